Source: an optimization exercise on an open RTL-to-GDS flow (aim: small area, a short achievable clock period and few clock cycles per item). Production flows keep margins and buffers that such runs may drop. The RTL was checked by simulation tests, not by an equivalence proof against the original design. Runs are listed by start time; runs that overlapped did not see each other's results, and the first one shown may already differ from the original design. The series may have gaps, and a smaller design here may also do less where the tests do not look. Power and IR drop assume default switching activity.

**design/flow/run.sh**
```bash
#!/bin/bash
# synth_recipe.tcl (not shown) runs the flow's synth.tcl, then flattens the netlist and writes it again
# the make line also repeats each setting of config.mk as NAME=value (left out here)
make -C /OpenROAD-flow-scripts/flow DESIGN_CONFIG=/design/flow/config.mk WORK_HOME=/design/flow/orfs CLKGATE_MAP_FILE= SYNTH_SCRIPT=/design/flow/synth_recipe.tcl finish
```
**design/flow/config.mk**
```make
export PLATFORM = sky130hd
export DESIGN_NAME = amy_num
export DESIGN_NICKNAME = amy_num
export VERILOG_FILES = /design/flow/design.v
export SDC_FILE = /design/flow/constraint.sdc
export NUM_CORES = 4
export LEC_CHECK = 0
export CAP_MARGIN = 20
export CORE_MARGIN = 2
export CORE_UTILIZATION = 40
export SLEW_MARGIN = 20
```
**design/flow/constraint.sdc**
```tcl
create_clock -name core_clock -period 14.0 [get_ports {clk}]
set_input_delay 2.8000 -clock core_clock [delete_from_list [all_inputs] [get_ports {clk}]]
set_output_delay 2.8000 -clock core_clock [all_outputs]
set_load 0.01 [all_outputs]
```
**design/flow/design.v**
```verilog
module amy_num (
    input  wire        clk,
    input  wire        rst,         
    input  wire        cmd_valid,
    output wire        cmd_ready,
    input  wire [31:0] cmd,
    input  wire [31:0] opa,
    input  wire [31:0] opb,
    output reg         res_valid,
    output reg  [31:0] res,
    output reg  [3:0]  status
);
    localparam [3:0] ST_OK      = 4'd0;
    localparam [3:0] ST_ILLEGAL = 4'd1;
    localparam [7:0] OP_S2P     = 8'h10;
    localparam [7:0] OP_P2S     = 8'h11;
    localparam [7:0] OP_L2S     = 8'h12;
    localparam [7:0] OP_S2L     = 8'h13;
    localparam [7:0] OP_IDX_P   = 8'h14;
    localparam [7:0] OP_IDX_S   = 8'h15;
    localparam [7:0] OP_FRAC_P  = 8'h16;
    localparam [7:0] OP_FRAC_S  = 8'h17;
    localparam [7:0] OP_SFRAC_P = 8'h18;
    localparam [7:0] OP_PADD    = 8'h19;
    localparam [7:0] OP_MUL     = 8'h20;
    localparam [7:0] OP_R1      = 8'h21;
    localparam [7:0] OP_R16     = 8'h22;
    localparam [7:0] OP_R256    = 8'h23;
    localparam [7:0] OP_R16R    = 8'h24;
    localparam [7:0] OP_R256R   = 8'h25;
    localparam [7:0] OP_R32D8   = 8'h26;
    reg        in_valid;
    reg [31:0] in_cmd;
    reg [31:0] in_a;
    reg [31:0] in_b;
    assign cmd_ready = 1'b1;
    always @(posedge clk) begin
        if (rst) begin
            in_valid <= 1'b0;
        end else begin
            in_valid <= cmd_valid;
            if (cmd_valid) begin
                in_cmd <= cmd;
                in_a   <= opa;
                in_b   <= opb;
            end
        end
    end
    wire [7:0] op     = in_cmd[31:24];
    wire [4:0] fld_b  = in_cmd[4:0];
    wire       z_ok   = (in_cmd[23:0] == 24'd0);    
    wire       b_ok   = (in_cmd[23:5] == 19'd0);    
    wire       m_ok   = (in_cmd[23:16] == 8'd0);    
    reg        legal;
    reg        mul_rnd;
    reg  [4:0] sh_a, sh_b, sh_o;
    always @(*) begin
        legal   = 1'b0;
        mul_rnd = 1'b0;
        sh_a    = 5'd0;
        sh_b    = 5'd0;
        sh_o    = 5'd0;
        case (op)
            OP_S2P, OP_P2S, OP_L2S, OP_S2L, OP_PADD: legal = z_ok;
            OP_IDX_P, OP_FRAC_P, OP_SFRAC_P:         legal = b_ok;
            OP_IDX_S, OP_FRAC_S:                     legal = b_ok && (fld_b <= 5'd23);
            OP_MUL: begin
                legal   = m_ok;
                mul_rnd = in_cmd[15];
                sh_o    = in_cmd[14:10];
                sh_b    = in_cmd[9:5];
                sh_a    = in_cmd[4:0];
            end
            OP_R1: begin
                legal = z_ok;
                sh_a = 5'd8;  sh_b = 5'd7;  sh_o = 5'd8;
            end
            OP_R16: begin
                legal = z_ok;
                sh_a = 5'd10; sh_b = 5'd9;  sh_o = 5'd4;
            end
            OP_R256: begin
                legal = z_ok;
                sh_a = 5'd12; sh_b = 5'd11; sh_o = 5'd0;
            end
            OP_R16R: begin
                legal = z_ok; mul_rnd = 1'b1;
                sh_a = 5'd10; sh_b = 5'd9;  sh_o = 5'd4;
            end
            OP_R256R: begin
                legal = z_ok; mul_rnd = 1'b1;
                sh_a = 5'd12; sh_b = 5'd11; sh_o = 5'd0;
            end
            OP_R32D8: begin
                legal = z_ok; mul_rnd = 1'b1;
                sh_a = 5'd10; sh_b = 5'd10; sh_o = 5'd6;
            end
            default: legal = 1'b0;
        endcase
    end
    function [31:0] pre_shift;
        input [31:0] x;
        input [4:0]  n;
        input        rnd;
        reg signed [32:0] xe;
        reg signed [32:0] t;
        begin
            xe = {x[31], x};
            if (rnd && n != 5'd0) begin
                t = (xe >>> (n - 5'd1)) + 33'sd1;
                t = t >>> 1;
            end else begin
                t = xe >>> n;
            end
            pre_shift = t[31:0];
        end
    endfunction
    wire [31:0] mul_pa   = pre_shift(in_a, sh_a, mul_rnd);
    wire [31:0] mul_pb   = pre_shift(in_b, sh_b, mul_rnd);
    wire [31:0] mul_prod = mul_pa * mul_pb;             
    wire [31:0] mul_res  = $signed(mul_prod) >>> sh_o;
    wire [31:0] a_nosign  = {1'b0, in_a[30:0]};
    wire [31:0] mask_p    = 32'h7FFFFFFF >> fld_b;       
    wire [31:0] mask_s    = 32'h007FFFFF >> fld_b;       
    wire [31:0] frac_p    = (in_a & mask_p) << fld_b;
    wire [31:0] frac_s    = (in_a & mask_s) << fld_b;
    reg [31:0] alu_res;
    always @(*) begin
        case (op)
            OP_S2P:     alu_res = in_a << 8;
            OP_P2S:     alu_res = $signed(in_a) >>> 8;
            OP_L2S:     alu_res = {{8{in_a[15]}}, in_a[15:0], 8'd0};
            OP_S2L:     alu_res = {{16{in_a[23]}}, in_a[23:8]};
            OP_IDX_P:   alu_res = a_nosign >> (5'd31 - fld_b);
            OP_IDX_S:   alu_res = a_nosign >> (5'd23 - fld_b);
            OP_FRAC_P:  alu_res = frac_p;
            OP_FRAC_S:  alu_res = frac_s;
            OP_SFRAC_P: alu_res = frac_p >> 8;
            OP_PADD:    alu_res = in_a + in_b;
            default:    alu_res = mul_res;
        endcase
    end
    always @(posedge clk) begin
        if (rst) begin
            res_valid <= 1'b0;
            res       <= 32'd0;
            status    <= ST_OK;
        end else begin
            res_valid <= in_valid;
            if (in_valid) begin
                res    <= legal ? alu_res : 32'd0;
                status <= legal ? ST_OK : ST_ILLEGAL;
            end
        end
    end
endmodule
```
==> reports/results.ini, run 1 <==
[global_route]
total_global_routing_overflow = 0
total_routing_resource_utilization_after_global_routing = 0.340
grt_antenna_before_repair = 5
grt_start_max_net_pins = 86
first_pass_grt_wire_length_um = 247000
grt_pass1_vias = 37100

[synth]
post-synth-top-area-fraction = 0.217
async_flop_share = 0
yosys-top-cells-count = sky130_fd_sc_hd__nor2_1, sky130_fd_sc_hd__nand2_1, sky130_fd_sc_hd__inv_1, sky130_fd_sc_hd__fa_1, sky130_fd_sc_hd__a21oi_1
synth_cells = 4875
post_synth_fa_ha_maj_area_fraction = 0.271
main_synth_ff_type = sky130_fd_sc_hd__edfxtp_1
synth_comb_area_leader = adder cells
ys_types = 102
synth_sequential_area_ratio = 0.0951
synth_top_cells_by_area = sky130_fd_sc_hd__fa_1, sky130_fd_sc_hd__edfxtp_1, sky130_fd_sc_hd__mux2i_1
muxShareOfSynthArea = 0.113
synth-warning-count = 1
post-synth-top-count-cell = sky130_fd_sc_hd__nor2_1
syn-mean-instance-area_sq_um = 7.73
synth_enable_flop_cells = 96
postSynthRegisterBits = 131
synth_xor_xnor_area_share = 0.0346
mappedNetlistArea_sq_um = 37700
post-synth-top-area-cell = sky130_fd_sc_hd__fa_1
yosys.area_share.simple = 0.204
synth_compound_area_frac = 0.193

[placement]
dp_hpwl_um = 133000
port-buffer-count = 132
pre_cts_ws_ns = 0.0798
globalplace.congestion = 1.01

[clock_tree]
htree_num_levels = 4
insertion_delay_to_the_later_sink_of_the_worst_skew_pair_ns = 0.47
cts_buffers = 17
path_clk_slew_ns = 0.07
cts_tree = done
cts-root-to-sink-buffers = 2
cts_num_sinks = 131
hold_buf_count_cts = 0
cts_root_buf = sky130_fd_sc_hd__clkbuf_16

[final_layout]
antenna_cells = 0
finish.net_count = 5571
syn2layout_area_growth_pct = 11.2
drive_above_1_share = 0.0968

[setup_path]
crit_slowest_cell = sky130_fd_sc_hd__or4b_1
crit_path_frequent_cell = sky130_fd_sc_hd__fa_1
worstPathRequired_ns = 14.35
critical_path_capture_point_type = flop
crit_arrival_ns = 13.82
path_class = reg2reg
critical_path_peak_fanout = 8
reg2reg_slack_ns = 0.52
start_kind = flop
crit_path_max_incr_delay_ns = 0.63

[run_status]
status = finished clean

[routing]
vias = 37400
detail_route.first_pass.iterations = 6
detailedRoute.firstIterationViolations = 4298
detail_route.wirelength_um = 167000
vias_per_cell = 6.06
avgRoutedWirePerCell_um = 27.1
drcViolationCount = 0
drt.antenna.violating_nets = 0

[die]
die_area_sq_um = 96700
die-height_um = 311
dieWidth_um = 311
standard_cell_core_area_sq_um = 93300
placement_rows = 112
floorplan.io_pins = 137
initial_core_util = 0.404

[worst_hold_path]
hold_path.class = reg2reg

[sta]
period_share = 0.963
worst_pin_slew_ns = 1.27
max_slew_violation_count = 0
setup_viol = 0
worst_slack_ns = 0.522
slew-limit-headroom = 0.146
minimum_period_implied_by_the_final_worst_setup_slack_ns = 13.48
max_clock_freq_mhz = 74.2
finalHoldViolations = 0
finalClockSkew_ns = 0.0189

[run]
drv.max_cap_violation_count = 0

==> state kept, by name, summed over array words and instances, names as in the netlist <==
signal     cells
in_valid       1
status         1
in_cmd        32
in_b          32
res           32
res_valid      1
in_a          32
==> repair_timing <==
item / in CTS / in global routing
setup endpoints to repair: 0 / 32
resized for setup: 0 / 43
setup buffers: 0 / 16
==> final timing paths <==
check,start,end,depth (start not counted)
hold reg to reg,res[26]$_SDFFE_PP0P_,res[26]$_SDFFE_PP0P_,2
setup / recovery,in_cmd[31]$_DFFE_PP_,res[3]$_SDFFE_PP0P_,45
setup reg to reg,in_cmd[31]$_DFFE_PP_,res[3]$_SDFFE_PP0P_,45
hold / removal,res[26]$_SDFFE_PP0P_,res[26]$_SDFFE_PP0P_,2
==> cells in the final DEF, fill, tap and decap left out, types with 26 or more instances in the layout <==
cell type	Yosys	layout
sky130_fd_sc_hd__edfxtp_1	96	96
sky130_fd_sc_hd__ha_1	161	161
sky130_fd_sc_hd__a21oi_1	311	297
sky130_fd_sc_hd__and3_1	40	39
sky130_fd_sc_hd__nor3_1	68	67
sky130_fd_sc_hd__nand3_1	135	133
sky130_fd_sc_hd__o221ai_1	26	26
sky130_fd_sc_hd__a211oi_1	85	83
sky130_fd_sc_hd__xnor2_1	100	97
sky130_fd_sc_hd__nor2_1	556	552
sky130_fd_sc_hd__o21ai_0	219	207
sky130_fd_sc_hd__a31oi_1	44	42
sky130_fd_sc_hd__inv_1	530	529
sky130_fd_sc_hd__mux2_2	34	34
sky130_fd_sc_hd__nor2b_1	53	52
sky130_fd_sc_hd__buf_4	6	214
sky130_fd_sc_hd__fa_1	409	409
sky130_fd_sc_hd__dfxtp_1	35	35
sky130_fd_sc_hd__xor2_1	28	28
sky130_fd_sc_hd__or2_2	34	34
sky130_fd_sc_hd__mux2i_1	272	269
sky130_fd_sc_hd__mux4_2	52	52
sky130_fd_sc_hd__nand2b_1	86	86
sky130_fd_sc_hd__o22ai_1	29	29
sky130_fd_sc_hd__a21o_1	46	45
sky130_fd_sc_hd__o211ai_1	48	48
sky130_fd_sc_hd__and2_1	65	65
sky130_fd_sc_hd__clkdlybuf4s50_1	0	132
sky130_fd_sc_hd__nand2_1	547	546
==> critical path, delay by kind of cell, from the launching register on <==
| family | cells | cell delay, ns |
|---|---|---|
| buf+inv | 7 | 0.92 |
| flops | 1 | 0.45 |
| compound gates | 6 | 1.58 |
| xor+xnor | 10 | 2.49 |
| simple gates | 11 | 3.27 |
| fa+ha+maj | 10 | 4.09 |
| mux | 1 | 0.52 |
==> per-layer routing <==
metal | vias up | GRT usage | routed length, um
li1 | 16800 | - | -
met2 | 1804 | 0.549 | 76100
met3 | 334 | 0.0469 | 12300
met4 | 0 | 0.189 | 10900
met1 | 18400 | 0.438 | 67700
met5 | - | 0 | 0
==> stage by stage <==
stage	std cells	instance area, sq um	hold slack (ns)	util	TNS, ns
after global routing	6169	41900	0.509	0.449	-0.0243
final	6169	41900	0.474	0.449	0
after CTS	6152	41600	0.484	0.446	0
after floorplan	4877	37800	0.467	-	0
after detailed placement	6120	41000	0.474	0.439	0
after global placement	6119	41000	0.454	0.439	0
==> logic make-up after synthesis <==
logic type / count (synthesis)
fa+ha+maj: 570
xor+xnor: 136
simple gates: 1690
compound gates: 1110
buf+inv: 878
mux: 358
flops: 131
other cells: 2
==> area by class of cell <==
| class | instances | area, sq um |
|---|---|---|
| multi-input cells | 3869 | 31200 |
| clock buffers | 17 | 425 |
| flip-flops and latches | 131 | 3580 |
| well taps | 1254 | 1570 |
| fillers | 9590 | 51400 |
| clock inverters | 15 | 189 |
| inverters | 535 | 2010 |
| repair buffers | 348 | 2950 |
Testbench counts, summed over its fixed seeds: cycles 32,016, items 32,000.
Power of run 1 is left out: the tool's default activity adds up to more than one toggle a clock period on the data nets, which glitch-free logic cannot reach.
==> run 2: changes to the inputs <==
==> design/flow/design.v (replaced) <==
module amy_num (
    input  wire        clk,
    input  wire        rst,         
    input  wire        cmd_valid,
    output wire        cmd_ready,
    input  wire [31:0] cmd,
    input  wire [31:0] opa,
    input  wire [31:0] opb,
    output reg         res_valid,
    output reg  [31:0] res,
    output reg  [3:0]  status
);
    assign cmd_ready = 1'b1;
    reg        v0;
    reg [7:0]  c0_op;
    reg        c0_hz;           
    reg [15:0] c0_lo;           
    reg [31:0] a0, b0;
    always @(posedge clk) begin
        v0    <= cmd_valid & ~rst;
        c0_op <= cmd[31:24];
        c0_hz <= |cmd[23:16];
        c0_lo <= cmd[15:0];
        a0    <= opa;
        b0    <= opb;
    end
    wire [4:0] fb   = c0_lo[4:0];
    wire       z_ok = ~c0_hz & (c0_lo == 16'd0);
    wire       b_ok = ~c0_hz & (c0_lo[15:5] == 11'd0);
    wire       m_ok = ~c0_hz;
    reg        legal, mulf, padd, rnd, m31, m23;
    reg  [4:0] sa, sb, so;
    always @(*) begin
        legal = 1'b0; mulf = 1'b0; padd = 1'b0; rnd = 1'b0;
        m31 = 1'b0; m23 = 1'b0;
        sa = 5'd0; sb = 5'd31; so = 5'd0;
        case (c0_op)
            8'h10: begin legal = z_ok; sb = 5'd23; end                       
            8'h11: begin legal = z_ok; so = 5'd8; end                        
            8'h12: begin legal = z_ok; sb = 5'd15; so = 5'd8; end            
            8'h13: begin legal = z_ok; sb = 5'd23; so = 5'd16; end           
            8'h14: begin legal = b_ok; m31 = 1'b1; so = ~fb; end             
            8'h15: begin legal = b_ok & (fb <= 5'd23); m31 = 1'b1; so = 5'd23 - fb; end
            8'h16: begin legal = b_ok; m31 = 1'b1; sb = ~fb; end             
            8'h17: begin legal = b_ok & (fb <= 5'd23); m23 = 1'b1; sb = ~fb; end
            8'h18: begin legal = b_ok; m31 = 1'b1; sb = ~fb; so = 5'd8; end  
            8'h19: begin legal = z_ok; padd = 1'b1; sb = 5'd0; end           
            8'h20: begin legal = m_ok; mulf = 1'b1; rnd = c0_lo[15];
                         so = c0_lo[14:10]; sb = c0_lo[9:5]; sa = c0_lo[4:0]; end
            8'h21: begin legal = z_ok; mulf = 1'b1; sa = 5'd8;  sb = 5'd7;  so = 5'd8; end
            8'h22: begin legal = z_ok; mulf = 1'b1; sa = 5'd10; sb = 5'd9;  so = 5'd4; end
            8'h23: begin legal = z_ok; mulf = 1'b1; sa = 5'd12; sb = 5'd11; so = 5'd0; end
            8'h24: begin legal = z_ok; mulf = 1'b1; rnd = 1'b1; sa = 5'd10; sb = 5'd9;  so = 5'd4; end
            8'h25: begin legal = z_ok; mulf = 1'b1; rnd = 1'b1; sa = 5'd12; sb = 5'd11; so = 5'd0; end
            8'h26: begin legal = z_ok; mulf = 1'b1; rnd = 1'b1; sa = 5'd10; sb = 5'd10; so = 5'd6; end
            default: legal = 1'b0;
        endcase
    end
    wire        bsel = mulf | padd;
    wire [31:0] bin  = bsel ? b0 : 32'h80000000;
    wire        bsg  = bsel & b0[31];
    wire [32:0] sha_in = {a0, 1'b0};
    wire [32:0] shb_in = {bin, 1'b0};
    wire [32:0] sha_l0 = sa[4] ? {{16{a0[31]}}, sha_in[32:16]} : sha_in;
    wire [32:0] sha_l1 = sa[3] ? {{8{a0[31]}}, sha_l0[32:8]} : sha_l0;
    wire [32:0] sha_l2 = sa[2] ? {{4{a0[31]}}, sha_l1[32:4]} : sha_l1;
    wire [32:0] sha_l3 = sa[1] ? {{2{a0[31]}}, sha_l2[32:2]} : sha_l2;
    wire [32:0] sha_l4 = sa[0] ? {{1{a0[31]}}, sha_l3[32:1]} : sha_l3;
    wire [32:0] shb_l0 = sb[4] ? {{16{bsg}}, shb_in[32:16]} : shb_in;
    wire [32:0] shb_l1 = sb[3] ? {{8{bsg}}, shb_l0[32:8]} : shb_l0;
    wire [32:0] shb_l2 = sb[2] ? {{4{bsg}}, shb_l1[32:4]} : shb_l1;
    wire [32:0] shb_l3 = sb[1] ? {{2{bsg}}, shb_l2[32:2]} : shb_l2;
    wire [32:0] shb_l4 = sb[0] ? {{1{bsg}}, shb_l3[32:1]} : shb_l3;
    reg        v1;
    reg [31:0] a1, b1;
    reg        esel1, bm1, bit01, pz1, legal1, m311, m231;
    reg [4:0]  so1;
    always @(posedge clk) begin
        v1     <= v0 & ~rst;
        a1     <= sha_l4[32:1];
        b1     <= shb_l4[32:1];
        esel1  <= (rnd & sha_l4[0]) | padd;      
        bm1    <= (rnd & shb_l4[0]) | padd;      
        bit01  <= rnd & sha_l4[0] & shb_l4[0];    
        pz1    <= padd;                         
        legal1 <= legal;
        m311   <= m31 & legal;
        m231   <= m23 & legal;
        so1    <= so;
    end
    wire [31:0] bq = b1 & {32{~pz1}};
    wire [32:0] bx = {bq, bm1};           
    wire [31:0] erow = b1 & {32{esel1}};
    wire bo0 = bx[1] ^ bx[0];
    wire bt0 = (bx[2] & ~bx[1] & ~bx[0]) | (~bx[2] & bx[1] & bx[0]);
    wire bn0 = bx[2];
    wire bo1 = bx[3] ^ bx[2];
    wire bt1 = (bx[4] & ~bx[3] & ~bx[2]) | (~bx[4] & bx[3] & bx[2]);
    wire bn1 = bx[4];
    wire bo2 = bx[5] ^ bx[4];
    wire bt2 = (bx[6] & ~bx[5] & ~bx[4]) | (~bx[6] & bx[5] & bx[4]);
    wire bn2 = bx[6];
    wire bo3 = bx[7] ^ bx[6];
    wire bt3 = (bx[8] & ~bx[7] & ~bx[6]) | (~bx[8] & bx[7] & bx[6]);
    wire bn3 = bx[8];
    wire bo4 = bx[9] ^ bx[8];
    wire bt4 = (bx[10] & ~bx[9] & ~bx[8]) | (~bx[10] & bx[9] & bx[8]);
    wire bn4 = bx[10];
    wire bo5 = bx[11] ^ bx[10];
    wire bt5 = (bx[12] & ~bx[11] & ~bx[10]) | (~bx[12] & bx[11] & bx[10]);
    wire bn5 = bx[12];
    wire bo6 = bx[13] ^ bx[12];
    wire bt6 = (bx[14] & ~bx[13] & ~bx[12]) | (~bx[14] & bx[13] & bx[12]);
    wire bn6 = bx[14];
    wire bo7 = bx[15] ^ bx[14];
    wire bt7 = (bx[16] & ~bx[15] & ~bx[14]) | (~bx[16] & bx[15] & bx[14]);
    wire bn7 = bx[16];
    wire bo8 = bx[17] ^ bx[16];
    wire bt8 = (bx[18] & ~bx[17] & ~bx[16]) | (~bx[18] & bx[17] & bx[16]);
    wire bn8 = bx[18];
    wire bo9 = bx[19] ^ bx[18];
    wire bt9 = (bx[20] & ~bx[19] & ~bx[18]) | (~bx[20] & bx[19] & bx[18]);
    wire bn9 = bx[20];
    wire bo10 = bx[21] ^ bx[20];
    wire bt10 = (bx[22] & ~bx[21] & ~bx[20]) | (~bx[22] & bx[21] & bx[20]);
    wire bn10 = bx[22];
    wire bo11 = bx[23] ^ bx[22];
    wire bt11 = (bx[24] & ~bx[23] & ~bx[22]) | (~bx[24] & bx[23] & bx[22]);
    wire bn11 = bx[24];
    wire bo12 = bx[25] ^ bx[24];
    wire bt12 = (bx[26] & ~bx[25] & ~bx[24]) | (~bx[26] & bx[25] & bx[24]);
    wire bn12 = bx[26];
    wire bo13 = bx[27] ^ bx[26];
    wire bt13 = (bx[28] & ~bx[27] & ~bx[26]) | (~bx[28] & bx[27] & bx[26]);
    wire bn13 = bx[28];
    wire bo14 = bx[29] ^ bx[28];
    wire bt14 = (bx[30] & ~bx[29] & ~bx[28]) | (~bx[30] & bx[29] & bx[28]);
    wire bn14 = bx[30];
    wire bo15 = bx[31] ^ bx[30];
    wire bt15 = (bx[32] & ~bx[31] & ~bx[30]) | (~bx[32] & bx[31] & bx[30]);
    wire bn15 = bx[32];
    wire [31:0] pp0;
    assign pp0[0] = ((bo0 & a1[0]) | (bt0 & 1'b0)) ^ bn0;
    assign pp0[1] = ((bo0 & a1[1]) | (bt0 & a1[0])) ^ bn0;
    assign pp0[2] = ((bo0 & a1[2]) | (bt0 & a1[1])) ^ bn0;
    assign pp0[3] = ((bo0 & a1[3]) | (bt0 & a1[2])) ^ bn0;
    assign pp0[4] = ((bo0 & a1[4]) | (bt0 & a1[3])) ^ bn0;
    assign pp0[5] = ((bo0 & a1[5]) | (bt0 & a1[4])) ^ bn0;
    assign pp0[6] = ((bo0 & a1[6]) | (bt0 & a1[5])) ^ bn0;
    assign pp0[7] = ((bo0 & a1[7]) | (bt0 & a1[6])) ^ bn0;
    assign pp0[8] = ((bo0 & a1[8]) | (bt0 & a1[7])) ^ bn0;
    assign pp0[9] = ((bo0 & a1[9]) | (bt0 & a1[8])) ^ bn0;
    assign pp0[10] = ((bo0 & a1[10]) | (bt0 & a1[9])) ^ bn0;
    assign pp0[11] = ((bo0 & a1[11]) | (bt0 & a1[10])) ^ bn0;
    assign pp0[12] = ((bo0 & a1[12]) | (bt0 & a1[11])) ^ bn0;
    assign pp0[13] = ((bo0 & a1[13]) | (bt0 & a1[12])) ^ bn0;
    assign pp0[14] = ((bo0 & a1[14]) | (bt0 & a1[13])) ^ bn0;
    assign pp0[15] = ((bo0 & a1[15]) | (bt0 & a1[14])) ^ bn0;
    assign pp0[16] = ((bo0 & a1[16]) | (bt0 & a1[15])) ^ bn0;
    assign pp0[17] = ((bo0 & a1[17]) | (bt0 & a1[16])) ^ bn0;
    assign pp0[18] = ((bo0 & a1[18]) | (bt0 & a1[17])) ^ bn0;
    assign pp0[19] = ((bo0 & a1[19]) | (bt0 & a1[18])) ^ bn0;
    assign pp0[20] = ((bo0 & a1[20]) | (bt0 & a1[19])) ^ bn0;
    assign pp0[21] = ((bo0 & a1[21]) | (bt0 & a1[20])) ^ bn0;
    assign pp0[22] = ((bo0 & a1[22]) | (bt0 & a1[21])) ^ bn0;
    assign pp0[23] = ((bo0 & a1[23]) | (bt0 & a1[22])) ^ bn0;
    assign pp0[24] = ((bo0 & a1[24]) | (bt0 & a1[23])) ^ bn0;
    assign pp0[25] = ((bo0 & a1[25]) | (bt0 & a1[24])) ^ bn0;
    assign pp0[26] = ((bo0 & a1[26]) | (bt0 & a1[25])) ^ bn0;
    assign pp0[27] = ((bo0 & a1[27]) | (bt0 & a1[26])) ^ bn0;
    assign pp0[28] = ((bo0 & a1[28]) | (bt0 & a1[27])) ^ bn0;
    assign pp0[29] = ((bo0 & a1[29]) | (bt0 & a1[28])) ^ bn0;
    assign pp0[30] = ((bo0 & a1[30]) | (bt0 & a1[29])) ^ bn0;
    assign pp0[31] = ((bo0 & a1[31]) | (bt0 & a1[30])) ^ bn0;
    wire [29:0] pp1;
    assign pp1[0] = ((bo1 & a1[0]) | (bt1 & 1'b0)) ^ bn1;
    assign pp1[1] = ((bo1 & a1[1]) | (bt1 & a1[0])) ^ bn1;
    assign pp1[2] = ((bo1 & a1[2]) | (bt1 & a1[1])) ^ bn1;
    assign pp1[3] = ((bo1 & a1[3]) | (bt1 & a1[2])) ^ bn1;
    assign pp1[4] = ((bo1 & a1[4]) | (bt1 & a1[3])) ^ bn1;
    assign pp1[5] = ((bo1 & a1[5]) | (bt1 & a1[4])) ^ bn1;
    assign pp1[6] = ((bo1 & a1[6]) | (bt1 & a1[5])) ^ bn1;
    assign pp1[7] = ((bo1 & a1[7]) | (bt1 & a1[6])) ^ bn1;
    assign pp1[8] = ((bo1 & a1[8]) | (bt1 & a1[7])) ^ bn1;
    assign pp1[9] = ((bo1 & a1[9]) | (bt1 & a1[8])) ^ bn1;
    assign pp1[10] = ((bo1 & a1[10]) | (bt1 & a1[9])) ^ bn1;
    assign pp1[11] = ((bo1 & a1[11]) | (bt1 & a1[10])) ^ bn1;
    assign pp1[12] = ((bo1 & a1[12]) | (bt1 & a1[11])) ^ bn1;
    assign pp1[13] = ((bo1 & a1[13]) | (bt1 & a1[12])) ^ bn1;
    assign pp1[14] = ((bo1 & a1[14]) | (bt1 & a1[13])) ^ bn1;
    assign pp1[15] = ((bo1 & a1[15]) | (bt1 & a1[14])) ^ bn1;
    assign pp1[16] = ((bo1 & a1[16]) | (bt1 & a1[15])) ^ bn1;
    assign pp1[17] = ((bo1 & a1[17]) | (bt1 & a1[16])) ^ bn1;
    assign pp1[18] = ((bo1 & a1[18]) | (bt1 & a1[17])) ^ bn1;
    assign pp1[19] = ((bo1 & a1[19]) | (bt1 & a1[18])) ^ bn1;
    assign pp1[20] = ((bo1 & a1[20]) | (bt1 & a1[19])) ^ bn1;
    assign pp1[21] = ((bo1 & a1[21]) | (bt1 & a1[20])) ^ bn1;
    assign pp1[22] = ((bo1 & a1[22]) | (bt1 & a1[21])) ^ bn1;
    assign pp1[23] = ((bo1 & a1[23]) | (bt1 & a1[22])) ^ bn1;
    assign pp1[24] = ((bo1 & a1[24]) | (bt1 & a1[23])) ^ bn1;
    assign pp1[25] = ((bo1 & a1[25]) | (bt1 & a1[24])) ^ bn1;
    assign pp1[26] = ((bo1 & a1[26]) | (bt1 & a1[25])) ^ bn1;
    assign pp1[27] = ((bo1 & a1[27]) | (bt1 & a1[26])) ^ bn1;
    assign pp1[28] = ((bo1 & a1[28]) | (bt1 & a1[27])) ^ bn1;
    assign pp1[29] = ((bo1 & a1[29]) | (bt1 & a1[28])) ^ bn1;
    wire [27:0] pp2;
    assign pp2[0] = ((bo2 & a1[0]) | (bt2 & 1'b0)) ^ bn2;
    assign pp2[1] = ((bo2 & a1[1]) | (bt2 & a1[0])) ^ bn2;
    assign pp2[2] = ((bo2 & a1[2]) | (bt2 & a1[1])) ^ bn2;
    assign pp2[3] = ((bo2 & a1[3]) | (bt2 & a1[2])) ^ bn2;
    assign pp2[4] = ((bo2 & a1[4]) | (bt2 & a1[3])) ^ bn2;
    assign pp2[5] = ((bo2 & a1[5]) | (bt2 & a1[4])) ^ bn2;
    assign pp2[6] = ((bo2 & a1[6]) | (bt2 & a1[5])) ^ bn2;
    assign pp2[7] = ((bo2 & a1[7]) | (bt2 & a1[6])) ^ bn2;
    assign pp2[8] = ((bo2 & a1[8]) | (bt2 & a1[7])) ^ bn2;
    assign pp2[9] = ((bo2 & a1[9]) | (bt2 & a1[8])) ^ bn2;
    assign pp2[10] = ((bo2 & a1[10]) | (bt2 & a1[9])) ^ bn2;
    assign pp2[11] = ((bo2 & a1[11]) | (bt2 & a1[10])) ^ bn2;
    assign pp2[12] = ((bo2 & a1[12]) | (bt2 & a1[11])) ^ bn2;
    assign pp2[13] = ((bo2 & a1[13]) | (bt2 & a1[12])) ^ bn2;
    assign pp2[14] = ((bo2 & a1[14]) | (bt2 & a1[13])) ^ bn2;
    assign pp2[15] = ((bo2 & a1[15]) | (bt2 & a1[14])) ^ bn2;
    assign pp2[16] = ((bo2 & a1[16]) | (bt2 & a1[15])) ^ bn2;
    assign pp2[17] = ((bo2 & a1[17]) | (bt2 & a1[16])) ^ bn2;
    assign pp2[18] = ((bo2 & a1[18]) | (bt2 & a1[17])) ^ bn2;
    assign pp2[19] = ((bo2 & a1[19]) | (bt2 & a1[18])) ^ bn2;
    assign pp2[20] = ((bo2 & a1[20]) | (bt2 & a1[19])) ^ bn2;
    assign pp2[21] = ((bo2 & a1[21]) | (bt2 & a1[20])) ^ bn2;
    assign pp2[22] = ((bo2 & a1[22]) | (bt2 & a1[21])) ^ bn2;
    assign pp2[23] = ((bo2 & a1[23]) | (bt2 & a1[22])) ^ bn2;
    assign pp2[24] = ((bo2 & a1[24]) | (bt2 & a1[23])) ^ bn2;
    assign pp2[25] = ((bo2 & a1[25]) | (bt2 & a1[24])) ^ bn2;
    assign pp2[26] = ((bo2 & a1[26]) | (bt2 & a1[25])) ^ bn2;
    assign pp2[27] = ((bo2 & a1[27]) | (bt2 & a1[26])) ^ bn2;
    wire [25:0] pp3;
    assign pp3[0] = ((bo3 & a1[0]) | (bt3 & 1'b0)) ^ bn3;
    assign pp3[1] = ((bo3 & a1[1]) | (bt3 & a1[0])) ^ bn3;
    assign pp3[2] = ((bo3 & a1[2]) | (bt3 & a1[1])) ^ bn3;
    assign pp3[3] = ((bo3 & a1[3]) | (bt3 & a1[2])) ^ bn3;
    assign pp3[4] = ((bo3 & a1[4]) | (bt3 & a1[3])) ^ bn3;
    assign pp3[5] = ((bo3 & a1[5]) | (bt3 & a1[4])) ^ bn3;
    assign pp3[6] = ((bo3 & a1[6]) | (bt3 & a1[5])) ^ bn3;
    assign pp3[7] = ((bo3 & a1[7]) | (bt3 & a1[6])) ^ bn3;
    assign pp3[8] = ((bo3 & a1[8]) | (bt3 & a1[7])) ^ bn3;
    assign pp3[9] = ((bo3 & a1[9]) | (bt3 & a1[8])) ^ bn3;
    assign pp3[10] = ((bo3 & a1[10]) | (bt3 & a1[9])) ^ bn3;
    assign pp3[11] = ((bo3 & a1[11]) | (bt3 & a1[10])) ^ bn3;
    assign pp3[12] = ((bo3 & a1[12]) | (bt3 & a1[11])) ^ bn3;
    assign pp3[13] = ((bo3 & a1[13]) | (bt3 & a1[12])) ^ bn3;
    assign pp3[14] = ((bo3 & a1[14]) | (bt3 & a1[13])) ^ bn3;
    assign pp3[15] = ((bo3 & a1[15]) | (bt3 & a1[14])) ^ bn3;
    assign pp3[16] = ((bo3 & a1[16]) | (bt3 & a1[15])) ^ bn3;
    assign pp3[17] = ((bo3 & a1[17]) | (bt3 & a1[16])) ^ bn3;
    assign pp3[18] = ((bo3 & a1[18]) | (bt3 & a1[17])) ^ bn3;
    assign pp3[19] = ((bo3 & a1[19]) | (bt3 & a1[18])) ^ bn3;
    assign pp3[20] = ((bo3 & a1[20]) | (bt3 & a1[19])) ^ bn3;
    assign pp3[21] = ((bo3 & a1[21]) | (bt3 & a1[20])) ^ bn3;
    assign pp3[22] = ((bo3 & a1[22]) | (bt3 & a1[21])) ^ bn3;
    assign pp3[23] = ((bo3 & a1[23]) | (bt3 & a1[22])) ^ bn3;
    assign pp3[24] = ((bo3 & a1[24]) | (bt3 & a1[23])) ^ bn3;
    assign pp3[25] = ((bo3 & a1[25]) | (bt3 & a1[24])) ^ bn3;
    wire [23:0] pp4;
    assign pp4[0] = ((bo4 & a1[0]) | (bt4 & 1'b0)) ^ bn4;
    assign pp4[1] = ((bo4 & a1[1]) | (bt4 & a1[0])) ^ bn4;
    assign pp4[2] = ((bo4 & a1[2]) | (bt4 & a1[1])) ^ bn4;
    assign pp4[3] = ((bo4 & a1[3]) | (bt4 & a1[2])) ^ bn4;
    assign pp4[4] = ((bo4 & a1[4]) | (bt4 & a1[3])) ^ bn4;
    assign pp4[5] = ((bo4 & a1[5]) | (bt4 & a1[4])) ^ bn4;
    assign pp4[6] = ((bo4 & a1[6]) | (bt4 & a1[5])) ^ bn4;
    assign pp4[7] = ((bo4 & a1[7]) | (bt4 & a1[6])) ^ bn4;
    assign pp4[8] = ((bo4 & a1[8]) | (bt4 & a1[7])) ^ bn4;
    assign pp4[9] = ((bo4 & a1[9]) | (bt4 & a1[8])) ^ bn4;
    assign pp4[10] = ((bo4 & a1[10]) | (bt4 & a1[9])) ^ bn4;
    assign pp4[11] = ((bo4 & a1[11]) | (bt4 & a1[10])) ^ bn4;
    assign pp4[12] = ((bo4 & a1[12]) | (bt4 & a1[11])) ^ bn4;
    assign pp4[13] = ((bo4 & a1[13]) | (bt4 & a1[12])) ^ bn4;
    assign pp4[14] = ((bo4 & a1[14]) | (bt4 & a1[13])) ^ bn4;
    assign pp4[15] = ((bo4 & a1[15]) | (bt4 & a1[14])) ^ bn4;
    assign pp4[16] = ((bo4 & a1[16]) | (bt4 & a1[15])) ^ bn4;
    assign pp4[17] = ((bo4 & a1[17]) | (bt4 & a1[16])) ^ bn4;
    assign pp4[18] = ((bo4 & a1[18]) | (bt4 & a1[17])) ^ bn4;
    assign pp4[19] = ((bo4 & a1[19]) | (bt4 & a1[18])) ^ bn4;
    assign pp4[20] = ((bo4 & a1[20]) | (bt4 & a1[19])) ^ bn4;
    assign pp4[21] = ((bo4 & a1[21]) | (bt4 & a1[20])) ^ bn4;
    assign pp4[22] = ((bo4 & a1[22]) | (bt4 & a1[21])) ^ bn4;
    assign pp4[23] = ((bo4 & a1[23]) | (bt4 & a1[22])) ^ bn4;
    wire [21:0] pp5;
    assign pp5[0] = ((bo5 & a1[0]) | (bt5 & 1'b0)) ^ bn5;
    assign pp5[1] = ((bo5 & a1[1]) | (bt5 & a1[0])) ^ bn5;
    assign pp5[2] = ((bo5 & a1[2]) | (bt5 & a1[1])) ^ bn5;
    assign pp5[3] = ((bo5 & a1[3]) | (bt5 & a1[2])) ^ bn5;
    assign pp5[4] = ((bo5 & a1[4]) | (bt5 & a1[3])) ^ bn5;
    assign pp5[5] = ((bo5 & a1[5]) | (bt5 & a1[4])) ^ bn5;
    assign pp5[6] = ((bo5 & a1[6]) | (bt5 & a1[5])) ^ bn5;
    assign pp5[7] = ((bo5 & a1[7]) | (bt5 & a1[6])) ^ bn5;
    assign pp5[8] = ((bo5 & a1[8]) | (bt5 & a1[7])) ^ bn5;
    assign pp5[9] = ((bo5 & a1[9]) | (bt5 & a1[8])) ^ bn5;
    assign pp5[10] = ((bo5 & a1[10]) | (bt5 & a1[9])) ^ bn5;
    assign pp5[11] = ((bo5 & a1[11]) | (bt5 & a1[10])) ^ bn5;
    assign pp5[12] = ((bo5 & a1[12]) | (bt5 & a1[11])) ^ bn5;
    assign pp5[13] = ((bo5 & a1[13]) | (bt5 & a1[12])) ^ bn5;
    assign pp5[14] = ((bo5 & a1[14]) | (bt5 & a1[13])) ^ bn5;
    assign pp5[15] = ((bo5 & a1[15]) | (bt5 & a1[14])) ^ bn5;
    assign pp5[16] = ((bo5 & a1[16]) | (bt5 & a1[15])) ^ bn5;
    assign pp5[17] = ((bo5 & a1[17]) | (bt5 & a1[16])) ^ bn5;
    assign pp5[18] = ((bo5 & a1[18]) | (bt5 & a1[17])) ^ bn5;
    assign pp5[19] = ((bo5 & a1[19]) | (bt5 & a1[18])) ^ bn5;
    assign pp5[20] = ((bo5 & a1[20]) | (bt5 & a1[19])) ^ bn5;
    assign pp5[21] = ((bo5 & a1[21]) | (bt5 & a1[20])) ^ bn5;
    wire [19:0] pp6;
    assign pp6[0] = ((bo6 & a1[0]) | (bt6 & 1'b0)) ^ bn6;
    assign pp6[1] = ((bo6 & a1[1]) | (bt6 & a1[0])) ^ bn6;
    assign pp6[2] = ((bo6 & a1[2]) | (bt6 & a1[1])) ^ bn6;
    assign pp6[3] = ((bo6 & a1[3]) | (bt6 & a1[2])) ^ bn6;
    assign pp6[4] = ((bo6 & a1[4]) | (bt6 & a1[3])) ^ bn6;
    assign pp6[5] = ((bo6 & a1[5]) | (bt6 & a1[4])) ^ bn6;
    assign pp6[6] = ((bo6 & a1[6]) | (bt6 & a1[5])) ^ bn6;
    assign pp6[7] = ((bo6 & a1[7]) | (bt6 & a1[6])) ^ bn6;
    assign pp6[8] = ((bo6 & a1[8]) | (bt6 & a1[7])) ^ bn6;
    assign pp6[9] = ((bo6 & a1[9]) | (bt6 & a1[8])) ^ bn6;
    assign pp6[10] = ((bo6 & a1[10]) | (bt6 & a1[9])) ^ bn6;
    assign pp6[11] = ((bo6 & a1[11]) | (bt6 & a1[10])) ^ bn6;
    assign pp6[12] = ((bo6 & a1[12]) | (bt6 & a1[11])) ^ bn6;
    assign pp6[13] = ((bo6 & a1[13]) | (bt6 & a1[12])) ^ bn6;
    assign pp6[14] = ((bo6 & a1[14]) | (bt6 & a1[13])) ^ bn6;
    assign pp6[15] = ((bo6 & a1[15]) | (bt6 & a1[14])) ^ bn6;
    assign pp6[16] = ((bo6 & a1[16]) | (bt6 & a1[15])) ^ bn6;
    assign pp6[17] = ((bo6 & a1[17]) | (bt6 & a1[16])) ^ bn6;
    assign pp6[18] = ((bo6 & a1[18]) | (bt6 & a1[17])) ^ bn6;
    assign pp6[19] = ((bo6 & a1[19]) | (bt6 & a1[18])) ^ bn6;
    wire [17:0] pp7;
    assign pp7[0] = ((bo7 & a1[0]) | (bt7 & 1'b0)) ^ bn7;
    assign pp7[1] = ((bo7 & a1[1]) | (bt7 & a1[0])) ^ bn7;
    assign pp7[2] = ((bo7 & a1[2]) | (bt7 & a1[1])) ^ bn7;
    assign pp7[3] = ((bo7 & a1[3]) | (bt7 & a1[2])) ^ bn7;
    assign pp7[4] = ((bo7 & a1[4]) | (bt7 & a1[3])) ^ bn7;
    assign pp7[5] = ((bo7 & a1[5]) | (bt7 & a1[4])) ^ bn7;
    assign pp7[6] = ((bo7 & a1[6]) | (bt7 & a1[5])) ^ bn7;
    assign pp7[7] = ((bo7 & a1[7]) | (bt7 & a1[6])) ^ bn7;
    assign pp7[8] = ((bo7 & a1[8]) | (bt7 & a1[7])) ^ bn7;
    assign pp7[9] = ((bo7 & a1[9]) | (bt7 & a1[8])) ^ bn7;
    assign pp7[10] = ((bo7 & a1[10]) | (bt7 & a1[9])) ^ bn7;
    assign pp7[11] = ((bo7 & a1[11]) | (bt7 & a1[10])) ^ bn7;
    assign pp7[12] = ((bo7 & a1[12]) | (bt7 & a1[11])) ^ bn7;
    assign pp7[13] = ((bo7 & a1[13]) | (bt7 & a1[12])) ^ bn7;
    assign pp7[14] = ((bo7 & a1[14]) | (bt7 & a1[13])) ^ bn7;
    assign pp7[15] = ((bo7 & a1[15]) | (bt7 & a1[14])) ^ bn7;
    assign pp7[16] = ((bo7 & a1[16]) | (bt7 & a1[15])) ^ bn7;
    assign pp7[17] = ((bo7 & a1[17]) | (bt7 & a1[16])) ^ bn7;
    wire [15:0] pp8;
    assign pp8[0] = ((bo8 & a1[0]) | (bt8 & 1'b0)) ^ bn8;
    assign pp8[1] = ((bo8 & a1[1]) | (bt8 & a1[0])) ^ bn8;
    assign pp8[2] = ((bo8 & a1[2]) | (bt8 & a1[1])) ^ bn8;
    assign pp8[3] = ((bo8 & a1[3]) | (bt8 & a1[2])) ^ bn8;
    assign pp8[4] = ((bo8 & a1[4]) | (bt8 & a1[3])) ^ bn8;
    assign pp8[5] = ((bo8 & a1[5]) | (bt8 & a1[4])) ^ bn8;
    assign pp8[6] = ((bo8 & a1[6]) | (bt8 & a1[5])) ^ bn8;
    assign pp8[7] = ((bo8 & a1[7]) | (bt8 & a1[6])) ^ bn8;
    assign pp8[8] = ((bo8 & a1[8]) | (bt8 & a1[7])) ^ bn8;
    assign pp8[9] = ((bo8 & a1[9]) | (bt8 & a1[8])) ^ bn8;
    assign pp8[10] = ((bo8 & a1[10]) | (bt8 & a1[9])) ^ bn8;
    assign pp8[11] = ((bo8 & a1[11]) | (bt8 & a1[10])) ^ bn8;
    assign pp8[12] = ((bo8 & a1[12]) | (bt8 & a1[11])) ^ bn8;
    assign pp8[13] = ((bo8 & a1[13]) | (bt8 & a1[12])) ^ bn8;
    assign pp8[14] = ((bo8 & a1[14]) | (bt8 & a1[13])) ^ bn8;
    assign pp8[15] = ((bo8 & a1[15]) | (bt8 & a1[14])) ^ bn8;
    wire [13:0] pp9;
    assign pp9[0] = ((bo9 & a1[0]) | (bt9 & 1'b0)) ^ bn9;
    assign pp9[1] = ((bo9 & a1[1]) | (bt9 & a1[0])) ^ bn9;
    assign pp9[2] = ((bo9 & a1[2]) | (bt9 & a1[1])) ^ bn9;
    assign pp9[3] = ((bo9 & a1[3]) | (bt9 & a1[2])) ^ bn9;
    assign pp9[4] = ((bo9 & a1[4]) | (bt9 & a1[3])) ^ bn9;
    assign pp9[5] = ((bo9 & a1[5]) | (bt9 & a1[4])) ^ bn9;
    assign pp9[6] = ((bo9 & a1[6]) | (bt9 & a1[5])) ^ bn9;
    assign pp9[7] = ((bo9 & a1[7]) | (bt9 & a1[6])) ^ bn9;
    assign pp9[8] = ((bo9 & a1[8]) | (bt9 & a1[7])) ^ bn9;
    assign pp9[9] = ((bo9 & a1[9]) | (bt9 & a1[8])) ^ bn9;
    assign pp9[10] = ((bo9 & a1[10]) | (bt9 & a1[9])) ^ bn9;
    assign pp9[11] = ((bo9 & a1[11]) | (bt9 & a1[10])) ^ bn9;
    assign pp9[12] = ((bo9 & a1[12]) | (bt9 & a1[11])) ^ bn9;
    assign pp9[13] = ((bo9 & a1[13]) | (bt9 & a1[12])) ^ bn9;
    wire [11:0] pp10;
    assign pp10[0] = ((bo10 & a1[0]) | (bt10 & 1'b0)) ^ bn10;
    assign pp10[1] = ((bo10 & a1[1]) | (bt10 & a1[0])) ^ bn10;
    assign pp10[2] = ((bo10 & a1[2]) | (bt10 & a1[1])) ^ bn10;
    assign pp10[3] = ((bo10 & a1[3]) | (bt10 & a1[2])) ^ bn10;
    assign pp10[4] = ((bo10 & a1[4]) | (bt10 & a1[3])) ^ bn10;
    assign pp10[5] = ((bo10 & a1[5]) | (bt10 & a1[4])) ^ bn10;
    assign pp10[6] = ((bo10 & a1[6]) | (bt10 & a1[5])) ^ bn10;
    assign pp10[7] = ((bo10 & a1[7]) | (bt10 & a1[6])) ^ bn10;
    assign pp10[8] = ((bo10 & a1[8]) | (bt10 & a1[7])) ^ bn10;
    assign pp10[9] = ((bo10 & a1[9]) | (bt10 & a1[8])) ^ bn10;
    assign pp10[10] = ((bo10 & a1[10]) | (bt10 & a1[9])) ^ bn10;
    assign pp10[11] = ((bo10 & a1[11]) | (bt10 & a1[10])) ^ bn10;
    wire [9:0] pp11;
    assign pp11[0] = ((bo11 & a1[0]) | (bt11 & 1'b0)) ^ bn11;
    assign pp11[1] = ((bo11 & a1[1]) | (bt11 & a1[0])) ^ bn11;
    assign pp11[2] = ((bo11 & a1[2]) | (bt11 & a1[1])) ^ bn11;
    assign pp11[3] = ((bo11 & a1[3]) | (bt11 & a1[2])) ^ bn11;
    assign pp11[4] = ((bo11 & a1[4]) | (bt11 & a1[3])) ^ bn11;
    assign pp11[5] = ((bo11 & a1[5]) | (bt11 & a1[4])) ^ bn11;
    assign pp11[6] = ((bo11 & a1[6]) | (bt11 & a1[5])) ^ bn11;
    assign pp11[7] = ((bo11 & a1[7]) | (bt11 & a1[6])) ^ bn11;
    assign pp11[8] = ((bo11 & a1[8]) | (bt11 & a1[7])) ^ bn11;
    assign pp11[9] = ((bo11 & a1[9]) | (bt11 & a1[8])) ^ bn11;
    wire [7:0] pp12;
    assign pp12[0] = ((bo12 & a1[0]) | (bt12 & 1'b0)) ^ bn12;
    assign pp12[1] = ((bo12 & a1[1]) | (bt12 & a1[0])) ^ bn12;
    assign pp12[2] = ((bo12 & a1[2]) | (bt12 & a1[1])) ^ bn12;
    assign pp12[3] = ((bo12 & a1[3]) | (bt12 & a1[2])) ^ bn12;
    assign pp12[4] = ((bo12 & a1[4]) | (bt12 & a1[3])) ^ bn12;
    assign pp12[5] = ((bo12 & a1[5]) | (bt12 & a1[4])) ^ bn12;
    assign pp12[6] = ((bo12 & a1[6]) | (bt12 & a1[5])) ^ bn12;
    assign pp12[7] = ((bo12 & a1[7]) | (bt12 & a1[6])) ^ bn12;
    wire [5:0] pp13;
    assign pp13[0] = ((bo13 & a1[0]) | (bt13 & 1'b0)) ^ bn13;
    assign pp13[1] = ((bo13 & a1[1]) | (bt13 & a1[0])) ^ bn13;
    assign pp13[2] = ((bo13 & a1[2]) | (bt13 & a1[1])) ^ bn13;
    assign pp13[3] = ((bo13 & a1[3]) | (bt13 & a1[2])) ^ bn13;
    assign pp13[4] = ((bo13 & a1[4]) | (bt13 & a1[3])) ^ bn13;
    assign pp13[5] = ((bo13 & a1[5]) | (bt13 & a1[4])) ^ bn13;
    wire [3:0] pp14;
    assign pp14[0] = ((bo14 & a1[0]) | (bt14 & 1'b0)) ^ bn14;
    assign pp14[1] = ((bo14 & a1[1]) | (bt14 & a1[0])) ^ bn14;
    assign pp14[2] = ((bo14 & a1[2]) | (bt14 & a1[1])) ^ bn14;
    assign pp14[3] = ((bo14 & a1[3]) | (bt14 & a1[2])) ^ bn14;
    wire pp15_0 = bo15 & a1[0];
    wire pp15_1 = ((bo15 & a1[1]) | (bt15 & a1[0])) ^ (bn15 & bo15 & a1[0]);
    wire hs0 = pp0[22] ^ pp1[20];
    wire hc0 = pp0[22] & pp1[20];
    wire hs1 = pp0[23] ^ pp1[21];
    wire hc1 = pp0[23] & pp1[21];
    wire fs2 = pp0[24] ^ pp1[22] ^ pp2[20];
    wire fc2 = (pp0[24] & pp1[22]) | (pp0[24] & pp2[20]) | (pp1[22] & pp2[20]);
    wire hs3 = pp3[18] ^ pp4[16];
    wire hc3 = pp3[18] & pp4[16];
    wire fs4 = pp0[25] ^ pp1[23] ^ pp2[21];
    wire fc4 = (pp0[25] & pp1[23]) | (pp0[25] & pp2[21]) | (pp1[23] & pp2[21]);
    wire hs5 = pp3[19] ^ pp4[17];
    wire hc5 = pp3[19] & pp4[17];
    wire fs6 = pp0[26] ^ pp1[24] ^ pp2[22];
    wire fc6 = (pp0[26] & pp1[24]) | (pp0[26] & pp2[22]) | (pp1[24] & pp2[22]);
    wire fs7 = pp3[20] ^ pp4[18] ^ pp5[16];
    wire fc7 = (pp3[20] & pp4[18]) | (pp3[20] & pp5[16]) | (pp4[18] & pp5[16]);
    wire hs8 = pp6[14] ^ pp7[12];
    wire hc8 = pp6[14] & pp7[12];
    wire fs9 = pp0[27] ^ pp1[25] ^ pp2[23];
    wire fc9 = (pp0[27] & pp1[25]) | (pp0[27] & pp2[23]) | (pp1[25] & pp2[23]);
    wire fs10 = pp3[21] ^ pp4[19] ^ pp5[17];
    wire fc10 = (pp3[21] & pp4[19]) | (pp3[21] & pp5[17]) | (pp4[19] & pp5[17]);
    wire hs11 = pp6[15] ^ pp7[13];
    wire hc11 = pp6[15] & pp7[13];
    wire fs12 = pp0[28] ^ pp1[26] ^ pp2[24];
    wire fc12 = (pp0[28] & pp1[26]) | (pp0[28] & pp2[24]) | (pp1[26] & pp2[24]);
    wire fs13 = pp3[22] ^ pp4[20] ^ pp5[18];
    wire fc13 = (pp3[22] & pp4[20]) | (pp3[22] & pp5[18]) | (pp4[20] & pp5[18]);
    wire fs14 = pp6[16] ^ pp7[14] ^ pp8[12];
    wire fc14 = (pp6[16] & pp7[14]) | (pp6[16] & pp8[12]) | (pp7[14] & pp8[12]);
    wire hs15 = pp9[10] ^ pp10[8];
    wire hc15 = pp9[10] & pp10[8];
    wire fs16 = pp0[29] ^ pp1[27] ^ pp2[25];
    wire fc16 = (pp0[29] & pp1[27]) | (pp0[29] & pp2[25]) | (pp1[27] & pp2[25]);
    wire fs17 = pp3[23] ^ pp4[21] ^ pp5[19];
    wire fc17 = (pp3[23] & pp4[21]) | (pp3[23] & pp5[19]) | (pp4[21] & pp5[19]);
    wire fs18 = pp6[17] ^ pp7[15] ^ pp8[13];
    wire fc18 = (pp6[17] & pp7[15]) | (pp6[17] & pp8[13]) | (pp7[15] & pp8[13]);
    wire hs19 = pp9[11] ^ pp10[9];
    wire hc19 = pp9[11] & pp10[9];
    wire fs20 = pp0[30] ^ pp1[28] ^ pp2[26];
    wire fc20 = (pp0[30] & pp1[28]) | (pp0[30] & pp2[26]) | (pp1[28] & pp2[26]);
    wire fs21 = pp3[24] ^ pp4[22] ^ pp5[20];
    wire fc21 = (pp3[24] & pp4[22]) | (pp3[24] & pp5[20]) | (pp4[22] & pp5[20]);
    wire fs22 = pp6[18] ^ pp7[16] ^ pp8[14];
    wire fc22 = (pp6[18] & pp7[16]) | (pp6[18] & pp8[14]) | (pp7[16] & pp8[14]);
    wire fs23 = pp9[12] ^ pp10[10] ^ pp11[8];
    wire fc23 = (pp9[12] & pp10[10]) | (pp9[12] & pp11[8]) | (pp10[10] & pp11[8]);
    wire fs24 = pp0[31] ^ pp1[29] ^ pp2[27];
    wire fs25 = pp3[25] ^ pp4[23] ^ pp5[21];
    wire fs26 = pp6[19] ^ pp7[17] ^ pp8[15];
    wire fs27 = pp9[13] ^ pp10[11] ^ pp11[9];
    wire hs28 = pp0[14] ^ pp1[12];
    wire hc28 = pp0[14] & pp1[12];
    wire hs29 = pp0[15] ^ pp1[13];
    wire hc29 = pp0[15] & pp1[13];
    wire fs30 = pp0[16] ^ pp1[14] ^ pp2[12];
    wire fc30 = (pp0[16] & pp1[14]) | (pp0[16] & pp2[12]) | (pp1[14] & pp2[12]);
    wire hs31 = pp3[10] ^ pp4[8];
    wire hc31 = pp3[10] & pp4[8];
    wire fs32 = pp0[17] ^ pp1[15] ^ pp2[13];
    wire fc32 = (pp0[17] & pp1[15]) | (pp0[17] & pp2[13]) | (pp1[15] & pp2[13]);
    wire hs33 = pp3[11] ^ pp4[9];
    wire hc33 = pp3[11] & pp4[9];
    wire fs34 = pp0[18] ^ pp1[16] ^ pp2[14];
    wire fc34 = (pp0[18] & pp1[16]) | (pp0[18] & pp2[14]) | (pp1[16] & pp2[14]);
    wire fs35 = pp3[12] ^ pp4[10] ^ pp5[8];
    wire fc35 = (pp3[12] & pp4[10]) | (pp3[12] & pp5[8]) | (pp4[10] & pp5[8]);
    wire hs36 = pp6[6] ^ pp7[4];
    wire hc36 = pp6[6] & pp7[4];
    wire fs37 = pp0[19] ^ pp1[17] ^ pp2[15];
    wire fc37 = (pp0[19] & pp1[17]) | (pp0[19] & pp2[15]) | (pp1[17] & pp2[15]);
    wire fs38 = pp3[13] ^ pp4[11] ^ pp5[9];
    wire fc38 = (pp3[13] & pp4[11]) | (pp3[13] & pp5[9]) | (pp4[11] & pp5[9]);
    wire hs39 = pp6[7] ^ pp7[5];
    wire hc39 = pp6[7] & pp7[5];
    wire fs40 = pp0[20] ^ pp1[18] ^ pp2[16];
    wire fc40 = (pp0[20] & pp1[18]) | (pp0[20] & pp2[16]) | (pp1[18] & pp2[16]);
    wire fs41 = pp3[14] ^ pp4[12] ^ pp5[10];
    wire fc41 = (pp3[14] & pp4[12]) | (pp3[14] & pp5[10]) | (pp4[12] & pp5[10]);
    wire fs42 = pp6[8] ^ pp7[6] ^ pp8[4];
    wire fc42 = (pp6[8] & pp7[6]) | (pp6[8] & pp8[4]) | (pp7[6] & pp8[4]);
    wire hs43 = pp9[2] ^ pp10[0];
    wire hc43 = pp9[2] & pp10[0];
    wire fs44 = pp0[21] ^ pp1[19] ^ pp2[17];
    wire fc44 = (pp0[21] & pp1[19]) | (pp0[21] & pp2[17]) | (pp1[19] & pp2[17]);
    wire fs45 = pp3[15] ^ pp4[13] ^ pp5[11];
    wire fc45 = (pp3[15] & pp4[13]) | (pp3[15] & pp5[11]) | (pp4[13] & pp5[11]);
    wire fs46 = pp6[9] ^ pp7[7] ^ pp8[5];
    wire fc46 = (pp6[9] & pp7[7]) | (pp6[9] & pp8[5]) | (pp7[7] & pp8[5]);
    wire hs47 = pp9[3] ^ pp10[1];
    wire hc47 = pp9[3] & pp10[1];
    wire fs48 = hs0 ^ pp2[18] ^ pp3[16];
    wire fc48 = (hs0 & pp2[18]) | (hs0 & pp3[16]) | (pp2[18] & pp3[16]);
    wire fs49 = pp4[14] ^ pp5[12] ^ pp6[10];
    wire fc49 = (pp4[14] & pp5[12]) | (pp4[14] & pp6[10]) | (pp5[12] & pp6[10]);
    wire fs50 = pp7[8] ^ pp8[6] ^ pp9[4];
    wire fc50 = (pp7[8] & pp8[6]) | (pp7[8] & pp9[4]) | (pp8[6] & pp9[4]);
    wire fs51 = pp10[2] ^ pp11[0] ^ bn11;
    wire fc51 = (pp10[2] & pp11[0]) | (pp10[2] & bn11) | (pp11[0] & bn11);
    wire fs52 = hs1 ^ pp2[19] ^ pp3[17];
    wire fc52 = (hs1 & pp2[19]) | (hs1 & pp3[17]) | (pp2[19] & pp3[17]);
    wire fs53 = pp4[15] ^ pp5[13] ^ pp6[11];
    wire fc53 = (pp4[15] & pp5[13]) | (pp4[15] & pp6[11]) | (pp5[13] & pp6[11]);
    wire fs54 = pp7[9] ^ pp8[7] ^ pp9[5];
    wire fc54 = (pp7[9] & pp8[7]) | (pp7[9] & pp9[5]) | (pp8[7] & pp9[5]);
    wire fs55 = pp10[3] ^ pp11[1] ^ erow[23];
    wire fc55 = (pp10[3] & pp11[1]) | (pp10[3] & erow[23]) | (pp11[1] & erow[23]);
    wire fs56 = fs2 ^ hs3 ^ pp5[14];
    wire fc56 = (fs2 & hs3) | (fs2 & pp5[14]) | (hs3 & pp5[14]);
    wire fs57 = pp6[12] ^ pp7[10] ^ pp8[8];
    wire fc57 = (pp6[12] & pp7[10]) | (pp6[12] & pp8[8]) | (pp7[10] & pp8[8]);
    wire fs58 = pp9[6] ^ pp10[4] ^ pp11[2];
    wire fc58 = (pp9[6] & pp10[4]) | (pp9[6] & pp11[2]) | (pp10[4] & pp11[2]);
    wire fs59 = pp12[0] ^ bn12 ^ erow[24];
    wire fc59 = (pp12[0] & bn12) | (pp12[0] & erow[24]) | (bn12 & erow[24]);
    wire fs60 = fs4 ^ hs5 ^ pp5[15];
    wire fc60 = (fs4 & hs5) | (fs4 & pp5[15]) | (hs5 & pp5[15]);
    wire fs61 = pp6[13] ^ pp7[11] ^ pp8[9];
    wire fc61 = (pp6[13] & pp7[11]) | (pp6[13] & pp8[9]) | (pp7[11] & pp8[9]);
    wire fs62 = pp9[7] ^ pp10[5] ^ pp11[3];
    wire fc62 = (pp9[7] & pp10[5]) | (pp9[7] & pp11[3]) | (pp10[5] & pp11[3]);
    wire fs63 = pp12[1] ^ erow[25] ^ fc2;
    wire fc63 = (pp12[1] & erow[25]) | (pp12[1] & fc2) | (erow[25] & fc2);
    wire fs64 = fs6 ^ fs7 ^ hs8;
    wire fc64 = (fs6 & fs7) | (fs6 & hs8) | (fs7 & hs8);
    wire fs65 = pp8[10] ^ pp9[8] ^ pp10[6];
    wire fc65 = (pp8[10] & pp9[8]) | (pp8[10] & pp10[6]) | (pp9[8] & pp10[6]);
    wire fs66 = pp11[4] ^ pp12[2] ^ pp13[0];
    wire fc66 = (pp11[4] & pp12[2]) | (pp11[4] & pp13[0]) | (pp12[2] & pp13[0]);
    wire fs67 = bn13 ^ erow[26] ^ fc4;
    wire fc67 = (bn13 & erow[26]) | (bn13 & fc4) | (erow[26] & fc4);
    wire fs68 = fs9 ^ fs10 ^ hs11;
    wire fc68 = (fs9 & fs10) | (fs9 & hs11) | (fs10 & hs11);
    wire fs69 = pp8[11] ^ pp9[9] ^ pp10[7];
    wire fc69 = (pp8[11] & pp9[9]) | (pp8[11] & pp10[7]) | (pp9[9] & pp10[7]);
    wire fs70 = pp11[5] ^ pp12[3] ^ pp13[1];
    wire fc70 = (pp11[5] & pp12[3]) | (pp11[5] & pp13[1]) | (pp12[3] & pp13[1]);
    wire fs71 = erow[27] ^ fc6 ^ fc7;
    wire fc71 = (erow[27] & fc6) | (erow[27] & fc7) | (fc6 & fc7);
    wire fs72 = fs12 ^ fs13 ^ fs14;
    wire fc72 = (fs12 & fs13) | (fs12 & fs14) | (fs13 & fs14);
    wire fs73 = hs15 ^ pp11[6] ^ pp12[4];
    wire fc73 = (hs15 & pp11[6]) | (hs15 & pp12[4]) | (pp11[6] & pp12[4]);
    wire fs74 = pp13[2] ^ pp14[0] ^ bn14;
    wire fc74 = (pp13[2] & pp14[0]) | (pp13[2] & bn14) | (pp14[0] & bn14);
    wire fs75 = erow[28] ^ fc9 ^ fc10;
    wire fc75 = (erow[28] & fc9) | (erow[28] & fc10) | (fc9 & fc10);
    wire fs76 = fs16 ^ fs17 ^ fs18;
    wire fc76 = (fs16 & fs17) | (fs16 & fs18) | (fs17 & fs18);
    wire fs77 = hs19 ^ pp11[7] ^ pp12[5];
    wire fc77 = (hs19 & pp11[7]) | (hs19 & pp12[5]) | (pp11[7] & pp12[5]);
    wire fs78 = pp13[3] ^ pp14[1] ^ erow[29];
    wire fc78 = (pp13[3] & pp14[1]) | (pp13[3] & erow[29]) | (pp14[1] & erow[29]);
    wire fs79 = fc12 ^ fc13 ^ fc14;
    wire fc79 = (fc12 & fc13) | (fc12 & fc14) | (fc13 & fc14);
    wire fs80 = fs20 ^ fs21 ^ fs22;
    wire fc80 = (fs20 & fs21) | (fs20 & fs22) | (fs21 & fs22);
    wire fs81 = fs23 ^ pp12[6] ^ pp13[4];
    wire fc81 = (fs23 & pp12[6]) | (fs23 & pp13[4]) | (pp12[6] & pp13[4]);
    wire fs82 = pp14[2] ^ pp15_0 ^ erow[30];
    wire fc82 = (pp14[2] & pp15_0) | (pp14[2] & erow[30]) | (pp15_0 & erow[30]);
    wire fs83 = fc16 ^ fc17 ^ fc18;
    wire fc83 = (fc16 & fc17) | (fc16 & fc18) | (fc17 & fc18);
    wire fs84 = fs24 ^ fs25 ^ fs26;
    wire fs85 = fs27 ^ pp12[7] ^ pp13[5];
    wire fs86 = pp14[3] ^ pp15_1 ^ erow[31];
    wire fs87 = fc20 ^ fc21 ^ fc22;
    wire hs88 = pp0[8] ^ pp1[6];
    wire hc88 = pp0[8] & pp1[6];
    wire hs89 = pp0[9] ^ pp1[7];
    wire hc89 = pp0[9] & pp1[7];
    wire fs90 = pp0[10] ^ pp1[8] ^ pp2[6];
    wire fc90 = (pp0[10] & pp1[8]) | (pp0[10] & pp2[6]) | (pp1[8] & pp2[6]);
    wire hs91 = pp3[4] ^ pp4[2];
    wire hc91 = pp3[4] & pp4[2];
    wire fs92 = pp0[11] ^ pp1[9] ^ pp2[7];
    wire fc92 = (pp0[11] & pp1[9]) | (pp0[11] & pp2[7]) | (pp1[9] & pp2[7]);
    wire hs93 = pp3[5] ^ pp4[3];
    wire hc93 = pp3[5] & pp4[3];
    wire fs94 = pp0[12] ^ pp1[10] ^ pp2[8];
    wire fc94 = (pp0[12] & pp1[10]) | (pp0[12] & pp2[8]) | (pp1[10] & pp2[8]);
    wire fs95 = pp3[6] ^ pp4[4] ^ pp5[2];
    wire fc95 = (pp3[6] & pp4[4]) | (pp3[6] & pp5[2]) | (pp4[4] & pp5[2]);
    wire hs96 = pp6[0] ^ bn6;
    wire hc96 = pp6[0] & bn6;
    wire fs97 = pp0[13] ^ pp1[11] ^ pp2[9];
    wire fc97 = (pp0[13] & pp1[11]) | (pp0[13] & pp2[9]) | (pp1[11] & pp2[9]);
    wire fs98 = pp3[7] ^ pp4[5] ^ pp5[3];
    wire fc98 = (pp3[7] & pp4[5]) | (pp3[7] & pp5[3]) | (pp4[5] & pp5[3]);
    wire hs99 = pp6[1] ^ erow[13];
    wire hc99 = pp6[1] & erow[13];
    wire fs100 = hs28 ^ pp2[10] ^ pp3[8];
    wire fc100 = (hs28 & pp2[10]) | (hs28 & pp3[8]) | (pp2[10] & pp3[8]);
    wire fs101 = pp4[6] ^ pp5[4] ^ pp6[2];
    wire fc101 = (pp4[6] & pp5[4]) | (pp4[6] & pp6[2]) | (pp5[4] & pp6[2]);
    wire fs102 = pp7[0] ^ bn7 ^ erow[14];
    wire fc102 = (pp7[0] & bn7) | (pp7[0] & erow[14]) | (bn7 & erow[14]);
    wire fs103 = hs29 ^ pp2[11] ^ pp3[9];
    wire fc103 = (hs29 & pp2[11]) | (hs29 & pp3[9]) | (pp2[11] & pp3[9]);
    wire fs104 = pp4[7] ^ pp5[5] ^ pp6[3];
    wire fc104 = (pp4[7] & pp5[5]) | (pp4[7] & pp6[3]) | (pp5[5] & pp6[3]);
    wire fs105 = pp7[1] ^ erow[15] ^ hc28;
    wire fc105 = (pp7[1] & erow[15]) | (pp7[1] & hc28) | (erow[15] & hc28);
    wire fs106 = fs30 ^ hs31 ^ pp5[6];
    wire fc106 = (fs30 & hs31) | (fs30 & pp5[6]) | (hs31 & pp5[6]);
    wire fs107 = pp6[4] ^ pp7[2] ^ pp8[0];
    wire fc107 = (pp6[4] & pp7[2]) | (pp6[4] & pp8[0]) | (pp7[2] & pp8[0]);
    wire fs108 = bn8 ^ erow[16] ^ hc29;
    wire fc108 = (bn8 & erow[16]) | (bn8 & hc29) | (erow[16] & hc29);
    wire fs109 = fs32 ^ hs33 ^ pp5[7];
    wire fc109 = (fs32 & hs33) | (fs32 & pp5[7]) | (hs33 & pp5[7]);
    wire fs110 = pp6[5] ^ pp7[3] ^ pp8[1];
    wire fc110 = (pp6[5] & pp7[3]) | (pp6[5] & pp8[1]) | (pp7[3] & pp8[1]);
    wire fs111 = erow[17] ^ fc30 ^ hc31;
    wire fc111 = (erow[17] & fc30) | (erow[17] & hc31) | (fc30 & hc31);
    wire fs112 = fs34 ^ fs35 ^ hs36;
    wire fc112 = (fs34 & fs35) | (fs34 & hs36) | (fs35 & hs36);
    wire fs113 = pp8[2] ^ pp9[0] ^ bn9;
    wire fc113 = (pp8[2] & pp9[0]) | (pp8[2] & bn9) | (pp9[0] & bn9);
    wire fs114 = erow[18] ^ fc32 ^ hc33;
    wire fc114 = (erow[18] & fc32) | (erow[18] & hc33) | (fc32 & hc33);
    wire fs115 = fs37 ^ fs38 ^ hs39;
    wire fc115 = (fs37 & fs38) | (fs37 & hs39) | (fs38 & hs39);
    wire fs116 = pp8[3] ^ pp9[1] ^ erow[19];
    wire fc116 = (pp8[3] & pp9[1]) | (pp8[3] & erow[19]) | (pp9[1] & erow[19]);
    wire fs117 = fc34 ^ fc35 ^ hc36;
    wire fc117 = (fc34 & fc35) | (fc34 & hc36) | (fc35 & hc36);
    wire fs118 = fs40 ^ fs41 ^ fs42;
    wire fc118 = (fs40 & fs41) | (fs40 & fs42) | (fs41 & fs42);
    wire fs119 = hs43 ^ bn10 ^ erow[20];
    wire fc119 = (hs43 & bn10) | (hs43 & erow[20]) | (bn10 & erow[20]);
    wire fs120 = fc37 ^ fc38 ^ hc39;
    wire fc120 = (fc37 & fc38) | (fc37 & hc39) | (fc38 & hc39);
    wire fs121 = fs44 ^ fs45 ^ fs46;
    wire fc121 = (fs44 & fs45) | (fs44 & fs46) | (fs45 & fs46);
    wire fs122 = hs47 ^ erow[21] ^ fc40;
    wire fc122 = (hs47 & erow[21]) | (hs47 & fc40) | (erow[21] & fc40);
    wire fs123 = fc41 ^ fc42 ^ hc43;
    wire fc123 = (fc41 & fc42) | (fc41 & hc43) | (fc42 & hc43);
    wire fs124 = fs48 ^ fs49 ^ fs50;
    wire fc124 = (fs48 & fs49) | (fs48 & fs50) | (fs49 & fs50);
    wire fs125 = fs51 ^ erow[22] ^ fc44;
    wire fc125 = (fs51 & erow[22]) | (fs51 & fc44) | (erow[22] & fc44);
    wire fs126 = fc45 ^ fc46 ^ hc47;
    wire fc126 = (fc45 & fc46) | (fc45 & hc47) | (fc46 & hc47);
    wire fs127 = fs52 ^ fs53 ^ fs54;
    wire fc127 = (fs52 & fs53) | (fs52 & fs54) | (fs53 & fs54);
    wire fs128 = fs55 ^ hc0 ^ fc48;
    wire fc128 = (fs55 & hc0) | (fs55 & fc48) | (hc0 & fc48);
    wire fs129 = fc49 ^ fc50 ^ fc51;
    wire fc129 = (fc49 & fc50) | (fc49 & fc51) | (fc50 & fc51);
    wire fs130 = fs56 ^ fs57 ^ fs58;
    wire fc130 = (fs56 & fs57) | (fs56 & fs58) | (fs57 & fs58);
    wire fs131 = fs59 ^ hc1 ^ fc52;
    wire fc131 = (fs59 & hc1) | (fs59 & fc52) | (hc1 & fc52);
    wire fs132 = fc53 ^ fc54 ^ fc55;
    wire fc132 = (fc53 & fc54) | (fc53 & fc55) | (fc54 & fc55);
    wire fs133 = fs60 ^ fs61 ^ fs62;
    wire fc133 = (fs60 & fs61) | (fs60 & fs62) | (fs61 & fs62);
    wire fs134 = fs63 ^ hc3 ^ fc56;
    wire fc134 = (fs63 & hc3) | (fs63 & fc56) | (hc3 & fc56);
    wire fs135 = fc57 ^ fc58 ^ fc59;
    wire fc135 = (fc57 & fc58) | (fc57 & fc59) | (fc58 & fc59);
    wire fs136 = fs64 ^ fs65 ^ fs66;
    wire fc136 = (fs64 & fs65) | (fs64 & fs66) | (fs65 & fs66);
    wire fs137 = fs67 ^ hc5 ^ fc60;
    wire fc137 = (fs67 & hc5) | (fs67 & fc60) | (hc5 & fc60);
    wire fs138 = fc61 ^ fc62 ^ fc63;
    wire fc138 = (fc61 & fc62) | (fc61 & fc63) | (fc62 & fc63);
    wire fs139 = fs68 ^ fs69 ^ fs70;
    wire fc139 = (fs68 & fs69) | (fs68 & fs70) | (fs69 & fs70);
    wire fs140 = fs71 ^ hc8 ^ fc64;
    wire fc140 = (fs71 & hc8) | (fs71 & fc64) | (hc8 & fc64);
    wire fs141 = fc65 ^ fc66 ^ fc67;
    wire fc141 = (fc65 & fc66) | (fc65 & fc67) | (fc66 & fc67);
    wire fs142 = fs72 ^ fs73 ^ fs74;
    wire fc142 = (fs72 & fs73) | (fs72 & fs74) | (fs73 & fs74);
    wire fs143 = fs75 ^ hc11 ^ fc68;
    wire fc143 = (fs75 & hc11) | (fs75 & fc68) | (hc11 & fc68);
    wire fs144 = fc69 ^ fc70 ^ fc71;
    wire fc144 = (fc69 & fc70) | (fc69 & fc71) | (fc70 & fc71);
    wire fs145 = fs76 ^ fs77 ^ fs78;
    wire fc145 = (fs76 & fs77) | (fs76 & fs78) | (fs77 & fs78);
    wire fs146 = fs79 ^ hc15 ^ fc72;
    wire fc146 = (fs79 & hc15) | (fs79 & fc72) | (hc15 & fc72);
    wire fs147 = fc73 ^ fc74 ^ fc75;
    wire fc147 = (fc73 & fc74) | (fc73 & fc75) | (fc74 & fc75);
    wire fs148 = fs80 ^ fs81 ^ fs82;
    wire fc148 = (fs80 & fs81) | (fs80 & fs82) | (fs81 & fs82);
    wire fs149 = fs83 ^ hc19 ^ fc76;
    wire fc149 = (fs83 & hc19) | (fs83 & fc76) | (hc19 & fc76);
    wire fs150 = fc77 ^ fc78 ^ fc79;
    wire fc150 = (fc77 & fc78) | (fc77 & fc79) | (fc78 & fc79);
    wire fs151 = fs84 ^ fs85 ^ fs86;
    wire fs152 = fs87 ^ fc23 ^ fc80;
    wire fs153 = fc81 ^ fc82 ^ fc83;
    wire hs154 = pp0[4] ^ pp1[2];
    wire hc154 = pp0[4] & pp1[2];
    wire hs155 = pp0[5] ^ pp1[3];
    wire hc155 = pp0[5] & pp1[3];
    wire fs156 = pp0[6] ^ pp1[4] ^ pp2[2];
    wire fc156 = (pp0[6] & pp1[4]) | (pp0[6] & pp2[2]) | (pp1[4] & pp2[2]);
    wire hs157 = pp3[0] ^ bn3;
    wire hc157 = pp3[0] & bn3;
    wire fs158 = pp0[7] ^ pp1[5] ^ pp2[3];
    wire fc158 = (pp0[7] & pp1[5]) | (pp0[7] & pp2[3]) | (pp1[5] & pp2[3]);
    wire hs159 = pp3[1] ^ erow[7];
    wire hc159 = pp3[1] & erow[7];
    wire fs160 = hs88 ^ pp2[4] ^ pp3[2];
    wire fc160 = (hs88 & pp2[4]) | (hs88 & pp3[2]) | (pp2[4] & pp3[2]);
    wire fs161 = pp4[0] ^ bn4 ^ erow[8];
    wire fc161 = (pp4[0] & bn4) | (pp4[0] & erow[8]) | (bn4 & erow[8]);
    wire fs162 = hs89 ^ pp2[5] ^ pp3[3];
    wire fc162 = (hs89 & pp2[5]) | (hs89 & pp3[3]) | (pp2[5] & pp3[3]);
    wire fs163 = pp4[1] ^ erow[9] ^ hc88;
    wire fc163 = (pp4[1] & erow[9]) | (pp4[1] & hc88) | (erow[9] & hc88);
    wire fs164 = fs90 ^ hs91 ^ pp5[0];
    wire fc164 = (fs90 & hs91) | (fs90 & pp5[0]) | (hs91 & pp5[0]);
    wire fs165 = bn5 ^ erow[10] ^ hc89;
    wire fc165 = (bn5 & erow[10]) | (bn5 & hc89) | (erow[10] & hc89);
    wire fs166 = fs92 ^ hs93 ^ pp5[1];
    wire fc166 = (fs92 & hs93) | (fs92 & pp5[1]) | (hs93 & pp5[1]);
    wire fs167 = erow[11] ^ fc90 ^ hc91;
    wire fc167 = (erow[11] & fc90) | (erow[11] & hc91) | (fc90 & hc91);
    wire fs168 = fs94 ^ fs95 ^ hs96;
    wire fc168 = (fs94 & fs95) | (fs94 & hs96) | (fs95 & hs96);
    wire fs169 = erow[12] ^ fc92 ^ hc93;
    wire fc169 = (erow[12] & fc92) | (erow[12] & hc93) | (fc92 & hc93);
    wire fs170 = fs97 ^ fs98 ^ hs99;
    wire fc170 = (fs97 & fs98) | (fs97 & hs99) | (fs98 & hs99);
    wire fs171 = fc94 ^ fc95 ^ hc96;
    wire fc171 = (fc94 & fc95) | (fc94 & hc96) | (fc95 & hc96);
    wire fs172 = fs100 ^ fs101 ^ fs102;
    wire fc172 = (fs100 & fs101) | (fs100 & fs102) | (fs101 & fs102);
    wire fs173 = fc97 ^ fc98 ^ hc99;
    wire fc173 = (fc97 & fc98) | (fc97 & hc99) | (fc98 & hc99);
    wire fs174 = fs103 ^ fs104 ^ fs105;
    wire fc174 = (fs103 & fs104) | (fs103 & fs105) | (fs104 & fs105);
    wire fs175 = fc100 ^ fc101 ^ fc102;
    wire fc175 = (fc100 & fc101) | (fc100 & fc102) | (fc101 & fc102);
    wire fs176 = fs106 ^ fs107 ^ fs108;
    wire fc176 = (fs106 & fs107) | (fs106 & fs108) | (fs107 & fs108);
    wire fs177 = fc103 ^ fc104 ^ fc105;
    wire fc177 = (fc103 & fc104) | (fc103 & fc105) | (fc104 & fc105);
    wire fs178 = fs109 ^ fs110 ^ fs111;
    wire fc178 = (fs109 & fs110) | (fs109 & fs111) | (fs110 & fs111);
    wire fs179 = fc106 ^ fc107 ^ fc108;
    wire fc179 = (fc106 & fc107) | (fc106 & fc108) | (fc107 & fc108);
    wire fs180 = fs112 ^ fs113 ^ fs114;
    wire fc180 = (fs112 & fs113) | (fs112 & fs114) | (fs113 & fs114);
    wire fs181 = fc109 ^ fc110 ^ fc111;
    wire fc181 = (fc109 & fc110) | (fc109 & fc111) | (fc110 & fc111);
    wire fs182 = fs115 ^ fs116 ^ fs117;
    wire fc182 = (fs115 & fs116) | (fs115 & fs117) | (fs116 & fs117);
    wire fs183 = fc112 ^ fc113 ^ fc114;
    wire fc183 = (fc112 & fc113) | (fc112 & fc114) | (fc113 & fc114);
    wire fs184 = fs118 ^ fs119 ^ fs120;
    wire fc184 = (fs118 & fs119) | (fs118 & fs120) | (fs119 & fs120);
    wire fs185 = fc115 ^ fc116 ^ fc117;
    wire fc185 = (fc115 & fc116) | (fc115 & fc117) | (fc116 & fc117);
    wire fs186 = fs121 ^ fs122 ^ fs123;
    wire fc186 = (fs121 & fs122) | (fs121 & fs123) | (fs122 & fs123);
    wire fs187 = fc118 ^ fc119 ^ fc120;
    wire fc187 = (fc118 & fc119) | (fc118 & fc120) | (fc119 & fc120);
    wire fs188 = fs124 ^ fs125 ^ fs126;
    wire fc188 = (fs124 & fs125) | (fs124 & fs126) | (fs125 & fs126);
    wire fs189 = fc121 ^ fc122 ^ fc123;
    wire fc189 = (fc121 & fc122) | (fc121 & fc123) | (fc122 & fc123);
    wire fs190 = fs127 ^ fs128 ^ fs129;
    wire fc190 = (fs127 & fs128) | (fs127 & fs129) | (fs128 & fs129);
    wire fs191 = fc124 ^ fc125 ^ fc126;
    wire fc191 = (fc124 & fc125) | (fc124 & fc126) | (fc125 & fc126);
    wire fs192 = fs130 ^ fs131 ^ fs132;
    wire fc192 = (fs130 & fs131) | (fs130 & fs132) | (fs131 & fs132);
    wire fs193 = fc127 ^ fc128 ^ fc129;
    wire fc193 = (fc127 & fc128) | (fc127 & fc129) | (fc128 & fc129);
    wire fs194 = fs133 ^ fs134 ^ fs135;
    wire fc194 = (fs133 & fs134) | (fs133 & fs135) | (fs134 & fs135);
    wire fs195 = fc130 ^ fc131 ^ fc132;
    wire fc195 = (fc130 & fc131) | (fc130 & fc132) | (fc131 & fc132);
    wire fs196 = fs136 ^ fs137 ^ fs138;
    wire fc196 = (fs136 & fs137) | (fs136 & fs138) | (fs137 & fs138);
    wire fs197 = fc133 ^ fc134 ^ fc135;
    wire fc197 = (fc133 & fc134) | (fc133 & fc135) | (fc134 & fc135);
    wire fs198 = fs139 ^ fs140 ^ fs141;
    wire fc198 = (fs139 & fs140) | (fs139 & fs141) | (fs140 & fs141);
    wire fs199 = fc136 ^ fc137 ^ fc138;
    wire fc199 = (fc136 & fc137) | (fc136 & fc138) | (fc137 & fc138);
    wire fs200 = fs142 ^ fs143 ^ fs144;
    wire fc200 = (fs142 & fs143) | (fs142 & fs144) | (fs143 & fs144);
    wire fs201 = fc139 ^ fc140 ^ fc141;
    wire fc201 = (fc139 & fc140) | (fc139 & fc141) | (fc140 & fc141);
    wire fs202 = fs145 ^ fs146 ^ fs147;
    wire fc202 = (fs145 & fs146) | (fs145 & fs147) | (fs146 & fs147);
    wire fs203 = fc142 ^ fc143 ^ fc144;
    wire fc203 = (fc142 & fc143) | (fc142 & fc144) | (fc143 & fc144);
    wire fs204 = fs148 ^ fs149 ^ fs150;
    wire fc204 = (fs148 & fs149) | (fs148 & fs150) | (fs149 & fs150);
    wire fs205 = fc145 ^ fc146 ^ fc147;
    wire fc205 = (fc145 & fc146) | (fc145 & fc147) | (fc146 & fc147);
    wire fs206 = fs151 ^ fs152 ^ fs153;
    wire fs207 = fc148 ^ fc149 ^ fc150;
    wire hs208 = pp0[0] ^ bn0;
    wire hc208 = pp0[0] & bn0;
    wire hs209 = pp0[2] ^ pp1[0];
    wire hc209 = pp0[2] & pp1[0];
    wire hs210 = pp0[3] ^ pp1[1];
    wire hc210 = pp0[3] & pp1[1];
    wire fs211 = hs154 ^ pp2[0] ^ bn2;
    wire fc211 = (hs154 & pp2[0]) | (hs154 & bn2) | (pp2[0] & bn2);
    wire fs212 = hs155 ^ pp2[1] ^ erow[5];
    wire fc212 = (hs155 & pp2[1]) | (hs155 & erow[5]) | (pp2[1] & erow[5]);
    wire fs213 = fs156 ^ hs157 ^ erow[6];
    wire fc213 = (fs156 & hs157) | (fs156 & erow[6]) | (hs157 & erow[6]);
    wire fs214 = fs158 ^ hs159 ^ fc156;
    wire fc214 = (fs158 & hs159) | (fs158 & fc156) | (hs159 & fc156);
    wire fs215 = fs160 ^ fs161 ^ fc158;
    wire fc215 = (fs160 & fs161) | (fs160 & fc158) | (fs161 & fc158);
    wire fs216 = fs162 ^ fs163 ^ fc160;
    wire fc216 = (fs162 & fs163) | (fs162 & fc160) | (fs163 & fc160);
    wire fs217 = fs164 ^ fs165 ^ fc162;
    wire fc217 = (fs164 & fs165) | (fs164 & fc162) | (fs165 & fc162);
    wire fs218 = fs166 ^ fs167 ^ fc164;
    wire fc218 = (fs166 & fs167) | (fs166 & fc164) | (fs167 & fc164);
    wire fs219 = fs168 ^ fs169 ^ fc166;
    wire fc219 = (fs168 & fs169) | (fs168 & fc166) | (fs169 & fc166);
    wire fs220 = fs170 ^ fs171 ^ fc168;
    wire fc220 = (fs170 & fs171) | (fs170 & fc168) | (fs171 & fc168);
    wire fs221 = fs172 ^ fs173 ^ fc170;
    wire fc221 = (fs172 & fs173) | (fs172 & fc170) | (fs173 & fc170);
    wire fs222 = fs174 ^ fs175 ^ fc172;
    wire fc222 = (fs174 & fs175) | (fs174 & fc172) | (fs175 & fc172);
    wire fs223 = fs176 ^ fs177 ^ fc174;
    wire fc223 = (fs176 & fs177) | (fs176 & fc174) | (fs177 & fc174);
    wire fs224 = fs178 ^ fs179 ^ fc176;
    wire fc224 = (fs178 & fs179) | (fs178 & fc176) | (fs179 & fc176);
    wire fs225 = fs180 ^ fs181 ^ fc178;
    wire fc225 = (fs180 & fs181) | (fs180 & fc178) | (fs181 & fc178);
    wire fs226 = fs182 ^ fs183 ^ fc180;
    wire fc226 = (fs182 & fs183) | (fs182 & fc180) | (fs183 & fc180);
    wire fs227 = fs184 ^ fs185 ^ fc182;
    wire fc227 = (fs184 & fs185) | (fs184 & fc182) | (fs185 & fc182);
    wire fs228 = fs186 ^ fs187 ^ fc184;
    wire fc228 = (fs186 & fs187) | (fs186 & fc184) | (fs187 & fc184);
    wire fs229 = fs188 ^ fs189 ^ fc186;
    wire fc229 = (fs188 & fs189) | (fs188 & fc186) | (fs189 & fc186);
    wire fs230 = fs190 ^ fs191 ^ fc188;
    wire fc230 = (fs190 & fs191) | (fs190 & fc188) | (fs191 & fc188);
    wire fs231 = fs192 ^ fs193 ^ fc190;
    wire fc231 = (fs192 & fs193) | (fs192 & fc190) | (fs193 & fc190);
    wire fs232 = fs194 ^ fs195 ^ fc192;
    wire fc232 = (fs194 & fs195) | (fs194 & fc192) | (fs195 & fc192);
    wire fs233 = fs196 ^ fs197 ^ fc194;
    wire fc233 = (fs196 & fs197) | (fs196 & fc194) | (fs197 & fc194);
    wire fs234 = fs198 ^ fs199 ^ fc196;
    wire fc234 = (fs198 & fs199) | (fs198 & fc196) | (fs199 & fc196);
    wire fs235 = fs200 ^ fs201 ^ fc198;
    wire fc235 = (fs200 & fs201) | (fs200 & fc198) | (fs201 & fc198);
    wire fs236 = fs202 ^ fs203 ^ fc200;
    wire fc236 = (fs202 & fs203) | (fs202 & fc200) | (fs203 & fc200);
    wire fs237 = fs204 ^ fs205 ^ fc202;
    wire fc237 = (fs204 & fs205) | (fs204 & fc202) | (fs205 & fc202);
    wire fs238 = fs206 ^ fs207 ^ fc204;
    wire hs239 = hs208 ^ erow[0];
    wire hc239 = hs208 & erow[0];
    wire fs240 = pp0[1] ^ erow[1] ^ hc208;
    wire fc240 = (pp0[1] & erow[1]) | (pp0[1] & hc208) | (erow[1] & hc208);
    wire fs241 = hs209 ^ bn1 ^ erow[2];
    wire fc241 = (hs209 & bn1) | (hs209 & erow[2]) | (bn1 & erow[2]);
    wire fs242 = hs210 ^ erow[3] ^ hc209;
    wire fc242 = (hs210 & erow[3]) | (hs210 & hc209) | (erow[3] & hc209);
    wire fs243 = fs211 ^ erow[4] ^ hc210;
    wire fc243 = (fs211 & erow[4]) | (fs211 & hc210) | (erow[4] & hc210);
    wire fs244 = fs212 ^ hc154 ^ fc211;
    wire fc244 = (fs212 & hc154) | (fs212 & fc211) | (hc154 & fc211);
    wire fs245 = fs213 ^ hc155 ^ fc212;
    wire fc245 = (fs213 & hc155) | (fs213 & fc212) | (hc155 & fc212);
    wire fs246 = fs214 ^ hc157 ^ fc213;
    wire fc246 = (fs214 & hc157) | (fs214 & fc213) | (hc157 & fc213);
    wire fs247 = fs215 ^ hc159 ^ fc214;
    wire fc247 = (fs215 & hc159) | (fs215 & fc214) | (hc159 & fc214);
    wire fs248 = fs216 ^ fc161 ^ fc215;
    wire fc248 = (fs216 & fc161) | (fs216 & fc215) | (fc161 & fc215);
    wire fs249 = fs217 ^ fc163 ^ fc216;
    wire fc249 = (fs217 & fc163) | (fs217 & fc216) | (fc163 & fc216);
    wire fs250 = fs218 ^ fc165 ^ fc217;
    wire fc250 = (fs218 & fc165) | (fs218 & fc217) | (fc165 & fc217);
    wire fs251 = fs219 ^ fc167 ^ fc218;
    wire fc251 = (fs219 & fc167) | (fs219 & fc218) | (fc167 & fc218);
    wire fs252 = fs220 ^ fc169 ^ fc219;
    wire fc252 = (fs220 & fc169) | (fs220 & fc219) | (fc169 & fc219);
    wire fs253 = fs221 ^ fc171 ^ fc220;
    wire fc253 = (fs221 & fc171) | (fs221 & fc220) | (fc171 & fc220);
    wire fs254 = fs222 ^ fc173 ^ fc221;
    wire fc254 = (fs222 & fc173) | (fs222 & fc221) | (fc173 & fc221);
    wire fs255 = fs223 ^ fc175 ^ fc222;
    wire fc255 = (fs223 & fc175) | (fs223 & fc222) | (fc175 & fc222);
    wire fs256 = fs224 ^ fc177 ^ fc223;
    wire fc256 = (fs224 & fc177) | (fs224 & fc223) | (fc177 & fc223);
    wire fs257 = fs225 ^ fc179 ^ fc224;
    wire fc257 = (fs225 & fc179) | (fs225 & fc224) | (fc179 & fc224);
    wire fs258 = fs226 ^ fc181 ^ fc225;
    wire fc258 = (fs226 & fc181) | (fs226 & fc225) | (fc181 & fc225);
    wire fs259 = fs227 ^ fc183 ^ fc226;
    wire fc259 = (fs227 & fc183) | (fs227 & fc226) | (fc183 & fc226);
    wire fs260 = fs228 ^ fc185 ^ fc227;
    wire fc260 = (fs228 & fc185) | (fs228 & fc227) | (fc185 & fc227);
    wire fs261 = fs229 ^ fc187 ^ fc228;
    wire fc261 = (fs229 & fc187) | (fs229 & fc228) | (fc187 & fc228);
    wire fs262 = fs230 ^ fc189 ^ fc229;
    wire fc262 = (fs230 & fc189) | (fs230 & fc229) | (fc189 & fc229);
    wire fs263 = fs231 ^ fc191 ^ fc230;
    wire fc263 = (fs231 & fc191) | (fs231 & fc230) | (fc191 & fc230);
    wire fs264 = fs232 ^ fc193 ^ fc231;
    wire fc264 = (fs232 & fc193) | (fs232 & fc231) | (fc193 & fc231);
    wire fs265 = fs233 ^ fc195 ^ fc232;
    wire fc265 = (fs233 & fc195) | (fs233 & fc232) | (fc195 & fc232);
    wire fs266 = fs234 ^ fc197 ^ fc233;
    wire fc266 = (fs234 & fc197) | (fs234 & fc233) | (fc197 & fc233);
    wire fs267 = fs235 ^ fc199 ^ fc234;
    wire fc267 = (fs235 & fc199) | (fs235 & fc234) | (fc199 & fc234);
    wire fs268 = fs236 ^ fc201 ^ fc235;
    wire fc268 = (fs236 & fc201) | (fs236 & fc235) | (fc201 & fc235);
    wire fs269 = fs237 ^ fc203 ^ fc236;
    wire fc269 = (fs237 & fc203) | (fs237 & fc236) | (fc203 & fc236);
    wire fs270 = fs238 ^ fc205 ^ fc237;
    reg         v2;
    reg  [31:0] s2;
    wire [31:0] c2;
    reg c2_0;
    assign c2[0] = c2_0;
    reg c2_1;
    assign c2[1] = c2_1;
    reg c2_2;
    assign c2[2] = c2_2;
    reg c2_3;
    assign c2[3] = c2_3;
    reg c2_4;
    assign c2[4] = c2_4;
    reg c2_5;
    assign c2[5] = c2_5;
    reg c2_6;
    assign c2[6] = c2_6;
    reg c2_7;
    assign c2[7] = c2_7;
    reg c2_8;
    assign c2[8] = c2_8;
    reg c2_9;
    assign c2[9] = c2_9;
    reg c2_10;
    assign c2[10] = c2_10;
    reg c2_11;
    assign c2[11] = c2_11;
    reg c2_12;
    assign c2[12] = c2_12;
    reg c2_13;
    assign c2[13] = c2_13;
    reg c2_14;
    assign c2[14] = c2_14;
    reg c2_15;
    assign c2[15] = c2_15;
    reg c2_16;
    assign c2[16] = c2_16;
    reg c2_17;
    assign c2[17] = c2_17;
    reg c2_18;
    assign c2[18] = c2_18;
    reg c2_19;
    assign c2[19] = c2_19;
    reg c2_20;
    assign c2[20] = c2_20;
    reg c2_21;
    assign c2[21] = c2_21;
    reg c2_22;
    assign c2[22] = c2_22;
    reg c2_23;
    assign c2[23] = c2_23;
    reg c2_24;
    assign c2[24] = c2_24;
    reg c2_25;
    assign c2[25] = c2_25;
    reg c2_26;
    assign c2[26] = c2_26;
    reg c2_27;
    assign c2[27] = c2_27;
    reg c2_28;
    assign c2[28] = c2_28;
    reg c2_29;
    assign c2[29] = c2_29;
    reg c2_30;
    assign c2[30] = c2_30;
    reg c2_31;
    assign c2[31] = c2_31;
    reg         legal2, m312, m232;
    reg  [4:0]  so2;
    always @(posedge clk) begin
        v2     <= v1 & ~rst;
        legal2 <= legal1;
        m312   <= m311;
        m232   <= m231;
        so2    <= so1;
        s2[0] <= hs239;
        c2_0 <= bit01;
        s2[1] <= fs240;
        c2_1 <= hc239;
        s2[2] <= fs241;
        c2_2 <= fc240;
        s2[3] <= fs242;
        c2_3 <= fc241;
        s2[4] <= fs243;
        c2_4 <= fc242;
        s2[5] <= fs244;
        c2_5 <= fc243;
        s2[6] <= fs245;
        c2_6 <= fc244;
        s2[7] <= fs246;
        c2_7 <= fc245;
        s2[8] <= fs247;
        c2_8 <= fc246;
        s2[9] <= fs248;
        c2_9 <= fc247;
        s2[10] <= fs249;
        c2_10 <= fc248;
        s2[11] <= fs250;
        c2_11 <= fc249;
        s2[12] <= fs251;
        c2_12 <= fc250;
        s2[13] <= fs252;
        c2_13 <= fc251;
        s2[14] <= fs253;
        c2_14 <= fc252;
        s2[15] <= fs254;
        c2_15 <= fc253;
        s2[16] <= fs255;
        c2_16 <= fc254;
        s2[17] <= fs256;
        c2_17 <= fc255;
        s2[18] <= fs257;
        c2_18 <= fc256;
        s2[19] <= fs258;
        c2_19 <= fc257;
        s2[20] <= fs259;
        c2_20 <= fc258;
        s2[21] <= fs260;
        c2_21 <= fc259;
        s2[22] <= fs261;
        c2_22 <= fc260;
        s2[23] <= fs262;
        c2_23 <= fc261;
        s2[24] <= fs263;
        c2_24 <= fc262;
        s2[25] <= fs264;
        c2_25 <= fc263;
        s2[26] <= fs265;
        c2_26 <= fc264;
        s2[27] <= fs266;
        c2_27 <= fc265;
        s2[28] <= fs267;
        c2_28 <= fc266;
        s2[29] <= fs268;
        c2_29 <= fc267;
        s2[30] <= fs269;
        c2_30 <= fc268;
        s2[31] <= fs270;
        c2_31 <= fc269;
    end
    wire [31:0] p3 = s2 + c2;
    wire [31:0] q3 = p3 & {~m312 & ~m232 & legal2, {8{~m232 & legal2}}, {23{legal2}}};
    reg         v3, legal3, sg3;
    reg  [31:0] t3;
    reg  [4:0]  so3;
    always @(posedge clk) begin
        v3     <= v2 & ~rst;
        legal3 <= legal2;
        t3     <= q3;
        sg3    <= q3[31];
        so3    <= so2;
    end
    wire [31:0] sh4_l0 = so3[4] ? {{16{sg3}}, t3[31:16]} : t3;
    wire [31:0] sh4_l1 = so3[3] ? {{8{sg3}}, sh4_l0[31:8]} : sh4_l0;
    wire [31:0] sh4_l2 = so3[2] ? {{4{sg3}}, sh4_l1[31:4]} : sh4_l1;
    wire [31:0] sh4_l3 = so3[1] ? {{2{sg3}}, sh4_l2[31:2]} : sh4_l2;
    wire [31:0] sh4_l4 = so3[0] ? {{1{sg3}}, sh4_l3[31:1]} : sh4_l3;
    reg st0;
    always @(posedge clk) begin
        res_valid <= v3 & ~rst;
        res       <= sh4_l4;
        st0       <= ~legal3;
    end
    always @(*) status = {3'b000, st0};
endmodule
==> reports/results.ini, run 2 <==
[clock_tree]
cts_tree = done
postCtsSetupBuffers = 0
hold_buf_count_cts = 0
cts_buffers = 36
cts_root_buf = sky130_fd_sc_hd__clkbuf_16
cts-root-to-sink-buffers = 3
ctsResizeCount = 0
path_clk_slew_ns = 0.07
cts_num_sinks = 313
htree_num_levels = 2
insertion_delay_to_the_later_sink_of_the_worst_skew_pair_ns = 0.56

[worst_hold_path]
whs_path_depth = 0
hold_path.class = reg2reg
worstHoldEndpoint = so2[4]$_DFF_P_
hp-start = so1[4]$_DFF_P_

[placement]
globalplace.congestion = 0.934
port-buffer-count = 132
dp_hpwl_um = 66600
dpl_cell_area_sq_um = 31000

[synth]
yosys.area_share.simple = 0.125
postSynthRegisterBits = 313
yosys-top-cells-count = sky130_fd_sc_hd__dfxtp_1, sky130_fd_sc_hd__a21oi_1, sky130_fd_sc_hd__nor2_1, sky130_fd_sc_hd__inv_1, sky130_fd_sc_hd__clkbuf_1
ys_types = 97
muxShareOfSynthArea = 0.0826
synth-warning-count = 1
mappedNetlistArea_sq_um = 29200
synth_sequential_area_ratio = 0.215
synth_comb_area_leader = compound AO/OA/AOI/OAI gates
synth_top_cells_by_area = sky130_fd_sc_hd__dfxtp_1, sky130_fd_sc_hd__fa_1, sky130_fd_sc_hd__a22oi_1
synth_xor_xnor_area_share = 0.0630
syn-mean-instance-area_sq_um = 8.21
post-synth-top-count-cell = sky130_fd_sc_hd__dfxtp_1
async_flop_share = 0
main_synth_ff_type = sky130_fd_sc_hd__dfxtp_1
post-synth-top-area-cell = sky130_fd_sc_hd__dfxtp_1
post_synth_fa_ha_maj_area_fraction = 0.202
synth_cells = 3559
synth_compound_area_frac = 0.229
synth_enable_flop_cells = 0
post-synth-top-area-fraction = 0.215

[die]
dieWidth_um = 274
placement_rows = 99
die-height_um = 274
floorplan.io_pins = 137
die_area_sq_um = 75200
standard_cell_core_area_sq_um = 72600
initial_core_util = 0.402

[final_layout]
antenna_cells = 0
sequential_cell_area_sq_um = 6280
commonest_cells_after_routing_fill_and_taps_aside = sky130_fd_sc_hd__a21oi_1, sky130_fd_sc_hd__dfxtp_1, sky130_fd_sc_hd__nor2_1
layout.cells.most_common = sky130_fd_sc_hd__a21oi_1
finish.net_count = 3832
postLayoutCoreUtil = 0.443
filler_cell_count = 7303
multiInputGateArea_sq_um = 20600
final_cell_area_sq_um = 32200
syn2layout_area_growth_pct = 10.1
drive_above_1_share = 0.0811

[setup_path]
crit_path_frequent_cell = sky130_fd_sc_hd__xnor2_1
r2r_cells = 20
worstPathRequired_ns = 14.48
reg2reg_slack_ns = 7.87
reg2reg_from = b1[17]$_DFF_P_
critical_path_peak_fanout = 49
path_class = reg2reg
path_cells = buf_4 > nor2b_1 > a211oi_1 > a21oi_1 > a21oi_1 > or2_2 > fa_1 > fa_1 > fa_1 > inv_1 > fa_1 > inv_1 > fa_1 > xnor2_1 > xnor2_1 > xnor2_1 > xnor2_1 > xnor2_1 > xnor2_1 > xnor2_1
start_kind = flop
crit_arrival_ns = 6.61
critical_path_capture_point_type = flop
crit_slowest_cell = sky130_fd_sc_hd__nor2b_1
critical_path.reg2reg.endpoint = s2[31]$_DFF_P_
crit_path_max_incr_delay_ns = 0.73

[sta]
setup_viol = 0
finalClockSkew_ns = 0.0274
timing.setup.tns_ns = 0
minimum_period_implied_by_the_final_worst_setup_slack_ns = 6.13
finalHoldViolations = 0
rsz0062_at_grt = no
slew-limit-headroom = 0.284
max_slew_violation_count = 0
period_share = 0.438
worst_pin_slew_ns = 1.07
max_clock_freq_mhz = 163

[routing]
topRoutingLayerUsed = met4
detail_route.wirelength_um = 93200
vias = 25400
drcViolationCount = 0
detailedRoute.firstIterationViolations = 2968
met1_length_um = 39600
met2RoutedLength_um = 41300
vias_per_cell = 5.72
dr_wl_met3_um = 7770
avgRoutedWirePerCell_um = 21.0
drt.antenna.violating_nets = 0
detail_route.first_pass.iterations = 6

[global_route]
first_pass_grt_wire_length_um = 144000
total_global_routing_overflow = 0
grt_antenna_before_repair = 0
total_routing_resource_utilization_after_global_routing = 0.245
grt_start_max_net_pins = 66
grt_pass1_vias = 23800

[power]
net-switching-power_mw = 1.49
seqPwrFrac = 0.283
cellInternalPower_mw = 2.32
peakVddDrop_uv = 107
swShare = 0.391
clockPowerShare = 0.254
share_comb_of_total_power = 0.463
leakage_power_nw = 13.3
powerDensity_nw_per_um2 = 119

[run_status]
status = finished clean

[run]
drv.max_cap_violation_count = 0

-- run 2: cell types whose count changed in the layout (fill, tap and decap cells not counted), sizes merged, moves of 47 or more --
cell / previous run / this run
a22oi: 13 / 245
mux4: 52 / 5
nand2b: 86 / 27
edfxtp: 96 / 0
inv: 542 / 268
maj3: 0 / 72
fa: 409 / 220
nand2: 547 / 205
ha: 161 / 63
buf: 216 / 71
mux2i: 272 / 177
dfxtp: 35 / 313
nand3: 135 / 30
nor2: 556 / 285
-- run 2: cells by family (layout without fill, tap and decap cells) --
group | count (synthesis) | in the layout
and+or+nand+nor | 768 | 768
AOI/OAI and AO/OA | 1059 | 1059
adders and majority gates | 355 | 355
xor gates and xnor gates | 210 | 210
muxes | 229 | 229
other | 2 | 4
DFF | 313 | 313
buffers and inverters | 623 | 538
-- run 2: critical path: cells and delay by family, from the launching register on --
family	cells	cell delay, ns
xor gates and xnor gates	7	1.10
buffers and inverters	3	0.54
adders and majority gates	5	2.62
DFF	1	0.31
AOI/OAI and AO/OA	3	0.41
and+or+nand+nor	2	1.04
-- run 2: per-layer routing --
layer  vias to the layer above  GRT usage
met4                         0      0.112
met2                      1143      0.377
li1                      12000          -
met1                     12000      0.338
met3                       220     0.0365
met5                         -          0
-- run 2: worst max path at each step --
| stage | from | cells after the start | end |
|---|---|---|---|
| floorplan | pz1$_DFF_P_ | 20 | s2[31]$_DFF_P_ |
| global placement | b1[17]$_DFF_P_ | 20 | s2[31]$_DFF_P_ |
| detailed placement | b1[17]$_DFF_P_ | 20 | s2[31]$_DFF_P_ |
| CTS | b1[17]$_DFF_P_ | 20 | s2[31]$_DFF_P_ |
| global route | b1[17]$_DFF_P_ | 20 | s2[31]$_DFF_P_ |
| finish | b1[17]$_DFF_P_ | 20 | s2[31]$_DFF_P_ |
-- run 2: area by class of cell --
class / count / area share
well taps: 959 / 0.0373
multi-input cells: 2625 / 0.641
flip-flops and latches: 313 / 0.195
clock inverters: 14 / 0.00537
clock buffers: 50 / 0.0322
inverters: 271 / 0.0316
repair buffers: 203 / 0.0577
-- run 2: power groups by stage --
stage          clock network [mW]  registers (mW)  logic, mW
6_report                    0.969            1.08       1.77
5_1_grt                      1.03            1.09       2.01
4_1_cts                     0.996            1.08       1.77
3_5_place_dp                    0            1.09       1.76
3_3_place_gp                    0            1.09       1.73
2_1_floorplan                   0            1.05       1.29
-- run 2: through the flow --
stage / setup slack [ns] / hold slack (ns) / power [mW] / instances
4_1_cts: 7.91 / 0.323 / 3.84 / 4435
6_report: 7.87 / 0.323 / 3.81 / 4435
3_5_place_dp: 7.95 / 0.312 / 2.86 / 4371
3_3_place_gp: 7.94 / 0.311 / 2.83 / 4371
2_1_floorplan: 8.37 / 0.310 / 2.35 / 3561
5_1_grt: 7.59 / 0.328 / 4.12 / 4435
Testbench counts for the RTL of run 2, summed over its fixed seeds: cycles 32,040, items 32,000.
==> run 3: changes to the inputs <==
==> design/flow/design.v (replaced) <==
module amy_num (
    input  wire        clk,
    input  wire        rst,         
    input  wire        cmd_valid,
    output wire        cmd_ready,
    input  wire [31:0] cmd,
    input  wire [31:0] opa,
    input  wire [31:0] opb,
    output reg         res_valid,
    output reg  [31:0] res,
    output reg  [3:0]  status
);
    assign cmd_ready = 1'b1;
    reg        v0;
    reg [7:0]  c0_op;
    reg        c0_hz;           
    reg [15:0] c0_lo;           
    reg [31:0] a0, b0;
    always @(posedge clk) begin
        v0    <= cmd_valid & ~rst;
        c0_op <= cmd[31:24];
        c0_hz <= |cmd[23:16];
        c0_lo <= cmd[15:0];
        a0    <= opa;
        b0    <= opb;
    end
    wire [4:0] fb   = c0_lo[4:0];
    wire       z_ok = ~c0_hz & (c0_lo == 16'd0);
    wire       b_ok = ~c0_hz & (c0_lo[15:5] == 11'd0);
    wire       m_ok = ~c0_hz;
    reg        legal, mulf, padd, rnd, m31, m23;
    reg  [4:0] sa, sb, so;
    always @(*) begin
        legal = 1'b0; mulf = 1'b0; padd = 1'b0; rnd = 1'b0;
        m31 = 1'b0; m23 = 1'b0;
        sa = 5'd0; sb = 5'd31; so = 5'd0;
        case (c0_op)
            8'h10: begin legal = z_ok; sb = 5'd23; end                       
            8'h11: begin legal = z_ok; so = 5'd8; end                        
            8'h12: begin legal = z_ok; sb = 5'd15; so = 5'd8; end            
            8'h13: begin legal = z_ok; sb = 5'd23; so = 5'd16; end           
            8'h14: begin legal = b_ok; m31 = 1'b1; so = ~fb; end             
            8'h15: begin legal = b_ok & (fb <= 5'd23); m31 = 1'b1; so = 5'd23 - fb; end
            8'h16: begin legal = b_ok; m31 = 1'b1; sb = ~fb; end             
            8'h17: begin legal = b_ok & (fb <= 5'd23); m23 = 1'b1; sb = ~fb; end
            8'h18: begin legal = b_ok; m31 = 1'b1; sb = ~fb; so = 5'd8; end  
            8'h19: begin legal = z_ok; padd = 1'b1; sb = 5'd0; end           
            8'h20: begin legal = m_ok; mulf = 1'b1; rnd = c0_lo[15];
                         so = c0_lo[14:10]; sb = c0_lo[9:5]; sa = c0_lo[4:0]; end
            8'h21: begin legal = z_ok; mulf = 1'b1; sa = 5'd8;  sb = 5'd7;  so = 5'd8; end
            8'h22: begin legal = z_ok; mulf = 1'b1; sa = 5'd10; sb = 5'd9;  so = 5'd4; end
            8'h23: begin legal = z_ok; mulf = 1'b1; sa = 5'd12; sb = 5'd11; so = 5'd0; end
            8'h24: begin legal = z_ok; mulf = 1'b1; rnd = 1'b1; sa = 5'd10; sb = 5'd9;  so = 5'd4; end
            8'h25: begin legal = z_ok; mulf = 1'b1; rnd = 1'b1; sa = 5'd12; sb = 5'd11; so = 5'd0; end
            8'h26: begin legal = z_ok; mulf = 1'b1; rnd = 1'b1; sa = 5'd10; sb = 5'd10; so = 5'd6; end
            default: legal = 1'b0;
        endcase
    end
    wire        bsel = mulf | padd;
    wire [31:0] bin  = bsel ? b0 : 32'h80000000;
    wire        bsg  = bsel & b0[31];
    wire [32:0] sha_in = {a0, 1'b0};
    wire [32:0] shb_in = {bin, 1'b0};
    wire [32:0] sha_l0 = sa[4] ? {{16{a0[31]}}, sha_in[32:16]} : sha_in;
    wire [32:0] sha_l1 = sa[3] ? {{8{a0[31]}}, sha_l0[32:8]} : sha_l0;
    wire [32:0] sha_l2 = sa[2] ? {{4{a0[31]}}, sha_l1[32:4]} : sha_l1;
    wire [32:0] sha_l3 = sa[1] ? {{2{a0[31]}}, sha_l2[32:2]} : sha_l2;
    wire [32:0] sha_l4 = sa[0] ? {{1{a0[31]}}, sha_l3[32:1]} : sha_l3;
    wire [32:0] shb_l0 = sb[4] ? {{16{bsg}}, shb_in[32:16]} : shb_in;
    wire [32:0] shb_l1 = sb[3] ? {{8{bsg}}, shb_l0[32:8]} : shb_l0;
    wire [32:0] shb_l2 = sb[2] ? {{4{bsg}}, shb_l1[32:4]} : shb_l1;
    wire [32:0] shb_l3 = sb[1] ? {{2{bsg}}, shb_l2[32:2]} : shb_l2;
    wire [32:0] shb_l4 = sb[0] ? {{1{bsg}}, shb_l3[32:1]} : shb_l3;
    wire [31:0] ash = sha_l4[32:1];              
    wire [31:0] bsh = shb_l4[32:1];              
    wire        ra  = rnd & sha_l4[0];
    wire        rb  = rnd & shb_l4[0];
    wire [32:0] bx  = padd ? 33'd1 : {bsh, rb};
    wire [31:0] erow = (ra | padd) ? bsh : 32'd0;
    wire bo0_d = bx[1] ^ bx[0];
    wire bt0_d = (bx[2] & ~bx[1] & ~bx[0]) | (~bx[2] & bx[1] & bx[0]);
    wire bo1_d = bx[3] ^ bx[2];
    wire bt1_d = (bx[4] & ~bx[3] & ~bx[2]) | (~bx[4] & bx[3] & bx[2]);
    wire bo2_d = bx[5] ^ bx[4];
    wire bt2_d = (bx[6] & ~bx[5] & ~bx[4]) | (~bx[6] & bx[5] & bx[4]);
    wire bo3_d = bx[7] ^ bx[6];
    wire bt3_d = (bx[8] & ~bx[7] & ~bx[6]) | (~bx[8] & bx[7] & bx[6]);
    wire bo4_d = bx[9] ^ bx[8];
    wire bt4_d = (bx[10] & ~bx[9] & ~bx[8]) | (~bx[10] & bx[9] & bx[8]);
    wire bo5_d = bx[11] ^ bx[10];
    wire bt5_d = (bx[12] & ~bx[11] & ~bx[10]) | (~bx[12] & bx[11] & bx[10]);
    wire bo6_d = bx[13] ^ bx[12];
    wire bt6_d = (bx[14] & ~bx[13] & ~bx[12]) | (~bx[14] & bx[13] & bx[12]);
    wire bo7_d = bx[15] ^ bx[14];
    wire bt7_d = (bx[16] & ~bx[15] & ~bx[14]) | (~bx[16] & bx[15] & bx[14]);
    wire bo8_d = bx[17] ^ bx[16];
    wire bt8_d = (bx[18] & ~bx[17] & ~bx[16]) | (~bx[18] & bx[17] & bx[16]);
    wire bo9_d = bx[19] ^ bx[18];
    wire bt9_d = (bx[20] & ~bx[19] & ~bx[18]) | (~bx[20] & bx[19] & bx[18]);
    wire bo10_d = bx[21] ^ bx[20];
    wire bt10_d = (bx[22] & ~bx[21] & ~bx[20]) | (~bx[22] & bx[21] & bx[20]);
    wire bo11_d = bx[23] ^ bx[22];
    wire bt11_d = (bx[24] & ~bx[23] & ~bx[22]) | (~bx[24] & bx[23] & bx[22]);
    wire bo12_d = bx[25] ^ bx[24];
    wire bt12_d = (bx[26] & ~bx[25] & ~bx[24]) | (~bx[26] & bx[25] & bx[24]);
    wire bo13_d = bx[27] ^ bx[26];
    wire bt13_d = (bx[28] & ~bx[27] & ~bx[26]) | (~bx[28] & bx[27] & bx[26]);
    wire bo14_d = bx[29] ^ bx[28];
    wire bt14_d = (bx[30] & ~bx[29] & ~bx[28]) | (~bx[30] & bx[29] & bx[28]);
    wire bo15_d = bx[31] ^ bx[30];
    wire bt15_d = (bx[32] & ~bx[31] & ~bx[30]) | (~bx[32] & bx[31] & bx[30]);
    reg        v1;
    reg [31:0] a1, e1;
    reg [15:0] bo, bt, bn;                       
    reg        bit01, legal1, m311, m231;
    reg [4:0]  so1;
    always @(posedge clk) begin
        v1     <= v0 & ~rst;
        a1     <= ash;
        e1     <= erow;
        bo     <= {bo15_d, bo14_d, bo13_d, bo12_d, bo11_d, bo10_d, bo9_d, bo8_d, bo7_d, bo6_d, bo5_d, bo4_d, bo3_d, bo2_d, bo1_d, bo0_d};
        bt     <= {bt15_d, bt14_d, bt13_d, bt12_d, bt11_d, bt10_d, bt9_d, bt8_d, bt7_d, bt6_d, bt5_d, bt4_d, bt3_d, bt2_d, bt1_d, bt0_d};
        bn     <= {bx[32], bx[30], bx[28], bx[26], bx[24], bx[22], bx[20], bx[18], bx[16], bx[14], bx[12], bx[10], bx[8], bx[6], bx[4], bx[2]};
        bit01  <= ra & rb;                       
        legal1 <= legal;
        m311   <= m31 & legal;
        m231   <= m23 & legal;
        so1    <= so;
    end
    wire [31:0] pp0;
    assign pp0[0] = ((bo[0] & a1[0]) | (bt[0] & 1'b0)) ^ bn[0];
    assign pp0[1] = ((bo[0] & a1[1]) | (bt[0] & a1[0])) ^ bn[0];
    assign pp0[2] = ((bo[0] & a1[2]) | (bt[0] & a1[1])) ^ bn[0];
    assign pp0[3] = ((bo[0] & a1[3]) | (bt[0] & a1[2])) ^ bn[0];
    assign pp0[4] = ((bo[0] & a1[4]) | (bt[0] & a1[3])) ^ bn[0];
    assign pp0[5] = ((bo[0] & a1[5]) | (bt[0] & a1[4])) ^ bn[0];
    assign pp0[6] = ((bo[0] & a1[6]) | (bt[0] & a1[5])) ^ bn[0];
    assign pp0[7] = ((bo[0] & a1[7]) | (bt[0] & a1[6])) ^ bn[0];
    assign pp0[8] = ((bo[0] & a1[8]) | (bt[0] & a1[7])) ^ bn[0];
    assign pp0[9] = ((bo[0] & a1[9]) | (bt[0] & a1[8])) ^ bn[0];
    assign pp0[10] = ((bo[0] & a1[10]) | (bt[0] & a1[9])) ^ bn[0];
    assign pp0[11] = ((bo[0] & a1[11]) | (bt[0] & a1[10])) ^ bn[0];
    assign pp0[12] = ((bo[0] & a1[12]) | (bt[0] & a1[11])) ^ bn[0];
    assign pp0[13] = ((bo[0] & a1[13]) | (bt[0] & a1[12])) ^ bn[0];
    assign pp0[14] = ((bo[0] & a1[14]) | (bt[0] & a1[13])) ^ bn[0];
    assign pp0[15] = ((bo[0] & a1[15]) | (bt[0] & a1[14])) ^ bn[0];
    assign pp0[16] = ((bo[0] & a1[16]) | (bt[0] & a1[15])) ^ bn[0];
    assign pp0[17] = ((bo[0] & a1[17]) | (bt[0] & a1[16])) ^ bn[0];
    assign pp0[18] = ((bo[0] & a1[18]) | (bt[0] & a1[17])) ^ bn[0];
    assign pp0[19] = ((bo[0] & a1[19]) | (bt[0] & a1[18])) ^ bn[0];
    assign pp0[20] = ((bo[0] & a1[20]) | (bt[0] & a1[19])) ^ bn[0];
    assign pp0[21] = ((bo[0] & a1[21]) | (bt[0] & a1[20])) ^ bn[0];
    assign pp0[22] = ((bo[0] & a1[22]) | (bt[0] & a1[21])) ^ bn[0];
    assign pp0[23] = ((bo[0] & a1[23]) | (bt[0] & a1[22])) ^ bn[0];
    assign pp0[24] = ((bo[0] & a1[24]) | (bt[0] & a1[23])) ^ bn[0];
    assign pp0[25] = ((bo[0] & a1[25]) | (bt[0] & a1[24])) ^ bn[0];
    assign pp0[26] = ((bo[0] & a1[26]) | (bt[0] & a1[25])) ^ bn[0];
    assign pp0[27] = ((bo[0] & a1[27]) | (bt[0] & a1[26])) ^ bn[0];
    assign pp0[28] = ((bo[0] & a1[28]) | (bt[0] & a1[27])) ^ bn[0];
    assign pp0[29] = ((bo[0] & a1[29]) | (bt[0] & a1[28])) ^ bn[0];
    assign pp0[30] = ((bo[0] & a1[30]) | (bt[0] & a1[29])) ^ bn[0];
    assign pp0[31] = ((bo[0] & a1[31]) | (bt[0] & a1[30])) ^ bn[0];
    wire [29:0] pp1;
    assign pp1[0] = ((bo[1] & a1[0]) | (bt[1] & 1'b0)) ^ bn[1];
    assign pp1[1] = ((bo[1] & a1[1]) | (bt[1] & a1[0])) ^ bn[1];
    assign pp1[2] = ((bo[1] & a1[2]) | (bt[1] & a1[1])) ^ bn[1];
    assign pp1[3] = ((bo[1] & a1[3]) | (bt[1] & a1[2])) ^ bn[1];
    assign pp1[4] = ((bo[1] & a1[4]) | (bt[1] & a1[3])) ^ bn[1];
    assign pp1[5] = ((bo[1] & a1[5]) | (bt[1] & a1[4])) ^ bn[1];
    assign pp1[6] = ((bo[1] & a1[6]) | (bt[1] & a1[5])) ^ bn[1];
    assign pp1[7] = ((bo[1] & a1[7]) | (bt[1] & a1[6])) ^ bn[1];
    assign pp1[8] = ((bo[1] & a1[8]) | (bt[1] & a1[7])) ^ bn[1];
    assign pp1[9] = ((bo[1] & a1[9]) | (bt[1] & a1[8])) ^ bn[1];
    assign pp1[10] = ((bo[1] & a1[10]) | (bt[1] & a1[9])) ^ bn[1];
    assign pp1[11] = ((bo[1] & a1[11]) | (bt[1] & a1[10])) ^ bn[1];
    assign pp1[12] = ((bo[1] & a1[12]) | (bt[1] & a1[11])) ^ bn[1];
    assign pp1[13] = ((bo[1] & a1[13]) | (bt[1] & a1[12])) ^ bn[1];
    assign pp1[14] = ((bo[1] & a1[14]) | (bt[1] & a1[13])) ^ bn[1];
    assign pp1[15] = ((bo[1] & a1[15]) | (bt[1] & a1[14])) ^ bn[1];
    assign pp1[16] = ((bo[1] & a1[16]) | (bt[1] & a1[15])) ^ bn[1];
    assign pp1[17] = ((bo[1] & a1[17]) | (bt[1] & a1[16])) ^ bn[1];
    assign pp1[18] = ((bo[1] & a1[18]) | (bt[1] & a1[17])) ^ bn[1];
    assign pp1[19] = ((bo[1] & a1[19]) | (bt[1] & a1[18])) ^ bn[1];
    assign pp1[20] = ((bo[1] & a1[20]) | (bt[1] & a1[19])) ^ bn[1];
    assign pp1[21] = ((bo[1] & a1[21]) | (bt[1] & a1[20])) ^ bn[1];
    assign pp1[22] = ((bo[1] & a1[22]) | (bt[1] & a1[21])) ^ bn[1];
    assign pp1[23] = ((bo[1] & a1[23]) | (bt[1] & a1[22])) ^ bn[1];
    assign pp1[24] = ((bo[1] & a1[24]) | (bt[1] & a1[23])) ^ bn[1];
    assign pp1[25] = ((bo[1] & a1[25]) | (bt[1] & a1[24])) ^ bn[1];
    assign pp1[26] = ((bo[1] & a1[26]) | (bt[1] & a1[25])) ^ bn[1];
    assign pp1[27] = ((bo[1] & a1[27]) | (bt[1] & a1[26])) ^ bn[1];
    assign pp1[28] = ((bo[1] & a1[28]) | (bt[1] & a1[27])) ^ bn[1];
    assign pp1[29] = ((bo[1] & a1[29]) | (bt[1] & a1[28])) ^ bn[1];
    wire [27:0] pp2;
    assign pp2[0] = ((bo[2] & a1[0]) | (bt[2] & 1'b0)) ^ bn[2];
    assign pp2[1] = ((bo[2] & a1[1]) | (bt[2] & a1[0])) ^ bn[2];
    assign pp2[2] = ((bo[2] & a1[2]) | (bt[2] & a1[1])) ^ bn[2];
    assign pp2[3] = ((bo[2] & a1[3]) | (bt[2] & a1[2])) ^ bn[2];
    assign pp2[4] = ((bo[2] & a1[4]) | (bt[2] & a1[3])) ^ bn[2];
    assign pp2[5] = ((bo[2] & a1[5]) | (bt[2] & a1[4])) ^ bn[2];
    assign pp2[6] = ((bo[2] & a1[6]) | (bt[2] & a1[5])) ^ bn[2];
    assign pp2[7] = ((bo[2] & a1[7]) | (bt[2] & a1[6])) ^ bn[2];
    assign pp2[8] = ((bo[2] & a1[8]) | (bt[2] & a1[7])) ^ bn[2];
    assign pp2[9] = ((bo[2] & a1[9]) | (bt[2] & a1[8])) ^ bn[2];
    assign pp2[10] = ((bo[2] & a1[10]) | (bt[2] & a1[9])) ^ bn[2];
    assign pp2[11] = ((bo[2] & a1[11]) | (bt[2] & a1[10])) ^ bn[2];
    assign pp2[12] = ((bo[2] & a1[12]) | (bt[2] & a1[11])) ^ bn[2];
    assign pp2[13] = ((bo[2] & a1[13]) | (bt[2] & a1[12])) ^ bn[2];
    assign pp2[14] = ((bo[2] & a1[14]) | (bt[2] & a1[13])) ^ bn[2];
    assign pp2[15] = ((bo[2] & a1[15]) | (bt[2] & a1[14])) ^ bn[2];
    assign pp2[16] = ((bo[2] & a1[16]) | (bt[2] & a1[15])) ^ bn[2];
    assign pp2[17] = ((bo[2] & a1[17]) | (bt[2] & a1[16])) ^ bn[2];
    assign pp2[18] = ((bo[2] & a1[18]) | (bt[2] & a1[17])) ^ bn[2];
    assign pp2[19] = ((bo[2] & a1[19]) | (bt[2] & a1[18])) ^ bn[2];
    assign pp2[20] = ((bo[2] & a1[20]) | (bt[2] & a1[19])) ^ bn[2];
    assign pp2[21] = ((bo[2] & a1[21]) | (bt[2] & a1[20])) ^ bn[2];
    assign pp2[22] = ((bo[2] & a1[22]) | (bt[2] & a1[21])) ^ bn[2];
    assign pp2[23] = ((bo[2] & a1[23]) | (bt[2] & a1[22])) ^ bn[2];
    assign pp2[24] = ((bo[2] & a1[24]) | (bt[2] & a1[23])) ^ bn[2];
    assign pp2[25] = ((bo[2] & a1[25]) | (bt[2] & a1[24])) ^ bn[2];
    assign pp2[26] = ((bo[2] & a1[26]) | (bt[2] & a1[25])) ^ bn[2];
    assign pp2[27] = ((bo[2] & a1[27]) | (bt[2] & a1[26])) ^ bn[2];
    wire [25:0] pp3;
    assign pp3[0] = ((bo[3] & a1[0]) | (bt[3] & 1'b0)) ^ bn[3];
    assign pp3[1] = ((bo[3] & a1[1]) | (bt[3] & a1[0])) ^ bn[3];
    assign pp3[2] = ((bo[3] & a1[2]) | (bt[3] & a1[1])) ^ bn[3];
    assign pp3[3] = ((bo[3] & a1[3]) | (bt[3] & a1[2])) ^ bn[3];
    assign pp3[4] = ((bo[3] & a1[4]) | (bt[3] & a1[3])) ^ bn[3];
    assign pp3[5] = ((bo[3] & a1[5]) | (bt[3] & a1[4])) ^ bn[3];
    assign pp3[6] = ((bo[3] & a1[6]) | (bt[3] & a1[5])) ^ bn[3];
    assign pp3[7] = ((bo[3] & a1[7]) | (bt[3] & a1[6])) ^ bn[3];
    assign pp3[8] = ((bo[3] & a1[8]) | (bt[3] & a1[7])) ^ bn[3];
    assign pp3[9] = ((bo[3] & a1[9]) | (bt[3] & a1[8])) ^ bn[3];
    assign pp3[10] = ((bo[3] & a1[10]) | (bt[3] & a1[9])) ^ bn[3];
    assign pp3[11] = ((bo[3] & a1[11]) | (bt[3] & a1[10])) ^ bn[3];
    assign pp3[12] = ((bo[3] & a1[12]) | (bt[3] & a1[11])) ^ bn[3];
    assign pp3[13] = ((bo[3] & a1[13]) | (bt[3] & a1[12])) ^ bn[3];
    assign pp3[14] = ((bo[3] & a1[14]) | (bt[3] & a1[13])) ^ bn[3];
    assign pp3[15] = ((bo[3] & a1[15]) | (bt[3] & a1[14])) ^ bn[3];
    assign pp3[16] = ((bo[3] & a1[16]) | (bt[3] & a1[15])) ^ bn[3];
    assign pp3[17] = ((bo[3] & a1[17]) | (bt[3] & a1[16])) ^ bn[3];
    assign pp3[18] = ((bo[3] & a1[18]) | (bt[3] & a1[17])) ^ bn[3];
    assign pp3[19] = ((bo[3] & a1[19]) | (bt[3] & a1[18])) ^ bn[3];
    assign pp3[20] = ((bo[3] & a1[20]) | (bt[3] & a1[19])) ^ bn[3];
    assign pp3[21] = ((bo[3] & a1[21]) | (bt[3] & a1[20])) ^ bn[3];
    assign pp3[22] = ((bo[3] & a1[22]) | (bt[3] & a1[21])) ^ bn[3];
    assign pp3[23] = ((bo[3] & a1[23]) | (bt[3] & a1[22])) ^ bn[3];
    assign pp3[24] = ((bo[3] & a1[24]) | (bt[3] & a1[23])) ^ bn[3];
    assign pp3[25] = ((bo[3] & a1[25]) | (bt[3] & a1[24])) ^ bn[3];
    wire [23:0] pp4;
    assign pp4[0] = ((bo[4] & a1[0]) | (bt[4] & 1'b0)) ^ bn[4];
    assign pp4[1] = ((bo[4] & a1[1]) | (bt[4] & a1[0])) ^ bn[4];
    assign pp4[2] = ((bo[4] & a1[2]) | (bt[4] & a1[1])) ^ bn[4];
    assign pp4[3] = ((bo[4] & a1[3]) | (bt[4] & a1[2])) ^ bn[4];
    assign pp4[4] = ((bo[4] & a1[4]) | (bt[4] & a1[3])) ^ bn[4];
    assign pp4[5] = ((bo[4] & a1[5]) | (bt[4] & a1[4])) ^ bn[4];
    assign pp4[6] = ((bo[4] & a1[6]) | (bt[4] & a1[5])) ^ bn[4];
    assign pp4[7] = ((bo[4] & a1[7]) | (bt[4] & a1[6])) ^ bn[4];
    assign pp4[8] = ((bo[4] & a1[8]) | (bt[4] & a1[7])) ^ bn[4];
    assign pp4[9] = ((bo[4] & a1[9]) | (bt[4] & a1[8])) ^ bn[4];
    assign pp4[10] = ((bo[4] & a1[10]) | (bt[4] & a1[9])) ^ bn[4];
    assign pp4[11] = ((bo[4] & a1[11]) | (bt[4] & a1[10])) ^ bn[4];
    assign pp4[12] = ((bo[4] & a1[12]) | (bt[4] & a1[11])) ^ bn[4];
    assign pp4[13] = ((bo[4] & a1[13]) | (bt[4] & a1[12])) ^ bn[4];
    assign pp4[14] = ((bo[4] & a1[14]) | (bt[4] & a1[13])) ^ bn[4];
    assign pp4[15] = ((bo[4] & a1[15]) | (bt[4] & a1[14])) ^ bn[4];
    assign pp4[16] = ((bo[4] & a1[16]) | (bt[4] & a1[15])) ^ bn[4];
    assign pp4[17] = ((bo[4] & a1[17]) | (bt[4] & a1[16])) ^ bn[4];
    assign pp4[18] = ((bo[4] & a1[18]) | (bt[4] & a1[17])) ^ bn[4];
    assign pp4[19] = ((bo[4] & a1[19]) | (bt[4] & a1[18])) ^ bn[4];
    assign pp4[20] = ((bo[4] & a1[20]) | (bt[4] & a1[19])) ^ bn[4];
    assign pp4[21] = ((bo[4] & a1[21]) | (bt[4] & a1[20])) ^ bn[4];
    assign pp4[22] = ((bo[4] & a1[22]) | (bt[4] & a1[21])) ^ bn[4];
    assign pp4[23] = ((bo[4] & a1[23]) | (bt[4] & a1[22])) ^ bn[4];
    wire [21:0] pp5;
    assign pp5[0] = ((bo[5] & a1[0]) | (bt[5] & 1'b0)) ^ bn[5];
    assign pp5[1] = ((bo[5] & a1[1]) | (bt[5] & a1[0])) ^ bn[5];
    assign pp5[2] = ((bo[5] & a1[2]) | (bt[5] & a1[1])) ^ bn[5];
    assign pp5[3] = ((bo[5] & a1[3]) | (bt[5] & a1[2])) ^ bn[5];
    assign pp5[4] = ((bo[5] & a1[4]) | (bt[5] & a1[3])) ^ bn[5];
    assign pp5[5] = ((bo[5] & a1[5]) | (bt[5] & a1[4])) ^ bn[5];
    assign pp5[6] = ((bo[5] & a1[6]) | (bt[5] & a1[5])) ^ bn[5];
    assign pp5[7] = ((bo[5] & a1[7]) | (bt[5] & a1[6])) ^ bn[5];
    assign pp5[8] = ((bo[5] & a1[8]) | (bt[5] & a1[7])) ^ bn[5];
    assign pp5[9] = ((bo[5] & a1[9]) | (bt[5] & a1[8])) ^ bn[5];
    assign pp5[10] = ((bo[5] & a1[10]) | (bt[5] & a1[9])) ^ bn[5];
    assign pp5[11] = ((bo[5] & a1[11]) | (bt[5] & a1[10])) ^ bn[5];
    assign pp5[12] = ((bo[5] & a1[12]) | (bt[5] & a1[11])) ^ bn[5];
    assign pp5[13] = ((bo[5] & a1[13]) | (bt[5] & a1[12])) ^ bn[5];
    assign pp5[14] = ((bo[5] & a1[14]) | (bt[5] & a1[13])) ^ bn[5];
    assign pp5[15] = ((bo[5] & a1[15]) | (bt[5] & a1[14])) ^ bn[5];
    assign pp5[16] = ((bo[5] & a1[16]) | (bt[5] & a1[15])) ^ bn[5];
    assign pp5[17] = ((bo[5] & a1[17]) | (bt[5] & a1[16])) ^ bn[5];
    assign pp5[18] = ((bo[5] & a1[18]) | (bt[5] & a1[17])) ^ bn[5];
    assign pp5[19] = ((bo[5] & a1[19]) | (bt[5] & a1[18])) ^ bn[5];
    assign pp5[20] = ((bo[5] & a1[20]) | (bt[5] & a1[19])) ^ bn[5];
    assign pp5[21] = ((bo[5] & a1[21]) | (bt[5] & a1[20])) ^ bn[5];
    wire [19:0] pp6;
    assign pp6[0] = ((bo[6] & a1[0]) | (bt[6] & 1'b0)) ^ bn[6];
    assign pp6[1] = ((bo[6] & a1[1]) | (bt[6] & a1[0])) ^ bn[6];
    assign pp6[2] = ((bo[6] & a1[2]) | (bt[6] & a1[1])) ^ bn[6];
    assign pp6[3] = ((bo[6] & a1[3]) | (bt[6] & a1[2])) ^ bn[6];
    assign pp6[4] = ((bo[6] & a1[4]) | (bt[6] & a1[3])) ^ bn[6];
    assign pp6[5] = ((bo[6] & a1[5]) | (bt[6] & a1[4])) ^ bn[6];
    assign pp6[6] = ((bo[6] & a1[6]) | (bt[6] & a1[5])) ^ bn[6];
    assign pp6[7] = ((bo[6] & a1[7]) | (bt[6] & a1[6])) ^ bn[6];
    assign pp6[8] = ((bo[6] & a1[8]) | (bt[6] & a1[7])) ^ bn[6];
    assign pp6[9] = ((bo[6] & a1[9]) | (bt[6] & a1[8])) ^ bn[6];
    assign pp6[10] = ((bo[6] & a1[10]) | (bt[6] & a1[9])) ^ bn[6];
    assign pp6[11] = ((bo[6] & a1[11]) | (bt[6] & a1[10])) ^ bn[6];
    assign pp6[12] = ((bo[6] & a1[12]) | (bt[6] & a1[11])) ^ bn[6];
    assign pp6[13] = ((bo[6] & a1[13]) | (bt[6] & a1[12])) ^ bn[6];
    assign pp6[14] = ((bo[6] & a1[14]) | (bt[6] & a1[13])) ^ bn[6];
    assign pp6[15] = ((bo[6] & a1[15]) | (bt[6] & a1[14])) ^ bn[6];
    assign pp6[16] = ((bo[6] & a1[16]) | (bt[6] & a1[15])) ^ bn[6];
    assign pp6[17] = ((bo[6] & a1[17]) | (bt[6] & a1[16])) ^ bn[6];
    assign pp6[18] = ((bo[6] & a1[18]) | (bt[6] & a1[17])) ^ bn[6];
    assign pp6[19] = ((bo[6] & a1[19]) | (bt[6] & a1[18])) ^ bn[6];
    wire [17:0] pp7;
    assign pp7[0] = ((bo[7] & a1[0]) | (bt[7] & 1'b0)) ^ bn[7];
    assign pp7[1] = ((bo[7] & a1[1]) | (bt[7] & a1[0])) ^ bn[7];
    assign pp7[2] = ((bo[7] & a1[2]) | (bt[7] & a1[1])) ^ bn[7];
    assign pp7[3] = ((bo[7] & a1[3]) | (bt[7] & a1[2])) ^ bn[7];
    assign pp7[4] = ((bo[7] & a1[4]) | (bt[7] & a1[3])) ^ bn[7];
    assign pp7[5] = ((bo[7] & a1[5]) | (bt[7] & a1[4])) ^ bn[7];
    assign pp7[6] = ((bo[7] & a1[6]) | (bt[7] & a1[5])) ^ bn[7];
    assign pp7[7] = ((bo[7] & a1[7]) | (bt[7] & a1[6])) ^ bn[7];
    assign pp7[8] = ((bo[7] & a1[8]) | (bt[7] & a1[7])) ^ bn[7];
    assign pp7[9] = ((bo[7] & a1[9]) | (bt[7] & a1[8])) ^ bn[7];
    assign pp7[10] = ((bo[7] & a1[10]) | (bt[7] & a1[9])) ^ bn[7];
    assign pp7[11] = ((bo[7] & a1[11]) | (bt[7] & a1[10])) ^ bn[7];
    assign pp7[12] = ((bo[7] & a1[12]) | (bt[7] & a1[11])) ^ bn[7];
    assign pp7[13] = ((bo[7] & a1[13]) | (bt[7] & a1[12])) ^ bn[7];
    assign pp7[14] = ((bo[7] & a1[14]) | (bt[7] & a1[13])) ^ bn[7];
    assign pp7[15] = ((bo[7] & a1[15]) | (bt[7] & a1[14])) ^ bn[7];
    assign pp7[16] = ((bo[7] & a1[16]) | (bt[7] & a1[15])) ^ bn[7];
    assign pp7[17] = ((bo[7] & a1[17]) | (bt[7] & a1[16])) ^ bn[7];
    wire [15:0] pp8;
    assign pp8[0] = ((bo[8] & a1[0]) | (bt[8] & 1'b0)) ^ bn[8];
    assign pp8[1] = ((bo[8] & a1[1]) | (bt[8] & a1[0])) ^ bn[8];
    assign pp8[2] = ((bo[8] & a1[2]) | (bt[8] & a1[1])) ^ bn[8];
    assign pp8[3] = ((bo[8] & a1[3]) | (bt[8] & a1[2])) ^ bn[8];
    assign pp8[4] = ((bo[8] & a1[4]) | (bt[8] & a1[3])) ^ bn[8];
    assign pp8[5] = ((bo[8] & a1[5]) | (bt[8] & a1[4])) ^ bn[8];
    assign pp8[6] = ((bo[8] & a1[6]) | (bt[8] & a1[5])) ^ bn[8];
    assign pp8[7] = ((bo[8] & a1[7]) | (bt[8] & a1[6])) ^ bn[8];
    assign pp8[8] = ((bo[8] & a1[8]) | (bt[8] & a1[7])) ^ bn[8];
    assign pp8[9] = ((bo[8] & a1[9]) | (bt[8] & a1[8])) ^ bn[8];
    assign pp8[10] = ((bo[8] & a1[10]) | (bt[8] & a1[9])) ^ bn[8];
    assign pp8[11] = ((bo[8] & a1[11]) | (bt[8] & a1[10])) ^ bn[8];
    assign pp8[12] = ((bo[8] & a1[12]) | (bt[8] & a1[11])) ^ bn[8];
    assign pp8[13] = ((bo[8] & a1[13]) | (bt[8] & a1[12])) ^ bn[8];
    assign pp8[14] = ((bo[8] & a1[14]) | (bt[8] & a1[13])) ^ bn[8];
    assign pp8[15] = ((bo[8] & a1[15]) | (bt[8] & a1[14])) ^ bn[8];
    wire [13:0] pp9;
    assign pp9[0] = ((bo[9] & a1[0]) | (bt[9] & 1'b0)) ^ bn[9];
    assign pp9[1] = ((bo[9] & a1[1]) | (bt[9] & a1[0])) ^ bn[9];
    assign pp9[2] = ((bo[9] & a1[2]) | (bt[9] & a1[1])) ^ bn[9];
    assign pp9[3] = ((bo[9] & a1[3]) | (bt[9] & a1[2])) ^ bn[9];
    assign pp9[4] = ((bo[9] & a1[4]) | (bt[9] & a1[3])) ^ bn[9];
    assign pp9[5] = ((bo[9] & a1[5]) | (bt[9] & a1[4])) ^ bn[9];
    assign pp9[6] = ((bo[9] & a1[6]) | (bt[9] & a1[5])) ^ bn[9];
    assign pp9[7] = ((bo[9] & a1[7]) | (bt[9] & a1[6])) ^ bn[9];
    assign pp9[8] = ((bo[9] & a1[8]) | (bt[9] & a1[7])) ^ bn[9];
    assign pp9[9] = ((bo[9] & a1[9]) | (bt[9] & a1[8])) ^ bn[9];
    assign pp9[10] = ((bo[9] & a1[10]) | (bt[9] & a1[9])) ^ bn[9];
    assign pp9[11] = ((bo[9] & a1[11]) | (bt[9] & a1[10])) ^ bn[9];
    assign pp9[12] = ((bo[9] & a1[12]) | (bt[9] & a1[11])) ^ bn[9];
    assign pp9[13] = ((bo[9] & a1[13]) | (bt[9] & a1[12])) ^ bn[9];
    wire [11:0] pp10;
    assign pp10[0] = ((bo[10] & a1[0]) | (bt[10] & 1'b0)) ^ bn[10];
    assign pp10[1] = ((bo[10] & a1[1]) | (bt[10] & a1[0])) ^ bn[10];
    assign pp10[2] = ((bo[10] & a1[2]) | (bt[10] & a1[1])) ^ bn[10];
    assign pp10[3] = ((bo[10] & a1[3]) | (bt[10] & a1[2])) ^ bn[10];
    assign pp10[4] = ((bo[10] & a1[4]) | (bt[10] & a1[3])) ^ bn[10];
    assign pp10[5] = ((bo[10] & a1[5]) | (bt[10] & a1[4])) ^ bn[10];
    assign pp10[6] = ((bo[10] & a1[6]) | (bt[10] & a1[5])) ^ bn[10];
    assign pp10[7] = ((bo[10] & a1[7]) | (bt[10] & a1[6])) ^ bn[10];
    assign pp10[8] = ((bo[10] & a1[8]) | (bt[10] & a1[7])) ^ bn[10];
    assign pp10[9] = ((bo[10] & a1[9]) | (bt[10] & a1[8])) ^ bn[10];
    assign pp10[10] = ((bo[10] & a1[10]) | (bt[10] & a1[9])) ^ bn[10];
    assign pp10[11] = ((bo[10] & a1[11]) | (bt[10] & a1[10])) ^ bn[10];
    wire [9:0] pp11;
    assign pp11[0] = ((bo[11] & a1[0]) | (bt[11] & 1'b0)) ^ bn[11];
    assign pp11[1] = ((bo[11] & a1[1]) | (bt[11] & a1[0])) ^ bn[11];
    assign pp11[2] = ((bo[11] & a1[2]) | (bt[11] & a1[1])) ^ bn[11];
    assign pp11[3] = ((bo[11] & a1[3]) | (bt[11] & a1[2])) ^ bn[11];
    assign pp11[4] = ((bo[11] & a1[4]) | (bt[11] & a1[3])) ^ bn[11];
    assign pp11[5] = ((bo[11] & a1[5]) | (bt[11] & a1[4])) ^ bn[11];
    assign pp11[6] = ((bo[11] & a1[6]) | (bt[11] & a1[5])) ^ bn[11];
    assign pp11[7] = ((bo[11] & a1[7]) | (bt[11] & a1[6])) ^ bn[11];
    assign pp11[8] = ((bo[11] & a1[8]) | (bt[11] & a1[7])) ^ bn[11];
    assign pp11[9] = ((bo[11] & a1[9]) | (bt[11] & a1[8])) ^ bn[11];
    wire [7:0] pp12;
    assign pp12[0] = ((bo[12] & a1[0]) | (bt[12] & 1'b0)) ^ bn[12];
    assign pp12[1] = ((bo[12] & a1[1]) | (bt[12] & a1[0])) ^ bn[12];
    assign pp12[2] = ((bo[12] & a1[2]) | (bt[12] & a1[1])) ^ bn[12];
    assign pp12[3] = ((bo[12] & a1[3]) | (bt[12] & a1[2])) ^ bn[12];
    assign pp12[4] = ((bo[12] & a1[4]) | (bt[12] & a1[3])) ^ bn[12];
    assign pp12[5] = ((bo[12] & a1[5]) | (bt[12] & a1[4])) ^ bn[12];
    assign pp12[6] = ((bo[12] & a1[6]) | (bt[12] & a1[5])) ^ bn[12];
    assign pp12[7] = ((bo[12] & a1[7]) | (bt[12] & a1[6])) ^ bn[12];
    wire [5:0] pp13;
    assign pp13[0] = ((bo[13] & a1[0]) | (bt[13] & 1'b0)) ^ bn[13];
    assign pp13[1] = ((bo[13] & a1[1]) | (bt[13] & a1[0])) ^ bn[13];
    assign pp13[2] = ((bo[13] & a1[2]) | (bt[13] & a1[1])) ^ bn[13];
    assign pp13[3] = ((bo[13] & a1[3]) | (bt[13] & a1[2])) ^ bn[13];
    assign pp13[4] = ((bo[13] & a1[4]) | (bt[13] & a1[3])) ^ bn[13];
    assign pp13[5] = ((bo[13] & a1[5]) | (bt[13] & a1[4])) ^ bn[13];
    wire [3:0] pp14;
    assign pp14[0] = ((bo[14] & a1[0]) | (bt[14] & 1'b0)) ^ bn[14];
    assign pp14[1] = ((bo[14] & a1[1]) | (bt[14] & a1[0])) ^ bn[14];
    assign pp14[2] = ((bo[14] & a1[2]) | (bt[14] & a1[1])) ^ bn[14];
    assign pp14[3] = ((bo[14] & a1[3]) | (bt[14] & a1[2])) ^ bn[14];
    wire pp15_0 = bo[15] & a1[0];
    wire pp15_1 = ((bo[15] & a1[1]) | (bt[15] & a1[0])) ^ (bn[15] & bo[15] & a1[0]);
    wire hs0 = pp0[22] ^ pp1[20];
    wire hc0 = pp0[22] & pp1[20];
    wire hs1 = pp0[23] ^ pp1[21];
    wire hc1 = pp0[23] & pp1[21];
    wire fs2 = pp0[24] ^ pp1[22] ^ pp2[20];
    wire fc2 = (pp0[24] & pp1[22]) | (pp0[24] & pp2[20]) | (pp1[22] & pp2[20]);
    wire hs3 = pp3[18] ^ pp4[16];
    wire hc3 = pp3[18] & pp4[16];
    wire fs4 = pp0[25] ^ pp1[23] ^ pp2[21];
    wire fc4 = (pp0[25] & pp1[23]) | (pp0[25] & pp2[21]) | (pp1[23] & pp2[21]);
    wire hs5 = pp3[19] ^ pp4[17];
    wire hc5 = pp3[19] & pp4[17];
    wire fs6 = pp0[26] ^ pp1[24] ^ pp2[22];
    wire fc6 = (pp0[26] & pp1[24]) | (pp0[26] & pp2[22]) | (pp1[24] & pp2[22]);
    wire fs7 = pp3[20] ^ pp4[18] ^ pp5[16];
    wire fc7 = (pp3[20] & pp4[18]) | (pp3[20] & pp5[16]) | (pp4[18] & pp5[16]);
    wire hs8 = pp6[14] ^ pp7[12];
    wire hc8 = pp6[14] & pp7[12];
    wire fs9 = pp0[27] ^ pp1[25] ^ pp2[23];
    wire fc9 = (pp0[27] & pp1[25]) | (pp0[27] & pp2[23]) | (pp1[25] & pp2[23]);
    wire fs10 = pp3[21] ^ pp4[19] ^ pp5[17];
    wire fc10 = (pp3[21] & pp4[19]) | (pp3[21] & pp5[17]) | (pp4[19] & pp5[17]);
    wire hs11 = pp6[15] ^ pp7[13];
    wire hc11 = pp6[15] & pp7[13];
    wire fs12 = pp0[28] ^ pp1[26] ^ pp2[24];
    wire fc12 = (pp0[28] & pp1[26]) | (pp0[28] & pp2[24]) | (pp1[26] & pp2[24]);
    wire fs13 = pp3[22] ^ pp4[20] ^ pp5[18];
    wire fc13 = (pp3[22] & pp4[20]) | (pp3[22] & pp5[18]) | (pp4[20] & pp5[18]);
    wire fs14 = pp6[16] ^ pp7[14] ^ pp8[12];
    wire fc14 = (pp6[16] & pp7[14]) | (pp6[16] & pp8[12]) | (pp7[14] & pp8[12]);
    wire hs15 = pp9[10] ^ pp10[8];
    wire hc15 = pp9[10] & pp10[8];
    wire fs16 = pp0[29] ^ pp1[27] ^ pp2[25];
    wire fc16 = (pp0[29] & pp1[27]) | (pp0[29] & pp2[25]) | (pp1[27] & pp2[25]);
    wire fs17 = pp3[23] ^ pp4[21] ^ pp5[19];
    wire fc17 = (pp3[23] & pp4[21]) | (pp3[23] & pp5[19]) | (pp4[21] & pp5[19]);
    wire fs18 = pp6[17] ^ pp7[15] ^ pp8[13];
    wire fc18 = (pp6[17] & pp7[15]) | (pp6[17] & pp8[13]) | (pp7[15] & pp8[13]);
    wire hs19 = pp9[11] ^ pp10[9];
    wire hc19 = pp9[11] & pp10[9];
    wire fs20 = pp0[30] ^ pp1[28] ^ pp2[26];
    wire fc20 = (pp0[30] & pp1[28]) | (pp0[30] & pp2[26]) | (pp1[28] & pp2[26]);
    wire fs21 = pp3[24] ^ pp4[22] ^ pp5[20];
    wire fc21 = (pp3[24] & pp4[22]) | (pp3[24] & pp5[20]) | (pp4[22] & pp5[20]);
    wire fs22 = pp6[18] ^ pp7[16] ^ pp8[14];
    wire fc22 = (pp6[18] & pp7[16]) | (pp6[18] & pp8[14]) | (pp7[16] & pp8[14]);
    wire fs23 = pp9[12] ^ pp10[10] ^ pp11[8];
    wire fc23 = (pp9[12] & pp10[10]) | (pp9[12] & pp11[8]) | (pp10[10] & pp11[8]);
    wire hs24 = pp0[14] ^ pp1[12];
    wire hc24 = pp0[14] & pp1[12];
    wire hs25 = pp0[15] ^ pp1[13];
    wire hc25 = pp0[15] & pp1[13];
    wire fs26 = pp0[16] ^ pp1[14] ^ pp2[12];
    wire fc26 = (pp0[16] & pp1[14]) | (pp0[16] & pp2[12]) | (pp1[14] & pp2[12]);
    wire hs27 = pp3[10] ^ pp4[8];
    wire hc27 = pp3[10] & pp4[8];
    wire fs28 = pp0[17] ^ pp1[15] ^ pp2[13];
    wire fc28 = (pp0[17] & pp1[15]) | (pp0[17] & pp2[13]) | (pp1[15] & pp2[13]);
    wire hs29 = pp3[11] ^ pp4[9];
    wire hc29 = pp3[11] & pp4[9];
    wire fs30 = pp0[18] ^ pp1[16] ^ pp2[14];
    wire fc30 = (pp0[18] & pp1[16]) | (pp0[18] & pp2[14]) | (pp1[16] & pp2[14]);
    wire fs31 = pp3[12] ^ pp4[10] ^ pp5[8];
    wire fc31 = (pp3[12] & pp4[10]) | (pp3[12] & pp5[8]) | (pp4[10] & pp5[8]);
    wire hs32 = pp6[6] ^ pp7[4];
    wire hc32 = pp6[6] & pp7[4];
    wire fs33 = pp0[19] ^ pp1[17] ^ pp2[15];
    wire fc33 = (pp0[19] & pp1[17]) | (pp0[19] & pp2[15]) | (pp1[17] & pp2[15]);
    wire fs34 = pp3[13] ^ pp4[11] ^ pp5[9];
    wire fc34 = (pp3[13] & pp4[11]) | (pp3[13] & pp5[9]) | (pp4[11] & pp5[9]);
    wire hs35 = pp6[7] ^ pp7[5];
    wire hc35 = pp6[7] & pp7[5];
    wire fs36 = pp0[20] ^ pp1[18] ^ pp2[16];
    wire fc36 = (pp0[20] & pp1[18]) | (pp0[20] & pp2[16]) | (pp1[18] & pp2[16]);
    wire fs37 = pp3[14] ^ pp4[12] ^ pp5[10];
    wire fc37 = (pp3[14] & pp4[12]) | (pp3[14] & pp5[10]) | (pp4[12] & pp5[10]);
    wire fs38 = pp6[8] ^ pp7[6] ^ pp8[4];
    wire fc38 = (pp6[8] & pp7[6]) | (pp6[8] & pp8[4]) | (pp7[6] & pp8[4]);
    wire hs39 = pp9[2] ^ pp10[0];
    wire hc39 = pp9[2] & pp10[0];
    wire fs40 = pp0[21] ^ pp1[19] ^ pp2[17];
    wire fc40 = (pp0[21] & pp1[19]) | (pp0[21] & pp2[17]) | (pp1[19] & pp2[17]);
    wire fs41 = pp3[15] ^ pp4[13] ^ pp5[11];
    wire fc41 = (pp3[15] & pp4[13]) | (pp3[15] & pp5[11]) | (pp4[13] & pp5[11]);
    wire fs42 = pp6[9] ^ pp7[7] ^ pp8[5];
    wire fc42 = (pp6[9] & pp7[7]) | (pp6[9] & pp8[5]) | (pp7[7] & pp8[5]);
    wire hs43 = pp9[3] ^ pp10[1];
    wire hc43 = pp9[3] & pp10[1];
    wire fs44 = hs0 ^ pp2[18] ^ pp3[16];
    wire fc44 = (hs0 & pp2[18]) | (hs0 & pp3[16]) | (pp2[18] & pp3[16]);
    wire fs45 = pp4[14] ^ pp5[12] ^ pp6[10];
    wire fc45 = (pp4[14] & pp5[12]) | (pp4[14] & pp6[10]) | (pp5[12] & pp6[10]);
    wire fs46 = pp7[8] ^ pp8[6] ^ pp9[4];
    wire fc46 = (pp7[8] & pp8[6]) | (pp7[8] & pp9[4]) | (pp8[6] & pp9[4]);
    wire fs47 = pp10[2] ^ pp11[0] ^ bn[11];
    wire fc47 = (pp10[2] & pp11[0]) | (pp10[2] & bn[11]) | (pp11[0] & bn[11]);
    wire fs48 = hs1 ^ pp2[19] ^ pp3[17];
    wire fc48 = (hs1 & pp2[19]) | (hs1 & pp3[17]) | (pp2[19] & pp3[17]);
    wire fs49 = pp4[15] ^ pp5[13] ^ pp6[11];
    wire fc49 = (pp4[15] & pp5[13]) | (pp4[15] & pp6[11]) | (pp5[13] & pp6[11]);
    wire fs50 = pp7[9] ^ pp8[7] ^ pp9[5];
    wire fc50 = (pp7[9] & pp8[7]) | (pp7[9] & pp9[5]) | (pp8[7] & pp9[5]);
    wire fs51 = pp10[3] ^ pp11[1] ^ e1[23];
    wire fc51 = (pp10[3] & pp11[1]) | (pp10[3] & e1[23]) | (pp11[1] & e1[23]);
    wire fs52 = fs2 ^ hs3 ^ pp5[14];
    wire fc52 = (fs2 & hs3) | (fs2 & pp5[14]) | (hs3 & pp5[14]);
    wire fs53 = pp6[12] ^ pp7[10] ^ pp8[8];
    wire fc53 = (pp6[12] & pp7[10]) | (pp6[12] & pp8[8]) | (pp7[10] & pp8[8]);
    wire fs54 = pp9[6] ^ pp10[4] ^ pp11[2];
    wire fc54 = (pp9[6] & pp10[4]) | (pp9[6] & pp11[2]) | (pp10[4] & pp11[2]);
    wire fs55 = pp12[0] ^ bn[12] ^ e1[24];
    wire fc55 = (pp12[0] & bn[12]) | (pp12[0] & e1[24]) | (bn[12] & e1[24]);
    wire fs56 = fs4 ^ hs5 ^ pp5[15];
    wire fc56 = (fs4 & hs5) | (fs4 & pp5[15]) | (hs5 & pp5[15]);
    wire fs57 = pp6[13] ^ pp7[11] ^ pp8[9];
    wire fc57 = (pp6[13] & pp7[11]) | (pp6[13] & pp8[9]) | (pp7[11] & pp8[9]);
    wire fs58 = pp9[7] ^ pp10[5] ^ pp11[3];
    wire fc58 = (pp9[7] & pp10[5]) | (pp9[7] & pp11[3]) | (pp10[5] & pp11[3]);
    wire fs59 = pp12[1] ^ e1[25] ^ fc2;
    wire fc59 = (pp12[1] & e1[25]) | (pp12[1] & fc2) | (e1[25] & fc2);
    wire fs60 = fs6 ^ fs7 ^ hs8;
    wire fc60 = (fs6 & fs7) | (fs6 & hs8) | (fs7 & hs8);
    wire fs61 = pp8[10] ^ pp9[8] ^ pp10[6];
    wire fc61 = (pp8[10] & pp9[8]) | (pp8[10] & pp10[6]) | (pp9[8] & pp10[6]);
    wire fs62 = pp11[4] ^ pp12[2] ^ pp13[0];
    wire fc62 = (pp11[4] & pp12[2]) | (pp11[4] & pp13[0]) | (pp12[2] & pp13[0]);
    wire fs63 = bn[13] ^ e1[26] ^ fc4;
    wire fc63 = (bn[13] & e1[26]) | (bn[13] & fc4) | (e1[26] & fc4);
    wire fs64 = fs9 ^ fs10 ^ hs11;
    wire fc64 = (fs9 & fs10) | (fs9 & hs11) | (fs10 & hs11);
    wire fs65 = pp8[11] ^ pp9[9] ^ pp10[7];
    wire fc65 = (pp8[11] & pp9[9]) | (pp8[11] & pp10[7]) | (pp9[9] & pp10[7]);
    wire fs66 = pp11[5] ^ pp12[3] ^ pp13[1];
    wire fc66 = (pp11[5] & pp12[3]) | (pp11[5] & pp13[1]) | (pp12[3] & pp13[1]);
    wire fs67 = e1[27] ^ fc6 ^ fc7;
    wire fc67 = (e1[27] & fc6) | (e1[27] & fc7) | (fc6 & fc7);
    wire fs68 = fs12 ^ fs13 ^ fs14;
    wire fc68 = (fs12 & fs13) | (fs12 & fs14) | (fs13 & fs14);
    wire fs69 = hs15 ^ pp11[6] ^ pp12[4];
    wire fc69 = (hs15 & pp11[6]) | (hs15 & pp12[4]) | (pp11[6] & pp12[4]);
    wire fs70 = pp13[2] ^ pp14[0] ^ bn[14];
    wire fc70 = (pp13[2] & pp14[0]) | (pp13[2] & bn[14]) | (pp14[0] & bn[14]);
    wire fs71 = e1[28] ^ fc9 ^ fc10;
    wire fc71 = (e1[28] & fc9) | (e1[28] & fc10) | (fc9 & fc10);
    wire fs72 = fs16 ^ fs17 ^ fs18;
    wire fc72 = (fs16 & fs17) | (fs16 & fs18) | (fs17 & fs18);
    wire fs73 = hs19 ^ pp11[7] ^ pp12[5];
    wire fc73 = (hs19 & pp11[7]) | (hs19 & pp12[5]) | (pp11[7] & pp12[5]);
    wire fs74 = pp13[3] ^ pp14[1] ^ e1[29];
    wire fc74 = (pp13[3] & pp14[1]) | (pp13[3] & e1[29]) | (pp14[1] & e1[29]);
    wire fs75 = fc12 ^ fc13 ^ fc14;
    wire fc75 = (fc12 & fc13) | (fc12 & fc14) | (fc13 & fc14);
    wire fs76 = fs20 ^ fs21 ^ fs22;
    wire fc76 = (fs20 & fs21) | (fs20 & fs22) | (fs21 & fs22);
    wire fs77 = fs23 ^ pp12[6] ^ pp13[4];
    wire fc77 = (fs23 & pp12[6]) | (fs23 & pp13[4]) | (pp12[6] & pp13[4]);
    wire fs78 = pp14[2] ^ pp15_0 ^ e1[30];
    wire fc78 = (pp14[2] & pp15_0) | (pp14[2] & e1[30]) | (pp15_0 & e1[30]);
    wire fs79 = fc16 ^ fc17 ^ fc18;
    wire fc79 = (fc16 & fc17) | (fc16 & fc18) | (fc17 & fc18);
    wire hs80 = pp0[8] ^ pp1[6];
    wire hc80 = pp0[8] & pp1[6];
    wire hs81 = pp0[9] ^ pp1[7];
    wire hc81 = pp0[9] & pp1[7];
    wire fs82 = pp0[10] ^ pp1[8] ^ pp2[6];
    wire fc82 = (pp0[10] & pp1[8]) | (pp0[10] & pp2[6]) | (pp1[8] & pp2[6]);
    wire hs83 = pp3[4] ^ pp4[2];
    wire hc83 = pp3[4] & pp4[2];
    wire fs84 = pp0[11] ^ pp1[9] ^ pp2[7];
    wire fc84 = (pp0[11] & pp1[9]) | (pp0[11] & pp2[7]) | (pp1[9] & pp2[7]);
    wire hs85 = pp3[5] ^ pp4[3];
    wire hc85 = pp3[5] & pp4[3];
    wire fs86 = pp0[12] ^ pp1[10] ^ pp2[8];
    wire fc86 = (pp0[12] & pp1[10]) | (pp0[12] & pp2[8]) | (pp1[10] & pp2[8]);
    wire fs87 = pp3[6] ^ pp4[4] ^ pp5[2];
    wire fc87 = (pp3[6] & pp4[4]) | (pp3[6] & pp5[2]) | (pp4[4] & pp5[2]);
    wire hs88 = pp6[0] ^ bn[6];
    wire hc88 = pp6[0] & bn[6];
    wire fs89 = pp0[13] ^ pp1[11] ^ pp2[9];
    wire fc89 = (pp0[13] & pp1[11]) | (pp0[13] & pp2[9]) | (pp1[11] & pp2[9]);
    wire fs90 = pp3[7] ^ pp4[5] ^ pp5[3];
    wire fc90 = (pp3[7] & pp4[5]) | (pp3[7] & pp5[3]) | (pp4[5] & pp5[3]);
    wire hs91 = pp6[1] ^ e1[13];
    wire hc91 = pp6[1] & e1[13];
    wire fs92 = hs24 ^ pp2[10] ^ pp3[8];
    wire fc92 = (hs24 & pp2[10]) | (hs24 & pp3[8]) | (pp2[10] & pp3[8]);
    wire fs93 = pp4[6] ^ pp5[4] ^ pp6[2];
    wire fc93 = (pp4[6] & pp5[4]) | (pp4[6] & pp6[2]) | (pp5[4] & pp6[2]);
    wire fs94 = pp7[0] ^ bn[7] ^ e1[14];
    wire fc94 = (pp7[0] & bn[7]) | (pp7[0] & e1[14]) | (bn[7] & e1[14]);
    wire fs95 = hs25 ^ pp2[11] ^ pp3[9];
    wire fc95 = (hs25 & pp2[11]) | (hs25 & pp3[9]) | (pp2[11] & pp3[9]);
    wire fs96 = pp4[7] ^ pp5[5] ^ pp6[3];
    wire fc96 = (pp4[7] & pp5[5]) | (pp4[7] & pp6[3]) | (pp5[5] & pp6[3]);
    wire fs97 = pp7[1] ^ e1[15] ^ hc24;
    wire fc97 = (pp7[1] & e1[15]) | (pp7[1] & hc24) | (e1[15] & hc24);
    wire fs98 = fs26 ^ hs27 ^ pp5[6];
    wire fc98 = (fs26 & hs27) | (fs26 & pp5[6]) | (hs27 & pp5[6]);
    wire fs99 = pp6[4] ^ pp7[2] ^ pp8[0];
    wire fc99 = (pp6[4] & pp7[2]) | (pp6[4] & pp8[0]) | (pp7[2] & pp8[0]);
    wire fs100 = bn[8] ^ e1[16] ^ hc25;
    wire fc100 = (bn[8] & e1[16]) | (bn[8] & hc25) | (e1[16] & hc25);
    wire fs101 = fs28 ^ hs29 ^ pp5[7];
    wire fc101 = (fs28 & hs29) | (fs28 & pp5[7]) | (hs29 & pp5[7]);
    wire fs102 = pp6[5] ^ pp7[3] ^ pp8[1];
    wire fc102 = (pp6[5] & pp7[3]) | (pp6[5] & pp8[1]) | (pp7[3] & pp8[1]);
    wire fs103 = e1[17] ^ fc26 ^ hc27;
    wire fc103 = (e1[17] & fc26) | (e1[17] & hc27) | (fc26 & hc27);
    wire fs104 = fs30 ^ fs31 ^ hs32;
    wire fc104 = (fs30 & fs31) | (fs30 & hs32) | (fs31 & hs32);
    wire fs105 = pp8[2] ^ pp9[0] ^ bn[9];
    wire fc105 = (pp8[2] & pp9[0]) | (pp8[2] & bn[9]) | (pp9[0] & bn[9]);
    wire fs106 = e1[18] ^ fc28 ^ hc29;
    wire fc106 = (e1[18] & fc28) | (e1[18] & hc29) | (fc28 & hc29);
    wire fs107 = fs33 ^ fs34 ^ hs35;
    wire fc107 = (fs33 & fs34) | (fs33 & hs35) | (fs34 & hs35);
    wire fs108 = pp8[3] ^ pp9[1] ^ e1[19];
    wire fc108 = (pp8[3] & pp9[1]) | (pp8[3] & e1[19]) | (pp9[1] & e1[19]);
    wire fs109 = fc30 ^ fc31 ^ hc32;
    wire fc109 = (fc30 & fc31) | (fc30 & hc32) | (fc31 & hc32);
    wire fs110 = fs36 ^ fs37 ^ fs38;
    wire fc110 = (fs36 & fs37) | (fs36 & fs38) | (fs37 & fs38);
    wire fs111 = hs39 ^ bn[10] ^ e1[20];
    wire fc111 = (hs39 & bn[10]) | (hs39 & e1[20]) | (bn[10] & e1[20]);
    wire fs112 = fc33 ^ fc34 ^ hc35;
    wire fc112 = (fc33 & fc34) | (fc33 & hc35) | (fc34 & hc35);
    wire fs113 = fs40 ^ fs41 ^ fs42;
    wire fc113 = (fs40 & fs41) | (fs40 & fs42) | (fs41 & fs42);
    wire fs114 = hs43 ^ e1[21] ^ fc36;
    wire fc114 = (hs43 & e1[21]) | (hs43 & fc36) | (e1[21] & fc36);
    wire fs115 = fc37 ^ fc38 ^ hc39;
    wire fc115 = (fc37 & fc38) | (fc37 & hc39) | (fc38 & hc39);
    wire fs116 = fs44 ^ fs45 ^ fs46;
    wire fc116 = (fs44 & fs45) | (fs44 & fs46) | (fs45 & fs46);
    wire fs117 = fs47 ^ e1[22] ^ fc40;
    wire fc117 = (fs47 & e1[22]) | (fs47 & fc40) | (e1[22] & fc40);
    wire fs118 = fc41 ^ fc42 ^ hc43;
    wire fc118 = (fc41 & fc42) | (fc41 & hc43) | (fc42 & hc43);
    wire fs119 = fs48 ^ fs49 ^ fs50;
    wire fc119 = (fs48 & fs49) | (fs48 & fs50) | (fs49 & fs50);
    wire fs120 = fs51 ^ hc0 ^ fc44;
    wire fc120 = (fs51 & hc0) | (fs51 & fc44) | (hc0 & fc44);
    wire fs121 = fc45 ^ fc46 ^ fc47;
    wire fc121 = (fc45 & fc46) | (fc45 & fc47) | (fc46 & fc47);
    wire fs122 = fs52 ^ fs53 ^ fs54;
    wire fc122 = (fs52 & fs53) | (fs52 & fs54) | (fs53 & fs54);
    wire fs123 = fs55 ^ hc1 ^ fc48;
    wire fc123 = (fs55 & hc1) | (fs55 & fc48) | (hc1 & fc48);
    wire fs124 = fc49 ^ fc50 ^ fc51;
    wire fc124 = (fc49 & fc50) | (fc49 & fc51) | (fc50 & fc51);
    wire fs125 = fs56 ^ fs57 ^ fs58;
    wire fc125 = (fs56 & fs57) | (fs56 & fs58) | (fs57 & fs58);
    wire fs126 = fs59 ^ hc3 ^ fc52;
    wire fc126 = (fs59 & hc3) | (fs59 & fc52) | (hc3 & fc52);
    wire fs127 = fc53 ^ fc54 ^ fc55;
    wire fc127 = (fc53 & fc54) | (fc53 & fc55) | (fc54 & fc55);
    wire fs128 = fs60 ^ fs61 ^ fs62;
    wire fc128 = (fs60 & fs61) | (fs60 & fs62) | (fs61 & fs62);
    wire fs129 = fs63 ^ hc5 ^ fc56;
    wire fc129 = (fs63 & hc5) | (fs63 & fc56) | (hc5 & fc56);
    wire fs130 = fc57 ^ fc58 ^ fc59;
    wire fc130 = (fc57 & fc58) | (fc57 & fc59) | (fc58 & fc59);
    wire fs131 = fs64 ^ fs65 ^ fs66;
    wire fc131 = (fs64 & fs65) | (fs64 & fs66) | (fs65 & fs66);
    wire fs132 = fs67 ^ hc8 ^ fc60;
    wire fc132 = (fs67 & hc8) | (fs67 & fc60) | (hc8 & fc60);
    wire fs133 = fc61 ^ fc62 ^ fc63;
    wire fc133 = (fc61 & fc62) | (fc61 & fc63) | (fc62 & fc63);
    wire fs134 = fs68 ^ fs69 ^ fs70;
    wire fc134 = (fs68 & fs69) | (fs68 & fs70) | (fs69 & fs70);
    wire fs135 = fs71 ^ hc11 ^ fc64;
    wire fc135 = (fs71 & hc11) | (fs71 & fc64) | (hc11 & fc64);
    wire fs136 = fc65 ^ fc66 ^ fc67;
    wire fc136 = (fc65 & fc66) | (fc65 & fc67) | (fc66 & fc67);
    wire fs137 = fs72 ^ fs73 ^ fs74;
    wire fc137 = (fs72 & fs73) | (fs72 & fs74) | (fs73 & fs74);
    wire fs138 = fs75 ^ hc15 ^ fc68;
    wire fc138 = (fs75 & hc15) | (fs75 & fc68) | (hc15 & fc68);
    wire fs139 = fc69 ^ fc70 ^ fc71;
    wire fc139 = (fc69 & fc70) | (fc69 & fc71) | (fc70 & fc71);
    wire fs140 = fs76 ^ fs77 ^ fs78;
    wire fc140 = (fs76 & fs77) | (fs76 & fs78) | (fs77 & fs78);
    wire fs141 = fs79 ^ hc19 ^ fc72;
    wire fc141 = (fs79 & hc19) | (fs79 & fc72) | (hc19 & fc72);
    wire fs142 = fc73 ^ fc74 ^ fc75;
    wire fc142 = (fc73 & fc74) | (fc73 & fc75) | (fc74 & fc75);
    wire hs143 = pp0[4] ^ pp1[2];
    wire hc143 = pp0[4] & pp1[2];
    wire hs144 = pp0[5] ^ pp1[3];
    wire hc144 = pp0[5] & pp1[3];
    wire fs145 = pp0[6] ^ pp1[4] ^ pp2[2];
    wire fc145 = (pp0[6] & pp1[4]) | (pp0[6] & pp2[2]) | (pp1[4] & pp2[2]);
    wire hs146 = pp3[0] ^ bn[3];
    wire hc146 = pp3[0] & bn[3];
    wire fs147 = pp0[7] ^ pp1[5] ^ pp2[3];
    wire fc147 = (pp0[7] & pp1[5]) | (pp0[7] & pp2[3]) | (pp1[5] & pp2[3]);
    wire hs148 = pp3[1] ^ e1[7];
    wire hc148 = pp3[1] & e1[7];
    wire fs149 = hs80 ^ pp2[4] ^ pp3[2];
    wire fc149 = (hs80 & pp2[4]) | (hs80 & pp3[2]) | (pp2[4] & pp3[2]);
    wire fs150 = pp4[0] ^ bn[4] ^ e1[8];
    wire fc150 = (pp4[0] & bn[4]) | (pp4[0] & e1[8]) | (bn[4] & e1[8]);
    wire fs151 = hs81 ^ pp2[5] ^ pp3[3];
    wire fc151 = (hs81 & pp2[5]) | (hs81 & pp3[3]) | (pp2[5] & pp3[3]);
    wire fs152 = pp4[1] ^ e1[9] ^ hc80;
    wire fc152 = (pp4[1] & e1[9]) | (pp4[1] & hc80) | (e1[9] & hc80);
    wire fs153 = fs82 ^ hs83 ^ pp5[0];
    wire fc153 = (fs82 & hs83) | (fs82 & pp5[0]) | (hs83 & pp5[0]);
    wire fs154 = bn[5] ^ e1[10] ^ hc81;
    wire fc154 = (bn[5] & e1[10]) | (bn[5] & hc81) | (e1[10] & hc81);
    wire fs155 = fs84 ^ hs85 ^ pp5[1];
    wire fc155 = (fs84 & hs85) | (fs84 & pp5[1]) | (hs85 & pp5[1]);
    wire fs156 = e1[11] ^ fc82 ^ hc83;
    wire fc156 = (e1[11] & fc82) | (e1[11] & hc83) | (fc82 & hc83);
    wire fs157 = fs86 ^ fs87 ^ hs88;
    wire fc157 = (fs86 & fs87) | (fs86 & hs88) | (fs87 & hs88);
    wire fs158 = e1[12] ^ fc84 ^ hc85;
    wire fc158 = (e1[12] & fc84) | (e1[12] & hc85) | (fc84 & hc85);
    wire fs159 = fs89 ^ fs90 ^ hs91;
    wire fc159 = (fs89 & fs90) | (fs89 & hs91) | (fs90 & hs91);
    wire fs160 = fc86 ^ fc87 ^ hc88;
    wire fc160 = (fc86 & fc87) | (fc86 & hc88) | (fc87 & hc88);
    wire fs161 = fs92 ^ fs93 ^ fs94;
    wire fc161 = (fs92 & fs93) | (fs92 & fs94) | (fs93 & fs94);
    wire fs162 = fc89 ^ fc90 ^ hc91;
    wire fc162 = (fc89 & fc90) | (fc89 & hc91) | (fc90 & hc91);
    wire fs163 = fs95 ^ fs96 ^ fs97;
    wire fc163 = (fs95 & fs96) | (fs95 & fs97) | (fs96 & fs97);
    wire fs164 = fc92 ^ fc93 ^ fc94;
    wire fc164 = (fc92 & fc93) | (fc92 & fc94) | (fc93 & fc94);
    wire fs165 = fs98 ^ fs99 ^ fs100;
    wire fc165 = (fs98 & fs99) | (fs98 & fs100) | (fs99 & fs100);
    wire fs166 = fc95 ^ fc96 ^ fc97;
    wire fc166 = (fc95 & fc96) | (fc95 & fc97) | (fc96 & fc97);
    wire fs167 = fs101 ^ fs102 ^ fs103;
    wire fc167 = (fs101 & fs102) | (fs101 & fs103) | (fs102 & fs103);
    wire fs168 = fc98 ^ fc99 ^ fc100;
    wire fc168 = (fc98 & fc99) | (fc98 & fc100) | (fc99 & fc100);
    wire fs169 = fs104 ^ fs105 ^ fs106;
    wire fc169 = (fs104 & fs105) | (fs104 & fs106) | (fs105 & fs106);
    wire fs170 = fc101 ^ fc102 ^ fc103;
    wire fc170 = (fc101 & fc102) | (fc101 & fc103) | (fc102 & fc103);
    wire fs171 = fs107 ^ fs108 ^ fs109;
    wire fc171 = (fs107 & fs108) | (fs107 & fs109) | (fs108 & fs109);
    wire fs172 = fc104 ^ fc105 ^ fc106;
    wire fc172 = (fc104 & fc105) | (fc104 & fc106) | (fc105 & fc106);
    wire fs173 = fs110 ^ fs111 ^ fs112;
    wire fc173 = (fs110 & fs111) | (fs110 & fs112) | (fs111 & fs112);
    wire fs174 = fc107 ^ fc108 ^ fc109;
    wire fc174 = (fc107 & fc108) | (fc107 & fc109) | (fc108 & fc109);
    wire fs175 = fs113 ^ fs114 ^ fs115;
    wire fc175 = (fs113 & fs114) | (fs113 & fs115) | (fs114 & fs115);
    wire fs176 = fc110 ^ fc111 ^ fc112;
    wire fc176 = (fc110 & fc111) | (fc110 & fc112) | (fc111 & fc112);
    wire fs177 = fs116 ^ fs117 ^ fs118;
    wire fc177 = (fs116 & fs117) | (fs116 & fs118) | (fs117 & fs118);
    wire fs178 = fc113 ^ fc114 ^ fc115;
    wire fc178 = (fc113 & fc114) | (fc113 & fc115) | (fc114 & fc115);
    wire fs179 = fs119 ^ fs120 ^ fs121;
    wire fc179 = (fs119 & fs120) | (fs119 & fs121) | (fs120 & fs121);
    wire fs180 = fc116 ^ fc117 ^ fc118;
    wire fc180 = (fc116 & fc117) | (fc116 & fc118) | (fc117 & fc118);
    wire fs181 = fs122 ^ fs123 ^ fs124;
    wire fc181 = (fs122 & fs123) | (fs122 & fs124) | (fs123 & fs124);
    wire fs182 = fc119 ^ fc120 ^ fc121;
    wire fc182 = (fc119 & fc120) | (fc119 & fc121) | (fc120 & fc121);
    wire fs183 = fs125 ^ fs126 ^ fs127;
    wire fc183 = (fs125 & fs126) | (fs125 & fs127) | (fs126 & fs127);
    wire fs184 = fc122 ^ fc123 ^ fc124;
    wire fc184 = (fc122 & fc123) | (fc122 & fc124) | (fc123 & fc124);
    wire fs185 = fs128 ^ fs129 ^ fs130;
    wire fc185 = (fs128 & fs129) | (fs128 & fs130) | (fs129 & fs130);
    wire fs186 = fc125 ^ fc126 ^ fc127;
    wire fc186 = (fc125 & fc126) | (fc125 & fc127) | (fc126 & fc127);
    wire fs187 = fs131 ^ fs132 ^ fs133;
    wire fc187 = (fs131 & fs132) | (fs131 & fs133) | (fs132 & fs133);
    wire fs188 = fc128 ^ fc129 ^ fc130;
    wire fc188 = (fc128 & fc129) | (fc128 & fc130) | (fc129 & fc130);
    wire fs189 = fs134 ^ fs135 ^ fs136;
    wire fc189 = (fs134 & fs135) | (fs134 & fs136) | (fs135 & fs136);
    wire fs190 = fc131 ^ fc132 ^ fc133;
    wire fc190 = (fc131 & fc132) | (fc131 & fc133) | (fc132 & fc133);
    wire fs191 = fs137 ^ fs138 ^ fs139;
    wire fc191 = (fs137 & fs138) | (fs137 & fs139) | (fs138 & fs139);
    wire fs192 = fc134 ^ fc135 ^ fc136;
    wire fc192 = (fc134 & fc135) | (fc134 & fc136) | (fc135 & fc136);
    wire fs193 = fs140 ^ fs141 ^ fs142;
    wire fc193 = (fs140 & fs141) | (fs140 & fs142) | (fs141 & fs142);
    wire fs194 = fc137 ^ fc138 ^ fc139;
    wire fc194 = (fc137 & fc138) | (fc137 & fc139) | (fc138 & fc139);
    wire xm31_0 = pp0[31] ^ pp1[29] ^ pp2[27] ^ pp3[25] ^ pp4[23] ^ pp5[21] ^ pp6[19] ^ pp7[17] ^ pp8[15] ^ pp9[13] ^ pp10[11] ^ pp11[9] ^ pp12[7] ^ pp13[5] ^ pp14[3] ^ pp15_1 ^ e1[31];
    wire xm31_1 = fc20 ^ fc21 ^ fc22 ^ fc23 ^ fc76 ^ fc77 ^ fc78 ^ fc79;
    wire xm31_2 = fc140 ^ fc141 ^ fc142;
    wire xm31_3 = fc193 ^ fc194;
    reg         vm;
    reg         legalm, m31m, m23m;
    reg  [4:0]  som;
    reg tm_0_0;
    reg tm_0_1;
    reg tm_0_2;
    reg tm_0_3;
    reg tm_1_0;
    reg tm_1_1;
    reg tm_2_0;
    reg tm_2_1;
    reg tm_2_2;
    reg tm_2_3;
    reg tm_3_0;
    reg tm_3_1;
    reg tm_3_2;
    reg tm_4_0;
    reg tm_4_1;
    reg tm_4_2;
    reg tm_4_3;
    reg tm_5_0;
    reg tm_5_1;
    reg tm_5_2;
    reg tm_5_3;
    reg tm_6_0;
    reg tm_6_1;
    reg tm_6_2;
    reg tm_6_3;
    reg tm_7_0;
    reg tm_7_1;
    reg tm_7_2;
    reg tm_7_3;
    reg tm_8_0;
    reg tm_8_1;
    reg tm_8_2;
    reg tm_8_3;
    reg tm_9_0;
    reg tm_9_1;
    reg tm_9_2;
    reg tm_9_3;
    reg tm_10_0;
    reg tm_10_1;
    reg tm_10_2;
    reg tm_10_3;
    reg tm_11_0;
    reg tm_11_1;
    reg tm_11_2;
    reg tm_11_3;
    reg tm_12_0;
    reg tm_12_1;
    reg tm_12_2;
    reg tm_12_3;
    reg tm_13_0;
    reg tm_13_1;
    reg tm_13_2;
    reg tm_13_3;
    reg tm_14_0;
    reg tm_14_1;
    reg tm_14_2;
    reg tm_14_3;
    reg tm_15_0;
    reg tm_15_1;
    reg tm_15_2;
    reg tm_15_3;
    reg tm_16_0;
    reg tm_16_1;
    reg tm_16_2;
    reg tm_16_3;
    reg tm_17_0;
    reg tm_17_1;
    reg tm_17_2;
    reg tm_17_3;
    reg tm_18_0;
    reg tm_18_1;
    reg tm_18_2;
    reg tm_18_3;
    reg tm_19_0;
    reg tm_19_1;
    reg tm_19_2;
    reg tm_19_3;
    reg tm_20_0;
    reg tm_20_1;
    reg tm_20_2;
    reg tm_20_3;
    reg tm_21_0;
    reg tm_21_1;
    reg tm_21_2;
    reg tm_21_3;
    reg tm_22_0;
    reg tm_22_1;
    reg tm_22_2;
    reg tm_22_3;
    reg tm_23_0;
    reg tm_23_1;
    reg tm_23_2;
    reg tm_23_3;
    reg tm_24_0;
    reg tm_24_1;
    reg tm_24_2;
    reg tm_24_3;
    reg tm_25_0;
    reg tm_25_1;
    reg tm_25_2;
    reg tm_25_3;
    reg tm_26_0;
    reg tm_26_1;
    reg tm_26_2;
    reg tm_26_3;
    reg tm_27_0;
    reg tm_27_1;
    reg tm_27_2;
    reg tm_27_3;
    reg tm_28_0;
    reg tm_28_1;
    reg tm_28_2;
    reg tm_28_3;
    reg tm_29_0;
    reg tm_29_1;
    reg tm_29_2;
    reg tm_29_3;
    reg tm_30_0;
    reg tm_30_1;
    reg tm_30_2;
    reg tm_30_3;
    reg tm31_0;
    reg tm31_1;
    reg tm31_2;
    reg tm31_3;
    always @(posedge clk) begin
        vm     <= v1 & ~rst;
        legalm <= legal1;
        m31m   <= m311;
        m23m   <= m231;
        som    <= so1;
        tm_0_0 <= pp0[0];
        tm_0_1 <= bn[0];
        tm_0_2 <= e1[0];
        tm_0_3 <= bit01;
        tm_1_0 <= pp0[1];
        tm_1_1 <= e1[1];
        tm_2_0 <= pp0[2];
        tm_2_1 <= pp1[0];
        tm_2_2 <= bn[1];
        tm_2_3 <= e1[2];
        tm_3_0 <= pp0[3];
        tm_3_1 <= pp1[1];
        tm_3_2 <= e1[3];
        tm_4_0 <= hs143;
        tm_4_1 <= pp2[0];
        tm_4_2 <= bn[2];
        tm_4_3 <= e1[4];
        tm_5_0 <= hs144;
        tm_5_1 <= pp2[1];
        tm_5_2 <= e1[5];
        tm_5_3 <= hc143;
        tm_6_0 <= fs145;
        tm_6_1 <= hs146;
        tm_6_2 <= e1[6];
        tm_6_3 <= hc144;
        tm_7_0 <= fs147;
        tm_7_1 <= hs148;
        tm_7_2 <= fc145;
        tm_7_3 <= hc146;
        tm_8_0 <= fs149;
        tm_8_1 <= fs150;
        tm_8_2 <= fc147;
        tm_8_3 <= hc148;
        tm_9_0 <= fs151;
        tm_9_1 <= fs152;
        tm_9_2 <= fc149;
        tm_9_3 <= fc150;
        tm_10_0 <= fs153;
        tm_10_1 <= fs154;
        tm_10_2 <= fc151;
        tm_10_3 <= fc152;
        tm_11_0 <= fs155;
        tm_11_1 <= fs156;
        tm_11_2 <= fc153;
        tm_11_3 <= fc154;
        tm_12_0 <= fs157;
        tm_12_1 <= fs158;
        tm_12_2 <= fc155;
        tm_12_3 <= fc156;
        tm_13_0 <= fs159;
        tm_13_1 <= fs160;
        tm_13_2 <= fc157;
        tm_13_3 <= fc158;
        tm_14_0 <= fs161;
        tm_14_1 <= fs162;
        tm_14_2 <= fc159;
        tm_14_3 <= fc160;
        tm_15_0 <= fs163;
        tm_15_1 <= fs164;
        tm_15_2 <= fc161;
        tm_15_3 <= fc162;
        tm_16_0 <= fs165;
        tm_16_1 <= fs166;
        tm_16_2 <= fc163;
        tm_16_3 <= fc164;
        tm_17_0 <= fs167;
        tm_17_1 <= fs168;
        tm_17_2 <= fc165;
        tm_17_3 <= fc166;
        tm_18_0 <= fs169;
        tm_18_1 <= fs170;
        tm_18_2 <= fc167;
        tm_18_3 <= fc168;
        tm_19_0 <= fs171;
        tm_19_1 <= fs172;
        tm_19_2 <= fc169;
        tm_19_3 <= fc170;
        tm_20_0 <= fs173;
        tm_20_1 <= fs174;
        tm_20_2 <= fc171;
        tm_20_3 <= fc172;
        tm_21_0 <= fs175;
        tm_21_1 <= fs176;
        tm_21_2 <= fc173;
        tm_21_3 <= fc174;
        tm_22_0 <= fs177;
        tm_22_1 <= fs178;
        tm_22_2 <= fc175;
        tm_22_3 <= fc176;
        tm_23_0 <= fs179;
        tm_23_1 <= fs180;
        tm_23_2 <= fc177;
        tm_23_3 <= fc178;
        tm_24_0 <= fs181;
        tm_24_1 <= fs182;
        tm_24_2 <= fc179;
        tm_24_3 <= fc180;
        tm_25_0 <= fs183;
        tm_25_1 <= fs184;
        tm_25_2 <= fc181;
        tm_25_3 <= fc182;
        tm_26_0 <= fs185;
        tm_26_1 <= fs186;
        tm_26_2 <= fc183;
        tm_26_3 <= fc184;
        tm_27_0 <= fs187;
        tm_27_1 <= fs188;
        tm_27_2 <= fc185;
        tm_27_3 <= fc186;
        tm_28_0 <= fs189;
        tm_28_1 <= fs190;
        tm_28_2 <= fc187;
        tm_28_3 <= fc188;
        tm_29_0 <= fs191;
        tm_29_1 <= fs192;
        tm_29_2 <= fc189;
        tm_29_3 <= fc190;
        tm_30_0 <= fs193;
        tm_30_1 <= fs194;
        tm_30_2 <= fc191;
        tm_30_3 <= fc192;
        tm31_0 <= xm31_0;
        tm31_1 <= xm31_1;
        tm31_2 <= xm31_2;
        tm31_3 <= xm31_3;
    end
    wire hs195 = tm_0_0 ^ tm_0_1;
    wire hc195 = tm_0_0 & tm_0_1;
    wire hs196 = tm_2_0 ^ tm_2_1;
    wire hc196 = tm_2_0 & tm_2_1;
    wire hs197 = tm_3_0 ^ tm_3_1;
    wire hc197 = tm_3_0 & tm_3_1;
    wire fs198 = tm_4_0 ^ tm_4_1 ^ tm_4_2;
    wire fc198 = (tm_4_0 & tm_4_1) | (tm_4_0 & tm_4_2) | (tm_4_1 & tm_4_2);
    wire fs199 = tm_5_0 ^ tm_5_1 ^ tm_5_2;
    wire fc199 = (tm_5_0 & tm_5_1) | (tm_5_0 & tm_5_2) | (tm_5_1 & tm_5_2);
    wire fs200 = tm_6_0 ^ tm_6_1 ^ tm_6_2;
    wire fc200 = (tm_6_0 & tm_6_1) | (tm_6_0 & tm_6_2) | (tm_6_1 & tm_6_2);
    wire fs201 = tm_7_0 ^ tm_7_1 ^ tm_7_2;
    wire fc201 = (tm_7_0 & tm_7_1) | (tm_7_0 & tm_7_2) | (tm_7_1 & tm_7_2);
    wire fs202 = tm_8_0 ^ tm_8_1 ^ tm_8_2;
    wire fc202 = (tm_8_0 & tm_8_1) | (tm_8_0 & tm_8_2) | (tm_8_1 & tm_8_2);
    wire fs203 = tm_9_0 ^ tm_9_1 ^ tm_9_2;
    wire fc203 = (tm_9_0 & tm_9_1) | (tm_9_0 & tm_9_2) | (tm_9_1 & tm_9_2);
    wire fs204 = tm_10_0 ^ tm_10_1 ^ tm_10_2;
    wire fc204 = (tm_10_0 & tm_10_1) | (tm_10_0 & tm_10_2) | (tm_10_1 & tm_10_2);
    wire fs205 = tm_11_0 ^ tm_11_1 ^ tm_11_2;
    wire fc205 = (tm_11_0 & tm_11_1) | (tm_11_0 & tm_11_2) | (tm_11_1 & tm_11_2);
    wire fs206 = tm_12_0 ^ tm_12_1 ^ tm_12_2;
    wire fc206 = (tm_12_0 & tm_12_1) | (tm_12_0 & tm_12_2) | (tm_12_1 & tm_12_2);
    wire fs207 = tm_13_0 ^ tm_13_1 ^ tm_13_2;
    wire fc207 = (tm_13_0 & tm_13_1) | (tm_13_0 & tm_13_2) | (tm_13_1 & tm_13_2);
    wire fs208 = tm_14_0 ^ tm_14_1 ^ tm_14_2;
    wire fc208 = (tm_14_0 & tm_14_1) | (tm_14_0 & tm_14_2) | (tm_14_1 & tm_14_2);
    wire fs209 = tm_15_0 ^ tm_15_1 ^ tm_15_2;
    wire fc209 = (tm_15_0 & tm_15_1) | (tm_15_0 & tm_15_2) | (tm_15_1 & tm_15_2);
    wire fs210 = tm_16_0 ^ tm_16_1 ^ tm_16_2;
    wire fc210 = (tm_16_0 & tm_16_1) | (tm_16_0 & tm_16_2) | (tm_16_1 & tm_16_2);
    wire fs211 = tm_17_0 ^ tm_17_1 ^ tm_17_2;
    wire fc211 = (tm_17_0 & tm_17_1) | (tm_17_0 & tm_17_2) | (tm_17_1 & tm_17_2);
    wire fs212 = tm_18_0 ^ tm_18_1 ^ tm_18_2;
    wire fc212 = (tm_18_0 & tm_18_1) | (tm_18_0 & tm_18_2) | (tm_18_1 & tm_18_2);
    wire fs213 = tm_19_0 ^ tm_19_1 ^ tm_19_2;
    wire fc213 = (tm_19_0 & tm_19_1) | (tm_19_0 & tm_19_2) | (tm_19_1 & tm_19_2);
    wire fs214 = tm_20_0 ^ tm_20_1 ^ tm_20_2;
    wire fc214 = (tm_20_0 & tm_20_1) | (tm_20_0 & tm_20_2) | (tm_20_1 & tm_20_2);
    wire fs215 = tm_21_0 ^ tm_21_1 ^ tm_21_2;
    wire fc215 = (tm_21_0 & tm_21_1) | (tm_21_0 & tm_21_2) | (tm_21_1 & tm_21_2);
    wire fs216 = tm_22_0 ^ tm_22_1 ^ tm_22_2;
    wire fc216 = (tm_22_0 & tm_22_1) | (tm_22_0 & tm_22_2) | (tm_22_1 & tm_22_2);
    wire fs217 = tm_23_0 ^ tm_23_1 ^ tm_23_2;
    wire fc217 = (tm_23_0 & tm_23_1) | (tm_23_0 & tm_23_2) | (tm_23_1 & tm_23_2);
    wire fs218 = tm_24_0 ^ tm_24_1 ^ tm_24_2;
    wire fc218 = (tm_24_0 & tm_24_1) | (tm_24_0 & tm_24_2) | (tm_24_1 & tm_24_2);
    wire fs219 = tm_25_0 ^ tm_25_1 ^ tm_25_2;
    wire fc219 = (tm_25_0 & tm_25_1) | (tm_25_0 & tm_25_2) | (tm_25_1 & tm_25_2);
    wire fs220 = tm_26_0 ^ tm_26_1 ^ tm_26_2;
    wire fc220 = (tm_26_0 & tm_26_1) | (tm_26_0 & tm_26_2) | (tm_26_1 & tm_26_2);
    wire fs221 = tm_27_0 ^ tm_27_1 ^ tm_27_2;
    wire fc221 = (tm_27_0 & tm_27_1) | (tm_27_0 & tm_27_2) | (tm_27_1 & tm_27_2);
    wire fs222 = tm_28_0 ^ tm_28_1 ^ tm_28_2;
    wire fc222 = (tm_28_0 & tm_28_1) | (tm_28_0 & tm_28_2) | (tm_28_1 & tm_28_2);
    wire fs223 = tm_29_0 ^ tm_29_1 ^ tm_29_2;
    wire fc223 = (tm_29_0 & tm_29_1) | (tm_29_0 & tm_29_2) | (tm_29_1 & tm_29_2);
    wire fs224 = tm_30_0 ^ tm_30_1 ^ tm_30_2;
    wire fc224 = (tm_30_0 & tm_30_1) | (tm_30_0 & tm_30_2) | (tm_30_1 & tm_30_2);
    wire hs225 = hs195 ^ tm_0_2;
    wire hc225 = hs195 & tm_0_2;
    wire fs226 = tm_1_0 ^ tm_1_1 ^ hc195;
    wire fc226 = (tm_1_0 & tm_1_1) | (tm_1_0 & hc195) | (tm_1_1 & hc195);
    wire fs227 = hs196 ^ tm_2_2 ^ tm_2_3;
    wire fc227 = (hs196 & tm_2_2) | (hs196 & tm_2_3) | (tm_2_2 & tm_2_3);
    wire fs228 = hs197 ^ tm_3_2 ^ hc196;
    wire fc228 = (hs197 & tm_3_2) | (hs197 & hc196) | (tm_3_2 & hc196);
    wire fs229 = fs198 ^ tm_4_3 ^ hc197;
    wire fc229 = (fs198 & tm_4_3) | (fs198 & hc197) | (tm_4_3 & hc197);
    wire fs230 = fs199 ^ tm_5_3 ^ fc198;
    wire fc230 = (fs199 & tm_5_3) | (fs199 & fc198) | (tm_5_3 & fc198);
    wire fs231 = fs200 ^ tm_6_3 ^ fc199;
    wire fc231 = (fs200 & tm_6_3) | (fs200 & fc199) | (tm_6_3 & fc199);
    wire fs232 = fs201 ^ tm_7_3 ^ fc200;
    wire fc232 = (fs201 & tm_7_3) | (fs201 & fc200) | (tm_7_3 & fc200);
    wire fs233 = fs202 ^ tm_8_3 ^ fc201;
    wire fc233 = (fs202 & tm_8_3) | (fs202 & fc201) | (tm_8_3 & fc201);
    wire fs234 = fs203 ^ tm_9_3 ^ fc202;
    wire fc234 = (fs203 & tm_9_3) | (fs203 & fc202) | (tm_9_3 & fc202);
    wire fs235 = fs204 ^ tm_10_3 ^ fc203;
    wire fc235 = (fs204 & tm_10_3) | (fs204 & fc203) | (tm_10_3 & fc203);
    wire fs236 = fs205 ^ tm_11_3 ^ fc204;
    wire fc236 = (fs205 & tm_11_3) | (fs205 & fc204) | (tm_11_3 & fc204);
    wire fs237 = fs206 ^ tm_12_3 ^ fc205;
    wire fc237 = (fs206 & tm_12_3) | (fs206 & fc205) | (tm_12_3 & fc205);
    wire fs238 = fs207 ^ tm_13_3 ^ fc206;
    wire fc238 = (fs207 & tm_13_3) | (fs207 & fc206) | (tm_13_3 & fc206);
    wire fs239 = fs208 ^ tm_14_3 ^ fc207;
    wire fc239 = (fs208 & tm_14_3) | (fs208 & fc207) | (tm_14_3 & fc207);
    wire fs240 = fs209 ^ tm_15_3 ^ fc208;
    wire fc240 = (fs209 & tm_15_3) | (fs209 & fc208) | (tm_15_3 & fc208);
    wire fs241 = fs210 ^ tm_16_3 ^ fc209;
    wire fc241 = (fs210 & tm_16_3) | (fs210 & fc209) | (tm_16_3 & fc209);
    wire fs242 = fs211 ^ tm_17_3 ^ fc210;
    wire fc242 = (fs211 & tm_17_3) | (fs211 & fc210) | (tm_17_3 & fc210);
    wire fs243 = fs212 ^ tm_18_3 ^ fc211;
    wire fc243 = (fs212 & tm_18_3) | (fs212 & fc211) | (tm_18_3 & fc211);
    wire fs244 = fs213 ^ tm_19_3 ^ fc212;
    wire fc244 = (fs213 & tm_19_3) | (fs213 & fc212) | (tm_19_3 & fc212);
    wire fs245 = fs214 ^ tm_20_3 ^ fc213;
    wire fc245 = (fs214 & tm_20_3) | (fs214 & fc213) | (tm_20_3 & fc213);
    wire fs246 = fs215 ^ tm_21_3 ^ fc214;
    wire fc246 = (fs215 & tm_21_3) | (fs215 & fc214) | (tm_21_3 & fc214);
    wire fs247 = fs216 ^ tm_22_3 ^ fc215;
    wire fc247 = (fs216 & tm_22_3) | (fs216 & fc215) | (tm_22_3 & fc215);
    wire fs248 = fs217 ^ tm_23_3 ^ fc216;
    wire fc248 = (fs217 & tm_23_3) | (fs217 & fc216) | (tm_23_3 & fc216);
    wire fs249 = fs218 ^ tm_24_3 ^ fc217;
    wire fc249 = (fs218 & tm_24_3) | (fs218 & fc217) | (tm_24_3 & fc217);
    wire fs250 = fs219 ^ tm_25_3 ^ fc218;
    wire fc250 = (fs219 & tm_25_3) | (fs219 & fc218) | (tm_25_3 & fc218);
    wire fs251 = fs220 ^ tm_26_3 ^ fc219;
    wire fc251 = (fs220 & tm_26_3) | (fs220 & fc219) | (tm_26_3 & fc219);
    wire fs252 = fs221 ^ tm_27_3 ^ fc220;
    wire fc252 = (fs221 & tm_27_3) | (fs221 & fc220) | (tm_27_3 & fc220);
    wire fs253 = fs222 ^ tm_28_3 ^ fc221;
    wire fc253 = (fs222 & tm_28_3) | (fs222 & fc221) | (tm_28_3 & fc221);
    wire fs254 = fs223 ^ tm_29_3 ^ fc222;
    wire fc254 = (fs223 & tm_29_3) | (fs223 & fc222) | (tm_29_3 & fc222);
    wire fs255 = fs224 ^ tm_30_3 ^ fc223;
    wire fc255 = (fs224 & tm_30_3) | (fs224 & fc223) | (tm_30_3 & fc223);
    wire x31 = tm31_0 ^ tm31_1 ^ tm31_2 ^ tm31_3 ^ fc224 ^ fc255;
    wire v2 = vm;
    wire legal2 = legalm, m312 = m31m, m232 = m23m;
    wire [4:0] so2 = som;
    wire [30:0] s2, c2;
    assign s2[0] = hs225;
    assign c2[0] = tm_0_3;
    assign s2[1] = fs226;
    assign c2[1] = hc225;
    assign s2[2] = fs227;
    assign c2[2] = fc226;
    assign s2[3] = fs228;
    assign c2[3] = fc227;
    assign s2[4] = fs229;
    assign c2[4] = fc228;
    assign s2[5] = fs230;
    assign c2[5] = fc229;
    assign s2[6] = fs231;
    assign c2[6] = fc230;
    assign s2[7] = fs232;
    assign c2[7] = fc231;
    assign s2[8] = fs233;
    assign c2[8] = fc232;
    assign s2[9] = fs234;
    assign c2[9] = fc233;
    assign s2[10] = fs235;
    assign c2[10] = fc234;
    assign s2[11] = fs236;
    assign c2[11] = fc235;
    assign s2[12] = fs237;
    assign c2[12] = fc236;
    assign s2[13] = fs238;
    assign c2[13] = fc237;
    assign s2[14] = fs239;
    assign c2[14] = fc238;
    assign s2[15] = fs240;
    assign c2[15] = fc239;
    assign s2[16] = fs241;
    assign c2[16] = fc240;
    assign s2[17] = fs242;
    assign c2[17] = fc241;
    assign s2[18] = fs243;
    assign c2[18] = fc242;
    assign s2[19] = fs244;
    assign c2[19] = fc243;
    assign s2[20] = fs245;
    assign c2[20] = fc244;
    assign s2[21] = fs246;
    assign c2[21] = fc245;
    assign s2[22] = fs247;
    assign c2[22] = fc246;
    assign s2[23] = fs248;
    assign c2[23] = fc247;
    assign s2[24] = fs249;
    assign c2[24] = fc248;
    assign s2[25] = fs250;
    assign c2[25] = fc249;
    assign s2[26] = fs251;
    assign c2[26] = fc250;
    assign s2[27] = fs252;
    assign c2[27] = fc251;
    assign s2[28] = fs253;
    assign c2[28] = fc252;
    assign s2[29] = fs254;
    assign c2[29] = fc253;
    assign s2[30] = fs255;
    assign c2[30] = fc254;
    wire [0:0] g2 = x31;
    wire [31:0] p3 = {^g2, s2} + {1'b0, c2};
    wire [31:0] q3 = p3 & {~m312 & ~m232 & legal2, {8{~m232 & legal2}}, {23{legal2}}};
    reg         v3, legal3, sg3;
    reg  [31:0] t3;
    reg  [4:0]  so3;
    always @(posedge clk) begin
        v3     <= v2 & ~rst;
        legal3 <= legal2;
        t3     <= q3;
        sg3    <= q3[31];
        so3    <= so2;
    end
    wire [31:0] sh4_l0 = so3[4] ? {{16{sg3}}, t3[31:16]} : t3;
    wire [31:0] sh4_l1 = so3[3] ? {{8{sg3}}, sh4_l0[31:8]} : sh4_l0;
    wire [31:0] sh4_l2 = so3[2] ? {{4{sg3}}, sh4_l1[31:4]} : sh4_l1;
    wire [31:0] sh4_l3 = so3[1] ? {{2{sg3}}, sh4_l2[31:2]} : sh4_l2;
    wire [31:0] sh4_l4 = so3[0] ? {{1{sg3}}, sh4_l3[31:1]} : sh4_l3;
    reg st0;
    always @(posedge clk) begin
        res_valid <= v3 & ~rst;
        res       <= sh4_l4;
        st0       <= ~legal3;
    end
    always @(*) status = {3'b000, st0};
endmodule
--- a/design/flow/config.mk
+++ b/design/flow/config.mk
@@ -5,7 +5,9 @@
 export SDC_FILE = /design/flow/constraint.sdc
 export NUM_CORES = 4
 export LEC_CHECK = 0
+export ABC_AREA = 1
 export CAP_MARGIN = 20
 export CORE_MARGIN = 2
-export CORE_UTILIZATION = 40
+export CORE_UTILIZATION = 60
+export PLACE_DENSITY = 0.72
 export SLEW_MARGIN = 20
==> reports/results.ini, run 3 <==
[run_status]
status = finished clean

[power]
cellInternalPower_mw = 3.63
powerDensity_nw_per_um2 = 215
clockPowerShare = 0.191
seqPwrFrac = 0.227
leakage_power_nw = 14.5
swShare = 0.456
peakVddDrop_uv = 356
net-switching-power_mw = 3.04
share_comb_of_total_power = 0.582
post-layout-total-power_mw = 6.67

[final_layout]
filler_cell_count = 3905
drive_above_1_share = 0.0617
multiInputGateArea_sq_um = 17100
antenna_cells = 0
syn2layout_area_growth_pct = 10.8
sequential_cell_area_sq_um = 8390
postLayoutCoreUtil = 0.670
post_route_non_filler_standard_cell_count = 4076
commonest_cells_after_routing_fill_and_taps_aside = sky130_fd_sc_hd__nand2_1, sky130_fd_sc_hd__dfxtp_1, sky130_fd_sc_hd__inv_1
finish.net_count = 3816
layout.cells.most_common = sky130_fd_sc_hd__nand2_1

[worst_hold_path]
hold_path.class = reg2reg

[clock_tree]
cts_buffers = 45
cts_root_buf = sky130_fd_sc_hd__clkbuf_16
cts_tree = done
cts-root-to-sink-buffers = 3
postCtsSetupBuffers = 0
path_clk_slew_ns = 0.06
ctsResizeCount = 0
hold_buf_count_cts = 0
insertion_delay_to_the_later_sink_of_the_worst_skew_pair_ns = 0.61
htree_num_levels = 2
cts_num_sinks = 419

[placement]
dp_hpwl_um = 60400
port-buffer-count = 132
place_inst = 3994
globalplace.congestion = 0.970

[synth]
postSynthRegisterBits = 419
synth_sequential_area_ratio = 0.300
ys_types = 60
async_flop_share = 0
mappedNetlistArea_sq_um = 28000
main_synth_ff_type = sky130_fd_sc_hd__dfxtp_1
synth_top_cells_by_area = sky130_fd_sc_hd__dfxtp_1, sky130_fd_sc_hd__fa_1, sky130_fd_sc_hd__xor2_1
synth_cells = 3429
syn-mean-instance-area_sq_um = 8.16
synth-warning-count = 1
post-synth-top-count-cell = sky130_fd_sc_hd__nand2_1
post-synth-top-area-cell = sky130_fd_sc_hd__dfxtp_1
synth_enable_flop_cells = 0
post-synth-top-area-fraction = 0.300
yosys-top-cells-count = sky130_fd_sc_hd__nand2_1, sky130_fd_sc_hd__dfxtp_1, sky130_fd_sc_hd__inv_1, sky130_fd_sc_hd__nand3_1, sky130_fd_sc_hd__xor2_1

[die]
standard_cell_core_area_sq_um = 46300
placement_rows = 79
die-height_um = 220
dieWidth_um = 220
floorplan.io_pins = 137
initial_core_util = 0.605
die_area_sq_um = 48400

[sta]
finalHoldViolations = 0
finalClockSkew_ns = 0.0193
max_clock_freq_mhz = 219
slew-limit-headroom = 0.180
period_share = 0.327
hold-worst-slack_ns = 0.324
rsz0062_at_grt = no
minimum_period_implied_by_the_final_worst_setup_slack_ns = 4.57
timing.setup.tns_ns = 0
setup_viol = 0
worst_pin_slew_ns = 1.23
max_slew_violation_count = 0

[run]
drv.max_cap_violation_count = 0

[setup_path]
path_class = reg2reg
crit_arrival_ns = 5.07
crit_path_frequent_cell = sky130_fd_sc_hd__fa_1
crit_slowest_cell = sky130_fd_sc_hd__dfxtp_1
worstPathRequired_ns = 14.49
crit_path_max_incr_delay_ns = 0.94
start_kind = flop
critical_path_capture_point_type = flop
critical_path_peak_fanout = 13
path_cells = clkinv_1 > xor2_1 > fa_1 > fa_1 > inv_1 > fa_1 > fa_1 > xor2_1

[routing]
detail_route.wirelength_um = 82100
met1_length_um = 33900
vias_per_cell = 5.86
topRoutingLayerUsed = met5
met2RoutedLength_um = 35100
detailedRoute.firstIterationViolations = 2513
detail_route.first_pass.iterations = 6
dr_wl_met3_um = 8590
drt.antenna.violating_nets = 0
drcViolationCount = 0
avgRoutedWirePerCell_um = 20.2
vias = 23900

[global_route]
total_routing_resource_utilization_after_global_routing = 0.340
first_pass_grt_wire_length_um = 127000
grt_start_max_net_pins = 50
grt_antenna_before_repair = 1
grt_pass1_vias = 23500
total_global_routing_overflow = 0

-- run 3: cell count changes after synthesis, moves of 204 or more --
cell                      previous run  this run
sky130_fd_sc_hd__a21oi_1           309       105
sky130_fd_sc_hd__a22oi_1           245         0
sky130_fd_sc_hd__nand2_1           203       574
sky130_fd_sc_hd__nand3_1            29       314
sky130_fd_sc_hd__o22ai_1             9       255
sky130_fd_sc_hd__xor2_1             68       288
-- run 3: stage by stage --
step / cell area [sq um] / setup slack (ns)
after detailed placement: 29400 / 9.52
after floorplan: 28000 / 10.49
after global routing: 31000 / 9.28
after CTS: 31000 / 9.53
after global placement: 29400 / 9.61
final: 31000 / 9.43
-- run 3: cells by family after synthesis --
group | synth area share
buffers and inverters | 0.0882
AO/OA/AOI/OAI | 0.128
AND/OR/NAND/NOR | 0.178
adder cells (fa/ha/maj) | 0.185
multiplexers | 0.0227
flip-flops | 0.300
other | 0.000268
XOR/XNOR | 0.0982
-- run 3: layer usage --
layer  global-route usage  vias to the layer above
met2                0.513                     1223
met5                    0                        -
met1                0.435                    11200
met3                0.111                      319
met4                0.174                        2
li1                     -                    11200
-- run 3: path summary, 6_finish.rpt --
check	start	end	slack, ns	cells after the start
max reg2reg	bn[4]$_DFF_P_	tm31_3$_DFF_P_	9.43	8
min	e1[1]$_SDFF_PN0_	tm_1_1$_DFF_P_	0.32	0
max	bn[4]$_DFF_P_	tm31_3$_DFF_P_	9.43	8
min reg2reg	e1[1]$_SDFF_PN0_	tm_1_1$_DFF_P_	0.32	0
-- run 3: layout make-up --
class                   count  area share
clock buffers              57      0.0410
clock inverters            24      0.0109
inverters                 410      0.0498
multi-input cells        2399       0.553
flip-flops and latches    419       0.271
well taps                 607      0.0245
repair buffers            160      0.0503
-- run 3: power groups by stage --
| stage | logic, mW | registers [mW] | clock network, mW |
|---|---|---|---|
| after floorplan | 2.64 | 1.51 | 0 |
| after global placement | 3.69 | 1.53 | 0 |
| after detailed placement | 3.80 | 1.54 | 0 |
| after CTS | 3.84 | 1.51 | 1.30 |
| after global routing | 4.32 | 1.53 | 1.34 |
| final | 3.88 | 1.51 | 1.28 |
-- run 3: critical path, delay by kind of cell (launching register included) --
family	cells	cell delay (ns)
buf+inv	2	0.93
xor+xnor	2	0.62
fa+ha+maj	4	1.97
flops	1	0.94
Testbench counts for the RTL of run 3, summed over its fixed seeds: cycles 32,040, items 32,000.
==> run 4: changes to the inputs <==
==> design/flow/flow/run.sh (new file) <==
#!/bin/bash
# The standard layout (standard.sh, all steps), except that the
# port buffers that buffer_ports inserts are buf_2 cells instead of the
# slow delay buffers it picks by default. Every tool's output goes to
# standard.log in this folder.
set -e
cp standard.sh standard_sh.txt
export BUFFER_PORTS_ARGS="-buffer_cell sky130_fd_sc_hd__buf_2"
bash standard.sh finish > standard.log 2>&1
==> design/flow/standard.sh (new file) <==
#!/bin/bash
# synth_recipe.tcl (not shown) runs the flow's synth.tcl, then flattens the netlist and writes it again
# the make line also repeats each setting of config.mk as NAME=value (left out here)
make -C /OpenROAD-flow-scripts/flow DESIGN_CONFIG=/design/flow/config.mk WORK_HOME=/design/flow/orfs CLKGATE_MAP_FILE= SYNTH_SCRIPT=/design/flow/synth_recipe.tcl "${@:-finish}"
removed: design/flow/run.sh
==> reports/results.ini, run 4 <==
[run_status]
status = finished clean

[global_route]
grt_antenna_before_repair = 0
grt_start_max_net_pins = 50
total_global_routing_overflow = 0
total_routing_resource_utilization_after_global_routing = 0.337
first_pass_grt_wire_length_um = 127000
grt_pass1_vias = 23200

[synth]
main_synth_ff_type = sky130_fd_sc_hd__dfxtp_1
post-synth-top-area-cell = sky130_fd_sc_hd__dfxtp_1
yosys-top-cells-count = sky130_fd_sc_hd__nand2_1, sky130_fd_sc_hd__dfxtp_1, sky130_fd_sc_hd__inv_1, sky130_fd_sc_hd__nand3_1, sky130_fd_sc_hd__xor2_1
synth_cells = 3429
synth_sequential_area_ratio = 0.300
post-synth-top-area-fraction = 0.300
async_flop_share = 0
synth-warning-count = 1
synth_top_cells_by_area = sky130_fd_sc_hd__dfxtp_1, sky130_fd_sc_hd__fa_1, sky130_fd_sc_hd__xor2_1
post-synth-top-count-cell = sky130_fd_sc_hd__nand2_1
synth_enable_flop_cells = 0
postSynthRegisterBits = 419
syn-mean-instance-area_sq_um = 8.16
ys_types = 60
mappedNetlistArea_sq_um = 28000

[routing]
detail_route.first_pass.iterations = 8
avgRoutedWirePerCell_um = 20.1
detailedRoute.firstIterationViolations = 2546
detail_route.wirelength_um = 81700
vias_per_cell = 5.89
drt.antenna.violating_nets = 0
vias = 24000
drcViolationCount = 0

[sta]
worst_pin_slew_ns = 1.21
max_clock_freq_mhz = 225
period_share = 0.318
setup_viol = 0
minimum_period_implied_by_the_final_worst_setup_slack_ns = 4.45
rsz0062_at_grt = no
max_slew_violation_count = 0
slew-limit-headroom = 0.190
finalClockSkew_ns = 0.0293
finalHoldViolations = 0
timing.setup.tns_ns = 0

[die]
die-height_um = 220
die_area_sq_um = 48400
placement_rows = 79
floorplan.io_pins = 137
standard_cell_core_area_sq_um = 46300
dieWidth_um = 220
initial_core_util = 0.605

[final_layout]
syn2layout_area_growth_pct = 8.28
postLayoutCoreUtil = 0.655
antenna_cells = 0
commonest_cells_after_routing_fill_and_taps_aside = sky130_fd_sc_hd__nand2_1, sky130_fd_sc_hd__dfxtp_1, sky130_fd_sc_hd__inv_1
layout.cells.most_common = sky130_fd_sc_hd__nand2_1
finish.net_count = 3816
drive_above_1_share = 0.0998

[setup_path]
critical_path.reg2reg.endpoint = tm31_3$_DFF_P_
path_class = reg2reg
reg2reg_slack_ns = 9.55
worstPathRequired_ns = 14.47
reg2reg_from = bn[4]$_DFF_P_
start_kind = flop
critical_path_capture_point_type = flop
critical_path_peak_fanout = 13
r2r_cells = 8
crit_arrival_ns = 4.92

[worst_hold_path]
whs_path_depth = 0
hp-start = m231$_DFF_P_
hold_path.class = reg2reg
worstHoldEndpoint = m23m$_DFF_P_

[power]
leakage_power_nw = 14.5
peakVddDrop_uv = 387
powerDensity_nw_per_um2 = 218

[clock_tree]
cts_root_buf = sky130_fd_sc_hd__clkbuf_16
insertion_delay_to_the_later_sink_of_the_worst_skew_pair_ns = 0.60
cts-root-to-sink-buffers = 3
postCtsSetupBuffers = 0
htree_num_levels = 2
path_clk_slew_ns = 0.06
cts_buffers = 45
cts_tree = done
cts_num_sinks = 419
hold_buf_count_cts = 0
ctsResizeCount = 0

[placement]
globalplace.congestion = 0.945
dp_hpwl_um = 60400
port-buffer-count = 132

[run]
drv.max_cap_violation_count = 0

==> run 4: cell counts after synthesis <==
No cell type changed its count.
==> run 4: cell families after synthesis <==
family | after synthesis | synth area share
simple gates | 1108 | 0.178
compound gates | 628 | 0.128
buf+inv | 613 | 0.0882
flops | 419 | 0.300
xor+xnor | 314 | 0.0982
fa+ha+maj | 282 | 0.185
mux | 63 | 0.0227
other cells | 2 | 0.000268
==> run 4: worst max path at each step <==
stage / from / to / slack (ns)
global placement: bn[4]$_DFF_P_ / tm31_3$_DFF_P_ / 9.66
finish: bn[4]$_DFF_P_ / tm31_3$_DFF_P_ / 9.55
floorplan: bn[0]$_DFF_P_ / tm31_3$_DFF_P_ / 10.49
CTS: bn[4]$_DFF_P_ / tm31_3$_DFF_P_ / 9.65
global route: c0_op[7]$_DFF_P_ / bt[5]$_DFF_P_ / 9.24
detailed placement: bn[4]$_DFF_P_ / tm31_3$_DFF_P_ / 9.69
==> run 4: routing by layer <==
| layer | vias up | routed length [um] | part of all wire | global-route usage |
|---|---|---|---|---|
| li1 | 11200 | - | - | - |
| met4 | 0 | 3750 | 0.046 | 0.139 |
| met5 | - | 0 | 0 | 0 |
| met3 | 304 | 8270 | 0.10 | 0.0893 |
| met1 | 11200 | 34200 | 0.42 | 0.450 |
| met2 | 1260 | 35500 | 0.43 | 0.520 |
==> run 4: through the flow <==
stage / power, mW / setup WS [ns] / instance area (sq um) / cells / hold slack (ns)
detailed placement: 5.31 / 9.69 / 28700 / 3994 / 0.312
floorplan: 4.15 / 10.49 / 28000 / 3431 / 0.310
global placement: 5.21 / 9.66 / 28700 / 3994 / 0.312
global route: 7.15 / 9.24 / 30300 / 4075 / 0.330
finish: 6.62 / 9.55 / 30300 / 4075 / 0.323
CTS: 6.60 / 9.65 / 30300 / 4074 / 0.325
==> run 4: layout make-up <==
type | instances | area (sq um)
multi-input combinational | 2399 | 17100
fill | 3999 | 15900
sequential | 419 | 8390
inverter | 410 | 1540
clock buffer | 57 | 1260
timing repair buffer | 160 | 878
tap | 607 | 759
clock inverter | 23 | 330
==> run 4: where the power goes <==
group          total [mW]  internal (mW)  switching [mW]
registers            1.52           1.41           0.102
clock network        1.26          0.757           0.507
logic                3.84           1.42            2.42
total                6.62           3.59            3.03
==> run 4: worst max-delay path, stage by stage (launching register included) <==
cell	delay, ns
sky130_fd_sc_hd__dfxtp_1	0.88
sky130_fd_sc_hd__clkinv_1	0.81
sky130_fd_sc_hd__xor2_1	0.43
sky130_fd_sc_hd__fa_1	0.51
sky130_fd_sc_hd__fa_1	0.53
sky130_fd_sc_hd__inv_1	0.06
sky130_fd_sc_hd__fa_1	0.50
sky130_fd_sc_hd__fa_1	0.44
sky130_fd_sc_hd__xor2_1	0.16
==> run 5: changes to the inputs <==
==> design/flow/run.sh (new file) <==
#!/bin/bash
# synth_recipe.tcl (not shown) runs the flow's synth.tcl, then flattens the netlist and writes it again
# the make line also repeats each setting of config.mk as NAME=value (left out here)
make -C /OpenROAD-flow-scripts/flow DESIGN_CONFIG=/design/flow/config.mk WORK_HOME=/design/flow/orfs CLKGATE_MAP_FILE= SYNTH_SCRIPT=/design/flow/synth_recipe.tcl finish
--- a/design/flow/config.mk
+++ b/design/flow/config.mk
@@ -6,8 +6,10 @@
 export NUM_CORES = 4
 export LEC_CHECK = 0
 export ABC_AREA = 1
-export CAP_MARGIN = 20
+export CAP_MARGIN = 40
 export CORE_MARGIN = 2
 export CORE_UTILIZATION = 60
+export CTS_BUF_LIST = sky130_fd_sc_hd__clkbuf_8
+export CTS_CLUSTER_SIZE = 20
 export PLACE_DENSITY = 0.72
-export SLEW_MARGIN = 20
+export SLEW_MARGIN = 60
removed: design/flow/flow/run.sh
removed: design/flow/standard.sh
==> reports/results.ini, run 5 <==
[run_status]
status = finished clean

[global_route]
groute.layer.met2.usage = 0.515
first_pass_grt_wire_length_um = 128000
total_routing_resource_utilization_after_global_routing = 0.340
grt_util_met3 = 0.0973
global_route.peak_usage_layer = met2
grt_pass1_vias = 23900
grt.met1_usage = 0.442
grt_antenna_before_repair = 0
total_global_routing_overflow = 0
grt_start_max_net_pins = 43

[setup_path]
crit_slowest_cell = sky130_fd_sc_hd__clkdlybuf4s50_1
start_kind = flop
cp.buffers_inverters = 1
critical_path_capture_point_type = primary output
worstPathRequired_ns = 11.20
path_class = reg2out
crit_family = buffers and inverters
crit_arrival_ns = 1.51
crit_path_max_incr_delay_ns = 0.55
path_cells = clkdlybuf4s50_1
critical_path_peak_fanout = 1

[final_layout]
sequential_cell_area_sq_um = 8400
drive_above_1_share = 0.0817
commonest_cells_after_routing_fill_and_taps_aside = sky130_fd_sc_hd__nand2_1, sky130_fd_sc_hd__dfxtp_1, sky130_fd_sc_hd__inv_1
antenna_cells = 0
layout.cells.most_common = sky130_fd_sc_hd__nand2_1
syn2layout_area_growth_pct = 10.7
multiInputGateArea_sq_um = 17200
filler_cell_count = 3891
finish.net_count = 3843

[synth]
yosys-top-cells-count = sky130_fd_sc_hd__nand2_1, sky130_fd_sc_hd__dfxtp_1, sky130_fd_sc_hd__inv_1, sky130_fd_sc_hd__nand3_1, sky130_fd_sc_hd__xor2_1
post-synth-top-count-cell = sky130_fd_sc_hd__nand2_1
synth_top_cells_by_area = sky130_fd_sc_hd__dfxtp_1, sky130_fd_sc_hd__fa_1, sky130_fd_sc_hd__xor2_1
postSynthRegisterBits = 419
synth_sequential_area_ratio = 0.300
synth_cells = 3429
async_flop_share = 0
post-synth-top-area-cell = sky130_fd_sc_hd__dfxtp_1
synth-warning-count = 1
ys_types = 60
synth_enable_flop_cells = 0
mappedNetlistArea_sq_um = 28000
syn-mean-instance-area_sq_um = 8.16
main_synth_ff_type = sky130_fd_sc_hd__dfxtp_1
post-synth-top-area-fraction = 0.300

[power]
leakage_power_nw = 14.5
swShare = 0.463
share_comb_of_total_power = 0.589
net-switching-power_mw = 3.03
powerDensity_nw_per_um2 = 211
seqPwrFrac = 0.232
peakVddDrop_uv = 322
clockPowerShare = 0.179
cellInternalPower_mw = 3.51

[placement]
pre_cts_ws_ns = 10.18
dp_hpwl_um = 60300
globalplace.congestion = 0.970
port-buffer-count = 132

[clock_tree]
cts_root_buf = sky130_fd_sc_hd__clkbuf_8
path_clk_slew_ns = 0.06
ctsResizeCount = 0
insertion_delay_to_the_later_sink_of_the_worst_skew_pair_ns = 0.67
hold_buf_count_cts = 0
htree_num_levels = 3
cts_tree = done
cts-root-to-sink-buffers = 3
postCtsSetupBuffers = 0
cts_buffers = 70
cts_num_sinks = 419

[routing]
detail_route.wirelength_um = 81900
detail_route.first_pass.iterations = 8
avgRoutedWirePerCell_um = 19.9
drt.antenna.violating_nets = 0
detailedRoute.firstIterationViolations = 2572
vias_per_cell = 5.85
drcViolationCount = 0
vias = 24100

[sta]
worst_slack_ns = 9.69
worst_pin_slew_ns = 0.650
period_share = 0.308
max_clock_freq_mhz = 232
max_slew_violation_count = 0
minimum_period_implied_by_the_final_worst_setup_slack_ns = 4.31
setup_viol = 0
rsz0062_at_grt = no
timing.setup.tns_ns = 0
slew-limit-headroom = 0.566
finalClockSkew_ns = 0.0298
finalHoldViolations = 0

[worst_hold_path]
hold_path.class = reg2reg

[die]
initial_core_util = 0.605
die_area_sq_um = 48400
floorplan.io_pins = 137
die-height_um = 220
dieWidth_um = 220
standard_cell_core_area_sq_um = 46300
placement_rows = 79

[run]
drv.max_cap_violation_count = 0

[run 5: cell families after synthesis]
kind of cell,after synthesis,share of synthesized area
buf+inv,613,0.0882
compound gates,628,0.128
mux,63,0.0227
fa+ha+maj,282,0.185
xor+xnor,314,0.0982
simple gates,1108,0.178
flops,419,0.300
other cells,2,0.000268
[run 5: final timing paths]
| kind | startpoint | end | slack, ns | depth (start not counted) |
|---|---|---|---|---|
| hold reg to reg | bit01$_DFF_P_ | tm_0_3$_DFF_P_ | 0.31 | 0 |
| hold / removal | bit01$_DFF_P_ | tm_0_3$_DFF_P_ | 0.31 | 0 |
| setup / recovery | res[13]$_DFF_P_ | res[13] | 9.69 | 1 |
| setup reg to reg | c0_op[5]$_DFF_P_ | bo[11]$_DFF_P_ | 10.17 | 16 |
[run 5: final cells by class]
type,instances,area share
multi-input combinational,2399,0.554
sequential,419,0.271
inverter,410,0.0508
timing repair buffer,162,0.0508
clock buffer,88,0.0391
tap,607,0.0245
clock inverter,33,0.0100
[run 5: power by group through the flow]
stage / logic [mW] / registers (mW) / clock network, mW
2_1_floorplan: 2.64 / 1.51 / 0
3_3_place_gp: 3.69 / 1.53 / 0
3_5_place_dp: 3.79 / 1.54 / 0
4_1_cts: 3.81 / 1.52 / 1.20
5_1_grt: 4.29 / 1.53 / 1.25
6_report: 3.85 / 1.52 / 1.17
[run 5: through the flow]
stage	power, mW	hold WS (ns)	utilization	std cells	area [sq um]
finish	6.54	0.313	0.670	4118	31000
global route	7.07	0.325	0.670	4118	31000
CTS	6.52	0.307	0.669	4117	31000
detailed placement	5.33	0.312	0.637	3996	29400
global placement	5.22	0.312	0.635	3993	29400
floorplan	4.15	0.310	-	3431	28000
[run 5: routing by layer]
| metal | part of all wire | up-vias |
|---|---|---|
| li1 | - | 11300 |
| met1 | 0.41 | 11200 |
| met2 | 0.43 | 1254 |
| met3 | 0.11 | 316 |
| met4 | 0.051 | 0 |
| met5 | 0 | - |
==> run 6: changes to the inputs <==
--- a/design/flow/design.v
+++ b/design/flow/design.v
@@ -11,30 +11,19 @@
     output reg  [3:0]  status
 );
     assign cmd_ready = 1'b1;
-    reg        v0;
-    reg [7:0]  c0_op;
-    reg        c0_hz;           
-    reg [15:0] c0_lo;           
-    reg [31:0] a0, b0;
-    always @(posedge clk) begin
-        v0    <= cmd_valid & ~rst;
-        c0_op <= cmd[31:24];
-        c0_hz <= |cmd[23:16];
-        c0_lo <= cmd[15:0];
-        a0    <= opa;
-        b0    <= opb;
-    end
-    wire [4:0] fb   = c0_lo[4:0];
-    wire       z_ok = ~c0_hz & (c0_lo == 16'd0);
-    wire       b_ok = ~c0_hz & (c0_lo[15:5] == 11'd0);
-    wire       m_ok = ~c0_hz;
+    wire [7:0] op   = cmd[31:24];
+    wire [4:0] fb   = cmd[4:0];
+    wire       hz   = (cmd[23:16] == 8'd0);
+    wire       z_ok = hz & (cmd[15:0] == 16'd0);
+    wire       b_ok = hz & (cmd[15:5] == 11'd0);
+    wire       m_ok = hz;
     reg        legal, mulf, padd, rnd, m31, m23;
     reg  [4:0] sa, sb, so;
     always @(*) begin
         legal = 1'b0; mulf = 1'b0; padd = 1'b0; rnd = 1'b0;
         m31 = 1'b0; m23 = 1'b0;
         sa = 5'd0; sb = 5'd31; so = 5'd0;
-        case (c0_op)
+        case (op)
             8'h10: begin legal = z_ok; sb = 5'd23; end                       
             8'h11: begin legal = z_ok; so = 5'd8; end                        
             8'h12: begin legal = z_ok; sb = 5'd15; so = 5'd8; end            
@@ -45,8 +34,8 @@
             8'h17: begin legal = b_ok & (fb <= 5'd23); m23 = 1'b1; sb = ~fb; end
             8'h18: begin legal = b_ok; m31 = 1'b1; sb = ~fb; so = 5'd8; end  
             8'h19: begin legal = z_ok; padd = 1'b1; sb = 5'd0; end           
-            8'h20: begin legal = m_ok; mulf = 1'b1; rnd = c0_lo[15];
-                         so = c0_lo[14:10]; sb = c0_lo[9:5]; sa = c0_lo[4:0]; end
+            8'h20: begin legal = m_ok; mulf = 1'b1; rnd = cmd[15];
+                         so = cmd[14:10]; sb = cmd[9:5]; sa = cmd[4:0]; end
             8'h21: begin legal = z_ok; mulf = 1'b1; sa = 5'd8;  sb = 5'd7;  so = 5'd8; end
             8'h22: begin legal = z_ok; mulf = 1'b1; sa = 5'd10; sb = 5'd9;  so = 5'd4; end
             8'h23: begin legal = z_ok; mulf = 1'b1; sa = 5'd12; sb = 5'd11; so = 5'd0; end
@@ -56,27 +45,44 @@
             default: legal = 1'b0;
         endcase
     end
-    wire        bsel = mulf | padd;
-    wire [31:0] bin  = bsel ? b0 : 32'h80000000;
-    wire        bsg  = bsel & b0[31];
+    reg        v0;
+    reg [31:0] a0, b0;
+    reg [4:0]  sa0, sb0, so0;
+    reg        legal0, bsel0, padd0, rnd0, m310, m230;
+    always @(posedge clk) begin
+        v0     <= cmd_valid & ~rst;
+        a0     <= opa;
+        b0     <= opb;
+        sa0    <= sa;
+        sb0    <= sb;
+        so0    <= so;
+        legal0 <= legal;
+        bsel0  <= mulf | padd;
+        padd0  <= padd;
+        rnd0   <= rnd;
+        m310   <= m31 & legal;
+        m230   <= m23 & legal;
+    end
+    wire [31:0] bin  = bsel0 ? b0 : 32'h80000000;
+    wire        bsg  = bsel0 & b0[31];
     wire [32:0] sha_in = {a0, 1'b0};
     wire [32:0] shb_in = {bin, 1'b0};
-    wire [32:0] sha_l0 = sa[4] ? {{16{a0[31]}}, sha_in[32:16]} : sha_in;
-    wire [32:0] sha_l1 = sa[3] ? {{8{a0[31]}}, sha_l0[32:8]} : sha_l0;
-    wire [32:0] sha_l2 = sa[2] ? {{4{a0[31]}}, sha_l1[32:4]} : sha_l1;
-    wire [32:0] sha_l3 = sa[1] ? {{2{a0[31]}}, sha_l2[32:2]} : sha_l2;
-    wire [32:0] sha_l4 = sa[0] ? {{1{a0[31]}}, sha_l3[32:1]} : sha_l3;
-    wire [32:0] shb_l0 = sb[4] ? {{16{bsg}}, shb_in[32:16]} : shb_in;
-    wire [32:0] shb_l1 = sb[3] ? {{8{bsg}}, shb_l0[32:8]} : shb_l0;
-    wire [32:0] shb_l2 = sb[2] ? {{4{bsg}}, shb_l1[32:4]} : shb_l1;
-    wire [32:0] shb_l3 = sb[1] ? {{2{bsg}}, shb_l2[32:2]} : shb_l2;
-    wire [32:0] shb_l4 = sb[0] ? {{1{bsg}}, shb_l3[32:1]} : shb_l3;
+    wire [32:0] sha_l0 = sa0[4] ? {{16{a0[31]}}, sha_in[32:16]} : sha_in;
+    wire [32:0] sha_l1 = sa0[3] ? {{8{a0[31]}}, sha_l0[32:8]} : sha_l0;
+    wire [32:0] sha_l2 = sa0[2] ? {{4{a0[31]}}, sha_l1[32:4]} : sha_l1;
+    wire [32:0] sha_l3 = sa0[1] ? {{2{a0[31]}}, sha_l2[32:2]} : sha_l2;
+    wire [32:0] sha_l4 = sa0[0] ? {{1{a0[31]}}, sha_l3[32:1]} : sha_l3;
+    wire [32:0] shb_l0 = sb0[4] ? {{16{bsg}}, shb_in[32:16]} : shb_in;
+    wire [32:0] shb_l1 = sb0[3] ? {{8{bsg}}, shb_l0[32:8]} : shb_l0;
+    wire [32:0] shb_l2 = sb0[2] ? {{4{bsg}}, shb_l1[32:4]} : shb_l1;
+    wire [32:0] shb_l3 = sb0[1] ? {{2{bsg}}, shb_l2[32:2]} : shb_l2;
+    wire [32:0] shb_l4 = sb0[0] ? {{1{bsg}}, shb_l3[32:1]} : shb_l3;
     wire [31:0] ash = sha_l4[32:1];              
     wire [31:0] bsh = shb_l4[32:1];              
-    wire        ra  = rnd & sha_l4[0];
-    wire        rb  = rnd & shb_l4[0];
-    wire [32:0] bx  = padd ? 33'd1 : {bsh, rb};
-    wire [31:0] erow = (ra | padd) ? bsh : 32'd0;
+    wire        ra  = rnd0 & sha_l4[0];
+    wire        rb  = rnd0 & shb_l4[0];
+    wire [32:0] bx  = padd0 ? 33'd1 : {bsh, rb};
+    wire [31:0] erow = (ra | padd0) ? bsh : 32'd0;
     wire bo0_d = bx[1] ^ bx[0];
     wire bt0_d = (bx[2] & ~bx[1] & ~bx[0]) | (~bx[2] & bx[1] & bx[0]);
     wire bo1_d = bx[3] ^ bx[2];
@@ -122,10 +128,10 @@
         bt     <= {bt15_d, bt14_d, bt13_d, bt12_d, bt11_d, bt10_d, bt9_d, bt8_d, bt7_d, bt6_d, bt5_d, bt4_d, bt3_d, bt2_d, bt1_d, bt0_d};
         bn     <= {bx[32], bx[30], bx[28], bx[26], bx[24], bx[22], bx[20], bx[18], bx[16], bx[14], bx[12], bx[10], bx[8], bx[6], bx[4], bx[2]};
         bit01  <= ra & rb;                       
-        legal1 <= legal;
-        m311   <= m31 & legal;
-        m231   <= m23 & legal;
-        so1    <= so;
+        legal1 <= legal0;
+        m311   <= m310;
+        m231   <= m230;
+        so1    <= so0;
     end
     wire [31:0] pp0;
     assign pp0[0] = ((bo[0] & a1[0]) | (bt[0] & 1'b0)) ^ bn[0];
@@ -1258,7 +1264,125 @@
     assign s2[30] = fs255;
     assign c2[30] = fc254;
     wire [0:0] g2 = x31;
-    wire [31:0] p3 = {^g2, s2} + {1'b0, c2};
+    wire [31:0] ax3 = {^g2, s2};
+    wire [31:0] ay3 = {1'b0, c2};
+    wire [31:0] ag3 = ax3 & ay3;
+    wire [31:0] ap3 = ax3 ^ ay3;
+    wire bkg0 = ag3[1] | (ap3[1] & ag3[0]);
+    wire bkp0 = ap3[1] & ap3[0];
+    wire bkg1 = ag3[3] | (ap3[3] & ag3[2]);
+    wire bkp1 = ap3[3] & ap3[2];
+    wire bkg2 = ag3[5] | (ap3[5] & ag3[4]);
+    wire bkp2 = ap3[5] & ap3[4];
+    wire bkg3 = ag3[7] | (ap3[7] & ag3[6]);
+    wire bkp3 = ap3[7] & ap3[6];
+    wire bkg4 = ag3[9] | (ap3[9] & ag3[8]);
+    wire bkp4 = ap3[9] & ap3[8];
+    wire bkg5 = ag3[11] | (ap3[11] & ag3[10]);
+    wire bkp5 = ap3[11] & ap3[10];
+    wire bkg6 = ag3[13] | (ap3[13] & ag3[12]);
+    wire bkp6 = ap3[13] & ap3[12];
+    wire bkg7 = ag3[15] | (ap3[15] & ag3[14]);
+    wire bkp7 = ap3[15] & ap3[14];
+    wire bkg8 = ag3[17] | (ap3[17] & ag3[16]);
+    wire bkp8 = ap3[17] & ap3[16];
+    wire bkg9 = ag3[19] | (ap3[19] & ag3[18]);
+    wire bkp9 = ap3[19] & ap3[18];
+    wire bkg10 = ag3[21] | (ap3[21] & ag3[20]);
+    wire bkp10 = ap3[21] & ap3[20];
+    wire bkg11 = ag3[23] | (ap3[23] & ag3[22]);
+    wire bkp11 = ap3[23] & ap3[22];
+    wire bkg12 = ag3[25] | (ap3[25] & ag3[24]);
+    wire bkp12 = ap3[25] & ap3[24];
+    wire bkg13 = ag3[27] | (ap3[27] & ag3[26]);
+    wire bkp13 = ap3[27] & ap3[26];
+    wire bkg14 = ag3[29] | (ap3[29] & ag3[28]);
+    wire bkp14 = ap3[29] & ap3[28];
+    wire bkg15 = ag3[31] | (ap3[31] & ag3[30]);
+    wire bkp15 = ap3[31] & ap3[30];
+    wire bkg16 = bkg1 | (bkp1 & bkg0);
+    wire bkp16 = bkp1 & bkp0;
+    wire bkg17 = bkg3 | (bkp3 & bkg2);
+    wire bkp17 = bkp3 & bkp2;
+    wire bkg18 = bkg5 | (bkp5 & bkg4);
+    wire bkp18 = bkp5 & bkp4;
+    wire bkg19 = bkg7 | (bkp7 & bkg6);
+    wire bkp19 = bkp7 & bkp6;
+    wire bkg20 = bkg9 | (bkp9 & bkg8);
+    wire bkp20 = bkp9 & bkp8;
+    wire bkg21 = bkg11 | (bkp11 & bkg10);
+    wire bkp21 = bkp11 & bkp10;
+    wire bkg22 = bkg13 | (bkp13 & bkg12);
+    wire bkp22 = bkp13 & bkp12;
+    wire bkg23 = bkg15 | (bkp15 & bkg14);
+    wire bkp23 = bkp15 & bkp14;
+    wire bkg24 = bkg17 | (bkp17 & bkg16);
+    wire bkp24 = bkp17 & bkp16;
+    wire bkg25 = bkg19 | (bkp19 & bkg18);
+    wire bkp25 = bkp19 & bkp18;
+    wire bkg26 = bkg21 | (bkp21 & bkg20);
+    wire bkp26 = bkp21 & bkp20;
+    wire bkg27 = bkg23 | (bkp23 & bkg22);
+    wire bkp27 = bkp23 & bkp22;
+    wire bkg28 = bkg25 | (bkp25 & bkg24);
+    wire bkp28 = bkp25 & bkp24;
+    wire bkg29 = bkg27 | (bkp27 & bkg26);
+    wire bkp29 = bkp27 & bkp26;
+    wire bkg30 = bkg29 | (bkp29 & bkg28);
+    wire bkp30 = bkp29 & bkp28;
+    wire bkg31 = bkg26 | (bkp26 & bkg28);
+    wire bkp31 = bkp26 & bkp28;
+    wire bkg32 = bkg18 | (bkp18 & bkg24);
+    wire bkp32 = bkp18 & bkp24;
+    wire bkg33 = bkg20 | (bkp20 & bkg28);
+    wire bkp33 = bkp20 & bkp28;
+    wire bkg34 = bkg22 | (bkp22 & bkg31);
+    wire bkp34 = bkp22 & bkp31;
+    wire bkg35 = bkg2 | (bkp2 & bkg16);
+    wire bkp35 = bkp2 & bkp16;
+    wire bkg36 = bkg4 | (bkp4 & bkg24);
+    wire bkp36 = bkp4 & bkp24;
+    wire bkg37 = bkg6 | (bkp6 & bkg32);
+    wire bkp37 = bkp6 & bkp32;
+    wire bkg38 = bkg8 | (bkp8 & bkg28);
+    wire bkp38 = bkp8 & bkp28;
+    wire bkg39 = bkg10 | (bkp10 & bkg33);
+    wire bkp39 = bkp10 & bkp33;
+    wire bkg40 = bkg12 | (bkp12 & bkg31);
+    wire bkp40 = bkp12 & bkp31;
+    wire bkg41 = bkg14 | (bkp14 & bkg34);
+    wire bkp41 = bkp14 & bkp34;
+    wire bkg42 = ag3[2] | (ap3[2] & bkg0);
+    wire bkp42 = ap3[2] & bkp0;
+    wire bkg43 = ag3[4] | (ap3[4] & bkg16);
+    wire bkp43 = ap3[4] & bkp16;
+    wire bkg44 = ag3[6] | (ap3[6] & bkg35);
+    wire bkp44 = ap3[6] & bkp35;
+    wire bkg45 = ag3[8] | (ap3[8] & bkg24);
+    wire bkp45 = ap3[8] & bkp24;
+    wire bkg46 = ag3[10] | (ap3[10] & bkg36);
+    wire bkp46 = ap3[10] & bkp36;
+    wire bkg47 = ag3[12] | (ap3[12] & bkg32);
+    wire bkp47 = ap3[12] & bkp32;
+    wire bkg48 = ag3[14] | (ap3[14] & bkg37);
+    wire bkp48 = ap3[14] & bkp37;
+    wire bkg49 = ag3[16] | (ap3[16] & bkg28);
+    wire bkp49 = ap3[16] & bkp28;
+    wire bkg50 = ag3[18] | (ap3[18] & bkg38);
+    wire bkp50 = ap3[18] & bkp38;
+    wire bkg51 = ag3[20] | (ap3[20] & bkg33);
+    wire bkp51 = ap3[20] & bkp33;
+    wire bkg52 = ag3[22] | (ap3[22] & bkg39);
+    wire bkp52 = ap3[22] & bkp39;
+    wire bkg53 = ag3[24] | (ap3[24] & bkg31);
+    wire bkp53 = ap3[24] & bkp31;
+    wire bkg54 = ag3[26] | (ap3[26] & bkg40);
+    wire bkp54 = ap3[26] & bkp40;
+    wire bkg55 = ag3[28] | (ap3[28] & bkg34);
+    wire bkp55 = ap3[28] & bkp34;
+    wire bkg56 = ag3[30] | (ap3[30] & bkg41);
+    wire bkp56 = ap3[30] & bkp41;
+    wire [31:0] p3 = ap3 ^ {bkg56, bkg41, bkg55, bkg34, bkg54, bkg40, bkg53, bkg31, bkg52, bkg39, bkg51, bkg33, bkg50, bkg38, bkg49, bkg28, bkg48, bkg37, bkg47, bkg32, bkg46, bkg36, bkg45, bkg24, bkg44, bkg35, bkg43, bkg16, bkg42, bkg0, ag3[0], 1'b0};
     wire [31:0] q3 = p3 & {~m312 & ~m232 & legal2, {8{~m232 & legal2}}, {23{legal2}}};
     reg         v3, legal3, sg3;
     reg  [31:0] t3;
==> design/flow/flow/run.sh (new file) <==
#!/bin/bash
# The standard layout (standard.sh, all steps), except that the
# port buffers that buffer_ports inserts are buf_2 cells instead of the
# slow delay buffers it picks by default. Every tool's output goes to
# standard.log in this folder.
set -e
cp standard.sh standard_sh.txt
export BUFFER_PORTS_ARGS="-buffer_cell sky130_fd_sc_hd__buf_2"
bash standard.sh finish > standard.log 2>&1
==> design/flow/standard.sh (new file) <==
#!/bin/bash
# synth_recipe.tcl (not shown) runs the flow's synth.tcl, then flattens the netlist and writes it again
# the make line also repeats each setting of config.mk as NAME=value (left out here)
make -C /OpenROAD-flow-scripts/flow DESIGN_CONFIG=/design/flow/config.mk WORK_HOME=/design/flow/orfs CLKGATE_MAP_FILE= SYNTH_SCRIPT=/design/flow/synth_recipe.tcl "${@:-finish}"
removed: design/flow/run.sh
==> reports/results.ini, run 6 <==
[synth]
post_synth_fa_ha_maj_area_fraction = 0.201
synth_compound_area_frac = 0.113
synth_top_cells_by_area = sky130_fd_sc_hd__dfxtp_1, sky130_fd_sc_hd__fa_1, sky130_fd_sc_hd__nand2_1
yosys.area_share.simple = 0.189
post-synth-top-count-cell = sky130_fd_sc_hd__nand2_1
synth_comb_area_leader = adder cells
synth_sequential_area_ratio = 0.305
post-synth-top-area-cell = sky130_fd_sc_hd__dfxtp_1
synth_xor_xnor_area_share = 0.0932
syn-mean-instance-area_sq_um = 8.25
mappedNetlistArea_sq_um = 27200
synth-warning-count = 1
muxShareOfSynthArea = 0.0181
postSynthRegisterBits = 415
synth_cells = 3303
post-synth-top-area-fraction = 0.305
ys_types = 52
yosys-top-cells-count = sky130_fd_sc_hd__nand2_1, sky130_fd_sc_hd__dfxtp_1, sky130_fd_sc_hd__inv_1, sky130_fd_sc_hd__nand3_1, sky130_fd_sc_hd__xor2_1
main_synth_ff_type = sky130_fd_sc_hd__dfxtp_1
async_flop_share = 0
synth_enable_flop_cells = 0

[clock_tree]
htree_num_levels = 3
ctsResizeCount = 0
cts_num_sinks = 415
cts_buffers = 70
hold_buf_count_cts = 0
postCtsSetupBuffers = 0
insertion_delay_to_the_later_sink_of_the_worst_skew_pair_ns = 0.68
cts_root_buf = sky130_fd_sc_hd__clkbuf_8
cts_tree = done
cts-root-to-sink-buffers = 3
path_clk_slew_ns = 0.06

[final_layout]
commonest_cells_after_routing_fill_and_taps_aside = sky130_fd_sc_hd__nand2_1, sky130_fd_sc_hd__dfxtp_1, sky130_fd_sc_hd__inv_1
syn2layout_area_growth_pct = 7.71
layout.cells.most_common = sky130_fd_sc_hd__nand2_1
drive_above_1_share = 0.122
finish.net_count = 3729
filler_cell_count = 3921
multiInputGateArea_sq_um = 16800
final_cell_area_sq_um = 29300
antenna_cells = 0
sequential_cell_area_sq_um = 8320

[die]
floorplan.io_pins = 137
initial_core_util = 0.604
die-height_um = 217
dieWidth_um = 217
die_area_sq_um = 47100
placement_rows = 78
standard_cell_core_area_sq_um = 45100

[routing]
vias_per_cell = 5.80
avgRoutedWirePerCell_um = 19.7
drcViolationCount = 0
vias = 23100
detail_route.first_pass.iterations = 8
detailedRoute.firstIterationViolations = 2389
detail_route.wirelength_um = 78400
drt.antenna.violating_nets = 0

[setup_path]
reg2reg_from = tm_0_0$_DFF_P_
path_class = reg2reg
reg2reg_slack_ns = 9.90
r2r_cells = 20
start_kind = flop
critical_path.reg2reg.endpoint = sg3$_DFF_P_
worstPathRequired_ns = 14.54
crit_arrival_ns = 4.64
critical_path_peak_fanout = 4
critical_path_capture_point_type = flop

[worst_hold_path]
hp-start = som[4]$_DFF_P_
hold_path.class = reg2reg
worstHoldEndpoint = so3[4]$_DFF_P_
whs_path_depth = 0

[sta]
rsz0062_at_grt = no
slew-limit-headroom = 0.589
setup_viol = 0
finalHoldViolations = 0
max_clock_freq_mhz = 244
period_share = 0.293
minimum_period_implied_by_the_final_worst_setup_slack_ns = 4.10
worst_pin_slew_ns = 0.616
max_slew_violation_count = 0
timing.setup.tns_ns = 0
finalClockSkew_ns = 0.0599

[placement]
dp_hpwl_um = 58200
globalplace.congestion = 0.957
port-buffer-count = 132
dpl_cell_area_sq_um = 28000

[power]
leakage_power_nw = 13.9
powerDensity_nw_per_um2 = 235
peakVddDrop_uv = 357

[global_route]
first_pass_grt_wire_length_um = 124000
grt_start_max_net_pins = 65
grt_pass1_vias = 23000
grt_antenna_before_repair = 0
total_global_routing_overflow = 0
total_routing_resource_utilization_after_global_routing = 0.336

[run]
drv.max_cap_violation_count = 0

[run_status]
status = finished clean

## run 6: area by class of cell
class	instances	share of cell area
Clock buffer	78	0.0366
Clock inverter	46	0.00797
Inverter	348	0.0460
Multi-Input combinational cell	2342	0.571
Sequential cell	415	0.284
Tap cell	600	0.0256
Timing Repair Buffer	158	0.0293
## run 6: stage by stage
step | hold WS [ns] | total power [mW] | util | setup WS (ns) | instances
after floorplan | 0.310 | 4.43 | - | 9.96 | 3305
after CTS | 0.325 | 6.92 | 0.650 | 9.86 | 3987
after global placement | 0.312 | 5.71 | 0.620 | 9.49 | 3863
after global routing | 0.329 | 7.48 | 0.651 | 9.65 | 3987
final | 0.325 | 6.88 | 0.651 | 9.90 | 3987
after detailed placement | 0.312 | 5.88 | 0.621 | 9.41 | 3863
## run 6: per-layer routing
layer / routed length (um) / vias to the layer above / GRT usage
li1: - / 10800 / -
met1: 31600 / 10800 / 0.431
met2: 35100 / 1238 / 0.528
met3: 7780 / 247 / 0.0903
met4: 4010 / 0 / 0.159
met5: 0 / - / 0
## run 6: worst max path at each step
stage	slack (ns)	from	to
6_report	9.90	tm_0_0$_DFF_P_	sg3$_DFF_P_
5_1_grt	9.65	tm_0_0$_DFF_P_	sg3$_DFF_P_
4_1_cts	9.86	tm_0_0$_DFF_P_	sg3$_DFF_P_
3_5_place_dp	9.41	cmd[29]	sb0[0]$_DFF_P_
3_3_place_gp	9.49	cmd[29]	sb0[0]$_DFF_P_
2_1_floorplan	9.96	cmd[26]	sb0[0]$_DFF_P_
## run 6: power by group
group / internal [mW] / switching, mW
Clock: 0.516 / 0.499
Sequential: 1.44 / 0.127
Combinational: 1.71 / 2.59
## run 6: worst max-delay path, cell delays in order (launching register included)
cell and delay (ns):
sky130_fd_sc_hd__dfxtp_1 0.31, sky130_fd_sc_hd__ha_1 0.30, sky130_fd_sc_hd__ha_1 0.31, sky130_fd_sc_hd__ha_1 0.16, sky130_fd_sc_hd__inv_1 0.06, sky130_fd_sc_hd__fa_1 0.47
sky130_fd_sc_hd__nand3b_1 0.18, sky130_fd_sc_hd__nand3_1 0.13, sky130_fd_sc_hd__nand2_1 0.06, sky130_fd_sc_hd__nand2_1 0.13, sky130_fd_sc_hd__nand3b_1 0.09, sky130_fd_sc_hd__nand2_1 0.20
sky130_fd_sc_hd__nand2_1 0.08, sky130_fd_sc_hd__nand2_1 0.22, sky130_fd_sc_hd__nand2_1 0.08, sky130_fd_sc_hd__nand2_1 0.12, sky130_fd_sc_hd__a21boi_0 0.15, sky130_fd_sc_hd__fa_1 0.46
sky130_fd_sc_hd__xor2_1 0.19, sky130_fd_sc_hd__xnor2_1 0.24, sky130_fd_sc_hd__nor3_1 0.08
## run 6: kinds of logic after synthesis
family                     after synthesis
other                                    2
buffers and inverters                  548
AOI/OAI and AO/OA                      528
xor gates and xnor gates               290
adders and majority gates              295
and+or+nand+nor                       1176
muxes                                   49
DFF                                    415
Testbench counts for the RTL of run 6, summed over its fixed seeds: cycles 32,040, items 32,000.
==> run 7: changes to the inputs <==
--- a/design/flow/config.mk
+++ b/design/flow/config.mk
@@ -12,4 +12,4 @@
 export CTS_BUF_LIST = sky130_fd_sc_hd__clkbuf_8
 export CTS_CLUSTER_SIZE = 20
 export PLACE_DENSITY = 0.72
-export SLEW_MARGIN = 60
+export SLEW_MARGIN = 40
==> reports/results.ini, run 7 <==
[final_layout]
drive_above_1_share = 0.117
syn2layout_area_growth_pct = 8.09
final_cell_area_sq_um = 29400
finish.net_count = 3730
multiInputGateArea_sq_um = 16700
post_route_non_filler_standard_cell_count = 3990
antenna_cells = 0
postLayoutCoreUtil = 0.653
sequential_cell_area_sq_um = 8310
filler_cell_count = 3913
commonest_cells_after_routing_fill_and_taps_aside = sky130_fd_sc_hd__nand2_1, sky130_fd_sc_hd__dfxtp_1, sky130_fd_sc_hd__inv_1
layout.cells.most_common = sky130_fd_sc_hd__nand2_1

[synth]
synth_compound_area_frac = 0.113
yosys.area_share.simple = 0.189
synth_enable_flop_cells = 0
synth_comb_area_leader = adder cells
mappedNetlistArea_sq_um = 27200
synth_sequential_area_ratio = 0.305
synth_cells = 3303
yosys-top-cells-count = sky130_fd_sc_hd__nand2_1, sky130_fd_sc_hd__dfxtp_1, sky130_fd_sc_hd__inv_1, sky130_fd_sc_hd__nand3_1, sky130_fd_sc_hd__xor2_1
synth_xor_xnor_area_share = 0.0932
synth_top_cells_by_area = sky130_fd_sc_hd__dfxtp_1, sky130_fd_sc_hd__fa_1, sky130_fd_sc_hd__nand2_1
post_synth_fa_ha_maj_area_fraction = 0.201
muxShareOfSynthArea = 0.0181
ys_types = 52
post-synth-top-area-cell = sky130_fd_sc_hd__dfxtp_1
post-synth-top-count-cell = sky130_fd_sc_hd__nand2_1
post-synth-top-area-fraction = 0.305
main_synth_ff_type = sky130_fd_sc_hd__dfxtp_1
async_flop_share = 0
syn-mean-instance-area_sq_um = 8.25
postSynthRegisterBits = 415
synth-warning-count = 1

[sta]
rsz0062_at_grt = no
hold-worst-slack_ns = 0.326
period_share = 0.306
finalHoldViolations = 0
timing.setup.tns_ns = 0
worst_slack_ns = 9.71
setup_viol = 0
max_slew_violation_count = 0
worst_pin_slew_ns = 0.932
slew-limit-headroom = 0.378
max_clock_freq_mhz = 233
finalClockSkew_ns = 0.0321
minimum_period_implied_by_the_final_worst_setup_slack_ns = 4.29

[run]
drv.max_cap_violation_count = 0

[routing]
drt.antenna.violating_nets = 0
detailedRoute.firstIterationViolations = 2374
avgRoutedWirePerCell_um = 19.7
vias_per_cell = 5.84
vias = 23300
detail_route.first_pass.iterations = 7
detail_route.wirelength_um = 78600
drcViolationCount = 0

[clock_tree]
postCtsSetupBuffers = 0
cts_num_sinks = 415
ctsResizeCount = 0
hold_buf_count_cts = 0
cts_root_buf = sky130_fd_sc_hd__clkbuf_8
cts_tree = done
cts_buffers = 70
insertion_delay_to_the_later_sink_of_the_worst_skew_pair_ns = 0.69
path_clk_slew_ns = 0.06
htree_num_levels = 3
cts-root-to-sink-buffers = 3

[setup_path]
start_kind = flop
critical_path_peak_fanout = 14
worstPathRequired_ns = 14.54
path_class = reg2reg
critical_path_capture_point_type = flop
crit_arrival_ns = 4.83

[placement]
place_inst = 3864
dp_hpwl_um = 58200
pre_cts_ws_ns = 9.41
port-buffer-count = 132
dpl_cell_area_sq_um = 28000
globalplace.congestion = 0.957

[power]
peakVddDrop_uv = 354
post-layout-total-power_mw = 6.98
powerDensity_nw_per_um2 = 237
leakage_power_nw = 14.0

[worst_hold_path]
hold_path.class = reg2reg

[die]
die-height_um = 217
floorplan.io_pins = 137
initial_core_util = 0.604
dieWidth_um = 217
die_area_sq_um = 47100
standard_cell_core_area_sq_um = 45100
placement_rows = 78

[global_route]
grt_antenna_before_repair = 0
grt_start_max_net_pins = 65
grt_pass1_vias = 23100
total_routing_resource_utilization_after_global_routing = 0.336
total_global_routing_overflow = 0
first_pass_grt_wire_length_um = 124000

[run_status]
status = finished clean

-- run 7: cell counts after synthesis --
Identical to the previous run, type by type.
-- run 7: report_power, final --
group	switching [mW]	leakage, nW	total [mW]	internal (mW)
sequential	0.126	3.43	1.56	1.44
combinational	2.59	9.71	4.30	1.71
clock	0.513	0.830	1.12	0.604
-- run 7: worst paths after layout --
kind | depth (start not counted) | slack, ns | to | startpoint
min reg2reg | 0 | 0.33 | som[0]$_DFF_P_ | so1[0]$_DFF_P_
min | 0 | 0.33 | som[0]$_DFF_P_ | so1[0]$_DFF_P_
max | 8 | 9.71 | tm31_3$_DFF_P_ | bn[7]$_DFF_P_
max reg2reg | 8 | 9.71 | tm31_3$_DFF_P_ | bn[7]$_DFF_P_
-- run 7: logic make-up (layout without fill, tap and decap cells) --
family	count (synthesis)	count (layout)
AOI/OAI and AO/OA	528	528
buffers and inverters	548	633
and+or+nand+nor	1176	1176
muxes	49	49
DFF	415	415
xor gates and xnor gates	290	290
other	2	4
adders and majority gates	295	295
-- run 7: layout make-up --
| cell class | count | share of cell area |
|---|---|---|
| multi-input combinational | 2342 | 0.569 |
| tap | 600 | 0.0255 |
| inverter | 348 | 0.0447 |
| clock buffer | 83 | 0.0388 |
| timing repair buffer | 159 | 0.0294 |
| sequential | 415 | 0.282 |
| clock inverter | 43 | 0.0106 |
-- run 7: worst max-delay path, cell delays in order, from the launching register on --
cell                       delay, ns
sky130_fd_sc_hd__dfxtp_1        0.64
sky130_fd_sc_hd__clkinv_1       0.86
sky130_fd_sc_hd__xor2_1         0.48
sky130_fd_sc_hd__fa_1           0.50
sky130_fd_sc_hd__fa_1           0.50
sky130_fd_sc_hd__inv_1          0.07
sky130_fd_sc_hd__fa_1           0.51
sky130_fd_sc_hd__fa_1           0.44
sky130_fd_sc_hd__xor2_1         0.17
-- run 7: per-layer routing --
| layer | track usage | routed length, um | vias to the layer above | share of wire |
|---|---|---|---|---|
| li1 | - | - | 10800 | - |
| met1 | 0.431 | 31700 | 10900 | 0.40 |
| met2 | 0.525 | 34900 | 1237 | 0.44 |
| met3 | 0.0867 | 7900 | 299 | 0.10 |
| met4 | 0.170 | 4120 | 0 | 0.052 |
| met5 | 0 | 0 | - | 0 |
--- run 8: outline of the changes from run 7 ---
design/flow/design.v: 1409 -> 1382 lines; modules unchanged: 0
  amy_num: edited, 1409 -> 1382 lines, shown in part
==> module amy_num as of run 8, first 42 of 1382 lines <==
module amy_num (
    input  wire        clk,
    input  wire        rst,         
    input  wire        cmd_valid,
    output wire        cmd_ready,
    input  wire [31:0] cmd,
    input  wire [31:0] opa,
    input  wire [31:0] opb,
    output reg         res_valid,
    output reg  [31:0] res,
    output reg  [3:0]  status
);
    assign cmd_ready = 1'b1;
    wire [7:0] op   = cmd[31:24];
    wire [4:0] fb   = cmd[4:0];
    wire       hz   = (cmd[23:16] == 8'd0);
    wire       z_ok = hz & (cmd[15:0] == 16'd0);
    wire       b_ok = hz & (cmd[15:5] == 11'd0);
    wire       m_ok = hz;
    reg        legal;
    always @(*) begin
        case (op)
            8'h10, 8'h11, 8'h12, 8'h13, 8'h19,
            8'h21, 8'h22, 8'h23, 8'h24, 8'h25, 8'h26: legal = z_ok;
            8'h14, 8'h16, 8'h18:                      legal = b_ok;
            8'h15, 8'h17:                             legal = b_ok & (fb <= 5'd23);
            8'h20:                                    legal = m_ok;
            default:                                  legal = 1'b0;
        endcase
    end
    wire       mulf = op[5];
    reg        padd, rnd, m31, m23;
    reg  [4:0] sa, sb, so;
    always @(*) begin
        padd = 1'b0; rnd = 1'b0; m31 = 1'b0; m23 = 1'b0;
        sa = 5'd0; sb = 5'd31; so = 5'd0;
        if (op[5]) begin
            case (op[2:0])
                3'd0: begin rnd = cmd[15]; so = cmd[14:10]; sb = cmd[9:5]; sa = cmd[4:0]; end  
                3'd1: begin sa = 5'd8;  sb = 5'd7;  so = 5'd8; end                       
                3'd2: begin sa = 5'd10; sb = 5'd9;  so = 5'd4; end                       
                3'd3: begin sa = 5'd12; sb = 5'd11; so = 5'd0; end                       
--- a/design/flow/config.mk
+++ b/design/flow/config.mk
@@ -12,4 +12,4 @@
 export CTS_BUF_LIST = sky130_fd_sc_hd__clkbuf_8
 export CTS_CLUSTER_SIZE = 20
 export PLACE_DENSITY = 0.72
-export SLEW_MARGIN = 40
+export SLEW_MARGIN = 60
==> reports/results.ini, run 8 <==
[setup_path]
worstPathRequired_ns = 14.57
crit_path_frequent_cell = sky130_fd_sc_hd__nand2_1
path_cells = fa_1 > inv_1 > fa_1 > inv_1 > ha_1 > a21oi_1 > o21ai_0 > a21oi_1 > nand2_1 > nand2_1 > nand2_1 > nand2_1 > nand2_1 > nand2_1 > nand2_1 > fa_1 > xor2_1 > xor2_1 > xnor2_1 > inv_1
critical_path_peak_fanout = 3
crit_family = adder cells
r2r_cells = 20
crit_path_max_incr_delay_ns = 0.53
path_depth = 20
cp.buffers_inverters = 3
start_kind = flop
crit_slowest_cell = sky130_fd_sc_hd__fa_1
crit_arrival_ns = 4.67
path_class = reg2reg
critical_path_capture_point_type = flop

[global_route]
grt_util_met3 = 0.0920
grt_start_max_net_pins = 66
global_route.peak_usage_layer = met2
total_global_routing_overflow = 0
grt_pass1_vias = 23500
grt_antenna_before_repair = 0
total_routing_resource_utilization_after_global_routing = 0.345
first_pass_grt_wire_length_um = 126000
grt.met1_usage = 0.430
groute.layer.met2.usage = 0.545

[routing]
detail_route.first_pass.iterations = 6
detail_route.wirelength_um = 79300
detailedRoute.firstIterationViolations = 2355
drcViolationCount = 0
avgRoutedWirePerCell_um = 19.9
vias_per_cell = 5.89
drt.antenna.violating_nets = 0
vias = 23400

[clock_tree]
cts-root-to-sink-buffers = 3
path_clk_slew_ns = 0.06
cts_buffers = 68
cts_root_buf = sky130_fd_sc_hd__clkbuf_8
postCtsSetupBuffers = 0
insertion_delay_to_the_later_sink_of_the_worst_skew_pair_ns = 0.69
hold_buf_count_cts = 0
cts_tree = done
htree_num_levels = 3
cts_num_sinks = 393
ctsResizeCount = 0

[die]
initial_core_util = 0.606
dieWidth_um = 215
die-height_um = 215
standard_cell_core_area_sq_um = 44100
die_area_sq_um = 46300
placement_rows = 77
floorplan.io_pins = 137

[synth]
yosys.area_share.simple = 0.201
synth_xor_xnor_area_share = 0.0982
synth-warning-count = 1
post_synth_fa_ha_maj_area_fraction = 0.202
synth_sequential_area_ratio = 0.294
ys_types = 44
post-synth-top-area-fraction = 0.294
synth_cells = 3316
async_flop_share = 0
postSynthRegisterBits = 393
mappedNetlistArea_sq_um = 26800
post-synth-top-area-cell = sky130_fd_sc_hd__dfxtp_1
synth_top_cells_by_area = sky130_fd_sc_hd__dfxtp_1, sky130_fd_sc_hd__fa_1, sky130_fd_sc_hd__nand2_1
main_synth_ff_type = sky130_fd_sc_hd__dfxtp_1
muxShareOfSynthArea = 0.0130
synth_enable_flop_cells = 0
yosys-top-cells-count = sky130_fd_sc_hd__nand2_1, sky130_fd_sc_hd__nand3_1, sky130_fd_sc_hd__dfxtp_1, sky130_fd_sc_hd__inv_1, sky130_fd_sc_hd__xor2_1
synth_compound_area_frac = 0.106
post-synth-top-count-cell = sky130_fd_sc_hd__nand2_1
synth_comb_area_leader = adder cells
syn-mean-instance-area_sq_um = 8.07

[final_layout]
final_cell_area_sq_um = 29000
multiInputGateArea_sq_um = 16600
sequential_cell_area_sq_um = 7890
filler_cell_count = 3816
drive_above_1_share = 0.116
layout.cells.most_common = sky130_fd_sc_hd__nand2_1
syn2layout_area_growth_pct = 8.26
finish.net_count = 3728
commonest_cells_after_routing_fill_and_taps_aside = sky130_fd_sc_hd__nand2_1, sky130_fd_sc_hd__nand3_1, sky130_fd_sc_hd__dfxtp_1
antenna_cells = 0

[placement]
port-buffer-count = 132
dpl_cell_area_sq_um = 27500
dp_hpwl_um = 59000
globalplace.congestion = 0.978

[sta]
period_share = 0.293
max_slew_violation_count = 0
max_clock_freq_mhz = 244
setup_viol = 0
finalHoldViolations = 0
slew-limit-headroom = 0.601
worst_pin_slew_ns = 0.598
minimum_period_implied_by_the_final_worst_setup_slack_ns = 4.10
finalClockSkew_ns = 0.0499
rsz0062_at_grt = no
timing.setup.tns_ns = 0

[run]
drv.max_cap_violation_count = 0

[worst_hold_path]
hold_path.class = reg2reg
whs_path_depth = 0

[run_status]
status = finished clean

run 8: cell types whose count changed in the layout (fill, tap and decap cells not counted), moves of 15 or more:
cell,change
sky130_fd_sc_hd__nand3_2,-22
sky130_fd_sc_hd__nand2_1,-50
sky130_fd_sc_hd__a31oi_1,-15
sky130_fd_sc_hd__mux2i_1,-18
sky130_fd_sc_hd__nand3_1,+154
sky130_fd_sc_hd__dfxtp_1,-30
sky130_fd_sc_hd__o21ai_0,-15
sky130_fd_sc_hd__nor2_1,-37
run 8: final cells by class:
class / count / share of cell area
clock buffer: 85 / 0.0404
clock inverter: 35 / 0.0109
inverter: 374 / 0.0494
multi-input combinational: 2347 / 0.573
sequential: 393 / 0.272
tap: 592 / 0.0256
timing repair buffer: 152 / 0.0281
run 8: worst reg2reg max path, cell delays in order (launching register included):
cell and delay (ns):
sky130_fd_sc_hd__dfxtp_1 0.31, sky130_fd_sc_hd__fa_1 0.54, sky130_fd_sc_hd__inv_1 0.05, sky130_fd_sc_hd__fa_1 0.47, sky130_fd_sc_hd__inv_1 0.04, sky130_fd_sc_hd__ha_1 0.31, sky130_fd_sc_hd__a21oi_1 0.14, sky130_fd_sc_hd__o21ai_0 0.12
sky130_fd_sc_hd__a21oi_1 0.15, sky130_fd_sc_hd__nand2_1 0.15, sky130_fd_sc_hd__nand2_1 0.09, sky130_fd_sc_hd__nand2_1 0.17, sky130_fd_sc_hd__nand2_1 0.11, sky130_fd_sc_hd__nand2_1 0.11, sky130_fd_sc_hd__nand2_1 0.09, sky130_fd_sc_hd__nand2_1 0.08
sky130_fd_sc_hd__fa_1 0.48, sky130_fd_sc_hd__xor2_1 0.19, sky130_fd_sc_hd__xor2_1 0.20, sky130_fd_sc_hd__xnor2_1 0.14, sky130_fd_sc_hd__inv_1 0.05
run 8: final timing paths:
kind                        start               to  slack [ns]
setup / recovery  tm_15_0$_DFF_P_  p3r[31]$_DFF_P_        9.90
hold / removal     som[4]$_DFF_P_   so3[4]$_DFF_P_        0.31
setup reg to reg  tm_15_0$_DFF_P_  p3r[31]$_DFF_P_        9.90
hold reg to reg    som[4]$_DFF_P_   so3[4]$_DFF_P_        0.31
run 8: per-layer routing:
layer / vias to the layer above / share of wire
li1: 10800 / -
met1: 11000 / 0.39
met2: 1287 / 0.45
met3: 288 / 0.10
met4: 0 / 0.058
met5: - / 0
run 8: cells by family (layout without fill, tap and decap cells):
group,Yosys count,after routing
AOI/OAI and AO/OA,489,489
xor gates and xnor gates,300,300
adders and majority gates,293,293
buffers and inverters,578,646
DFF,393,393
muxes,34,34
other,2,4
and+or+nand+nor,1227,1227
run 8: stage by stage:
step	worst slack [ns]	hold WS, ns	util	std cells
final	9.90	0.311	0.656	3978
after global routing	9.64	0.316	0.656	3978
after CTS	9.90	0.303	0.656	3978
after detailed placement	9.60	0.312	0.623	3858
after global placement	9.51	0.314	0.621	3858
after floorplan	10.13	0.310	-	3318
Testbench counts for the RTL of run 8, summed over its fixed seeds: cycles 32,040, items 32,000.
Power of run 8 is not shown: the default activity estimate is doubtful for this run.
==> run 9: changes to the inputs <==
--- a/design/flow/config.mk
+++ b/design/flow/config.mk
@@ -9,7 +9,7 @@
 export CAP_MARGIN = 40
 export CORE_MARGIN = 2
 export CORE_UTILIZATION = 60
-export CTS_BUF_LIST = sky130_fd_sc_hd__clkbuf_8
+export CTS_BUF_LIST = sky130_fd_sc_hd__clkbuf_16
 export CTS_CLUSTER_SIZE = 20
 export PLACE_DENSITY = 0.72
 export SLEW_MARGIN = 60
==> reports/results.ini, run 9 <==
[final_layout]
syn2layout_area_growth_pct = 7.80
filler_cell_count = 3841
multiInputGateArea_sq_um = 16600
sequential_cell_area_sq_um = 7890
antenna_cells = 0
drive_above_1_share = 0.104
finish.net_count = 3702
commonest_cells_after_routing_fill_and_taps_aside = sky130_fd_sc_hd__nand2_1, sky130_fd_sc_hd__nand3_1, sky130_fd_sc_hd__dfxtp_1
layout.cells.most_common = sky130_fd_sc_hd__nand2_1

[run]
drv.max_cap_violation_count = 0

[synth]
syn-mean-instance-area_sq_um = 8.07
yosys.area_share.simple = 0.201
ys_types = 44
mappedNetlistArea_sq_um = 26800
synth_comb_area_leader = adder cells
yosys-top-cells-count = sky130_fd_sc_hd__nand2_1, sky130_fd_sc_hd__nand3_1, sky130_fd_sc_hd__dfxtp_1, sky130_fd_sc_hd__inv_1, sky130_fd_sc_hd__xor2_1
postSynthRegisterBits = 393
main_synth_ff_type = sky130_fd_sc_hd__dfxtp_1
synth_xor_xnor_area_share = 0.0982
muxShareOfSynthArea = 0.0130
synth_sequential_area_ratio = 0.294
synth_top_cells_by_area = sky130_fd_sc_hd__dfxtp_1, sky130_fd_sc_hd__fa_1, sky130_fd_sc_hd__nand2_1
synth_cells = 3316
post-synth-top-area-cell = sky130_fd_sc_hd__dfxtp_1
synth-warning-count = 1
post_synth_fa_ha_maj_area_fraction = 0.202
post-synth-top-count-cell = sky130_fd_sc_hd__nand2_1
synth_enable_flop_cells = 0
post-synth-top-area-fraction = 0.294
async_flop_share = 0
synth_compound_area_frac = 0.106

[sta]
finalHoldViolations = 0
minimum_period_implied_by_the_final_worst_setup_slack_ns = 4.06
hold-worst-slack_ns = 0.325
worst_pin_slew_ns = 0.600
period_share = 0.290
timing.setup.tns_ns = 0
slew-limit-headroom = 0.599
worst_slack_ns = 9.94
rsz0062_at_grt = no
max_clock_freq_mhz = 246
setup_viol = 0
finalClockSkew_ns = 0.0203
max_slew_violation_count = 0

[worst_hold_path]
hp-start = bit01$_DFF_P_
hold_path.class = reg2reg

[placement]
dp_hpwl_um = 59000
globalplace.congestion = 0.978
pre_cts_ws_ns = 9.60
port-buffer-count = 132

[routing]
drcViolationCount = 0
detail_route.wirelength_um = 79500
vias_per_cell = 5.94
detail_route.first_pass.iterations = 8
drt.antenna.violating_nets = 0
vias = 23400
avgRoutedWirePerCell_um = 20.2
detailedRoute.firstIterationViolations = 2342

[clock_tree]
cts-root-to-sink-buffers = 3
cts_root_buf = sky130_fd_sc_hd__clkbuf_16
path_clk_slew_ns = 0.07
insertion_delay_to_the_later_sink_of_the_worst_skew_pair_ns = 0.59
postCtsSetupBuffers = 0
hold_buf_count_cts = 0
htree_num_levels = 2
cts_buffers = 42
cts_num_sinks = 393
ctsResizeCount = 0
cts_tree = done

[setup_path]
critical_path_peak_fanout = 3
crit_arrival_ns = 4.55
worstPathRequired_ns = 14.49
reg2reg_from = tm_15_0$_DFF_P_
critical_path_capture_point_type = flop
crit_start = tm_15_0$_DFF_P_
path_class = reg2reg
start_kind = flop

[global_route]
total_global_routing_overflow = 0
grt_pass1_vias = 23400
total_routing_resource_utilization_after_global_routing = 0.345
grt_antenna_before_repair = 2
first_pass_grt_wire_length_um = 126000
grt_start_max_net_pins = 66

[die]
die_area_sq_um = 46300
standard_cell_core_area_sq_um = 44100
dieWidth_um = 215
die-height_um = 215
placement_rows = 77
initial_core_util = 0.606
floorplan.io_pins = 137

[run_status]
status = finished clean

run 9: changes by cell type in the layout (fill, tap and decap cells not counted), sizes merged:
cell      previous run  this run
clkinv              32        44
clkinvlp             3         2
clkbuf              85        42
inv                369       358
run 9: final timing paths:
| kind | slack, ns | cells past startpoint | end |
|---|---|---|---|
| hold / removal | 0.33 | 0 | tm_0_1$_DFF_P_ |
| setup / recovery | 9.94 | 20 | p3r[31]$_DFF_P_ |
| setup reg to reg | 9.94 | 20 | p3r[31]$_DFF_P_ |
| hold reg to reg | 0.33 | 0 | tm_0_1$_DFF_P_ |
run 9: critical path: stages (launching register included):
cell and delay (ns):
sky130_fd_sc_hd__dfxtp_1 0.31, sky130_fd_sc_hd__fa_1 0.53, sky130_fd_sc_hd__inv_1 0.05, sky130_fd_sc_hd__fa_1 0.47
sky130_fd_sc_hd__inv_1 0.04, sky130_fd_sc_hd__ha_1 0.31, sky130_fd_sc_hd__a21oi_1 0.14, sky130_fd_sc_hd__o21ai_0 0.12
sky130_fd_sc_hd__a21oi_1 0.15, sky130_fd_sc_hd__nand2_1 0.15, sky130_fd_sc_hd__nand2_1 0.09, sky130_fd_sc_hd__nand2_1 0.17
sky130_fd_sc_hd__nand2_1 0.10, sky130_fd_sc_hd__nand2_1 0.11, sky130_fd_sc_hd__nand2_1 0.09, sky130_fd_sc_hd__nand2_1 0.08
sky130_fd_sc_hd__fa_1 0.48, sky130_fd_sc_hd__xor2_1 0.19, sky130_fd_sc_hd__xor2_1 0.20, sky130_fd_sc_hd__xnor2_1 0.14
sky130_fd_sc_hd__inv_1 0.05
run 9: area by class of cell:
| type | instances | share of cell area |
|---|---|---|
| Sequential cell | 393 | 0.273 |
| Tap cell | 592 | 0.0257 |
| Timing Repair Buffer | 152 | 0.0282 |
| Multi-Input combinational cell | 2347 | 0.576 |
| Clock buffer | 42 | 0.0364 |
| Inverter | 374 | 0.0496 |
| Clock inverter | 35 | 0.0108 |
run 9: per-stage QoR:
stage               cell area [sq um]  utilization  std cells
floorplan                       26800            -       3318
global placement                27400        0.621       3858
detailed placement              27500        0.623       3858
CTS                             28800        0.653       3935
global route                    28800        0.654       3935
finish                          28800        0.654       3935
run 9: logic make-up after synthesis:
group / after synthesis
adders and majority gates: 293
xor gates and xnor gates: 300
other: 2
DFF: 393
muxes: 34
and+or+nand+nor: 1227
buffers and inverters: 578
AOI/OAI and AO/OA: 489
run 9: per-layer routing:
metal,up-vias,track usage,routed length (um),share of wire
met3,301,0.0846,8080,0.10
met5,-,0,0,0
met2,1309,0.548,35600,0.45
met1,11000,0.435,31000,0.39
li1,10800,-,-,-
met4,0,0.187,4790,0.060
Power of run 9 is not shown: the default activity estimate is doubtful for this run.
==> run 10: changes to the inputs <==
--- a/design/flow/design.v
+++ b/design/flow/design.v
@@ -1269,91 +1269,127 @@
     wire bkp13 = ap3[27] & ap3[26];
     wire bkg14 = ag3[29] | (ap3[29] & ag3[28]);
     wire bkp14 = ap3[29] & ap3[28];
-    wire bkg15 = ag3[31] | (ap3[31] & ag3[30]);
-    wire bkp15 = ap3[31] & ap3[30];
+    wire bkg15 = ag3[2] | (ap3[2] & bkg0);
+    wire bkp15 = ap3[2] & bkp0;
     wire bkg16 = bkg1 | (bkp1 & bkg0);
     wire bkp16 = bkp1 & bkp0;
-    wire bkg17 = bkg3 | (bkp3 & bkg2);
-    wire bkp17 = bkp3 & bkp2;
-    wire bkg18 = bkg5 | (bkp5 & bkg4);
-    wire bkp18 = bkp5 & bkp4;
-    wire bkg19 = bkg7 | (bkp7 & bkg6);
-    wire bkp19 = bkp7 & bkp6;
-    wire bkg20 = bkg9 | (bkp9 & bkg8);
-    wire bkp20 = bkp9 & bkp8;
-    wire bkg21 = bkg11 | (bkp11 & bkg10);
-    wire bkp21 = bkp11 & bkp10;
-    wire bkg22 = bkg13 | (bkp13 & bkg12);
-    wire bkp22 = bkp13 & bkp12;
-    wire bkg23 = bkg15 | (bkp15 & bkg14);
-    wire bkp23 = bkp15 & bkp14;
-    wire bkg24 = bkg17 | (bkp17 & bkg16);
-    wire bkp24 = bkp17 & bkp16;
-    wire bkg25 = bkg19 | (bkp19 & bkg18);
-    wire bkp25 = bkp19 & bkp18;
-    wire bkg26 = bkg21 | (bkp21 & bkg20);
-    wire bkp26 = bkp21 & bkp20;
-    wire bkg27 = bkg23 | (bkp23 & bkg22);
-    wire bkp27 = bkp23 & bkp22;
-    wire bkg28 = bkg25 | (bkp25 & bkg24);
-    wire bkp28 = bkp25 & bkp24;
-    wire bkg29 = bkg27 | (bkp27 & bkg26);
-    wire bkp29 = bkp27 & bkp26;
-    wire bkg30 = bkg29 | (bkp29 & bkg28);
-    wire bkp30 = bkp29 & bkp28;
-    wire bkg31 = bkg26 | (bkp26 & bkg28);
-    wire bkp31 = bkp26 & bkp28;
-    wire bkg32 = bkg18 | (bkp18 & bkg24);
-    wire bkp32 = bkp18 & bkp24;
-    wire bkg33 = bkg20 | (bkp20 & bkg28);
-    wire bkp33 = bkp20 & bkp28;
-    wire bkg34 = bkg22 | (bkp22 & bkg31);
-    wire bkp34 = bkp22 & bkp31;
-    wire bkg35 = bkg2 | (bkp2 & bkg16);
-    wire bkp35 = bkp2 & bkp16;
-    wire bkg36 = bkg4 | (bkp4 & bkg24);
-    wire bkp36 = bkp4 & bkp24;
-    wire bkg37 = bkg6 | (bkp6 & bkg32);
-    wire bkp37 = bkp6 & bkp32;
-    wire bkg38 = bkg8 | (bkp8 & bkg28);
-    wire bkp38 = bkp8 & bkp28;
-    wire bkg39 = bkg10 | (bkp10 & bkg33);
-    wire bkp39 = bkp10 & bkp33;
-    wire bkg40 = bkg12 | (bkp12 & bkg31);
-    wire bkp40 = bkp12 & bkp31;
-    wire bkg41 = bkg14 | (bkp14 & bkg34);
-    wire bkp41 = bkp14 & bkp34;
-    wire bkg42 = ag3[2] | (ap3[2] & bkg0);
-    wire bkp42 = ap3[2] & bkp0;
-    wire bkg43 = ag3[4] | (ap3[4] & bkg16);
-    wire bkp43 = ap3[4] & bkp16;
-    wire bkg44 = ag3[6] | (ap3[6] & bkg35);
-    wire bkp44 = ap3[6] & bkp35;
-    wire bkg45 = ag3[8] | (ap3[8] & bkg24);
-    wire bkp45 = ap3[8] & bkp24;
-    wire bkg46 = ag3[10] | (ap3[10] & bkg36);
-    wire bkp46 = ap3[10] & bkp36;
-    wire bkg47 = ag3[12] | (ap3[12] & bkg32);
-    wire bkp47 = ap3[12] & bkp32;
-    wire bkg48 = ag3[14] | (ap3[14] & bkg37);
-    wire bkp48 = ap3[14] & bkp37;
-    wire bkg49 = ag3[16] | (ap3[16] & bkg28);
-    wire bkp49 = ap3[16] & bkp28;
-    wire bkg50 = ag3[18] | (ap3[18] & bkg38);
-    wire bkp50 = ap3[18] & bkp38;
-    wire bkg51 = ag3[20] | (ap3[20] & bkg33);
-    wire bkp51 = ap3[20] & bkp33;
-    wire bkg52 = ag3[22] | (ap3[22] & bkg39);
-    wire bkp52 = ap3[22] & bkp39;
-    wire bkg53 = ag3[24] | (ap3[24] & bkg31);
-    wire bkp53 = ap3[24] & bkp31;
-    wire bkg54 = ag3[26] | (ap3[26] & bkg40);
-    wire bkp54 = ap3[26] & bkp40;
-    wire bkg55 = ag3[28] | (ap3[28] & bkg34);
-    wire bkp55 = ap3[28] & bkp34;
-    wire bkg56 = ag3[30] | (ap3[30] & bkg41);
-    wire bkp56 = ap3[30] & bkp41;
-    wire [31:0] p3 = ap3 ^ {bkg56, bkg41, bkg55, bkg34, bkg54, bkg40, bkg53, bkg31, bkg52, bkg39, bkg51, bkg33, bkg50, bkg38, bkg49, bkg28, bkg48, bkg37, bkg47, bkg32, bkg46, bkg36, bkg45, bkg24, bkg44, bkg35, bkg43, bkg16, bkg42, bkg0, ag3[0], 1'b0};
+    wire bkg17 = ag3[6] | (ap3[6] & bkg2);
+    wire bkp17 = ap3[6] & bkp2;
+    wire bkg18 = bkg3 | (bkp3 & bkg2);
+    wire bkp18 = bkp3 & bkp2;
+    wire bkg19 = ag3[10] | (ap3[10] & bkg4);
+    wire bkp19 = ap3[10] & bkp4;
+    wire bkg20 = bkg5 | (bkp5 & bkg4);
+    wire bkp20 = bkp5 & bkp4;
+    wire bkg21 = ag3[14] | (ap3[14] & bkg6);
+    wire bkp21 = ap3[14] & bkp6;
+    wire bkg22 = bkg7 | (bkp7 & bkg6);
+    wire bkp22 = bkp7 & bkp6;
+    wire bkg23 = ag3[18] | (ap3[18] & bkg8);
+    wire bkp23 = ap3[18] & bkp8;
+    wire bkg24 = bkg9 | (bkp9 & bkg8);
+    wire bkp24 = bkp9 & bkp8;
+    wire bkg25 = ag3[22] | (ap3[22] & bkg10);
+    wire bkp25 = ap3[22] & bkp10;
+    wire bkg26 = bkg11 | (bkp11 & bkg10);
+    wire bkp26 = bkp11 & bkp10;
+    wire bkg27 = ag3[26] | (ap3[26] & bkg12);
+    wire bkp27 = ap3[26] & bkp12;
+    wire bkg28 = bkg13 | (bkp13 & bkg12);
+    wire bkp28 = bkp13 & bkp12;
+    wire bkg29 = ag3[30] | (ap3[30] & bkg14);
+    wire bkp29 = ap3[30] & bkp14;
+    wire bkg30 = ag3[4] | (ap3[4] & bkg16);
+    wire bkp30 = ap3[4] & bkp16;
+    wire bkg31 = bkg2 | (bkp2 & bkg16);
+    wire bkp31 = bkp2 & bkp16;
+    wire bkg32 = bkg17 | (bkp17 & bkg16);
+    wire bkp32 = bkp17 & bkp16;
+    wire bkg33 = bkg18 | (bkp18 & bkg16);
+    wire bkp33 = bkp18 & bkp16;
+    wire bkg34 = ag3[12] | (ap3[12] & bkg20);
+    wire bkp34 = ap3[12] & bkp20;
+    wire bkg35 = bkg6 | (bkp6 & bkg20);
+    wire bkp35 = bkp6 & bkp20;
+    wire bkg36 = bkg21 | (bkp21 & bkg20);
+    wire bkp36 = bkp21 & bkp20;
+    wire bkg37 = bkg22 | (bkp22 & bkg20);
+    wire bkp37 = bkp22 & bkp20;
+    wire bkg38 = ag3[20] | (ap3[20] & bkg24);
+    wire bkp38 = ap3[20] & bkp24;
+    wire bkg39 = bkg10 | (bkp10 & bkg24);
+    wire bkp39 = bkp10 & bkp24;
+    wire bkg40 = bkg25 | (bkp25 & bkg24);
+    wire bkp40 = bkp25 & bkp24;
+    wire bkg41 = bkg26 | (bkp26 & bkg24);
+    wire bkp41 = bkp26 & bkp24;
+    wire bkg42 = ag3[28] | (ap3[28] & bkg28);
+    wire bkp42 = ap3[28] & bkp28;
+    wire bkg43 = bkg14 | (bkp14 & bkg28);
+    wire bkp43 = bkp14 & bkp28;
+    wire bkg44 = bkg29 | (bkp29 & bkg28);
+    wire bkp44 = bkp29 & bkp28;
+    wire bkg45 = ag3[8] | (ap3[8] & bkg33);
+    wire bkp45 = ap3[8] & bkp33;
+    wire bkg46 = bkg4 | (bkp4 & bkg33);
+    wire bkp46 = bkp4 & bkp33;
+    wire bkg47 = bkg19 | (bkp19 & bkg33);
+    wire bkp47 = bkp19 & bkp33;
+    wire bkg48 = bkg20 | (bkp20 & bkg33);
+    wire bkp48 = bkp20 & bkp33;
+    wire bkg49 = bkg34 | (bkp34 & bkg33);
+    wire bkp49 = bkp34 & bkp33;
+    wire bkg50 = bkg35 | (bkp35 & bkg33);
+    wire bkp50 = bkp35 & bkp33;
+    wire bkg51 = bkg36 | (bkp36 & bkg33);
+    wire bkp51 = bkp36 & bkp33;
+    wire bkg52 = bkg37 | (bkp37 & bkg33);
+    wire bkp52 = bkp37 & bkp33;
+    wire bkg53 = ag3[24] | (ap3[24] & bkg41);
+    wire bkp53 = ap3[24] & bkp41;
+    wire bkg54 = bkg12 | (bkp12 & bkg41);
+    wire bkp54 = bkp12 & bkp41;
+    wire bkg55 = bkg27 | (bkp27 & bkg41);
+    wire bkp55 = bkp27 & bkp41;
+    wire bkg56 = bkg28 | (bkp28 & bkg41);
+    wire bkp56 = bkp28 & bkp41;
+    wire bkg57 = bkg42 | (bkp42 & bkg41);
+    wire bkp57 = bkp42 & bkp41;
+    wire bkg58 = bkg43 | (bkp43 & bkg41);
+    wire bkp58 = bkp43 & bkp41;
+    wire bkg59 = bkg44 | (bkp44 & bkg41);
+    wire bkp59 = bkp44 & bkp41;
+    wire bkg60 = ag3[16] | (ap3[16] & bkg52);
+    wire bkp60 = ap3[16] & bkp52;
+    wire bkg61 = bkg8 | (bkp8 & bkg52);
+    wire bkp61 = bkp8 & bkp52;
+    wire bkg62 = bkg23 | (bkp23 & bkg52);
+    wire bkp62 = bkp23 & bkp52;
+    wire bkg63 = bkg24 | (bkp24 & bkg52);
+    wire bkp63 = bkp24 & bkp52;
+    wire bkg64 = bkg38 | (bkp38 & bkg52);
+    wire bkp64 = bkp38 & bkp52;
+    wire bkg65 = bkg39 | (bkp39 & bkg52);
+    wire bkp65 = bkp39 & bkp52;
+    wire bkg66 = bkg40 | (bkp40 & bkg52);
+    wire bkp66 = bkp40 & bkp52;
+    wire bkg67 = bkg41 | (bkp41 & bkg52);
+    wire bkp67 = bkp41 & bkp52;
+    wire bkg68 = bkg53 | (bkp53 & bkg52);
+    wire bkp68 = bkp53 & bkp52;
+    wire bkg69 = bkg54 | (bkp54 & bkg52);
+    wire bkp69 = bkp54 & bkp52;
+    wire bkg70 = bkg55 | (bkp55 & bkg52);
+    wire bkp70 = bkp55 & bkp52;
+    wire bkg71 = bkg56 | (bkp56 & bkg52);
+    wire bkp71 = bkp56 & bkp52;
+    wire bkg72 = bkg57 | (bkp57 & bkg52);
+    wire bkp72 = bkp57 & bkp52;
+    wire bkg73 = bkg58 | (bkp58 & bkg52);
+    wire bkp73 = bkp58 & bkp52;
+    wire bkg74 = bkg59 | (bkp59 & bkg52);
+    wire bkp74 = bkp59 & bkp52;
+    wire [31:0] p3 = ap3 ^ {bkg74, bkg73, bkg72, bkg71, bkg70, bkg69, bkg68, bkg67, bkg66, bkg65, bkg64, bkg63, bkg62, bkg61, bkg60, bkg52, bkg51, bkg50, bkg49, bkg48, bkg47, bkg46, bkg45, bkg33, bkg32, bkg31, bkg30, bkg16, bkg15, bkg0, ag3[0], 1'b0};
     reg         v3, legal3, m313, m233;
     reg  [31:0] p3r;
     reg  [4:0]  so3;
==> reports/results.ini, run 10 <==
[run_status]
status = finished clean

[sta]
worst_pin_slew_ns = 0.610
finalHoldViolations = 0
period_share = 0.274
setup_viol = 0
rsz0062_at_grt = no
timing.setup.tns_ns = 0
max_slew_violation_count = 0
minimum_period_implied_by_the_final_worst_setup_slack_ns = 3.84
finalClockSkew_ns = 0.0199
max_clock_freq_mhz = 260
slew-limit-headroom = 0.591

[die]
standard_cell_core_area_sq_um = 45100
die_area_sq_um = 47200
placement_rows = 78
initial_core_util = 0.605
dieWidth_um = 217
die-height_um = 217
floorplan.io_pins = 137

[global_route]
grt_antenna_before_repair = 1
total_routing_resource_utilization_after_global_routing = 0.343
grt_start_max_net_pins = 43
grt_pass1_vias = 23400
first_pass_grt_wire_length_um = 126000
total_global_routing_overflow = 0

[routing]
detail_route.wirelength_um = 81100
avgRoutedWirePerCell_um = 20.3
detailedRoute.firstIterationViolations = 2367
drcViolationCount = 0
vias_per_cell = 5.95
detail_route.first_pass.iterations = 7
vias = 23800
drt.antenna.violating_nets = 0

[setup_path]
crit_arrival_ns = 1.04
crit_path_max_incr_delay_ns = 0.32
r2r_cells = 9
path_depth = 1
crit_slowest_cell = sky130_fd_sc_hd__dfxtp_1
critical_path_peak_fanout = 1
crit_start = res[12]$_DFF_P_
crit_end = res[12]
critical_path_capture_point_type = primary output
reg2reg_from = bn[4]$_DFF_P_
path_class = reg2out
critical_path.reg2reg.endpoint = tm_11_0$_DFF_P_
cp.buffers_inverters = 1
reg2reg_slack_ns = 10.26
start_kind = flop
path_cells = buf_2
crit_family = flip-flops
worstPathRequired_ns = 11.20

[clock_tree]
cts_tree = done
cts_num_sinks = 393
ctsResizeCount = 0
cts_buffers = 42
htree_num_levels = 2
postCtsSetupBuffers = 0
hold_buf_count_cts = 0
cts_root_buf = sky130_fd_sc_hd__clkbuf_16
insertion_delay_to_the_later_sink_of_the_worst_skew_pair_ns = 0.59
cts-root-to-sink-buffers = 3
path_clk_slew_ns = 0.06

[placement]
globalplace.congestion = 0.961
place_inst = 3920
port-buffer-count = 132
dp_hpwl_um = 60800

[worst_hold_path]
hold_path.class = reg2reg

[final_layout]
commonest_cells_after_routing_fill_and_taps_aside = sky130_fd_sc_hd__nand2_1, sky130_fd_sc_hd__nand3_1, sky130_fd_sc_hd__dfxtp_1
filler_cell_count = 3889
antenna_cells = 0
layout.cells.most_common = sky130_fd_sc_hd__nand2_1
finish.net_count = 3746
syn2layout_area_growth_pct = 7.86
drive_above_1_share = 0.124
post_route_non_filler_standard_cell_count = 3995

[synth]
ys_types = 52
mappedNetlistArea_sq_um = 27300
post-synth-top-area-cell = sky130_fd_sc_hd__dfxtp_1
synth_top_cells_by_area = sky130_fd_sc_hd__dfxtp_1, sky130_fd_sc_hd__fa_1, sky130_fd_sc_hd__nand2_1
synth_cells = 3364
post-synth-top-count-cell = sky130_fd_sc_hd__nand2_1
post-synth-top-area-fraction = 0.288
main_synth_ff_type = sky130_fd_sc_hd__dfxtp_1
synth_sequential_area_ratio = 0.288
async_flop_share = 0
postSynthRegisterBits = 393
synth-warning-count = 1
syn-mean-instance-area_sq_um = 8.11
yosys-top-cells-count = sky130_fd_sc_hd__nand2_1, sky130_fd_sc_hd__dfxtp_1, sky130_fd_sc_hd__nand3_1, sky130_fd_sc_hd__inv_1, sky130_fd_sc_hd__xor2_1
synth_enable_flop_cells = 0

[run]
drv.max_cap_violation_count = 0

run 10: changes by cell type in the layout (fill, tap and decap cells not counted), moves of 7 or more:
cell | before | now
sky130_fd_sc_hd__buf_4 | 19 | 26
sky130_fd_sc_hd__inv_2 | 52 | 45
sky130_fd_sc_hd__nand3_2 | 5 | 48
sky130_fd_sc_hd__xnor2_1 | 30 | 23
sky130_fd_sc_hd__inv_1 | 302 | 288
sky130_fd_sc_hd__nand2_4 | 1 | 9
sky130_fd_sc_hd__nand2_1 | 662 | 693
sky130_fd_sc_hd__nand4_1 | 16 | 9
sky130_fd_sc_hd__a21oi_1 | 70 | 82
sky130_fd_sc_hd__nand3_1 | 438 | 388
sky130_fd_sc_hd__fa_1 | 231 | 220
sky130_fd_sc_hd__nand2_2 | 7 | 21
sky130_fd_sc_hd__o21ai_0 | 127 | 120
sky130_fd_sc_hd__nand3b_1 | 1 | 8
run 10: metal layers:
layer	vias up	GRT usage	wire, um
met5	-	0	0
met4	0	0.169	4270
met3	291	0.0816	7940
met2	1321	0.557	37500
met1	11100	0.428	31400
li1	11000	-	-
run 10: how the worst min path moves through the flow:
| stage | slack, ns | from | depth (start not counted) | endpoint |
|---|---|---|---|---|
| final | 0.32 | som[0]$_DFF_P_ | 0 | so3[0]$_DFF_P_ |
| after global routing | 0.33 | som[1]$_DFF_P_ | 0 | so3[1]$_DFF_P_ |
| after global placement | 0.31 | bit01$_DFF_P_ | 0 | tm_0_1$_DFF_P_ |
| after CTS | 0.32 | som[0]$_DFF_P_ | 0 | so3[0]$_DFF_P_ |
| after detailed placement | 0.31 | som[1]$_DFF_P_ | 0 | so3[1]$_DFF_P_ |
| after floorplan | 0.31 | legal0$_DFF_P_ | 0 | legal1$_DFF_P_ |
run 10: area by class of cell:
cell class,instances,area (sq um),share of cell area
Multi-Input combinational cell,2410,17100,0.581
Clock inverter,33,390,0.0133
Sequential cell,393,7890,0.268
Inverter,359,1380,0.0469
Timing Repair Buffer,158,856,0.0291
Tap cell,600,751,0.0255
Clock buffer,42,1050,0.0357
run 10: cell families after synthesis:
family | after synthesis | synth area share
and+or+nand+nor | 1280 | 0.218
buffers and inverters | 563 | 0.0853
AOI/OAI and AO/OA | 511 | 0.109
DFF | 393 | 0.288
xor gates and xnor gates | 299 | 0.0960
adders and majority gates | 283 | 0.190
muxes | 33 | 0.0124
other | 2 | 0.000275
run 10: stage by stage:
stage,instance area [sq um],worst slack [ns],hold WS (ns),util
after CTS,29400,10.11,0.324,0.652
final,29400,10.16,0.320,0.653
after detailed placement,28000,9.70,0.312,0.620
after global routing,29400,10.12,0.331,0.653
after floorplan,27300,10.08,0.310,-
after global placement,27900,9.69,0.311,0.619
Testbench counts for the RTL of run 10, summed over its fixed seeds: cycles 32,040, items 32,000.
Power of run 10 is not shown: the default activity estimate is doubtful for this run.
==> run 11: changes to the inputs <==
--- a/design/flow/config.mk
+++ b/design/flow/config.mk
@@ -8,8 +8,8 @@
 export ABC_AREA = 1
 export CAP_MARGIN = 40
 export CORE_MARGIN = 2
-export CORE_UTILIZATION = 60
+export CORE_UTILIZATION = 70
 export CTS_BUF_LIST = sky130_fd_sc_hd__clkbuf_16
 export CTS_CLUSTER_SIZE = 20
-export PLACE_DENSITY = 0.72
+export PLACE_DENSITY = 0.8
 export SLEW_MARGIN = 60
==> reports/results.ini, run 11 <==
[setup_path]
worstPathRequired_ns = 11.20
reg2reg_from = bn[4]$_DFF_P_
r2r_cells = 9
start_kind = flop
crit_slowest_cell = sky130_fd_sc_hd__dfxtp_1
reg2reg_slack_ns = 10.23
crit_path_max_incr_delay_ns = 0.33
critical_path.reg2reg.endpoint = tm_11_0$_DFF_P_
path_cells = buf_2
cp.buffers_inverters = 1
crit_arrival_ns = 1.03
critical_path_peak_fanout = 1
path_class = reg2out
critical_path_capture_point_type = primary output
crit_family = flip-flops

[clock_tree]
cts_tree = done
postCtsSetupBuffers = 0
hold_buf_count_cts = 0
cts_num_sinks = 393
cts_buffers = 41
cts-root-to-sink-buffers = 3
htree_num_levels = 2
cts_root_buf = sky130_fd_sc_hd__clkbuf_16
ctsResizeCount = 0
path_clk_slew_ns = 0.06
insertion_delay_to_the_later_sink_of_the_worst_skew_pair_ns = 0.59

[placement]
port-buffer-count = 132
globalplace.congestion = 0.989
dp_hpwl_um = 58700

[sta]
worst_pin_slew_ns = 0.597
timing.setup.tns_ns = 0
max_slew_violation_count = 0
max_clock_freq_mhz = 261
setup_viol = 0
finalClockSkew_ns = 0.0264
slew-limit-headroom = 0.602
rsz0062_at_grt = no
minimum_period_implied_by_the_final_worst_setup_slack_ns = 3.83
period_share = 0.274
finalHoldViolations = 0

[die]
placement_rows = 72
standard_cell_core_area_sq_um = 38600
initial_core_util = 0.708
die_area_sq_um = 40600
dieWidth_um = 201
floorplan.io_pins = 137
die-height_um = 201

[synth]
yosys-top-cells-count = sky130_fd_sc_hd__nand2_1, sky130_fd_sc_hd__dfxtp_1, sky130_fd_sc_hd__nand3_1, sky130_fd_sc_hd__inv_1, sky130_fd_sc_hd__xor2_1
synth_comb_area_leader = simple AND/OR/NAND/NOR gates
mappedNetlistArea_sq_um = 27300
yosys.area_share.simple = 0.218
post-synth-top-area-cell = sky130_fd_sc_hd__dfxtp_1
post-synth-top-count-cell = sky130_fd_sc_hd__nand2_1
synth_xor_xnor_area_share = 0.0960
postSynthRegisterBits = 393
synth_sequential_area_ratio = 0.288
async_flop_share = 0
synth_top_cells_by_area = sky130_fd_sc_hd__dfxtp_1, sky130_fd_sc_hd__fa_1, sky130_fd_sc_hd__nand2_1
post_synth_fa_ha_maj_area_fraction = 0.190
main_synth_ff_type = sky130_fd_sc_hd__dfxtp_1
synth_enable_flop_cells = 0
synth_cells = 3364
post-synth-top-area-fraction = 0.288
synth_compound_area_frac = 0.109
syn-mean-instance-area_sq_um = 8.11
ys_types = 52
muxShareOfSynthArea = 0.0124
synth-warning-count = 1

[run_status]
status = finished clean

[final_layout]
finish.net_count = 3739
layout.cells.most_common = sky130_fd_sc_hd__nand2_1
filler_cell_count = 2879
drive_above_1_share = 0.123
commonest_cells_after_routing_fill_and_taps_aside = sky130_fd_sc_hd__nand2_1, sky130_fd_sc_hd__nand3_1, sky130_fd_sc_hd__dfxtp_1
syn2layout_area_growth_pct = 7.04

[worst_hold_path]
hold_path.class = reg2reg
worstHoldEndpoint = tm_0_1$_DFF_P_
whs_path_depth = 0
hp-start = bit01$_DFF_P_

[routing]
detail_route.wirelength_um = 80900
vias = 24300
avgRoutedWirePerCell_um = 20.7
drt.antenna.violating_nets = 0
detailedRoute.firstIterationViolations = 3523
vias_per_cell = 6.21
drcViolationCount = 0
detail_route.first_pass.iterations = 8

[global_route]
grt_start_max_net_pins = 62
grt_pass1_vias = 24000
first_pass_grt_wire_length_um = 126000
total_routing_resource_utilization_after_global_routing = 0.394
total_global_routing_overflow = 0
grt_antenna_before_repair = 0

[run]
drv.max_cap_violation_count = 0

## run 11: cell count changes in the layout (fill, tap and decap cells not counted), moves of 2 or more
cell,change
sky130_fd_sc_hd__inv_6,+2
sky130_fd_sc_hd__bufinv_16,-2
sky130_fd_sc_hd__clkinv_1,+2
sky130_fd_sc_hd__dfxtp_2,+2
sky130_fd_sc_hd__inv_1,-3
sky130_fd_sc_hd__buf_4,-7
## run 11: cell families (layout without fill, tap and decap cells)
logic type | Yosys count | in the layout
and+or+nand+nor | 1280 | 1280
buffers and inverters | 563 | 585
AOI/OAI and AO/OA | 511 | 511
DFF | 393 | 393
xor gates and xnor gates | 299 | 299
adders and majority gates | 283 | 283
muxes | 33 | 33
other | 2 | 5
## run 11: cell type report
| cell class | instances | area [sq um] | area share |
|---|---|---|---|
| Tap cell | 518 | 648 | 0.0222 |
| Clock inverter | 33 | 324 | 0.0111 |
| Clock buffer | 41 | 1030 | 0.0351 |
| Sequential cell | 393 | 7890 | 0.270 |
| Antenna cell | 1 | 2.50 | 0.0000857 |
| Inverter | 359 | 1380 | 0.0474 |
| Timing Repair Buffer | 152 | 815 | 0.0279 |
| Multi-Input combinational cell | 2410 | 17100 | 0.586 |
## run 11: through the flow
step                      hold slack (ns)  worst slack (ns)  utilization  std cells  instance area, sq um
after floorplan                     0.310             10.08            -       3366                 27300
after global placement              0.311              9.73        0.720       3832                 27800
after detailed placement            0.312              9.77        0.722       3832                 27800
after CTS                           0.315             10.15        0.757       3906                 29200
after global routing                0.328             10.14        0.757       3906                 29200
final                               0.316             10.17        0.757       3907                 29200
## run 11: worst max-delay path by stage
stage | startpoint | endpoint | slack [ns] | cells past startpoint
floorplan | cmd[24] | legal0$_DFF_P_ | 10.08 | 10
global placement | cmd[25] | legal0$_DFF_P_ | 9.73 | 10
detailed placement | cmd[25] | legal0$_DFF_P_ | 9.77 | 10
CTS | res[13]$_DFF_P_ | res[13] | 10.15 | 1
global route | res[13]$_DFF_P_ | res[13] | 10.14 | 1
finish | res[17]$_DFF_P_ | res[17] | 10.17 | 1
## run 11: routing by layer
layer	up-vias	wire, um	GRT usage	part of all wire
met2	1552	36800	0.630	0.45
li1	11000	-	-	-
met4	0	4820	0.209	0.060
met1	11300	30300	0.494	0.37
met3	401	8950	0.101	0.11
met5	-	0	0	0
Power of run 11 is not shown: the default activity estimate is doubtful for this run.
==> run 12: changes to the inputs <==
--- a/design/flow/config.mk
+++ b/design/flow/config.mk
@@ -10,6 +10,7 @@
 export CORE_MARGIN = 2
 export CORE_UTILIZATION = 70
 export CTS_BUF_LIST = sky130_fd_sc_hd__clkbuf_16
-export CTS_CLUSTER_SIZE = 20
+export CTS_CLUSTER_DIAMETER = 60
+export CTS_CLUSTER_SIZE = 30
 export PLACE_DENSITY = 0.8
 export SLEW_MARGIN = 60
==> reports/results.ini, run 12 <==
[die]
die_area_sq_um = 40600
die-height_um = 201
floorplan.io_pins = 137
dieWidth_um = 201
standard_cell_core_area_sq_um = 38600
initial_core_util = 0.708
placement_rows = 72

[final_layout]
drive_above_1_share = 0.121
layout.cells.most_common = sky130_fd_sc_hd__nand2_1
sequential_cell_area_sq_um = 7900
finish.net_count = 3726
syn2layout_area_growth_pct = 6.21
commonest_cells_after_routing_fill_and_taps_aside = sky130_fd_sc_hd__nand2_1, sky130_fd_sc_hd__nand3_1, sky130_fd_sc_hd__dfxtp_1
antenna_cells = 0
post_route_non_filler_standard_cell_count = 3884
multiInputGateArea_sq_um = 17100
filler_cell_count = 2920

[clock_tree]
cts-root-to-sink-buffers = 3
cts_num_sinks = 393
htree_num_levels = 1
insertion_delay_to_the_later_sink_of_the_worst_skew_pair_ns = 0.63
path_clk_slew_ns = 0.09
ctsResizeCount = 0
cts_buffers = 28
hold_buf_count_cts = 0
cts_root_buf = sky130_fd_sc_hd__clkbuf_16
postCtsSetupBuffers = 0
cts_tree = done

[sta]
slew-limit-headroom = 0.566
worst_pin_slew_ns = 0.644
period_share = 0.278
minimum_period_implied_by_the_final_worst_setup_slack_ns = 3.89
setup_viol = 0
finalClockSkew_ns = 0.0223
rsz0062_at_grt = no
timing.setup.tns_ns = 0
worst_slack_ns = 10.11
max_slew_violation_count = 0
finalHoldViolations = 0
max_clock_freq_mhz = 257

[worst_hold_path]
hold_path.class = reg2reg
worstHoldEndpoint = so3[2]$_DFF_P_
hp-start = som[2]$_DFF_P_
whs_path_depth = 0

[placement]
globalplace.congestion = 0.989
place_inst = 3832
dp_hpwl_um = 58700
port-buffer-count = 132
pre_cts_ws_ns = 9.77

[synth]
main_synth_ff_type = sky130_fd_sc_hd__dfxtp_1
post-synth-top-count-cell = sky130_fd_sc_hd__nand2_1
ys_types = 52
mappedNetlistArea_sq_um = 27300
synth-warning-count = 1
synth_cells = 3364
post-synth-top-area-fraction = 0.288
async_flop_share = 0
synth_top_cells_by_area = sky130_fd_sc_hd__dfxtp_1, sky130_fd_sc_hd__fa_1, sky130_fd_sc_hd__nand2_1
synth_sequential_area_ratio = 0.288
yosys-top-cells-count = sky130_fd_sc_hd__nand2_1, sky130_fd_sc_hd__dfxtp_1, sky130_fd_sc_hd__nand3_1, sky130_fd_sc_hd__inv_1, sky130_fd_sc_hd__xor2_1
postSynthRegisterBits = 393
syn-mean-instance-area_sq_um = 8.11
synth_enable_flop_cells = 0
post-synth-top-area-cell = sky130_fd_sc_hd__dfxtp_1

[setup_path]
crit_start = res[29]$_DFF_P_
reg2reg_from = bn[4]$_DFF_P_
path_class = reg2out
reg2reg_slack_ns = 10.26
critical_path_peak_fanout = 1
crit_slowest_cell = sky130_fd_sc_hd__dfxtp_1
crit_arrival_ns = 1.09
critical_path.reg2reg.endpoint = tm_11_0$_DFF_P_
crit_family = flip-flops
start_kind = flop
worstPathRequired_ns = 11.20
cp.buffers_inverters = 1
critical_path_capture_point_type = primary output
crit_path_max_incr_delay_ns = 0.34
path_cells = buf_2
r2r_cells = 9

[routing]
drt.antenna.violating_nets = 0
detail_route.wirelength_um = 79700
drcViolationCount = 0
vias_per_cell = 6.20
detailedRoute.firstIterationViolations = 3007
avgRoutedWirePerCell_um = 20.5
vias = 24100
detail_route.first_pass.iterations = 9

[global_route]
total_routing_resource_utilization_after_global_routing = 0.387
grt_start_max_net_pins = 62
grt_antenna_before_repair = 0
grt_pass1_vias = 23700
first_pass_grt_wire_length_um = 125000
total_global_routing_overflow = 0

[run_status]
status = finished clean

[run]
drv.max_cap_violation_count = 0

## run 12: cell count changes in the layout (fill, tap and decap cells not counted), moves of 2 or more
cell / delta
sky130_fd_sc_hd__clkinv_8: +2
sky130_fd_sc_hd__inv_6: -3
sky130_fd_sc_hd__clkbuf_16: -13
sky130_fd_sc_hd__inv_12: +5
sky130_fd_sc_hd__bufinv_16: -5
sky130_fd_sc_hd__inv_16: +5
sky130_fd_sc_hd__clkinv_16: +4
sky130_fd_sc_hd__clkinv_1: -8
sky130_fd_sc_hd__inv_1: -3
sky130_fd_sc_hd__inv_8: +3
sky130_fd_sc_hd__clkinvlp_4: -2
sky130_fd_sc_hd__clkinv_2: -8
## run 12: layout make-up
type	instances	area share
Multi-Input combinational cell	2410	0.591
Sequential cell	393	0.272
Inverter	359	0.0477
Timing Repair Buffer	152	0.0281
Clock buffer	28	0.0242
Tap cell	518	0.0224
Clock inverter	24	0.0146
## run 12: worst max-delay path by stage
| stage | end | cells past startpoint |
|---|---|---|
| floorplan | legal0$_DFF_P_ | 10 |
| global placement | legal0$_DFF_P_ | 10 |
| detailed placement | legal0$_DFF_P_ | 10 |
| CTS | res[13] | 1 |
| global route | res[29] | 1 |
| finish | res[29] | 1 |
## run 12: metrics by stage
stage / hold slack [ns] / util / instance area, sq um
2_1_floorplan: 0.310 / - / 27300
3_3_place_gp: 0.311 / 0.720 / 27800
3_5_place_dp: 0.312 / 0.722 / 27800
4_1_cts: 0.331 / 0.751 / 29000
5_1_grt: 0.333 / 0.751 / 29000
6_report: 0.328 / 0.751 / 29000
## run 12: logic make-up after synthesis
| logic type | count (synthesis) | synth area share |
|---|---|---|
| compound gates | 511 | 0.109 |
| xor+xnor | 299 | 0.0960 |
| fa+ha+maj | 283 | 0.190 |
| buf+inv | 563 | 0.0853 |
| flops | 393 | 0.288 |
| mux | 33 | 0.0124 |
| other cells | 2 | 0.000275 |
| simple gates | 1280 | 0.218 |
## run 12: layer usage
metal	vias up	wire length (um)	global-route usage
met5	-	0	0
met4	0	4820	0.196
met3	380	8810	0.0977
met2	1489	36200	0.622
met1	11300	29900	0.486
li1	10900	-	-
Power of run 12 is not shown: the default activity estimate is doubtful for this run.
==> run 13: changes to the inputs <==
--- a/design/flow/config.mk
+++ b/design/flow/config.mk
@@ -10,7 +10,6 @@
 export CORE_MARGIN = 2
 export CORE_UTILIZATION = 70
 export CTS_BUF_LIST = sky130_fd_sc_hd__clkbuf_16
-export CTS_CLUSTER_DIAMETER = 60
-export CTS_CLUSTER_SIZE = 30
+export CTS_CLUSTER_SIZE = 20
 export PLACE_DENSITY = 0.8
-export SLEW_MARGIN = 60
+export SLEW_MARGIN = 80
==> reports/results.ini, run 13 <==
[global_route]
first_pass_grt_wire_length_um = 129000
grt_pass1_vias = 24400
total_global_routing_overflow = 0
grt_antenna_before_repair = 2
grt_start_max_net_pins = 43
total_routing_resource_utilization_after_global_routing = 0.402

[synth]
main_synth_ff_type = sky130_fd_sc_hd__dfxtp_1
synth_cells = 3364
postSynthRegisterBits = 393
synth_top_cells_by_area = sky130_fd_sc_hd__dfxtp_1, sky130_fd_sc_hd__fa_1, sky130_fd_sc_hd__nand2_1
post-synth-top-area-fraction = 0.288
synth_sequential_area_ratio = 0.288
post-synth-top-area-cell = sky130_fd_sc_hd__dfxtp_1
synth-warning-count = 1
yosys-top-cells-count = sky130_fd_sc_hd__nand2_1, sky130_fd_sc_hd__dfxtp_1, sky130_fd_sc_hd__nand3_1, sky130_fd_sc_hd__inv_1, sky130_fd_sc_hd__xor2_1
syn-mean-instance-area_sq_um = 8.11
synth_enable_flop_cells = 0
async_flop_share = 0
mappedNetlistArea_sq_um = 27300
ys_types = 52
post-synth-top-count-cell = sky130_fd_sc_hd__nand2_1

[die]
initial_core_util = 0.708
placement_rows = 72
standard_cell_core_area_sq_um = 38600
die_area_sq_um = 40600
die-height_um = 201
dieWidth_um = 201
floorplan.io_pins = 137

[setup_path]
cp.buffers_inverters = 1
path_class = reg2out
crit_arrival_ns = 1.03
crit_slowest_cell = sky130_fd_sc_hd__dfxtp_1
worstPathRequired_ns = 11.20
crit_family = flip-flops
crit_path_max_incr_delay_ns = 0.34
critical_path_capture_point_type = primary output
critical_path_peak_fanout = 1
start_kind = flop
path_cells = buf_2

[routing]
detail_route.wirelength_um = 82100
detailedRoute.firstIterationViolations = 3507
drcViolationCount = 0
drt.antenna.violating_nets = 0
avgRoutedWirePerCell_um = 20.9
vias_per_cell = 6.28
vias = 24600
detail_route.first_pass.iterations = 9

[worst_hold_path]
hold_path.class = reg2reg

[clock_tree]
ctsResizeCount = 0
cts_num_sinks = 393
cts_tree = done
cts-root-to-sink-buffers = 3
cts_root_buf = sky130_fd_sc_hd__clkbuf_16
postCtsSetupBuffers = 0
cts_buffers = 42
htree_num_levels = 2
hold_buf_count_cts = 0
insertion_delay_to_the_later_sink_of_the_worst_skew_pair_ns = 0.57
path_clk_slew_ns = 0.06

[final_layout]
layout.cells.most_common = sky130_fd_sc_hd__nand2_1
drive_above_1_share = 0.145
postLayoutCoreUtil = 0.777
finish.net_count = 3755
sequential_cell_area_sq_um = 7940
syn2layout_area_growth_pct = 9.83
commonest_cells_after_routing_fill_and_taps_aside = sky130_fd_sc_hd__nand2_1, sky130_fd_sc_hd__nand3_1, sky130_fd_sc_hd__dfxtp_1
filler_cell_count = 2678
multiInputGateArea_sq_um = 17400
post_route_non_filler_standard_cell_count = 3921

[sta]
finalClockSkew_ns = 0.0235
timing.setup.tns_ns = 0
max_slew_violation_count = 0
max_clock_freq_mhz = 261
period_share = 0.274
finalHoldViolations = 0
minimum_period_implied_by_the_final_worst_setup_slack_ns = 3.83
rsz0062_at_grt = no
setup_viol = 0

[placement]
place_inst = 3845
port-buffer-count = 132
globalplace.congestion = 0.989
dp_hpwl_um = 59800

[run]
drv.max_cap_violation_count = 0

[run_status]
status = finished clean

[run 13: cell counts after synthesis]
Identical to the previous run, type by type.
[run 13: path summary, 6_finish.rpt]
check,from,endpoint,slack [ns],cells after the start
setup / recovery,st0$_DFF_P_,status[0],10.17,1
hold reg to reg,som[2]$_DFF_P_,so3[2]$_DFF_P_,0.32,0
setup reg to reg,a1[0]$_DFF_P_,tm_11_0$_DFF_P_,10.61,11
hold / removal,som[2]$_DFF_P_,so3[2]$_DFF_P_,0.32,0
[run 13: logic make-up (layout without fill, tap and decap cells)]
logic type,Yosys count,after routing,synth area share
compound gates,511,511,0.109
buf+inv,563,599,0.0853
mux,33,33,0.0124
xor+xnor,299,299,0.0960
fa+ha+maj,283,283,0.190
simple gates,1280,1280,0.218
flops,393,393,0.288
other cells,2,5,0.000275
[run 13: routing by layer]
metal	global-route usage	part of all wire
met4	0.208	0.062
met1	0.504	0.37
met2	0.645	0.45
met5	0.00357	0.00019
met3	0.100	0.11
[run 13: layout make-up]
cell class,count,area share
antenna,1,0.0000835
clock buffer,46,0.0384
clock inverter,27,0.00564
inverter,359,0.0529
multi-input combinational,2410,0.580
sequential,393,0.265
tap,518,0.0216
timing repair buffer,167,0.0362
[run 13: stage by stage]
stage               hold WS, ns  setup slack (ns)  area, sq um
floorplan                 0.310             10.08        27300
CTS                       0.320             10.15        29700
global placement          0.311              9.73        27800
finish                    0.319             10.17        30000
detailed placement        0.312              9.87        28400
global route              0.323             10.16        30000
Power of run 13 is not shown: the default activity estimate is doubtful for this run.
==> run 14: changes to the inputs <==
--- a/design/flow/config.mk
+++ b/design/flow/config.mk
@@ -9,7 +9,7 @@
 export CAP_MARGIN = 40
 export CORE_MARGIN = 2
 export CORE_UTILIZATION = 70
-export CTS_BUF_LIST = sky130_fd_sc_hd__clkbuf_16
+export CTS_BUF_LIST = sky130_fd_sc_hd__clkbuf_8 sky130_fd_sc_hd__clkbuf_16
 export CTS_CLUSTER_SIZE = 20
 export PLACE_DENSITY = 0.8
-export SLEW_MARGIN = 80
+export SLEW_MARGIN = 60
==> reports/results.ini, run 14 <==
[clock_tree]
cts-root-to-sink-buffers = 3
htree_num_levels = 2
hold_buf_count_cts = 0
insertion_delay_to_the_later_sink_of_the_worst_skew_pair_ns = 0.58
cts_tree = done
cts_num_sinks = 393
cts_root_buf = sky130_fd_sc_hd__clkbuf_16
cts_buffers = 41
postCtsSetupBuffers = 0
path_clk_slew_ns = 0.06
ctsResizeCount = 0

[sta]
max_clock_freq_mhz = 261
rsz0062_at_grt = no
worst_slack_ns = 10.17
slew-limit-headroom = 0.556
finalClockSkew_ns = 0.0262
worst_pin_slew_ns = 0.661
period_share = 0.274
max_slew_violation_count = 0
finalHoldViolations = 0
timing.setup.tns_ns = 0
minimum_period_implied_by_the_final_worst_setup_slack_ns = 3.83
setup_viol = 0

[die]
initial_core_util = 0.708
standard_cell_core_area_sq_um = 38600
floorplan.io_pins = 137
die_area_sq_um = 40600
dieWidth_um = 201
die-height_um = 201
placement_rows = 72

[setup_path]
reg2reg_slack_ns = 10.21
reg2reg_from = bn[4]$_DFF_P_
crit_slowest_cell = sky130_fd_sc_hd__dfxtp_1
cp.buffers_inverters = 1
path_cells = buf_2
critical_path.reg2reg.endpoint = tm_11_0$_DFF_P_
crit_family = flip-flops
critical_path_peak_fanout = 1
crit_path_max_incr_delay_ns = 0.31
worstPathRequired_ns = 11.20
r2r_cells = 9
start_kind = flop
critical_path_capture_point_type = primary output
crit_start = res[2]$_DFF_P_
crit_arrival_ns = 1.03
path_class = reg2out

[synth]
post-synth-top-count-cell = sky130_fd_sc_hd__nand2_1
post-synth-top-area-fraction = 0.288
synth_enable_flop_cells = 0
mappedNetlistArea_sq_um = 27300
post_synth_fa_ha_maj_area_fraction = 0.190
synth_sequential_area_ratio = 0.288
main_synth_ff_type = sky130_fd_sc_hd__dfxtp_1
muxShareOfSynthArea = 0.0124
synth_xor_xnor_area_share = 0.0960
yosys.area_share.simple = 0.218
async_flop_share = 0
synth_comb_area_leader = simple AND/OR/NAND/NOR gates
synth-warning-count = 1
postSynthRegisterBits = 393
post-synth-top-area-cell = sky130_fd_sc_hd__dfxtp_1
yosys-top-cells-count = sky130_fd_sc_hd__nand2_1, sky130_fd_sc_hd__dfxtp_1, sky130_fd_sc_hd__nand3_1, sky130_fd_sc_hd__inv_1, sky130_fd_sc_hd__xor2_1
ys_types = 52
synth_cells = 3364
syn-mean-instance-area_sq_um = 8.11
synth_compound_area_frac = 0.109
synth_top_cells_by_area = sky130_fd_sc_hd__dfxtp_1, sky130_fd_sc_hd__fa_1, sky130_fd_sc_hd__nand2_1

[placement]
globalplace.congestion = 0.989
port-buffer-count = 132
pre_cts_ws_ns = 9.77
dp_hpwl_um = 58700
place_inst = 3832

[global_route]
total_routing_resource_utilization_after_global_routing = 0.394
first_pass_grt_wire_length_um = 126000
grt_pass1_vias = 24000
grt_antenna_before_repair = 1
grt_start_max_net_pins = 62
total_global_routing_overflow = 0

[routing]
detail_route.first_pass.iterations = 11
drt.antenna.violating_nets = 0
vias_per_cell = 6.22
detail_route.wirelength_um = 81000
drcViolationCount = 0
avgRoutedWirePerCell_um = 20.7
vias = 24300
detailedRoute.firstIterationViolations = 3289

[final_layout]
commonest_cells_after_routing_fill_and_taps_aside = sky130_fd_sc_hd__nand2_1, sky130_fd_sc_hd__nand3_1, sky130_fd_sc_hd__dfxtp_1
drive_above_1_share = 0.125
filler_cell_count = 2864
syn2layout_area_growth_pct = 7.33
post_route_non_filler_standard_cell_count = 3906
layout.cells.most_common = sky130_fd_sc_hd__nand2_1
antenna_cells = 0
finish.net_count = 3739

[worst_hold_path]
hold_path.class = reg2reg
worstHoldEndpoint = tm_0_1$_DFF_P_
hp-start = bit01$_DFF_P_
whs_path_depth = 0

[run_status]
status = finished clean

[run]
drv.max_cap_violation_count = 0

## run 14: worst max path at each step
stage	endpoint	slack, ns	cells past startpoint
4_1_cts	res[13]	10.15	1
5_1_grt	res[13]	10.14	1
6_report	res[2]	10.17	1
2_1_floorplan	legal0$_DFF_P_	10.08	10
3_5_place_dp	legal0$_DFF_P_	9.77	10
3_3_place_gp	legal0$_DFF_P_	9.73	10
## run 14: logic make-up (layout without fill, tap and decap cells)
kind of cell               Yosys count  count (layout)
xor gates and xnor gates           299             299
DFF                                393             393
adders and majority gates          283             283
other                                2               4
AOI/OAI and AO/OA                  511             511
and+or+nand+nor                   1280            1280
muxes                               33              33
buffers and inverters              563             585
## run 14: worst register-to-register path: stages, from the launching register on
cell	delay, ns
sky130_fd_sc_hd__dfxtp_2	0.62
sky130_fd_sc_hd__clkinv_2	0.58
sky130_fd_sc_hd__xor2_1	0.34
sky130_fd_sc_hd__fa_1	0.55
sky130_fd_sc_hd__inv_1	0.07
sky130_fd_sc_hd__fa_1	0.50
sky130_fd_sc_hd__inv_1	0.05
sky130_fd_sc_hd__fa_1	0.48
sky130_fd_sc_hd__inv_1	0.05
sky130_fd_sc_hd__fa_1	0.44
## run 14: per-stage QoR
step	hold WS (ns)	utilization	area, sq um
final	0.312	0.759	29300
after global routing	0.328	0.759	29300
after CTS	0.315	0.759	29300
after detailed placement	0.312	0.722	27800
after global placement	0.311	0.720	27800
after floorplan	0.310	-	27300
## run 14: per-layer routing
metal	up-vias	wire, um	track usage
met1	11300	30000	0.495
met4	2	5040	0.206
met5	-	14	0
met3	420	9430	0.0978
met2	1617	36500	0.630
li1	11000	-	-
## run 14: layout make-up
class	instances	area [sq um]	area share
well taps	518	648	0.0221
clock buffers	49	1140	0.0388
repair buffers	152	815	0.0278
multi-input cells	2410	17100	0.584
flip-flops and latches	393	7900	0.270
inverters	359	1380	0.0473
clock inverters	25	294	0.0100
Power of run 14 is not shown: the default activity estimate is doubtful for this run.
==> run 15: changes to the inputs <==
--- a/design/flow/config.mk
+++ b/design/flow/config.mk
@@ -8,8 +8,8 @@
 export ABC_AREA = 1
 export CAP_MARGIN = 40
 export CORE_MARGIN = 2
-export CORE_UTILIZATION = 70
-export CTS_BUF_LIST = sky130_fd_sc_hd__clkbuf_8 sky130_fd_sc_hd__clkbuf_16
+export CORE_UTILIZATION = 75
+export CTS_BUF_LIST = sky130_fd_sc_hd__clkbuf_16
 export CTS_CLUSTER_SIZE = 20
-export PLACE_DENSITY = 0.8
+export PLACE_DENSITY = 0.85
 export SLEW_MARGIN = 60
==> reports/results.ini, run 15 <==
[routing]
vias_per_cell = 6.73
avgRoutedWirePerCell_um = 23.4
detail_route.wirelength_um = 90000
drcViolationCount = 0
drt.antenna.violating_nets = 0
detail_route.first_pass.iterations = 14
detailedRoute.firstIterationViolations = 4337
vias = 26000

[global_route]
grt_start_max_net_pins = 62
grt_antenna_before_repair = 5
grt_pass1_vias = 25700
total_global_routing_overflow = 0
first_pass_grt_wire_length_um = 140000
total_routing_resource_utilization_after_global_routing = 0.475

[die]
placement_rows = 69
floorplan.io_pins = 137
dieWidth_um = 195
die-height_um = 195
die_area_sq_um = 37900
standard_cell_core_area_sq_um = 35700
initial_core_util = 0.765

[synth]
synth_cells = 3364
yosys-top-cells-count = sky130_fd_sc_hd__nand2_1, sky130_fd_sc_hd__dfxtp_1, sky130_fd_sc_hd__nand3_1, sky130_fd_sc_hd__inv_1, sky130_fd_sc_hd__xor2_1
synth-warning-count = 1
post-synth-top-area-cell = sky130_fd_sc_hd__dfxtp_1
post-synth-top-count-cell = sky130_fd_sc_hd__nand2_1
synth_top_cells_by_area = sky130_fd_sc_hd__dfxtp_1, sky130_fd_sc_hd__fa_1, sky130_fd_sc_hd__nand2_1
async_flop_share = 0
main_synth_ff_type = sky130_fd_sc_hd__dfxtp_1
mappedNetlistArea_sq_um = 27300
postSynthRegisterBits = 393
post-synth-top-area-fraction = 0.288
syn-mean-instance-area_sq_um = 8.11
ys_types = 52
synth_enable_flop_cells = 0
synth_sequential_area_ratio = 0.288

[placement]
globalplace.congestion = 1.01
dp_hpwl_um = 59900
port-buffer-count = 132

[sta]
max_clock_freq_mhz = 255
worst_pin_slew_ns = 0.744
max_slew_violation_count = 0
timing.setup.tns_ns = 0
minimum_period_implied_by_the_final_worst_setup_slack_ns = 3.93
finalClockSkew_ns = 0.0308
rsz0062_at_grt = no
period_share = 0.281
finalHoldViolations = 0
setup_viol = 0
slew-limit-headroom = 0.503

[setup_path]
crit_start = tm_17_0$_DFF_P_
critical_path_peak_fanout = 8
critical_path_capture_point_type = flop
crit_arrival_ns = 4.18
r2r_cells = 12
reg2reg_from = tm_17_0$_DFF_P_
reg2reg_slack_ns = 10.07
start_kind = flop
worstPathRequired_ns = 14.25
critical_path.reg2reg.endpoint = p3r[26]$_DFF_P_
path_class = reg2reg

[clock_tree]
cts_tree = done
ctsResizeCount = 0
insertion_delay_to_the_later_sink_of_the_worst_skew_pair_ns = 0.59
cts_root_buf = sky130_fd_sc_hd__clkbuf_16
cts-root-to-sink-buffers = 3
htree_num_levels = 2
postCtsSetupBuffers = 0
path_clk_slew_ns = 0.06
cts_num_sinks = 393
hold_buf_count_cts = 0
cts_buffers = 41

[worst_hold_path]
whs_path_depth = 0
worstHoldEndpoint = m231$_DFF_P_
hp-start = m230$_SDFF_PP0_
hold_path.class = reg2reg

[final_layout]
drive_above_1_share = 0.125
finish.net_count = 3742
commonest_cells_after_routing_fill_and_taps_aside = sky130_fd_sc_hd__nand2_1, sky130_fd_sc_hd__nand3_1, sky130_fd_sc_hd__dfxtp_1
sequential_cell_area_sq_um = 7890
filler_cell_count = 2210
layout.cells.most_common = sky130_fd_sc_hd__nand2_1
syn2layout_area_growth_pct = 6.74
multiInputGateArea_sq_um = 17100
postLayoutCoreUtil = 0.817

[run_status]
status = finished clean

[run]
drv.max_cap_violation_count = 0

run 15: cell counts after synthesis:
No cell type changed its count.
run 15: layout make-up:
| cell class | instances | area share |
|---|---|---|
| Clock buffer | 41 | 0.0352 |
| Antenna cell | 3 | 0.000258 |
| Tap cell | 461 | 0.0198 |
| Clock inverter | 33 | 0.00924 |
| Inverter | 359 | 0.0476 |
| Multi-Input combinational cell | 2410 | 0.588 |
| Timing Repair Buffer | 155 | 0.0286 |
| Sequential cell | 393 | 0.271 |
run 15: through the flow:
| step | worst slack [ns] | area, sq um | hold WS [ns] | cells |
|---|---|---|---|---|
| 6_report | 10.07 | 29100 | 0.305 | 3855 |
| 4_1_cts | 10.11 | 29100 | 0.315 | 3852 |
| 3_3_place_gp | 9.75 | 27700 | 0.311 | 3778 |
| 2_1_floorplan | 10.08 | 27300 | 0.310 | 3366 |
| 5_1_grt | 10.08 | 29100 | 0.324 | 3852 |
| 3_5_place_dp | 9.80 | 27800 | 0.312 | 3778 |
run 15: worst max-delay path by stage:
stage / slack, ns / cells past startpoint / to
after floorplan: 10.08 / 10 / legal0$_DFF_P_
after global placement: 9.75 / 10 / legal0$_DFF_P_
after detailed placement: 9.80 / 10 / legal0$_DFF_P_
after CTS: 10.11 / 1 / res[0]
after global routing: 10.08 / 7 / tm_25_0$_DFF_P_
final: 10.07 / 12 / p3r[26]$_DFF_P_
run 15: cells by family (layout without fill, tap and decap cells):
kind of cell / after synthesis / count (layout) / synth area share
and+or+nand+nor: 1280 / 1280 / 0.218
buffers and inverters: 563 / 588 / 0.0853
AOI/OAI and AO/OA: 511 / 511 / 0.109
DFF: 393 / 393 / 0.288
xor gates and xnor gates: 299 / 299 / 0.0960
adders and majority gates: 283 / 283 / 0.190
muxes: 33 / 33 / 0.0124
other: 2 / 7 / 0.000275
run 15: critical path, stage by stage, from the launching register on:
cell and delay, ns:
sky130_fd_sc_hd__dfxtp_1 0.33, sky130_fd_sc_hd__fa_1 0.58, sky130_fd_sc_hd__fa_1 0.43, sky130_fd_sc_hd__ha_1 0.36, sky130_fd_sc_hd__a21o_1 0.21, sky130_fd_sc_hd__a21oi_1 0.21
sky130_fd_sc_hd__o21bai_1 0.20, sky130_fd_sc_hd__nand2_1 0.13, sky130_fd_sc_hd__nand2_1 0.25, sky130_fd_sc_hd__a21oi_1 0.27, sky130_fd_sc_hd__nand2_1 0.09, sky130_fd_sc_hd__nand2_1 0.08
sky130_fd_sc_hd__nand2_1 0.45
run 15: metal layers:
| metal | up-vias | track usage | share of wire |
|---|---|---|---|
| met5 | - | 0.0498 | 0.0025 |
| met4 | 10 | 0.311 | 0.085 |
| met3 | 784 | 0.240 | 0.15 |
| met2 | 2206 | 0.706 | 0.43 |
| met1 | 12000 | 0.533 | 0.34 |
| li1 | 11000 | - | - |
Power of run 15 is left out: the tool's default activity adds up to more than one toggle a clock period on the data nets, which glitch-free logic cannot reach.

## port drivers added, routing unchanged
No port has a modelled driver above. Below, the same layouts with a new extraction and two added sets of constraints. Step 1 sets driving cells, clkbuf_16 on the clock port and buf_2 on the other inputs (assumed; they add their load-dependent delay and slew). Step 2 adds t to the input delays and takes it off the output delays; t is the mean of the earliest and latest rising clock arrival at the registers after step 1. Input paths then give back, and output paths get back, about the clock's delay inside the block. a / b / c = no drivers / after step 1 / after step 2; a / b = the first two.
run | t (ns) | setup WS [ns] | pins driven straight from the clock port
run 1 | 0.508 | 0.522 / 0.522 / 0.522 | 1
run 2 | 0.611 | 7.869 / 7.869 / 7.869 | 1
run 3 | 0.655 | 9.425 / 9.425 / 9.425 | 1
run 4 | 0.648 | 9.551 / 9.551 / 9.551 | 1
run 5 | 0.708 | 9.688 / 9.633 / 10.173 | 1
run 6 | 0.702 | 9.901 / 9.901 / 9.384 | 1
run 7 | 0.726 | 9.712 / 9.712 / 9.408 | 1
run 8 | 0.726 | 9.899 / 9.899 / 9.558 | 1
run 9 | 0.639 | 9.936 / 9.936 / 9.604 | 1
run 10 | 0.638 | 10.159 / 10.099 / 9.694 | 1
run 11 | 0.630 | 10.169 / 10.109 / 9.719 | 1
run 12 | 0.683 | 10.107 / 10.045 / 9.728 | 1
run 13 | 0.621 | 10.169 / 10.110 / 9.820 | 1
run 14 | 0.623 | 10.170 / 10.115 / 9.747 | 1
run 15 | 0.633 | 10.071 / 10.068 / 9.719 | 1
After both steps setup and hold are still met in every run listed. The setup slack of run 6, which loses most, moves by 0.000 ns with the drivers and by -0.517 ns with both steps.
